From an optimization exercise on the open Yosys and OpenROAD flow, aimed at a short achievable clock period and few clock cycles; shortcuts taken in it are not production practice. The RTL was checked by simulation tests, not by an equivalence proof against the original design. The runs stand in the order in which they began. Some may have run side by side, so a run need not build on the results above it, and the first need not be the original design. The series may have gaps, and a smaller design here may also do less where the tests do not look. Power figures rest on the tool's default switching activity, not on a simulated workload.

==> flow/design.v <==
module beebc_decoder (
    input  wire [2:0]  step,
    input  wire [3:0]  opcode,
    input  wire        cf,
    input  wire        zf,
    output reg  [15:0] cw
);
    localparam [15:0] CW_NONE    = 16'h0000;
    localparam [15:0] CW_FETCH0  = 16'h4004;  
    localparam [15:0] CW_FETCH1  = 16'h2408;  
    localparam [15:0] CW_ADDR    = 16'h6000;  
    localparam [15:0] CW_LDA_1   = 16'h2200;  
    localparam [15:0] CW_LDB     = 16'h2020;  
    localparam [15:0] CW_ADD_2   = 16'h0281;  
    localparam [15:0] CW_SUB_2   = 16'h02C1;  
    localparam [15:0] CW_STA_1   = 16'h1100;  
    localparam [15:0] CW_LDI_0   = 16'h0A00;  
    localparam [15:0] CW_JUMP    = 16'h0802;  
    localparam [15:0] CW_OUT_0   = 16'h0110;  
    localparam [15:0] CW_HLT_0   = 16'h8000;  
    function [15:0] ucode;
        input [3:0] op;
        input [1:0] slot;
        begin
            ucode = CW_NONE;
            case (op)
                4'd1: case (slot)           
                          2'd0: ucode = CW_ADDR;
                          2'd1: ucode = CW_LDA_1;
                          default: ucode = CW_NONE;
                      endcase
                4'd2: case (slot)           
                          2'd0: ucode = CW_ADDR;
                          2'd1: ucode = CW_LDB;
                          2'd2: ucode = CW_ADD_2;
                          default: ucode = CW_NONE;
                      endcase
                4'd3: case (slot)           
                          2'd0: ucode = CW_ADDR;
                          2'd1: ucode = CW_LDB;
                          2'd2: ucode = CW_SUB_2;
                          default: ucode = CW_NONE;
                      endcase
                4'd4: case (slot)           
                          2'd0: ucode = CW_ADDR;
                          2'd1: ucode = CW_STA_1;
                          default: ucode = CW_NONE;
                      endcase
                4'd5:  ucode = (slot == 2'd0) ? CW_LDI_0 : CW_NONE;  
                4'd6:  ucode = (slot == 2'd0) ? CW_JUMP  : CW_NONE;  
                4'd14: ucode = (slot == 2'd0) ? CW_OUT_0 : CW_NONE;  
                4'd15: ucode = (slot == 2'd0) ? CW_HLT_0 : CW_NONE;  
                default: ucode = CW_NONE;  
            endcase
        end
    endfunction
    always @(*) begin
        if (step == 3'd0)
            cw = CW_FETCH0;
        else if (step == 3'd1)
            cw = CW_FETCH1;
        else if (step == 3'd2 && opcode == 4'd7 && cf)
            cw = CW_JUMP;
        else if (step == 3'd2 && opcode == 4'd8 && zf)
            cw = CW_JUMP;
        else if (step <= 3'd5)
            cw = ucode(opcode, step[1:0] - 2'd2);
        else
            cw = CW_NONE;
    end
endmodule
module beebc_core (
    input  wire       clk,
    input  wire       rst,         
    output wire [3:0] mem_addr,
    input  wire [7:0] mem_rdata,
    output wire [7:0] mem_wdata,
    output wire       mem_we,
    output wire [7:0] out,
    output wire       out_strobe,
    output wire       halted
);
    reg  [3:0] pc;
    reg  [2:0] step;
    reg  [3:0] mar;
    reg  [7:0] ir;
    reg  [7:0] a;
    reg  [7:0] b;
    reg  [7:0] alu;
    reg  [7:0] out_r;
    reg        cf;
    reg        zf;
    reg        halted_r;
    reg        out_valid;   
    wire [15:0] cw;
    beebc_decoder u_dec (
        .step   (step),
        .opcode (ir[7:4]),
        .cf     (cf),
        .zf     (zf),
        .cw     (cw)
    );
    wire c_hlt = cw[15];
    wire c_mi  = cw[14];
    wire c_ro  = cw[13];
    wire c_ri  = cw[12];
    wire c_io  = cw[11];
    wire c_ii  = cw[10];
    wire c_ai  = cw[9];
    wire c_ao  = cw[8];
    wire c_eo  = cw[7];
    wire c_su  = cw[6];
    wire c_bi  = cw[5];
    wire c_oi  = cw[4];
    wire c_ce  = cw[3];
    wire c_co  = cw[2];
    wire c_j   = cw[1];
    wire c_fi  = cw[0];
    wire [8:0] sum  = {1'b0, a} + {1'b0, b};
    wire [7:0] diff = a - b;
    wire [7:0] alu_r   = c_su ? diff : sum[7:0];
    wire       alu_ovf = c_su ? (a < b) : sum[8];
    wire       alu_lat = (c_eo | c_fi) & ~alu_ovf;
    wire [7:0] alu_next = alu_lat ? alu_r : alu;
    reg [7:0] bus;
    always @(*) begin
        bus = 8'h00;
        if (c_ro) bus = mem_rdata;
        if (c_io) bus = {4'h0, ir[3:0]};
        if (c_ao) bus = a;
        if (c_co) bus = {4'h0, pc};
        if (c_eo) bus = alu_next;
    end
    wire run = ~halted_r;
    always @(posedge clk) begin
        if (rst) begin
            pc       <= 4'h0;
            step     <= 3'd0;
            mar      <= 4'h0;
            ir       <= 8'h00;
            a        <= 8'h00;
            b        <= 8'h00;
            alu      <= 8'h00;
            out_r    <= 8'h00;
            cf       <= 1'b0;
            zf       <= 1'b0;
            halted_r <= 1'b0;
        end else if (run) begin
            if (c_fi) begin
                cf <= alu_ovf;
                zf <= ~alu_ovf & (alu_r == 8'h00);
            end
            alu <= alu_next;
            if (c_mi) mar   <= bus[3:0];
            if (c_ii) ir    <= bus;
            if (c_ai) a     <= bus;
            if (c_bi) b     <= bus;
            if (c_oi) out_r <= bus;
            if (c_ce)
                pc <= (c_j ? bus[3:0] : pc) + 4'd1;
            else if (c_j)
                pc <= bus[3:0];
            step <= step + 3'd1;
            if (c_hlt) halted_r <= 1'b1;
        end
    end
    always @(posedge clk) begin
        if (rst)
            out_valid <= 1'b0;
        else
            out_valid <= c_oi & run;
    end
    assign mem_addr   = mar;
    assign mem_wdata  = bus;
    assign mem_we     = c_ri & run;
    assign out        = out_r;
    assign out_strobe = out_valid;
    assign halted     = halted_r;
endmodule
==> flow/run.sh <==
#!/bin/bash
# synth_recipe.tcl (not shown) runs the flow's synth.tcl, then flattens the netlist and writes it again
# the make line also repeats each setting of config.mk as NAME=value (left out here)
make -C /OpenROAD-flow-scripts/flow DESIGN_CONFIG=/design/flow/config.mk WORK_HOME=/design/flow/orfs CLKGATE_MAP_FILE= SYNTH_SCRIPT=/design/flow/synth_recipe.tcl finish
==> flow/config.mk <==
export PLATFORM = sky130hd
export DESIGN_NAME = beebc_core
export DESIGN_NICKNAME = beebc_core
export VERILOG_FILES = /design/flow/design.v
export SDC_FILE = /design/flow/constraint.sdc
export NUM_CORES = 4
export LEC_CHECK = 0
export CAP_MARGIN = 20
export CORE_MARGIN = 2
export CORE_UTILIZATION = 40
export SLEW_MARGIN = 20
==> flow/constraint.sdc <==
create_clock -name core_clock -period 5.0 [get_ports {clk}]
set_input_delay 1.0000 -clock core_clock [delete_from_list [all_inputs] [get_ports {clk}]]
set_output_delay 1.0000 -clock core_clock [all_outputs]
set_load 0.01 [all_outputs]
==> summary.txt, run 1 <==
* Pre-CTS WS at 571.3 ps
* Cell area after synthesis at 3710 um2
* Die Area at 10060 um2
* Pin count of the biggest net entering global routing at 33
* Critical Path Start Type: register
* Ant diodes at 0
* Routed WL at 10400 um
* Final GP Congestion at 0.9124
* Final ANT Viol Nets at 0
* Nets at 515
* Port buffer count at 32
* CTS tree: built
* Slew headroom at 37.23%
* Net Count, Synth at 492
* Ports at 33
* Kind of critical path: reg2out
* Via density at 5.824
* Post-CTS Setup Bufs at 0
* DR iter-0 viols at 260
* Share of cells above drive strength 1 at 8.316%
* Die H at 100.3 um
* Yosys Warn Count at 2
* Pins over their slew limit at 0
* Insertion delay to the later sink of the worst-skew pair at 330 ps
* Global route overflow at 0
* Hold WS at 478.1 ps
* # rows at 35
* Max-cap viol count at 0
* Pleak at 1.611 nW
* Worst slew pin tran at 940.5 ps
* Initial antenna violation count at 0
* Core Box Area at 9109 um2
* Post-synth cell types at 72
* Wirelength per Cell at 17.57 um
* Number of global-route vias before repair at 3235
* TNS Setup at 0 ps
* Initial Utilization at 40.73%
* H-tree levels at 2
* Area delta synth->final at 13.59%
* CP arrival at 3770 ps
* CTS root buf: clkbuf_8
* Status: finished clean
* Min Tclk post-route at 4772 ps
* Clock Tree Buf Depth at 2
* Commonest cells after routing, fill and taps aside: 55 x dfxtp_1, 54 x nor2_1, 38 x nand2_1
* Clock-pin slew of the registers on the worst-case setup and hold paths at 120 ps
* Setup WS post-layout at 228.2 ps
* Final Setup Violations at 0
* Final non-filler cell area at 4214 um2
* Core Util, Final at 46.26%
* Via count at 3448
* WP data required at 4000 ps
* CTS buffer count at 5
* Commonest non-fill, non-tap cell in the layout: dfxtp_1
* Period utilization at 95.44%
* EDFF count, synth at 0
* Dpl hpwl at 7778 um
* Number of iterations in the first detailed-routing pass at 5
* Power density over the cells at 216.7 nW/um2
* DRC at 0
* Max Fclk at 209.6 MHz
* Post-synth ARST share at 0%
* Worst Setup End Kind: output port
* Unrepaired setup endpoints after global routing: false
* Clock sink total at 55
* CP Max Fanout at 6
* Die width at 100.3 um
* Syn Area/Cell at 8.118 um2
* Worst R2R Setup Slack at 1530 ps
* Most used DFF post-synth: dfxtp_1
* Hold Vio Cnt, Final at 0
* Post-synthesis sequential area ratio at 29.68%
* Cell area after placement at 4111 um2
* GRT Total Usage at 21.54%
* Global-route wire length before repair at 17220 um
* FF+latch count, synth at 55
* VDD IR-drop max at 0.0001528 V
* Hold Crit Class: reg2reg
* Fin Clk Skew at 13.84 ps
* Mapped Cells at 457
kinds of logic (layout without fill, tap and decap cells):
family	Yosys count	after routing	share of synthesized area, %
buffers and inverters	60	84	6.812
DFF	55	55	29.68
adders and majority gates	25	25	8.837
and+or+nand+nor	161	161	21.18
AOI/OAI and AO/OA	137	137	28.37
muxes	10	10	2.799
xor gates and xnor gates	9	9	2.327
cell type report:
cell class	count	area (um2)
sequential	55	1101
tap	111	138.9
fill	896	4895
timing repair buffer	40	380.4
clock inverter	3	28.78
clock buffer	5	68.82
inverter	36	135.1
multi-input combinational	342	2361
Yosys cell counts, types with 2 or more instances:
| cell type | instances | area share [%] |
|---|---|---|
| inv_1 | 36 | 3.6 |
| a21oi_1 | 20 | 2.7 |
| xnor2_1 | 6 | 1.4 |
| and3_1 | 3 | 0.51 |
| nand3_1 | 13 | 1.8 |
| a31oi_1 | 13 | 2.2 |
| nor3b_1 | 5 | 1.0 |
| o211ai_1 | 3 | 0.61 |
| o21bai_1 | 4 | 0.81 |
| dfxtp_1 | 55 | 30 |
| a311oi_1 | 3 | 0.71 |
| o21a_1 | 3 | 0.61 |
| mux2_2 | 3 | 0.91 |
| nor3_1 | 9 | 1.2 |
| xor2_1 | 2 | 0.47 |
| a21o_1 | 4 | 0.81 |
| o22ai_1 | 7 | 1.2 |
| buf_4 | 3 | 0.61 |
| buf_2 | 6 | 0.81 |
| o21ai_0 | 25 | 3.4 |
| mux2i_1 | 7 | 1.9 |
| fa_1 | 2 | 1.1 |
| o32ai_1 | 4 | 0.94 |
| nor2b_1 | 6 | 1.0 |
| nand2b_1 | 5 | 0.84 |
| nor4_1 | 5 | 0.84 |
| or3_1 | 5 | 0.84 |
| a221oi_1 | 6 | 1.4 |
| nor2_1 | 54 | 5.5 |
| o2111ai_1 | 2 | 0.47 |
| or2_0 | 2 | 0.34 |
| o31ai_1 | 4 | 0.81 |
| a211oi_2 | 3 | 1.0 |
| ha_1 | 23 | 7.8 |
| and2_1 | 5 | 0.84 |
| a211oi_1 | 13 | 2.6 |
| nand2_1 | 38 | 3.8 |
| o21ai_1 | 2 | 0.27 |
| o311ai_4 | 2 | 1.4 |
| clkbuf_1 | 12 | 1.2 |
| o2111a_1 | 3 | 0.91 |
worst max-delay path: stages (launching register included):
cell	delay, ps
dfxtp_1	400
inv_1	60
ha_1	230
fa_1	400
nor2b_1	180
o211ai_1	160
a32oi_1	440
or2_1	280
nand2_1	190
o311ai_4	540
inv_1	80
clkdlybuf4s50_1	490
metal layers:
metal  global-route usage [%]  vias up  wire length [um]
li1                         -     1700                 -
met1                    31.50     1627              5042
met2                    34.33      111              4752
met3                    2.228       10               508
met4                    4.636        0                99
met5                        0        -                 0
power breakdown:
| part | internal, W | total [W] | leakage, nW | switching [W] |
|---|---|---|---|---|
| Clock | 0.000106 | 0.000279 | 0.0511 | 0.000173 |
| Sequential | 0.000451 | 0.000467 | 0.445 | 0.0000154 |
| Combinational | 0.0000682 | 0.000167 | 1.11 | 0.0000990 |
| Total | 0.000626 | 0.000913 | 1.61 | 0.000287 |
what timing repair did:
item                       in CTS  in global routing
hold buffers                    0                  0
setup endpoints to repair       0                  4
gates resized for setup         0                  2
final timing paths:
check                        from             endpoint  depth (start not counted)
max             a[0]$_SDFFE_PP0P_         mem_wdata[3]                         11
min           alu[5]$_SDFFE_PP0N_  alu[5]$_SDFFE_PP0N_                          2
max reg2reg  step[0]$_SDFFE_PP0N_   pc[2]$_SDFFE_PP0N_                         14
min reg2reg   alu[5]$_SDFFE_PP0N_  alu[5]$_SDFFE_PP0N_                          2
metrics by stage:
| step | power (W) | instances |
|---|---|---|
| finish | 0.0009132 | 592 |
| floorplan | 0.0005845 | 457 |
| detailed placement | 0.0006414 | 584 |
| global route | 0.0009600 | 592 |
| CTS | 0.0009152 | 592 |
| global placement | 0.0006399 | 584 |
Testbench counts, summed over its fixed seeds: cycles 165,512.
==> inputs of run 2 (changes only) <==
==> flow/design.v (replaced) <==
module beebc_decoder (
    input  wire [3:0] opcode,
    input  wire       cf,
    input  wire       zf,
    output wire       is_lda,
    output wire       is_alu,    
    output wire       is_sub,
    output wire       is_sta,
    output wire       is_ldi,
    output wire       is_out,
    output wire       is_hlt,
    output wire       taken      
);
    assign is_lda = (opcode == 4'd1);
    assign is_alu = (opcode == 4'd2) | (opcode == 4'd3);
    assign is_sub = (opcode == 4'd3);
    assign is_sta = (opcode == 4'd4);
    assign is_ldi = (opcode == 4'd5);
    assign is_out = (opcode == 4'd14);
    assign is_hlt = (opcode == 4'd15);
    assign taken  = (opcode == 4'd6) | ((opcode == 4'd7) & cf) | ((opcode == 4'd8) & zf);
endmodule
module beebc_core (
    input  wire       clk,
    input  wire       rst,         
    output wire [3:0] mem_addr,
    input  wire [7:0] mem_rdata,
    output wire [7:0] mem_wdata,
    output wire       mem_we,
    output wire [7:0] out,
    output wire       out_strobe,
    output wire       halted
);
    reg  [3:0] pc;
    reg  [7:0] ir;
    reg        irv;         
    reg  [7:0] a;
    reg  [7:0] alu;
    reg  [7:0] out_r;
    reg        cf;
    reg        zf;
    reg        halted_r;
    reg        out_valid;   
    reg  [7:0] mc [0:15];   
    reg [15:0] mv;          
    wire [3:0] n = ir[3:0];
    wire is_lda, is_alu, is_sub, is_sta, is_ldi, is_out, is_hlt, taken;
    beebc_decoder u_dec (
        .opcode (ir[7:4]),
        .cf     (cf),
        .zf     (zf),
        .is_lda (is_lda),
        .is_alu (is_alu),
        .is_sub (is_sub),
        .is_sta (is_sta),
        .is_ldi (is_ldi),
        .is_out (is_out),
        .is_hlt (is_hlt),
        .taken  (taken)
    );
    wire run = ~halted_r;
    wire exec = run & irv & ~(is_hlt & out_valid);
    wire [3:0] pc1 = pc + 4'd1;
    wire [3:0] pc2 = pc + 4'd2;
    wire [3:0] n1  = n + 4'd1;
    wire       vn   = mv[n];
    wire       vpc1 = mv[pc1];
    wire [7:0] cn   = mc[n];
    wire [7:0] cpc1 = mc[pc1];
    wire use_n  = is_sta | ((is_lda | is_alu | taken) & ~vn);
    wire use_n1 = taken & vn;
    reg  [3:0] addr;
    always @(*) begin
        if (~irv)        addr = pc;
        else if (use_n)  addr = n;
        else if (use_n1) addr = n1;
        else if (vpc1)   addr = pc2;
        else             addr = pc1;
    end
    wire [7:0] b    = vn ? cn : mem_rdata;
    wire [8:0] sum  = {1'b0, a} + {1'b0, b};
    wire [8:0] dif  = {1'b0, a} - {1'b0, b};
    wire [7:0] alu_r   = is_sub ? dif[7:0] : sum[7:0];
    wire       alu_ovf = is_sub ? dif[8] : sum[8];
    wire [7:0] alu_next = alu_ovf ? alu : alu_r;
    wire [3:0] next_pc = taken ? n : pc1;
    wire       sta_fwd = is_sta & (n == pc1);
    wire       vsrc    = taken ? vn : vpc1;
    wire [7:0] csrc    = taken ? cn : cpc1;
    wire       port_next = taken | ~(is_sta | ((is_lda | is_alu) & ~vn & (n != pc1)));
    wire we = exec & is_sta;
    integer i;
    always @(posedge clk) begin
        if (rst) begin
            mv <= 16'h0000;
        end else if (run) begin
            if (we) begin
                mc[n]  <= a;
                mv[n]  <= 1'b1;
            end else begin
                mc[addr] <= mem_rdata;
                mv[addr] <= 1'b1;
            end
        end
    end
    always @(posedge clk) begin
        if (rst) begin
            pc       <= 4'h0;
            irv      <= 1'b0;
            a        <= 8'h00;
            alu      <= 8'h00;
            out_r    <= 8'h00;
            cf       <= 1'b0;
            zf       <= 1'b0;
            halted_r <= 1'b0;
        end else if (run) begin
            if (~irv) begin
                ir  <= mem_rdata;
                irv <= 1'b1;
            end else if (exec) begin
                if (is_lda) a <= b;
                if (is_ldi) a <= {4'h0, n};
                if (is_alu) begin
                    a   <= alu_next;
                    alu <= alu_next;
                    cf  <= alu_ovf;
                    zf  <= ~alu_ovf & (alu_r == 8'h00);
                end
                if (is_out) out_r <= a;
                if (is_hlt) halted_r <= 1'b1;
                pc <= next_pc;
                if (sta_fwd) begin
                    ir  <= a;
                    irv <= 1'b1;
                end else if (vsrc) begin
                    ir  <= csrc;
                    irv <= 1'b1;
                end else begin
                    ir  <= mem_rdata;
                    irv <= port_next;
                end
            end
        end
    end
    always @(posedge clk) begin
        if (rst)
            out_valid <= 1'b0;
        else
            out_valid <= exec & is_out;
    end
    assign mem_addr   = addr;
    assign mem_wdata  = a;
    assign mem_we     = we;
    assign out        = out_r;
    assign out_strobe = out_valid;
    assign halted     = halted_r | (irv & is_hlt & ~out_valid);
endmodule
==> summary.txt, run 2 <==
* Largest Register: mc
* CTS tree: built
* Die width at 167.2 um (+67%)
* Syn Area/Cell at 12.65 um2 (+56%)
* CTS root buf: clkbuf_16
* CP max stage cell: clkdlybuf4s50_1
* Crit path top cell by count: mux2i_1
* Synth area leaders: edfxtp_1 38%, mux4_2 19%, dfxtp_1 10%, ha_1 3.2%, mux2i_1 3.0%
* Global route overflow at 0 (unchanged)
* DRC at 0 (unchanged)
* Clock Tree Buf Depth at 2 (unchanged)
* Final Setup Violations at 0 (unchanged)
* Commonest cells after routing, fill and taps aside: 136 x edfxtp_1, 88 x mux4_2, 81 x nor2_1
* Commonest non-fill, non-tap cell in the layout: edfxtp_1
* Wirelength per Cell at 22.90 um (+30%)
* Unrepaired setup endpoints after global routing: true
* Hold path start: alu[0]$_SDFFE_PP0P_
* Hold Vio Cnt, Final at 0 (unchanged)
* Crit-path cells: ha_2 > mux4_2 > mux2i_1 > mux2i_2 > mux2i_1 > nor2_1 > o31ai_4 > inv_1 > clkdlybuf4s50_1
* Post-CTS Setup Bufs at 0 (unchanged)
* Worst Setup End Kind: output port
* Via density at 5.983 (+2.7%)
* Worst reg2reg startpoint: ir[0]$_DFFE_PP_
* Cell area after synthesis at 10650 um2 (+190%)
* Clock-pin slew of the registers on the worst-case setup and hold paths at 80 ps (-40 ps)
* Worst R2R Setup Slack at 310 ps (-1220 ps)
* Global-route wire length before repair at 43800 um (+150%)
* Final ANT Viol Nets at 0 (unchanged)
* Post-synth ARST share at 0% (unchanged)
* Kind of critical path: reg2out
* Cell internal pwr at 0.003187 W (+410%)
* DR iter-0 viols at 664 (+160%)
* Post-synth cell types at 74 (+2.8%)
* Hold Crit Class: reg2reg
* GRT Total Usage at 20.69% (-0.85 points)
* Worst slew pin tran at 1027 ps (+85.99 ps)
* Max Fclk at 208.1 MHz (-0.69%)
* Psw at 0.001645 W (+470%)
* CTS Hold Bufs at 0 (unchanged)
* Hold path cells at 2 (unchanged)
* R2r endpoint: zf$_SDFFE_PP0P_
* Worst path bufs/invs at 2 (-1)
* EDFF count, synth at 136 (+136)
* Port buffer count at 32 (unchanged)
* Reg2Reg Depth at 16 (+2)
* Top delay family on crit path: multiplexers
* Initial antenna violation count at 0 (unchanged)
* Clk pwr share at 29.6% (-1.0 points)
* Pins over their slew limit at 0 (unchanged)
* Net Count, Synth at 881 (+79%)
* Ports at 33 (unchanged)
* Number of iterations in the first detailed-routing pass at 16 (+11)
* Min Tclk post-route at 4805 ps (+33.05 ps)
* Max-cap viol count at 0 (unchanged)
* WP data required at 4000 ps (about the same)
* Net Sw Frac at 34.05% (+2.6 points)
* Yosys Warn Count at 1 (-1)
* Ant diodes at 0 (unchanged)
* Number of global-route vias before repair at 7234 (+120%)
* Share of cells above drive strength 1 at 23.33% (+15 points)
* Core Box Area at 26130 um2 (+190%)
* Count leader, synth: edfxtp_1
* Final non-filler cell area at 12180 um2 (+190%)
* H-tree levels at 4 (+2)
* Power density over the cells at 396.7 nW/um2 (+83%)
* Pin count of the biggest net entering global routing at 43 (+30%)
* Period utilization at 96.10% (+0.66 points)
* Most used DFF post-synth: edfxtp_1
* Critical Path Start Type: register
* Max FFs per register at 128
* Die Area at 27950 um2 (+180%)
* VDD IR-drop max at 0.0002324 V (+52%)
* CP Max Fanout at 10 (+4)
* Top Registers: mc: 128 flops, mv: 16 flops
* Die H at 167.2 um (+67%)
* TNS Setup at 0 ps (unchanged)
* CTS buffer count at 17 (+12)
* Dpl hpwl at 19560 um (+150%)
* Initial Utilization at 40.76% (about the same)
* Nets at 926 (+80%)
* Area leader, netlist: edfxtp_1
* Insertion delay to the later sink of the worst-skew pair at 440 ps (+110 ps)
* Synth top area share at 38.34% (+8.7 points)
* Mapped Cells at 842 (+84%)
* Hold WS at 467.4 ps (-10.69 ps)
* Max incr delay on CP at 540 ps (about the same)
* Commonest cells post-synth: 136 x edfxtp_1, 88 x mux4_2, 81 x nor2_1
* Slew headroom at 31.19% (-6.0 points)
* Hold EP: alu[0]$_SDFFE_PP0P_
* Post-synthesis sequential area ratio at 48.30% (+19 points)
* Status: finished clean
* Final GP Congestion at 0.8872 (-2.8%)
* Via count at 7389 (+110%)
* Sequential power share at 39.9% (-11 points)
* Cell area after placement at 11530 um2 (+180%)
* Clock sink total at 189 (+240%)
* FF+latch count, synth at 189 (+240%)
* # fillers at 2325 (+160%)
* # rows at 59 (+69%)
* Gate power share at 30.5% (+12 points)
* Routed WL at 28280 um (+170%)
* CP arrival at 3800 ps (+30 ps)
* Pleak at 4.306 nW (+170%)
* Area delta synth->final at 14.36%
* Fin Clk Skew at 20.45 ps (+6.603 ps)
[run 2: cell types whose count changed after synthesis, moves of 16 or more]
| cell | change |
|---|---|
| a21oi_1 | +28 |
| clkbuf_1 | +20 |
| edfxtp_1 | +136 |
| mux2i_1 | +25 |
| mux4_2 | +88 |
| nand2_1 | +26 |
| nor2_1 | +27 |
| nor3_1 | +16 |
[run 2: power groups by stage]
stage	Combinational (W)	Sequential, W	Clock (W)
detailed placement	0.00146	0.00196	0
finish	0.00147	0.00193	0.00143
global placement	0.00146	0.00196	0
floorplan	0.00111	0.00189	0
CTS	0.00146	0.00193	0.00146
global route	0.00160	0.00194	0.00152
[run 2: layout make-up]
cell class | count | area (um2) | area share, %
timing repair buffer | 77 | 661.9 | 5.433
multi-input combinational | 571 | 5195 | 42.64
clock inverter | 15 | 216.5 | 1.777
sequential | 189 | 5147 | 42.25
inverter | 31 | 117.6 | 0.9654
tap | 335 | 419.2 | 3.440
clock buffer | 17 | 425.4 | 3.492
[run 2: worst max path at each step]
stage | start | depth (start not counted) | to
after global placement | register | 16 | zf$_SDFFE_PP0P_
after floorplan | register | 19 | a[6]$_SDFFE_PP0P_
final | pc[1]$_SDFFE_PP0P_ | 9 | mem_addr[2]
after CTS | pc[0]$_SDFFE_PP0P_ | 9 | mem_addr[2]
after global routing | pc[1]$_SDFFE_PP0P_ | 9 | mem_addr[2]
after detailed placement | register | 17 | alu[7]$_SDFFE_PP0P_
[run 2: tightest hold or removal path, cell delays in order (launching register included)]
cell and delay (ps):
dfxtp_1 320, nand2_1 50, a21oi_1 50
[run 2: layer usage]
metal  share of wire [%]  vias up  track usage (%)
li1                    -     3361                -
met2                  48      275            33.39
met1                  43     3722            28.53
met4                 1.8        0            5.822
met5                   0        -                0
met3                 6.6       31            4.302
[run 2: logic make-up (layout without fill, tap and decap cells)]
| logic type | Yosys count | after routing | share of synthesized area [%] |
|---|---|---|---|
| flip-flops | 189 | 189 | 48.30 |
| multiplexers | 138 | 138 | 23.66 |
| XOR/XNOR | 16 | 16 | 1.315 |
| adder cells (fa/ha/maj) | 29 | 29 | 3.547 |
| buffers and inverters | 82 | 140 | 3.183 |
| AO/OA/AOI/OAI | 164 | 164 | 10.16 |
| AND/OR/NAND/NOR | 224 | 224 | 9.843 |
[run 2: through the flow]
step	util (%)	total power [W]	std cells	setup slack (ps)
2_1_floorplan	-	0.002997	842	169.9
3_3_place_gp	44.13	0.003416	1203	401.9
3_5_place_dp	44.13	0.003417	1203	295.7
4_1_cts	46.59	0.004845	1235	46.35
5_1_grt	46.62	0.005063	1235	-26.92
6_report	46.62	0.004833	1235	195.2
[run 2: what timing repair did]
| action | in CTS | in global routing |
|---|---|---|
| endpoints found under the hold margin | 0 | 0 |
| setup endpoints to repair | 0 | 12 |
| resized for setup | 0 | 3 |
Testbench counts for the RTL of run 2, summed over its fixed seeds: cycles 25,604.
==> inputs of run 3 (changes only) <==
--- a/flow/config.mk
+++ b/flow/config.mk
@@ -5,7 +5,9 @@
 export SDC_FILE = /design/flow/constraint.sdc
 export NUM_CORES = 4
 export LEC_CHECK = 0
+export ABC_CLOCK_PERIOD_IN_PS = 2000
 export CAP_MARGIN = 20
 export CORE_MARGIN = 2
 export CORE_UTILIZATION = 40
+export SETUP_SLACK_MARGIN = 3.0
 export SLEW_MARGIN = 20
==> summary.txt, run 3 <==
* Status: finished clean
* Commonest non-fill, non-tap cell in the layout: edfxtp_1
* Post-synth ARST share at 0% (unchanged)
* Die width at 167.2 um (unchanged)
* R2r endpoint: a[5]$_SDFFE_PP0P_
* Post-Place Cells at 1179 (-2.0%)
* Post-synth cell types at 74 (unchanged)
* Worst R2R Setup Slack at 800 ps (+490 ps)
* CTS tree: built
* Net Count, Synth at 881 (unchanged)
* Pin count of the biggest net entering global routing at 39 (-9.3%)
* Ant diodes at 0 (unchanged)
* Top delay family on crit path: multiplexers
* Crit path top cell by count: mux2_4
* Reg2Reg Depth at 19 (+3)
* Cell area after synthesis at 10650 um2 (unchanged)
* Pleak at 5.420 nW (+26%)
* Largest Register: mc
* Met1 WL at 13650 um (+11%)
* Global-route wire length before repair at 51360 um (+17%)
* Slew headroom at 41.56% (+10 points)
* CP max stage cell: mux4_2
* Core Box Area at 26130 um2 (unchanged)
* Commonest cells after routing, fill and taps aside: 136 x edfxtp_1, 88 x mux4_2, 88 x buf_4
* FF+latch count, synth at 189 (unchanged)
* Fin Clk Skew at 29.31 ps (+8.868 ps)
* Unrepaired setup endpoints after global routing: true
* CP Max Fanout at 5 (-5)
* CTS buffer count at 17 (unchanged)
* Crit-path cells: buf_6 > mux4_2 > mux2_4 > mux2i_4 > buf_12 > mux2_4 > ha_4 > inv_2 > fa_2 > o21ba_4 > o21ai_2 > a21oi_1 > o21bai_1 > a2111oi_2 > a221o_1 > buf_4 > mux2i_2 > o221ai_1 > o211a_1
* Routed WL at 33940 um (+20%)
* Initial Utilization at 40.76% (unchanged)
* Insertion delay to the later sink of the worst-skew pair at 460 ps (+20 ps)
* Synth top area share at 38.34% (unchanged)
* TNS Setup at 0 ps (unchanged)
* # rows at 59 (unchanged)
* Critical Path Sink: a[5]$_SDFFE_PP0P_
* Final Setup Violations at 0 (unchanged)
* Via density at 6.086 (+1.7%)
* DRC at 0 (unchanged)
* Worst path bufs/invs at 4 (+2)
* Hold Vio Cnt, Final at 0 (unchanged)
* Clock sink total at 189 (unchanged)
* Clock-pin slew of the registers on the worst-case setup and hold paths at 90 ps (about the same)
* Area delta synth->final at 41.45%
* VDD IR-drop max at 0.0002038 V (-12%)
* Syn Area/Cell at 12.65 um2 (unchanged)
* Period utilization at 84.08% (-12 points)
* Final GP Congestion at 0.8704 (-1.9%)
* Nets at 1046 (+13%)
* Pins over their slew limit at 0 (unchanged)
* Synth area leaders: edfxtp_1 38%, mux4_2 19%, dfxtp_1 10%, ha_1 3.2%, mux2i_1 3.0%
* DR iter-0 viols at 917 (+38%)
* Worst path depth at 19 (+10)
* Routed wl met2 at 17290 um (+27%)
* WP data required at 5360 ps (+1360 ps)
* Max Fclk at 237.9 MHz (+14%)
* Commonest cells post-synth: 136 x edfxtp_1, 88 x mux4_2, 81 x nor2_1
* Worst slew pin tran at 873.4 ps (-153.1 ps)
* Max incr delay on CP at 500 ps (-40 ps)
* Area leader, netlist: edfxtp_1
* Mapped Cells at 842 (unchanged)
* Min Tclk post-route at 4204 ps (-600.8 ps)
* Final ANT Viol Nets at 0 (unchanged)
* EDFF count, synth at 136 (unchanged)
* Post-synthesis sequential area ratio at 48.30% (unchanged)
* Number of global-route vias before repair at 8308 (+15%)
* Max FFs per register at 128 (unchanged)
* Ports at 33 (unchanged)
* # fillers at 1986 (-15%)
* Die H at 167.2 um (unchanged)
* Initial antenna violation count at 0 (unchanged)
* Hold Crit Class: reg2reg
* Count leader, synth: edfxtp_1
* Worst setup path start: ir[0]$_DFFE_PP_
* Wirelength per Cell at 25.05 um (+9.4%)
* Yosys Warn Count at 1 (unchanged)
* Worst reg2reg startpoint: ir[0]$_DFFE_PP_
* Dpl hpwl at 19610 um (+0.25%)
* CP arrival at 4560 ps (+760 ps)
* Global route overflow at 0 (unchanged)
* Die Area at 27950 um2 (unchanged)
* Kind of critical path: reg2reg
* Highest metal used: met4
* Clock Tree Buf Depth at 2 (unchanged)
* CTS root buf: clkbuf_16
* Most used DFF post-synth: edfxtp_1
* Met3 Routed Length at 2189 um (+17%)
* GRT Total Usage at 24.42% (+3.7 points)
* Power density over the cells at 387.4 nW/um2 (-2.3%)
* Worst Setup End Kind: register
* Max-cap viol count at 0 (unchanged)
* Number of iterations in the first detailed-routing pass at 22 (+6)
* Via count at 8247 (+12%)
* Final cell count without fillers at 1355 (+9.7%)
* Top Registers: mc: 128 flops, mv: 16 flops
* Share of cells above drive strength 1 at 50.69% (+27 points)
* Port buffer count at 32 (unchanged)
* Critical Path Start Type: register
* H-tree levels at 4 (unchanged)
==> run 3: cell counts after synthesis <==
No cell type changed its count.
==> run 3: layout make-up <==
type	instances	area, um2	area share [%]
inverter	31	147.6	0.9798
clock buffer	17	425.4	2.823
sequential	189	5189	34.43
timing repair buffer	190	2130	14.13
multi-input combinational	578	6538	43.39
tap	335	419.2	2.782
clock inverter	15	220.2	1.461
==> run 3: worst min path at each step <==
| stage | from | endpoint | slack, ps | depth (start not counted) |
|---|---|---|---|---|
| 4_1_cts | alu[0]$_SDFFE_PP0P_ | alu[0]$_SDFFE_PP0P_ | 470 | 2 |
| 3_5_place_dp | alu[0]$_SDFFE_PP0P_ | alu[0]$_SDFFE_PP0P_ | 460 | 2 |
| 6_report | alu[0]$_SDFFE_PP0P_ | alu[0]$_SDFFE_PP0P_ | 470 | 2 |
| 5_1_grt | zf$_SDFFE_PP0P_ | zf$_SDFFE_PP0P_ | 500 | 2 |
| 3_3_place_gp | alu[0]$_SDFFE_PP0P_ | alu[0]$_SDFFE_PP0P_ | 450 | 2 |
| 2_1_floorplan | zf$_SDFFE_PP0P_ | zf$_SDFFE_PP0P_ | 440 | 2 |
==> run 3: kinds of logic after synthesis <==
logic type               Yosys count  synth area share [%]
adder cells (fa/ha/maj)           29                 3.547
multiplexers                     138                 23.66
AND/OR/NAND/NOR                  224                 9.843
buffers and inverters             82                 3.183
AO/OA/AOI/OAI                    164                 10.16
XOR/XNOR                          16                 1.315
flip-flops                       189                 48.30
==> run 3: layer usage <==
metal	vias up	track usage, %
li1	3620	-
met1	4217	33.05
met2	351	41.22
met3	59	3.191
met4	0	7.599
met5	-	0
==> run 3: report_power, final <==
| part | switching, W | total, W | internal, W | leakage (nW) |
|---|---|---|---|---|
| Clock | 0.000757 | 0.00147 | 0.000711 | 0.310 |
| Sequential | 0.000102 | 0.00191 | 0.00180 | 1.69 |
| Combinational | 0.00122 | 0.00246 | 0.00125 | 3.42 |
| Total | 0.00207 | 0.00584 | 0.00376 | 5.42 |
==> run 3: repair_timing <==
| action | 4_1_cts | 5_1_grt |
|---|---|---|
| setup endpoints to repair | 330 | 331 |
| gates resized for setup | 247 | 73 |
| hold buffers | 0 | 0 |
| cloned | 12 | 0 |
| setup buffers | 102 | 30 |
| pin swaps | 74 | 42 |
==> run 3: worst register-to-register path: cells and delay by family, from the launching register on <==
family                   cells  cell delay (ps)
flip-flops                   1              350
AO/OA/AOI/OAI                8             1380
multiplexers                 5             1400
buffers and inverters        4              480
adder cells (fa/ha/maj)      2              480
==> run 3: metrics by stage <==
stage	hold slack, ps	setup WS (ps)	total power, W	cell area, um2	util (%)
after floorplan	436.3	795.7	0.003202	11320	-
after global placement	449.2	521.4	0.003557	11890	45.48
after detailed placement	459.5	456.2	0.003570	11890	45.48
after CTS	471.4	829.4	0.005623	14600	55.86
after global routing	502.7	632.8	0.006060	15070	57.66
final	468.7	796.0	0.005837	15070	57.66
==> inputs of run 4 (changes only) <==
==> flow/design.v (replaced) <==
module beebc_decoder (
    input  wire [3:0] opcode,
    output wire       is_lda,
    output wire       is_alu,    
    output wire       is_sub,
    output wire       is_sta,
    output wire       is_ldi,
    output wire       is_jmp,
    output wire       is_jc,
    output wire       is_jz,
    output wire       is_out,
    output wire       is_hlt
);
    assign is_lda = (opcode == 4'd1);
    assign is_alu = (opcode == 4'd2) | (opcode == 4'd3);
    assign is_sub = (opcode == 4'd3);
    assign is_sta = (opcode == 4'd4);
    assign is_ldi = (opcode == 4'd5);
    assign is_jmp = (opcode == 4'd6);
    assign is_jc  = (opcode == 4'd7);
    assign is_jz  = (opcode == 4'd8);
    assign is_out = (opcode == 4'd14);
    assign is_hlt = (opcode == 4'd15);
endmodule
module beebc_core (
    input  wire       clk,
    input  wire       rst,         
    output wire [3:0] mem_addr,
    input  wire [7:0] mem_rdata,
    output wire [7:0] mem_wdata,
    output wire       mem_we,
    output wire [7:0] out,
    output wire       out_strobe,
    output wire       halted
);
    reg  [3:0] pc;
    reg  [7:0] ir;
    reg        irv;         
    reg  [7:0] a;
    reg  [7:0] alu;
    reg  [7:0] out_r;
    reg        cf;
    reg        zf;
    reg        halted_r;    
    reg        halted_o;    
    reg        out_valid;   
    reg  [7:0] mc [0:15];   
    reg [15:0] mv;          
    reg  [3:0] pa;          
    reg        pwe;         
    reg        opp;         
    wire [3:0] n = ir[3:0];
    wire is_lda, is_alu, is_sub, is_sta, is_ldi, is_jmp, is_jc, is_jz, is_out, is_hlt;
    beebc_decoder u_dec (
        .opcode (ir[7:4]),
        .is_lda (is_lda), .is_alu (is_alu), .is_sub (is_sub), .is_sta (is_sta),
        .is_ldi (is_ldi), .is_jmp (is_jmp), .is_jc  (is_jc),  .is_jz  (is_jz),
        .is_out (is_out), .is_hlt (is_hlt)
    );
    wire run   = ~halted_r;
    wire exec  = run & irv & ~(is_hlt & out_valid);
    wire taken = is_jmp | (is_jc & cf) | (is_jz & zf);
    wire [3:0] pc1 = pc + 4'd1;
    wire [7:0] b    = opp ? mem_rdata : mc[n];
    wire [8:0] sum  = {1'b0, a} + {1'b0, b};
    wire [8:0] dif  = {1'b0, a} - {1'b0, b};
    wire [7:0] alu_r   = is_sub ? dif[7:0] : sum[7:0];
    wire       alu_ovf = is_sub ? dif[8] : sum[8];
    wire [7:0] alu_next = alu_ovf ? alu : alu_r;
    wire [3:0] next_pc  = taken ? n : pc1;
    wire       port_rd  = ~pwe;
    wire       vsrc     = taken ? mv[n] : mv[pc1];
    wire [7:0] csrc     = taken ? mc[n] : mc[pc1];
    wire       sta_self = is_sta & (n == pc1);    
    reg  [7:0] nx;        
    reg        nxv;       
    reg  [3:0] npc;       
    always @(*) begin
        nx  = ir;
        nxv = irv;
        npc = pc;
        if (~irv) begin
            nx  = mem_rdata;
            nxv = 1'b1;
        end else if (exec) begin
            npc = next_pc;
            if (sta_self) begin
                nxv = 1'b0;
            end else if (vsrc) begin
                nx  = csrc;
                nxv = 1'b1;
            end else begin
                nx  = mem_rdata;
                nxv = port_rd & (pa == next_pc);
            end
        end
    end
    wire x_lda, x_alu, x_sub, x_sta, x_ldi, x_jmp, x_jc, x_jz, x_out, x_hlt;
    beebc_decoder u_dec_nx (
        .opcode (nx[7:4]),
        .is_lda (x_lda), .is_alu (x_alu), .is_sub (x_sub), .is_sta (x_sta),
        .is_ldi (x_ldi), .is_jmp (x_jmp), .is_jc  (x_jc),  .is_jz  (x_jz),
        .is_out (x_out), .is_hlt (x_hlt)
    );
    wire [3:0] xn       = nx[3:0];
    wire       x_vn     = mv[xn];
    wire       x_flags_known = ~(exec & is_alu);
    wire       x_taken  = x_jmp | (x_flags_known & ((x_jc & cf) | (x_jz & zf)));
    wire [3:0] npc1     = npc + 4'd1;
    wire [3:0] pf0      = x_taken ? xn : npc1;
    wire [3:0] pf1      = pf0 + 4'd1;
    wire       halt_nx  = halted_r | (exec & is_hlt);
    wire       outv_nx  = exec & is_out;
    reg  [3:0] pa_nx;
    reg        pwe_nx;
    reg        opp_nx;
    always @(*) begin
        pwe_nx = 1'b0;
        opp_nx = 1'b0;
        if (~nxv)
            pa_nx = npc;
        else if (x_sta) begin
            pa_nx  = xn;
            pwe_nx = ~halt_nx;
        end else if ((x_lda | x_alu) & ~x_vn) begin
            pa_nx  = xn;
            opp_nx = 1'b1;
        end else if (mv[pf0])
            pa_nx = pf1;
        else
            pa_nx = pf0;
    end
    always @(posedge clk) begin
        if (rst) begin
            mv <= 16'h0000;
        end else if (run) begin
            if (pwe)
                mc[pa] <= a;
            else
                mc[pa] <= mem_rdata;
            mv[pa] <= 1'b1;
        end
    end
    always @(posedge clk) begin
        if (rst) begin
            pc       <= 4'h0;
            irv      <= 1'b0;
            a        <= 8'h00;
            alu      <= 8'h00;
            out_r    <= 8'h00;
            cf       <= 1'b0;
            zf       <= 1'b0;
            halted_r <= 1'b0;
            halted_o <= 1'b0;
            out_valid <= 1'b0;
            pa       <= 4'h0;
            pwe      <= 1'b0;
            opp      <= 1'b0;
        end else begin
            out_valid <= outv_nx;
            if (run) begin
                pc  <= npc;
                ir  <= nx;
                irv <= nxv;
                pa  <= pa_nx;
                pwe <= pwe_nx;
                opp <= opp_nx;
                halted_o <= halt_nx | (nxv & x_hlt & ~outv_nx);
            end
            if (exec) begin
                if (is_lda) a <= b;
                if (is_ldi) a <= {4'h0, n};
                if (is_alu) begin
                    a   <= alu_next;
                    alu <= alu_next;
                    cf  <= alu_ovf;
                    zf  <= ~alu_ovf & (alu_r == 8'h00);
                end
                if (is_out) out_r <= a;
                if (is_hlt) halted_r <= 1'b1;
            end
        end
    end
    assign mem_addr   = pa;
    assign mem_wdata  = a;
    assign mem_we     = pwe;
    assign out        = out_r;
    assign out_strobe = out_valid;
    assign halted     = halted_o;
endmodule
==> summary.txt, run 4 <==
* Largest Register: mc
* Ant diodes at 0 (unchanged)
* Power density over the cells at 703.2 nW/um2 (+82%)
* CTS root buf: clkbuf_16
* Clock sink total at 196 (+3.7%)
* Pleak at 5.369 nW (-0.95%)
* CTS Hold Bufs at 0 (unchanged)
* Most used DFF post-synth: edfxtp_1
* Kind of critical path: reg2reg
* Yosys Warn Count at 1 (unchanged)
* Max Fclk at 223.4 MHz (-6.1%)
* Share of cells above drive strength 1 at 43.96% (-6.7 points)
* Min Tclk post-route at 4477 ps (+272.9 ps)
* Post-synth cell types at 81 (+9.5%)
* Synth top area share at 36.26% (-2.1 points)
* Number of global-route vias before repair at 8879 (+6.9%)
* Pins over their slew limit at 0 (unchanged)
* Global route overflow at 0 (unchanged)
* Insertion delay to the later sink of the worst-skew pair at 460 ps (about the same)
* Initial antenna violation count at 0 (unchanged)
* Final Setup Violations at 0 (unchanged)
* Pin count of the biggest net entering global routing at 57 (+46%)
* Syn Area/Cell at 11.91 um2 (-5.9%)
* Final cell count without fillers at 1488 (+9.8%)
* Port buffer count at 32 (unchanged)
* VDD IR-drop max at 0.0002633 V (+29%)
* Period utilization at 89.54% (+5.5 points)
* CTS tree: built
* Nets at 1133 (+8.3%)
* Reg area at 5345 um2 (+3.0%)
* Final GP Congestion at 0.9421 (+8.2%)
* WP data required at 5340 ps (-20 ps)
* Critical Path Start Type: register
* Global-route wire length before repair at 54510 um (+6.1%)
* Cell internal pwr at 0.006090 W (+62%)
* Routed WL at 36700 um (+8.1%)
* Unrepaired setup endpoints after global routing: true
* TNS Setup at 0 ps (unchanged)
* Number of iterations in the first detailed-routing pass at 7 (-68%)
* Wirelength per Cell at 24.67 um (-1.5%)
* Post-Place Cells at 1347 (+14%)
* Clk pwr share at 14.9% (-10 points)
* Max FFs per register at 128 (unchanged)
* Synth area leaders: edfxtp_1 36%, mux4_2 16%, dfxtp_1 11%, nor2_1 3.8%, mux2i_1 2.8%
* Core Util, Final at 54.42% (-3.2 points)
* Via count at 8974 (+8.8%)
* DRC at 0 (unchanged)
* Net Count, Synth at 982 (+11%)
* Clock Tree Buf Depth at 2 (unchanged)
* Top Registers: mc: 128 flops, mv: 16 flops
* Multi-input gate area at 6593 um2 (+0.84%)
* # rows at 61 (+3.4%)
* CTS buffer count at 17 (unchanged)
* EDFF count, synth at 136 (unchanged)
* Worst Setup End Kind: register
* Hold Vio Cnt, Final at 0 (unchanged)
* Net Sw Frac at 42.72% (+7.2 points)
* FF+latch count, synth at 196 (+3.7%)
* DR iter-0 viols at 940 (+2.5%)
* Core Box Area at 27780 um2 (+6.3%)
* Hold Crit Class: reg2reg
* Mapped Cells at 946 (+12%)
* Cell area after synthesis at 11260 um2 (+5.7%)
* Die H at 171.8 um (+2.8%)
* Dpl hpwl at 23930 um (+22%)
* Commonest cells post-synth: 136 x edfxtp_1, 114 x nor2_1, 82 x mux4_2
* Psw at 0.004542 W (+120%)
* Slew headroom at 52.02% (+10 points)
* Area leader, netlist: edfxtp_1
* Final ANT Viol Nets at 0 (unchanged)
* Clock-pin slew of the registers on the worst-case setup and hold paths at 90 ps (about the same)
* Die Area at 29520 um2 (+5.6%)
* Sequential power share at 22.1% (-11 points)
* Gate power share at 63.0% (+21 points)
* H-tree levels at 4 (unchanged)
* Max-cap viol count at 0 (unchanged)
* # fillers at 2297 (+16%)
* Fin Clk Skew at 19.32 ps (-9.994 ps)
* Commonest non-fill, non-tap cell in the layout: edfxtp_1
* Initial Utilization at 40.54% (-0.22 points)
* Die width at 171.8 um (+2.8%)
* Count leader, synth: edfxtp_1
* GRT Total Usage at 25.30% (+0.88 points)
* CP Max Fanout at 6 (+1)
* Status: finished clean
* Post-synth ARST share at 0% (unchanged)
* Ports at 33 (unchanged)
* Commonest cells after routing, fill and taps aside: 136 x edfxtp_1, 102 x buf_4, 93 x nor2_1
* Via density at 6.031 (-0.91%)
* Worst slew pin tran at 718.1 ps (-155.3 ps)
* Area delta synth->final at 34.24%
* CP arrival at 4820 ps (+260 ps)
* Post-synthesis sequential area ratio at 46.92% (-1.4 points)
==> run 4: final timing paths <==
path                               from                     to  slack, ps  cells past startpoint
setup / recovery        ir[5]$_DFFE_PP_     pa[2]$_SDFFE_PP0N_        520                     17
hold / removal    halted_o$_SDFFE_PP0N_  halted_o$_SDFFE_PP0N_        480                      2
setup reg to reg        ir[5]$_DFFE_PP_     pa[2]$_SDFFE_PP0N_        520                     17
hold reg to reg   halted_o$_SDFFE_PP0N_  halted_o$_SDFFE_PP0N_        480                      2
==> run 4: cell type report <==
type	count	share of cell area, %
repair buffers	184	12.25
multi-input cells	658	43.60
clock inverters	15	1.672
flip-flops and latches	196	35.35
inverters	40	1.183
well taps	378	3.128
clock buffers	17	2.814
==> run 4: worst max-delay path, stage by stage (launching register included) <==
cell	delay, ps
edfxtp_1	420
and3b_2	290
o21bai_4	270
nand2_2	120
a311o_1	340
a31o_4	270
o21a_4	240
or4_4	550
o221ai_4	110
buf_12	150
and4bb_4	290
nor3_4	60
or2_4	290
mux4_2	370
nand2_4	70
a31oi_1	220
mux2i_1	210
o211ai_1	100
==> run 4: power groups by stage <==
stage	Sequential (W)	Clock [W]	Combinational, W
floorplan	0.00223	0	0.00381
CTS	0.00234	0.00161	0.00611
detailed placement	0.00236	0	0.00499
global placement	0.00236	0	0.00499
global route	0.00237	0.00167	0.00712
finish	0.00235	0.00159	0.00669
==> run 4: through the flow <==
| step | setup slack, ps | hold WS (ps) | total power [W] | cell area (um2) |
|---|---|---|---|---|
| after floorplan | 667.5 | 450.3 | 0.006036 | 11960 |
| after global placement | 39.17 | 471.2 | 0.007346 | 12710 |
| after detailed placement | 84.99 | 472.6 | 0.007348 | 12710 |
| after CTS | 557.2 | 482.5 | 0.01005 | 14560 |
| after global routing | 375.4 | 484.1 | 0.01116 | 15120 |
| final | 523.0 | 479.6 | 0.01063 | 15120 |
==> run 4: layer usage <==
metal	part of all wire, %	track usage (%)
met1	41	32.98
met2	49	42.10
met3	7.0	4.211
met4	3.9	10.27
met5	0	0
==> run 4: what timing repair did <==
| item | in CTS | in global routing |
|---|---|---|
| resized for setup | 208 | 64 |
| gates cloned | 6 | 1 |
| endpoints found under the setup margin | 340 | 95 |
| pin swaps | 46 | 52 |
| setup buffers | 68 | 34 |
==> run 4: logic make-up (layout without fill, tap and decap cells) <==
family	after synthesis	after routing	share of synthesized area, %
AOI/OAI and AO/OA	198	200	11.94
xor gates and xnor gates	22	22	1.777
adders and majority gates	26	26	3.022
buffers and inverters	94	256	3.699
DFF	196	196	46.92
muxes	133	133	21.14
and+or+nand+nor	277	277	11.50
Testbench counts for the RTL of run 4, summed over its fixed seeds: cycles 26,291.
==> inputs of run 5 (changes only) <==
==> flow/design.v (replaced) <==
module beebc_decoder (
    input  wire [3:0] opcode,
    output wire       is_lda,
    output wire       is_alu,    
    output wire       is_sub,
    output wire       is_sta,
    output wire       is_ldi,
    output wire       is_jmp,
    output wire       is_jc,
    output wire       is_jz,
    output wire       is_out,
    output wire       is_hlt
);
    assign is_lda = (opcode == 4'd1);
    assign is_alu = (opcode == 4'd2) | (opcode == 4'd3);
    assign is_sub = (opcode == 4'd3);
    assign is_sta = (opcode == 4'd4);
    assign is_ldi = (opcode == 4'd5);
    assign is_jmp = (opcode == 4'd6);
    assign is_jc  = (opcode == 4'd7);
    assign is_jz  = (opcode == 4'd8);
    assign is_out = (opcode == 4'd14);
    assign is_hlt = (opcode == 4'd15);
endmodule
module beebc_core (
    input  wire       clk,
    input  wire       rst,         
    output wire [3:0] mem_addr,
    input  wire [7:0] mem_rdata,
    output wire [7:0] mem_wdata,
    output wire       mem_we,
    output wire [7:0] out,
    output wire       out_strobe,
    output wire       halted
);
    reg  [7:0] xir;
    reg        xv;          
    reg  [7:0] bop;         
    reg        bv;          
    reg  [7:0] fir;
    reg        fv;          
    reg  [3:0] fpc;
    reg  [7:0] a;
    reg  [7:0] alu;
    reg  [7:0] out_r;
    reg        cf;
    reg        zf;
    reg        halted_r;    
    reg        halted_o;    
    reg        out_valid;   
    reg  [7:0] mc [0:15];
    reg [15:0] mv;
    reg  [3:0] pa;          
    reg        pwe;         
    reg        p_opnd;      
    reg        p_fill;      
    wire run = ~halted_r;
    wire rd  = ~pwe;
    wire [3:0] xn = xir[3:0];
    wire x_lda, x_alu, x_sub, x_sta, x_ldi, x_jmp, x_jc, x_jz, x_out, x_hlt;
    beebc_decoder u_dx (
        .opcode (xir[7:4]),
        .is_lda (x_lda), .is_alu (x_alu), .is_sub (x_sub), .is_sta (x_sta),
        .is_ldi (x_ldi), .is_jmp (x_jmp), .is_jc  (x_jc),  .is_jz  (x_jz),
        .is_out (x_out), .is_hlt (x_hlt)
    );
    wire x_exec  = run & xv & ~((x_lda | x_alu) & ~bv) & ~(x_hlt & out_valid);
    wire advance = run & (~xv | x_exec);    
    wire [8:0] sum   = {1'b0, a} + {1'b0, bop};
    wire [8:0] dif   = {1'b0, a} - {1'b0, bop};
    wire       ovf   = x_sub ? dif[8] : sum[8];
    wire [7:0] r     = x_sub ? dif[7:0] : sum[7:0];
    wire       z_new = x_sub ? (a == bop) : ((a == 8'h00) & (bop == 8'h00));
    wire [7:0] alu_next = ovf ? alu : r;
    wire       x_flags = x_exec & x_alu;
    wire       cf_n  = x_flags ? ovf   : cf;
    wire       zf_n  = x_flags ? z_new : zf;
    wire       f_fill = ~fv & p_fill;
    wire       jv     = fv | f_fill;
    wire [7:0] jir    = fv ? fir : mem_rdata;
    wire [3:0] jn     = jir[3:0];
    wire j_lda, j_alu, j_sub, j_sta, j_ldi, j_jmp, j_jc, j_jz, j_out, j_hlt;
    beebc_decoder u_dj (
        .opcode (jir[7:4]),
        .is_lda (j_lda), .is_alu (j_alu), .is_sub (j_sub), .is_sta (j_sta),
        .is_ldi (j_ldi), .is_jmp (j_jmp), .is_jc  (j_jc),  .is_jz  (j_jz),
        .is_out (j_out), .is_hlt (j_hlt)
    );
    wire j_taken = j_jmp | (j_jc & cf_n) | (j_jz & zf_n);
    wire [3:0] fpc1 = fpc + 4'd1;
    wire [3:0] fpc2 = fpc + 4'd2;
    wire [3:0] jn1  = jn + 4'd1;
    wire       m1_w = pwe & (xn == jn);
    wire       m1_r = rd & (pa == jn);
    wire [7:0] m1   = m1_w ? a : (mv[jn] ? mc[jn] : mem_rdata);
    wire       m1ok = m1_w | mv[jn] | m1_r;
    wire       m2_w = pwe & (xn == fpc1);
    wire       m2_r = rd & (pa == fpc1);
    wire [7:0] m2   = m2_w ? a : (mv[fpc1] ? mc[fpc1] : mem_rdata);
    wire       m2ok = m2_w | mv[fpc1] | m2_r;
    wire halt_nx = halted_r | (x_exec & x_hlt);
    wire outv_nx = x_exec & x_out;
    wire       jd_sta  = j_sta & ~halt_nx;
    wire       jd_opnd = (j_lda | j_alu) & ~m1ok;
    wire [3:0] pf_t    = mv[jn1]  ? jn1 + 4'd1 : jn1;
    wire [3:0] pf_n    = mv[fpc2] ? fpc2 + 4'd1 : fpc2;
    wire [3:0] pa_t    = (jd_sta | jd_opnd) ? jn : (~m1ok ? jn   : pf_t);
    wire [3:0] pa_n    = (jd_sta | jd_opnd) ? jn : (~m2ok ? fpc1 : pf_n);
    wire       fill_t  = ~(jd_sta | jd_opnd) & ~m1ok;
    wire       fill_n  = ~(jd_sta | jd_opnd) & ~m2ok;
    wire       j_self  = j_sta & (jn == fpc1);
    wire       fv_h    = fv | f_fill;
    wire       hd_sta  = xv & x_sta & ~halt_nx;
    wire       hd_opnd = xv & (x_lda | x_alu) & ~bv & ~p_opnd;
    wire [3:0] pf_h    = mv[fpc1] ? fpc2 : fpc1;
    reg  [3:0] pa_nx;
    reg        pwe_nx, opnd_nx, fill_nx;
    always @(*) begin
        pa_nx = fpc; pwe_nx = 1'b0; opnd_nx = 1'b0; fill_nx = 1'b0;
        if (advance & jv) begin
            pwe_nx  = jd_sta;
            opnd_nx = jd_opnd;
            pa_nx   = j_taken ? pa_t : pa_n;
            fill_nx = j_taken ? fill_t : fill_n;
        end else if (advance) begin
            pa_nx   = fpc;
            fill_nx = 1'b1;
        end else begin
            if (hd_sta | hd_opnd) begin
                pa_nx   = xn;
                pwe_nx  = hd_sta;
                opnd_nx = hd_opnd;
            end else if (~fv_h) begin
                pa_nx   = fpc;
                fill_nx = 1'b1;
            end else
                pa_nx   = pf_h;
        end
    end
    always @(posedge clk) begin
        if (rst) begin
            mv <= 16'h0000;
        end else if (run) begin
            if (pwe)
                mc[pa] <= a;
            else
                mc[pa] <= mem_rdata;
            mv[pa] <= 1'b1;
        end
    end
    always @(posedge clk) begin
        if (rst) begin
            xv       <= 1'b0;
            fv       <= 1'b0;
            fpc      <= 4'h0;
            a        <= 8'h00;
            alu      <= 8'h00;
            out_r    <= 8'h00;
            cf       <= 1'b0;
            zf       <= 1'b0;
            halted_r <= 1'b0;
            halted_o <= 1'b0;
            out_valid <= 1'b0;
            pa       <= 4'h0;
            pwe      <= 1'b0;
            p_opnd   <= 1'b0;
            p_fill   <= 1'b1;
        end else begin
            out_valid <= outv_nx;
            if (run) begin
                pa     <= pa_nx;
                pwe    <= pwe_nx;
                p_opnd <= opnd_nx;
                p_fill <= fill_nx;
                if (advance) begin
                    xir <= jir;
                    xv  <= jv;
                    bop <= m1;
                    bv  <= m1ok;
                    if (jv) begin
                        fir <= j_taken ? m1 : m2;
                        fv  <= j_taken ? m1ok : (m2ok & ~j_self);
                        fpc <= j_taken ? jn : fpc1;
                    end
                    halted_o <= halt_nx | (jv & j_hlt & ~outv_nx);
                end else begin
                    if (p_opnd) begin
                        bop <= mem_rdata;
                        bv  <= 1'b1;
                    end
                    if (f_fill) begin
                        fir <= mem_rdata;
                        fv  <= 1'b1;
                    end
                    halted_o <= halt_nx | (xv & x_hlt & ~outv_nx);
                end
            end
            if (x_exec) begin
                if (x_lda) a <= bop;
                if (x_ldi) a <= {4'h0, xn};
                if (x_alu) begin
                    a   <= alu_next;
                    alu <= alu_next;
                    cf  <= ovf;
                    zf  <= z_new;
                end
                if (x_out) out_r <= a;
                if (x_hlt) halted_r <= 1'b1;
            end
        end
    end
    assign mem_addr   = pa;
    assign mem_wdata  = a;
    assign mem_we     = pwe;
    assign out        = out_r;
    assign out_strobe = out_valid;
    assign halted     = halted_o;
endmodule
==> summary.txt, run 5 <==
* Global-route wire length before repair at 65620 um (+20%)
* Crit-path cells: inv_1 > ha_2 > or3_4 > a311oi_4 > o221a_4 > nor4b_4 > and2_4 > o2bb2ai_4 > buf_12 > mux2_2 > a21oi_1
* Final Setup Violations at 0 (unchanged)
* # fillers at 2399 (+4.4%)
* Clock-pin slew of the registers on the worst-case setup and hold paths at 50 ps (-40 ps)
* Number of global-route vias before repair at 10970 (+24%)
* CTS root buf: clkbuf_16
* CTS buffer count at 25 (+8)
* Kind of critical path: reg2reg
* Global route overflow at 0 (unchanged)
* Initial Utilization at 40.89% (+0.35 points)
* Post-synthesis sequential area ratio at 45.78% (-1.1 points)
* Commonest cells after routing, fill and taps aside: 166 x nand2_1, 153 x edfxtp_1, 120 x buf_4
* Area leader, netlist: edfxtp_1
* Area delta synth->final at 40.94%
* Insertion delay to the later sink of the worst-skew pair at 550 ps (+90 ps)
* Worst Setup End Kind: register
* Main combinational cell family by area after synthesis: simple AND/OR/NAND/NOR gates
* Post-synth ARST share at 0% (unchanged)
* Yosys Warn Count at 1 (unchanged)
* Worst setup path start: bop[3]$_DFFE_PP_
* Commonest cells post-synth: 177 x nand2_1, 153 x edfxtp_1, 117 x nor2_1
* Max Fclk at 316.3 MHz (+42%)
* Most used DFF post-synth: edfxtp_1
* WP data required at 5370 ps (+30 ps)
* Worst path bufs/invs at 2 (+1)
* Initial antenna violation count at 0 (unchanged)
* Top delay family on crit path: compound AO/OA/AOI/OAI gates
* Via density at 6.121 (+1.5%)
* Max FFs per register at 128 (unchanged)
* Worst reg2reg startpoint: bop[3]$_DFFE_PP_
* Tot Pwr at 0.008980 W (-16%)
* Fin Clk Skew at 14.08 ps (-5.240 ps)
* Syn Area/Cell at 10.43 um2 (-12%)
* DR iter-0 viols at 1014 (+7.9%)
* Share of cells above drive strength 1 at 40.30% (-3.7 points)
* Synth top area share at 36.54% (+0.28 points)
* Clock sink total at 211 (+7.7%)
* Die Area at 32870 um2 (+11%)
* Hold Vio Cnt, Final at 0 (unchanged)
* Post-synthesis xor/xnor area fraction at 2.358% (+0.58 points)
* DRC at 0 (unchanged)
* Post-synthesis adder-cell area fraction at 3.105% (+0.083 points)
* Reg2Reg Depth at 11 (-6)
* Port buffer count at 32 (unchanged)
* Die width at 181.3 um (+5.5%)
* Critical Path Start Type: register
* # rows at 64 (+4.9%)
* Worst R2R Setup Slack at 1840 ps (+1320 ps)
* Hold Crit Class: reg2reg
* Nets at 1443 (+27%)
* Unrepaired setup endpoints after global routing: true
* H-tree levels at 1 (-3)
* Ports at 33 (unchanged)
* Post-synthesis compound-gate area fraction at 12.58% (+0.64 points)
* Routed WL at 43700 um (+19%)
* FF+latch count, synth at 211 (+7.7%)
* Core Box Area at 30750 um2 (+11%)
* Die H at 181.3 um (+5.5%)
* Worst path depth at 11 (-6)
* Mapped Cells at 1206 (+27%)
* CP Max Fanout at 14 (+8)
* Clock Tree Buf Depth at 3 (+1)
* CTS Hold Bufs at 0 (unchanged)
* Count leader, synth: nand2_1
* Core Util, Final at 57.63% (+3.2 points)
* Pins over their slew limit at 0 (unchanged)
* Cell area after synthesis at 12570 um2 (+12%)
* Mux cell area share after synthesis at 14.92% (-6.2 points)
* CP max stage cell: edfxtp_1
* Top Registers: mc: 128 flops, mv: 16 flops
* Final ANT Viol Nets at 0 (unchanged)
* Pleak at 6.483 nW (+21%)
* Power density over the cells at 506.8 nW/um2 (-28%)
* Max-cap viol count at 0 (unchanged)
* Final GP Congestion at 0.8752 (-7.1%)
* CTS tree: built
* Number of iterations in the first detailed-routing pass at 5 (-2)
* Worst slew pin tran at 828.0 ps (+109.9 ps)
* Commonest non-fill, non-tap cell in the layout: nand2_1
* Hold path start: out_r[3]$_SDFFE_PP0P_
* Period utilization at 63.23% (-26 points)
* VDD IR-drop max at 0.0002920 V (+11%)
* CP arrival at 3530 ps (-1290 ps)
* Simple-gate share of the synthesized area at 17.30% (+5.8 points)
* Net Count, Synth at 1246 (+27%)
* Min Tclk post-route at 3161 ps (-1316 ps)
* Pin count of the biggest net entering global routing at 36 (-37%)
* Wirelength per Cell at 24.04 um (-2.5%)
* Largest Register: mc
* Hold path cells at 2 (unchanged)
* Ant diodes at 0 (unchanged)
* TNS Setup at 0 ps (unchanged)
* Synth area leaders: edfxtp_1 37%, mux4_2 9.3%, dfxtp_1 9.2%, nand2_1 5.3%, nor2_1 3.5%
* EDFF count, synth at 153 (+13%)
* GRT Total Usage at 25.91% (+0.62 points)
* Max incr delay on CP at 440 ps (-110 ps)
* Slew headroom at 44.02% (-8.0 points)
* Post-synth cell types at 80 (-1.2%)
* Via count at 11130 (+24%)
* Dpl hpwl at 24270 um (+1.5%)
* Status: finished clean
[run 5: cell count changes in the layout (fill, tap and decap cells not counted), moves of 12 or more]
| cell | change |
|---|---|
| nand2_1 | +114 |
| nand3_1 | +32 |
| mux4_2 | -30 |
| a21oi_1 | +23 |
| buf_6 | +23 |
| buf_12 | +19 |
| buf_4 | +18 |
| edfxtp_1 | +17 |
| a311o_1 | +13 |
| a311oi_1 | +12 |
[run 5: cell families after synthesis]
group           Yosys count
fa+ha+maj                30
flops                   211
simple gates            466
mux                     118
compound gates          224
buf+inv                 124
xor+xnor                 33
[run 5: timing repair]
item	CTS	global route
setup endpoints to repair	376	204
pin swaps	56	43
setup buffers	123	56
gates resized for setup	291	110
cloned	18	2
[run 5: worst paths after layout]
| path | to |
|---|---|
| worst max-delay path | fir[5]$_DFFE_PP_ |
| worst min-delay path | out_r[3]$_SDFFE_PP0P_ |
| worst max register to register | fir[5]$_DFFE_PP_ |
| worst min register to register | out_r[3]$_SDFFE_PP0P_ |
[run 5: report_power, final]
| group | internal (W) | switching, W |
|---|---|---|
| clock network | 0.00102 | 0.000767 |
| registers | 0.00218 | 0.000247 |
| logic | 0.00235 | 0.00241 |
| total | 0.00556 | 0.00342 |
[run 5: tightest hold or removal path, stage by stage, from the launching register on]
cell,delay [ps]
dfxtp_2,320
mux2i_1,50
nor2_1,70
[run 5: cell type report]
| type | count | area, um2 | share of cell area (%) |
|---|---|---|---|
| Sequential cell | 211 | 5824 | 32.87 |
| Clock buffer | 36 | 729.5 | 4.116 |
| Timing Repair Buffer | 249 | 2888 | 16.30 |
| Clock inverter | 10 | 67.56 | 0.3813 |
| Inverter | 38 | 168.9 | 0.9532 |
| Tap cell | 396 | 495.5 | 2.796 |
| Timing Repair inverter | 3 | 26.28 | 0.1483 |
| Multi-Input combinational cell | 875 | 7521 | 42.44 |
[run 5: stage by stage]
stage	cells	instance area [um2]	hold slack [ps]	worst slack, ps
finish	1818	17720	478.2	1839
global route	1818	17720	500.7	1757
CTS	1760	16710	482.0	1906
detailed placement	1573	13720	481.0	514.0
global placement	1573	13720	469.7	514.6
floorplan	1206	13200	452.0	1723
[run 5: metal layers]
layer / global-route usage, % / vias to the layer above / share of wire [%]
met5: 0 / - / 0
met4: 9.528 / 0 / 4.1
met3: 3.911 / 125 / 7.8
met2: 44.77 / 504 / 49
met1: 32.93 / 5546 / 39
li1: - / 4953 / -
Testbench counts for the RTL of run 5, summed over its fixed seeds: cycles 26,379.
==> inputs of run 6 (changes only) <==
==> flow/design.v (replaced) <==
module beebc_decoder (
    input  wire [3:0] opcode,
    output wire       is_lda,
    output wire       is_alu,    
    output wire       is_sub,
    output wire       is_sta,
    output wire       is_ldi,
    output wire       is_jmp,
    output wire       is_jc,
    output wire       is_jz,
    output wire       is_out,
    output wire       is_hlt
);
    assign is_lda = (opcode == 4'd1);
    assign is_alu = (opcode == 4'd2) | (opcode == 4'd3);
    assign is_sub = (opcode == 4'd3);
    assign is_sta = (opcode == 4'd4);
    assign is_ldi = (opcode == 4'd5);
    assign is_jmp = (opcode == 4'd6);
    assign is_jc  = (opcode == 4'd7);
    assign is_jz  = (opcode == 4'd8);
    assign is_out = (opcode == 4'd14);
    assign is_hlt = (opcode == 4'd15);
endmodule
module beebc_core (
    input  wire       clk,
    input  wire       rst,         
    output wire [3:0] mem_addr,
    input  wire [7:0] mem_rdata,
    output wire [7:0] mem_wdata,
    output wire       mem_we,
    output wire [7:0] out,
    output wire       out_strobe,
    output wire       halted
);
    reg  [7:0] xir;
    reg [15:0] x_oh;        
    reg        xv;          
    reg  [7:0] bop;         
    reg        bv;          
    reg  [7:0] fir;
    reg [15:0] f_oh;        
    reg        fv;          
    reg  [3:0] fpc;
    reg  [3:0] fpc1;        
    reg  [3:0] fpc2;        
    reg [15:0] fpc1_oh;     
    reg  [7:0] a;
    reg  [7:0] alu;
    reg  [7:0] out_r;
    reg        cf;
    reg        zf;
    reg        halted_r;    
    reg        halted_o;    
    reg        out_valid;   
    reg  [7:0] mc [0:15];
    reg [15:0] mv;
    reg  [3:0] pa;          
    reg [15:0] pa_oh;       
    reg        pwe;         
    reg        p_opnd;      
    reg        p_fill;      
    function [15:0] dec16;
        input [3:0] v;
        dec16 = 16'h0001 << v;
    endfunction
    function [15:0] rotl;
        input [15:0] v;
        rotl = {v[14:0], v[15]};
    endfunction
    function [7:0] sel8;
        input [15:0] oh;
        integer k;
        begin
            sel8 = 8'h00;
            for (k = 0; k < 16; k = k + 1)
                sel8 = sel8 | (mc[k] & {8{oh[k]}});
        end
    endfunction
    wire run = ~halted_r;
    wire rd  = ~pwe;
    wire [3:0] xn = xir[3:0];
    reg x_lda, x_alu, x_sub, x_sta, x_ldi, x_out, x_hlt;
    wire x_exec  = run & xv & ~((x_lda | x_alu) & ~bv) & ~(x_hlt & out_valid);
    wire advance = run & (~xv | x_exec);    
    wire [7:0] sum, dif;
    wire       s_co, d_co;
    beebc_add8 u_add (.x(a), .y(bop),  .ci(1'b0), .s(sum), .co(s_co));
    beebc_add8 u_sub (.x(a), .y(~bop), .ci(1'b1), .s(dif), .co(d_co));
    wire       ovf   = x_sub ? ~d_co : s_co;    
    wire [7:0] r     = x_sub ? dif : sum;
    wire       z_new = x_sub ? (a == bop) : ((a == 8'h00) & (bop == 8'h00));
    wire [7:0] alu_next = ovf ? alu : r;
    wire       x_flags = x_exec & x_alu;
    wire       cf_n  = x_flags ? ovf   : cf;
    wire       zf_n  = x_flags ? z_new : zf;
    wire        f_fill = ~fv & p_fill;
    wire        jv     = fv | f_fill;
    wire  [7:0] jir    = fv ? fir : mem_rdata;
    wire  [3:0] jn     = jir[3:0];
    wire [15:0] j_oh   = fv ? f_oh : dec16(mem_rdata[3:0]);
    wire j_lda, j_alu, j_sub, j_sta, j_ldi, j_jmp, j_jc, j_jz, j_out, j_hlt;
    beebc_decoder u_dj (
        .opcode (jir[7:4]),
        .is_lda (j_lda), .is_alu (j_alu), .is_sub (j_sub), .is_sta (j_sta),
        .is_ldi (j_ldi), .is_jmp (j_jmp), .is_jc  (j_jc),  .is_jz  (j_jz),
        .is_out (j_out), .is_hlt (j_hlt)
    );
    wire j_taken = j_jmp | (j_jc & cf_n) | (j_jz & zf_n);
    wire       m1_w = pwe & |(x_oh & j_oh);
    wire       m1_r = rd  & |(pa_oh & j_oh);
    wire       m1_v = |(mv & j_oh);
    wire [7:0] m1   = m1_w ? a : (m1_v ? sel8(j_oh) : mem_rdata);
    wire       m1ok = m1_w | m1_v | m1_r;
    wire       m2_w = pwe & |(x_oh & fpc1_oh);
    wire       m2_r = rd  & |(pa_oh & fpc1_oh);
    wire       m2_v = |(mv & fpc1_oh);
    wire [7:0] m2   = m2_w ? a : (m2_v ? sel8(fpc1_oh) : mem_rdata);
    wire       m2ok = m2_w | m2_v | m2_r;
    wire       j_self = j_sta & (jn == fpc1);
    wire halt_nx = halted_r | (x_exec & x_hlt);
    wire outv_nx = x_exec & x_out;
    wire       jd_sta  = j_sta & ~halt_nx;
    wire       jd_opnd = (j_lda | j_alu) & ~m1ok;
    wire [3:0] jn1     = jn + 4'd1;
    wire [3:0] pa_t    = (jd_sta | jd_opnd) ? jn : (~m1ok ? jn   : jn1);
    wire [3:0] pa_n    = (jd_sta | jd_opnd) ? jn : (~m2ok ? fpc1 : fpc2);
    wire       fill_t  = ~(jd_sta | jd_opnd) & ~m1ok;
    wire       fill_n  = ~(jd_sta | jd_opnd) & ~m2ok;
    wire       fv_h    = fv | f_fill;
    wire       hd_sta  = xv & x_sta & ~halt_nx;
    wire       hd_opnd = xv & (x_lda | x_alu) & ~bv & ~p_opnd;
    wire [3:0] pf_h    = |(mv & fpc1_oh) ? fpc2 : fpc1;
    wire [15:0] fpc_oh  = {fpc1_oh[0], fpc1_oh[15:1]};
    wire [15:0] fpc2_oh = rotl(fpc1_oh);
    wire [15:0] jn1_oh  = rotl(j_oh);
    wire [15:0] pa_t_oh = (jd_sta | jd_opnd) ? j_oh : (~m1ok ? j_oh    : jn1_oh);
    wire [15:0] pa_n_oh = (jd_sta | jd_opnd) ? j_oh : (~m2ok ? fpc1_oh : fpc2_oh);
    wire [15:0] pf_h_oh = |(mv & fpc1_oh) ? fpc2_oh : fpc1_oh;
    reg  [3:0] pa_nx;
    reg [15:0] pa_oh_nx;
    reg        pwe_nx, opnd_nx, fill_nx;
    always @(*) begin
        pa_nx = fpc; pa_oh_nx = fpc_oh;
        pwe_nx = 1'b0; opnd_nx = 1'b0; fill_nx = 1'b0;
        if (advance & jv) begin
            pwe_nx   = jd_sta;
            opnd_nx  = jd_opnd;
            pa_nx    = j_taken ? pa_t : pa_n;
            pa_oh_nx = j_taken ? pa_t_oh : pa_n_oh;
            fill_nx  = j_taken ? fill_t : fill_n;
        end else if (advance) begin
            pa_nx    = fpc;
            pa_oh_nx = fpc_oh;
            fill_nx  = 1'b1;
        end else begin
            if (hd_sta | hd_opnd) begin
                pa_nx    = xn;
                pa_oh_nx = x_oh;
                pwe_nx   = hd_sta;
                opnd_nx  = hd_opnd;
            end else if (~fv_h) begin
                pa_nx    = fpc;
                pa_oh_nx = fpc_oh;
                fill_nx  = 1'b1;
            end else begin
                pa_nx    = pf_h;
                pa_oh_nx = pf_h_oh;
            end
        end
    end
    always @(posedge clk) begin
        if (rst) begin
            mv <= 16'h0000;
        end else if (run) begin
            if (pwe)
                mc[pa] <= a;
            else
                mc[pa] <= mem_rdata;
            mv[pa] <= 1'b1;
        end
    end
    wire [7:0] fir_nx = j_taken ? m1 : m2;
    always @(posedge clk) begin
        if (rst) begin
            xv       <= 1'b0;
            fv       <= 1'b0;
            fpc      <= 4'h0;
            fpc1     <= 4'h1;
            fpc2     <= 4'h2;
            fpc1_oh  <= 16'h0002;
            a        <= 8'h00;
            alu      <= 8'h00;
            out_r    <= 8'h00;
            cf       <= 1'b0;
            zf       <= 1'b0;
            halted_r <= 1'b0;
            halted_o <= 1'b0;
            out_valid <= 1'b0;
            pa       <= 4'h0;
            pa_oh    <= 16'h0001;
            pwe      <= 1'b0;
            p_opnd   <= 1'b0;
            p_fill   <= 1'b1;
        end else begin
            out_valid <= outv_nx;
            if (run) begin
                pa     <= pa_nx;
                pa_oh  <= pa_oh_nx;
                pwe    <= pwe_nx;
                p_opnd <= opnd_nx;
                p_fill <= fill_nx;
                if (advance) begin
                    xir  <= jir;
                    x_lda <= j_lda;
                    x_alu <= j_alu;
                    x_sub <= j_sub;
                    x_sta <= j_sta;
                    x_ldi <= j_ldi;
                    x_out <= j_out;
                    x_hlt <= j_hlt;
                    x_oh <= j_oh;
                    xv   <= jv;
                    bop  <= m1;
                    bv   <= m1ok;
                    if (jv) begin
                        fir  <= fir_nx;
                        f_oh <= j_taken ? dec16(m1[3:0]) : dec16(m2[3:0]);
                        fv   <= j_taken ? m1ok : (m2ok & ~j_self);
                        if (j_taken) begin
                            fpc     <= jn;
                            fpc1    <= jn + 4'd1;
                            fpc2    <= jn + 4'd2;
                            fpc1_oh <= rotl(j_oh);
                        end else begin
                            fpc     <= fpc1;
                            fpc1    <= fpc2;
                            fpc2    <= fpc2 + 4'd1;
                            fpc1_oh <= rotl(fpc1_oh);
                        end
                    end
                    halted_o <= halt_nx | (jv & j_hlt & ~outv_nx);
                end else begin
                    if (p_opnd) begin
                        bop <= mem_rdata;
                        bv  <= 1'b1;
                    end
                    if (f_fill) begin
                        fir  <= mem_rdata;
                        f_oh <= dec16(mem_rdata[3:0]);
                        fv   <= 1'b1;
                    end
                    halted_o <= halt_nx | (xv & x_hlt & ~outv_nx);
                end
            end
            if (x_exec) begin
                if (x_lda) a <= bop;
                if (x_ldi) a <= {4'h0, xn};
                if (x_alu) begin
                    a   <= alu_next;
                    alu <= alu_next;
                    cf  <= ovf;
                    zf  <= z_new;
                end
                if (x_out) out_r <= a;
                if (x_hlt) halted_r <= 1'b1;
            end
        end
    end
    assign mem_addr   = pa;
    assign mem_wdata  = a;
    assign mem_we     = pwe;
    assign out        = out_r;
    assign out_strobe = out_valid;
    assign halted     = halted_o;
endmodule
module beebc_add8 (
    input  wire [7:0] x,
    input  wire [7:0] y,
    input  wire       ci,
    output wire [7:0] s,
    output wire       co
);
    wire [7:0] p = x ^ y;
    wire [7:0] g0 = {x[7:1] & y[7:1], (x[0] & y[0]) | (p[0] & ci)};
    wire [7:0] p0 = p;
    wire [7:0] g1, p1, g2, p2, g3;
    genvar i;
    generate
        for (i = 0; i < 8; i = i + 1) begin : l1
            if (i >= 1) begin : a
                assign g1[i] = g0[i] | (p0[i] & g0[i-1]);
                assign p1[i] = p0[i] & p0[i-1];
            end else begin : b
                assign g1[i] = g0[i];
                assign p1[i] = p0[i];
            end
        end
        for (i = 0; i < 8; i = i + 1) begin : l2
            if (i >= 2) begin : a
                assign g2[i] = g1[i] | (p1[i] & g1[i-2]);
                assign p2[i] = p1[i] & p1[i-2];
            end else begin : b
                assign g2[i] = g1[i];
                assign p2[i] = p1[i];
            end
        end
        for (i = 0; i < 8; i = i + 1) begin : l3
            if (i >= 4) begin : a
                assign g3[i] = g2[i] | (p2[i] & g2[i-4]);
            end else begin : b
                assign g3[i] = g2[i];
            end
        end
    endgenerate
    wire [7:0] c = {g3[6:0], ci};
    assign s  = p ^ c;
    assign co = g3[7];
endmodule
==> summary.txt, run 6 <==
* Mapped Cells at 1628 (+35%)
* Nets at 1924 (+33%)
* Unrepaired setup endpoints after global routing: true
* FF+latch count, synth at 286 (+36%)
* Cell area after synthesis at 16550 um2 (+32%)
* Max-cap viol count at 0 (unchanged)
* GRT Total Usage at 32.75% (+6.8 points)
* Final Setup Violations at 0 (unchanged)
* Commonest cells post-synth: 188 x edfxtp_1, 158 x nor2_1, 108 x a21oi_1
* Post-synth cell types at 102 (+28%)
* Wirelength per Cell at 30.42 um (+27%)
* Min Tclk post-route at 3338 ps (+176.3 ps)
* Initial antenna violation count at 0 (unchanged)
* Worst setup path start: bop[7]$_DFFE_PP_
* Pins over their slew limit at 0 (unchanged)
* Ports at 33 (unchanged)
* Die Area at 43010 um2 (+31%)
* Via count at 16800 (+51%)
* Max Fclk at 299.6 MHz (-5.3%)
* Fin Clk Skew at 27.34 ps (+13.26 ps)
* Pin count of the biggest net entering global routing at 58 (+61%)
* Final GP Congestion at 0.9648 (+10%)
* Core Box Area at 40830 um2 (+33%)
* Share of cells above drive strength 1 at 40.14% (-0.16 points)
* Final ANT Viol Nets at 0 (unchanged)
* CTS buffer count at 30 (+20%)
* Post-synthesis xor/xnor area fraction at 0.7410% (-1.6 points)
* Count leader, synth: edfxtp_1
* Kind of critical path: reg2reg
* Max FFs per register at 128 (unchanged)
* Insertion delay to the later sink of the worst-skew pair at 590 ps (+40 ps)
* Synth area leaders: edfxtp_1 34%, dfxtp_1 12%, a221oi_1 5.0%, nor2_1 3.6%, a22o_1 3.5%
* Hold Vio Cnt, Final at 0 (unchanged)
* Area leader, netlist: edfxtp_1
* Dpl hpwl at 45170 um (+86%)
* Hold path start: out_r[3]$_SDFFE_PP0P_
* Main combinational cell family by area after synthesis: compound AO/OA/AOI/OAI gates
* DRC at 0 (unchanged)
* H-tree levels at 1 (unchanged)
* Worst reg2reg startpoint: bop[7]$_DFFE_PP_
* CP Max Fanout at 8 (-6)
* # rows at 74 (+16%)
* Net Count, Synth at 1665 (+34%)
* CP arrival at 3740 ps (+210 ps)
* Period utilization at 66.75% (+3.5 points)
* Synth top area share at 34.11% (-2.4 points)
* Syn Area/Cell at 10.16 um2 (-2.5%)
* Post-synth ARST share at 0% (unchanged)
* Ant diodes at 0 (unchanged)
* EDFF count, synth at 188 (+23%)
* Area delta synth->final at 42.02%
* Die H at 207.4 um (+14%)
* Post-synthesis adder-cell area fraction at 2.132% (-0.97 points)
* VDD IR-drop max at 0.0003200 V (+9.6%)
* Worst Setup End Kind: register
* # fillers at 3239 (+35%)
* Routed WL at 74320 um (+70%)
* Global route overflow at 0 (unchanged)
* Status: finished clean
* Simple-gate share of the synthesized area at 12.78% (-4.5 points)
* Clock-pin slew of the registers on the worst-case setup and hold paths at 60 ps (about the same)
* Reg area at 7674 um2 (+32%)
* Largest Register: mc
* Most used DFF post-synth: edfxtp_1
* Clock sink total at 286 (+36%)
* Die width at 207.4 um (+14%)
* Final cell count without fillers at 2443 (+34%)
* Global-route wire length before repair at 106600 um (+63%)
* Port buffer count at 32 (unchanged)
* Commonest cells after routing, fill and taps aside: 191 x buf_4, 188 x edfxtp_1, 124 x nor2_1
* Post-Place Cells at 2124 (+35%)
* CTS root buf: clkbuf_16
* WP data required at 5400 ps (+30 ps)
* Hold Crit Class: reg2reg
* Via density at 6.878 (+12%)
* Pleak at 8.475 nW (+31%)
* Number of global-route vias before repair at 15920 (+45%)
* Slew headroom at 24.16% (-20 points)
* Commonest non-fill, non-tap cell in the layout: buf_4
* CTS tree: built
* Critical Path Start Type: register
* Yosys Warn Count at 1 (unchanged)
* CTS Hold Bufs at 0 (unchanged)
* Initial Utilization at 40.53% (-0.36 points)
* Worst slew pin tran at 1138 ps (+309.6 ps)
* Mux cell area share after synthesis at 5.625% (-9.3 points)
* Number of iterations in the first detailed-routing pass at 6 (+1)
* Power density over the cells at 653.7 nW/um2 (+29%)
* DR iter-0 viols at 2297 (+130%)
* Post-synthesis sequential area ratio at 45.97% (+0.19 points)
* TNS Setup at 0 ps (unchanged)
* Multi-input gate area at 9721 um2 (+29%)
* Post-synthesis compound-gate area fraction at 26.99% (+14 points)
* Clock Tree Buf Depth at 3 (unchanged)
[run 6: cell count changes after synthesis, sizes merged, moves of 35 or more]
cell    change
inv        +38
nor2       +41
edfxtp     +35
nand2      -78
mux4       -51
a221oi     +99
o21ai      +35
a22oi      +43
dfxtp      +40
a22o       +67
[run 6: cell families (layout without fill, tap and decap cells)]
family,after synthesis,count (layout)
xor+xnor,14,14
fa+ha+maj,27,27
simple gates,437,438
mux,86,86
buf+inv,210,491
flops,286,286
compound gates,568,569
[run 6: final cells by class]
class                           instances  area share, %
Inverter                               75          1.224
Multi-Input combinational cell       1134          41.36
Clock buffer                           32          3.226
Clock inverter                         24          1.288
Timing Repair Buffer                  360          17.42
Tap cell                              532          2.832
Sequential cell                       286          32.65
[run 6: final timing paths]
kind	to	slack, ps	cells after the start
setup reg to reg	f_oh[6]$_DFFE_PP_	1660	14
hold / removal	out_r[3]$_SDFFE_PP0P_	460	2
hold reg to reg	out_r[3]$_SDFFE_PP0P_	460	2
setup / recovery	f_oh[6]$_DFFE_PP_	1660	14
[run 6: routing by layer]
metal	global-route usage [%]	part of all wire [%]
met1	41.60	37
met2	51.46	44
met3	7.383	11
met4	18.74	7.8
met5	0	0
[run 6: timing repair]
action | in CTS | in global routing
setup buffers | 188 | 50
setup endpoints to repair | 473 | 244
cloned | 22 | 3
pin swaps | 88 | 63
gates resized for setup | 428 | 109
[run 6: critical path: stages, from the launching register on]
cell and delay [ps]:
edfxtp_1 420, inv_1 60, ha_1 350, nor3b_1 170
a21oi_1 210, o2111a_2 300, a21oi_4 70, buf_4 140
o32ai_4 330, buf_4 230, a2111oi_4 50, a221oi_4 350
buf_4 190, nand3_4 110, o22ai_1 180
[run 6: stage by stage]
stage	power (W)	hold slack [ps]	area [um2]	utilization [%]	worst slack, ps
after floorplan	0.008042	436.4	17330	-	1599
after global placement	0.009874	443.2	17990	44.05	474.5
after detailed placement	0.009935	450.1	18000	44.09	427.7
after CTS	0.01427	460.5	22500	55.11	1741
after global routing	0.01588	472.9	23500	57.56	1503
final	0.01536	461.3	23500	57.56	1662
[run 6: power by group]
| group | leakage (nW) | internal (W) | switching, W |
|---|---|---|---|
| clock | 0.510 | 0.00142 | 0.000990 |
| combinational | 5.39 | 0.00399 | 0.00502 |
| sequential | 2.58 | 0.00324 | 0.000710 |
Testbench counts for the RTL of run 6, summed over its fixed seeds: cycles 26,421.
==> inputs of run 7 (changes only) <==
--- a/flow/design.v
+++ b/flow/design.v
@@ -118,7 +118,7 @@
     wire [7:0] m2   = m2_w ? a : (m2_v ? sel8(fpc1_oh) : mem_rdata);
     wire       m2ok = m2_w | m2_v | m2_r;
     wire       j_self = j_sta & (jn == fpc1);
-    wire halt_nx = halted_r | (x_exec & x_hlt);
+    wire halt_nx = halted_r | halted_o | (x_exec & x_hlt);
     wire outv_nx = x_exec & x_out;
     wire       jd_sta  = j_sta & ~halt_nx;
     wire       jd_opnd = (j_lda | j_alu) & ~m1ok;
@@ -181,6 +181,12 @@
         end
     end
     wire [7:0] fir_nx = j_taken ? m1 : m2;
+    wire m1_hlt = m1ok & (m1[7:4] == 4'hf);
+    wire m2_hlt = m2ok & ~j_self & (m2[7:4] == 4'hf);
+    wire fa_hlt = j_taken ? m1_hlt : m2_hlt;
+    wire early_a = jv & ~((j_lda | j_alu) & ~m1ok) & ~j_sta & ~j_out & fa_hlt;
+    wire fh_hlt = fv ? (fir[7:4] == 4'hf) : (f_fill & (mem_rdata[7:4] == 4'hf));
+    wire early_h = xv & ~((x_lda | x_alu) & ~bv & ~p_opnd) & ~x_sta & ~x_out & fh_hlt;
     always @(posedge clk) begin
         if (rst) begin
             xv       <= 1'b0;
@@ -239,7 +245,7 @@
                             fpc1_oh <= rotl(fpc1_oh);
                         end
                     end
-                    halted_o <= halt_nx | (jv & j_hlt & ~outv_nx);
+                    halted_o <= halt_nx | (((jv & j_hlt) | early_a) & ~outv_nx);
                 end else begin
                     if (p_opnd) begin
                         bop <= mem_rdata;
@@ -250,7 +256,7 @@
                         f_oh <= dec16(mem_rdata[3:0]);
                         fv   <= 1'b1;
                     end
-                    halted_o <= halt_nx | (xv & x_hlt & ~outv_nx);
+                    halted_o <= halt_nx | (((xv & x_hlt) | early_h) & ~outv_nx);
                 end
             end
             if (x_exec) begin
@@ -265,6 +271,9 @@
                 if (x_out) out_r <= a;
                 if (x_hlt) halted_r <= 1'b1;
             end
+            if (halted_o) halted_r <= 1'b1;
+            if (x_exec) begin
+            end
         end
     end
     assign mem_addr   = pa;
==> summary.txt, run 7 <==
* Core Box Area at 40740 um2 (-0.23%)
* Initial Utilization at 40.40% (-0.13 points)
* TNS Setup at 0 ps (unchanged)
* Min Tclk post-route at 3490 ps (+152.7 ps)
* H-tree levels at 1 (unchanged)
* Commonest cells after routing, fill and taps aside: 188 x edfxtp_1, 166 x buf_4, 118 x nand2_1
* Final ANT Viol Nets at 0 (unchanged)
* EDFF count, synth at 188 (unchanged)
* Setup WS post-layout at 1510 ps (-152.7 ps)
* Pre-CTS WS at 122.8 ps (-304.9 ps)
* Number of iterations in the first detailed-routing pass at 7 (+1)
* Clock sink total at 286 (unchanged)
* Mapped Cells at 1667 (+2.4%)
* Cell area after synthesis at 16460 um2 (-0.55%)
* CTS tree: built
* Yosys Warn Count at 1 (unchanged)
* Number of global-route vias before repair at 15810 (-0.66%)
* Die H at 206.8 um (-0.27%)
* GRT Total Usage at 34.98% (+2.2 points)
* DRC at 0 (unchanged)
* Max incr delay on CP at 460 ps (+40 ps)
* Via count at 16590 (-1.3%)
* Fin Clk Skew at 22.88 ps (-4.456 ps)
* FF+latch count, synth at 286 (unchanged)
* DR iter-0 viols at 2424 (+5.5%)
* Worst slew pin tran at 1136 ps (-1.519 ps)
* Global-route wire length before repair at 108800 um (+2.1%)
* Synth top area share at 34.30% (+0.19 points)
* Clock Tree Buf Depth at 3 (unchanged)
* Wirelength per Cell at 31.23 um (+2.7%)
* Hold Crit Class: reg2reg
* Worst reg2reg startpoint: bop[0]$_DFFE_PP_
* Global route overflow at 0 (unchanged)
* Post-synthesis sequential area ratio at 46.23% (+0.26 points)
* Clock-pin slew of the registers on the worst-case setup and hold paths at 60 ps (about the same)
* Nets at 1911 (-0.68%)
* CTS root buf: clkbuf_16
* Post-synth ARST share at 0% (unchanged)
* Hold path start: out_r[4]$_SDFFE_PP0P_
* Ports at 33 (unchanged)
* Worst Setup End Kind: register
* # rows at 74 (unchanged)
* Status: finished clean
* Worst path bufs/invs at 4 (unchanged)
* CP max stage cell: or3b_4
* Routed WL at 76020 um (+2.3%)
* Area delta synth->final at 37.57%
* Dpl hpwl at 47180 um (+4.5%)
* Commonest cells post-synth: 188 x edfxtp_1, 144 x nand2_1, 140 x nor2_1
* Pin count of the biggest net entering global routing at 64 (+10%)
* Worst setup path start: bop[0]$_DFFE_PP_
* CTS Hold Bufs at 0 (unchanged)
* Insertion delay to the later sink of the worst-skew pair at 610 ps (+20 ps)
* Initial antenna violation count at 3 (+3)
* Post-synth cell types at 94 (-7.8%)
* WP data required at 5450 ps (+50 ps)
* Crit-path cells: ha_2 > inv_2 > fa_2 > nor3_4 > o311ai_4 > nand4b_1 > o211ai_1 > buf_4 > buf_6 > o21a_4 > buf_12 > mux2i_4 > a221oi_4 > or3b_4 > o22ai_2
* Share of cells above drive strength 1 at 35.91% (-4.2 points)
* Critical Path Start Type: register
* Die width at 206.8 um (-0.27%)
* Max-cap viol count at 0 (unchanged)
* VDD IR-drop max at 0.0003873 V (+21%)
* Largest Register: mc
* Count leader, synth: edfxtp_1
* Max Fclk at 286.5 MHz (-4.4%)
* # fillers at 3437 (+6.1%)
* Pleak at 8.229 nW (-2.9%)
* Top delay family on crit path: compound AO/OA/AOI/OAI gates
* CTS buffer count at 31 (+3.3%)
* Max FFs per register at 128 (unchanged)
* Net Count, Synth at 1704 (+2.3%)
* Commonest non-fill, non-tap cell in the layout: edfxtp_1
* Port buffer count at 32 (unchanged)
* Final GP Congestion at 1.050 (+8.8%)
* Hold Vio Cnt, Final at 0 (unchanged)
* Slew headroom at 24.02% (-0.13 points)
* Most used DFF post-synth: edfxtp_1
* Via density at 6.816 (-0.89%)
* Period utilization at 69.81% (+3.1 points)
* Syn Area/Cell at 9.872 um2 (-2.9%)
* Pins over their slew limit at 0 (unchanged)
* Area leader, netlist: edfxtp_1
* CP Max Fanout at 4 (-4)
* Power density over the cells at 591.0 nW/um2 (-9.6%)
* Unrepaired setup endpoints after global routing: true
* CP arrival at 3940 ps (+200 ps)
* Kind of critical path: reg2reg
* Synth area leaders: edfxtp_1 34%, dfxtp_1 12%, mux2i_1 4.3%, a221oi_1 4.0%, a21oi_1 3.6%
* Final Setup Violations at 0 (unchanged)
* Die Area at 42780 um2 (-0.54%)
-- run 7: changes by cell type after synthesis, sizes merged, moves of 15 or more --
cell | previous run | this run
nand2 | 99 | 146
a221oi | 110 | 77
clkbuf | 71 | 102
inv | 75 | 45
buf | 64 | 43
mux2i | 49 | 70
nor2 | 159 | 140
mux2 | 36 | 19
a22oi | 45 | 61
nand3 | 30 | 46
a211oi | 35 | 20
-- run 7: worst reg2reg max path, stage by stage (launching register included) --
cell and delay [ps]:
edfxtp_1 400, ha_2 210, inv_2 40, fa_2 360, nor3_4 250, o311ai_4 110, nand4b_1 110, o211ai_1 100
buf_4 160, buf_6 120, o21a_4 210, buf_12 130, mux2i_4 210, a221oi_4 330, or3b_4 460, o22ai_2 130
-- run 7: power breakdown --
part | switching [W] | internal (W) | total (W)
registers | 0.000782 | 0.00324 | 0.00403
clock network | 0.00102 | 0.00130 | 0.00232
logic | 0.00408 | 0.00295 | 0.00703
-- run 7: what timing repair did --
item / in CTS / in global routing
pin swaps: 94 / 71
endpoints found under the setup margin: 481 / 238
setup buffers: 153 / 35
cloned: 16 / 1
resized for setup: 400 / 132
-- run 7: cell families (layout without fill, tap and decap cells) --
| group | Yosys count | after routing | synth area share [%] |
|---|---|---|---|
| buffers and inverters | 190 | 419 | 5.740 |
| AOI/OAI and AO/OA | 565 | 568 | 25.02 |
| and+or+nand+nor | 497 | 497 | 14.60 |
| other | 0 | 3 | 0 |
| adders and majority gates | 27 | 27 | 2.144 |
| xor gates and xnor gates | 13 | 13 | 0.6919 |
| DFF | 286 | 286 | 46.23 |
| muxes | 89 | 89 | 5.580 |
-- run 7: area by class of cell --
type	count	area, um2	area share, %
well taps	532	665.6	2.940
repair buffers	315	3475	15.35
multi-input cells	1194	9635	42.56
flip-flops and latches	286	7662	33.85
diodes	3	7.507	0.03316
inverters	45	182.7	0.8069
repair inverters	1	5.005	0.02211
clock buffers	36	794.5	3.509
clock inverters	22	211.5	0.9340
-- run 7: worst paths after layout --
kind | end | slack (ps) | cells past startpoint
setup / recovery | f_oh[6]$_DFFE_PP_ | 1510 | 15
hold / removal | out_r[4]$_SDFFE_PP0P_ | 460 | 2
setup reg to reg | f_oh[6]$_DFFE_PP_ | 1510 | 15
hold reg to reg | out_r[4]$_SDFFE_PP0P_ | 460 | 2
-- run 7: routing by layer --
layer  wire length (um)  track usage, %  share of wire (%)
met5                  9               0              0.012
met4               6032           21.12                7.9
met3               8829           10.08                 12
met2              33530           55.47                 44
met1              27620           42.23                 36
-- run 7: per-stage QoR --
step	power, W	hold slack [ps]	util [%]	instances	instance area (um2)
final	0.01338	457.7	55.57	2434	22640
after global routing	0.01383	472.3	55.55	2431	22630
after CTS	0.01251	459.9	53.35	2395	21740
after detailed placement	0.008957	445.8	44.03	2168	17940
after global placement	0.008926	442.2	44.02	2168	17930
after floorplan	0.007193	436.1	-	1667	17260
Testbench counts for the RTL of run 7, summed over its fixed seeds: cycles 25,888.
==> inputs of run 8 (changes only) <==
--- a/flow/design.v
+++ b/flow/design.v
@@ -38,6 +38,7 @@
     reg        xv;          
     reg  [7:0] bop;         
     reg        bv;          
+    reg x_lda, x_alu, x_sub, x_sta, x_ldi, x_out, x_hlt;    
     reg  [7:0] fir;
     reg [15:0] f_oh;        
     reg        fv;          
@@ -45,6 +46,15 @@
     reg  [3:0] fpc1;        
     reg  [3:0] fpc2;        
     reg [15:0] fpc1_oh;     
+    reg        pend;        
+    reg        pkind;       
+    reg  [7:0] firb;
+    reg [15:0] fb_oh;
+    reg        fbv;
+    reg  [3:0] fpcb;
+    reg  [3:0] fpcb1;
+    reg  [3:0] fpcb2;
+    reg [15:0] fpcb1_oh;
     reg  [7:0] a;
     reg  [7:0] alu;
     reg  [7:0] out_r;
@@ -68,6 +78,10 @@
         input [15:0] v;
         rotl = {v[14:0], v[15]};
     endfunction
+    function [15:0] rotr;
+        input [15:0] v;
+        rotr = {v[0], v[15:1]};
+    endfunction
     function [7:0] sel8;
         input [15:0] oh;
         integer k;
@@ -80,9 +94,9 @@
     wire run = ~halted_r;
     wire rd  = ~pwe;
     wire [3:0] xn = xir[3:0];
-    reg x_lda, x_alu, x_sub, x_sta, x_ldi, x_out, x_hlt;
     wire x_exec  = run & xv & ~((x_lda | x_alu) & ~bv) & ~(x_hlt & out_valid);
     wire advance = run & (~xv | x_exec);    
+    wire x_flags = x_exec & x_alu;          
     wire [7:0] sum, dif;
     wire       s_co, d_co;
     beebc_add8 u_add (.x(a), .y(bop),  .ci(1'b0), .s(sum), .co(s_co));
@@ -91,11 +105,8 @@
     wire [7:0] r     = x_sub ? dif : sum;
     wire       z_new = x_sub ? (a == bop) : ((a == 8'h00) & (bop == 8'h00));
     wire [7:0] alu_next = ovf ? alu : r;
-    wire       x_flags = x_exec & x_alu;
-    wire       cf_n  = x_flags ? ovf   : cf;
-    wire       zf_n  = x_flags ? z_new : zf;
-    wire        f_fill = ~fv & p_fill;
-    wire        jv     = fv | f_fill;
+    wire        f_fill = ~fv & p_fill & ~pend;
+    wire        jv     = (fv & ~pend) | f_fill;
     wire  [7:0] jir    = fv ? fir : mem_rdata;
     wire  [3:0] jn     = jir[3:0];
     wire [15:0] j_oh   = fv ? f_oh : dec16(mem_rdata[3:0]);
@@ -106,7 +117,8 @@
         .is_ldi (j_ldi), .is_jmp (j_jmp), .is_jc  (j_jc),  .is_jz  (j_jz),
         .is_out (j_out), .is_hlt (j_hlt)
     );
-    wire j_taken = j_jmp | (j_jc & cf_n) | (j_jz & zf_n);
+    wire j_pend  = x_flags & (j_jc | j_jz);
+    wire j_taken = j_jmp | (~x_flags & ((j_jc & cf) | (j_jz & zf)));
     wire       m1_w = pwe & |(x_oh & j_oh);
     wire       m1_r = rd  & |(pa_oh & j_oh);
     wire       m1_v = |(mv & j_oh);
@@ -118,24 +130,40 @@
     wire [7:0] m2   = m2_w ? a : (m2_v ? sel8(fpc1_oh) : mem_rdata);
     wire       m2ok = m2_w | m2_v | m2_r;
     wire       j_self = j_sta & (jn == fpc1);
+    wire       m2okf  = m2ok & ~j_self;
+    wire        psel    = pkind ? zf : cf;
+    wire [15:0] pa_fpc_oh  = rotr(fpc1_oh);
+    wire [15:0] pa_fpcb_oh = rotr(fpcb1_oh);
+    wire        pr_a    = rd & |(pa_oh & pa_fpc_oh);     
+    wire        pr_b    = rd & |(pa_oh & pa_fpcb_oh);    
+    wire        pv      = psel ? (fv | pr_a) : (fbv | pr_b);
+    wire  [7:0] pir     = psel ? (fv ? fir : mem_rdata) : (fbv ? firb : mem_rdata);
+    wire [15:0] p_oh    = psel ? (fv ? f_oh : dec16(mem_rdata[3:0]))
+                               : (fbv ? fb_oh : dec16(mem_rdata[3:0]));
+    wire  [3:0] ppc     = psel ? fpc  : fpcb;
+    wire  [3:0] ppc1    = psel ? fpc1 : fpcb1;
+    wire  [3:0] ppc2    = psel ? fpc2 : fpcb2;
+    wire [15:0] ppc1_oh = psel ? fpc1_oh : fpcb1_oh;
     wire halt_nx = halted_r | halted_o | (x_exec & x_hlt);
     wire outv_nx = x_exec & x_out;
     wire       jd_sta  = j_sta & ~halt_nx;
     wire       jd_opnd = (j_lda | j_alu) & ~m1ok;
     wire [3:0] jn1     = jn + 4'd1;
     wire [3:0] pa_t    = (jd_sta | jd_opnd) ? jn : (~m1ok ? jn   : jn1);
-    wire [3:0] pa_n    = (jd_sta | jd_opnd) ? jn : (~m2ok ? fpc1 : fpc2);
+    wire [3:0] pa_n    = (jd_sta | jd_opnd) ? jn : (~m2okf ? fpc1 : fpc2);
     wire       fill_t  = ~(jd_sta | jd_opnd) & ~m1ok;
-    wire       fill_n  = ~(jd_sta | jd_opnd) & ~m2ok;
+    wire       fill_n  = ~(jd_sta | jd_opnd) & ~m2okf;
+    wire [3:0] pa_p    = ~m2okf ? fpc1 : (~m1ok ? jn : fpc2);
     wire       fv_h    = fv | f_fill;
     wire       hd_sta  = xv & x_sta & ~halt_nx;
     wire       hd_opnd = xv & (x_lda | x_alu) & ~bv & ~p_opnd;
     wire [3:0] pf_h    = |(mv & fpc1_oh) ? fpc2 : fpc1;
-    wire [15:0] fpc_oh  = {fpc1_oh[0], fpc1_oh[15:1]};
+    wire [15:0] fpc_oh  = rotr(fpc1_oh);
     wire [15:0] fpc2_oh = rotl(fpc1_oh);
     wire [15:0] jn1_oh  = rotl(j_oh);
     wire [15:0] pa_t_oh = (jd_sta | jd_opnd) ? j_oh : (~m1ok ? j_oh    : jn1_oh);
-    wire [15:0] pa_n_oh = (jd_sta | jd_opnd) ? j_oh : (~m2ok ? fpc1_oh : fpc2_oh);
+    wire [15:0] pa_n_oh = (jd_sta | jd_opnd) ? j_oh : (~m2okf ? fpc1_oh : fpc2_oh);
+    wire [15:0] pa_p_oh = ~m2okf ? fpc1_oh : (~m1ok ? j_oh : fpc2_oh);
     wire [15:0] pf_h_oh = |(mv & fpc1_oh) ? fpc2_oh : fpc1_oh;
     reg  [3:0] pa_nx;
     reg [15:0] pa_oh_nx;
@@ -146,9 +174,18 @@
         if (advance & jv) begin
             pwe_nx   = jd_sta;
             opnd_nx  = jd_opnd;
-            pa_nx    = j_taken ? pa_t : pa_n;
-            pa_oh_nx = j_taken ? pa_t_oh : pa_n_oh;
-            fill_nx  = j_taken ? fill_t : fill_n;
+            if (j_pend) begin
+                pa_nx    = pa_p;
+                pa_oh_nx = pa_p_oh;
+            end else begin
+                pa_nx    = j_taken ? pa_t : pa_n;
+                pa_oh_nx = j_taken ? pa_t_oh : pa_n_oh;
+                fill_nx  = j_taken ? fill_t : fill_n;
+            end
+        end else if (advance & pend) begin
+            pa_nx    = pv ? ppc1 : ppc;
+            pa_oh_nx = pv ? ppc1_oh : rotr(ppc1_oh);
+            fill_nx  = ~pv;
         end else if (advance) begin
             pa_nx    = fpc;
             pa_oh_nx = fpc_oh;
@@ -169,6 +206,12 @@
             end
         end
     end
+    wire m1_hlt  = m1ok & (m1[7:4] == 4'hf);
+    wire m2_hlt  = m2okf & (m2[7:4] == 4'hf);
+    wire fa_hlt  = ~j_pend & (j_taken ? m1_hlt : m2_hlt);
+    wire early_a = jv & ~((j_lda | j_alu) & ~m1ok) & ~j_sta & ~j_out & fa_hlt;
+    wire fh_hlt  = ~pend & (fv ? (fir[7:4] == 4'hf) : (f_fill & (mem_rdata[7:4] == 4'hf)));
+    wire early_h = xv & ~((x_lda | x_alu) & ~bv & ~p_opnd) & ~x_sta & ~x_out & fh_hlt;
     always @(posedge clk) begin
         if (rst) begin
             mv <= 16'h0000;
@@ -180,17 +223,13 @@
             mv[pa] <= 1'b1;
         end
     end
-    wire [7:0] fir_nx = j_taken ? m1 : m2;
-    wire m1_hlt = m1ok & (m1[7:4] == 4'hf);
-    wire m2_hlt = m2ok & ~j_self & (m2[7:4] == 4'hf);
-    wire fa_hlt = j_taken ? m1_hlt : m2_hlt;
-    wire early_a = jv & ~((j_lda | j_alu) & ~m1ok) & ~j_sta & ~j_out & fa_hlt;
-    wire fh_hlt = fv ? (fir[7:4] == 4'hf) : (f_fill & (mem_rdata[7:4] == 4'hf));
-    wire early_h = xv & ~((x_lda | x_alu) & ~bv & ~p_opnd) & ~x_sta & ~x_out & fh_hlt;
+    wire       use_a  = j_taken | j_pend;      
+    wire [7:0] fir_nx = use_a ? m1 : m2;
     always @(posedge clk) begin
         if (rst) begin
             xv       <= 1'b0;
             fv       <= 1'b0;
+            pend     <= 1'b0;
             fpc      <= 4'h0;
             fpc1     <= 4'h1;
             fpc2     <= 4'h2;
@@ -217,7 +256,9 @@
                 p_opnd <= opnd_nx;
                 p_fill <= fill_nx;
                 if (advance) begin
-                    xir  <= jir;
+                    xir   <= jir;
+                    x_oh  <= j_oh;
+                    xv    <= jv;
                     x_lda <= j_lda;
                     x_alu <= j_alu;
                     x_sub <= j_sub;
@@ -225,15 +266,15 @@
                     x_ldi <= j_ldi;
                     x_out <= j_out;
                     x_hlt <= j_hlt;
-                    x_oh <= j_oh;
-                    xv   <= jv;
-                    bop  <= m1;
-                    bv   <= m1ok;
+                    bop   <= m1;
+                    bv    <= m1ok;
                     if (jv) begin
                         fir  <= fir_nx;
-                        f_oh <= j_taken ? dec16(m1[3:0]) : dec16(m2[3:0]);
-                        fv   <= j_taken ? m1ok : (m2ok & ~j_self);
-                        if (j_taken) begin
+                        f_oh <= use_a ? dec16(m1[3:0]) : dec16(m2[3:0]);
+                        fv   <= use_a ? m1ok : m2okf;
+                        pend <= j_pend;
+                        pkind <= j_jz;
+                        if (use_a) begin
                             fpc     <= jn;
                             fpc1    <= jn + 4'd1;
                             fpc2    <= jn + 4'd2;
@@ -244,6 +285,22 @@
                             fpc2    <= fpc2 + 4'd1;
                             fpc1_oh <= rotl(fpc1_oh);
                         end
+                        firb     <= m2;
+                        fb_oh    <= dec16(m2[3:0]);
+                        fbv      <= m2okf;
+                        fpcb     <= fpc1;
+                        fpcb1    <= fpc2;
+                        fpcb2    <= fpc2 + 4'd1;
+                        fpcb1_oh <= rotl(fpc1_oh);
+                    end else if (pend) begin
+                        fir     <= pir;
+                        f_oh    <= p_oh;
+                        fv      <= pv;
+                        pend    <= 1'b0;
+                        fpc     <= ppc;
+                        fpc1    <= ppc1;
+                        fpc2    <= ppc2;
+                        fpc1_oh <= ppc1_oh;
                     end
                     halted_o <= halt_nx | (((jv & j_hlt) | early_a) & ~outv_nx);
                 end else begin
@@ -272,8 +329,6 @@
                 if (x_hlt) halted_r <= 1'b1;
             end
             if (halted_o) halted_r <= 1'b1;
-            if (x_exec) begin
-            end
         end
     end
     assign mem_addr   = pa;
==> summary.txt, run 8 <==
* Status: finished clean
* Ports at 33 (unchanged)
* Final GP Congestion at 1.062 (+1.2%)
* Via count at 23410 (+41%)
* Worst slew pin tran at 1046 ps (-89.69 ps)
* Insertion delay to the later sink of the worst-skew pair at 600 ps (about the same)
* Pins over their slew limit at 0 (unchanged)
* Port buffer count at 32 (unchanged)
* Final ANT Viol Nets at 0 (unchanged)
* GRT Total Usage at 40.69% (+5.7 points)
* Post-synthesis sequential area ratio at 44.49% (-1.7 points)
* EDFF count, synth at 242 (+29%)
* Core Util, Final at 59.28% (+3.7 points)
* Nets at 2555 (+34%)
* Worst Setup End Kind: register
* Syn Area/Cell at 9.647 um2 (-2.3%)
* Max-cap viol count at 0 (unchanged)
* Via density at 7.243 (+6.3%)
* Yosys Warn Count at 1 (unchanged)
* Die H at 232.0 um (+12%)
* Commonest cells after routing, fill and taps aside: 290 x buf_4, 242 x edfxtp_1, 143 x nor2_1
* CTS root buf: clkbuf_16
* Net Count, Synth at 2192 (+29%)
* Pleak at 11.14 nW (+35%)
* Die width at 232.0 um (+12%)
* Unrepaired setup endpoints after global routing: true
* Clock-pin slew of the registers on the worst-case setup and hold paths at 60 ps (about the same)
* Cell area after synthesis at 20790 um2 (+26%)
* Wirelength per Cell at 35.07 um (+12%)
* Initial Utilization at 40.52% (+0.13 points)
* Core Box Area at 51300 um2 (+26%)
* Largest Register: mc
* WP data required at 5480 ps (+30 ps)
* Hold Vio Cnt, Final at 0 (unchanged)
* Number of iterations in the first detailed-routing pass at 8 (+1)
* Hold Crit Class: reg2reg
* Commonest cells post-synth: 242 x edfxtp_1, 211 x nor2_1, 163 x nand2_1
* VDD IR-drop max at 0.0004368 V (+13%)
* Final Setup Violations at 0 (unchanged)
* Die Area at 53810 um2 (+26%)
* Post-synth cell types at 98 (+4.3%)
* Global-route wire length before repair at 158000 um (+45%)
* Clock sink total at 341 (+19%)
* CP Max Fanout at 6 (+2)
* Area delta synth->final at 46.29%
* CTS buffer count at 40 (+29%)
* Clock Tree Buf Depth at 3 (unchanged)
* Fin Clk Skew at 17.62 ps (-5.268 ps)
* TNS Setup at 0 ps (unchanged)
* Count leader, synth: edfxtp_1
* CTS tree: built
* CP arrival at 3910 ps (-30 ps)
* Dpl hpwl at 70220 um (+49%)
* DR iter-0 viols at 3862 (+59%)
* Mapped Cells at 2155 (+29%)
* # rows at 83 (+12%)
* Initial antenna violation count at 5 (+2)
* Critical Path Start Type: input pin
* Post-synth ARST share at 0% (unchanged)
* Max FFs per register at 128 (unchanged)
* Synth area leaders: edfxtp_1 35%, dfxtp_1 9.5%, a221oi_1 3.9%, nor2_1 3.8%, a21oi_1 3.7%
* Max Fclk at 291.2 MHz (+1.6%)
* Pin count of the biggest net entering global routing at 65 (+1.6%)
* Global route overflow at 0 (unchanged)
* Routed WL at 113300 um (+49%)
* FF+latch count, synth at 341 (+19%)
* Period utilization at 68.68% (-1.1 points)
* Area leader, netlist: edfxtp_1
* Share of cells above drive strength 1 at 41.91% (+6.0 points)
* Tot Pwr at 0.02434 W (+82%)
* H-tree levels at 2 (+1)
* Slew headroom at 29.50% (+5.5 points)
* Commonest non-fill, non-tap cell in the layout: buf_4
* Kind of critical path: in2reg
* Min Tclk post-route at 3434 ps (-56.18 ps)
* # fillers at 4115 (+20%)
* Most used DFF post-synth: edfxtp_1
* DRC at 0 (unchanged)
* Number of global-route vias before repair at 22010 (+39%)
* Power density over the cells at 800.3 nW/um2 (+35%)
* Synth top area share at 34.95% (+0.65 points)
-- run 8: cell count changes after synthesis, sizes merged, moves of 17 or more --
| cell | delta |
|---|---|
| clkbuf | +27 |
| o21ai | +53 |
| o22ai | +17 |
| edfxtp | +54 |
| a21oi | +36 |
| mux2i | -17 |
| a22oi | +26 |
| mux4 | +21 |
| nand2 | +17 |
| a211oi | +25 |
| nor2 | +71 |
-- run 8: cells by family (layout without fill, tap and decap cells) --
kind of cell               count (synthesis)  in the layout  synth area share [%]
adders and majority gates                 27             27                 1.697
other                                      0              6                     0
DFF                                      341            341                 44.49
buffers and inverters                    250            631                 4.995
xor gates and xnor gates                  17             17                0.7162
AOI/OAI and AO/OA                        793            798                 27.29
and+or+nand+nor                          624            629                 14.38
muxes                                    103            103                 6.433
-- run 8: path summary, 6_finish.rpt --
path / from / endpoint / slack [ps] / depth (start not counted)
setup / recovery: mem_rdata[2] / halted_o$_SDFFE_PP0N_ / 1570 / 13
hold / removal: out_r[5]$_SDFFE_PP0P_ / out_r[5]$_SDFFE_PP0P_ / 460 / 2
setup reg to reg: fv$_SDFFE_PP0P_ / halted_o$_SDFFE_PP0N_ / 1630 / 15
hold reg to reg: out_r[5]$_SDFFE_PP0P_ / out_r[5]$_SDFFE_PP0P_ / 460 / 2
-- run 8: layout make-up --
| class | count | area (um2) | area share [%] |
|---|---|---|---|
| diodes | 6 | 15.01 | 0.04937 |
| clock buffers | 49 | 1066 | 3.505 |
| clock inverters | 21 | 186.4 | 0.6130 |
| inverters | 63 | 275.3 | 0.9051 |
| multi-input cells | 1574 | 13190 | 43.36 |
| flip-flops and latches | 341 | 9358 | 30.77 |
| well taps | 680 | 850.8 | 2.798 |
| repair buffers | 498 | 5474 | 18.00 |
-- run 8: critical path: stages --
cell and delay (ps):
buf_8 120, buf_12 140, buf_8 120, nand2b_4 180, nor3_2 470, buf_4 250, a22oi_1 90, nand3_1 110
a21oi_1 50, nand3_1 290, a22oi_2 160, or4_4 560, o41ai_4 360
-- run 8: where the power goes --
group | total [W] | internal [W] | switching, W
Clock | 0.00293 | 0.00167 | 0.00126
Sequential | 0.00525 | 0.00418 | 0.00108
Combinational | 0.0162 | 0.00695 | 0.00920
Total | 0.0243 | 0.0128 | 0.0115
-- run 8: what timing repair did --
item                                    CTS  global route
pin swaps                               119           131
gates resized for setup                 597           190
setup buffers                           232            85
endpoints found under the hold margin     0             0
gates cloned                             25             3
hold buffers                              0             0
endpoints found under the setup margin  531           419
-- run 8: metrics by stage --
| step | instances | setup WS, ps | area [um2] | hold WS (ps) |
|---|---|---|---|---|
| 2_1_floorplan | 2155 | 1641 | 21900 | 428.8 |
| 3_3_place_gp | 2811 | 154.5 | 23040 | 443.3 |
| 3_5_place_dp | 2811 | 84.49 | 23040 | 449.4 |
| 4_1_cts | 3138 | 1681 | 28730 | 461.6 |
| 5_1_grt | 3226 | 1456 | 30400 | 489.5 |
| 6_report | 3232 | 1566 | 30410 | 463.8 |
-- run 8: layer usage --
metal | track usage [%] | vias to the layer above | share of wire [%] | wire length (um)
met5 | 0.09191 | - | 0.16 | 185
met3 | 13.21 | 743 | 14 | 15890
li1 | - | 9261 | - | -
met4 | 27.84 | 8 | 9.6 | 10870
met1 | 50.62 | 11160 | 35 | 39680
met2 | 59.85 | 2237 | 41 | 46730
Testbench counts for the RTL of run 8, summed over its fixed seeds: cycles 26,474.
==> inputs of run 9 (changes only) <==
--- a/flow/design.v
+++ b/flow/design.v
@@ -106,10 +106,10 @@
     wire       z_new = x_sub ? (a == bop) : ((a == 8'h00) & (bop == 8'h00));
     wire [7:0] alu_next = ovf ? alu : r;
     wire        f_fill = ~fv & p_fill & ~pend;
-    wire        jv     = (fv & ~pend) | f_fill;
-    wire  [7:0] jir    = fv ? fir : mem_rdata;
+    wire        jv     = fv & ~pend;
+    wire  [7:0] jir    = fir;
     wire  [3:0] jn     = jir[3:0];
-    wire [15:0] j_oh   = fv ? f_oh : dec16(mem_rdata[3:0]);
+    wire [15:0] j_oh   = f_oh;
     wire j_lda, j_alu, j_sub, j_sta, j_ldi, j_jmp, j_jc, j_jz, j_out, j_hlt;
     beebc_decoder u_dj (
         .opcode (jir[7:4]),
@@ -186,10 +186,13 @@
             pa_nx    = pv ? ppc1 : ppc;
             pa_oh_nx = pv ? ppc1_oh : rotr(ppc1_oh);
             fill_nx  = ~pv;
-        end else if (advance) begin
+        end else if (advance & ~f_fill) begin
             pa_nx    = fpc;
             pa_oh_nx = fpc_oh;
             fill_nx  = 1'b1;
+        end else if (advance) begin
+            pa_nx    = pf_h;
+            pa_oh_nx = pf_h_oh;
         end else begin
             if (hd_sta | hd_opnd) begin
                 pa_nx    = xn;
@@ -292,6 +295,10 @@
                         fpcb1    <= fpc2;
                         fpcb2    <= fpc2 + 4'd1;
                         fpcb1_oh <= rotl(fpc1_oh);
+                    end else if (f_fill) begin
+                        fir  <= mem_rdata;
+                        f_oh <= dec16(mem_rdata[3:0]);
+                        fv   <= 1'b1;
                     end else if (pend) begin
                         fir     <= pir;
                         f_oh    <= p_oh;
==> summary.txt, run 9 <==
* Number of global-route vias before repair at 19270 (-12%)
* Global route overflow at 0 (unchanged)
* Max FFs per register at 128 (unchanged)
* Initial antenna violation count at 0 (-5)
* DR iter-0 viols at 3545 (-8.2%)
* Kind of critical path: reg2reg
* Post-synthesis sequential area ratio at 46.96% (+2.5 points)
* Ports at 33 (unchanged)
* Via density at 6.931 (-4.3%)
* Min Tclk post-route at 2933 ps (-501.0 ps)
* # rows at 81 (-2.4%)
* Cell area after synthesis at 19700 um2 (-5.3%)
* Die width at 225.9 um (-2.6%)
* Pleak at 10.41 nW (-6.5%)
* H-tree levels at 2 (unchanged)
* Yosys Warn Count at 1 (unchanged)
* Die Area at 51030 um2 (-5.2%)
* Max-cap viol count at 0 (unchanged)
* Hold Crit Class: reg2reg
* DRC at 0 (unchanged)
* Routed WL at 94280 um (-17%)
* Initial Utilization at 40.40% (-0.12 points)
* Slew headroom at 15.62% (-14 points)
* CP arrival at 3270 ps (-640 ps)
* Multi-input gate area at 11950 um2 (-9.4%)
* Clock-pin slew of the registers on the worst-case setup and hold paths at 60 ps (about the same)
* CTS tree: built
* Hold Vio Cnt, Final at 0 (unchanged)
* Commonest non-fill, non-tap cell in the layout: edfxtp_1
* Nets at 2325 (-9.0%)
* Global-route wire length before repair at 133800 um (-15%)
* Via count at 20680 (-12%)
* Die H at 225.9 um (-2.6%)
* WP data required at 5340 ps (-140 ps)
* Unrepaired setup endpoints after global routing: true
* Final Setup Violations at 0 (unchanged)
* Area leader, netlist: edfxtp_1
* CTS root buf: clkbuf_16
* Final ANT Viol Nets at 0 (unchanged)
* Final cell count without fillers at 2984 (-7.7%)
* Commonest cells post-synth: 242 x edfxtp_1, 189 x nor2_1, 179 x nand2_1
* Final GP Congestion at 1.036 (-2.5%)
* Net Count, Synth at 1997 (-8.9%)
* Most used DFF post-synth: edfxtp_1
* Post-synth cell types at 94 (-4.1%)
* Synth area leaders: edfxtp_1 37%, dfxtp_1 10%, mux2i_1 5.4%, a221oi_1 4.9%, a22o_1 4.5%
* CTS buffer count at 41 (+2.5%)
* Share of cells above drive strength 1 at 40.99% (-0.92 points)
* Post-Place Cells at 2558 (-9.0%)
* CTS Hold Bufs at 0 (unchanged)
* Max Fclk at 340.9 MHz (+17%)
* Period utilization at 58.67% (-10 points)
* Post-synth ARST share at 0% (unchanged)
* Mapped Cells at 1960 (-9.0%)
* TNS Setup at 0 ps (unchanged)
* Largest Register: mc
* Number of iterations in the first detailed-routing pass at 7 (-1)
* GRT Total Usage at 36.13% (-4.6 points)
* Worst slew pin tran at 1255 ps (+208.5 ps)
* CP Max Fanout at 5 (-1)
* VDD IR-drop max at 0.0003883 V (-11%)
* Core Box Area at 48750 um2 (-5.0%)
* Ant diodes at 0 (-6)
* Clock sink total at 341 (unchanged)
* EDFF count, synth at 242 (unchanged)
* Insertion delay to the later sink of the worst-skew pair at 620 ps (+20 ps)
* Clock Tree Buf Depth at 3 (unchanged)
* Critical Path Start Type: register
* Count leader, synth: edfxtp_1
* Pins over their slew limit at 0 (unchanged)
* FF+latch count, synth at 341 (unchanged)
* Commonest cells after routing, fill and taps aside: 242 x edfxtp_1, 236 x buf_4, 150 x nor2_1
* Dpl hpwl at 52730 um (-25%)
* # fillers at 3852 (-6.4%)
* Wirelength per Cell at 31.60 um (-9.9%)
* Power density over the cells at 727.3 nW/um2 (-9.1%)
* Syn Area/Cell at 10.05 um2 (+4.2%)
* Fin Clk Skew at 34.58 ps (+16.97 ps)
* Area delta synth->final at 44.96%
* Synth top area share at 36.89% (+1.9 points)
* Port buffer count at 32 (unchanged)
* Pin count of the biggest net entering global routing at 44 (-32%)
* Reg area at 9373 um2 (+0.16%)
* Worst Setup End Kind: register
* Status: finished clean
run 9: cell types whose count changed after synthesis, moves of 23 or more:
cell / delta
mux2i_1: +55
clkbuf_1: -28
a211oi_1: -28
a22oi_1: -58
o21ai_0: -23
nand3_1: -32
a22o_1: +24
run 9: routing by layer:
metal | part of all wire [%] | track usage, % | vias up
li1 | - | - | 8347
met1 | 36 | 47.22 | 10000
met2 | 42 | 53.47 | 1819
met3 | 14 | 10.77 | 515
met4 | 8.3 | 20.00 | 0
met5 | 0 | 0 | -
run 9: timing repair:
action | in CTS | in global routing
gates cloned | 23 | 3
pin swaps | 146 | 112
endpoints found under the setup margin | 548 | 444
resized for setup | 557 | 143
setup buffers | 276 | 49
run 9: kinds of logic (layout without fill, tap and decap cells):
group	count (synthesis)	after routing	share of synthesized area (%)
buffers and inverters	207	552	4.783
XOR/XNOR	18	18	0.8005
AO/OA/AOI/OAI	673	674	24.72
adder cells (fa/ha/maj)	27	27	1.791
AND/OR/NAND/NOR	548	562	12.86
multiplexers	146	146	8.087
flip-flops	341	341	46.96
run 9: stage by stage:
stage	hold WS, ps	utilization (%)	area, um2	setup WS (ps)	power (W)
final	461.1	58.57	28550	2067	0.02076
after global routing	476.7	58.57	28550	2043	0.02117
after CTS	463.1	56.17	27380	2144	0.01917
after detailed placement	449.7	43.68	21290	993.6	0.01212
after global placement	444.5	43.68	21290	1065	0.01207
after floorplan	402.9	-	20560	1971	0.009955
run 9: critical path: stages (launching register included):
cell,delay [ps]
edfxtp_1,580
a22o_1,300
a221oi_4,250
nand4_4,140
buf_12,180
buf_12,130
mux2_4,310
a21oi_4,240
buf_4,170
buf_6,100
a21oi_4,40
o22ai_2,120
a21oi_2,90
run 9: path summary, 6_finish.rpt:
path | from | to | slack, ps | cells past startpoint
worst max register to register | f_oh[15]$_DFFE_PP_ | fir[1]$_DFFE_PP_ | 2070 | 12
worst min-delay path | out_r[2]$_SDFFE_PP0P_ | out_r[2]$_SDFFE_PP0P_ | 460 | 2
worst min register to register | out_r[2]$_SDFFE_PP0P_ | out_r[2]$_SDFFE_PP0P_ | 460 | 2
worst max-delay path | f_oh[15]$_DFFE_PP_ | fir[1]$_DFFE_PP_ | 2070 | 12
run 9: area by class of cell:
| class | count | area share [%] |
|---|---|---|
| Multi-Input combinational cell | 1427 | 41.84 |
| Sequential cell | 341 | 32.83 |
| Timing Repair Buffer | 440 | 16.71 |
| Clock buffer | 49 | 3.953 |
| Tap cell | 664 | 2.910 |
| Clock inverter | 26 | 1.065 |
| Inverter | 36 | 0.6705 |
| Timing Repair inverter | 1 | 0.02629 |
run 9: power breakdown:
part	internal (W)	leakage [nW]	switching, W	total, W
sequential	0.00390	3.10	0.000843	0.00474
clock	0.00188	0.694	0.00133	0.00322
combinational	0.00578	6.62	0.00703	0.0128
Testbench counts for the RTL of run 9, summed over its fixed seeds: cycles 27,735.
==> inputs of run 10 (changes only) <==
==> flow/design.v: back to that of run 5 <==
==> flow/config.mk (replaced) <==
export PLATFORM = sky130hd
export DESIGN_NAME = beebc_core
export DESIGN_NICKNAME = beebc_core
export VERILOG_FILES = /design/flow/design.v
export SDC_FILE = /design/flow/constraint.sdc
export NUM_CORES = 4
export LEC_CHECK = 0
export ABC_CLOCK_PERIOD_IN_PS = 1500
export CAP_MARGIN = 20
export CORE_MARGIN = 2
export CORE_UTILIZATION = 30
export SETUP_SLACK_MARGIN = 2.5
export SLEW_MARGIN = 20
export TNS_END_PERCENT = 100
==> summary.txt, run 10 <==
* Unrepaired setup endpoints after global routing: true
* Die width at 208.7 um (-7.6%)
* WP data required at 5380 ps (+40 ps)
* Net Count, Synth at 1246 (-38%)
* Kind of critical path: reg2reg
* Yosys Warn Count at 1 (unchanged)
* Nets at 1397 (-40%)
* CP Max Fanout at 7 (+2)
* DRC at 0 (unchanged)
* Synth top area share at 36.54% (-0.35 points)
* Initial Utilization at 30.18% (-10 points)
* Pleak at 6.171 nW (-41%)
* Die Area at 43560 um2 (-15%)
* Number of global-route vias before repair at 10480 (-46%)
* Main combinational cell family by area after synthesis: simple AND/OR/NAND/NOR gates
* Port buffer count at 32 (unchanged)
* Wirelength per Cell at 22.67 um (-28%)
* Simple-gate share of the synthesized area at 17.30% (+4.4 points)
* Max FFs per register at 128 (unchanged)
* Clock Tree Buf Depth at 3 (unchanged)
* # rows at 75 (-7.4%)
* CTS Hold Bufs at 0 (unchanged)
* Number of iterations in the first detailed-routing pass at 6 (-1)
* Commonest non-fill, non-tap cell in the layout: nand2_1
* Top Registers: mc: 128 flops, mv: 16 flops
* Worst slew pin tran at 911.4 ps (-343.6 ps)
* Post-synthesis compound-gate area fraction at 12.58% (-12 points)
* Hold Crit Class: reg2reg
* Final GP Congestion at 0.8633 (-17%)
* Max Fclk at 310.1 MHz (-9.0%)
* Routed WL at 43370 um (-54%)
* TNS Setup at 0 ps (unchanged)
* Most used DFF post-synth: edfxtp_1
* CP arrival at 3610 ps (+340 ps)
* Mux cell area share after synthesis at 14.92% (+6.8 points)
* Final Setup Violations at 0 (unchanged)
* Post-synthesis adder-cell area fraction at 3.105% (+1.3 points)
* VDD IR-drop max at 0.0002852 V (-27%)
* Ant diodes at 0 (unchanged)
* Mapped Cells at 1206 (-38%)
* Via count at 11140 (-46%)
* Area leader, netlist: edfxtp_1
* Global-route wire length before repair at 63810 um (-52%)
* Hold Vio Cnt, Final at 0 (unchanged)
* Post-synth ARST share at 0% (unchanged)
* Post-synth cell types at 80 (-15%)
* DR iter-0 viols at 1266 (-64%)
* Initial antenna violation count at 0 (unchanged)
* Hold WS at 489.4 ps (+28.38 ps)
* CTS tree: built
* Share of cells above drive strength 1 at 35.59% (-5.4 points)
* Global route overflow at 0 (unchanged)
* Critical Path Start Type: register
* Tot Pwr at 0.008623 W (-58%)
* Final ANT Viol Nets at 0 (unchanged)
* Die H at 208.7 um (-7.6%)
* Insertion delay to the later sink of the worst-skew pair at 540 ps (-80 ps)
* FF+latch count, synth at 211 (-38%)
* Area delta synth->final at 35.99%
* Clock sink total at 211 (-38%)
* Dpl hpwl at 25460 um (-52%)
* Commonest cells after routing, fill and taps aside: 163 x nand2_1, 153 x edfxtp_1, 101 x buf_4
* Period utilization at 64.50% (+5.8 points)
* EDFF count, synth at 153 (-37%)
* Post-Place Cells at 1719 (-33%)
* Clock-pin slew of the registers on the worst-case setup and hold paths at 60 ps (about the same)
* H-tree levels at 1 (-1)
* Slew headroom at 39.16% (+24 points)
* Final non-filler cell area at 17100 um2 (-40%)
* Synth area leaders: edfxtp_1 37%, mux4_2 9.3%, dfxtp_1 9.2%, nand2_1 5.3%, nor2_1 3.5%
* Worst Setup End Kind: register
* Pin count of the biggest net entering global routing at 62 (+41%)
* Min Tclk post-route at 3225 ps (+291.8 ps)
* Fin Clk Skew at 14.74 ps (-19.84 ps)
* CTS root buf: clkbuf_16
* Final cell count without fillers at 1913 (-36%)
* Post-synthesis sequential area ratio at 45.78% (-1.2 points)
* Max-cap viol count at 0 (unchanged)
* Commonest cells post-synth: 177 x nand2_1, 153 x edfxtp_1, 117 x nor2_1
* CTS buffer count at 24 (-41%)
* GRT Total Usage at 18.54% (-18 points)
* Cell area after placement at 13660 um2 (-36%)
* Cell area after synthesis at 12570 um2 (-36%)
* Via density at 5.823 (-16%)
* Syn Area/Cell at 10.43 um2 (+3.7%)
* Status: finished clean
* Pins over their slew limit at 0 (unchanged)
* Count leader, synth: nand2_1
* Power density over the cells at 504.3 nW/um2 (-31%)
* Largest Register: mc
* Core Box Area at 41670 um2 (-15%)
* Post-synthesis xor/xnor area fraction at 2.358% (+1.6 points)
* Ports at 33 (unchanged)
run 10: cell count changes in the layout (fill, tap and decap cells not counted), sizes merged, moves of 27 or more:
| cell | before | now |
|---|---|---|
| buf | 428 | 171 |
| a221oi | 117 | 11 |
| a22o | 102 | 0 |
| edfxtp | 242 | 153 |
| a21oi | 158 | 79 |
| nor2 | 195 | 119 |
| o21ai | 91 | 23 |
| mux2i | 110 | 44 |
| mux4 | 4 | 52 |
| dfxtp | 99 | 58 |
| o22ai | 30 | 2 |
| a22oi | 29 | 2 |
run 10: critical path, stage by stage (launching register included):
cell and delay [ps]:
edfxtp_1 370, ha_2 200, inv_2 40, fa_2 340, or3_4 350, a311oi_2 320
o221a_2 290, nor4b_4 70, and2_4 180, o2bb2ai_4 190, buf_12 160, buf_4 110
mux2_4 310, a21oi_2 150
run 10: per-stage QoR:
step | setup WS [ps] | utilization, %
CTS | 1875 | 38.59
global placement | 918.8 | 32.80
floorplan | 1723 | -
global route | 1747 | 41.04
finish | 1775 | 41.04
detailed placement | 870.3 | 32.80
run 10: cells by family (layout without fill, tap and decap cells):
group           after synthesis  in the layout
xor+xnor                     33             33
mux                         118            118
flops                       211            211
simple gates                466            469
fa+ha+maj                    30             30
compound gates              224            226
buf+inv                     124            287
run 10: final cells by class:
type / instances / area, um2
fill: 3855 / 24570
clock buffer: 29 / 619.3
timing repair buffer: 206 / 2330
inverter: 38 / 158.9
tap: 539 / 674.4
sequential: 211 / 5811
multi-input combinational: 876 / 7358
clock inverter: 14 / 147.6
run 10: where the power goes:
part	internal (W)	switching (W)
clock network	0.000991	0.000747
registers	0.00218	0.000287
logic	0.00212	0.00229
total	0.00530	0.00333
run 10: repair_timing:
item,CTS,global route
cloned,15,7
pin swaps,52,74
setup buffers,86,43
resized for setup,173,127
endpoints found under the setup margin,233,136
run 10: worst paths after layout:
kind                                 to  cells past startpoint  slack (ps)                   from
hold reg to reg   halted_o$_SDFFE_PP0N_                      2         490  halted_o$_SDFFE_PP0N_
hold / removal    halted_o$_SDFFE_PP0N_                      2         490  halted_o$_SDFFE_PP0N_
setup reg to reg       fir[5]$_DFFE_PP_                     13        1770       bop[0]$_DFFE_PP_
setup / recovery       fir[5]$_DFFE_PP_                     13        1770       bop[0]$_DFFE_PP_
run 10: per-layer routing:
layer  wire [um]  track usage (%)  up-vias  part of all wire (%)
met5           0                0        -                     0
met1       16980            24.46     5542                    39
met3        3384            2.164      112                   7.8
li1            -                -     4847                     -
met4        1558            6.010        0                   3.6
met2       21450            31.75      638                    49
Testbench counts for the RTL of run 10, summed over its fixed seeds: cycles 26,379.
==> inputs of run 11 (changes only) <==
==> flow/design.v (replaced) <==
module beebc_decoder (
    input  wire [3:0] opcode,
    output wire       is_lda,
    output wire       is_alu,    
    output wire       is_sub,
    output wire       is_sta,
    output wire       is_ldi,
    output wire       is_jmp,
    output wire       is_jc,
    output wire       is_jz,
    output wire       is_out,
    output wire       is_hlt
);
    assign is_lda = (opcode == 4'd1);
    assign is_alu = (opcode == 4'd2) | (opcode == 4'd3);
    assign is_sub = (opcode == 4'd3);
    assign is_sta = (opcode == 4'd4);
    assign is_ldi = (opcode == 4'd5);
    assign is_jmp = (opcode == 4'd6);
    assign is_jc  = (opcode == 4'd7);
    assign is_jz  = (opcode == 4'd8);
    assign is_out = (opcode == 4'd14);
    assign is_hlt = (opcode == 4'd15);
endmodule
module beebc_core (
    input  wire       clk,
    input  wire       rst,         
    output wire [3:0] mem_addr,
    input  wire [7:0] mem_rdata,
    output wire [7:0] mem_wdata,
    output wire       mem_we,
    output wire [7:0] out,
    output wire       out_strobe,
    output wire       halted
);
    reg  [7:0] xir;
    reg        xv;          
    reg  [7:0] bop;         
    reg        bv;          
    reg x_lda, x_alu, x_sub, x_sta, x_ldi, x_out, x_hlt;    
    reg  [7:0] fir;
    reg [15:0] f_oh;        
    reg        fv;          
    reg f_lda, f_alu, f_sub, f_sta, f_ldi, f_jmp, f_jc, f_jz, f_out, f_hlt;  
    reg  [3:0] fpc;
    reg  [3:0] fpc1;        
    reg  [3:0] fpc2;        
    reg [15:0] fpc1_oh;     
    reg        pend;        
    reg        pkind;       
    reg  [7:0] firb;
    reg [15:0] fb_oh;
    reg        fbv;
    reg  [3:0] fpcb;
    reg  [3:0] fpcb1;
    reg  [3:0] fpcb2;
    reg [15:0] fpcb1_oh;
    reg  [7:0] a;
    reg  [7:0] alu;
    reg  [7:0] out_r;
    reg        cf;
    reg        zf;
    reg        halted_r;    
    reg        halted_o;    
    reg        out_valid;   
    reg  [7:0] mc [0:15];
    reg [15:0] mc_oh [0:15];  
    reg [15:0] mv;
    reg  [3:0] pa;          
    reg        pwe;         
    reg        p_opnd;      
    reg        p_fill;      
    function [15:0] dec16;
        input [3:0] v;
        dec16 = 16'h0001 << v;
    endfunction
    function [15:0] rotl;
        input [15:0] v;
        rotl = {v[14:0], v[15]};
    endfunction
    function [15:0] rotr;
        input [15:0] v;
        rotr = {v[0], v[15:1]};
    endfunction
    function [7:0] sel8;
        input [15:0] oh;
        integer k;
        begin
            sel8 = 8'h00;
            for (k = 0; k < 16; k = k + 1)
                sel8 = sel8 | (mc[k] & {8{oh[k]}});
        end
    endfunction
    function [15:0] sel16;
        input [15:0] oh;
        integer k;
        begin
            sel16 = 16'h0000;
            for (k = 0; k < 16; k = k + 1)
                sel16 = sel16 | (mc_oh[k] & {16{oh[k]}});
        end
    endfunction
    wire run = ~halted_r;
    wire rd  = ~pwe;
    wire [3:0] xn = xir[3:0];
    wire x_exec  = run & xv & ~((x_lda | x_alu) & ~bv) & ~(x_hlt & out_valid);
    wire advance = run & (~xv | x_exec);    
    wire x_flags = x_exec & x_alu;          
    wire [7:0] sum, dif;
    wire       s_co, d_co;
    beebc_add8 u_add (.x(a), .y(bop),  .ci(1'b0), .s(sum), .co(s_co));
    beebc_add8 u_sub (.x(a), .y(~bop), .ci(1'b1), .s(dif), .co(d_co));
    wire       ovf   = x_sub ? ~d_co : s_co;    
    wire [7:0] r     = x_sub ? dif : sum;
    wire       z_new = x_sub ? (a == bop) : ((a == 8'h00) & (bop == 8'h00));
    wire [7:0] alu_next = ovf ? alu : r;
    wire  [3:0] jn     = fir[3:0];
    wire        jv     = fv & ~pend;
    wire j_pend  = x_flags & (f_jc | f_jz);
    wire j_taken = f_jmp | (~x_flags & ((f_jc & cf) | (f_jz & zf)));
    wire [15:0] rd_oh = dec16(mem_rdata[3:0]);
    wire        m1_w  = pwe & (xn == jn);
    wire        m1_r  = rd  & (pa == jn);
    wire        m1_v  = |(mv & f_oh);
    wire  [7:0] m1    = m1_v ? sel8(f_oh)  : mem_rdata;
    wire [15:0] m1_oh = m1_v ? sel16(f_oh) : rd_oh;
    wire        m1ok  = ~m1_w & (m1_v | m1_r);
    wire        m2_w  = pwe & (xn == fpc1);
    wire        m2_r  = rd  & (pa == fpc1);
    wire        m2_v  = |(mv & fpc1_oh);
    wire  [7:0] m2    = m2_v ? sel8(fpc1_oh)  : mem_rdata;
    wire [15:0] m2_oh = m2_v ? sel16(fpc1_oh) : rd_oh;
    wire        m2ok  = ~m2_w & (m2_v | m2_r);
    wire        j_self = f_sta & |(f_oh & fpc1_oh);
    wire        m2okf  = m2ok & ~j_self;
    wire        psel    = pkind ? zf : cf;
    wire        pr_b    = rd & (pa == fpcb);    
    wire        pr_a    = rd & (pa == fpc);     
    wire        pv      = psel ? (fv | pr_a) : (fbv | pr_b);
    wire  [7:0] pir     = psel ? (fv ? fir : mem_rdata) : (fbv ? firb : mem_rdata);
    wire [15:0] p_oh    = psel ? (fv ? f_oh : rd_oh) : (fbv ? fb_oh : rd_oh);
    wire  [3:0] ppc     = psel ? fpc  : fpcb;
    wire  [3:0] ppc1    = psel ? fpc1 : fpcb1;
    wire  [3:0] ppc2    = psel ? fpc2 : fpcb2;
    wire [15:0] ppc1_oh = psel ? fpc1_oh : fpcb1_oh;
    wire        f_fill  = ~fv & p_fill & ~pend;
    wire halt_nx = halted_r | halted_o | (x_exec & x_hlt);
    wire outv_nx = x_exec & x_out;
    wire       jd_sta  = f_sta & ~halt_nx;
    wire       jd_opnd = (f_lda | f_alu) & ~m1ok;
    wire [3:0] jn1     = jn + 4'd1;
    wire [3:0] pa_t    = (jd_sta | jd_opnd) ? jn : (~m1ok  ? jn   : jn1);
    wire [3:0] pa_n    = (jd_sta | jd_opnd) ? jn : (~m2okf ? fpc1 : fpc2);
    wire       fill_t  = ~(jd_sta | jd_opnd) & ~m1ok;
    wire       fill_n  = ~(jd_sta | jd_opnd) & ~m2okf;
    wire [3:0] pa_p    = ~m2okf ? fpc1 : (~m1ok ? jn : fpc2);
    wire       hd_sta  = xv & x_sta & ~halt_nx;
    wire       hd_opnd = xv & (x_lda | x_alu) & ~bv & ~p_opnd;
    wire       fv_h    = fv | f_fill;
    wire [3:0] pf_h    = |(mv & fpc1_oh) ? fpc2 : fpc1;
    wire [15:0] fpc2_oh = rotl(fpc1_oh);
    wire [15:0] jn1_oh  = rotl(f_oh);
    reg  [3:0] pa_nx;
    reg        pwe_nx, opnd_nx, fill_nx;
    always @(*) begin
        pa_nx = fpc;
        pwe_nx = 1'b0; opnd_nx = 1'b0; fill_nx = 1'b0;
        if (advance & jv) begin
            pwe_nx   = jd_sta;
            opnd_nx  = jd_opnd;
            if (j_pend) begin
                pa_nx    = pa_p;
            end else begin
                pa_nx    = j_taken ? pa_t : pa_n;
                fill_nx  = j_taken ? fill_t : fill_n;
            end
        end else if (advance & pend) begin
            pa_nx    = pv ? ppc1 : ppc;
            fill_nx  = ~pv;
        end else if (~advance & (hd_sta | hd_opnd)) begin
            pa_nx    = xn;
            pwe_nx   = hd_sta;
            opnd_nx  = hd_opnd;
        end else if (~fv_h) begin
            pa_nx    = fpc;
            fill_nx  = 1'b1;
        end else begin
            pa_nx    = pf_h;
        end
    end
    wire m1_hlt  = m1ok & (m1[7:4] == 4'hf);
    wire m2_hlt  = m2okf & (m2[7:4] == 4'hf);
    wire fa_hlt  = ~j_pend & (j_taken ? m1_hlt : m2_hlt);
    wire early_a = jv & ~((f_lda | f_alu) & ~m1ok) & ~f_sta & ~f_out & fa_hlt;
    wire fh_hlt  = ~pend & fv & f_hlt;
    wire early_h = xv & ~((x_lda | x_alu) & ~bv & ~p_opnd) & ~x_sta & ~x_out & fh_hlt;
    always @(posedge clk) begin
        if (rst) begin
            mv <= 16'h0000;
        end else if (run) begin
            if (pwe) begin
                mc[pa]    <= a;
                mc_oh[pa] <= dec16(a[3:0]);
            end else begin
                mc[pa]    <= mem_rdata;
                mc_oh[pa] <= rd_oh;
            end
            mv[pa] <= 1'b1;
        end
    end
    wire        use_a   = j_taken | j_pend;      
    wire  [7:0] fir_nx  = use_a ? m1 : m2;
    wire [15:0] f_oh_nx = use_a ? m1_oh : m2_oh;
    reg   [7:0] fload;
    always @(*) begin
        if (advance & jv)       fload = fir_nx;
        else if (advance & pend) fload = pir;
        else                     fload = mem_rdata;
    end
    wire fl_lda, fl_alu, fl_sub, fl_sta, fl_ldi, fl_jmp, fl_jc, fl_jz, fl_out, fl_hlt;
    beebc_decoder u_df (
        .opcode (fload[7:4]),
        .is_lda (fl_lda), .is_alu (fl_alu), .is_sub (fl_sub), .is_sta (fl_sta),
        .is_ldi (fl_ldi), .is_jmp (fl_jmp), .is_jc  (fl_jc),  .is_jz  (fl_jz),
        .is_out (fl_out), .is_hlt (fl_hlt)
    );
    wire f_load = (advance & (jv | pend)) | f_fill;
    always @(posedge clk) begin
        if (rst) begin
            xv       <= 1'b0;
            fv       <= 1'b0;
            pend     <= 1'b0;
            fpc      <= 4'h0;
            fpc1     <= 4'h1;
            fpc2     <= 4'h2;
            fpc1_oh  <= 16'h0002;
            a        <= 8'h00;
            alu      <= 8'h00;
            out_r    <= 8'h00;
            cf       <= 1'b0;
            zf       <= 1'b0;
            halted_r <= 1'b0;
            halted_o <= 1'b0;
            out_valid <= 1'b0;
            pa       <= 4'h0;
            pwe      <= 1'b0;
            p_opnd   <= 1'b0;
            p_fill   <= 1'b1;
        end else begin
            out_valid <= outv_nx;
            if (run) begin
                pa     <= pa_nx;
                pwe    <= pwe_nx;
                p_opnd <= opnd_nx;
                p_fill <= fill_nx;
                if (f_load) begin
                    fir   <= fload;
                    f_lda <= fl_lda;
                    f_alu <= fl_alu;
                    f_sub <= fl_sub;
                    f_sta <= fl_sta;
                    f_ldi <= fl_ldi;
                    f_jmp <= fl_jmp;
                    f_jc  <= fl_jc;
                    f_jz  <= fl_jz;
                    f_out <= fl_out;
                    f_hlt <= fl_hlt;
                end
                if (advance) begin
                    xir   <= fir;
                    xv    <= jv;
                    x_lda <= f_lda;
                    x_alu <= f_alu;
                    x_sub <= f_sub;
                    x_sta <= f_sta;
                    x_ldi <= f_ldi;
                    x_out <= f_out;
                    x_hlt <= f_hlt;
                    bop   <= m1;
                    bv    <= m1ok;
                    if (jv) begin
                        f_oh <= f_oh_nx;
                        fv   <= use_a ? m1ok : m2okf;
                        pend <= j_pend;
                        pkind <= f_jz;
                        if (use_a) begin
                            fpc     <= jn;
                            fpc1    <= jn1;
                            fpc2    <= jn + 4'd2;
                            fpc1_oh <= jn1_oh;
                        end else begin
                            fpc     <= fpc1;
                            fpc1    <= fpc2;
                            fpc2    <= fpc2 + 4'd1;
                            fpc1_oh <= fpc2_oh;
                        end
                        firb     <= m2;
                        fb_oh    <= m2_oh;
                        fbv      <= m2okf;
                        fpcb     <= fpc1;
                        fpcb1    <= fpc2;
                        fpcb2    <= fpc2 + 4'd1;
                        fpcb1_oh <= fpc2_oh;
                    end else if (pend) begin
                        f_oh    <= p_oh;
                        fv      <= pv;
                        pend    <= 1'b0;
                        fpc     <= ppc;
                        fpc1    <= ppc1;
                        fpc2    <= ppc2;
                        fpc1_oh <= ppc1_oh;
                    end else if (f_fill) begin
                        f_oh <= rd_oh;
                        fv   <= 1'b1;
                    end
                    halted_o <= halt_nx | (((jv & f_hlt) | early_a) & ~outv_nx);
                end else begin
                    if (p_opnd) begin
                        bop <= mem_rdata;
                        bv  <= 1'b1;
                    end
                    if (f_fill) begin
                        f_oh <= rd_oh;
                        fv   <= 1'b1;
                    end
                    halted_o <= halt_nx | (((xv & x_hlt) | early_h) & ~outv_nx);
                end
            end
            if (x_exec) begin
                if (x_lda) a <= bop;
                if (x_ldi) a <= {4'h0, xn};
                if (x_alu) begin
                    a   <= alu_next;
                    alu <= alu_next;
                    cf  <= ovf;
                    zf  <= z_new;
                end
                if (x_out) out_r <= a;
                if (x_hlt) halted_r <= 1'b1;
            end
            if (halted_o) halted_r <= 1'b1;
        end
    end
    assign mem_addr   = pa;
    assign mem_wdata  = a;
    assign mem_we     = pwe;
    assign out        = out_r;
    assign out_strobe = out_valid;
    assign halted     = halted_o;
endmodule
module beebc_add8 (
    input  wire [7:0] x,
    input  wire [7:0] y,
    input  wire       ci,
    output wire [7:0] s,
    output wire       co
);
    wire [7:0] p = x ^ y;
    wire [7:0] g0 = {x[7:1] & y[7:1], (x[0] & y[0]) | (p[0] & ci)};
    wire [7:0] p0 = p;
    wire [7:0] g1, p1, g2, p2, g3;
    genvar i;
    generate
        for (i = 0; i < 8; i = i + 1) begin : l1
            if (i >= 1) begin : a
                assign g1[i] = g0[i] | (p0[i] & g0[i-1]);
                assign p1[i] = p0[i] & p0[i-1];
            end else begin : b
                assign g1[i] = g0[i];
                assign p1[i] = p0[i];
            end
        end
        for (i = 0; i < 8; i = i + 1) begin : l2
            if (i >= 2) begin : a
                assign g2[i] = g1[i] | (p1[i] & g1[i-2]);
                assign p2[i] = p1[i] & p1[i-2];
            end else begin : b
                assign g2[i] = g1[i];
                assign p2[i] = p1[i];
            end
        end
        for (i = 0; i < 8; i = i + 1) begin : l3
            if (i >= 4) begin : a
                assign g3[i] = g2[i] | (p2[i] & g2[i-4]);
            end else begin : b
                assign g3[i] = g2[i];
            end
        end
    endgenerate
    wire [7:0] c = {g3[6:0], ci};
    assign s  = p ^ c;
    assign co = g3[7];
endmodule
==> flow/config.mk (replaced) <==
export PLATFORM = sky130hd
export DESIGN_NAME = beebc_core
export DESIGN_NICKNAME = beebc_core
export VERILOG_FILES = /design/flow/design.v
export SDC_FILE = /design/flow/constraint.sdc
export NUM_CORES = 4
export LEC_CHECK = 0
export ABC_CLOCK_PERIOD_IN_PS = 2000
export CAP_MARGIN = 20
export CORE_MARGIN = 2
export CORE_UTILIZATION = 40
export SETUP_SLACK_MARGIN = 3.0
export SLEW_MARGIN = 20
==> summary.txt, run 11 <==
* Cell area after synthesis at 27470 um2 (+120%)
* Worst slew pin tran at 1038 ps (+126.7 ps)
* Synth top area share at 53.79% (+17 points)
* Via count at 26010 (+130%)
* Die Area at 70770 um2 (+62%)
* Syn Area/Cell at 11.64 um2 (+12%)
* Nets at 2697 (+93%)
* Clock sink total at 575 (+170%)
* CTS root buf: clkbuf_16
* Worst setup path start: f_oh[1]$_DFFE_PP_
* Area leader, netlist: edfxtp_1
* Count leader, synth: edfxtp_1
* Global route overflow at 0 (unchanged)
* Initial Utilization at 40.26% (+10 points)
* Critical Path Sink: f_sta$_DFFE_PP_
* Pleak at 13.30 nW (+120%)
* Insertion delay to the later sink of the worst-skew pair at 670 ps (+130 ps)
* Most used DFF post-synth: edfxtp_1
* Min Tclk post-route at 3003 ps (-221.7 ps)
* Commonest cells after routing, fill and taps aside: 492 x edfxtp_1, 185 x buf_4, 161 x nand2_1
* Wirelength per Cell at 36.17 um (+60%)
* # fillers at 5427 (+41%)
* Final non-filler cell area at 37200 um2 (+120%)
* CTS buffer count at 59 (+150%)
* Kind of critical path: reg2reg
* Mapped Cells at 2360 (+96%)
* Pre-CTS WS at 1361 ps (+490.2 ps)
* Pin count of the biggest net entering global routing at 81 (+31%)
* Post-synthesis sequential area ratio at 59.84% (+14 points)
* Net Count, Synth at 2396 (+92%)
* DRC at 0 (unchanged)
* Setup WS post-layout at 1997 ps (+221.7 ps)
* Fin Clk Skew at 40.77 ps (+26.03 ps)
* Worst Setup End Kind: register
* H-tree levels at 2 (+1)
* Clock-pin slew of the registers on the worst-case setup and hold paths at 70 ps (about the same)
* Post-Place Cells at 3155 (+84%)
* Pins over their slew limit at 0 (unchanged)
* WP data required at 5510 ps (+130 ps)
* FF+latch count, synth at 575 (+170%)
* Yosys Warn Count at 1 (unchanged)
* Clock Tree Buf Depth at 3 (unchanged)
* TNS Setup at 0 ps (unchanged)
* Die width at 266.0 um (+27%)
* EDFF count, synth at 492 (+220%)
* GRT Total Usage at 34.54% (+16 points)
* Worst reg2reg startpoint: f_oh[1]$_DFFE_PP_
* Share of cells above drive strength 1 at 33.69% (-1.9 points)
* Hold WS at 429.7 ps (-59.70 ps)
* Dpl hpwl at 59970 um (+140%)
* Max Fclk at 333.0 MHz (+7.4%)
* Die H at 266.0 um (+27%)
* Final Setup Violations at 0 (unchanged)
* Reg2Reg Depth at 11 (-2)
* Port buffer count at 32 (unchanged)
* Largest Register: mc_oh
* Final GP Congestion at 0.9136 (+5.8%)
* VDD IR-drop max at 0.0003892 V (+36%)
* Status: finished clean
* Hold Crit Class: reg2reg
* R2r endpoint: f_sta$_DFFE_PP_
* Ports at 33 (unchanged)
* Core Box Area at 68230 um2 (+64%)
* Hold Vio Cnt, Final at 0 (unchanged)
* Via density at 7.234 (+24%)
* Cell area after placement at 28800 um2 (+110%)
* Final ANT Viol Nets at 0 (unchanged)
* Number of iterations in the first detailed-routing pass at 9 (+3)
* Multi-input gate area at 12110 um2 (+65%)
* Slew headroom at 30.80% (-8.4 points)
* # rows at 96 (+28%)
* Reg area at 16540 um2 (+180%)
* Period utilization at 60.07% (-4.4 points)
* Global-route wire length before repair at 173900 um (+170%)
* Max-cap viol count at 0 (unchanged)
* Unrepaired setup endpoints after global routing: true
* Power density over the cells at 740.7 nW/um2 (+47%)
* Area delta synth->final at 35.46%
* Number of global-route vias before repair at 23670 (+130%)
* Commonest non-fill, non-tap cell in the layout: edfxtp_1
* Critical Path Start Type: register
* Synth area leaders: edfxtp_1 54%, dfxtp_1 6.0%, a22o_1 4.2%, a22oi_1 4.1%, a221oi_1 4.1%
* CP Max Fanout at 4 (-3)
* CTS tree: built
* CP arrival at 3520 ps (-90 ps)
* Commonest cells post-synth: 492 x edfxtp_1, 217 x nand2_1, 151 x a22oi_1
* Max FFs per register at 256 (+100%)
* Top Registers: mc_oh: 256 flops, mc: 128 flops
* DR iter-0 viols at 4930 (+290%)
* Final cell count without fillers at 3595 (+88%)
* Post-synth ARST share at 0% (unchanged)
* Routed WL at 130000 um (+200%)
* Post-synth cell types at 74 (-7.5%)
* Worst R2R Setup Slack at 2000 ps (+220 ps)
* Initial antenna violation count at 9 (+9)
-- run 11: cell count changes in the layout (fill, tap and decap cells not counted), sizes merged, moves of 49 or more --
cell / before / now
edfxtp: 153 / 492
buf: 171 / 398
a22oi: 2 / 151
a22o: 0 / 133
a221oi: 11 / 134
a21oi: 79 / 148
o21ai: 23 / 76
mux4: 52 / 0
clkbuf: 34 / 83
-- run 11: area by class of cell --
class                           instances  area share, %
Sequential cell                       575          44.46
Multi-Input combinational cell       1559          32.54
Timing Repair Buffer                  429          14.01
Clock buffer                           71          4.170
Tap cell                              882          2.966
Clock inverter                         39          1.419
Inverter                               37         0.4204
Antenna cell                            3        0.02018
-- run 11: power by group --
group | leakage (nW) | internal [W] | switching (W) | total (W)
Sequential | 5.28 | 0.00631 | 0.000785 | 0.00709
Clock | 1.00 | 0.00275 | 0.00203 | 0.00478
Combinational | 7.02 | 0.00656 | 0.00913 | 0.0157
-- run 11: cells by family (layout without fill, tap and decap cells) --
logic type	count (synthesis)	count (layout)	synth area share, %
xor gates and xnor gates	35	35	1.116
adders and majority gates	26	26	1.239
DFF	575	575	59.84
muxes	57	57	2.137
and+or+nand+nor	634	644	10.77
other	0	3	0
AOI/OAI and AO/OA	796	797	21.24
buffers and inverters	237	576	3.658
-- run 11: how the worst min path moves through the flow --
stage	startpoint	endpoint	slack [ps]	cells after the start
after floorplan	f_ldi$_DFFE_PP_	x_ldi$_DFFE_PP_	400	0
after global placement	f_ldi$_DFFE_PP_	x_ldi$_DFFE_PP_	410	0
after detailed placement	f_sub$_DFFE_PP_	x_sub$_DFFE_PP_	420	0
after CTS	f_sub$_DFFE_PP_	x_sub$_DFFE_PP_	430	0
after global routing	f_ldi$_DFFE_PP_	x_ldi$_DFFE_PP_	450	0
final	f_sub$_DFFE_PP_	x_sub$_DFFE_PP_	430	0
-- run 11: worst max-delay path, stage by stage, from the launching register on --
cell      delay, ps
edfxtp_1        460
buf_12          170
buf_4           140
a22o_1          220
a221oi_2        170
nand4_1         390
mux2_4          430
mux2_4          270
o21ai_4         140
inv_2            80
or2_4           250
nor2_2          110
-- run 11: stage by stage --
stage,utilization [%],power [W]
2_1_floorplan,-,0.01249
3_3_place_gp,42.20,0.01564
3_5_place_dp,42.21,0.01576
4_1_cts,51.68,0.02452
5_1_grt,54.52,0.02789
6_report,54.53,0.02756
-- run 11: per-layer routing --
metal | up-vias | track usage [%] | routed length [um]
li1 | 10000 | - | -
met1 | 12460 | 42.25 | 43280
met4 | 12 | 24.22 | 11950
met2 | 2681 | 49.39 | 52450
met5 | - | 0.06930 | 204
met3 | 855 | 14.21 | 22170
-- run 11: timing repair --
item,CTS,global route
resized for setup,639,266
hold buffers,0,0
setup endpoints to repair,1048,893
cloned,31,11
setup buffers,209,75
pin swaps,155,169
Testbench counts for the RTL of run 11, summed over its fixed seeds: cycles 27,888.
==> inputs of run 12 (changes only) <==
--- a/flow/design.v
+++ b/flow/design.v
@@ -41,7 +41,6 @@
     reg  [7:0] fir;
     reg [15:0] f_oh;        
     reg        fv;          
-    reg f_lda, f_alu, f_sub, f_sta, f_ldi, f_jmp, f_jc, f_jz, f_out, f_hlt;  
     reg  [3:0] fpc;
     reg  [3:0] fpc1;        
     reg  [3:0] fpc2;        
@@ -64,7 +63,6 @@
     reg        halted_o;    
     reg        out_valid;   
     reg  [7:0] mc [0:15];
-    reg [15:0] mc_oh [0:15];  
     reg [15:0] mv;
     reg  [3:0] pa;          
     reg        pwe;         
@@ -91,15 +89,6 @@
                 sel8 = sel8 | (mc[k] & {8{oh[k]}});
         end
     endfunction
-    function [15:0] sel16;
-        input [15:0] oh;
-        integer k;
-        begin
-            sel16 = 16'h0000;
-            for (k = 0; k < 16; k = k + 1)
-                sel16 = sel16 | (mc_oh[k] & {16{oh[k]}});
-        end
-    endfunction
     wire run = ~halted_r;
     wire rd  = ~pwe;
     wire [3:0] xn = xir[3:0];
@@ -116,20 +105,27 @@
     wire [7:0] alu_next = ovf ? alu : r;
     wire  [3:0] jn     = fir[3:0];
     wire        jv     = fv & ~pend;
+    wire f_lda, f_alu, f_sub, f_sta, f_ldi, f_jmp, f_jc, f_jz, f_out, f_hlt;
+    beebc_decoder u_dj (
+        .opcode (fir[7:4]),
+        .is_lda (f_lda), .is_alu (f_alu), .is_sub (f_sub), .is_sta (f_sta),
+        .is_ldi (f_ldi), .is_jmp (f_jmp), .is_jc  (f_jc),  .is_jz  (f_jz),
+        .is_out (f_out), .is_hlt (f_hlt)
+    );
     wire j_pend  = x_flags & (f_jc | f_jz);
     wire j_taken = f_jmp | (~x_flags & ((f_jc & cf) | (f_jz & zf)));
     wire [15:0] rd_oh = dec16(mem_rdata[3:0]);
     wire        m1_w  = pwe & (xn == jn);
     wire        m1_r  = rd  & (pa == jn);
     wire        m1_v  = |(mv & f_oh);
-    wire  [7:0] m1    = m1_v ? sel8(f_oh)  : mem_rdata;
-    wire [15:0] m1_oh = m1_v ? sel16(f_oh) : rd_oh;
+    wire  [7:0] m1    = sel8(f_oh & mv) | (mem_rdata & {8{m1_r}});
+    wire [15:0] m1_oh = dec16(m1[3:0]);
     wire        m1ok  = ~m1_w & (m1_v | m1_r);
     wire        m2_w  = pwe & (xn == fpc1);
     wire        m2_r  = rd  & (pa == fpc1);
     wire        m2_v  = |(mv & fpc1_oh);
-    wire  [7:0] m2    = m2_v ? sel8(fpc1_oh)  : mem_rdata;
-    wire [15:0] m2_oh = m2_v ? sel16(fpc1_oh) : rd_oh;
+    wire  [7:0] m2    = sel8(fpc1_oh & mv) | (mem_rdata & {8{m2_r}});
+    wire [15:0] m2_oh = dec16(m2[3:0]);
     wire        m2ok  = ~m2_w & (m2_v | m2_r);
     wire        j_self = f_sta & |(f_oh & fpc1_oh);
     wire        m2okf  = m2ok & ~j_self;
@@ -200,10 +196,8 @@
         end else if (run) begin
             if (pwe) begin
                 mc[pa]    <= a;
-                mc_oh[pa] <= dec16(a[3:0]);
             end else begin
                 mc[pa]    <= mem_rdata;
-                mc_oh[pa] <= rd_oh;
             end
             mv[pa] <= 1'b1;
         end
@@ -217,13 +211,6 @@
         else if (advance & pend) fload = pir;
         else                     fload = mem_rdata;
     end
-    wire fl_lda, fl_alu, fl_sub, fl_sta, fl_ldi, fl_jmp, fl_jc, fl_jz, fl_out, fl_hlt;
-    beebc_decoder u_df (
-        .opcode (fload[7:4]),
-        .is_lda (fl_lda), .is_alu (fl_alu), .is_sub (fl_sub), .is_sta (fl_sta),
-        .is_ldi (fl_ldi), .is_jmp (fl_jmp), .is_jc  (fl_jc),  .is_jz  (fl_jz),
-        .is_out (fl_out), .is_hlt (fl_hlt)
-    );
     wire f_load = (advance & (jv | pend)) | f_fill;
     always @(posedge clk) begin
         if (rst) begin
@@ -255,16 +242,6 @@
                 p_fill <= fill_nx;
                 if (f_load) begin
                     fir   <= fload;
-                    f_lda <= fl_lda;
-                    f_alu <= fl_alu;
-                    f_sub <= fl_sub;
-                    f_sta <= fl_sta;
-                    f_ldi <= fl_ldi;
-                    f_jmp <= fl_jmp;
-                    f_jc  <= fl_jc;
-                    f_jz  <= fl_jz;
-                    f_out <= fl_out;
-                    f_hlt <= fl_hlt;
                 end
                 if (advance) begin
                     xir   <= fir;
==> summary.txt, run 12 <==
* Nets at 1843 (-32%)
* CP Max Fanout at 8 (+4)
* Fin Clk Skew at 35.28 ps (-5.494 ps)
* Syn Area/Cell at 10.23 um2 (-12%)
* Sequential power share at 28.4% (+2.7 points)
* Kind of critical path: reg2reg
* Max incr delay on CP at 560 ps (+100 ps)
* Post-synthesis sequential area ratio at 52.39% (-7.5 points)
* Hold WS at 452.2 ps (+22.51 ps)
* WP data required at 5460 ps (-50 ps)
* Slew headroom at 41.33% (+11 points)
* Tot Pwr at 0.01441 W (-48%)
* Mapped Cells at 1577 (-33%)
* Post-synth ARST share at 0% (unchanged)
* Wirelength per Cell at 27.45 um (-24%)
* Post-synthesis xor/xnor area fraction at 1.847% (+0.73 points)
* Commonest cells post-synth: 226 x edfxtp_1, 143 x nor2_1, 136 x nand2_1
* Number of global-route vias before repair at 14400 (-39%)
* # fillers at 3213 (-41%)
* # rows at 73 (-24%)
* Dpl hpwl at 37340 um (-38%)
* Post-synthesis compound-gate area fraction at 20.34% (-0.90 points)
* GRT Total Usage at 29.77% (-4.8 points)
* Area leader, netlist: edfxtp_1
* Cell area after synthesis at 16130 um2 (-41%)
* Pre-CTS WS at 1393 ps (+32.63 ps)
* Mux cell area share after synthesis at 4.446% (+2.3 points)
* Net Sw Frac at 40.80% (-2.5 points)
* Crit path top cell by count: or4_4
* Clk pwr share at 18.9% (+1.6 points)
* Clock-pin slew of the registers on the worst-case setup and hold paths at 60 ps (about the same)
* Crit-path cells: and2_4 > or4_4 > or4_4 > o211ai_4 > buf_12 > buf_4 > nor2_1 > a211oi_1 > a2111oi_2 > nor3_1
* Psw at 0.005879 W (-51%)
* Die width at 204.8 um (-23%)
* Post-synth cell types at 69 (-6.8%)
* Most used DFF post-synth: edfxtp_1
* Pleak at 8.276 nW (-38%)
* Commonest cells after routing, fill and taps aside: 226 x edfxtp_1, 163 x buf_4, 110 x a22oi_1, 110 x nor2_1, 109 x nand2_1
* H-tree levels at 2 (unchanged)
* Hold Vio Cnt, Final at 0 (unchanged)
* CTS buffer count at 36 (-39%)
* DR iter-0 viols at 2191 (-56%)
* Global route overflow at 0 (unchanged)
* Clock sink total at 309 (-46%)
* Power density over the cells at 641.8 nW/um2 (-13%)
* Largest Register: mc
* Die H at 204.8 um (-23%)
* Period utilization at 54.41% (-5.7 points)
* DRC at 0 (unchanged)
* TNS Setup at 0 ps (unchanged)
* Ports at 33 (unchanged)
* Commonest non-fill, non-tap cell in the layout: edfxtp_1
* Critical Path Start Type: register
* Worst Setup End Kind: register
* Routed WL at 64690 um (-50%)
* Gate power share at 52.7% (-4.2 points)
* Die Area at 41930 um2 (-41%)
* Max Fclk at 367.6 MHz (+10%)
* CTS tree: built
* Number of iterations in the first detailed-routing pass at 8 (-1)
* Initial Utilization at 40.59% (+0.33 points)
* Port buffer count at 32 (unchanged)
* Synth area leaders: edfxtp_1 42%, dfxtp_1 10%, a22oi_1 5.8%, a21oi_1 3.4%, nor2_1 3.3%
* Count leader, synth: edfxtp_1
* Status: finished clean
* Simple-gate share of the synthesized area at 15.07% (+4.3 points)
* Core Box Area at 39730 um2 (-42%)
* CTS Hold Bufs at 0 (unchanged)
* Synth top area share at 42.09% (-12 points)
* Share of cells above drive strength 1 at 39.05% (+5.4 points)
* Yosys Warn Count at 1 (unchanged)
* EDFF count, synth at 226 (-54%)
* Final Setup Violations at 0 (unchanged)
* Area delta synth->final at 39.20%
* Max FFs per register at 128 (-50%)
* Top delay family on crit path: simple AND/OR/NAND/NOR gates
* Pin count of the biggest net entering global routing at 55 (-32%)
* Hold Crit Class: reg2reg
* VDD IR-drop max at 0.0003374 V (-13%)
* Worst path bufs/invs at 2 (-1)
* Unrepaired setup endpoints after global routing: true
* Pins over their slew limit at 0 (unchanged)
* Initial antenna violation count at 0 (-9)
* Via density at 6.453 (-11%)
* Core Util, Final at 56.50% (+2.0 points)
* Max-cap viol count at 0 (unchanged)
* CP arrival at 3180 ps (-340 ps)
* Worst slew pin tran at 880.1 ps (-157.9 ps)
* Main combinational cell family by area after synthesis: compound AO/OA/AOI/OAI gates
* Net Count, Synth at 1614 (-33%)
* Final GP Congestion at 0.9738 (+6.6%)
* Insertion delay to the later sink of the worst-skew pair at 560 ps (-110 ps)
* FF+latch count, synth at 309 (-46%)
* Post-synthesis adder-cell area fraction at 2.188% (+0.95 points)
* CP max stage cell: or4_4
* Via count at 15210 (-42%)
* Min Tclk post-route at 2720 ps (-283.0 ps)
* Setup WS post-layout at 2280 ps (+283.0 ps)
* Final ANT Viol Nets at 0 (unchanged)
* Cell internal pwr at 0.008528 W (-45%)
* Global-route wire length before repair at 92050 um (-47%)
* CTS root buf: clkbuf_16
* Clock Tree Buf Depth at 3 (unchanged)
-- run 12: cell types whose count changed in the layout (fill, tap and decap cells not counted), moves of 37 or more --
cell and delta:
a21oi_1 -37, a221oi_1 -90, a22o_1 -129, a22oi_1 -38, buf_12 -47, edfxtp_1 -266, nand2_1 -52
-- run 12: repair_timing --
action / in CTS / in global routing
pin swaps: 106 / 95
gates cloned: 7 / 2
setup buffers: 195 / 57
resized for setup: 432 / 191
setup endpoints to repair: 405 / 257
-- run 12: worst min-delay path: cells and delay by family, from the launching register on --
kind	cells	cell delay, ps
compound gates	1	50
flops	1	310
simple gates	1	50
-- run 12: per-stage QoR --
stage	cell area, um2	std cells
floorplan	16740	1577
global placement	17180	2032
detailed placement	17180	2032
CTS	21170	2297
global route	22440	2356
finish	22450	2357
-- run 12: final timing paths --
path	slack [ps]	start	endpoint	depth (start not counted)
setup / recovery	2280	fpc1_oh[7]$_SDFFE_PP0P_	pa[1]$_SDFFE_PP0N_	10
hold / removal	450	out_r[7]$_SDFFE_PP0P_	out_r[7]$_SDFFE_PP0P_	2
setup reg to reg	2280	fpc1_oh[7]$_SDFFE_PP0P_	pa[1]$_SDFFE_PP0N_	10
hold reg to reg	450	out_r[7]$_SDFFE_PP0P_	out_r[7]$_SDFFE_PP0P_	2
-- run 12: layer usage --
layer	global-route usage, %	up-vias	part of all wire [%]
li1	-	6471	-
met2	45.93	1069	44
met4	14.42	2	6.3
met3	8.081	293	11
met5	0	-	0.093
met1	38.64	7374	38
-- run 12: logic make-up after synthesis --
logic type / Yosys count
AND/OR/NAND/NOR: 504
AO/OA/AOI/OAI: 485
adder cells (fa/ha/maj): 27
buffers and inverters: 152
XOR/XNOR: 34
flip-flops: 309
multiplexers: 66
-- run 12: cell type report --
cell class,count,area (um2),share of cell area (%)
Tap cell,525,656.9,2.926
Antenna cell,1,2.502,0.01115
Timing Repair Buffer,308,3109,13.85
Clock buffer,49,999.7,4.454
Inverter,32,135.1,0.6020
Clock inverter,14,203.9,0.9086
Sequential cell,309,8564,38.15
Multi-Input combinational cell,1119,8775,39.09
-- run 12: power by group through the flow --
| stage | clock network, W | logic [W] | registers (W) |
|---|---|---|---|
| 4_1_cts | 0.00274 | 0.00645 | 0.00407 |
| 6_report | 0.00272 | 0.00759 | 0.00409 |
| 3_3_place_gp | 0 | 0.00436 | 0.00425 |
| 2_1_floorplan | 0 | 0.00350 | 0.00380 |
| 5_1_grt | 0.00284 | 0.00795 | 0.00412 |
| 3_5_place_dp | 0 | 0.00440 | 0.00426 |
Testbench counts for the RTL of run 12, summed over its fixed seeds: cycles 27,888.
==> inputs of run 13 (changes only) <==
--- a/flow/design.v
+++ b/flow/design.v
@@ -103,6 +103,9 @@
     wire [7:0] r     = x_sub ? dif : sum;
     wire       z_new = x_sub ? (a == bop) : ((a == 8'h00) & (bop == 8'h00));
     wire [7:0] alu_next = ovf ? alu : r;
+    wire [7:0] a_ld  = (x_exec & x_lda) ? bop : ((x_exec & x_ldi) ? {4'h0, xn} : a);
+    wire [7:0] a_nr  = x_flags ? r : a_ld;
+    wire [7:0] a_nx  = (x_flags & ovf) ? alu : a_nr;
     wire  [3:0] jn     = fir[3:0];
     wire        jv     = fv & ~pend;
     wire f_lda, f_alu, f_sub, f_sta, f_ldi, f_jmp, f_jc, f_jz, f_out, f_hlt;
@@ -143,47 +146,65 @@
     wire halt_nx = halted_r | halted_o | (x_exec & x_hlt);
     wire outv_nx = x_exec & x_out;
     wire       jd_sta  = f_sta & ~halt_nx;
-    wire       jd_opnd = (f_lda | f_alu) & ~m1ok;
+    wire       f_ld    = f_lda | f_alu;
     wire [3:0] jn1     = jn + 4'd1;
-    wire [3:0] pa_t    = (jd_sta | jd_opnd) ? jn : (~m1ok  ? jn   : jn1);
-    wire [3:0] pa_n    = (jd_sta | jd_opnd) ? jn : (~m2okf ? fpc1 : fpc2);
-    wire       fill_t  = ~(jd_sta | jd_opnd) & ~m1ok;
-    wire       fill_n  = ~(jd_sta | jd_opnd) & ~m2okf;
-    wire [3:0] pa_p    = ~m2okf ? fpc1 : (~m1ok ? jn : fpc2);
+    wire [15:0] fpc2_oh = rotl(fpc1_oh);
+    wire [15:0] jn1_oh  = rotl(f_oh);
     wire       hd_sta  = xv & x_sta & ~halt_nx;
     wire       hd_opnd = xv & (x_lda | x_alu) & ~bv & ~p_opnd;
     wire       fv_h    = fv | f_fill;
     wire [3:0] pf_h    = |(mv & fpc1_oh) ? fpc2 : fpc1;
-    wire [15:0] fpc2_oh = rotl(fpc1_oh);
-    wire [15:0] jn1_oh  = rotl(f_oh);
-    reg  [3:0] pa_nx;
-    reg        pwe_nx, opnd_nx, fill_nx;
-    always @(*) begin
-        pa_nx = fpc;
-        pwe_nx = 1'b0; opnd_nx = 1'b0; fill_nx = 1'b0;
-        if (advance & jv) begin
-            pwe_nx   = jd_sta;
-            opnd_nx  = jd_opnd;
-            if (j_pend) begin
-                pa_nx    = pa_p;
-            end else begin
-                pa_nx    = j_taken ? pa_t : pa_n;
-                fill_nx  = j_taken ? fill_t : fill_n;
+    wire       s_step  = advance & jv;
+    wire       s_pick  = advance & pend;
+    wire       s_hold  = ~advance & (hd_sta | hd_opnd);
+    wire       s_fill  = ~fv_h;
+    wire [3:0] c_pa   [0:3];
+    wire       c_opnd [0:3];
+    wire       c_fill [0:3];
+    genvar gi;
+    generate
+        for (gi = 0; gi < 4; gi = gi + 1) begin : dec
+            wire ok1 = gi[0];    
+            wire ok2 = gi[1];    
+            wire opnd = f_ld & ~ok1;
+            reg [3:0] pa_c;
+            reg       fill_c;
+            always @(*) begin
+                fill_c = 1'b0;
+                if (s_step) begin
+                    if (jd_sta | opnd)
+                        pa_c = jn;
+                    else if (j_pend)
+                        pa_c = ~ok2 ? fpc1 : (~ok1 ? jn : fpc2);
+                    else if (j_taken) begin
+                        pa_c   = ok1 ? jn1 : jn;
+                        fill_c = ~ok1;
+                    end else begin
+                        pa_c   = ok2 ? fpc2 : fpc1;
+                        fill_c = ~ok2;
+                    end
+                end else if (s_pick) begin
+                    pa_c   = pv ? ppc1 : ppc;
+                    fill_c = ~pv;
+                end else if (s_hold)
+                    pa_c = xn;
+                else if (s_fill) begin
+                    pa_c   = fpc;
+                    fill_c = 1'b1;
+                end else
+                    pa_c = pf_h;
             end
-        end else if (advance & pend) begin
-            pa_nx    = pv ? ppc1 : ppc;
-            fill_nx  = ~pv;
-        end else if (~advance & (hd_sta | hd_opnd)) begin
-            pa_nx    = xn;
-            pwe_nx   = hd_sta;
-            opnd_nx  = hd_opnd;
-        end else if (~fv_h) begin
-            pa_nx    = fpc;
-            fill_nx  = 1'b1;
-        end else begin
-            pa_nx    = pf_h;
+            assign c_pa[gi]   = pa_c;
+            assign c_fill[gi] = fill_c;
+            assign c_opnd[gi] = s_step ? opnd : (s_hold & hd_opnd);
         end
-    end
+    endgenerate
+    wire [1:0] okc     = {m2okf, m1ok};
+    wire [3:0] pa_nx   = c_pa[okc];
+    wire       fill_nx = c_fill[okc];
+    wire       opnd_nx = c_opnd[okc];
+    wire       pwe_nx  = s_step ? jd_sta : (s_hold & hd_sta);
+    wire       jd_opnd = f_ld & ~m1ok;
     wire m1_hlt  = m1ok & (m1[7:4] == 4'hf);
     wire m2_hlt  = m2okf & (m2[7:4] == 4'hf);
     wire fa_hlt  = ~j_pend & (j_taken ? m1_hlt : m2_hlt);
@@ -303,15 +324,13 @@
                     halted_o <= halt_nx | (((xv & x_hlt) | early_h) & ~outv_nx);
                 end
             end
+            a <= a_nx;
+            if (x_flags) begin
+                alu <= alu_next;
+                cf  <= ovf;
+                zf  <= z_new;
+            end
             if (x_exec) begin
-                if (x_lda) a <= bop;
-                if (x_ldi) a <= {4'h0, xn};
-                if (x_alu) begin
-                    a   <= alu_next;
-                    alu <= alu_next;
-                    cf  <= ovf;
-                    zf  <= z_new;
-                end
                 if (x_out) out_r <= a;
                 if (x_hlt) halted_r <= 1'b1;
             end
==> summary.txt, run 13 <==
* Global-route wire length before repair at 95980 um (+4.3%)
* Global route overflow at 0 (unchanged)
* DR iter-0 viols at 2424 (+11%)
* Post-synth cell types at 83 (+20%)
* Status: finished clean
* Max FFs per register at 128 (unchanged)
* Commonest non-fill, non-tap cell in the layout: edfxtp_1
* Crit-path cells: nor2_1 > nand2_2 > nand2_1 > a211oi_1 > a211oi_1 > nor3_1 > or4_1
* Worst Setup End Kind: register
* Pins over their slew limit at 0 (unchanged)
* TNS Setup at 0 ps (unchanged)
* Number of iterations in the first detailed-routing pass at 9 (+1)
* Ports at 33 (unchanged)
* Synth area leaders: edfxtp_1 41%, dfxtp_1 10%, a22oi_1 4.9%, nor2_1 3.2%, mux2i_1 3.2%
* Commonest cells after routing, fill and taps aside: 226 x edfxtp_1, 183 x buf_4, 120 x nor2_1
* Fin Clk Skew at 21.63 ps (-13.65 ps)
* Die Area at 42560 um2 (+1.5%)
* H-tree levels at 2 (unchanged)
* Core Util, Final at 57.48% (+0.99 points)
* Kind of critical path: reg2reg
* Port buffer count at 32 (unchanged)
* Power density over the cells at 648.2 nW/um2 (+0.99%)
* Cell area after synthesis at 16370 um2 (+1.5%)
* Mapped Cells at 1569 (-0.51%)
* CP max stage cell: nand2_1
* Final Setup Violations at 0 (unchanged)
* Syn Area/Cell at 10.43 um2 (+2.0%)
* Insertion delay to the later sink of the worst-skew pair at 550 ps (about the same)
* CTS Hold Bufs at 0 (unchanged)
* Clock Tree Buf Depth at 3 (unchanged)
* Clock-pin slew of the registers on the worst-case setup and hold paths at 60 ps (about the same)
* Via density at 6.749 (+4.6%)
* Ant diodes at 0 (-1)
* Net Count, Synth at 1606 (-0.50%)
* Critical Path Start Type: register
* Final GP Congestion at 0.9894 (+1.6%)
* Worst slew pin tran at 994.1 ps (+114.0 ps)
* Min Tclk post-route at 2659 ps (-61.45 ps)
* Area leader, netlist: edfxtp_1
* EDFF count, synth at 226 (unchanged)
* Slew headroom at 33.72% (-7.6 points)
* CP Max Fanout at 18 (+10)
* Hold Crit Class: reg2reg
* Via count at 16240 (+6.8%)
* GRT Total Usage at 30.47% (+0.70 points)
* Largest Register: mc
* # fillers at 3145 (-2.1%)
* Routed WL at 70050 um (+8.3%)
* Top delay family on crit path: simple AND/OR/NAND/NOR gates
* Pleak at 8.590 nW (+3.8%)
* Area delta synth->final at 42.71%
* Period utilization at 53.18% (-1.2 points)
* VDD IR-drop max at 0.0002990 V (-11%)
* Worst path bufs/invs at 0 (-2)
* Max incr delay on CP at 470 ps (-90 ps)
* CP arrival at 3070 ps (-110 ps)
* Initial Utilization at 40.28% (-0.31 points)
* Share of cells above drive strength 1 at 41.46% (+2.4 points)
* CTS buffer count at 35 (-2.8%)
* FF+latch count, synth at 309 (unchanged)
* # rows at 74 (+1.4%)
* Final non-filler cell area at 23360 um2 (+4.1%)
* Wirelength per Cell at 29.11 um (+6.1%)
* Dpl hpwl at 38160 um (+2.2%)
* Pin count of the biggest net entering global routing at 73 (+33%)
* Number of global-route vias before repair at 15080 (+4.7%)
* Clock sink total at 309 (unchanged)
* Core Box Area at 40650 um2 (+2.3%)
* Die H at 206.3 um (+0.75%)
* Die width at 206.3 um (+0.75%)
* Max Fclk at 376.1 MHz (+2.3%)
* Max-cap viol count at 0 (unchanged)
* Most used DFF post-synth: edfxtp_1
* Final ANT Viol Nets at 0 (unchanged)
* Nets at 1885 (+2.3%)
* Hold Vio Cnt, Final at 0 (unchanged)
* Crit path top cell by count: a211oi_1
* Yosys Warn Count at 1 (unchanged)
* WP data required at 5410 ps (-50 ps)
* Initial antenna violation count at 0 (unchanged)
* DRC at 0 (unchanged)
* Synth top area share at 41.45% (-0.63 points)
* CTS root buf: clkbuf_16
* Post-synth ARST share at 0% (unchanged)
* Commonest cells post-synth: 226 x edfxtp_1, 141 x nor2_1, 106 x a22oi_1
* CTS tree: built
* Cell area after placement at 17190 um2 (about the same)
* Count leader, synth: edfxtp_1
* Unrepaired setup endpoints after global routing: true
* Post-synthesis sequential area ratio at 51.60% (-0.79 points)
==> run 13: changes by cell type after synthesis, sizes merged, moves of 7 or more <==
cell / change
a21oi: -7
clkbuf: -27
a22oi: -18
o311ai: +9
nand2: -45
o21ai: -31
a221oi: -9
and2: +9
a32oi: +16
buf: +31
o221ai: +7
nor3: +9
==> run 13: per-stage QoR <==
step | power, W | cells | worst slack (ps) | hold slack, ps
finish | 0.01514 | 2406 | 2341 | 451.7
global route | 0.01560 | 2406 | 2291 | 471.1
CTS | 0.01363 | 2325 | 2424 | 453.5
detailed placement | 0.008789 | 2026 | 1520 | 449.0
global placement | 0.008742 | 2026 | 1537 | 440.8
floorplan | 0.007369 | 1569 | 1934 | 402.9
==> run 13: where the power goes <==
part | internal (W) | switching, W | leakage [nW]
clock | 0.00143 | 0.00108 | 0.519
sequential | 0.00355 | 0.000693 | 2.81
combinational | 0.00382 | 0.00457 | 5.26
==> run 13: cells by family (layout without fill, tap and decap cells) <==
group	Yosys count	after routing	synth area share [%]
simple gates	486	492	14.98
compound gates	481	485	20.79
flops	309	309	51.60
buf+inv	160	449	4.104
mux	71	77	4.501
xor+xnor	35	35	1.872
fa+ha+maj	27	27	2.155
==> run 13: layout make-up <==
cell class	instances	area, um2	area share (%)
clock buffer	51	987.2	4.225
clock inverter	12	102.6	0.4391
sequential	309	8548	36.59
tap	532	665.6	2.849
inverter	36	158.9	0.6801
timing repair buffer	350	3740	16.01
multi-input combinational	1116	9161	39.21
==> run 13: path summary, 6_finish.rpt <==
| check | startpoint | to | slack [ps] | depth (start not counted) |
|---|---|---|---|---|
| setup / recovery | pend$_SDFFE_PP0P_ | pa[0]$_SDFFE_PP0N_ | 2340 | 7 |
| hold / removal | out_r[3]$_SDFFE_PP0P_ | out_r[3]$_SDFFE_PP0P_ | 450 | 2 |
| hold reg to reg | out_r[3]$_SDFFE_PP0P_ | out_r[3]$_SDFFE_PP0P_ | 450 | 2 |
| setup reg to reg | pend$_SDFFE_PP0P_ | pa[0]$_SDFFE_PP0N_ | 2340 | 7 |
==> run 13: routing by layer <==
| layer | vias to the layer above | GRT usage (%) | routed length, um |
|---|---|---|---|
| li1 | 6651 | - | - |
| met1 | 7682 | 39.08 | 25310 |
| met2 | 1447 | 46.67 | 30150 |
| met3 | 458 | 8.735 | 9345 |
| met4 | 0 | 15.94 | 5231 |
| met5 | - | 0 | 0 |
==> run 13: tightest hold or removal path, delay by kind of cell, from the launching register on <==
kind               cells  cell delay (ps)
DFF                    1              310
and+or+nand+nor        1               50
AOI/OAI and AO/OA      1               50
==> run 13: timing repair <==
item                                    in CTS  in global routing
gates resized for setup                    521                181
endpoints found under the setup margin     487                353
cloned                                      18                 11
pin swaps                                  139                115
setup buffers                              218                 70
Testbench counts for the RTL of run 13, summed over its fixed seeds: cycles 27,888.
==> inputs of run 14 (changes only) <==
--- a/flow/design.v
+++ b/flow/design.v
@@ -143,6 +143,23 @@
     wire  [3:0] ppc2    = psel ? fpc2 : fpcb2;
     wire [15:0] ppc1_oh = psel ? fpc1_oh : fpcb1_oh;
     wire        f_fill  = ~fv & p_fill & ~pend;
+    wire b_lda, b_alu, b_sub, b_sta, b_ldi, b_jmp, b_jc, b_jz, b_out, b_hlt;
+    beebc_decoder u_db (
+        .opcode (mem_rdata[7:4]),
+        .is_lda (b_lda), .is_alu (b_alu), .is_sub (b_sub), .is_sta (b_sta),
+        .is_ldi (b_ldi), .is_jmp (b_jmp), .is_jc  (b_jc),  .is_jz  (b_jz),
+        .is_out (b_out), .is_hlt (b_hlt)
+    );
+    wire        byp    = advance & f_fill;
+    wire  [3:0] b_n    = mem_rdata[3:0];
+    wire        b_self = (b_n == fpc);              
+    wire        b_bv   = |(mv & rd_oh) | b_self;
+    wire  [7:0] b_op   = sel8(rd_oh & mv) | (mem_rdata & {8{b_self}});
+    wire        b_ld   = b_lda | b_alu;
+    wire        b_pend = x_flags & (b_jc | b_jz);
+    wire        b_use  = b_jmp | (x_flags ? (b_jc | b_jz) : ((b_jc & cf) | (b_jz & zf)));
+    wire  [3:0] b_fpc  = b_use ? b_n : fpc1;
+    wire        b_fv   = ~b_use & m2_v & ~(b_sta & (b_n == fpc1));
     wire halt_nx = halted_r | halted_o | (x_exec & x_hlt);
     wire outv_nx = x_exec & x_out;
     wire       jd_sta  = f_sta & ~halt_nx;
@@ -186,6 +203,17 @@
                 end else if (s_pick) begin
                     pa_c   = pv ? ppc1 : ppc;
                     fill_c = ~pv;
+                end else if (byp) begin
+                    if (b_sta | (b_ld & ~b_bv))
+                        pa_c = b_n;
+                    else if (b_pend)
+                        pa_c = fpc1;
+                    else if (b_fv)
+                        pa_c = fpc2;
+                    else begin
+                        pa_c   = b_fpc;
+                        fill_c = 1'b1;
+                    end
                 end else if (s_hold)
                     pa_c = xn;
                 else if (s_fill) begin
@@ -196,14 +224,14 @@
             end
             assign c_pa[gi]   = pa_c;
             assign c_fill[gi] = fill_c;
-            assign c_opnd[gi] = s_step ? opnd : (s_hold & hd_opnd);
+            assign c_opnd[gi] = s_step ? opnd : (byp ? (b_ld & ~b_bv) : (s_hold & hd_opnd));
         end
     endgenerate
     wire [1:0] okc     = {m2okf, m1ok};
     wire [3:0] pa_nx   = c_pa[okc];
     wire       fill_nx = c_fill[okc];
     wire       opnd_nx = c_opnd[okc];
-    wire       pwe_nx  = s_step ? jd_sta : (s_hold & hd_sta);
+    wire       pwe_nx  = s_step ? jd_sta : (byp ? (b_sta & ~halt_nx) : (s_hold & hd_sta));
     wire       jd_opnd = f_ld & ~m1ok;
     wire m1_hlt  = m1ok & (m1[7:4] == 4'hf);
     wire m2_hlt  = m2okf & (m2[7:4] == 4'hf);
@@ -228,7 +256,8 @@
     wire [15:0] f_oh_nx = use_a ? m1_oh : m2_oh;
     reg   [7:0] fload;
     always @(*) begin
-        if (advance & jv)       fload = fir_nx;
+        if (byp)                fload = m2;
+        else if (advance & jv)  fload = fir_nx;
         else if (advance & pend) fload = pir;
         else                     fload = mem_rdata;
     end
@@ -264,7 +293,33 @@
                 if (f_load) begin
                     fir   <= fload;
                 end
-                if (advance) begin
+                if (byp) begin
+                    xir   <= mem_rdata;
+                    xv    <= 1'b1;
+                    x_lda <= b_lda;
+                    x_alu <= b_alu;
+                    x_sub <= b_sub;
+                    x_sta <= b_sta;
+                    x_ldi <= b_ldi;
+                    x_out <= b_out;
+                    x_hlt <= b_hlt;
+                    bop   <= b_op;
+                    bv    <= b_bv;
+                    fv    <= b_fv;
+                    f_oh  <= m2_oh;
+                    fbv   <= 1'b0;
+                    pend  <= b_pend;
+                    pkind <= b_jz;
+                    fpc     <= b_fpc;
+                    fpc1    <= b_use ? b_n + 4'd1 : fpc2;
+                    fpc2    <= b_use ? b_n + 4'd2 : fpc2 + 4'd1;
+                    fpc1_oh <= b_use ? rotl(rd_oh) : fpc2_oh;
+                    fpcb     <= fpc1;
+                    fpcb1    <= fpc2;
+                    fpcb2    <= fpc2 + 4'd1;
+                    fpcb1_oh <= fpc2_oh;
+                    halted_o <= halt_nx | (b_hlt & ~outv_nx);
+                end else if (advance) begin
                     xir   <= fir;
                     xv    <= jv;
                     x_lda <= f_lda;
@@ -307,9 +362,6 @@
                         fpc1    <= ppc1;
                         fpc2    <= ppc2;
                         fpc1_oh <= ppc1_oh;
-                    end else if (f_fill) begin
-                        f_oh <= rd_oh;
-                        fv   <= 1'b1;
                     end
                     halted_o <= halt_nx | (((jv & f_hlt) | early_a) & ~outv_nx);
                 end else begin
==> summary.txt, run 14 <==
* Clock Tree Buf Depth at 3 (unchanged)
* Commonest non-fill, non-tap cell in the layout: buf_4
* CTS root buf: clkbuf_16
* Clock sink total at 309 (unchanged)
* Cell area after synthesis at 18810 um2 (+15%)
* Main combinational cell family by area after synthesis: compound AO/OA/AOI/OAI gates
* Ports at 33 (unchanged)
* EDFF count, synth at 226 (unchanged)
* Commonest cells post-synth: 226 x edfxtp_1, 186 x nor2_1, 159 x nand2_1
* Net Count, Synth at 2011 (+25%)
* Min Tclk post-route at 3002 ps (+342.7 ps)
* Fin Clk Skew at 36.91 ps (+15.28 ps)
* Routed wl met2 at 44840 um (+49%)
* Syn Area/Cell at 9.561 um2 (-8.4%)
* Simple-gate share of the synthesized area at 17.36% (+2.4 points)
* TNS Setup at 0 ps (unchanged)
* Global route overflow at 0 (unchanged)
* Net Sw Frac at 46.02% (+4.1 points)
* Worst slew pin tran at 764.5 ps (-229.6 ps)
* Port buffer count at 32 (unchanged)
* Hold Vio Cnt, Final at 0 (unchanged)
* Status: finished clean
* Worst path bufs/invs at 3 (+3)
* CTS buffer count at 38 (+8.6%)
* Period utilization at 60.03% (+6.9 points)
* Area delta synth->final at 51.27%
* Post-synthesis adder-cell area fraction at 2.342% (+0.19 points)
* Core Box Area at 46460 um2 (+14%)
* Max FFs per register at 128 (unchanged)
* Crit path top cell by count: a31oi_2
* Mux cell area share after synthesis at 4.025% (-0.48 points)
* Final Setup Violations at 0 (unchanged)
* Max incr delay on CP at 590 ps (+120 ps)
* Dpl hpwl at 61190 um (+60%)
* Final ANT Viol Nets at 0 (unchanged)
* Number of global-route vias before repair at 19560 (+30%)
* Hold Crit Class: reg2reg
* Top delay family on crit path: compound AO/OA/AOI/OAI gates
* Gate power share at 63.0% (+7.6 points)
* Nets at 2434 (+29%)
* Number of iterations in the first detailed-routing pass at 7 (-2)
* Die Area at 48770 um2 (+15%)
* Max Fclk at 333.2 MHz (-11%)
* Largest Register: mc
* Post-synth cell types at 93 (+12%)
* Count leader, synth: edfxtp_1
* Pins over their slew limit at 0 (unchanged)
* Area leader, netlist: edfxtp_1
* Post-synthesis xor/xnor area fraction at 2.235% (+0.36 points)
* Reg area at 8571 um2 (+0.26%)
* Most used DFF post-synth: edfxtp_1
* DRC at 0 (unchanged)
* Post-synthesis compound-gate area fraction at 23.52% (+2.7 points)
* Yosys Warn Count at 1 (unchanged)
* Sequential power share at 22.7% (-5.3 points)
* Met1 WL at 37560 um (+48%)
* Cell internal pwr at 0.01048 W (+19%)
* Power density over the cells at 682.4 nW/um2 (+5.3%)
* Share of cells above drive strength 1 at 45.56% (+4.1 points)
* Psw at 0.008934 W (+41%)
* Global-route wire length before repair at 143400 um (+49%)
* Final non-filler cell area at 28450 um2 (+22%)
* Initial antenna violation count at 1 (+1)
* Commonest cells after routing, fill and taps aside: 326 x buf_4, 226 x edfxtp_1, 140 x nor2_1
* Synth area leaders: edfxtp_1 36%, dfxtp_1 8.8%, nor2_1 3.7%, a32oi_1 3.3%, a22oi_1 3.2%
* CP Max Fanout at 6 (-12)
* Slew headroom at 48.73% (+15 points)
* Unrepaired setup endpoints after global routing: true
* Worst Setup End Kind: register
* Routed WL at 109000 um (+56%)
* Kind of critical path: reg2reg
* Synth top area share at 36.09% (-5.4 points)
* H-tree levels at 2 (unchanged)
* FF+latch count, synth at 309 (unchanged)
* Post-synth ARST share at 0% (unchanged)
* # fillers at 3564 (+13%)
* Post-synthesis sequential area ratio at 44.92% (-6.7 points)
* Crit-path cells: ha_2 > fa_2 > inv_2 > a21oi_2 > o21bai_1 > a21o_1 > a31oi_2 > a31oi_2 > buf_4 > buf_6 > mux2i_1 > o21ai_1 > a21oi_1
* Clock-pin slew of the registers on the worst-case setup and hold paths at 60 ps (about the same)
* VDD IR-drop max at 0.0004562 V (+53%)
* CP max stage cell: edfxtp_1
* GRT Total Usage at 40.32% (+9.9 points)
* Highest metal used: met5
* Critical Path Start Type: register
* Final GP Congestion at 1.029 (+4.0%)
* Cell area after placement at 20220 um2 (+18%)
* Hold WS at 463.0 ps (+11.35 ps)
* CP arrival at 3490 ps (+420 ps)
* Insertion delay to the later sink of the worst-skew pair at 590 ps (+40 ps)
* Multi-input gate area at 11910 um2 (+30%)
* Met3 Routed Length at 15790 um (+69%)
* Mapped Cells at 1967 (+25%)
* Clk pwr share at 14.3% (-2.2 points)
* Post-Place Cells at 2480 (+22%)
* DR iter-0 viols at 3786 (+56%)
* # rows at 79 (+6.8%)
* Via count at 21680 (+33%)
* WP data required at 5490 ps (+80 ps)
* Pin count of the biggest net entering global routing at 59 (-19%)
* Final cell count without fillers at 3028 (+26%)
* CTS tree: built
* Die width at 220.8 um (+7.0%)
* CTS Hold Bufs at 0 (unchanged)
* Max-cap viol count at 0 (unchanged)
* Initial Utilization at 40.48% (+0.20 points)
* Via density at 7.159 (+6.1%)
* Die H at 220.8 um (+7.0%)
* Wirelength per Cell at 35.99 um (+24%)
* Pleak at 10.62 nW (+24%)
-- run 14: cell count changes in the layout (fill, tap and decap cells not counted), moves of 29 or more --
cell,previous run,this run
buf_4,183,326
nand2_1,73,127
a32oi_1,30,66
nand3_1,19,55
buf_6,104,138
a31oi_1,8,37
-- run 14: through the flow --
step,setup slack [ps],utilization [%],total power [W]
after floorplan,2037,-,0.008787
after global placement,895.9,43.50,0.01090
after detailed placement,842.4,43.52,0.01091
after CTS,2265,56.12,0.01653
after global routing,1992,61.23,0.01978
final,1998,61.24,0.01941
-- run 14: cell families after synthesis --
kind of cell	after synthesis
compound gates	618
xor+xnor	48
buf+inv	224
simple gates	665
fa+ha+maj	34
flops	309
mux	69
-- run 14: what timing repair did --
action                                  CTS  global route
pin swaps                               174           185
setup buffers                           294           163
gates resized for setup                 643           233
gates cloned                             14             6
endpoints found under the setup margin  525           313
-- run 14: power groups by stage --
stage	clock network [W]	registers [W]	logic, W
2_1_floorplan	0	0.00391	0.00487
3_3_place_gp	0	0.00467	0.00623
3_5_place_dp	0	0.00466	0.00626
4_1_cts	0.00277	0.00433	0.00944
5_1_grt	0.00288	0.00442	0.0125
6_report	0.00278	0.00441	0.0122
-- run 14: cell type report --
class	instances	area share, %
timing repair inverter	1	0.03079
tap	607	2.670
multi-input combinational	1439	41.85
antenna	2	0.01759
inverter	42	0.7169
clock buffer	56	3.760
clock inverter	13	0.4662
sequential	309	30.13
timing repair buffer	559	20.36
-- run 14: path summary, 6_finish.rpt --
check | startpoint | slack [ps] | endpoint | depth (start not counted)
worst max-delay path | bop[0]$_DFFE_PP_ | 2000 | a[0]$_SDFFE_PP0P_ | 13
worst min register to register | out_r[7]$_SDFFE_PP0P_ | 460 | out_r[7]$_SDFFE_PP0P_ | 2
worst max register to register | bop[0]$_DFFE_PP_ | 2000 | a[0]$_SDFFE_PP0P_ | 13
worst min-delay path | out_r[7]$_SDFFE_PP0P_ | 460 | out_r[7]$_SDFFE_PP0P_ | 2
-- run 14: tightest hold or removal path: cells and delay by family, from the launching register on --
kind	cells	cell delay, ps
AO/OA/AOI/OAI	1	50
AND/OR/NAND/NOR	1	50
flip-flops	1	320
-- run 14: metal layers --
metal / up-vias / track usage (%)
met3: 714 / 14.99
met5: - / 0.2933
met1: 10390 / 49.13
met4: 2 / 25.50
li1: 8488 / -
met2: 2078 / 60.19
Testbench counts for the RTL of run 14, summed over its fixed seeds: cycles 26,560.
==> inputs of run 15 (changes only) <==
--- a/flow/design.v
+++ b/flow/design.v
@@ -92,18 +92,19 @@
     wire run = ~halted_r;
     wire rd  = ~pwe;
     wire [3:0] xn = xir[3:0];
-    wire x_exec  = run & xv & ~((x_lda | x_alu) & ~bv) & ~(x_hlt & out_valid);
+    wire x_exec  = run & xv & ~((x_lda | x_alu) & ~bv & ~p_opnd) & ~(x_hlt & out_valid);
+    wire [7:0] b = bv ? bop : mem_rdata;
     wire advance = run & (~xv | x_exec);    
     wire x_flags = x_exec & x_alu;          
     wire [7:0] sum, dif;
     wire       s_co, d_co;
-    beebc_add8 u_add (.x(a), .y(bop),  .ci(1'b0), .s(sum), .co(s_co));
-    beebc_add8 u_sub (.x(a), .y(~bop), .ci(1'b1), .s(dif), .co(d_co));
+    beebc_add8 u_add (.x(a), .y(b),    .ci(1'b0), .s(sum), .co(s_co));
+    beebc_add8 u_sub (.x(a), .y(~b),   .ci(1'b1), .s(dif), .co(d_co));
     wire       ovf   = x_sub ? ~d_co : s_co;    
     wire [7:0] r     = x_sub ? dif : sum;
-    wire       z_new = x_sub ? (a == bop) : ((a == 8'h00) & (bop == 8'h00));
+    wire       z_new = x_sub ? (a == b) : ((a == 8'h00) & (b == 8'h00));
     wire [7:0] alu_next = ovf ? alu : r;
-    wire [7:0] a_ld  = (x_exec & x_lda) ? bop : ((x_exec & x_ldi) ? {4'h0, xn} : a);
+    wire [7:0] a_ld  = (x_exec & x_lda) ? b : ((x_exec & x_ldi) ? {4'h0, xn} : a);
     wire [7:0] a_nr  = x_flags ? r : a_ld;
     wire [7:0] a_nx  = (x_flags & ovf) ? alu : a_nr;
     wire  [3:0] jn     = fir[3:0];
==> summary.txt, run 15 <==
* GRT Total Usage at 41.86% (+1.5 points)
* Status: finished clean
* EDFF count, synth at 226 (unchanged)
* Power density over the cells at 712.0 nW/um2 (+4.3%)
* CTS root buf: clkbuf_16
* CTS tree: built
* Net Sw Frac at 47.95% (+1.9 points)
* Hold Vio Cnt, Final at 0 (unchanged)
* Worst R2R Setup Slack at 1900 ps (-100 ps)
* Pin count of the biggest net entering global routing at 51 (-14%)
* Max-cap viol count at 0 (unchanged)
* DR iter-0 viols at 4905 (+30%)
* Dpl hpwl at 61380 um (+0.30%)
* Highest metal used: met5
* Hold WS at 463.9 ps (+0.8340 ps)
* Area leader, netlist: edfxtp_1
* CP Max Fanout at 11 (+5)
* Syn Area/Cell at 8.931 um2 (-6.6%)
* Port buffer count at 32 (unchanged)
* Nets at 2597 (+6.7%)
* Initial antenna violation count at 6 (+5)
* Die H at 221.5 um (+0.28%)
* CP max stage cell: clkdlybuf4s15_2
* Critical Path Start Type: input pin
* Commonest cells post-synth: 226 x edfxtp_1, 202 x nand3_1, 192 x nand2_1
* WP data required at 5450 ps (-40 ps)
* Final GP Congestion at 1.035 (+0.64%)
* Post-synth cell types at 85 (-8.6%)
* Slew headroom at 40.11% (-8.6 points)
* Cell internal pwr at 0.01109 W (+5.8%)
* Gate power share at 65.9% (+2.9 points)
* H-tree levels at 2 (unchanged)
* Via density at 7.422 (+3.7%)
* CP arrival at 3580 ps (+90 ps)
* Global-route wire length before repair at 149100 um (+4.0%)
* Hold path start: out_r[1]$_SDFFE_PP0P_
* DRC at 0 (unchanged)
* R2r endpoint: f_oh[12]$_DFFE_PP_
* Most used DFF post-synth: edfxtp_1
* Yosys Warn Count at 1 (unchanged)
* Pins over their slew limit at 0 (unchanged)
* Reg2Reg Depth at 10 (-3)
* Number of iterations in the first detailed-routing pass at 19 (+12)
* Share of cells above drive strength 1 at 45.38% (-0.17 points)
* Reg area at 8613 um2 (+0.50%)
* Ports at 33 (unchanged)
* # fillers at 3367 (-5.5%)
* TNS Setup at 0 ps (unchanged)
* Psw at 0.01022 W (+14%)
* Clock Tree Buf Depth at 3 (unchanged)
* Met3 Routed Length at 18530 um (+17%)
* Unrepaired setup endpoints after global routing: true
* Kind of critical path: in2reg
* Area delta synth->final at 58.24%
* Commonest cells after routing, fill and taps aside: 308 x buf_4, 226 x edfxtp_1, 185 x nand3_1
* Max incr delay on CP at 380 ps (-210 ps)
* Hold Crit Class: reg2reg
* Max Fclk at 319.4 MHz (-4.1%)
* FF+latch count, synth at 309 (unchanged)
* Final ANT Viol Nets at 0 (unchanged)
* Die Area at 49040 um2 (+0.57%)
* Die width at 221.5 um (+0.28%)
* Min Tclk post-route at 3131 ps (+129.5 ps)
* Synth top area share at 35.88% (-0.21 points)
* CTS buffer count at 36 (-5.3%)
* Core Box Area at 46650 um2 (+0.43%)
* Worst reg2reg startpoint: fir[5]$_DFFE_PP_
* Net Count, Synth at 2163 (+7.6%)
* Post-synth ARST share at 0% (unchanged)
* Via count at 23670 (+9.2%)
* Wirelength per Cell at 37.12 um (+3.2%)
* Clock-pin slew of the registers on the worst-case setup and hold paths at 60 ps (about the same)
* Mapped Cells at 2118 (+7.7%)
* Worst slew pin tran at 889.0 ps (+124.5 ps)
* Largest Register: mc
* Global route overflow at 0 (unchanged)
* Count leader, synth: edfxtp_1
* Initial Utilization at 40.54% (+0.062 points)
* Worst setup path start: mem_rdata[7]
* Final Setup Violations at 0 (unchanged)
* Clk pwr share at 12.7% (-1.6 points)
* Max FFs per register at 128 (unchanged)
* Commonest non-fill, non-tap cell in the layout: buf_4
* Multi-input gate area at 12550 um2 (+5.4%)
* Pleak at 11.07 nW (+4.2%)
* Number of global-route vias before repair at 20720 (+5.9%)
* Met1 WL at 39050 um (+4.0%)
* Routed WL at 118400 um (+8.6%)
* Routed wl met2 at 47770 um (+6.5%)
* Worst Setup End Kind: register
* Insertion delay to the later sink of the worst-skew pair at 610 ps (+20 ps)
* Hold path cells at 2 (unchanged)
* Hold EP: out_r[1]$_SDFFE_PP0P_
* Crit-path cells: clkdlybuf4s15_2 > nand2b_4 > or3_4 > mux2i_4 > or2_4 > buf_12 > mux2i_1 > o22ai_1 > a211oi_1 > nor3_1
* # rows at 79 (unchanged)
* Clock sink total at 309 (unchanged)
* Synth area leaders: edfxtp_1 36%, dfxtp_1 8.8%, nand3_1 5.3%, a21oi_1 4.1%, nand2_1 3.8%
* Fin Clk Skew at 22.60 ps (-14.31 ps)
* Period utilization at 62.62% (+2.6 points)
* Post-synthesis sequential area ratio at 44.66% (-0.26 points)
* Cell area after synthesis at 18920 um2 (+0.58%)
* Sequential power share at 21.4% (-1.3 points)
* VDD IR-drop max at 0.0003472 V (-24%)
==> run 15: cell types whose count changed in the layout (fill, tap and decap cells not counted), sizes merged, moves of 25 or more <==
cell	before	now
a32oi	72	28
a21oi	108	154
nand3	76	202
a211oi	16	41
a31oi	44	19
nand2	159	193
==> run 15: layer usage <==
| metal | global-route usage, % | vias up |
|---|---|---|
| met5 | 0 | - |
| met4 | 29.32 | 6 |
| met3 | 14.59 | 983 |
| met2 | 62.26 | 2604 |
| met1 | 50.79 | 11130 |
| li1 | - | 8949 |
==> run 15: worst max-delay path by stage <==
stage                              end  cells after the start
3_3_place_gp         a[6]$_SDFFE_PP0P_                     13
3_5_place_dp         a[6]$_SDFFE_PP0P_                     13
5_1_grt        fpc1_oh[4]$_SDFFE_PP0P_                     11
6_report       fpc1_oh[4]$_SDFFE_PP0P_                     10
2_1_floorplan        a[1]$_SDFFE_PP0P_                     15
4_1_cts              a[1]$_SDFFE_PP0P_                     13
==> run 15: layout make-up <==
class	instances	area share, %
clock inverters	13	0.3762
repair buffers	577	22.13
well taps	607	2.537
clock buffers	51	3.436
flip-flops and latches	309	28.78
repair inverters	1	0.05434
diodes	4	0.03344
inverters	51	0.7190
multi-input cells	1576	41.93
==> run 15: timing repair <==
item	4_1_cts	5_1_grt
resized for setup	684	336
pin swaps	169	194
endpoints found under the setup margin	525	487
hold buffers	0	0
setup buffers	325	125
gates cloned	24	19
==> run 15: power by group through the flow <==
stage | clock network, W | registers (W) | logic [W]
floorplan | 0 | 0.00396 | 0.00513
global placement | 0 | 0.00493 | 0.00667
detailed placement | 0 | 0.00489 | 0.00668
CTS | 0.00267 | 0.00443 | 0.0108
global route | 0.00280 | 0.00456 | 0.0142
finish | 0.00271 | 0.00456 | 0.0140
==> run 15: through the flow <==
step	std cells	utilization [%]	area, um2	setup slack [ps]	power [W]
after floorplan	2118	-	19840	1580	0.009088
after global placement	2628	43.39	20250	610.2	0.01159
after global routing	3185	64.14	29920	1895	0.02152
final	3189	64.16	29930	1869	0.02131
after CTS	3041	57.69	26910	2101	0.01791
after detailed placement	2628	43.39	20250	504.0	0.01157
==> run 15: cells by family (layout without fill, tap and decap cells) <==
family,Yosys count,after routing,synth area share (%)
AO/OA/AOI/OAI,612,612,21.77
flip-flops,309,309,44.66
AND/OR/NAND/NOR,827,834,21.22
buffers and inverters,243,693,5.166
multiplexers,47,50,2.705
other,0,4,0
XOR/XNOR,45,45,2.084
adder cells (fa/ha/maj),35,35,2.395
==> run 15: worst max-delay path, delay by kind of cell <==
family,cells,cell delay (ps)
multiplexers,2,630
buffers and inverters,2,530
AND/OR/NAND/NOR,4,980
AO/OA/AOI/OAI,2,410
Testbench counts for the RTL of run 15, summed over its fixed seeds: cycles 26,090.
==> inputs of run 16 (changes only) <==
--- a/flow/design.v
+++ b/flow/design.v
@@ -304,7 +304,6 @@
                     x_ldi <= b_ldi;
                     x_out <= b_out;
                     x_hlt <= b_hlt;
-                    bop   <= b_op;
                     bv    <= b_bv;
                     fv    <= b_fv;
                     f_oh  <= m2_oh;
@@ -330,7 +329,6 @@
                     x_ldi <= f_ldi;
                     x_out <= f_out;
                     x_hlt <= f_hlt;
-                    bop   <= m1;
                     bv    <= m1ok;
                     if (jv) begin
                         f_oh <= f_oh_nx;
@@ -367,7 +365,6 @@
                     halted_o <= halt_nx | (((jv & f_hlt) | early_a) & ~outv_nx);
                 end else begin
                     if (p_opnd) begin
-                        bop <= mem_rdata;
                         bv  <= 1'b1;
                     end
                     if (f_fill) begin
@@ -378,6 +375,7 @@
                 end
             end
             a <= a_nx;
+            bop <= byp ? b_op : (advance ? m1 : mem_rdata);
             if (x_flags) begin
                 alu <= alu_next;
                 cf  <= ovf;
==> summary.txt, run 16 <==
* Die width at 219.6 um (-0.86%)
* Commonest non-fill, non-tap cell in the layout: buf_4
* Ports at 33 (unchanged)
* Mapped Cells at 1980 (-6.5%)
* Fin Clk Skew at 22.56 ps (-0.04300 ps)
* Max incr delay on CP at 450 ps (+70 ps)
* Slew headroom at 34.29% (-5.8 points)
* Net Count, Synth at 2025 (-6.4%)
* Largest Register: mc
* Area delta synth->final at 46.23%
* Crit-path cells: buf_4 > buf_6 > or2_4 > o2111a_2 > buf_6 > a211o_4 > buf_6 > nand3_4 > o221ai_2 > a311oi_2 > a21oi_1
* CP arrival at 3390 ps (-190 ps)
* Hold Vio Cnt, Final at 0 (unchanged)
* Global-route wire length before repair at 137800 um (-7.6%)
* Most used DFF post-synth: edfxtp_1
* Wirelength per Cell at 34.02 um (-8.4%)
* H-tree levels at 2 (unchanged)
* DR iter-0 viols at 3904 (-20%)
* Clock Tree Buf Depth at 3 (unchanged)
* CTS root buf: clkbuf_16
* Worst Setup End Kind: register
* Post-synth cell types at 95 (+12%)
* Port buffer count at 32 (unchanged)
* Kind of critical path: reg2reg
* Via count at 20870 (-12%)
* Pleak at 9.839 nW (-11%)
* Dpl hpwl at 56810 um (-7.4%)
* Hold Crit Class: reg2reg
* Status: finished clean
* Initial antenna violation count at 2 (-4)
* CTS tree: built
* Final Setup Violations at 0 (unchanged)
* Worst slew pin tran at 975.3 ps (+86.31 ps)
* Insertion delay to the later sink of the worst-skew pair at 580 ps (-30 ps)
* Die Area at 48210 um2 (-1.7%)
* Syn Area/Cell at 9.387 um2 (+5.1%)
* EDFF count, synth at 226 (unchanged)
* Synth top area share at 36.51% (+0.64 points)
* Via density at 7.161 (-3.5%)
* Count leader, synth: edfxtp_1
* Critical Path Start Type: register
* Clock sink total at 309 (unchanged)
* Final ANT Viol Nets at 0 (unchanged)
* Commonest cells post-synth: 226 x edfxtp_1, 191 x nor2_1, 163 x nand2_1
* Number of iterations in the first detailed-routing pass at 10 (-9)
* CTS Hold Bufs at 0 (unchanged)
* WP data required at 5310 ps (-140 ps)
* Crit path top cell by count: buf_6
* Yosys Warn Count at 1 (unchanged)
* Post-synth ARST share at 0% (unchanged)
* Final cell count without fillers at 2914 (-8.6%)
* Post-Place Cells at 2483 (-5.5%)
* DRC at 0 (unchanged)
* Max Fclk at 324.6 MHz (+1.6%)
* Nets at 2330 (-10%)
* Min Tclk post-route at 3081 ps (-50.03 ps)
* Pin count of the biggest net entering global routing at 45 (-12%)
* Pins over their slew limit at 0 (unchanged)
* Routed WL at 99140 um (-16%)
* Cell area after synthesis at 18590 um2 (-1.7%)
* GRT Total Usage at 39.50% (-2.4 points)
* TNS Setup at 0 ps (unchanged)
* FF+latch count, synth at 309 (unchanged)
* Area leader, netlist: edfxtp_1
* CTS buffer count at 37 (+2.8%)
* VDD IR-drop max at 0.0004803 V (+38%)
* CP Max Fanout at 4 (-7)
* Max-cap viol count at 0 (unchanged)
* Global route overflow at 0 (unchanged)
* Multi-input gate area at 11530 um2 (-8.1%)
* Number of global-route vias before repair at 19490 (-5.9%)
* Clock-pin slew of the registers on the worst-case setup and hold paths at 60 ps (about the same)
* Unrepaired setup endpoints after global routing: true
* Synth area leaders: edfxtp_1 37%, dfxtp_1 8.9%, a21oi_1 4.4%, nor2_1 3.9%, a22oi_1 3.4%
* Core Box Area at 45580 um2 (-2.3%)
* Commonest cells after routing, fill and taps aside: 235 x buf_4, 226 x edfxtp_1, 144 x nor2_1
* # rows at 78 (-1.3%)
* Max FFs per register at 128 (unchanged)
* Final GP Congestion at 1.031 (-0.42%)
* Die H at 219.6 um (-0.86%)
* CP max stage cell: edfxtp_1
* Power density over the cells at 730.6 nW/um2 (+2.6%)
* # fillers at 3516 (+4.4%)
* Post-synthesis sequential area ratio at 45.45% (+0.79 points)
* Reg area at 8574 um2 (-0.45%)
* Share of cells above drive strength 1 at 41.29% (-4.1 points)
* Period utilization at 61.62% (-1.0 points)
* Initial Utilization at 40.78% (+0.24 points)
-- run 16: final cells by class --
class,instances,area share [%]
antenna,1,0.009207
clock buffer,51,3.987
clock inverter,16,0.4512
inverter,46,0.8609
multi-input combinational,1450,42.43
sequential,309,31.55
tap,600,2.762
timing repair buffer,440,17.91
timing repair inverter,1,0.04143
-- run 16: logic make-up (layout without fill, tap and decap cells) --
logic type | Yosys count | count (layout) | synth area share, %
and+or+nand+nor | 668 | 674 | 17.37
muxes | 56 | 56 | 3.117
adders and majority gates | 35 | 35 | 2.437
DFF | 309 | 309 | 45.45
other | 0 | 1 | 0
buffers and inverters | 228 | 554 | 5.278
xor gates and xnor gates | 44 | 44 | 2.073
AOI/OAI and AO/OA | 640 | 641 | 24.27
-- run 16: path summary, 6_finish.rpt --
check | start | cells past startpoint | endpoint | slack [ps]
max | bv$_DFFE_PP_ | 11 | f_oh[11]$_DFFE_PP_ | 1920
min | alu[7]$_SDFFE_PP0P_ | 2 | alu[7]$_SDFFE_PP0P_ | 460
max reg2reg | bv$_DFFE_PP_ | 11 | f_oh[11]$_DFFE_PP_ | 1920
min reg2reg | alu[7]$_SDFFE_PP0P_ | 2 | alu[7]$_SDFFE_PP0P_ | 460
-- run 16: metal layers --
layer	part of all wire, %	track usage [%]	up-vias
li1	-	-	8270
met2	41	57.49	1976
met3	14	12.73	614
met5	0	0	-
met1	36	50.44	10010
met4	9.1	25.20	0
-- run 16: what timing repair did --
item,CTS,global route
endpoints found under the hold margin,0,0
pin swaps,203,103
gates cloned,18,2
setup endpoints to repair,521,464
resized for setup,643,130
setup buffers,267,76
-- run 16: per-stage QoR --
stage | cell area (um2) | setup WS (ps) | utilization [%] | power (W) | hold WS (ps)
after floorplan | 19860 | 1553 | - | 0.009495 | 406.4
after global placement | 20050 | 830.8 | 43.99 | 0.01186 | 441.9
after detailed placement | 20050 | 735.6 | 43.99 | 0.01189 | 452.9
after CTS | 25880 | 2022 | 56.79 | 0.01807 | 463.4
after global routing | 27180 | 1853 | 59.63 | 0.02032 | 486.1
final | 27180 | 1919 | 59.63 | 0.01986 | 463.3
-- run 16: critical path: cells and delay by family (launching register included) --
family / cells / cell delay (ps)
AO/OA/AOI/OAI: 5 / 1400
buffers and inverters: 4 / 580
flip-flops: 1 / 450
AND/OR/NAND/NOR: 2 / 380
-- run 16: power breakdown --
| group | switching, W | internal [W] | leakage, nW |
|---|---|---|---|
| registers | 0.000932 | 0.00372 | 2.81 |
| clock network | 0.00119 | 0.00158 | 0.580 |
| logic | 0.00716 | 0.00527 | 6.45 |
Testbench counts for the RTL of run 16, summed over its fixed seeds: cycles 26,090.
==> inputs of run 17 (changes only) <==
--- a/flow/design.v
+++ b/flow/design.v
@@ -92,10 +92,10 @@
     wire run = ~halted_r;
     wire rd  = ~pwe;
     wire [3:0] xn = xir[3:0];
-    wire x_exec  = run & xv & ~((x_lda | x_alu) & ~bv & ~p_opnd) & ~(x_hlt & out_valid);
+    wire x_exec  = run & xv & ~(x_hlt & out_valid);
     wire [7:0] b = bv ? bop : mem_rdata;
     wire advance = run & (~xv | x_exec);    
-    wire x_flags = x_exec & x_alu;          
+    wire x_flags = run & xv & x_alu;        
     wire [7:0] sum, dif;
     wire       s_co, d_co;
     beebc_add8 u_add (.x(a), .y(b),    .ci(1'b0), .s(sum), .co(s_co));
@@ -168,13 +168,10 @@
     wire [3:0] jn1     = jn + 4'd1;
     wire [15:0] fpc2_oh = rotl(fpc1_oh);
     wire [15:0] jn1_oh  = rotl(f_oh);
-    wire       hd_sta  = xv & x_sta & ~halt_nx;
-    wire       hd_opnd = xv & (x_lda | x_alu) & ~bv & ~p_opnd;
     wire       fv_h    = fv | f_fill;
     wire [3:0] pf_h    = |(mv & fpc1_oh) ? fpc2 : fpc1;
     wire       s_step  = advance & jv;
     wire       s_pick  = advance & pend;
-    wire       s_hold  = ~advance & (hd_sta | hd_opnd);
     wire       s_fill  = ~fv_h;
     wire [3:0] c_pa   [0:3];
     wire       c_opnd [0:3];
@@ -215,9 +212,7 @@
                         pa_c   = b_fpc;
                         fill_c = 1'b1;
                     end
-                end else if (s_hold)
-                    pa_c = xn;
-                else if (s_fill) begin
+                end else if (s_fill) begin
                     pa_c   = fpc;
                     fill_c = 1'b1;
                 end else
@@ -225,14 +220,14 @@
             end
             assign c_pa[gi]   = pa_c;
             assign c_fill[gi] = fill_c;
-            assign c_opnd[gi] = s_step ? opnd : (byp ? (b_ld & ~b_bv) : (s_hold & hd_opnd));
+            assign c_opnd[gi] = s_step ? opnd : (byp & b_ld & ~b_bv);
         end
     endgenerate
     wire [1:0] okc     = {m2okf, m1ok};
     wire [3:0] pa_nx   = c_pa[okc];
     wire       fill_nx = c_fill[okc];
     wire       opnd_nx = c_opnd[okc];
-    wire       pwe_nx  = s_step ? jd_sta : (byp ? (b_sta & ~halt_nx) : (s_hold & hd_sta));
+    wire       pwe_nx  = s_step ? jd_sta : (byp & b_sta & ~halt_nx);
     wire       jd_opnd = f_ld & ~m1ok;
     wire m1_hlt  = m1ok & (m1[7:4] == 4'hf);
     wire m2_hlt  = m2okf & (m2[7:4] == 4'hf);
==> summary.txt, run 17 <==
* Status: finished clean
* Post-synthesis sequential area ratio at 45.87% (+0.42 points)
* Die H at 218.2 um (-0.62%)
* Most used DFF post-synth: edfxtp_1
* Initial antenna violation count at 2 (unchanged)
* Max FFs per register at 128 (unchanged)
* DR iter-0 viols at 3567 (-8.6%)
* Largest Register: mc
* CTS root buf: clkbuf_16
* Setup WS post-layout at 1931 ps (+11.67 ps)
* GRT Total Usage at 39.26% (-0.24 points)
* Power density over the cells at 663.0 nW/um2 (-9.3%)
* Worst slew pin tran at 748.6 ps (-226.7 ps)
* Die width at 218.2 um (-0.62%)
* Worst Setup End Kind: register
* WP data required at 5460 ps (+150 ps)
* Commonest cells after routing, fill and taps aside: 259 x buf_4, 225 x edfxtp_1, 178 x nand2_1
* Hold Crit Class: reg2reg
* EDFF count, synth at 225 (-0.44%)
* Unrepaired setup endpoints after global routing: true
* Yosys Warn Count at 1 (unchanged)
* VDD IR-drop max at 0.0006432 V (+34%)
* Fin Clk Skew at 26.74 ps (+4.183 ps)
* Ports at 33 (unchanged)
* CTS Hold Bufs at 0 (unchanged)
* Port buffer count at 32 (unchanged)
* Worst reg2reg startpoint: bv$_DFFE_PP_
* Initial Utilization at 40.44% (-0.34 points)
* Reg2Reg Depth at 15 (+4)
* Hold path start: alu[7]$_SDFFE_PP0P_
* Core Box Area at 45380 um2 (-0.43%)
* Worst R2R Setup Slack at 1930 ps (about the same)
* Hold EP: alu[7]$_SDFFE_PP0P_
* Pins over their slew limit at 0 (unchanged)
* Hold path cells at 2 (unchanged)
* R2r endpoint: a[6]$_SDFFE_PP0P_
* Global route overflow at 0 (unchanged)
* Via density at 6.940 (-3.1%)
* Pin count of the biggest net entering global routing at 55 (+22%)
* Max-cap viol count at 0 (unchanged)
* Area leader, netlist: edfxtp_1
* Final ANT Viol Nets at 0 (unchanged)
* Pre-CTS WS at 476.2 ps (-259.4 ps)
* TNS Setup at 0 ps (unchanged)
* Final Setup Violations at 0 (unchanged)
* Kind of critical path: reg2reg
* Commonest cells post-synth: 225 x edfxtp_1, 215 x nand2_1, 163 x a22oi_1, 163 x nor2_1, 144 x a21oi_1
* Post-synth ARST share at 0% (unchanged)
* Share of cells above drive strength 1 at 43.91% (+2.6 points)
* Critical Path Start Type: register
* Synth area leaders: edfxtp_1 37%, dfxtp_1 9.1%, a22oi_1 6.7%, nand2_1 4.4%, a21oi_1 3.9%
* CP arrival at 3530 ps (+140 ps)
* Slew headroom at 50.04% (+16 points)
* CTS tree: built
* Net Count, Synth at 2001 (-1.2%)
* Worst setup path start: bv$_DFFE_PP_
* CTS buffer count at 35 (-5.4%)
* Via count at 20430 (-2.1%)
* Nets at 2360 (+1.3%)
* Dpl hpwl at 55860 um (-1.7%)
* Clock-pin slew of the registers on the worst-case setup and hold paths at 70 ps (about the same)
* Insertion delay to the later sink of the worst-skew pair at 570 ps (about the same)
* Global-route wire length before repair at 134900 um (-2.1%)
* Hold Vio Cnt, Final at 0 (unchanged)
* Max Fclk at 325.8 MHz (+0.38%)
* Min Tclk post-route at 3069 ps (-11.67 ps)
* Syn Area/Cell at 9.383 um2 (about the same)
* Die Area at 47610 um2 (-1.2%)
* Area delta synth->final at 50.63%
* Post-synth cell types at 82 (-14%)
* Mapped Cells at 1956 (-1.2%)
* Clock Tree Buf Depth at 3 (unchanged)
* Cell area after synthesis at 18350 um2 (-1.3%)
* Pleak at 10.32 nW (+4.9%)
* FF+latch count, synth at 308 (-0.32%)
* DRC at 0 (unchanged)
* H-tree levels at 2 (unchanged)
* Routed WL at 98080 um (-1.1%)
* Clock sink total at 308 (-0.32%)
* Period utilization at 61.39% (-0.23 points)
* Number of iterations in the first detailed-routing pass at 10 (unchanged)
* Final GP Congestion at 0.9700 (-5.9%)
* Synth top area share at 36.81% (+0.30 points)
* CP Max Fanout at 6 (+2)
* Count leader, synth: edfxtp_1
* # rows at 78 (unchanged)
* Commonest non-fill, non-tap cell in the layout: buf_4
* Hold WS at 485.6 ps (+22.33 ps)
* Wirelength per Cell at 33.33 um (-2.0%)
* Number of global-route vias before repair at 19050 (-2.3%)
## run 17: changes by cell type after synthesis, moves of 11 or more
cell | before | now
a22oi_1 | 85 | 163
a32oi_1 | 54 | 2
nand2_1 | 163 | 215
nand3_1 | 96 | 51
and2_1 | 18 | 46
nor2_1 | 191 | 163
clkbuf_1 | 138 | 115
a21oi_1 | 162 | 144
buf_2 | 12 | 30
o221ai_1 | 26 | 8
o21ai_0 | 91 | 80
## run 17: per-layer routing
layer | GRT usage, % | vias up | part of all wire [%]
met3 | 12.11 | 577 | 13
met4 | 25.42 | 2 | 8.8
met2 | 58.57 | 1899 | 42
met5 | 0 | - | 0.014
li1 | - | 8176 | -
met1 | 49.14 | 9771 | 36
## run 17: power breakdown
group / internal, W / switching, W
combinational: 0.00503 / 0.00627
sequential: 0.00360 / 0.000674
clock: 0.00161 / 0.00115
## run 17: logic make-up (layout without fill, tap and decap cells)
group	Yosys count	count (layout)	share of synthesized area (%)
multiplexers	61	61	3.436
buffers and inverters	207	589	4.752
adder cells (fa/ha/maj)	35	35	2.468
flip-flops	308	308	45.87
AND/OR/NAND/NOR	678	680	18.00
AO/OA/AOI/OAI	621	622	23.28
other	0	2	0
XOR/XNOR	46	46	2.195
## run 17: stage by stage
stage / instances / cell area [um2] / utilization, % / power (W)
after floorplan: 1956 / 19440 / - / 0.008644
after global placement: 2479 / 19840 / 43.71 / 0.01080
after detailed placement: 2479 / 19840 / 43.71 / 0.01082
after CTS: 2844 / 26050 / 57.40 / 0.01664
after global routing: 2941 / 27640 / 60.90 / 0.01882
final: 2943 / 27640 / 60.92 / 0.01833
## run 17: repair_timing
| action | CTS | global route |
|---|---|---|
| gates cloned | 16 | 6 |
| pin swaps | 221 | 132 |
| gates resized for setup | 735 | 156 |
| setup buffers | 286 | 91 |
| setup endpoints to repair | 519 | 271 |
## run 17: worst max-delay path by stage
stage | endpoint | slack (ps)
2_1_floorplan | a[4]$_SDFFE_PP0P_ | 1680
3_3_place_gp | a[6]$_SDFFE_PP0P_ | 600
3_5_place_dp | a[6]$_SDFFE_PP0P_ | 480
4_1_cts | a[6]$_SDFFE_PP0P_ | 1980
5_1_grt | a[6]$_SDFFE_PP0P_ | 1770
6_report | a[6]$_SDFFE_PP0P_ | 1930
## run 17: final cells by class
type                            instances  area, um2
Fill cell                            3553      17740
Multi-Input combinational cell       1444      11620
Clock inverter                         22      272.8
Antenna cell                            2      5.005
Inverter                               41      195.2
Clock buffer                           41      898.4
Tap cell                              600      750.7
Timing Repair Buffer                  485       5356
Sequential cell                       308       8546
## run 17: worst max-delay path: stages, from the launching register on
cell and delay [ps]:
edfxtp_1 400, buf_12 150, mux2i_4 270, inv_2 80, ha_4 170, fa_2 350, nor2b_1 160, o21ai_2 70
a21boi_1 130, o21a_1 150, o21a_1 180, o311ai_4 160, nor2_2 170, buf_6 150, o211ai_1 130, a311oi_1 230
Testbench counts for the RTL of run 17, summed over its fixed seeds: cycles 26,090.
==> inputs of run 18 (changes only) <==
--- a/flow/design.v
+++ b/flow/design.v
@@ -37,6 +37,7 @@
     reg        xv;          
     reg  [7:0] bop;         
     reg        bv;          
+    reg        bsel_n;      
     reg x_lda, x_alu, x_sub, x_sta, x_ldi, x_out, x_hlt;    
     reg  [7:0] fir;
     reg [15:0] f_oh;        
@@ -93,7 +94,7 @@
     wire rd  = ~pwe;
     wire [3:0] xn = xir[3:0];
     wire x_exec  = run & xv & ~(x_hlt & out_valid);
-    wire [7:0] b = bv ? bop : mem_rdata;
+    wire [7:0] b = bsel_n ? mem_rdata : bop;
     wire advance = run & (~xv | x_exec);    
     wire x_flags = run & xv & x_alu;        
     wire [7:0] sum, dif;
@@ -300,6 +301,7 @@
                     x_out <= b_out;
                     x_hlt <= b_hlt;
                     bv    <= b_bv;
+                    bsel_n <= ~b_bv;
                     fv    <= b_fv;
                     f_oh  <= m2_oh;
                     fbv   <= 1'b0;
@@ -325,6 +327,7 @@
                     x_out <= f_out;
                     x_hlt <= f_hlt;
                     bv    <= m1ok;
+                    bsel_n <= ~m1ok;
                     if (jv) begin
                         f_oh <= f_oh_nx;
                         fv   <= use_a ? m1ok : m2okf;
@@ -361,6 +364,7 @@
                 end else begin
                     if (p_opnd) begin
                         bv  <= 1'b1;
+                        bsel_n <= 1'b0;
                     end
                     if (f_fill) begin
                         f_oh <= rd_oh;
==> summary.txt, run 18 <==
* Post-synth cell types at 101 (+23%)
* GRT Total Usage at 38.92% (-0.34 points)
* Final GP Congestion at 1.021 (+5.2%)
* Worst slew pin tran at 816.9 ps (+68.31 ps)
* Wirelength per Cell at 34.59 um (+3.8%)
* Final Setup Violations at 0 (unchanged)
* Worst reg2reg startpoint: bsel_n$_DFFE_PP_
* CP Max Fanout at 4 (-2)
* Pleak at 9.971 nW (-3.4%)
* Multi-input gate area at 11930 um2 (+2.7%)
* Clock-pin slew of the registers on the worst-case setup and hold paths at 60 ps (about the same)
* # fillers at 3827 (+7.7%)
* FF+latch count, synth at 308 (unchanged)
* CTS Hold Bufs at 0 (unchanged)
* Hold Crit Class: reg2reg
* Setup WS post-layout at 1812 ps (-118.3 ps)
* Syn Area/Cell at 9.477 um2 (+1.0%)
* Nets at 2323 (-1.6%)
* Critical Path Start Type: register
* Status: finished clean
* CTS tree: built
* CTS root buf: clkbuf_16
* R2r endpoint: a[1]$_SDFFE_PP0P_
* # rows at 79 (+1.3%)
* Final ANT Viol Nets at 0 (unchanged)
* VDD IR-drop max at 0.0004985 V (-22%)
* Final non-filler cell area at 27040 um2 (-2.2%)
* Reg2Reg Depth at 14 (-1)
* Net Count, Synth at 2033 (+1.6%)
* Mapped Cells at 1988 (+1.6%)
* Min Tclk post-route at 3188 ps (+118.3 ps)
* Global-route wire length before repair at 138900 um (+2.9%)
* Worst Setup End Kind: register
* Initial Utilization at 40.47% (about the same)
* Mux cell area share after synthesis at 3.513% (+0.077 points)
* TNS Setup at 0 ps (unchanged)
* DRC at 0 (unchanged)
* Max FFs per register at 128 (unchanged)
* Share of cells above drive strength 1 at 41.40% (-2.5 points)
* Pin count of the biggest net entering global routing at 44 (-20%)
* Core Box Area at 46560 um2 (+2.6%)
* Hold Vio Cnt, Final at 0 (unchanged)
* CTS buffer count at 38 (+8.6%)
* Dpl hpwl at 61030 um (+9.3%)
* Hold WS at 459.5 ps (-26.15 ps)
* Post-synthesis adder-cell area fraction at 2.404% (-0.064 points)
* Number of global-route vias before repair at 19100 (+0.30%)
* Main combinational cell family by area after synthesis: compound AO/OA/AOI/OAI gates
* Worst R2R Setup Slack at 1810 ps (-120 ps)
* H-tree levels at 2 (unchanged)
* Synth top area share at 35.86% (-0.95 points)
* GRT met3 Usage at 11.74% (-0.37 points)
* Insertion delay to the later sink of the worst-skew pair at 580 ps (about the same)
* Die H at 221.0 um (+1.3%)
* Hold path cells at 2 (unchanged)
* Clock Tree Buf Depth at 3 (unchanged)
* Clock sink total at 308 (unchanged)
* Global route overflow at 0 (unchanged)
* Kind of critical path: reg2reg
* Largest Register: mc
* Initial antenna violation count at 3 (+1)
* Count leader, synth: edfxtp_1
* DR iter-0 viols at 3316 (-7.0%)
* Number of iterations in the first detailed-routing pass at 8 (-2)
* Routed WL at 100800 um (+2.8%)
* Hold path start: out_r[4]$_SDFFE_PP0P_
* Crit-path cells: mux2i_4 > inv_2 > ha_4 > inv_2 > fa_2 > o21bai_1 > a21oi_2 > or4b_4 > a311oi_4 > a221oi_4 > buf_4 > buf_6 > mux2i_1 > a21oi_1
* Commonest cells after routing, fill and taps aside: 230 x buf_4, 225 x edfxtp_1, 148 x nand2_1
* Simple-gate share of the synthesized area at 18.23% (+0.23 points)
* Cell area after synthesis at 18840 um2 (+2.7%)
* Max Fclk at 313.7 MHz (-3.7%)
* Met2 GRT Util at 58.35% (-0.22 points)
* Crit path top cell by count: inv_2
* Pins over their slew limit at 0 (unchanged)
* Ports at 33 (unchanged)
* Die width at 221.0 um (+1.3%)
* Slew headroom at 45.09% (-5.0 points)
* Hold EP: out_r[4]$_SDFFE_PP0P_
* CP max stage cell: edfxtp_1
* Power density over the cells at 663.9 nW/um2 (+0.14%)
* WP data required at 5480 ps (+20 ps)
* Commonest non-fill, non-tap cell in the layout: buf_4
* Fin Clk Skew at 25.78 ps (-0.9549 ps)
* Unrepaired setup endpoints after global routing: true
* Area delta synth->final at 43.51%
* Post-synth ARST share at 0% (unchanged)
* Global-route met1 utilization at 49.17% (about the same)
* Ant diodes at 0 (-2)
* Die Area at 48850 um2 (+2.6%)
* Port buffer count at 32 (unchanged)
* Post-synthesis sequential area ratio at 44.68% (-1.2 points)
* Pre-CTS WS at 257.5 ps (-218.7 ps)
* Period utilization at 63.76% (+2.4 points)
* Commonest cells post-synth: 225 x edfxtp_1, 179 x nand2_1, 168 x nor2_1
* EDFF count, synth at 225 (unchanged)
* Reg area at 8559 um2 (+0.16%)
* CP arrival at 3660 ps (+130 ps)
* Yosys Warn Count at 1 (unchanged)
* Max incr delay on CP at 500 ps (+100 ps)
* Via count at 20460 (+0.15%)
* Area leader, netlist: edfxtp_1
* Most used DFF post-synth: edfxtp_1
* Via density at 7.020 (+1.1%)
* Synth area leaders: edfxtp_1 36%, dfxtp_1 8.8%, a21oi_1 3.7%, a22oi_1 3.6%, nand2_1 3.6%
* Post-synthesis xor/xnor area fraction at 2.092% (-0.10 points)
* Post-synthesis compound-gate area fraction at 23.70% (+0.41 points)
* GRT Max-Usage Layer: met2
* Cell area after placement at 20220 um2 (+1.9%)
* Max-cap viol count at 0 (unchanged)
-- run 18: cell types whose count changed in the layout (fill, tap and decap cells not counted), moves of 11 or more --
cell / delta
a32oi_1: +30
and3_1: +20
buf_12: -16
buf_4: -29
nand2_1: -30
o21ai_1: -20
o21ai_0: +16
xor2_1: +11
a22o_1: +11
a311oi_1: +12
nand3_1: +16
a22oi_1: -63
a21oi_2: -17
xnor2_1: -12
-- run 18: timing repair --
| action | 4_1_cts | 5_1_grt |
|---|---|---|
| pin swaps | 194 | 142 |
| endpoints found under the setup margin | 497 | 396 |
| setup buffers | 225 | 74 |
| gates cloned | 9 | 2 |
| resized for setup | 677 | 179 |
-- run 18: layer usage --
layer  up-vias  part of all wire (%)
li1       8288                     -
met1      9869                    36
met2      1746                    42
met3       547                    13
met4         6                   8.5
met5         -                 0.064
-- run 18: kinds of logic (layout without fill, tap and decap cells) --
| logic type | count (synthesis) | count (layout) |
|---|---|---|
| xor+xnor | 45 | 45 |
| flops | 308 | 308 |
| compound gates | 630 | 630 |
| buf+inv | 221 | 535 |
| fa+ha+maj | 35 | 35 |
| mux | 63 | 63 |
| simple gates | 686 | 691 |
-- run 18: report_power, final --
| group | switching [W] | internal, W |
|---|---|---|
| registers | 0.000834 | 0.00363 |
| clock network | 0.00119 | 0.00156 |
| logic | 0.00620 | 0.00454 |
| total | 0.00822 | 0.00973 |
-- run 18: worst max-delay path, delay by kind of cell (launching register included) --
| family | cells | cell delay, ps |
|---|---|---|
| compound gates | 5 | 790 |
| flops | 1 | 500 |
| simple gates | 1 | 500 |
| fa+ha+maj | 2 | 480 |
| buf+inv | 4 | 450 |
| mux | 2 | 380 |
-- run 18: final cells by class --
| type | count | share of cell area [%] |
|---|---|---|
| multi-input cells | 1464 | 44.13 |
| clock buffers | 50 | 3.952 |
| repair inverters | 2 | 0.05553 |
| well taps | 607 | 2.809 |
| inverters | 49 | 0.8885 |
| repair buffers | 415 | 16.00 |
| flip-flops and latches | 308 | 31.66 |
| clock inverters | 19 | 0.5090 |
-- run 18: worst max-delay path by stage --
| stage | start | end |
|---|---|---|
| global placement | mem_rdata[1] | alu[7]$_SDFFE_PP0P_ |
| detailed placement | mem_rdata[1] | a[7]$_SDFFE_PP0P_ |
| finish | bsel_n$_DFFE_PP_ | a[1]$_SDFFE_PP0P_ |
| CTS | bsel_n$_DFFE_PP_ | a[6]$_SDFFE_PP0P_ |
| global route | bsel_n$_DFFE_PP_ | a[6]$_SDFFE_PP0P_ |
| floorplan | mem_rdata[0] | alu[7]$_SDFFE_PP0P_ |
-- run 18: through the flow --
stage / std cells / util, % / power [W]
6_report: 2914 / 58.07 / 0.01795
5_1_grt: 2914 / 58.07 / 0.01845
4_1_cts: 2838 / 54.80 / 0.01626
3_5_place_dp: 2535 / 43.43 / 0.01113
3_3_place_gp: 2535 / 43.43 / 0.01114
2_1_floorplan: 1988 / - / 0.008709
Testbench counts for the RTL of run 18, summed over its fixed seeds: cycles 26,090.
==> inputs of run 19 (changes only) <==
==> flow/design.v: back to that of run 13 <==
--- a/flow/config.mk
+++ b/flow/config.mk
@@ -5,9 +5,8 @@
 export SDC_FILE = /design/flow/constraint.sdc
 export NUM_CORES = 4
 export LEC_CHECK = 0
-export ABC_CLOCK_PERIOD_IN_PS = 2000
 export CAP_MARGIN = 20
 export CORE_MARGIN = 2
-export CORE_UTILIZATION = 40
+export CORE_UTILIZATION = 55
 export SETUP_SLACK_MARGIN = 3.0
 export SLEW_MARGIN = 20
==> summary.txt, run 19 <==
* Status: finished clean
* Psw at 0.006435 W (-22%)
* Clock sink total at 309 (+0.32%)
* Hold Vio Cnt, Final at 0 (unchanged)
* GRT Max-Usage Layer: met2
* Reg area at 8532 um2 (-0.32%)
* Max FFs per register at 128 (unchanged)
* CP max stage cell: edfxtp_1
* Synth area leaders: edfxtp_1 41%, dfxtp_1 10%, a22oi_1 4.9%, nor2_1 3.2%, mux2i_1 3.2%
* GRT Total Usage at 41.20% (+2.3 points)
* Worst slew pin tran at 782.5 ps (-34.38 ps)
* Core Box Area at 29480 um2 (-37%)
* Max Fclk at 368.6 MHz (+18%)
* Max incr delay on CP at 450 ps (-50 ps)
* Commonest cells after routing, fill and taps aside: 226 x edfxtp_1, 176 x buf_4, 116 x nor2_1
* Mapped Cells at 1569 (-21%)
* Top delay family on crit path: compound AO/OA/AOI/OAI gates
* Cell area after synthesis at 16370 um2 (-13%)
* Net Sw Frac at 41.09% (-4.7 points)
* CP Max Fanout at 4 (unchanged)
* # rows at 63 (-20%)
* Gate power share at 55.4% (-4.4 points)
* Min Tclk post-route at 2713 ps (-475.0 ps)
* Area delta synth->final at 41.98%
* Largest Register: mc
* Post-synth ARST share at 0% (unchanged)
* Met2 GRT Util at 62.81% (+4.5 points)
* Initial Utilization at 55.53% (+15 points)
* Worst reg2reg startpoint: bop[0]$_DFFE_PP_
* # fillers at 1765 (-54%)
* Count leader, synth: edfxtp_1
* Worst path bufs/invs at 1 (-3)
* Kind of critical path: reg2reg
* Global-route met1 utilization at 53.63% (+4.5 points)
* Final ANT Viol Nets at 0 (unchanged)
* Nets at 1888 (-19%)
* Clock-pin slew of the registers on the worst-case setup and hold paths at 60 ps (about the same)
* Hold Crit Class: reg2reg
* CTS tree: built
* H-tree levels at 2 (unchanged)
* Via density at 7.197 (+2.5%)
* VDD IR-drop max at 0.0003987 V (-20%)
* EDFF count, synth at 226 (+0.44%)
* Pleak at 8.644 nW (-13%)
* Ports at 33 (unchanged)
* Global-route wire length before repair at 95180 um (-31%)
* Port buffer count at 32 (unchanged)
* DRC at 0 (unchanged)
* Unrepaired setup endpoints after global routing: true
* CP arrival at 3080 ps (-580 ps)
* TNS Setup at 0 ps (unchanged)
* Pins over their slew limit at 0 (unchanged)
* Number of global-route vias before repair at 15050 (-21%)
* Die width at 176.5 um (-20%)
* Commonest non-fill, non-tap cell in the layout: edfxtp_1
* Routed WL at 68830 um (-32%)
* Global route overflow at 0 (unchanged)
* FF+latch count, synth at 309 (+0.32%)
* Multi-input gate area at 9010 um2 (-24%)
* Most used DFF post-synth: edfxtp_1
* GRT met3 Usage at 10.59% (-1.1 points)
* Post-synthesis sequential area ratio at 51.60% (+6.9 points)
* Slew headroom at 47.83% (+2.7 points)
* Dpl hpwl at 36830 um (-40%)
* Net Count, Synth at 1606 (-21%)
* Post-synth cell types at 83 (-18%)
* Final cell count without fillers at 2267 (-22%)
* Wirelength per Cell at 30.36 um (-12%)
* Via count at 16320 (-20%)
* Die H at 176.5 um (-20%)
* Power density over the cells at 673.8 nW/um2 (+1.5%)
* Period utilization at 54.26% (-9.5 points)
* Crit-path cells: ha_2 > fa_2 > nor2b_1 > o21ai_1 > a21boi_1 > buf_4 > o211ai_1 > and3b_1 > xnor2_2 > mux2i_1 > a2111oi_0
* Number of iterations in the first detailed-routing pass at 6 (-2)
* Syn Area/Cell at 10.43 um2 (+10%)
* Worst setup path start: bop[0]$_DFFE_PP_
* Commonest cells post-synth: 226 x edfxtp_1, 141 x nor2_1, 106 x a22oi_1
* Final Setup Violations at 0 (unchanged)
* Critical Path Start Type: register
* DR iter-0 viols at 2427 (-27%)
* CTS root buf: clkbuf_16
* Post-Place Cells at 1884 (-26%)
* Pin count of the biggest net entering global routing at 60 (+36%)
* Ant diodes at 0 (unchanged)
* Final GP Congestion at 0.9457 (-7.4%)
* Area leader, netlist: edfxtp_1
* Tot Pwr at 0.01566 W (-13%)
* Cell internal pwr at 0.009227 W (-5.1%)
* Synth top area share at 41.45% (+5.6 points)
* CTS buffer count at 36 (-5.3%)
* Clk pwr share at 17.4% (+2.1 points)
* Max-cap viol count at 0 (unchanged)
* Die Area at 31160 um2 (-36%)
* Initial antenna violation count at 0 (-3)
* Fin Clk Skew at 35.10 ps (+9.317 ps)
* Clock Tree Buf Depth at 3 (unchanged)
* Yosys Warn Count at 1 (unchanged)
* Insertion delay to the later sink of the worst-skew pair at 540 ps (-40 ps)
* Share of cells above drive strength 1 at 41.72% (+0.32 points)
* Worst Setup End Kind: register
* Hold path start: out_r[7]$_SDFFE_PP0P_
* Sequential power share at 27.2% (+2.4 points)
* WP data required at 5370 ps (-110 ps)
run 19: changes by cell type after synthesis, sizes merged, moves of 15 or more:
cell	delta
a22oi	+16
a222oi	-16
o22ai	-21
and3	-32
nand2	-88
nor2	-29
o21ai	-37
clkbuf	-58
a22o	-15
nand3	-38
a311oi	-19
a21oi	-35
a211oi	+27
run 19: cell type report:
class                   count  area share [%]
repair inverters            1         0.03230
clock inverters            20          0.9151
well taps                 390           2.099
clock buffers              44           4.274
multi-input cells        1106           38.76
flip-flops and latches    309           36.70
repair buffers            361           16.56
inverters                  36          0.6513
run 19: worst paths after layout:
path / to / slack [ps] / cells past startpoint
max: a[6]$_SDFFE_PP0P_ / 2290 / 11
min: out_r[7]$_SDFFE_PP0P_ / 450 / 2
max reg2reg: a[6]$_SDFFE_PP0P_ / 2290 / 11
min reg2reg: out_r[7]$_SDFFE_PP0P_ / 450 / 2
run 19: cells by family (layout without fill, tap and decap cells):
family	Yosys count	count (layout)	share of synthesized area, %
AOI/OAI and AO/OA	481	484	20.79
buffers and inverters	160	462	4.104
and+or+nand+nor	486	489	14.98
adders and majority gates	27	27	2.155
xor gates and xnor gates	35	35	1.872
muxes	71	71	4.501
DFF	309	309	51.60
run 19: metrics by stage:
step / cell area (um2) / setup WS (ps) / hold slack [ps] / utilization (%)
final: 23240 / 2287 / 451.9 / 78.85
after global routing: 23240 / 2265 / 463.2 / 78.85
after global placement: 17010 / 1470 / 442.0 / 57.70
after CTS: 21840 / 2421 / 451.7 / 74.08
after detailed placement: 17010 / 1408 / 446.5 / 57.70
after floorplan: 16750 / 1934 / 402.9 / -
run 19: tightest hold or removal path, stage by stage (launching register included):
cell and delay (ps):
dfxtp_1 300, nand2_1 50, a21oi_1 50
run 19: power groups by stage:
stage / logic, W / registers, W / clock network (W)
CTS: 0.00718 / 0.00419 / 0.00270
floorplan: 0.00348 / 0.00389 / 0
detailed placement: 0.00446 / 0.00433 / 0
global placement: 0.00441 / 0.00433 / 0
global route: 0.00897 / 0.00428 / 0.00282
finish: 0.00868 / 0.00426 / 0.00272
run 19: layer usage:
layer | vias to the layer above | share of wire [%]
li1 | 6634 | -
met1 | 7788 | 35
met2 | 1446 | 44
met3 | 447 | 13
met4 | 0 | 7.6
met5 | - | 0
run 19: what timing repair did:
action | in CTS | in global routing
gates cloned | 15 | 3
hold buffers | 0 | 0
pin swaps | 161 | 119
setup buffers | 235 | 66
setup endpoints to repair | 502 | 285
gates resized for setup | 522 | 169
Testbench counts for the RTL of run 19, summed over its fixed seeds: cycles 27,888.
==> inputs of run 20 (changes only) <==
--- a/flow/design.v
+++ b/flow/design.v
@@ -143,6 +143,23 @@
     wire  [3:0] ppc2    = psel ? fpc2 : fpcb2;
     wire [15:0] ppc1_oh = psel ? fpc1_oh : fpcb1_oh;
     wire        f_fill  = ~fv & p_fill & ~pend;
+    wire b_lda, b_alu, b_sub, b_sta, b_ldi, b_jmp, b_jc, b_jz, b_out, b_hlt;
+    beebc_decoder u_db (
+        .opcode (mem_rdata[7:4]),
+        .is_lda (b_lda), .is_alu (b_alu), .is_sub (b_sub), .is_sta (b_sta),
+        .is_ldi (b_ldi), .is_jmp (b_jmp), .is_jc  (b_jc),  .is_jz  (b_jz),
+        .is_out (b_out), .is_hlt (b_hlt)
+    );
+    wire        byp    = advance & f_fill;
+    wire  [3:0] b_n    = mem_rdata[3:0];
+    wire        b_self = (b_n == fpc);              
+    wire        b_bv   = |(mv & rd_oh) | b_self;
+    wire  [7:0] b_op   = sel8(rd_oh & mv) | (mem_rdata & {8{b_self}});
+    wire        b_ld   = b_lda | b_alu;
+    wire        b_pend = x_flags & (b_jc | b_jz);
+    wire        b_use  = b_jmp | (x_flags ? (b_jc | b_jz) : ((b_jc & cf) | (b_jz & zf)));
+    wire  [3:0] b_fpc  = b_use ? b_n : fpc1;
+    wire        b_fv   = ~b_use & m2_v & ~(b_sta & (b_n == fpc1));
     wire halt_nx = halted_r | halted_o | (x_exec & x_hlt);
     wire outv_nx = x_exec & x_out;
     wire       jd_sta  = f_sta & ~halt_nx;
@@ -186,6 +203,17 @@
                 end else if (s_pick) begin
                     pa_c   = pv ? ppc1 : ppc;
                     fill_c = ~pv;
+                end else if (byp) begin
+                    if (b_sta | (b_ld & ~b_bv))
+                        pa_c = b_n;
+                    else if (b_pend)
+                        pa_c = fpc1;
+                    else if (b_fv)
+                        pa_c = fpc2;
+                    else begin
+                        pa_c   = b_fpc;
+                        fill_c = 1'b1;
+                    end
                 end else if (s_hold)
                     pa_c = xn;
                 else if (s_fill) begin
@@ -196,14 +224,14 @@
             end
             assign c_pa[gi]   = pa_c;
             assign c_fill[gi] = fill_c;
-            assign c_opnd[gi] = s_step ? opnd : (s_hold & hd_opnd);
+            assign c_opnd[gi] = s_step ? opnd : (byp ? (b_ld & ~b_bv) : (s_hold & hd_opnd));
         end
     endgenerate
     wire [1:0] okc     = {m2okf, m1ok};
     wire [3:0] pa_nx   = c_pa[okc];
     wire       fill_nx = c_fill[okc];
     wire       opnd_nx = c_opnd[okc];
-    wire       pwe_nx  = s_step ? jd_sta : (s_hold & hd_sta);
+    wire       pwe_nx  = s_step ? jd_sta : (byp ? (b_sta & ~halt_nx) : (s_hold & hd_sta));
     wire       jd_opnd = f_ld & ~m1ok;
     wire m1_hlt  = m1ok & (m1[7:4] == 4'hf);
     wire m2_hlt  = m2okf & (m2[7:4] == 4'hf);
@@ -228,7 +256,8 @@
     wire [15:0] f_oh_nx = use_a ? m1_oh : m2_oh;
     reg   [7:0] fload;
     always @(*) begin
-        if (advance & jv)       fload = fir_nx;
+        if (byp)                fload = m2;
+        else if (advance & jv)  fload = fir_nx;
         else if (advance & pend) fload = pir;
         else                     fload = mem_rdata;
     end
@@ -264,7 +293,32 @@
                 if (f_load) begin
                     fir   <= fload;
                 end
-                if (advance) begin
+                if (byp) begin
+                    xir   <= mem_rdata;
+                    xv    <= 1'b1;
+                    x_lda <= b_lda;
+                    x_alu <= b_alu;
+                    x_sub <= b_sub;
+                    x_sta <= b_sta;
+                    x_ldi <= b_ldi;
+                    x_out <= b_out;
+                    x_hlt <= b_hlt;
+                    bv    <= b_bv;
+                    fv    <= b_fv;
+                    f_oh  <= m2_oh;
+                    fbv   <= 1'b0;
+                    pend  <= b_pend;
+                    pkind <= b_jz;
+                    fpc     <= b_fpc;
+                    fpc1    <= b_use ? b_n + 4'd1 : fpc2;
+                    fpc2    <= b_use ? b_n + 4'd2 : fpc2 + 4'd1;
+                    fpc1_oh <= b_use ? rotl(rd_oh) : fpc2_oh;
+                    fpcb     <= fpc1;
+                    fpcb1    <= fpc2;
+                    fpcb2    <= fpc2 + 4'd1;
+                    fpcb1_oh <= fpc2_oh;
+                    halted_o <= halt_nx | (b_hlt & ~outv_nx);
+                end else if (advance) begin
                     xir   <= fir;
                     xv    <= jv;
                     x_lda <= f_lda;
@@ -274,7 +328,6 @@
                     x_ldi <= f_ldi;
                     x_out <= f_out;
                     x_hlt <= f_hlt;
-                    bop   <= m1;
                     bv    <= m1ok;
                     if (jv) begin
                         f_oh <= f_oh_nx;
@@ -307,14 +360,10 @@
                         fpc1    <= ppc1;
                         fpc2    <= ppc2;
                         fpc1_oh <= ppc1_oh;
-                    end else if (f_fill) begin
-                        f_oh <= rd_oh;
-                        fv   <= 1'b1;
                     end
                     halted_o <= halt_nx | (((jv & f_hlt) | early_a) & ~outv_nx);
                 end else begin
                     if (p_opnd) begin
-                        bop <= mem_rdata;
                         bv  <= 1'b1;
                     end
                     if (f_fill) begin
@@ -325,6 +374,7 @@
                 end
             end
             a <= a_nx;
+            bop <= byp ? b_op : (advance ? m1 : mem_rdata);
             if (x_flags) begin
                 alu <= alu_next;
                 cf  <= ovf;
--- a/flow/config.mk
+++ b/flow/config.mk
@@ -5,8 +5,9 @@
 export SDC_FILE = /design/flow/constraint.sdc
 export NUM_CORES = 4
 export LEC_CHECK = 0
+export ABC_CLOCK_PERIOD_IN_PS = 2000
 export CAP_MARGIN = 20
 export CORE_MARGIN = 2
-export CORE_UTILIZATION = 55
+export CORE_UTILIZATION = 40
 export SETUP_SLACK_MARGIN = 3.0
 export SLEW_MARGIN = 20
==> summary.txt, run 20 <==
* DR iter-0 viols at 3745 (+54%)
* Min Tclk post-route at 3054 ps (+340.8 ps)
* Worst reg2reg startpoint: f_oh[9]$_DFFE_PP_
* FF+latch count, synth at 309 (unchanged)
* Ports at 33 (unchanged)
* Cell internal pwr at 0.009908 W (+7.4%)
* Final Setup Violations at 0 (unchanged)
* # rows at 78 (+24%)
* Yosys Warn Count at 1 (unchanged)
* Synth top area share at 36.75% (-4.7 points)
* EDFF count, synth at 226 (unchanged)
* Fin Clk Skew at 39.75 ps (+4.654 ps)
* Commonest cells after routing, fill and taps aside: 244 x buf_4, 226 x edfxtp_1, 156 x nand2_1
* Commonest cells post-synth: 226 x edfxtp_1, 200 x nand2_1, 194 x nor2_1
* Pins over their slew limit at 0 (unchanged)
* Critical Path Start Type: register
* Net Count, Synth at 2027 (+26%)
* Area leader, netlist: edfxtp_1
* Port buffer count at 32 (unchanged)
* Met1 WL at 36580 um (+50%)
* Period utilization at 61.07% (+6.8 points)
* Global-route wire length before repair at 138300 um (+45%)
* Commonest non-fill, non-tap cell in the layout: buf_4
* Net Sw Frac at 45.76% (+4.7 points)
* Final GP Congestion at 1.001 (+5.8%)
* Core Box Area at 45480 um2 (+54%)
* Psw at 0.008358 W (+30%)
* Pleak at 10.20 nW (+18%)
* Hold path start: out_r[1]$_SDFFE_PP0P_
* Clk pwr share at 14.9% (-2.5 points)
* # fillers at 3554 (+100%)
* Max Fclk at 327.5 MHz (-11%)
* GRT Total Usage at 40.33% (-0.87 points)
* Area delta synth->final at 49.48%
* Post-synth ARST share at 0% (unchanged)
* Reg2Reg Depth at 12 (+1)
* Clock Tree Buf Depth at 3 (unchanged)
* Hold Vio Cnt, Final at 0 (unchanged)
* Highest metal used: met5
* CP Max Fanout at 5 (+1)
* Dpl hpwl at 58230 um (+58%)
* Wirelength per Cell at 34.43 um (+13%)
* Clock-pin slew of the registers on the worst-case setup and hold paths at 60 ps (about the same)
* Most used DFF post-synth: edfxtp_1
* Final ANT Viol Nets at 0 (unchanged)
* Sequential power share at 24.1% (-3.1 points)
* Worst Setup End Kind: register
* Initial antenna violation count at 5 (+5)
* Worst setup path start: f_oh[9]$_DFFE_PP_
* Status: finished clean
* Share of cells above drive strength 1 at 43.16% (+1.4 points)
* Met3 Routed Length at 15060 um (+64%)
* WP data required at 5440 ps (+70 ps)
* Cell area after synthesis at 18470 um2 (+13%)
* Routed wl met2 at 41410 um (+38%)
* Via density at 7.087 (-1.5%)
* Post-Place Cells at 2508 (+33%)
* Worst R2R Setup Slack at 1950 ps (-340 ps)
* Die H at 218.9 um (+24%)
* Clock sink total at 309 (unchanged)
* Hold Crit Class: reg2reg
* CTS root buf: clkbuf_16
* Die Area at 47900 um2 (+54%)
* VDD IR-drop max at 0.0004942 V (+24%)
* TNS Setup at 0 ps (unchanged)
* Max-cap viol count at 0 (unchanged)
* Nets at 2378 (+26%)
* Syn Area/Cell at 9.313 um2 (-11%)
* Routed WL at 102100 um (+48%)
* Mapped Cells at 1983 (+26%)
* Number of global-route vias before repair at 18980 (+26%)
* Final cell count without fillers at 2965 (+31%)
* Worst slew pin tran at 1173 ps (+390.8 ps)
* CTS buffer count at 38 (+5.6%)
* CTS Hold Bufs at 0 (unchanged)
* Insertion delay to the later sink of the worst-skew pair at 590 ps (+50 ps)
* Number of iterations in the first detailed-routing pass at 10 (+4)
* Count leader, synth: edfxtp_1
* DRC at 0 (unchanged)
* Kind of critical path: reg2reg
* CP arrival at 3490 ps (+410 ps)
* Die width at 218.9 um (+24%)
* CTS tree: built
* Global route overflow at 0 (unchanged)
* Synth area leaders: edfxtp_1 37%, dfxtp_1 9.0%, a22oi_1 5.8%, nand2_1 4.1%, nor2_1 3.9%
* Power density over the cells at 661.7 nW/um2 (-1.8%)
* Slew headroom at 21.06% (-27 points)
* Via count at 21010 (+29%)
* Pin count of the biggest net entering global routing at 36 (-40%)
* Post-synthesis sequential area ratio at 45.75% (-5.9 points)
* Gate power share at 61.0% (+5.6 points)
* Max FFs per register at 128 (unchanged)
* Initial Utilization at 40.61% (-15 points)
* Unrepaired setup endpoints after global routing: true
* Largest Register: mc
* H-tree levels at 2 (unchanged)
* Post-synth cell types at 89 (+7.2%)
* Hold path cells at 2 (unchanged)
## run 20: changes by cell type after synthesis, moves of 28 or more
| cell | previous run | this run |
|---|---|---|
| a22oi_1 | 106 | 142 |
| nor2_1 | 141 | 194 |
| nand2_1 | 91 | 200 |
| clkbuf_1 | 78 | 108 |
| and3_1 | 11 | 40 |
| and2_1 | 61 | 33 |
| nand3_1 | 26 | 63 |
| a21oi_1 | 103 | 144 |
## run 20: through the flow
| stage | setup WS, ps | utilization, % | instance area (um2) | total power, W | hold WS [ps] |
|---|---|---|---|---|---|
| after floorplan | 1752 | - | 19410 | 0.008407 | 402.9 |
| after global placement | 825.4 | 43.68 | 19870 | 0.01061 | 441.6 |
| after detailed placement | 747.0 | 43.69 | 19870 | 0.01057 | 447.5 |
| after CTS | 2217 | 56.29 | 25600 | 0.01610 | 460.7 |
| after global routing | 1951 | 60.68 | 27600 | 0.01869 | 473.5 |
| final | 1946 | 60.70 | 27610 | 0.01827 | 459.4 |
## run 20: worst paths after layout
path                                               to
worst max register to register     pa[0]$_SDFFE_PP0N_
worst min-delay path            out_r[1]$_SDFFE_PP0P_
worst min register to register  out_r[1]$_SDFFE_PP0P_
worst max-delay path               pa[0]$_SDFFE_PP0N_
## run 20: cell type report
type                       instances  area (um2)  area share (%)
sequential                       309        8574           31.06
timing repair buffer             458        5034           18.23
clock inverter                    18       167.7          0.6074
tap                              600       750.7           2.719
timing repair inverter             1       7.507         0.02719
clock buffer                      49        1012           3.667
antenna                            4       10.01         0.03626
inverter                          51       222.7          0.8068
multi-input combinational       1475       11830           42.84
## run 20: critical path: stages, from the launching register on
cell and delay [ps]:
edfxtp_1 450, buf_6 160, a22o_1 180, a221oi_2 190
nand4_1 470, nand3_2 300, o211ai_4 150, buf_4 160
buf_4 130, o21a_1 170, o2111ai_1 200, o311a_1 270
a211oi_2 90
## run 20: power by group through the flow
stage | Sequential, W | Clock [W] | Combinational (W)
floorplan | 0.00392 | 0 | 0.00449
global placement | 0.00450 | 0 | 0.00611
detailed placement | 0.00448 | 0 | 0.00609
CTS | 0.00432 | 0.00272 | 0.00907
global route | 0.00440 | 0.00283 | 0.0115
finish | 0.00441 | 0.00272 | 0.0111
## run 20: what timing repair did
| item | CTS | global route |
|---|---|---|
| hold endpoints to repair | 0 | 0 |
| setup endpoints to repair | 508 | 377 |
| cloned | 25 | 11 |
| pin swaps | 169 | 156 |
| setup buffers | 245 | 105 |
| gates resized for setup | 697 | 224 |
## run 20: layer usage
metal	up-vias	global-route usage, %
met5	-	0
met4	2	24.50
met3	632	13.44
met2	1964	58.21
met1	10060	52.13
li1	8356	-
## run 20: logic make-up (layout without fill, tap and decap cells)
logic type | after synthesis | count (layout) | synth area share [%]
multiplexers | 44 | 50 | 2.480
adder cells (fa/ha/maj) | 34 | 34 | 2.385
other | 0 | 4 | 0
AO/OA/AOI/OAI | 640 | 642 | 24.28
buffers and inverters | 216 | 577 | 4.763
AND/OR/NAND/NOR | 696 | 705 | 18.27
flip-flops | 309 | 309 | 45.75
XOR/XNOR | 44 | 44 | 2.087
Testbench counts for the RTL of run 20, summed over its fixed seeds: cycles 26,560.
==> inputs of run 21 (changes only) <==
--- a/flow/design.v
+++ b/flow/design.v
@@ -54,7 +54,9 @@
     reg  [3:0] fpcb1;
     reg  [3:0] fpcb2;
     reg [15:0] fpcb1_oh;
-    reg  [7:0] a;
+    reg  [7:0] a_reg;
+    reg        a_is_alu;
+    wire [7:0] a;
     reg  [7:0] alu;
     reg  [7:0] out_r;
     reg        cf;
@@ -102,10 +104,7 @@
     wire       ovf   = x_sub ? ~d_co : s_co;    
     wire [7:0] r     = x_sub ? dif : sum;
     wire       z_new = x_sub ? (a == bop) : ((a == 8'h00) & (bop == 8'h00));
-    wire [7:0] alu_next = ovf ? alu : r;
-    wire [7:0] a_ld  = (x_exec & x_lda) ? bop : ((x_exec & x_ldi) ? {4'h0, xn} : a);
-    wire [7:0] a_nr  = x_flags ? r : a_ld;
-    wire [7:0] a_nx  = (x_flags & ovf) ? alu : a_nr;
+    assign a = a_is_alu ? alu : a_reg;
     wire  [3:0] jn     = fir[3:0];
     wire        jv     = fv & ~pend;
     wire f_lda, f_alu, f_sub, f_sta, f_ldi, f_jmp, f_jc, f_jz, f_out, f_hlt;
@@ -143,23 +142,6 @@
     wire  [3:0] ppc2    = psel ? fpc2 : fpcb2;
     wire [15:0] ppc1_oh = psel ? fpc1_oh : fpcb1_oh;
     wire        f_fill  = ~fv & p_fill & ~pend;
-    wire b_lda, b_alu, b_sub, b_sta, b_ldi, b_jmp, b_jc, b_jz, b_out, b_hlt;
-    beebc_decoder u_db (
-        .opcode (mem_rdata[7:4]),
-        .is_lda (b_lda), .is_alu (b_alu), .is_sub (b_sub), .is_sta (b_sta),
-        .is_ldi (b_ldi), .is_jmp (b_jmp), .is_jc  (b_jc),  .is_jz  (b_jz),
-        .is_out (b_out), .is_hlt (b_hlt)
-    );
-    wire        byp    = advance & f_fill;
-    wire  [3:0] b_n    = mem_rdata[3:0];
-    wire        b_self = (b_n == fpc);              
-    wire        b_bv   = |(mv & rd_oh) | b_self;
-    wire  [7:0] b_op   = sel8(rd_oh & mv) | (mem_rdata & {8{b_self}});
-    wire        b_ld   = b_lda | b_alu;
-    wire        b_pend = x_flags & (b_jc | b_jz);
-    wire        b_use  = b_jmp | (x_flags ? (b_jc | b_jz) : ((b_jc & cf) | (b_jz & zf)));
-    wire  [3:0] b_fpc  = b_use ? b_n : fpc1;
-    wire        b_fv   = ~b_use & m2_v & ~(b_sta & (b_n == fpc1));
     wire halt_nx = halted_r | halted_o | (x_exec & x_hlt);
     wire outv_nx = x_exec & x_out;
     wire       jd_sta  = f_sta & ~halt_nx;
@@ -203,17 +185,6 @@
                 end else if (s_pick) begin
                     pa_c   = pv ? ppc1 : ppc;
                     fill_c = ~pv;
-                end else if (byp) begin
-                    if (b_sta | (b_ld & ~b_bv))
-                        pa_c = b_n;
-                    else if (b_pend)
-                        pa_c = fpc1;
-                    else if (b_fv)
-                        pa_c = fpc2;
-                    else begin
-                        pa_c   = b_fpc;
-                        fill_c = 1'b1;
-                    end
                 end else if (s_hold)
                     pa_c = xn;
                 else if (s_fill) begin
@@ -224,14 +195,14 @@
             end
             assign c_pa[gi]   = pa_c;
             assign c_fill[gi] = fill_c;
-            assign c_opnd[gi] = s_step ? opnd : (byp ? (b_ld & ~b_bv) : (s_hold & hd_opnd));
+            assign c_opnd[gi] = s_step ? opnd : (s_hold & hd_opnd);
         end
     endgenerate
     wire [1:0] okc     = {m2okf, m1ok};
     wire [3:0] pa_nx   = c_pa[okc];
     wire       fill_nx = c_fill[okc];
     wire       opnd_nx = c_opnd[okc];
-    wire       pwe_nx  = s_step ? jd_sta : (byp ? (b_sta & ~halt_nx) : (s_hold & hd_sta));
+    wire       pwe_nx  = s_step ? jd_sta : (s_hold & hd_sta);
     wire       jd_opnd = f_ld & ~m1ok;
     wire m1_hlt  = m1ok & (m1[7:4] == 4'hf);
     wire m2_hlt  = m2okf & (m2[7:4] == 4'hf);
@@ -256,8 +227,7 @@
     wire [15:0] f_oh_nx = use_a ? m1_oh : m2_oh;
     reg   [7:0] fload;
     always @(*) begin
-        if (byp)                fload = m2;
-        else if (advance & jv)  fload = fir_nx;
+        if (advance & jv)       fload = fir_nx;
         else if (advance & pend) fload = pir;
         else                     fload = mem_rdata;
     end
@@ -271,7 +241,8 @@
             fpc1     <= 4'h1;
             fpc2     <= 4'h2;
             fpc1_oh  <= 16'h0002;
-            a        <= 8'h00;
+            a_reg    <= 8'h00;
+            a_is_alu <= 1'b0;
             alu      <= 8'h00;
             out_r    <= 8'h00;
             cf       <= 1'b0;
@@ -293,32 +264,7 @@
                 if (f_load) begin
                     fir   <= fload;
                 end
-                if (byp) begin
-                    xir   <= mem_rdata;
-                    xv    <= 1'b1;
-                    x_lda <= b_lda;
-                    x_alu <= b_alu;
-                    x_sub <= b_sub;
-                    x_sta <= b_sta;
-                    x_ldi <= b_ldi;
-                    x_out <= b_out;
-                    x_hlt <= b_hlt;
-                    bv    <= b_bv;
-                    fv    <= b_fv;
-                    f_oh  <= m2_oh;
-                    fbv   <= 1'b0;
-                    pend  <= b_pend;
-                    pkind <= b_jz;
-                    fpc     <= b_fpc;
-                    fpc1    <= b_use ? b_n + 4'd1 : fpc2;
-                    fpc2    <= b_use ? b_n + 4'd2 : fpc2 + 4'd1;
-                    fpc1_oh <= b_use ? rotl(rd_oh) : fpc2_oh;
-                    fpcb     <= fpc1;
-                    fpcb1    <= fpc2;
-                    fpcb2    <= fpc2 + 4'd1;
-                    fpcb1_oh <= fpc2_oh;
-                    halted_o <= halt_nx | (b_hlt & ~outv_nx);
-                end else if (advance) begin
+                if (advance) begin
                     xir   <= fir;
                     xv    <= jv;
                     x_lda <= f_lda;
@@ -328,6 +274,7 @@
                     x_ldi <= f_ldi;
                     x_out <= f_out;
                     x_hlt <= f_hlt;
+                    bop   <= m1;
                     bv    <= m1ok;
                     if (jv) begin
                         f_oh <= f_oh_nx;
@@ -360,10 +307,14 @@
                         fpc1    <= ppc1;
                         fpc2    <= ppc2;
                         fpc1_oh <= ppc1_oh;
+                    end else if (f_fill) begin
+                        f_oh <= rd_oh;
+                        fv   <= 1'b1;
                     end
                     halted_o <= halt_nx | (((jv & f_hlt) | early_a) & ~outv_nx);
                 end else begin
                     if (p_opnd) begin
+                        bop <= mem_rdata;
                         bv  <= 1'b1;
                     end
                     if (f_fill) begin
@@ -373,12 +324,14 @@
                     halted_o <= halt_nx | (((xv & x_hlt) | early_h) & ~outv_nx);
                 end
             end
-            a <= a_nx;
-            bop <= byp ? b_op : (advance ? m1 : mem_rdata);
             if (x_flags) begin
-                alu <= alu_next;
+                a_is_alu <= 1'b1;
+                if (~ovf) alu <= r;
                 cf  <= ovf;
                 zf  <= z_new;
+            end else if (x_exec & (x_lda | x_ldi)) begin
+                a_is_alu <= 1'b0;
+                a_reg    <= x_lda ? bop : {4'h0, xn};
             end
             if (x_exec) begin
                 if (x_out) out_r <= a;
==> summary.txt, run 21 <==
* Psw at 0.006079 W (-27%)
* Yosys Warn Count at 1 (unchanged)
* Period utilization at 56.24% (-4.8 points)
* Cell area after synthesis at 16140 um2 (-13%)
* Max Fclk at 355.6 MHz (+8.6%)
* Gate power share at 53.4% (-7.6 points)
* Via density at 6.595 (-6.9%)
* Cell area after placement at 17620 um2 (-11%)
* TNS Setup at 0 ps (unchanged)
* Initial antenna violation count at 1 (-4)
* DRC at 0 (unchanged)
* Fin Clk Skew at 24.35 ps (-15.40 ps)
* Pleak at 8.409 nW (-18%)
* Nets at 1899 (-20%)
* Mapped Cells at 1594 (-20%)
* Die H at 204.9 um (-6.4%)
* WP data required at 5460 ps (+20 ps)
* Max-cap viol count at 0 (unchanged)
* CTS buffer count at 34 (-11%)
* Pin count of the biggest net entering global routing at 79 (+120%)
* CP arrival at 3270 ps (-220 ps)
* Hold Vio Cnt, Final at 0 (unchanged)
* Post-synthesis sequential area ratio at 52.47% (+6.7 points)
* Commonest cells after routing, fill and taps aside: 226 x edfxtp_1, 190 x nor2_1, 182 x buf_4
* Worst slew pin tran at 874.8 ps (-298.5 ps)
* Power density over the cells at 631.2 nW/um2 (-4.6%)
* Wirelength per Cell at 28.28 um (-18%)
* Synth top area share at 42.05% (+5.3 points)
* Global-route wire length before repair at 96680 um (-30%)
* Post-synth ARST share at 0% (unchanged)
* Net Count, Synth at 1632 (-19%)
* Routed wl met2 at 29700 um (-28%)
* Ant diodes at 0 (-4)
* Count leader, synth: nor2_1
* Clock sink total at 310 (+0.32%)
* Number of global-route vias before repair at 14950 (-21%)
* Hold Crit Class: reg2reg
* Sequential power share at 29.6% (+5.5 points)
* Dpl hpwl at 39890 um (-31%)
* Insertion delay to the later sink of the worst-skew pair at 540 ps (-50 ps)
* Final cell count without fillers at 2408 (-19%)
* Final GP Congestion at 0.9938 (-0.68%)
* Slew headroom at 41.68% (+21 points)
* GRT Total Usage at 31.22% (-9.1 points)
* Pins over their slew limit at 0 (unchanged)
* Port buffer count at 32 (unchanged)
* Commonest non-fill, non-tap cell in the layout: edfxtp_1
* Hold path start: out_r[7]$_SDFFE_PP0P_
* Met1 WL at 25120 um (-31%)
* Most used DFF post-synth: edfxtp_1
* Via count at 15880 (-24%)
* Critical Path Start Type: register
* Synth area leaders: edfxtp_1 42%, dfxtp_1 10%, nor2_1 5.7%, a22oi_1 4.0%, a21oi_1 3.5%
* Reg2Reg Depth at 9 (-3)
* Final ANT Viol Nets at 0 (unchanged)
* Largest Register: mc
* Clock-pin slew of the registers on the worst-case setup and hold paths at 60 ps (about the same)
* Status: finished clean
* Net Sw Frac at 41.94% (-3.8 points)
* Final Setup Violations at 0 (unchanged)
* Kind of critical path: reg2reg
* Highest metal used: met4
* Commonest cells post-synth: 245 x nor2_1, 226 x edfxtp_1, 113 x a21oi_1
* FF+latch count, synth at 310 (+0.32%)
* EDFF count, synth at 226 (unchanged)
* VDD IR-drop max at 0.0003012 V (-39%)
* Unrepaired setup endpoints after global routing: true
* CTS tree: built
* Post-synth cell types at 69 (-22%)
* Max FFs per register at 128 (unchanged)
* CTS root buf: clkbuf_16
* Clk pwr share at 17.1% (+2.2 points)
* Worst reg2reg startpoint: fir[5]$_DFFE_PP_
* Hold path cells at 2 (unchanged)
* CP Max Fanout at 6 (+1)
* DR iter-0 viols at 2149 (-43%)
* Syn Area/Cell at 10.12 um2 (+8.7%)
* Post-Place Cells at 2056 (-18%)
* Area leader, netlist: edfxtp_1
* Initial Utilization at 40.52% (-0.083 points)
* Core Box Area at 39820 um2 (-12%)
* Worst Setup End Kind: register
* Routed WL at 68100 um (-33%)
* Cell internal pwr at 0.008415 W (-15%)
* Met3 Routed Length at 8509 um (-43%)
* Die Area at 41970 um2 (-12%)
* CTS Hold Bufs at 0 (unchanged)
* Clock Tree Buf Depth at 3 (unchanged)
* Number of iterations in the first detailed-routing pass at 9 (-1)
* Area delta synth->final at 42.29%
* # rows at 73 (-6.4%)
* Share of cells above drive strength 1 at 37.97% (-5.2 points)
* Ports at 33 (unchanged)
* Min Tclk post-route at 2812 ps (-241.7 ps)
* Final non-filler cell area at 22960 um2 (-17%)
* Global route overflow at 0 (unchanged)
* Die width at 204.9 um (-6.4%)
* H-tree levels at 2 (unchanged)
* Worst setup path start: fir[5]$_DFFE_PP_
run 21: layout make-up:
| type | instances | area (um2) |
|---|---|---|
| fillers | 3163 | 16860 |
| multi-input cells | 1132 | 8835 |
| flip-flops and latches | 310 | 8544 |
| repair buffers | 348 | 3701 |
| clock buffers | 46 | 983.4 |
| well taps | 525 | 656.9 |
| inverters | 34 | 152.6 |
| clock inverters | 12 | 82.58 |
| repair inverters | 1 | 7.507 |
run 21: per-stage QoR:
stage / hold slack [ps] / util (%) / power [W] / setup slack, ps
global route: 513.5 / 57.66 / 0.01495 / 2041
global placement: 466.9 / 44.24 / 0.008938 / 1556
finish: 494.6 / 57.66 / 0.01449 / 2188
floorplan: 406.4 / - / 0.007442 / 2460
CTS: 499.1 / 54.71 / 0.01325 / 2204
detailed placement: 476.0 / 44.24 / 0.008976 / 1505
run 21: path summary, 6_finish.rpt:
check / endpoint / slack (ps)
hold reg to reg: out_r[7]$_SDFFE_PP0P_ / 490
setup / recovery: pa[0]$_SDFFE_PP0N_ / 2190
setup reg to reg: pa[0]$_SDFFE_PP0N_ / 2190
hold / removal: out_r[7]$_SDFFE_PP0P_ / 490
run 21: per-layer routing:
| layer | track usage [%] | vias to the layer above |
|---|---|---|
| met5 | 0 | - |
| met4 | 17.57 | 0 |
| met3 | 7.938 | 318 |
| li1 | - | 6608 |
| met2 | 47.62 | 1242 |
| met1 | 40.43 | 7713 |
run 21: critical path: stages (launching register included):
cell,delay (ps)
edfxtp_1,490
buf_4,180
buf_4,140
nor3_4,310
nand3_1,290
nand2_1,270
o21ai_0,140
and3_1,230
o41ai_1,490
o41a_1,200
run 21: cell families (layout without fill, tap and decap cells):
group / after synthesis / in the layout / synth area share [%]
fa+ha+maj: 28 / 28 / 2.264
simple gates: 544 / 545 / 15.86
xor+xnor: 38 / 38 / 2.062
flops: 310 / 310 / 52.47
compound gates: 458 / 461 / 19.67
buf+inv: 156 / 441 / 3.783
mux: 60 / 60 / 3.892
run 21: power groups by stage:
stage / registers (W) / clock network [W] / logic, W
global route: 0.00430 / 0.00259 / 0.00806
floorplan: 0.00386 / 0 / 0.00358
detailed placement: 0.00437 / 0 / 0.00460
CTS: 0.00421 / 0.00248 / 0.00657
finish: 0.00429 / 0.00247 / 0.00773
global placement: 0.00437 / 0 / 0.00457
run 21: repair_timing:
| action | 4_1_cts | 5_1_grt |
|---|---|---|
| setup buffers | 218 | 65 |
| resized for setup | 399 | 121 |
| setup endpoints to repair | 511 | 370 |
| pin swaps | 130 | 98 |
| gates cloned | 10 | 1 |
Testbench counts for the RTL of run 21, summed over its fixed seeds: cycles 27,888.
==> inputs of run 22 (changes only) <==
--- a/flow/design.v
+++ b/flow/design.v
@@ -54,9 +54,7 @@
     reg  [3:0] fpcb1;
     reg  [3:0] fpcb2;
     reg [15:0] fpcb1_oh;
-    reg  [7:0] a_reg;
-    reg        a_is_alu;
-    wire [7:0] a;
+    reg  [7:0] a;
     reg  [7:0] alu;
     reg  [7:0] out_r;
     reg        cf;
@@ -104,7 +102,10 @@
     wire       ovf   = x_sub ? ~d_co : s_co;    
     wire [7:0] r     = x_sub ? dif : sum;
     wire       z_new = x_sub ? (a == bop) : ((a == 8'h00) & (bop == 8'h00));
-    assign a = a_is_alu ? alu : a_reg;
+    wire [7:0] alu_next = ovf ? alu : r;
+    wire [7:0] a_ld  = (x_exec & x_lda) ? bop : ((x_exec & x_ldi) ? {4'h0, xn} : a);
+    wire [7:0] a_nr  = x_flags ? r : a_ld;
+    wire [7:0] a_nx  = (x_flags & ovf) ? alu : a_nr;
     wire  [3:0] jn     = fir[3:0];
     wire        jv     = fv & ~pend;
     wire f_lda, f_alu, f_sub, f_sta, f_ldi, f_jmp, f_jc, f_jz, f_out, f_hlt;
@@ -241,8 +242,7 @@
             fpc1     <= 4'h1;
             fpc2     <= 4'h2;
             fpc1_oh  <= 16'h0002;
-            a_reg    <= 8'h00;
-            a_is_alu <= 1'b0;
+            a        <= 8'h00;
             alu      <= 8'h00;
             out_r    <= 8'h00;
             cf       <= 1'b0;
@@ -324,14 +324,11 @@
                     halted_o <= halt_nx | (((xv & x_hlt) | early_h) & ~outv_nx);
                 end
             end
+            a <= a_nx;
             if (x_flags) begin
-                a_is_alu <= 1'b1;
-                if (~ovf) alu <= r;
+                alu <= alu_next;
                 cf  <= ovf;
                 zf  <= z_new;
-            end else if (x_exec & (x_lda | x_ldi)) begin
-                a_is_alu <= 1'b0;
-                a_reg    <= x_lda ? bop : {4'h0, xn};
             end
             if (x_exec) begin
                 if (x_out) out_r <= a;
--- a/flow/config.mk
+++ b/flow/config.mk
@@ -5,9 +5,9 @@
 export SDC_FILE = /design/flow/constraint.sdc
 export NUM_CORES = 4
 export LEC_CHECK = 0
-export ABC_CLOCK_PERIOD_IN_PS = 2000
 export CAP_MARGIN = 20
 export CORE_MARGIN = 2
 export CORE_UTILIZATION = 40
 export SETUP_SLACK_MARGIN = 3.0
 export SLEW_MARGIN = 20
+export SYNTH_HIERARCHICAL = 1
==> summary.txt, run 22 <==
* Die width at 207.9 um (+1.5%)
* FF+latch count, synth at 309 (-0.32%)
* Wirelength per Cell at 29.43 um (+4.1%)
* Hold path cells at 2 (unchanged)
* Area delta synth->final at 38.79%
* Number of iterations in the first detailed-routing pass at 8 (-1)
* Post-synth cell types at 89 (+29%)
* Routed WL at 71950 um (+5.7%)
* Worst Setup End Kind: register
* Hold WS at 449.9 ps (-44.69 ps)
* Worst reg2reg startpoint: bop[0]$_DFFE_PP_
* Via density at 6.798 (+3.1%)
* DR iter-0 viols at 2701 (+26%)
* Min Tclk post-route at 2722 ps (-90.14 ps)
* DRC at 0 (unchanged)
* Unrepaired setup endpoints after global routing: true
* Hold Vio Cnt, Final at 0 (unchanged)
* Clock-pin slew of the registers on the worst-case setup and hold paths at 60 ps (about the same)
* R2r endpoint: a[1]$_SDFFE_PP0P_
* Clock sink total at 309 (-0.32%)
* Max Fclk at 367.4 MHz (+3.3%)
* Cell area after synthesis at 16630 um2 (+3.0%)
* Die H at 207.9 um (+1.5%)
* # rows at 74 (+1.4%)
* Post-synthesis sequential area ratio at 50.81% (-1.7 points)
* Worst R2R Setup Slack at 2280 ps (+90 ps)
* Fin Clk Skew at 22.25 ps (-2.100 ps)
* Most used DFF post-synth: edfxtp_1
* Final ANT Viol Nets at 0 (unchanged)
* Period utilization at 54.44% (-1.8 points)
* Final Setup Violations at 0 (unchanged)
* Post-Place Cells at 2088 (+1.6%)
* H-tree levels at 2 (unchanged)
* CTS root buf: clkbuf_16
* Commonest non-fill, non-tap cell in the layout: edfxtp_1
* Commonest cells post-synth: 226 x edfxtp_1, 204 x nor2_1, 111 x clkbuf_1
* Dpl hpwl at 39890 um (unchanged)
* Critical Path Start Type: register
* Area leader, netlist: edfxtp_1
* Max incr delay on CP at 450 ps (-40 ps)
* CTS Hold Bufs at 0 (unchanged)
* Initial antenna violation count at 4 (+3)
* Largest Register: mc
* Worst slew pin tran at 910.7 ps (+35.97 ps)
* Core Box Area at 40920 um2 (+2.8%)
* Syn Area/Cell at 10.21 um2 (+0.87%)
* Status: finished clean
* Kind of critical path: reg2reg
* Cell area after placement at 17440 um2 (-0.99%)
* Clock Tree Buf Depth at 3 (unchanged)
* Pleak at 8.363 nW (-0.54%)
* Final cell count without fillers at 2445 (+1.5%)
* Via count at 16620 (+4.7%)
* Global-route wire length before repair at 96990 um (+0.33%)
* Commonest cells after routing, fill and taps aside: 226 x edfxtp_1, 181 x buf_4, 145 x nor2_1
* CTS buffer count at 35 (+2.9%)
* Hold Crit Class: reg2reg
* Pins over their slew limit at 0 (unchanged)
* Reg2Reg Depth at 14 (+5)
* Slew headroom at 39.28% (-2.4 points)
* Count leader, synth: edfxtp_1
* Synth top area share at 40.82% (-1.2 points)
* Initial Utilization at 40.63% (+0.10 points)
* Crit-path cells: fa_2 > inv_2 > fa_2 > nor2b_4 > o21ai_2 > a21oi_2 > a211oi_2 > a21oi_2 > o21ai_4 > buf_6 > a21oi_1 > nor2_1 > a311o_1 > a21oi_1
* Port buffer count at 32 (unchanged)
* Yosys Warn Count at 7 (+6)
* Pin count of the biggest net entering global routing at 77 (-2.5%)
* CP max stage cell: edfxtp_1
* Worst path bufs/invs at 2 (unchanged)
* Post-synth ARST share at 0% (unchanged)
* CP arrival at 3180 ps (-90 ps)
* GRT Total Usage at 29.46% (-1.8 points)
* Hold EP: out_r[7]$_SDFFE_PP0P_
* WP data required at 5460 ps (about the same)
* Final non-filler cell area at 23080 um2 (+0.49%)
* TNS Setup at 0 ps (unchanged)
* Max FFs per register at 128 (unchanged)
* Mapped Cells at 1628 (+2.1%)
* Hold path start: out_r[7]$_SDFFE_PP0P_
* Top delay family on crit path: compound AO/OA/AOI/OAI gates
* Pre-CTS WS at 1413 ps (-92.04 ps)
* Die Area at 43210 um2 (+3.0%)
* Setup WS post-layout at 2278 ps (+90.14 ps)
* Net Count, Synth at 1665 (+2.0%)
* Ports at 33 (unchanged)
* Synth area leaders: edfxtp_1 41%, dfxtp_1 10%, nor2_1 4.6%, a32oi_1 3.8%, a22oi_1 2.9%
* Share of cells above drive strength 1 at 38.62% (+0.65 points)
* CTS tree: built
* VDD IR-drop max at 0.0003099 V (+2.9%)
* Number of global-route vias before repair at 14940 (-0.11%)
* Final GP Congestion at 0.9714 (-2.3%)
* Insertion delay to the later sink of the worst-skew pair at 550 ps (about the same)
* CP Max Fanout at 5 (-1)
* EDFF count, synth at 226 (unchanged)
* Nets at 1922 (+1.2%)
* Global route overflow at 0 (unchanged)
* Max-cap viol count at 0 (unchanged)
* Power density over the cells at 629.3 nW/um2 (-0.30%)
run 22: timing repair:
action | CTS | global route
setup buffers | 174 | 92
endpoints found under the hold margin | 0 | 0
endpoints found under the setup margin | 487 | 445
gates resized for setup | 462 | 207
cloned | 8 | 18
pin swaps | 79 | 104
run 22: metrics by stage:
| stage | util (%) | power (W) |
|---|---|---|
| 6_report | 56.39 | 0.01452 |
| 5_1_grt | 56.37 | 0.01495 |
| 4_1_cts | 51.87 | 0.01290 |
| 3_5_place_dp | 42.63 | 0.008626 |
| 3_3_place_gp | 42.60 | 0.008575 |
| 2_1_floorplan | - | 0.007117 |
run 22: final cells by class:
cell class	count	area, um2
Fill cell	3310	17850
Multi-Input combinational cell	1172	9200
Sequential cell	309	8582
Timing Repair Buffer	334	3364
Clock buffer	43	927.1
Tap cell	532	665.6
Clock inverter	20	196.4
Inverter	33	135.1
Antenna cell	2	5.005
run 22: logic make-up after synthesis:
logic type               after synthesis  synth area share, %
flip-flops                           309                50.81
AND/OR/NAND/NOR                      563                16.70
buffers and inverters                161                3.913
adder cells (fa/ha/maj)               27                2.213
AO/OA/AOI/OAI                        464                20.48
other                                  2              0.04517
multiplexers                          51                3.146
XOR/XNOR                              51                2.687
run 22: worst max path at each step:
stage                      from                   to  slack [ps]  depth (start not counted)
2_1_floorplan               rst   pa[1]$_SDFFE_PP0N_        1100                          6
3_3_place_gp   bop[0]$_DFFE_PP_  alu[1]$_SDFFE_PP0P_        1590                         12
3_5_place_dp   bop[0]$_DFFE_PP_  alu[5]$_SDFFE_PP0P_        1410                         12
4_1_cts        bop[0]$_DFFE_PP_    a[0]$_SDFFE_PP0P_        2200                         16
5_1_grt        bop[0]$_DFFE_PP_    a[6]$_SDFFE_PP0P_        2100                         13
6_report       bop[0]$_DFFE_PP_    a[1]$_SDFFE_PP0P_        2280                         14
run 22: worst reg2reg max path: cells and delay by family, from the launching register on:
kind / cells / cell delay (ps)
compound gates: 8 / 1220
flops: 1 / 450
simple gates: 2 / 180
buf+inv: 2 / 180
fa+ha+maj: 2 / 630
run 22: power breakdown:
part / total [W] / internal (W) / switching [W]
combinational: 0.00764 / 0.00341 / 0.00423
sequential: 0.00429 / 0.00348 / 0.000802
clock: 0.00259 / 0.00148 / 0.00111
total: 0.0145 / 0.00838 / 0.00614
run 22: modules after synthesis (local to each module, per instance):
| module | area (um2) | flops+latches | cells | copies in the design |
|---|---|---|---|---|
| beebc_decoder | 115.1 | 0 | 11 | 1 |
| beebc_core | 15840 | 309 | 1535 | 1 |
| beebc_add8 | 336.6 | 0 | 41 | 2 |
run 22: routing by layer:
layer	wire, um	GRT usage, %	up-vias
met5	87	0	-
met4	4193	12.89	6
met3	10480	8.850	376
met2	30840	44.33	1477
met1	26340	39.27	7932
li1	-	-	6831
Testbench counts for the RTL of run 22, summed over its fixed seeds: cycles 27,888.
==> inputs of run 23 (changes only) <==
--- a/flow/design.v
+++ b/flow/design.v
@@ -256,7 +256,7 @@
             p_fill   <= 1'b1;
         end else begin
             out_valid <= outv_nx;
-            if (run) begin
+            begin
                 pa     <= pa_nx;
                 pwe    <= pwe_nx;
                 p_opnd <= opnd_nx;
--- a/flow/config.mk
+++ b/flow/config.mk
@@ -5,9 +5,9 @@
 export SDC_FILE = /design/flow/constraint.sdc
 export NUM_CORES = 4
 export LEC_CHECK = 0
+export ABC_CLOCK_PERIOD_IN_PS = 2000
 export CAP_MARGIN = 20
 export CORE_MARGIN = 2
 export CORE_UTILIZATION = 40
 export SETUP_SLACK_MARGIN = 3.0
 export SLEW_MARGIN = 20
-export SYNTH_HIERARCHICAL = 1
==> summary.txt, run 23 <==
* VDD IR-drop max at 0.0003371 V (+8.8%)
* Post-synth ARST share at 0% (unchanged)
* Syn Area/Cell at 10.20 um2 (about the same)
* Share of cells above drive strength 1 at 35.87% (-2.8 points)
* Die width at 204.7 um (-1.5%)
* Largest Register: mc
* Pre-CTS WS at 1513 ps (+99.61 ps)
* Post-synthesis sequential area ratio at 52.44% (+1.6 points)
* Synth area leaders: edfxtp_1 42%, dfxtp_1 10%, a22oi_1 5.2%, nor2_1 3.9%, a21oi_1 3.5%
* Fin Clk Skew at 25.64 ps (+3.391 ps)
* Via count at 15270 (-8.1%)
* Gate power share at 51.7% (-0.9 points)
* Unrepaired setup endpoints after global routing: true
* Pin count of the biggest net entering global routing at 46 (-40%)
* Most used DFF post-synth: edfxtp_1
* CTS Hold Bufs at 0 (unchanged)
* Sequential power share at 29.3% (-0.2 points)
* CTS buffer count at 37 (+5.7%)
* Max-cap viol count at 0 (unchanged)
* Yosys Warn Count at 1 (-6)
* # fillers at 3360 (+1.5%)
* CP Max Fanout at 5 (unchanged)
* Worst R2R Setup Slack at 2280 ps (about the same)
* Final Setup Violations at 0 (unchanged)
* Synth top area share at 42.12% (+1.3 points)
* DRC at 0 (unchanged)
* Initial Utilization at 40.55% (-0.078 points)
* DR iter-0 viols at 2550 (-5.6%)
* Global route overflow at 0 (unchanged)
* FF+latch count, synth at 309 (unchanged)
* CP arrival at 3130 ps (-50 ps)
* Hold Vio Cnt, Final at 0 (unchanged)
* Area delta synth->final at 34.97%
* Kind of critical path: reg2reg
* CTS tree: built
* R2r endpoint: p_fill$_SDFF_PP1_
* Core Box Area at 39730 um2 (-2.9%)
* Area leader, netlist: edfxtp_1
* Insertion delay to the later sink of the worst-skew pair at 550 ps (about the same)
* Hold path start: out_r[1]$_SDFFE_PP0P_
* Final ANT Viol Nets at 0 (unchanged)
* GRT Total Usage at 31.78% (+2.3 points)
* Clock-pin slew of the registers on the worst-case setup and hold paths at 60 ps (about the same)
* Commonest non-fill, non-tap cell in the layout: edfxtp_1
* Port buffer count at 32 (unchanged)
* CTS root buf: clkbuf_16
* WP data required at 5410 ps (-50 ps)
* H-tree levels at 2 (unchanged)
* TNS Setup at 0 ps (unchanged)
* Final GP Congestion at 0.9878 (+1.7%)
* Routed WL at 68650 um (-4.6%)
* Tot Pwr at 0.01453 W (about the same)
* Cell internal pwr at 0.008400 W (+0.21%)
* Mapped Cells at 1579 (-3.0%)
* Power density over the cells at 668.1 nW/um2 (+6.2%)
* Final cell count without fillers at 2315 (-5.3%)
* Worst Setup End Kind: register
* Number of iterations in the first detailed-routing pass at 8 (unchanged)
* Die H at 204.7 um (-1.5%)
* Status: finished clean
* Ant diodes at 0 (-2)
* Cell area after synthesis at 16110 um2 (-3.1%)
* Critical Path Start Type: register
* Worst slew pin tran at 745.5 ps (-165.2 ps)
* Global-route wire length before repair at 97190 um (+0.20%)
* Reg2Reg Depth at 9 (-5)
* Pleak at 7.920 nW (-5.3%)
* Commonest cells after routing, fill and taps aside: 226 x edfxtp_1, 141 x nor2_1, 138 x buf_4
* Commonest cells post-synth: 226 x edfxtp_1, 168 x nor2_1, 125 x nand2_1
* Via density at 6.595 (-3.0%)
* Psw at 0.006127 W (-0.18%)
* Worst reg2reg startpoint: f_oh[0]$_DFFE_PP_
* EDFF count, synth at 226 (unchanged)
* Min Tclk post-route at 2724 ps (+1.980 ps)
* Max FFs per register at 128 (unchanged)
* Initial antenna violation count at 2 (-2)
* Period utilization at 54.47% (about the same)
* Nets at 1799 (-6.4%)
* # rows at 73 (-1.4%)
* Core Util, Final at 54.73% (-1.7 points)
* Hold Crit Class: reg2reg
* Slew headroom at 50.30% (+11 points)
* Net Count, Synth at 1616 (-2.9%)
* Ports at 33 (unchanged)
* Hold path cells at 2 (unchanged)
* Wirelength per Cell at 29.65 um (+0.77%)
* Clock sink total at 309 (unchanged)
* Setup WS post-layout at 2276 ps (-1.980 ps)
* Post-Place Cells at 2041 (-2.3%)
* Clk pwr share at 19.0% (+1.2 points)
* Number of global-route vias before repair at 14210 (-4.8%)
* Die Area at 41900 um2 (-3.0%)
* Hold EP: out_r[1]$_SDFFE_PP0P_
* Count leader, synth: edfxtp_1
* Pins over their slew limit at 0 (unchanged)
* Post-synth cell types at 75 (-16%)
* Dpl hpwl at 42930 um (+7.6%)
* Max Fclk at 367.1 MHz (about the same)
* Clock Tree Buf Depth at 3 (unchanged)
* Net Sw Frac at 42.17% (-0.095 points)
-- run 23: cells by family after synthesis --
logic type	share of synthesized area [%]
and+or+nand+nor	16.27
AOI/OAI and AO/OA	19.91
DFF	52.44
buffers and inverters	3.720
muxes	3.409
xor gates and xnor gates	2.066
adders and majority gates	2.190
-- run 23: how the worst max path moves through the flow --
stage | from | to | slack (ps) | cells past startpoint
2_1_floorplan | rst | fb_oh[0]$_DFFE_PP_ | 2370 | 4
5_1_grt | f_oh[0]$_DFFE_PP_ | p_fill$_SDFF_PP1_ | 2250 | 9
3_5_place_dp | mem_rdata[1] | f_oh[14]$_DFFE_PP_ | 1510 | 6
6_report | f_oh[0]$_DFFE_PP_ | p_fill$_SDFF_PP1_ | 2280 | 9
3_3_place_gp | mem_rdata[1] | f_oh[14]$_DFFE_PP_ | 1490 | 6
4_1_cts | f_oh[11]$_DFFE_PP_ | p_fill$_SDFF_PP1_ | 2410 | 9
-- run 23: per-layer routing --
layer  global-route usage, %  share of wire (%)  vias to the layer above
met2                   46.37                 42                     1228
met3                   7.350                 13                      320
met4                   17.13                7.2                        0
met1                   43.64                 38                     7337
met5                       0                  0                        -
li1                        -                  -                     6383
-- run 23: stage by stage --
stage / hold slack (ps) / cell area (um2)
5_1_grt: 487.5 / 21740
4_1_cts: 453.1 / 20460
3_5_place_dp: 448.3 / 17140
2_1_floorplan: 406.4 / 16700
3_3_place_gp: 443.0 / 17140
6_report: 450.8 / 21740
-- run 23: layout make-up --
cell class	instances	area, um2	share of cell area, %
Inverter	29	117.6	0.5409
Tap cell	525	656.9	3.021
Sequential cell	309	8554	39.34
Multi-Input combinational cell	1127	8572	39.42
Timing Repair Buffer	258	2613	12.01
Clock inverter	21	240.2	1.105
Clock buffer	46	991.0	4.557
-- run 23: repair_timing --
action                     4_1_cts  5_1_grt
pin swaps                       54      111
gates resized for setup        368      197
cloned                           9        1
setup buffers                  141       56
setup endpoints to repair      497      283
-- run 23: critical path, cell delays in order (launching register included) --
cell      delay (ps)
edfxtp_1         590
and2_4           290
or4_1            410
or3_4            360
o21ai_4          250
buf_6            160
mux2i_1          210
nor2_1            60
a21oi_1          130
o31ai_1          100
-- run 23: power groups by stage --
stage	combinational [W]	sequential [W]	clock [W]
after global routing	0.00780	0.00428	0.00288
after CTS	0.00621	0.00416	0.00278
after floorplan	0.00354	0.00384	0
after detailed placement	0.00456	0.00438	0
final	0.00751	0.00425	0.00277
after global placement	0.00459	0.00436	0
Testbench counts for the RTL of run 23, summed over its fixed seeds: cycles 27,888.
==> inputs of run 24 (changes only) <==
--- a/flow/design.v
+++ b/flow/design.v
@@ -105,7 +105,8 @@
     wire [7:0] alu_next = ovf ? alu : r;
     wire [7:0] a_ld  = (x_exec & x_lda) ? bop : ((x_exec & x_ldi) ? {4'h0, xn} : a);
     wire [7:0] a_nr  = x_flags ? r : a_ld;
-    wire [7:0] a_nx  = (x_flags & ovf) ? alu : a_nr;
+    wire [7:0] a_nx;
+    beebc_pick2 #(.W(8)) u_apick (.d0(a_nr), .d1(alu), .s(x_flags & ovf), .y(a_nx));
     wire  [3:0] jn     = fir[3:0];
     wire        jv     = fv & ~pend;
     wire f_lda, f_alu, f_sub, f_sta, f_ldi, f_jmp, f_jc, f_jz, f_out, f_hlt;
@@ -199,10 +200,16 @@
             assign c_opnd[gi] = s_step ? opnd : (s_hold & hd_opnd);
         end
     endgenerate
-    wire [1:0] okc     = {m2okf, m1ok};
-    wire [3:0] pa_nx   = c_pa[okc];
-    wire       fill_nx = c_fill[okc];
-    wire       opnd_nx = c_opnd[okc];
+    wire [3:0] pa_nx;
+    wire       fill_nx, opnd_nx;
+    beebc_pick4 #(.W(6)) u_pick (
+        .d0 ({c_pa[0], c_fill[0], c_opnd[0]}),
+        .d1 ({c_pa[1], c_fill[1], c_opnd[1]}),
+        .d2 ({c_pa[2], c_fill[2], c_opnd[2]}),
+        .d3 ({c_pa[3], c_fill[3], c_opnd[3]}),
+        .s  ({m2okf, m1ok}),
+        .y  ({pa_nx, fill_nx, opnd_nx})
+    );
     wire       pwe_nx  = s_step ? jd_sta : (s_hold & hd_sta);
     wire       jd_opnd = f_ld & ~m1ok;
     wire m1_hlt  = m1ok & (m1[7:4] == 4'hf);
@@ -387,3 +394,21 @@
     assign s  = p ^ c;
     assign co = g3[7];
 endmodule
+module beebc_pick4 #(parameter W = 1) (
+    input  wire [W-1:0] d0,
+    input  wire [W-1:0] d1,
+    input  wire [W-1:0] d2,
+    input  wire [W-1:0] d3,
+    input  wire [1:0]   s,
+    output wire [W-1:0] y
+);
+    assign y = s[1] ? (s[0] ? d3 : d2) : (s[0] ? d1 : d0);
+endmodule
+module beebc_pick2 #(parameter W = 1) (
+    input  wire [W-1:0] d0,
+    input  wire [W-1:0] d1,
+    input  wire         s,
+    output wire [W-1:0] y
+);
+    assign y = s ? d1 : d0;
+endmodule
--- a/flow/config.mk
+++ b/flow/config.mk
@@ -5,9 +5,9 @@
 export SDC_FILE = /design/flow/constraint.sdc
 export NUM_CORES = 4
 export LEC_CHECK = 0
-export ABC_CLOCK_PERIOD_IN_PS = 2000
 export CAP_MARGIN = 20
 export CORE_MARGIN = 2
 export CORE_UTILIZATION = 40
 export SETUP_SLACK_MARGIN = 3.0
 export SLEW_MARGIN = 20
+export SYNTH_HIERARCHICAL = 1
==> summary.txt, run 24 <==
* Worst reg2reg startpoint: bop[0]$_DFFE_PP_
* Die width at 209.8 um (+2.5%)
* Worst setup path start: bop[0]$_DFFE_PP_
* Via density at 6.591 (about the same)
* Nets at 1873 (+4.1%)
* Period utilization at 56.03% (+1.6 points)
* CP arrival at 3220 ps (+90 ps)
* Status: finished clean
* Psw at 0.006152 W (+0.41%)
* Area delta synth->final at 35.76%
* H-tree levels at 2 (unchanged)
* CTS tree: built
* Critical Path Start Type: register
* Syn Area/Cell at 10.54 um2 (+3.3%)
* GRT Total Usage at 28.75% (-3.0 points)
* Slew headroom at 52.49% (+2.2 points)
* Fin Clk Skew at 36.35 ps (+10.71 ps)
* Post-synthesis sequential area ratio at 49.88% (-2.6 points)
* Final GP Congestion at 0.9713 (-1.7%)
* Via count at 15810 (+3.6%)
* TNS Setup at 0 ps (unchanged)
* Die Area at 44000 um2 (+5.0%)
* Reg area at 8594 um2 (+0.47%)
* Unrepaired setup endpoints after global routing: true
* Max FFs per register at 128 (unchanged)
* Wirelength per Cell at 27.70 um (-6.6%)
* Cell area after synthesis at 16940 um2 (+5.1%)
* Worst slew pin tran at 712.6 ps (-32.87 ps)
* Pin count of the biggest net entering global routing at 55 (+20%)
* Pins over their slew limit at 0 (unchanged)
* Final ANT Viol Nets at 0 (unchanged)
* Core Box Area at 41850 um2 (+5.3%)
* Ports at 33 (unchanged)
* Dpl hpwl at 39980 um (-6.9%)
* EDFF count, synth at 226 (unchanged)
* Commonest cells after routing, fill and taps aside: 226 x edfxtp_1, 166 x buf_4, 105 x nand2_1
* Pleak at 8.417 nW (+6.3%)
* Hold Crit Class: reg2reg
* Number of global-route vias before repair at 14970 (+5.3%)
* Most used DFF post-synth: edfxtp_1
* CTS Hold Bufs at 0 (unchanged)
* Global-route wire length before repair at 95660 um (-1.6%)
* Area leader, netlist: edfxtp_1
* Largest Register: mc
* Kind of critical path: reg2reg
* DR iter-0 viols at 2375 (-6.9%)
* Commonest non-fill, non-tap cell in the layout: edfxtp_1
* Tot Pwr at 0.01497 W (+3.0%)
* Max-cap viol count at 0 (unchanged)
* Port buffer count at 32 (unchanged)
* Insertion delay to the later sink of the worst-skew pair at 570 ps (+20 ps)
* Mapped Cells at 1607 (+1.8%)
* DRC at 0 (unchanged)
* Power density over the cells at 651.0 nW/um2 (-2.6%)
* Post-synth ARST share at 0% (unchanged)
* Initial Utilization at 40.47% (-0.082 points)
* Ant diodes at 0 (unchanged)
* Gate power share at 52.6% (+0.9 points)
* Max Fclk at 357.0 MHz (-2.8%)
* Hold path start: out_r[1]$_SDFFE_PP0P_
* Sequential power share at 29.4% (about the same)
* Min Tclk post-route at 2801 ps (+77.58 ps)
* CTS buffer count at 35 (-5.4%)
* Post-synth cell types at 92 (+23%)
* # rows at 75 (+2.7%)
* Global route overflow at 0 (unchanged)
* Yosys Warn Count at 7 (+6)
* FF+latch count, synth at 309 (unchanged)
* Synth area leaders: edfxtp_1 40%, dfxtp_1 9.8%, a21oi_1 3.0%, mux2i_1 3.0%, a22oi_1 2.7%
* Synth top area share at 40.07% (-2.1 points)
* Cell internal pwr at 0.008817 W (+5.0%)
* Count leader, synth: edfxtp_1
* CTS root buf: clkbuf_16
* Worst Setup End Kind: register
* Routed WL at 66450 um (-3.2%)
* CP Max Fanout at 8 (+3)
* WP data required at 5410 ps (about the same)
* Clock sink total at 309 (unchanged)
* Number of iterations in the first detailed-routing pass at 7 (-1)
* Hold Vio Cnt, Final at 0 (unchanged)
* Share of cells above drive strength 1 at 38.60% (+2.7 points)
* Final Setup Violations at 0 (unchanged)
* # fillers at 3437 (+2.3%)
* Die H at 209.8 um (+2.5%)
* Multi-input gate area at 9134 um2 (+6.6%)
* Clock-pin slew of the registers on the worst-case setup and hold paths at 60 ps (about the same)
* Clk pwr share at 17.9% (-1.1 points)
* Initial antenna violation count at 2 (unchanged)
* Net Sw Frac at 41.10% (-1.1 points)
* VDD IR-drop max at 0.0002825 V (-16%)
* Net Count, Synth at 1644 (+1.7%)
* Clock Tree Buf Depth at 3 (unchanged)
* Commonest cells post-synth: 226 x edfxtp_1, 120 x nand2_1, 120 x nor2_1
-- run 24: power by group through the flow --
stage | Clock, W | Sequential (W) | Combinational [W]
floorplan | 0 | 0.00391 | 0.00400
global placement | 0 | 0.00456 | 0.00474
detailed placement | 0 | 0.00456 | 0.00480
CTS | 0.00269 | 0.00434 | 0.00696
global route | 0.00279 | 0.00443 | 0.00829
finish | 0.00269 | 0.00441 | 0.00788
-- run 24: critical path, cell delays in order (launching register included) --
cell and delay (ps):
edfxtp_1 450, fa_2 260, inv_2 40, fa_2 360, nor2b_4 140, o21ai_4 80, a21oi_4 160, a211oi_2 50
a21oi_1 130, nor2_1 70, a21oi_2 180, nand2_2 100, clkinvlp_4 110, buf_12 140, mux2_4 290, nor2b_1 120
-- run 24: cell families (layout without fill, tap and decap cells) --
logic type / Yosys count / after routing / synth area share, %
compound gates: 458 / 459 / 19.80
xor+xnor: 52 / 52 / 2.689
fa+ha+maj: 27 / 27 / 2.172
buf+inv: 160 / 409 / 4.159
flops: 309 / 309 / 49.88
mux: 75 / 75 / 5.194
other cells: 2 / 2 / 0.04434
simple gates: 524 / 527 / 16.06
-- run 24: through the flow --
stage | area, um2 | utilization, % | instances | setup slack (ps) | hold slack (ps)
floorplan | 17450 | - | 1607 | 2292 | 402.9
global placement | 17800 | 42.53 | 2068 | 1627 | 441.1
detailed placement | 17800 | 42.53 | 2068 | 1626 | 445.3
CTS | 21860 | 52.24 | 2328 | 2099 | 450.4
global route | 22990 | 54.94 | 2399 | 2041 | 482.8
finish | 22990 | 54.94 | 2399 | 2199 | 449.9
-- run 24: what timing repair did --
action,4_1_cts,5_1_grt
gates cloned,11,4
gates resized for setup,423,135
setup endpoints to repair,457,469
setup buffers,188,67
pin swaps,104,78
-- run 24: path summary, 6_finish.rpt --
path | endpoint | slack [ps] | cells after the start
setup / recovery | a[3]$_SDFF_PP0_ | 2200 | 15
hold / removal | out_r[1]$_SDFFE_PP0P_ | 450 | 2
setup reg to reg | a[3]$_SDFF_PP0_ | 2200 | 15
hold reg to reg | out_r[1]$_SDFFE_PP0P_ | 450 | 2
-- run 24: modules after synthesis (local to each module, per instance), a selection --
module / flops+latches / times used
beebc_core: 309 / 1
beebc_add8: 0 / 2
beebc_decoder: 0 / 1
-- run 24: layer usage --
metal | routed length, um | GRT usage [%] | up-vias
li1 | - | - | 6666
met1 | 25310 | 37.42 | 7667
met2 | 29360 | 45.62 | 1166
met3 | 8151 | 7.212 | 310
met4 | 3619 | 12.30 | 2
met5 | 8 | 0 | -
-- run 24: final cells by class --
| type | count | area share (%) |
|---|---|---|
| multi-input cells | 1142 | 39.72 |
| flip-flops and latches | 309 | 37.38 |
| repair buffers | 312 | 14.31 |
| clock buffers | 43 | 4.027 |
| well taps | 539 | 2.933 |
| inverters | 36 | 0.6203 |
| clock inverters | 18 | 1.012 |
Testbench counts for the RTL of run 24, summed over its fixed seeds: cycles 27,888.
==> inputs of run 25 (changes only) <==
--- a/flow/design.v
+++ b/flow/design.v
@@ -105,8 +105,12 @@
     wire [7:0] alu_next = ovf ? alu : r;
     wire [7:0] a_ld  = (x_exec & x_lda) ? bop : ((x_exec & x_ldi) ? {4'h0, xn} : a);
     wire [7:0] a_nr  = x_flags ? r : a_ld;
-    wire [7:0] a_nx;
-    beebc_pick2 #(.W(8)) u_apick (.d0(a_nr), .d1(alu), .s(x_flags & ovf), .y(a_nx));
+    wire [7:0] a_nx, alu_nx;
+    wire       cf_nx, zf_nx;
+    beebc_pick2 #(.W(8)) u_apick (.d0(rst ? 8'h00 : a_nr), .d1(alu), .s(~rst & x_flags & ovf), .y(a_nx));
+    beebc_pick2 #(.W(8)) u_lpick (.d0(rst ? 8'h00 : alu), .d1(r), .s(~rst & x_flags & ~ovf), .y(alu_nx));
+    assign cf_nx = rst ? 1'b0 : (x_flags ? ovf   : cf);
+    assign zf_nx = rst ? 1'b0 : (x_flags ? z_new : zf);
     wire  [3:0] jn     = fir[3:0];
     wire        jv     = fv & ~pend;
     wire f_lda, f_alu, f_sub, f_sta, f_ldi, f_jmp, f_jc, f_jz, f_out, f_hlt;
@@ -202,15 +206,16 @@
     endgenerate
     wire [3:0] pa_nx;
     wire       fill_nx, opnd_nx;
+    wire [5:0] c_rst = 6'b0000_1_0;
     beebc_pick4 #(.W(6)) u_pick (
-        .d0 ({c_pa[0], c_fill[0], c_opnd[0]}),
-        .d1 ({c_pa[1], c_fill[1], c_opnd[1]}),
-        .d2 ({c_pa[2], c_fill[2], c_opnd[2]}),
-        .d3 ({c_pa[3], c_fill[3], c_opnd[3]}),
+        .d0 (rst ? c_rst : {c_pa[0], c_fill[0], c_opnd[0]}),
+        .d1 (rst ? c_rst : {c_pa[1], c_fill[1], c_opnd[1]}),
+        .d2 (rst ? c_rst : {c_pa[2], c_fill[2], c_opnd[2]}),
+        .d3 (rst ? c_rst : {c_pa[3], c_fill[3], c_opnd[3]}),
         .s  ({m2okf, m1ok}),
         .y  ({pa_nx, fill_nx, opnd_nx})
     );
-    wire       pwe_nx  = s_step ? jd_sta : (s_hold & hd_sta);
+    wire       pwe_nx  = ~rst & (s_step ? jd_sta : (s_hold & hd_sta));
     wire       jd_opnd = f_ld & ~m1ok;
     wire m1_hlt  = m1ok & (m1[7:4] == 4'hf);
     wire m2_hlt  = m2okf & (m2[7:4] == 4'hf);
@@ -249,25 +254,13 @@
             fpc1     <= 4'h1;
             fpc2     <= 4'h2;
             fpc1_oh  <= 16'h0002;
-            a        <= 8'h00;
-            alu      <= 8'h00;
             out_r    <= 8'h00;
-            cf       <= 1'b0;
-            zf       <= 1'b0;
             halted_r <= 1'b0;
             halted_o <= 1'b0;
             out_valid <= 1'b0;
-            pa       <= 4'h0;
-            pwe      <= 1'b0;
-            p_opnd   <= 1'b0;
-            p_fill   <= 1'b1;
         end else begin
             out_valid <= outv_nx;
             begin
-                pa     <= pa_nx;
-                pwe    <= pwe_nx;
-                p_opnd <= opnd_nx;
-                p_fill <= fill_nx;
                 if (f_load) begin
                     fir   <= fload;
                 end
@@ -331,12 +324,6 @@
                     halted_o <= halt_nx | (((xv & x_hlt) | early_h) & ~outv_nx);
                 end
             end
-            a <= a_nx;
-            if (x_flags) begin
-                alu <= alu_next;
-                cf  <= ovf;
-                zf  <= z_new;
-            end
             if (x_exec) begin
                 if (x_out) out_r <= a;
                 if (x_hlt) halted_r <= 1'b1;
@@ -344,6 +331,16 @@
             if (halted_o) halted_r <= 1'b1;
         end
     end
+    always @(posedge clk) begin
+        pa     <= pa_nx;
+        pwe    <= pwe_nx;
+        p_opnd <= opnd_nx;
+        p_fill <= fill_nx;
+        a      <= a_nx;
+        alu    <= alu_nx;
+        cf     <= cf_nx;
+        zf     <= zf_nx;
+    end
     assign mem_addr   = pa;
     assign mem_wdata  = a;
     assign mem_we     = pwe;
==> summary.txt, run 25 <==
* Status: finished clean
* Unrepaired setup endpoints after global routing: true
* Synth top area share at 40.53% (+0.46 points)
* CP Max Fanout at 8 (unchanged)
* CP arrival at 3280 ps (+60 ps)
* H-tree levels at 2 (unchanged)
* Psw at 0.006321 W (+2.8%)
* Final Setup Violations at 0 (unchanged)
* Number of global-route vias before repair at 14700 (-1.8%)
* Count leader, synth: edfxtp_1
* FF+latch count, synth at 309 (unchanged)
* Nets at 1874 (+0.053%)
* Hold Vio Cnt, Final at 0 (unchanged)
* Share of cells above drive strength 1 at 43.54% (+4.9 points)
* Via count at 15580 (-1.4%)
* Kind of critical path: reg2reg
* Fin Clk Skew at 24.30 ps (-12.05 ps)
* Dpl hpwl at 37270 um (-6.8%)
* Global-route wire length before repair at 95860 um (+0.21%)
* Net Sw Frac at 41.18% (+0.079 points)
* # rows at 74 (-1.3%)
* Insertion delay to the later sink of the worst-skew pair at 560 ps (about the same)
* Max-cap viol count at 0 (unchanged)
* VDD IR-drop max at 0.0003381 V (+20%)
* Routed WL at 67730 um (+1.9%)
* Clock Tree Buf Depth at 3 (unchanged)
* R2r endpoint: a[2]$_DFF_P_
* Min Tclk post-route at 2847 ps (+45.35 ps)
* Core Box Area at 41110 um2 (-1.8%)
* Most used DFF post-synth: edfxtp_1
* DRC at 0 (unchanged)
* Commonest cells post-synth: 226 x edfxtp_1, 137 x nand2_1, 125 x nor2_1
* Critical Path Sink: a[2]$_DFF_P_
* Global route overflow at 0 (unchanged)
* Wirelength per Cell at 28.26 um (+2.0%)
* Slew headroom at 50.02% (-2.5 points)
* GRT Total Usage at 29.40% (+0.65 points)
* Final ANT Viol Nets at 0 (unchanged)
* Mapped Cells at 1599 (-0.50%)
* Area leader, netlist: edfxtp_1
* EDFF count, synth at 226 (unchanged)
* Critical Path Start Type: register
* Largest Register: mc
* Number of iterations in the first detailed-routing pass at 7 (unchanged)
* Worst setup path start: bop[0]$_DFFE_PP_
* Commonest cells after routing, fill and taps aside: 226 x edfxtp_1, 149 x buf_4, 107 x buf_6
* Area delta synth->final at 40.96%
* Ports at 33 (unchanged)
* Clk pwr share at 16.9% (-1.0 points)
* Max FFs per register at 128 (unchanged)
* DR iter-0 viols at 2292 (-3.5%)
* Die width at 208.6 um (-0.56%)
* Post-synthesis sequential area ratio at 50.45% (+0.57 points)
* Max Fclk at 351.3 MHz (-1.6%)
* Yosys Warn Count at 7 (unchanged)
* Worst slew pin tran at 749.8 ps (+37.14 ps)
* Worst R2R Setup Slack at 2150 ps (-50 ps)
* Post-synth ARST share at 0% (unchanged)
* Initial Utilization at 40.73% (+0.27 points)
* Commonest non-fill, non-tap cell in the layout: edfxtp_1
* TNS Setup at 0 ps (unchanged)
* Sequential power share at 27.6% (-1.8 points)
* Period utilization at 56.93% (+0.91 points)
* Clock sink total at 309 (unchanged)
* CTS Hold Bufs at 0 (unchanged)
* Synth area leaders: edfxtp_1 41%, dfxtp_1 9.9%, a22oi_1 5.6%, a21oi_1 3.2%, nand2_1 3.1%
* CTS root buf: clkbuf_16
* Via density at 6.501 (-1.4%)
* Setup WS post-layout at 2153 ps (-45.35 ps)
* Worst Setup End Kind: register
* Pleak at 8.629 nW (+2.5%)
* Syn Area/Cell at 10.47 um2 (-0.64%)
* Power density over the cells at 650.4 nW/um2 (about the same)
* Port buffer count at 32 (unchanged)
* Ant diodes at 0 (unchanged)
* Gate power share at 55.5% (+2.9 points)
* Clock-pin slew of the registers on the worst-case setup and hold paths at 60 ps (about the same)
* WP data required at 5440 ps (+30 ps)
* Die H at 208.6 um (-0.56%)
* Pin count of the biggest net entering global routing at 63 (+15%)
* Post-synth cell types at 89 (-3.3%)
* Pre-CTS WS at 1437 ps (-189.2 ps)
* Reg2Reg Depth at 12 (-3)
* CTS tree: built
* Net Count, Synth at 1636 (-0.49%)
* Hold Crit Class: reg2reg
* CTS buffer count at 36 (+2.9%)
* Die Area at 43510 um2 (-1.1%)
* Worst reg2reg startpoint: bop[0]$_DFFE_PP_
* Initial antenna violation count at 1 (-1)
* Final GP Congestion at 0.9062 (-6.7%)
* Cell area after synthesis at 16740 um2 (-1.1%)
* Pins over their slew limit at 0 (unchanged)
* # fillers at 3274 (-4.7%)
* Cell internal pwr at 0.009030 W (+2.4%)
## run 25: changes by cell type after synthesis, sizes merged, moves of 7 or more
cell,previous run,this run
clkbuf,83,70
a32oi,50,13
nand2b,11,3
a22o,10,1
buf,41,51
a221oi,17,9
mux2,19,42
a22oi,62,124
o221a,8,1
and2,41,56
mux2i,50,30
nand2,120,137
## run 25: stage by stage
| stage | cell area (um2) | power [W] | util, % | instances | hold WS (ps) |
|---|---|---|---|---|---|
| floorplan | 17300 | 0.007738 | - | 1599 | 402.9 |
| detailed placement | 17710 | 0.009174 | 43.07 | 2060 | 448.5 |
| global placement | 17710 | 0.009131 | 43.07 | 2060 | 445.2 |
| CTS | 22380 | 0.01411 | 54.45 | 2344 | 450.9 |
| global route | 23600 | 0.01588 | 57.42 | 2397 | 484.4 |
| finish | 23600 | 0.01535 | 57.42 | 2397 | 459.4 |
## run 25: cell families after synthesis
group           Yosys count  share of synthesized area, %
flops                   309                         50.45
mux                      78                         5.783
compound gates          445                         18.49
xor+xnor                 52                         2.720
buf+inv                 153                         4.042
fa+ha+maj                27                         2.197
simple gates            533                         16.27
other cells               2                       0.04485
## run 25: area by class of cell
type	count	area (um2)	area share (%)
multi-input combinational	1141	9580	40.59
sequential	309	8566	36.29
timing repair buffer	317	3520	14.91
clock buffer	52	1002	4.246
tap	532	665.6	2.820
inverter	32	136.4	0.5778
clock inverter	14	133.9	0.5672
## run 25: modules after synthesis (local to each module, per instance), a selection
module	cells	cell area [um2]
beebc_core	1481	15550
beebc_add8	41	336.6
beebc_decoder	11	115.1
## run 25: worst min path at each step
stage | cells after the start | slack (ps) | start | endpoint
4_1_cts | 2 | 450 | out_r[6]$_SDFFE_PP0P_ | out_r[6]$_SDFFE_PP0P_
3_3_place_gp | 2 | 450 | out_r[7]$_SDFFE_PP0P_ | out_r[7]$_SDFFE_PP0P_
5_1_grt | 2 | 480 | out_r[3]$_SDFFE_PP0P_ | out_r[3]$_SDFFE_PP0P_
6_report | 2 | 460 | out_r[6]$_SDFFE_PP0P_ | out_r[6]$_SDFFE_PP0P_
2_1_floorplan | 0 | 400 | fpc1[0]$_SDFFE_PP1P_ | fpcb[0]$_DFFE_PP_
3_5_place_dp | 2 | 450 | out_r[6]$_SDFFE_PP0P_ | out_r[6]$_SDFFE_PP0P_
## run 25: repair_timing
action | 4_1_cts | 5_1_grt
setup buffers | 199 | 52
cloned | 19 | 1
endpoints found under the setup margin | 385 | 225
resized for setup | 537 | 187
pin swaps | 146 | 125
## run 25: power by group through the flow
stage | combinational (W) | sequential, W | clock [W]
after CTS | 0.00732 | 0.00419 | 0.00260
after detailed placement | 0.00478 | 0.00439 | 0
after global placement | 0.00475 | 0.00438 | 0
after floorplan | 0.00384 | 0.00389 | 0
after global routing | 0.00890 | 0.00426 | 0.00272
final | 0.00853 | 0.00423 | 0.00259
## run 25: metal layers
| metal | share of wire [%] | vias up | track usage, % |
|---|---|---|---|
| li1 | - | 6580 | - |
| met5 | 0.027 | - | 0 |
| met1 | 38 | 7548 | 39.90 |
| met2 | 44 | 1174 | 45.60 |
| met4 | 5.5 | 2 | 11.97 |
| met3 | 12 | 279 | 6.703 |
## run 25: worst max-delay path, cell delays in order (launching register included)
cell and delay (ps):
edfxtp_1 460, fa_2 260, inv_2 40, fa_2 360, nor2b_4 150, o21ai_2 80, a21oi_2 220, a211oi_2 60
a21oi_1 140, nor2_1 70, a21oi_2 210, and3_4 350, mux2_4 320
Testbench counts for the RTL of run 25, summed over its fixed seeds: cycles 27,888.
==> inputs of run 26 (changes only) <==
==> flow/design.v: back to that of run 23 <==
--- a/flow/config.mk
+++ b/flow/config.mk
@@ -8,6 +8,6 @@
 export CAP_MARGIN = 20
 export CORE_MARGIN = 2
 export CORE_UTILIZATION = 40
-export SETUP_SLACK_MARGIN = 3.0
+export SETUP_SLACK_MARGIN = 2.4
 export SLEW_MARGIN = 20
-export SYNTH_HIERARCHICAL = 1
+export TNS_END_PERCENT = 100
==> summary.txt, run 26 <==
* CP Max Fanout at 7 (-1)
* Most used DFF post-synth: edfxtp_1
* Reg2Reg Depth at 8 (-4)
* Worst slew pin tran at 1046 ps (+296.0 ps)
* Area delta synth->final at 23.49%
* CP arrival at 1670 ps (-1610 ps)
* Post-synthesis sequential area ratio at 52.44% (+2.0 points)
* Worst setup path start: a[4]$_SDFFE_PP0P_
* Global route overflow at 0 (unchanged)
* # rows at 73 (-1.4%)
* Worst path bufs/invs at 1 (unchanged)
* GRT Total Usage at 30.31% (+0.91 points)
* R2r endpoint: pa[3]$_SDFF_PP0_
* DR iter-0 viols at 1828 (-20%)
* Worst path depth at 1 (-11)
* Insertion delay to the later sink of the worst-skew pair at 570 ps (about the same)
* Dpl hpwl at 42930 um (+15%)
* Net Count, Synth at 1616 (-1.2%)
* Global-route wire length before repair at 92800 um (-3.2%)
* Commonest cells post-synth: 226 x edfxtp_1, 168 x nor2_1, 125 x nand2_1
* Critical Path Sink: mem_wdata[4]
* Post-Place Cells at 2042 (-0.87%)
* Slew headroom at 29.30% (-21 points)
* Pins over their slew limit at 0 (unchanged)
* Via density at 6.588 (+1.3%)
* CTS buffer count at 36 (unchanged)
* Cell area after synthesis at 16110 um2 (-3.8%)
* Hold Crit Class: reg2reg
* Area leader, netlist: edfxtp_1
* Routed WL at 65430 um (-3.4%)
* Max incr delay on CP at 600 ps (+140 ps)
* H-tree levels at 2 (unchanged)
* Clock Tree Buf Depth at 3 (unchanged)
* Kind of critical path: reg2out
* Max Fclk at 375.0 MHz (+6.8%)
* Max FFs per register at 128 (unchanged)
* Share of cells above drive strength 1 at 22.91% (-21 points)
* Die width at 204.7 um (-1.9%)
* Commonest non-fill, non-tap cell in the layout: edfxtp_1
* CTS Hold Bufs at 0 (unchanged)
* Final GP Congestion at 0.9781 (+7.9%)
* Worst R2R Setup Slack at 2330 ps (+180 ps)
* Fin Clk Skew at 34.36 ps (+10.06 ps)
* Crit-path cells: clkdlybuf4s50_1
* VDD IR-drop max at 0.0003142 V (-7.1%)
* # fillers at 3626 (+11%)
* Port buffer count at 32 (unchanged)
* Wirelength per Cell at 29.54 um (+4.5%)
* Via count at 14590 (-6.4%)
* Pleak at 7.112 nW (-18%)
* FF+latch count, synth at 309 (unchanged)
* CP max stage cell: clkdlybuf4s50_1
* Ports at 33 (unchanged)
* Status: finished clean
* Die Area at 41900 um2 (-3.7%)
* Core Box Area at 39730 um2 (-3.4%)
* Synth top area share at 42.12% (+1.6 points)
* EDFF count, synth at 226 (unchanged)
* Mapped Cells at 1579 (-1.3%)
* Final Setup Violations at 0 (unchanged)
* TNS Setup at 0 ps (unchanged)
* Post-synth ARST share at 0% (unchanged)
* Worst reg2reg startpoint: f_oh[0]$_DFFE_PP_
* Final ANT Viol Nets at 0 (unchanged)
* Critical Path Start Type: register
* CTS root buf: clkbuf_16
* Pin count of the biggest net entering global routing at 41 (-35%)
* Count leader, synth: edfxtp_1
* Period utilization at 53.33% (-3.6 points)
* Synth area leaders: edfxtp_1 42%, dfxtp_1 10%, a22oi_1 5.2%, nor2_1 3.9%, a21oi_1 3.5%
* Clock-pin slew of the registers on the worst-case setup and hold paths at 50 ps (about the same)
* Post-synth cell types at 75 (-16%)
* CTS tree: built
* Max-cap viol count at 0 (unchanged)
* Worst Setup End Kind: output port
* Top delay family on crit path: buffers and inverters
* Unrepaired setup endpoints after global routing: true
* Yosys Warn Count at 1 (-6)
* Nets at 1700 (-9.3%)
* Die H at 204.7 um (-1.9%)
* Commonest cells after routing, fill and taps aside: 226 x edfxtp_1, 154 x nor2_1, 116 x nand2_1
* WP data required at 4000 ps (-1440 ps)
* Hold Vio Cnt, Final at 0 (unchanged)
* Number of global-route vias before repair at 13630 (-7.2%)
* Largest Register: mc
* Final cell count without fillers at 2215 (-7.6%)
* Power density over the cells at 654.7 nW/um2 (+0.67%)
* Initial antenna violation count at 1 (unchanged)
* Clock sink total at 309 (unchanged)
* Syn Area/Cell at 10.20 um2 (-2.6%)
* Min Tclk post-route at 2666 ps (-180.3 ps)
* Initial Utilization at 40.55% (-0.18 points)
* DRC at 0 (unchanged)
* Number of iterations in the first detailed-routing pass at 5 (-2)
==> run 26: changes by cell type in the layout (fill, tap and decap cells not counted), sizes merged, moves of 10 or more <==
cell           delta
a32oi            +26
mux2             -30
a22oi            -12
nand2            -12
o21ai            +15
nand3            -15
buf             -182
nor2             +44
xnor2            -12
nand3b           -11
mux2i            +11
clkdlybuf4s50    +20
nor2b            -10
==> run 26: routing by layer <==
layer,global-route usage (%),up-vias,wire [um]
met5,0,-,0
met4,15.40,0,3738
met3,7.270,234,7480
met2,44.21,1015,27960
met1,41.82,7142,26250
li1,-,6201,-
==> run 26: logic make-up after synthesis <==
family          synth area share [%]
buf+inv                        3.720
xor+xnor                       2.066
mux                            3.409
simple gates                   16.27
flops                          52.44
fa+ha+maj                      2.190
compound gates                 19.91
==> run 26: how the worst min path moves through the flow <==
stage          cells after the start                    end  slack [ps]                  start
6_report                           2  out_r[3]$_SDFFE_PP0P_         460  out_r[3]$_SDFFE_PP0P_
5_1_grt                            2  out_r[3]$_SDFFE_PP0P_         480  out_r[3]$_SDFFE_PP0P_
4_1_cts                            2  out_r[4]$_SDFFE_PP0P_         460  out_r[4]$_SDFFE_PP0P_
3_5_place_dp                       2  out_r[5]$_SDFFE_PP0P_         450  out_r[5]$_SDFFE_PP0P_
3_3_place_gp                       2  out_r[7]$_SDFFE_PP0P_         450  out_r[7]$_SDFFE_PP0P_
2_1_floorplan                      0      fpcb[0]$_DFFE_PP_         410   fpc1[0]$_SDFFE_PP1P_
==> run 26: cell type report <==
class | instances | area, um2 | share of cell area (%)
diodes | 1 | 2.502 | 0.01258
clock buffers | 46 | 999.7 | 5.025
clock inverters | 18 | 157.7 | 0.7925
inverters | 29 | 116.4 | 0.5849
multi-input cells | 1126 | 7876 | 39.59
flip-flops and latches | 309 | 8503 | 42.74
well taps | 525 | 656.9 | 3.302
repair buffers | 161 | 1582 | 7.950
==> run 26: stage by stage <==
stage	total power, W	hold slack [ps]	util, %	instance area [um2]	setup slack (ps)
final	0.01303	456.6	50.07	19890	2334
after global routing	0.01349	477.6	50.06	19890	2215
after CTS	0.01209	460.2	47.55	18890	2307
after detailed placement	0.008687	452.2	42.40	16850	1507
after global placement	0.008672	447.0	42.39	16840	1618
after floorplan	0.007039	406.4	-	16210	2367
==> run 26: repair_timing <==
action | in CTS | in global routing
gates resized for setup | 145 | 135
pin swaps | 34 | 59
setup buffers | 53 | 46
gates cloned | 4 | 5
setup endpoints to repair | 148 | 62
==> run 26: power by group <==
part           total [W]  internal, W  switching [W]
clock network    0.00265      0.00152        0.00112
logic            0.00605      0.00240        0.00365
registers        0.00433      0.00352       0.000814
Testbench counts for the RTL of run 26, summed over its fixed seeds: cycles 27,888.
==> inputs of run 27 (changes only) <==
--- a/flow/design.v
+++ b/flow/design.v
@@ -102,10 +102,14 @@
     wire       ovf   = x_sub ? ~d_co : s_co;    
     wire [7:0] r     = x_sub ? dif : sum;
     wire       z_new = x_sub ? (a == bop) : ((a == 8'h00) & (bop == 8'h00));
-    wire [7:0] alu_next = ovf ? alu : r;
-    wire [7:0] a_ld  = (x_exec & x_lda) ? bop : ((x_exec & x_ldi) ? {4'h0, xn} : a);
-    wire [7:0] a_nr  = x_flags ? r : a_ld;
-    wire [7:0] a_nx  = (x_flags & ovf) ? alu : a_nr;
+    wire       fa    = ~rst & x_flags & ~x_sub;
+    wire       fs    = ~rst & x_flags & x_sub;
+    wire [7:0] m_add = s_co ? alu : sum;
+    wire [7:0] m_sub = d_co ? dif : alu;
+    wire [7:0] a_ld  = rst ? 8'h00 : ((x_exec & x_lda) ? bop : ((x_exec & x_ldi) ? {4'h0, xn} : a));
+    wire [7:0] a_nx  = fa ? m_add : (fs ? m_sub : a_ld);
+    wire [7:0] alu_nx = fa ? m_add : (fs ? m_sub : (rst ? 8'h00 : alu));
+    wire       cf_nx = fa ? s_co : (fs ? ~d_co : (~rst & cf));
     wire  [3:0] jn     = fir[3:0];
     wire        jv     = fv & ~pend;
     wire f_lda, f_alu, f_sub, f_sta, f_ldi, f_jmp, f_jc, f_jz, f_out, f_hlt;
@@ -242,10 +246,7 @@
             fpc1     <= 4'h1;
             fpc2     <= 4'h2;
             fpc1_oh  <= 16'h0002;
-            a        <= 8'h00;
-            alu      <= 8'h00;
             out_r    <= 8'h00;
-            cf       <= 1'b0;
             zf       <= 1'b0;
             halted_r <= 1'b0;
             halted_o <= 1'b0;
@@ -324,12 +325,8 @@
                     halted_o <= halt_nx | (((xv & x_hlt) | early_h) & ~outv_nx);
                 end
             end
-            a <= a_nx;
-            if (x_flags) begin
-                alu <= alu_next;
-                cf  <= ovf;
+            if (x_flags)
                 zf  <= z_new;
-            end
             if (x_exec) begin
                 if (x_out) out_r <= a;
                 if (x_hlt) halted_r <= 1'b1;
@@ -337,6 +334,11 @@
             if (halted_o) halted_r <= 1'b1;
         end
     end
+    always @(posedge clk) begin
+        a   <= a_nx;
+        alu <= alu_nx;
+        cf  <= cf_nx;
+    end
     assign mem_addr   = pa;
     assign mem_wdata  = a;
     assign mem_we     = pwe;
--- a/flow/config.mk
+++ b/flow/config.mk
@@ -5,9 +5,9 @@
 export SDC_FILE = /design/flow/constraint.sdc
 export NUM_CORES = 4
 export LEC_CHECK = 0
+export ABC_CLOCK_PERIOD_IN_PS = 2000
 export CAP_MARGIN = 20
 export CORE_MARGIN = 2
 export CORE_UTILIZATION = 40
-export SETUP_SLACK_MARGIN = 2.4
+export SETUP_SLACK_MARGIN = 3.0
 export SLEW_MARGIN = 20
-export TNS_END_PERCENT = 100
==> summary.txt, run 27 <==
* Most used DFF post-synth: edfxtp_1
* Post-synthesis sequential area ratio at 52.60% (+0.16 points)
* Commonest non-fill, non-tap cell in the layout: edfxtp_1
* Core Util, Final at 56.58% (+6.5 points)
* Commonest cells after routing, fill and taps aside: 242 x edfxtp_1, 181 x buf_4, 127 x nor2_1
* Count leader, synth: edfxtp_1
* Pre-CTS WS at 1516 ps (+9.380 ps)
* Port buffer count at 32 (unchanged)
* Post-synthesis adder-cell area fraction at 2.156% (-0.034 points)
* GRT met3 Usage at 7.726% (+0.46 points)
* Max-cap viol count at 0 (unchanged)
* Clk pwr share at 20.2% (about the same)
* # fillers at 3173 (-12%)
* Insertion delay to the later sink of the worst-skew pair at 580 ps (about the same)
* Gate power share at 51.9% (+5.5 points)
* Ant diodes at 0 (-1)
* Routed WL at 65510 um (+0.12%)
* Area leader, netlist: edfxtp_1
* Pin count of the biggest net entering global routing at 55 (+34%)
* Dpl hpwl at 37030 um (-14%)
* Crit path top cell by count: inv_2
* Psw at 0.005670 W (+1.4%)
* Worst Setup End Kind: register
* Die Area at 42550 um2 (+1.6%)
* DRC at 0 (unchanged)
* Yosys Warn Count at 1 (unchanged)
* Die width at 206.3 um (+0.78%)
* Net Sw Frac at 40.49% (-2.4 points)
* Clock-pin slew of the registers on the worst-case setup and hold paths at 60 ps (about the same)
* Pins over their slew limit at 0 (unchanged)
* Via density at 6.537 (-0.77%)
* Main combinational cell family by area after synthesis: compound AO/OA/AOI/OAI gates
* Largest Register: mc
* Cell area after synthesis at 16370 um2 (+1.6%)
* Ports at 33 (unchanged)
* Post-synthesis compound-gate area fraction at 19.88% (-0.021 points)
* Clock sink total at 309 (unchanged)
* EDFF count, synth at 242 (+7.1%)
* Simple-gate share of the synthesized area at 14.78% (-1.5 points)
* Initial Utilization at 40.27% (-0.28 points)
* GRT Max-Usage Layer: met2
* Cell internal pwr at 0.008334 W (+12%)
* CTS root buf: clkbuf_16
* WP data required at 5270 ps (+1270 ps)
* Hold path start: out_r[2]$_SDFFE_PP0P_
* Post-synthesis xor/xnor area fraction at 2.141% (+0.075 points)
* # rows at 74 (+1.4%)
* TNS Setup at 0 ps (unchanged)
* Slew headroom at 53.63% (+24 points)
* Post-synth ARST share at 0% (unchanged)
* R2r endpoint: a[2]$_DFFE_PP_
* Reg2Reg Depth at 14 (+6)
* Pleak at 8.330 nW (+17%)
* Via count at 15360 (+5.3%)
* CP Max Fanout at 4 (-3)
* CTS buffer count at 36 (unchanged)
* GRT Total Usage at 28.35% (-2.0 points)
* Number of global-route vias before repair at 13870 (+1.7%)
* Max incr delay on CP at 470 ps (-130 ps)
* CP arrival at 3000 ps (+1330 ps)
* Status: finished clean
* Synth area leaders: edfxtp_1 44%, dfxtp_1 8.2%, a22oi_1 5.8%, nor2_1 3.6%, mux2i_1 3.5%
* Area delta synth->final at 40.52%
* Final GP Congestion at 0.9283 (-5.1%)
* Initial antenna violation count at 0 (-1)
* Commonest cells post-synth: 242 x edfxtp_1, 157 x nor2_1, 126 x a22oi_1
* Share of cells above drive strength 1 at 41.03% (+18 points)
* CTS tree: built
* FF+latch count, synth at 309 (unchanged)
* Hold Vio Cnt, Final at 0 (unchanged)
* Hold path cells at 2 (unchanged)
* Fin Clk Skew at 51.98 ps (+17.62 ps)
* Worst reg2reg startpoint: a[0]$_DFFE_PP_
* Mapped Cells at 1540 (-2.5%)
* Min Tclk post-route at 2731 ps (+64.57 ps)
* Die H at 206.3 um (+0.78%)
* Kind of critical path: reg2reg
* Global-route wire length before repair at 89180 um (-3.9%)
* Nets at 1829 (+7.6%)
* Clock Tree Buf Depth at 3 (unchanged)
* Hold Crit Class: reg2reg
* Syn Area/Cell at 10.63 um2 (+4.2%)
* Number of iterations in the first detailed-routing pass at 6 (+1)
* CP max stage cell: edfxtp_1
* Setup WS post-layout at 2269 ps (-64.57 ps)
* Power density over the cells at 608.9 nW/um2 (-7.0%)
* Met2 GRT Util at 43.13% (-1.1 points)
* Final cell count without fillers at 2350 (+6.1%)
* Synth top area share at 44.40% (+2.3 points)
* Post-Place Cells at 2001 (-2.0%)
* Final Setup Violations at 0 (unchanged)
* Crit-path cells: inv_2 > ha_4 > inv_2 > fa_2 > a21o_1 > a21oi_4 > o22ai_4 > nor2_4 > buf_6 > buf_4 > nor2_1 > a21oi_1 > o22ai_1 > o21bai_1
* Worst R2R Setup Slack at 2270 ps (-60 ps)
* Net Count, Synth at 1577 (-2.4%)
* Mux cell area share after synthesis at 4.648% (+1.2 points)
* Global route overflow at 0 (unchanged)
* Max FFs per register at 128 (unchanged)
* Critical Path Start Type: register
* Max Fclk at 366.2 MHz (-2.4%)
* Core Box Area at 40650 um2 (+2.3%)
* Tot Pwr at 0.01400 W (+7.5%)
* Wirelength per Cell at 27.88 um (-5.6%)
* CTS Hold Bufs at 0 (unchanged)
* VDD IR-drop max at 0.0003096 V (-1.5%)
* Sequential power share at 27.9% (-5.4 points)
* Post-synth cell types at 86 (+15%)
* Final ANT Viol Nets at 0 (unchanged)
* Hold EP: out_r[2]$_SDFFE_PP0P_
* DR iter-0 viols at 2055 (+12%)
* Global-route met1 utilization at 37.90% (-3.9 points)
* Period utilization at 54.62% (+1.3 points)
* H-tree levels at 2 (unchanged)
* Worst slew pin tran at 691.8 ps (-353.9 ps)
* Unrepaired setup endpoints after global routing: true
run 27: changes by cell type after synthesis, moves of 14 or more:
cell      before  now
a22oi_1      112  126
a32oi_1       39   15
buf_2         11   40
clkbuf_1      94   64
dfxtp_1       83   67
edfxtp_1     226  242
mux2i_1       40   58
nand2_1      125   84
nand3_1       37   20
run 27: worst max-delay path by stage:
stage | startpoint | end | slack, ps | cells after the start
3_5_place_dp | halted_r$_SDFFE_PP0P_ | fb_oh[2]$_DFFE_PP_ | 1520 | 6
6_report | a[0]$_DFFE_PP_ | a[2]$_DFFE_PP_ | 2270 | 14
5_1_grt | rst | a[5]$_DFFE_PP_ | 2180 | 7
3_3_place_gp | halted_r$_SDFFE_PP0P_ | fb_oh[10]$_DFFE_PP_ | 1610 | 6
4_1_cts | pwe$_SDFF_PP0_ | mem_we | 2330 | 1
2_1_floorplan | a[0]$_DFFE_PP_ | a[6]$_DFFE_PP_ | 2380 | 12
run 27: what timing repair did:
| item | CTS | global route |
|---|---|---|
| pin swaps | 68 | 131 |
| setup buffers | 168 | 101 |
| resized for setup | 353 | 269 |
| setup endpoints to repair | 484 | 222 |
| gates cloned | 1 | 15 |
run 27: metrics by stage:
| step | area (um2) | hold WS (ps) |
|---|---|---|
| 2_1_floorplan | 16950 | 402.9 |
| 3_3_place_gp | 17390 | 455.2 |
| 3_5_place_dp | 17390 | 466.9 |
| 4_1_cts | 20740 | 488.3 |
| 5_1_grt | 23000 | 487.7 |
| 6_report | 23000 | 477.9 |
run 27: cell families after synthesis:
kind of cell	after synthesis
AO/OA/AOI/OAI	468
buffers and inverters	143
AND/OR/NAND/NOR	479
XOR/XNOR	40
multiplexers	74
adder cells (fa/ha/maj)	27
flip-flops	309
run 27: worst max-delay path: cells and delay by family, from the launching register on:
kind	cells	cell delay, ps
AOI/OAI and AO/OA	6	910
buffers and inverters	4	380
DFF	1	470
and+or+nand+nor	2	200
adders and majority gates	2	480
run 27: power by group through the flow:
| stage | Clock [W] | Combinational (W) | Sequential (W) |
|---|---|---|---|
| floorplan | 0 | 0.00334 | 0.00369 |
| global placement | 0 | 0.00415 | 0.00407 |
| detailed placement | 0 | 0.00419 | 0.00408 |
| CTS | 0.00283 | 0.00557 | 0.00386 |
| global route | 0.00293 | 0.00759 | 0.00393 |
| finish | 0.00283 | 0.00726 | 0.00391 |
run 27: cell type report:
| type | instances | area (um2) | share of cell area, % |
|---|---|---|---|
| sequential | 309 | 8693 | 37.80 |
| clock inverter | 20 | 312.8 | 1.360 |
| multi-input combinational | 1092 | 8987 | 39.08 |
| tap | 532 | 665.6 | 2.894 |
| clock buffer | 44 | 940.9 | 4.091 |
| inverter | 29 | 125.1 | 0.5440 |
| timing repair buffer | 324 | 3273 | 14.23 |
run 27: routing by layer:
metal  part of all wire (%)  vias to the layer above
met5                  0.069                        -
li1                       -                     6425
met4                    5.9                        2
met3                     13                      321
met2                     43                     1234
met1                     38                     7380
Testbench counts for the RTL of run 27, summed over its fixed seeds: cycles 27,888.
==> inputs of run 28 (changes only) <==
--- a/flow/design.v
+++ b/flow/design.v
@@ -102,14 +102,10 @@
     wire       ovf   = x_sub ? ~d_co : s_co;    
     wire [7:0] r     = x_sub ? dif : sum;
     wire       z_new = x_sub ? (a == bop) : ((a == 8'h00) & (bop == 8'h00));
-    wire       fa    = ~rst & x_flags & ~x_sub;
-    wire       fs    = ~rst & x_flags & x_sub;
-    wire [7:0] m_add = s_co ? alu : sum;
-    wire [7:0] m_sub = d_co ? dif : alu;
-    wire [7:0] a_ld  = rst ? 8'h00 : ((x_exec & x_lda) ? bop : ((x_exec & x_ldi) ? {4'h0, xn} : a));
-    wire [7:0] a_nx  = fa ? m_add : (fs ? m_sub : a_ld);
-    wire [7:0] alu_nx = fa ? m_add : (fs ? m_sub : (rst ? 8'h00 : alu));
-    wire       cf_nx = fa ? s_co : (fs ? ~d_co : (~rst & cf));
+    wire [7:0] alu_next = ovf ? alu : r;
+    wire [7:0] a_ld  = (x_exec & x_lda) ? bop : ((x_exec & x_ldi) ? {4'h0, xn} : a);
+    wire [7:0] a_nr  = x_flags ? r : a_ld;
+    wire [7:0] a_nx  = (x_flags & ovf) ? alu : a_nr;
     wire  [3:0] jn     = fir[3:0];
     wire        jv     = fv & ~pend;
     wire f_lda, f_alu, f_sub, f_sta, f_ldi, f_jmp, f_jc, f_jz, f_out, f_hlt;
@@ -246,7 +242,10 @@
             fpc1     <= 4'h1;
             fpc2     <= 4'h2;
             fpc1_oh  <= 16'h0002;
+            a        <= 8'h00;
+            alu      <= 8'h00;
             out_r    <= 8'h00;
+            cf       <= 1'b0;
             zf       <= 1'b0;
             halted_r <= 1'b0;
             halted_o <= 1'b0;
@@ -325,8 +324,12 @@
                     halted_o <= halt_nx | (((xv & x_hlt) | early_h) & ~outv_nx);
                 end
             end
-            if (x_flags)
+            a <= a_nx;
+            if (x_flags) begin
+                alu <= alu_next;
+                cf  <= ovf;
                 zf  <= z_new;
+            end
             if (x_exec) begin
                 if (x_out) out_r <= a;
                 if (x_hlt) halted_r <= 1'b1;
@@ -334,11 +337,6 @@
             if (halted_o) halted_r <= 1'b1;
         end
     end
-    always @(posedge clk) begin
-        a   <= a_nx;
-        alu <= alu_nx;
-        cf  <= cf_nx;
-    end
     assign mem_addr   = pa;
     assign mem_wdata  = a;
     assign mem_we     = pwe;
--- a/flow/config.mk
+++ b/flow/config.mk
@@ -5,9 +5,9 @@
 export SDC_FILE = /design/flow/constraint.sdc
 export NUM_CORES = 4
 export LEC_CHECK = 0
-export ABC_CLOCK_PERIOD_IN_PS = 2000
 export CAP_MARGIN = 20
 export CORE_MARGIN = 2
 export CORE_UTILIZATION = 40
-export SETUP_SLACK_MARGIN = 3.0
+export SETUP_SLACK_MARGIN = 2.1
 export SLEW_MARGIN = 20
+export TNS_END_PERCENT = 100
==> summary.txt, run 28 <==
* Commonest cells after routing, fill and taps aside: 226 x edfxtp_1, 164 x nor2_1, 124 x nand2_1
* Global route overflow at 0 (unchanged)
* # rows at 73 (-1.4%)
* Global-route wire length before repair at 88400 um (-0.88%)
* Final ANT Viol Nets at 0 (unchanged)
* Cell area after synthesis at 16110 um2 (-1.6%)
* Largest Register: mc
* Status: finished clean
* Setup WS post-layout at 2116 ps (-152.9 ps)
* Slew headroom at 36.77% (-17 points)
* Area delta synth->final at 13.82%
* Commonest non-fill, non-tap cell in the layout: edfxtp_1
* EDFF count, synth at 226 (-6.6%)
* Period utilization at 57.68% (+3.1 points)
* Worst path bufs/invs at 1 (-3)
* Initial antenna violation count at 0 (unchanged)
* Die width at 204.7 um (-0.77%)
* Hold Vio Cnt, Final at 0 (unchanged)
* Nets at 1620 (-11%)
* CP max stage cell: dfxtp_1
* H-tree levels at 2 (unchanged)
* DR iter-0 viols at 2117 (+3.0%)
* Unrepaired setup endpoints after global routing: true
* Hold WS at 459.4 ps (-18.47 ps)
* DRC at 0 (unchanged)
* Clock sink total at 309 (unchanged)
* TNS Setup at 0 ps (unchanged)
* Reg2Reg Depth at 7 (-7)
* Post-synthesis sequential area ratio at 52.44% (-0.16 points)
* CP arrival at 1880 ps (-1120 ps)
* Dpl hpwl at 41320 um (+12%)
* Synth area leaders: edfxtp_1 42%, dfxtp_1 10%, a22oi_1 5.2%, nor2_1 3.9%, a21oi_1 3.5%
* Insertion delay to the later sink of the worst-skew pair at 560 ps (-20 ps)
* Hold path cells at 2 (unchanged)
* Max-cap viol count at 0 (unchanged)
* CP Max Fanout at 8 (+4)
* Post-synth ARST share at 0% (unchanged)
* Pin count of the biggest net entering global routing at 49 (-11%)
* WP data required at 4000 ps (-1270 ps)
* Count leader, synth: edfxtp_1
* Net Count, Synth at 1616 (+2.5%)
* Die H at 204.7 um (-0.77%)
* Port buffer count at 32 (unchanged)
* CTS buffer count at 35 (-2.8%)
* Max incr delay on CP at 700 ps (+230 ps)
* Yosys Warn Count at 1 (unchanged)
* Crit-path cells: clkdlybuf4s50_1
* Die Area at 41900 um2 (-1.5%)
* Core Box Area at 39730 um2 (-2.3%)
* Syn Area/Cell at 10.20 um2 (-4.0%)
* Top delay family on crit path: flip-flops
* Number of iterations in the first detailed-routing pass at 7 (+1)
* Clock Tree Buf Depth at 3 (unchanged)
* Fin Clk Skew at 30.77 ps (-21.21 ps)
* Worst path depth at 1 (-13)
* Share of cells above drive strength 1 at 11.55% (-29 points)
* Commonest cells post-synth: 226 x edfxtp_1, 168 x nor2_1, 125 x nand2_1
* FF+latch count, synth at 309 (unchanged)
* CTS tree: built
* VDD IR-drop max at 0.0002706 V (-13%)
* GRT Total Usage at 28.76% (+0.41 points)
* Pins over their slew limit at 0 (unchanged)
* Via density at 6.590 (+0.81%)
* Area leader, netlist: edfxtp_1
* Ports at 33 (unchanged)
* Clock-pin slew of the registers on the worst-case setup and hold paths at 60 ps (about the same)
* Pleak at 6.420 nW (-23%)
* Most used DFF post-synth: edfxtp_1
* Power density over the cells at 637.8 nW/um2 (+4.7%)
* Worst slew pin tran at 947.1 ps (+255.3 ps)
* Max FFs per register at 128 (unchanged)
* Mapped Cells at 1579 (+2.5%)
* Pre-CTS WS at 1404 ps (-112.0 ps)
* Max Fclk at 346.8 MHz (-5.3%)
* Ant diodes at 0 (unchanged)
* Critical Path Start Type: register
* Via count at 14070 (-8.4%)
* Hold Crit Class: reg2reg
* Initial Utilization at 40.55% (+0.28 points)
* CTS root buf: clkbuf_16
* Number of global-route vias before repair at 13120 (-5.4%)
* Routed WL at 60910 um (-7.0%)
* Kind of critical path: reg2out
* Worst Setup End Kind: output port
* Post-synth cell types at 75 (-13%)
* Final Setup Violations at 0 (unchanged)
* Wirelength per Cell at 28.53 um (+2.3%)
* Min Tclk post-route at 2884 ps (+152.9 ps)
* Synth top area share at 42.12% (-2.3 points)
* Final GP Congestion at 0.9610 (+3.5%)
## run 28: tightest hold or removal path: stages (launching register included)
cell and delay, ps:
dfxtp_1 310, nand2_1 50, a21oi_1 50
## run 28: logic make-up (layout without fill, tap and decap cells)
kind of cell	count (synthesis)	after routing	share of synthesized area (%)
adder cells (fa/ha/maj)	27	27	2.190
XOR/XNOR	38	38	2.066
flip-flops	309	309	52.44
AO/OA/AOI/OAI	467	467	19.91
AND/OR/NAND/NOR	539	541	16.27
multiplexers	53	53	3.409
buffers and inverters	146	175	3.720
## run 28: worst paths after layout
kind                         startpoint               endpoint  slack (ps)
hold / removal    out_r[6]$_SDFFE_PP0P_  out_r[6]$_SDFFE_PP0P_         460
hold reg to reg   out_r[6]$_SDFFE_PP0P_  out_r[6]$_SDFFE_PP0P_         460
setup reg to reg      f_oh[6]$_DFFE_PP_      f_oh[6]$_DFFE_PP_        2130
setup / recovery         pwe$_SDFF_PP0_                 mem_we        2120
## run 28: final cells by class
cell class / instances / area [um2]
Multi-Input combinational cell: 1126 / 7208
Clock inverter: 19 / 211.5
Timing Repair Buffer: 82 / 715.7
Tap cell: 525 / 656.9
Inverter: 29 / 116.4
Clock buffer: 45 / 964.7
Fill cell: 3704 / 21400
Sequential cell: 309 / 8463
## run 28: power breakdown
group	total [W]	leakage [nW]	internal [W]	switching, W
Clock	0.00267	0.575	0.00158	0.00109
Sequential	0.00435	2.80	0.00350	0.000842
Combinational	0.00468	3.05	0.00166	0.00302
Total	0.0117	6.42	0.00674	0.00495
## run 28: per-stage QoR
step | utilization [%] | std cells | total power, W | cell area [um2]
2_1_floorplan | - | 1579 | 0.006998 | 16120
3_3_place_gp | 42.37 | 2047 | 0.008664 | 16840
3_5_place_dp | 42.38 | 2047 | 0.008670 | 16840
4_1_cts | 45.68 | 2119 | 0.01144 | 18150
5_1_grt | 46.15 | 2135 | 0.01218 | 18340
6_report | 46.15 | 2135 | 0.01169 | 18340
## run 28: repair_timing
item,4_1_cts,5_1_grt
cloned,1,1
hold buffers,0,0
setup buffers,7,15
resized for setup,31,32
endpoints found under the setup margin,79,100
pin swaps,2,3
## run 28: metal layers
metal  track usage, %  up-vias  part of all wire, %
li1                 -     6024                    -
met1            41.51     6810                   42
met2            40.15     1004                   41
met3            6.968      232                   12
met4            13.72        0                  5.4
met5                0        -                    0
Testbench counts for the RTL of run 28, summed over its fixed seeds: cycles 27,888.
==> inputs of run 29 (changes only) <==
--- a/flow/design.v
+++ b/flow/design.v
@@ -102,10 +102,14 @@
     wire       ovf   = x_sub ? ~d_co : s_co;    
     wire [7:0] r     = x_sub ? dif : sum;
     wire       z_new = x_sub ? (a == bop) : ((a == 8'h00) & (bop == 8'h00));
-    wire [7:0] alu_next = ovf ? alu : r;
-    wire [7:0] a_ld  = (x_exec & x_lda) ? bop : ((x_exec & x_ldi) ? {4'h0, xn} : a);
-    wire [7:0] a_nr  = x_flags ? r : a_ld;
-    wire [7:0] a_nx  = (x_flags & ovf) ? alu : a_nr;
+    wire       fa    = ~rst & x_flags & ~x_sub;
+    wire       fs    = ~rst & x_flags & x_sub;
+    wire [7:0] m_add = s_co ? alu : sum;
+    wire [7:0] m_sub = d_co ? dif : alu;
+    wire [7:0] a_ld  = rst ? 8'h00 : ((x_exec & x_lda) ? bop : ((x_exec & x_ldi) ? {4'h0, xn} : a));
+    wire [7:0] a_nx  = fa ? m_add : (fs ? m_sub : a_ld);
+    wire [7:0] alu_nx = fa ? m_add : (fs ? m_sub : (rst ? 8'h00 : alu));
+    wire       cf_nx = fa ? s_co : (fs ? ~d_co : (~rst & cf));
     wire  [3:0] jn     = fir[3:0];
     wire        jv     = fv & ~pend;
     wire f_lda, f_alu, f_sub, f_sta, f_ldi, f_jmp, f_jc, f_jz, f_out, f_hlt;
@@ -242,10 +246,7 @@
             fpc1     <= 4'h1;
             fpc2     <= 4'h2;
             fpc1_oh  <= 16'h0002;
-            a        <= 8'h00;
-            alu      <= 8'h00;
             out_r    <= 8'h00;
-            cf       <= 1'b0;
             zf       <= 1'b0;
             halted_r <= 1'b0;
             halted_o <= 1'b0;
@@ -324,12 +325,8 @@
                     halted_o <= halt_nx | (((xv & x_hlt) | early_h) & ~outv_nx);
                 end
             end
-            a <= a_nx;
-            if (x_flags) begin
-                alu <= alu_next;
-                cf  <= ovf;
+            if (x_flags)
                 zf  <= z_new;
-            end
             if (x_exec) begin
                 if (x_out) out_r <= a;
                 if (x_hlt) halted_r <= 1'b1;
@@ -337,6 +334,11 @@
             if (halted_o) halted_r <= 1'b1;
         end
     end
+    always @(posedge clk) begin
+        a   <= a_nx;
+        alu <= alu_nx;
+        cf  <= cf_nx;
+    end
     assign mem_addr   = pa;
     assign mem_wdata  = a;
     assign mem_we     = pwe;
--- a/flow/config.mk
+++ b/flow/config.mk
@@ -8,6 +8,6 @@
 export CAP_MARGIN = 20
 export CORE_MARGIN = 2
 export CORE_UTILIZATION = 40
-export SETUP_SLACK_MARGIN = 2.1
+export SETUP_SLACK_MARGIN = 2.4
 export SLEW_MARGIN = 20
 export TNS_END_PERCENT = 100
==> summary.txt, run 29 <==
* Largest Register: mc
* Period utilization at 56.97% (-0.70 points)
* TNS Setup at 0 ps (unchanged)
* Slew headroom at 18.71% (-18 points)
* Die width at 206.3 um (+0.78%)
* Kind of critical path: reg2reg
* # rows at 74 (+1.4%)
* CP Max Fanout at 6 (-2)
* Final ANT Viol Nets at 0 (unchanged)
* Post-synthesis sequential area ratio at 52.60% (+0.16 points)
* Nets at 1643 (+1.4%)
* Tot Pwr at 0.01174 W (+0.38%)
* Hold path start: mv[1]$_SDFFE_PP0N_
* CTS buffer count at 35 (unchanged)
* VDD IR-drop max at 0.0002281 V (-16%)
* DR iter-0 viols at 2085 (-1.5%)
* CTS root buf: clkbuf_16
* Hold Crit Class: reg2reg
* Synth top area share at 44.40% (+2.3 points)
* Power density over the cells at 602.5 nW/um2 (-5.5%)
* Area leader, netlist: edfxtp_1
* Die Area at 42550 um2 (+1.6%)
* Syn Area/Cell at 10.63 um2 (+4.2%)
* Initial antenna violation count at 1 (+1)
* Global route overflow at 0 (unchanged)
* Final Setup Violations at 0 (unchanged)
* Clock Tree Buf Depth at 3 (unchanged)
* Clock-pin slew of the registers on the worst-case setup and hold paths at 60 ps (about the same)
* Worst slew pin tran at 1213 ps (+265.7 ps)
* Dpl hpwl at 38190 um (-7.6%)
* Min Tclk post-route at 2849 ps (-35.20 ps)
* Area delta synth->final at 19.04%
* Post-synth cell types at 86 (+15%)
* Core Box Area at 40650 um2 (+2.3%)
* EDFF count, synth at 242 (+7.1%)
* Cell area after synthesis at 16370 um2 (+1.6%)
* Commonest cells post-synth: 242 x edfxtp_1, 157 x nor2_1, 126 x a22oi_1
* Clock sink total at 309 (unchanged)
* Number of iterations in the first detailed-routing pass at 9 (+2)
* Fin Clk Skew at 27.07 ps (-3.706 ps)
* Die H at 206.3 um (+0.78%)
* Critical Path Start Type: register
* Final GP Congestion at 0.9465 (-1.5%)
* Post-synth ARST share at 0% (unchanged)
* Unrepaired setup endpoints after global routing: true
* WP data required at 5260 ps (+1260 ps)
* Worst reg2reg startpoint: a[0]$_DFFE_PP_
* Pin count of the biggest net entering global routing at 47 (-4.1%)
* R2r endpoint: a[1]$_DFFE_PP_
* Post-Place Cells at 2009 (-1.9%)
* Via density at 6.618 (+0.42%)
* Pleak at 6.853 nW (+6.7%)
* Reg2Reg Depth at 13 (+6)
* Hold path cells at 2 (unchanged)
* CP arrival at 3110 ps (+1230 ps)
* Global-route wire length before repair at 87490 um (-1.0%)
* Worst R2R Setup Slack at 2150 ps (+20 ps)
* Routed WL at 60490 um (-0.69%)
* Net Count, Synth at 1577 (-2.4%)
* Max FFs per register at 128 (unchanged)
* Max-cap viol count at 0 (unchanged)
* Worst Setup End Kind: register
* Insertion delay to the later sink of the worst-skew pair at 560 ps (about the same)
* Wirelength per Cell at 27.91 um (-2.2%)
* Number of global-route vias before repair at 13360 (+1.8%)
* FF+latch count, synth at 309 (unchanged)
* Commonest cells after routing, fill and taps aside: 242 x edfxtp_1, 147 x nor2_1, 126 x a22oi_1
* Synth area leaders: edfxtp_1 44%, dfxtp_1 8.2%, a22oi_1 5.8%, nor2_1 3.6%, mux2i_1 3.5%
* Yosys Warn Count at 1 (unchanged)
* Ports at 33 (unchanged)
* Mapped Cells at 1540 (-2.5%)
* Via count at 14340 (+1.9%)
* Status: finished clean
* Hold Vio Cnt, Final at 0 (unchanged)
* Initial Utilization at 40.27% (-0.28 points)
* Pins over their slew limit at 0 (unchanged)
* CTS tree: built
* H-tree levels at 2 (unchanged)
* GRT Total Usage at 27.87% (-0.89 points)
* # fillers at 3589 (-3.1%)
* Final cell count without fillers at 2167 (+1.5%)
* Commonest non-fill, non-tap cell in the layout: edfxtp_1
* Most used DFF post-synth: edfxtp_1
* Hold EP: mv[1]$_SDFFE_PP0N_
* Share of cells above drive strength 1 at 19.96% (+8.4 points)
* CTS Hold Bufs at 0 (unchanged)
* Port buffer count at 32 (unchanged)
* DRC at 0 (unchanged)
* Count leader, synth: edfxtp_1
* Max Fclk at 351.0 MHz (+1.2%)
[run 29: changes by cell type in the layout (fill, tap and decap cells not counted), moves of 17 or more]
| cell | delta |
|---|---|
| nand2_1 | -45 |
| nor2_1 | -17 |
| buf_4 | +38 |
| a32oi_1 | -24 |
| nand3_1 | -18 |
| mux2i_1 | +17 |
| o21ai_0 | -18 |
[run 29: cells by family after synthesis]
logic type | after synthesis | synth area share, %
buffers and inverters | 143 | 3.792
AOI/OAI and AO/OA | 468 | 19.88
and+or+nand+nor | 479 | 14.78
adders and majority gates | 27 | 2.156
muxes | 74 | 4.648
DFF | 309 | 52.60
xor gates and xnor gates | 40 | 2.140
[run 29: how the worst max path moves through the flow]
stage	from	to	slack (ps)	cells after the start
final	a[0]$_DFFE_PP_	a[1]$_DFFE_PP_	2150	13
after global routing	a[0]$_DFFE_PP_	a[1]$_DFFE_PP_	2060	13
after CTS	a[0]$_DFFE_PP_	a[4]$_DFFE_PP_	2230	13
after detailed placement	halted_r$_SDFFE_PP0P_	fb_oh[8]$_DFFE_PP_	1300	7
after global placement	halted_r$_SDFFE_PP0P_	fb_oh[0]$_DFFE_PP_	1430	7
after floorplan	a[2]$_DFFE_PP_	a[5]$_DFFE_PP_	2390	10
[run 29: worst max-delay path, cell delays in order, from the launching register on]
cell	delay (ps)
edfxtp_1	490
buf_6	180
inv_4	60
ha_4	130
inv_2	30
fa_2	340
a21o_1	190
a21oi_4	170
o22ai_4	100
nor2_4	260
mux2i_1	280
nor2_1	80
nor3_2	180
a21oi_1	60
[run 29: where the power goes]
group	switching [W]	leakage [nW]	internal, W
Clock	0.00110	0.553	0.00146
Sequential	0.000533	2.82	0.00338
Combinational	0.00318	3.48	0.00208
[run 29: layout make-up]
type	instances	area [um2]	area share, %
Multi-Input combinational cell	1091	7691	39.48
Tap cell	532	665.6	3.417
Clock buffer	39	900.9	4.624
Sequential cell	309	8631	44.30
Antenna cell	2	5.005	0.02569
Clock inverter	25	214.0	1.098
Timing Repair Buffer	140	1261	6.474
Inverter	29	113.9	0.5844
[run 29: metal layers]
metal / share of wire [%] / global-route usage, % / up-vias
met5: 0 / 0 / -
li1: - / - / 6054
met3: 12 / 7.553 / 231
met2: 44 / 42.37 / 1077
met4: 5.1 / 12.65 / 0
met1: 39 / 37.07 / 6979
[run 29: per-stage QoR]
stage	util (%)	setup WS [ps]	cell area [um2]	hold slack (ps)
global route	47.92	2057	19480	536.1
finish	47.93	2151	19480	495.1
CTS	46.45	2226	18880	487.4
global placement	41.98	1429	17060	454.4
detailed placement	42.00	1305	17070	472.0
floorplan	-	2390	16450	402.9
[run 29: what timing repair did]
| action | in CTS | in global routing |
|---|---|---|
| endpoints found under the setup margin | 256 | 258 |
| gates resized for setup | 109 | 82 |
| setup buffers | 54 | 34 |
| pin swaps | 30 | 35 |
| cloned | 3 | 1 |
Testbench counts for the RTL of run 29, summed over its fixed seeds: cycles 27,888.
==> inputs of run 30 (changes only) <==
--- a/flow/design.v
+++ b/flow/design.v
@@ -102,14 +102,10 @@
     wire       ovf   = x_sub ? ~d_co : s_co;    
     wire [7:0] r     = x_sub ? dif : sum;
     wire       z_new = x_sub ? (a == bop) : ((a == 8'h00) & (bop == 8'h00));
-    wire       fa    = ~rst & x_flags & ~x_sub;
-    wire       fs    = ~rst & x_flags & x_sub;
-    wire [7:0] m_add = s_co ? alu : sum;
-    wire [7:0] m_sub = d_co ? dif : alu;
-    wire [7:0] a_ld  = rst ? 8'h00 : ((x_exec & x_lda) ? bop : ((x_exec & x_ldi) ? {4'h0, xn} : a));
-    wire [7:0] a_nx  = fa ? m_add : (fs ? m_sub : a_ld);
-    wire [7:0] alu_nx = fa ? m_add : (fs ? m_sub : (rst ? 8'h00 : alu));
-    wire       cf_nx = fa ? s_co : (fs ? ~d_co : (~rst & cf));
+    wire [7:0] alu_next = ovf ? alu : r;
+    wire [7:0] a_ld  = (x_exec & x_lda) ? bop : ((x_exec & x_ldi) ? {4'h0, xn} : a);
+    wire [7:0] a_nr  = x_flags ? r : a_ld;
+    wire [7:0] a_nx  = (x_flags & ovf) ? alu : a_nr;
     wire  [3:0] jn     = fir[3:0];
     wire        jv     = fv & ~pend;
     wire f_lda, f_alu, f_sub, f_sta, f_ldi, f_jmp, f_jc, f_jz, f_out, f_hlt;
@@ -246,7 +242,10 @@
             fpc1     <= 4'h1;
             fpc2     <= 4'h2;
             fpc1_oh  <= 16'h0002;
+            a        <= 8'h00;
+            alu      <= 8'h00;
             out_r    <= 8'h00;
+            cf       <= 1'b0;
             zf       <= 1'b0;
             halted_r <= 1'b0;
             halted_o <= 1'b0;
@@ -325,8 +324,12 @@
                     halted_o <= halt_nx | (((xv & x_hlt) | early_h) & ~outv_nx);
                 end
             end
-            if (x_flags)
+            a <= a_nx;
+            if (x_flags) begin
+                alu <= alu_next;
+                cf  <= ovf;
                 zf  <= z_new;
+            end
             if (x_exec) begin
                 if (x_out) out_r <= a;
                 if (x_hlt) halted_r <= 1'b1;
@@ -334,11 +337,6 @@
             if (halted_o) halted_r <= 1'b1;
         end
     end
-    always @(posedge clk) begin
-        a   <= a_nx;
-        alu <= alu_nx;
-        cf  <= cf_nx;
-    end
     assign mem_addr   = pa;
     assign mem_wdata  = a;
     assign mem_we     = pwe;
--- a/flow/config.mk
+++ b/flow/config.mk
@@ -8,6 +8,6 @@
 export CAP_MARGIN = 20
 export CORE_MARGIN = 2
 export CORE_UTILIZATION = 40
-export SETUP_SLACK_MARGIN = 2.4
+export SETUP_SLACK_MARGIN = 2.7
 export SLEW_MARGIN = 20
 export TNS_END_PERCENT = 100
==> summary.txt, run 30 <==
* Status: finished clean
* TNS Setup at 0 ps (unchanged)
* Syn Area/Cell at 10.20 um2 (-4.0%)
* Most used DFF post-synth: edfxtp_1
* Share of cells above drive strength 1 at 29.41% (+9.4 points)
* DR iter-0 viols at 2542 (+22%)
* Number of global-route vias before repair at 13790 (+3.3%)
* # fillers at 3425 (-4.6%)
* Unrepaired setup endpoints after global routing: true
* Slew headroom at 48.32% (+30 points)
* Max FFs per register at 128 (unchanged)
* Area leader, netlist: edfxtp_1
* Die width at 204.7 um (-0.77%)
* Clock-pin slew of the registers on the worst-case setup and hold paths at 60 ps (about the same)
* Critical Path Start Type: register
* Cell area after synthesis at 16110 um2 (-1.6%)
* Commonest cells post-synth: 226 x edfxtp_1, 168 x nor2_1, 125 x nand2_1
* VDD IR-drop max at 0.0003684 V (+62%)
* EDFF count, synth at 226 (-6.6%)
* CTS buffer count at 35 (unchanged)
* Pin count of the biggest net entering global routing at 65 (+38%)
* Hold Crit Class: reg2reg
* Final Setup Violations at 0 (unchanged)
* Routed WL at 64920 um (+7.3%)
* FF+latch count, synth at 309 (unchanged)
* Global route overflow at 0 (unchanged)
* Max-cap viol count at 0 (unchanged)
* Pins over their slew limit at 0 (unchanged)
* Initial antenna violation count at 0 (-1)
* Worst slew pin tran at 771.0 ps (-441.8 ps)
* Commonest non-fill, non-tap cell in the layout: edfxtp_1
* Commonest cells after routing, fill and taps aside: 226 x edfxtp_1, 142 x nor2_1, 127 x buf_4
* Insertion delay to the later sink of the worst-skew pair at 570 ps (about the same)
* Die Area at 41900 um2 (-1.5%)
* Port buffer count at 32 (unchanged)
* DRC at 0 (unchanged)
* Ant diodes at 0 (-2)
* WP data required at 5420 ps (+160 ps)
* Wirelength per Cell at 28.56 um (+2.3%)
* CTS tree: built
* Count leader, synth: edfxtp_1
* Post-synth ARST share at 0% (unchanged)
* CP arrival at 3130 ps (+20 ps)
* Global-route wire length before repair at 92780 um (+6.0%)
* Worst Setup End Kind: register
* Via count at 14920 (+4.0%)
* Ports at 33 (unchanged)
* Nets at 1759 (+7.1%)
* Core Box Area at 39730 um2 (-2.3%)
* GRT Total Usage at 30.19% (+2.3 points)
* Power density over the cells at 656.2 nW/um2 (+8.9%)
* Clock sink total at 309 (unchanged)
* Synth top area share at 42.12% (-2.3 points)
* Min Tclk post-route at 2703 ps (-145.6 ps)
* Pleak at 7.599 nW (+11%)
* Post-synth cell types at 75 (-13%)
* CP Max Fanout at 8 (+2)
* Final GP Congestion at 0.9716 (+2.7%)
* Dpl hpwl at 40130 um (+5.1%)
* Via density at 6.563 (-0.83%)
* Largest Register: mc
* Fin Clk Skew at 39.53 ps (+12.46 ps)
* Net Count, Synth at 1616 (+2.5%)
* Period utilization at 54.06% (-2.9 points)
* H-tree levels at 2 (unchanged)
* Post-synthesis sequential area ratio at 52.44% (-0.16 points)
* Initial Utilization at 40.55% (+0.28 points)
* # rows at 73 (-1.4%)
* Mapped Cells at 1579 (+2.5%)
* Clock Tree Buf Depth at 3 (unchanged)
* CTS root buf: clkbuf_16
* Die H at 204.7 um (-0.77%)
* Number of iterations in the first detailed-routing pass at 7 (-2)
* Hold Vio Cnt, Final at 0 (unchanged)
* Final ANT Viol Nets at 0 (unchanged)
* Tot Pwr at 0.01364 W (+16%)
* Synth area leaders: edfxtp_1 42%, dfxtp_1 10%, a22oi_1 5.2%, nor2_1 3.9%, a21oi_1 3.5%
* Area delta synth->final at 28.98%
* Max Fclk at 370.0 MHz (+5.4%)
* Hold WS at 457.6 ps (-37.58 ps)
* Yosys Warn Count at 1 (unchanged)
* Kind of critical path: reg2reg
## run 30: cell types whose count changed in the layout (fill, tap and decap cells not counted), sizes merged, moves of 17 or more
cell | previous run | this run
nand3 | 20 | 37
mux2i | 58 | 41
buf | 108 | 189
nand2 | 85 | 125
a32oi | 16 | 39
## run 30: worst paths after layout
check | startpoint | endpoint | slack, ps | depth (start not counted)
max | f_oh[0]$_DFFE_PP_ | fv$_SDFF_PP0_ | 2300 | 9
min | out_r[5]$_SDFFE_PP0P_ | out_r[5]$_SDFFE_PP0P_ | 460 | 2
max reg2reg | f_oh[0]$_DFFE_PP_ | fv$_SDFF_PP0_ | 2300 | 9
min reg2reg | out_r[5]$_SDFFE_PP0P_ | out_r[5]$_SDFFE_PP0P_ | 460 | 2
## run 30: metal layers
layer  GRT usage, %  vias up  routed length [um]
met5              0        -                   0
met4          15.45        0                4222
met3          8.431      290                8723
met2          43.28     1168               27120
met1          41.49     7144               24860
li1               -     6316                   -
## run 30: metrics by stage
| step | utilization (%) | area [um2] | setup slack, ps | instances |
|---|---|---|---|---|
| 2_1_floorplan | - | 16380 | 2369 | 1579 |
| 3_3_place_gp | 42.60 | 16930 | 1740 | 2040 |
| 3_5_place_dp | 42.60 | 16930 | 1709 | 2040 |
| 4_1_cts | 49.82 | 19800 | 2443 | 2226 |
| 5_1_grt | 52.30 | 20780 | 2241 | 2273 |
| 6_report | 52.30 | 20780 | 2297 | 2273 |
## run 30: critical path: stages (launching register included)
cell,delay [ps]
edfxtp_1,530
and2_4,290
or4_1,410
or3_4,400
o21ai_4,280
buf_4,210
nor2_1,50
a21oi_2,100
o2111ai_1,130
o211a_1,160
## run 30: what timing repair did
| action | 4_1_cts | 5_1_grt |
|---|---|---|
| hold buffers | 0 | 0 |
| pin swaps | 98 | 82 |
| resized for setup | 288 | 138 |
| setup buffers | 119 | 45 |
| setup endpoints to repair | 261 | 208 |
| gates cloned | 4 | 2 |
## run 30: layout make-up
type | instances | area, um2 | share of cell area, %
Timing Repair Buffer | 222 | 2113 | 10.17
Clock inverter | 13 | 151.4 | 0.7286
Inverter | 29 | 123.9 | 0.5961
Sequential cell | 309 | 8522 | 41.01
Tap cell | 525 | 656.9 | 3.161
Clock buffer | 50 | 984.7 | 4.739
Multi-Input combinational cell | 1125 | 8228 | 39.60
## run 30: cells by family after synthesis
kind of cell,Yosys count,share of synthesized area (%)
compound gates,467,19.91
xor+xnor,38,2.066
fa+ha+maj,27,2.190
buf+inv,146,3.720
flops,309,52.44
mux,53,3.409
simple gates,539,16.27
## run 30: report_power, final
group / leakage, nW / internal, W / switching, W
Clock: 0.555 / 0.00153 / 0.00107
Sequential: 2.81 / 0.00352 / 0.000759
Combinational: 4.23 / 0.00276 / 0.00399
Testbench counts for the RTL of run 30, summed over its fixed seeds: cycles 27,888.
==> inputs of run 31 (changes only) <==
--- a/flow/design.v
+++ b/flow/design.v
@@ -143,6 +143,23 @@
     wire  [3:0] ppc2    = psel ? fpc2 : fpcb2;
     wire [15:0] ppc1_oh = psel ? fpc1_oh : fpcb1_oh;
     wire        f_fill  = ~fv & p_fill & ~pend;
+    wire b_lda, b_alu, b_sub, b_sta, b_ldi, b_jmp, b_jc, b_jz, b_out, b_hlt;
+    beebc_decoder u_db (
+        .opcode (mem_rdata[7:4]),
+        .is_lda (b_lda), .is_alu (b_alu), .is_sub (b_sub), .is_sta (b_sta),
+        .is_ldi (b_ldi), .is_jmp (b_jmp), .is_jc  (b_jc),  .is_jz  (b_jz),
+        .is_out (b_out), .is_hlt (b_hlt)
+    );
+    wire        byp    = advance & f_fill;
+    wire  [3:0] b_n    = mem_rdata[3:0];
+    wire        b_self = (b_n == fpc);              
+    wire        b_bv   = |(mv & rd_oh) | b_self;
+    wire  [7:0] b_op   = sel8(rd_oh & mv) | (mem_rdata & {8{b_self}});
+    wire        b_ld   = b_lda | b_alu;
+    wire        b_pend = x_flags & (b_jc | b_jz);
+    wire        b_use  = b_jmp | (x_flags ? (b_jc | b_jz) : ((b_jc & cf) | (b_jz & zf)));
+    wire  [3:0] b_fpc  = b_use ? b_n : fpc1;
+    wire        b_fv   = ~b_use & m2_v & ~(b_sta & (b_n == fpc1));
     wire halt_nx = halted_r | halted_o | (x_exec & x_hlt);
     wire outv_nx = x_exec & x_out;
     wire       jd_sta  = f_sta & ~halt_nx;
@@ -186,6 +203,17 @@
                 end else if (s_pick) begin
                     pa_c   = pv ? ppc1 : ppc;
                     fill_c = ~pv;
+                end else if (byp) begin
+                    if (b_sta | (b_ld & ~b_bv))
+                        pa_c = b_n;
+                    else if (b_pend)
+                        pa_c = fpc1;
+                    else if (b_fv)
+                        pa_c = fpc2;
+                    else begin
+                        pa_c   = b_fpc;
+                        fill_c = 1'b1;
+                    end
                 end else if (s_hold)
                     pa_c = xn;
                 else if (s_fill) begin
@@ -196,14 +224,14 @@
             end
             assign c_pa[gi]   = pa_c;
             assign c_fill[gi] = fill_c;
-            assign c_opnd[gi] = s_step ? opnd : (s_hold & hd_opnd);
+            assign c_opnd[gi] = s_step ? opnd : (byp ? (b_ld & ~b_bv) : (s_hold & hd_opnd));
         end
     endgenerate
     wire [1:0] okc     = {m2okf, m1ok};
     wire [3:0] pa_nx   = c_pa[okc];
     wire       fill_nx = c_fill[okc];
     wire       opnd_nx = c_opnd[okc];
-    wire       pwe_nx  = s_step ? jd_sta : (s_hold & hd_sta);
+    wire       pwe_nx  = s_step ? jd_sta : (byp ? (b_sta & ~halt_nx) : (s_hold & hd_sta));
     wire       jd_opnd = f_ld & ~m1ok;
     wire m1_hlt  = m1ok & (m1[7:4] == 4'hf);
     wire m2_hlt  = m2okf & (m2[7:4] == 4'hf);
@@ -228,7 +256,8 @@
     wire [15:0] f_oh_nx = use_a ? m1_oh : m2_oh;
     reg   [7:0] fload;
     always @(*) begin
-        if (advance & jv)       fload = fir_nx;
+        if (byp)                fload = m2;
+        else if (advance & jv)  fload = fir_nx;
         else if (advance & pend) fload = pir;
         else                     fload = mem_rdata;
     end
@@ -264,7 +293,32 @@
                 if (f_load) begin
                     fir   <= fload;
                 end
-                if (advance) begin
+                if (byp) begin
+                    xir   <= mem_rdata;
+                    xv    <= 1'b1;
+                    x_lda <= b_lda;
+                    x_alu <= b_alu;
+                    x_sub <= b_sub;
+                    x_sta <= b_sta;
+                    x_ldi <= b_ldi;
+                    x_out <= b_out;
+                    x_hlt <= b_hlt;
+                    bv    <= b_bv;
+                    fv    <= b_fv;
+                    f_oh  <= m2_oh;
+                    fbv   <= 1'b0;
+                    pend  <= b_pend;
+                    pkind <= b_jz;
+                    fpc     <= b_fpc;
+                    fpc1    <= b_use ? b_n + 4'd1 : fpc2;
+                    fpc2    <= b_use ? b_n + 4'd2 : fpc2 + 4'd1;
+                    fpc1_oh <= b_use ? rotl(rd_oh) : fpc2_oh;
+                    fpcb     <= fpc1;
+                    fpcb1    <= fpc2;
+                    fpcb2    <= fpc2 + 4'd1;
+                    fpcb1_oh <= fpc2_oh;
+                    halted_o <= halt_nx | (b_hlt & ~outv_nx);
+                end else if (advance) begin
                     xir   <= fir;
                     xv    <= jv;
                     x_lda <= f_lda;
@@ -274,7 +328,6 @@
                     x_ldi <= f_ldi;
                     x_out <= f_out;
                     x_hlt <= f_hlt;
-                    bop   <= m1;
                     bv    <= m1ok;
                     if (jv) begin
                         f_oh <= f_oh_nx;
@@ -307,14 +360,10 @@
                         fpc1    <= ppc1;
                         fpc2    <= ppc2;
                         fpc1_oh <= ppc1_oh;
-                    end else if (f_fill) begin
-                        f_oh <= rd_oh;
-                        fv   <= 1'b1;
                     end
                     halted_o <= halt_nx | (((jv & f_hlt) | early_a) & ~outv_nx);
                 end else begin
                     if (p_opnd) begin
-                        bop <= mem_rdata;
                         bv  <= 1'b1;
                     end
                     if (f_fill) begin
@@ -325,6 +374,7 @@
                 end
             end
             a <= a_nx;
+            bop <= byp ? b_op : (advance ? m1 : mem_rdata);
             if (x_flags) begin
                 alu <= alu_next;
                 cf  <= ovf;
--- a/flow/config.mk
+++ b/flow/config.mk
@@ -8,6 +8,6 @@
 export CAP_MARGIN = 20
 export CORE_MARGIN = 2
 export CORE_UTILIZATION = 40
-export SETUP_SLACK_MARGIN = 2.7
+export SETUP_SLACK_MARGIN = 2.4
 export SLEW_MARGIN = 20
 export TNS_END_PERCENT = 100
==> summary.txt, run 31 <==
* Worst reg2reg startpoint: f_oh[4]$_DFFE_PP_
* Count leader, synth: edfxtp_1
* CTS root buf: clkbuf_16
* Synth area leaders: edfxtp_1 37%, dfxtp_1 9.0%, a22oi_1 4.5%, a21oi_1 3.9%, nand2_1 3.4%
* Global-route wire length before repair at 120700 um (+30%)
* H-tree levels at 2 (unchanged)
* Syn Area/Cell at 9.399 um2 (-7.9%)
* Hold Crit Class: reg2reg
* Pin count of the biggest net entering global routing at 56 (-14%)
* Status: finished clean
* Post-synthesis sequential area ratio at 45.79% (-6.6 points)
* Clock-pin slew of the registers on the worst-case setup and hold paths at 60 ps (about the same)
* Min Tclk post-route at 2771 ps (+68.17 ps)
* Fin Clk Skew at 36.17 ps (-3.361 ps)
* Synth top area share at 36.78% (-5.3 points)
* Worst R2R Setup Slack at 2300 ps (about the same)
* GRT Total Usage at 34.57% (+4.4 points)
* Hold path cells at 2 (unchanged)
* DR iter-0 viols at 3004 (+18%)
* Critical Path Start Type: input pin
* Dpl hpwl at 54640 um (+36%)
* R2r endpoint: pa[1]$_SDFF_PP0_
* Port buffer count at 32 (unchanged)
* Area delta synth->final at 26.73%
* FF+latch count, synth at 309 (unchanged)
* Number of iterations in the first detailed-routing pass at 15 (+8)
* # fillers at 4163 (+22%)
* Max Fclk at 360.8 MHz (-2.5%)
* Post-synth cell types at 85 (+13%)
* Top delay family on crit path: simple AND/OR/NAND/NOR gates
* Kind of critical path: in2reg
* Power density over the cells at 639.6 nW/um2 (-2.5%)
* Hold Vio Cnt, Final at 0 (unchanged)
* Final Setup Violations at 0 (unchanged)
* Nets at 2114 (+20%)
* Max FFs per register at 128 (unchanged)
* Period utilization at 55.42% (+1.4 points)
* Hold EP: out_r[6]$_SDFFE_PP0P_
* WP data required at 5490 ps (+70 ps)
* Number of global-route vias before repair at 17090 (+24%)
* Max-cap viol count at 0 (unchanged)
* Clock sink total at 309 (unchanged)
* Reg area at 8527 um2 (about the same)
* Hold path start: out_r[6]$_SDFFE_PP0P_
* Die H at 218.8 um (+6.9%)
* Via count at 18850 (+26%)
* Initial antenna violation count at 0 (unchanged)
* Reg2Reg Depth at 11 (+2)
* Unrepaired setup endpoints after global routing: true
* Die width at 218.8 um (+6.9%)
* Via density at 6.988 (+6.5%)
* Slew headroom at 41.60% (-6.7 points)
* Core Util, Final at 51.41% (-0.89 points)
* CP arrival at 3270 ps (+140 ps)
* Core Box Area at 45480 um2 (+14%)
* # rows at 78 (+6.8%)
* Worst slew pin tran at 869.3 ps (+98.31 ps)
* Worst path bufs/invs at 2 (+1)
* Initial Utilization at 40.57% (about the same)
* Commonest non-fill, non-tap cell in the layout: edfxtp_1
* Commonest cells after routing, fill and taps aside: 226 x edfxtp_1, 156 x nand2_1, 156 x buf_4
* Final GP Congestion at 1.007 (+3.7%)
* Wirelength per Cell at 31.95 um (+12%)
* Commonest cells post-synth: 226 x edfxtp_1, 166 x nand2_1, 148 x clkbuf_1
* Ports at 33 (unchanged)
* Die Area at 47860 um2 (+14%)
* Routed WL at 86190 um (+33%)
* Post-synth ARST share at 0% (unchanged)
* Multi-input gate area at 10500 um2 (+28%)
* Share of cells above drive strength 1 at 25.79% (-3.6 points)
* Largest Register: mc
* CP max stage cell: or4_4
* Most used DFF post-synth: edfxtp_1
* Ant diodes at 0 (unchanged)
* Pins over their slew limit at 0 (unchanged)
* Worst Setup End Kind: register
* Cell area after synthesis at 18450 um2 (+15%)
* Clock Tree Buf Depth at 3 (unchanged)
* Net Count, Synth at 2007 (+24%)
* Crit path top cell by count: buf_12
* Area leader, netlist: edfxtp_1
* Max incr delay on CP at 560 ps (+30 ps)
* Crit-path cells: buf_12 > buf_12 > ha_4 > and4b_4 > or4_4 > a31oi_4 > and3_4 > nor3_4 > o221a_1 > o311ai_1 > and4_1
* Global route overflow at 0 (unchanged)
* VDD IR-drop max at 0.0003918 V (+6.3%)
* Mapped Cells at 1963 (+24%)
* Pleak at 8.274 nW (+8.9%)
* Yosys Warn Count at 1 (unchanged)
* Hold WS at 458.1 ps (+0.5630 ps)
* CP Max Fanout at 5 (-3)
* TNS Setup at 0 ps (unchanged)
* Insertion delay to the later sink of the worst-skew pair at 580 ps (about the same)
* CTS tree: built
* CTS buffer count at 37 (+5.7%)
* Final ANT Viol Nets at 0 (unchanged)
* EDFF count, synth at 226 (unchanged)
* DRC at 0 (unchanged)
run 31: worst min-delay path: cells and delay by family (launching register included):
family	cells	cell delay (ps)
AOI/OAI and AO/OA	1	50
DFF	1	310
and+or+nand+nor	1	50
run 31: how the worst max path moves through the flow:
| stage | start | endpoint | slack [ps] | cells after the start |
|---|---|---|---|---|
| 3_3_place_gp | mem_rdata[1] | pa[1]$_SDFF_PP0_ | 530 | 10 |
| 2_1_floorplan | mem_rdata[1] | pa[3]$_SDFF_PP0_ | 1830 | 12 |
| 6_report | mem_rdata[0] | pa[1]$_SDFF_PP0_ | 2230 | 11 |
| 5_1_grt | mem_rdata[0] | pa[1]$_SDFF_PP0_ | 2210 | 11 |
| 4_1_cts | mem_rdata[0] | pa[3]$_SDFF_PP0_ | 2280 | 11 |
| 3_5_place_dp | mem_rdata[1] | pa[3]$_SDFF_PP0_ | 430 | 10 |
run 31: layout make-up:
cell class,count,share of cell area [%]
multi-input combinational,1449,44.91
timing repair buffer,230,9.466
inverter,43,0.7652
clock inverter,24,1.038
tap,600,3.211
sequential,309,36.47
clock buffer,43,4.142
run 31: routing by layer:
layer,vias up,part of all wire (%),GRT usage (%)
met2,1490,43,52.23
met1,9157,39,46.10
met5,-,0,0
met4,0,5.2,14.77
li1,7841,-,-
met3,365,13,10.15
run 31: cells by family after synthesis:
| group | share of synthesized area [%] |
|---|---|
| AND/OR/NAND/NOR | 18.21 |
| multiplexers | 2.753 |
| buffers and inverters | 4.523 |
| XOR/XNOR | 2.231 |
| AO/OA/AOI/OAI | 24.11 |
| flip-flops | 45.79 |
| adder cells (fa/ha/maj) | 2.387 |
run 31: per-stage QoR:
stage	total power [W]	setup WS [ps]	instances	instance area, um2
final	0.01496	2229	2698	23380
after CTS	0.01368	2279	2627	22080
after floorplan	0.008001	1835	1963	18930
after global routing	0.01549	2209	2698	23380
after detailed placement	0.01017	433.1	2476	19540
after global placement	0.01014	526.1	2475	19540
run 31: power by group:
| group | internal [W] | total, W | switching (W) |
|---|---|---|---|
| sequential | 0.00357 | 0.00451 | 0.000944 |
| clock | 0.00161 | 0.00278 | 0.00117 |
| combinational | 0.00297 | 0.00767 | 0.00470 |
| total | 0.00814 | 0.0150 | 0.00681 |
run 31: timing repair:
item,CTS,global route
pin swaps,46,67
endpoints found under the setup margin,273,82
endpoints found under the hold margin,0,0
hold buffers,0,0
setup buffers,79,61
gates resized for setup,251,164
cloned,5,10
Testbench counts for the RTL of run 31, summed over its fixed seeds: cycles 26,560.
==> inputs of run 32 (changes only) <==
==> flow/design.v: back to that of run 23 <==
--- a/flow/config.mk
+++ b/flow/config.mk
@@ -7,7 +7,7 @@
 export LEC_CHECK = 0
 export CAP_MARGIN = 20
 export CORE_MARGIN = 2
-export CORE_UTILIZATION = 40
+export CORE_UTILIZATION = 50
 export SETUP_SLACK_MARGIN = 2.4
 export SLEW_MARGIN = 20
 export TNS_END_PERCENT = 100
==> summary.txt, run 32 <==
* CP Max Fanout at 11 (+6)
* Pins over their slew limit at 0 (unchanged)
* Max-cap viol count at 0 (unchanged)
* Clock-pin slew of the registers on the worst-case setup and hold paths at 60 ps (about the same)
* GRT Total Usage at 34.72% (+0.14 points)
* WP data required at 5410 ps (-80 ps)
* Final GP Congestion at 0.9433 (-6.4%)
* Critical Path Start Type: register
* # rows at 65 (-17%)
* Net Count, Synth at 1616 (-19%)
* VDD IR-drop max at 0.0003242 V (-17%)
* Max Fclk at 376.8 MHz (+4.4%)
* Wirelength per Cell at 28.72 um (-10%)
* Ports at 33 (unchanged)
* Post-synthesis xor/xnor area fraction at 2.066% (-0.17 points)
* Yosys Warn Count at 1 (unchanged)
* CTS buffer count at 35 (-5.4%)
* Cell area after synthesis at 16110 um2 (-13%)
* Pin count of the biggest net entering global routing at 55 (-1.8%)
* Multi-input gate area at 7684 um2 (-27%)
* TNS Setup at 0 ps (unchanged)
* Simple-gate share of the synthesized area at 16.27% (-1.9 points)
* Die Area at 33670 um2 (-30%)
* Slew headroom at 27.11% (-14 points)
* DRC at 0 (unchanged)
* Synth area leaders: edfxtp_1 42%, dfxtp_1 10%, a22oi_1 5.2%, nor2_1 3.9%, a21oi_1 3.5%
* Ant diodes at 0 (unchanged)
* CP max stage cell: edfxtp_1
* Hold Crit Class: reg2reg
* Most used DFF post-synth: edfxtp_1
* Commonest non-fill, non-tap cell in the layout: edfxtp_1
* Final Setup Violations at 0 (unchanged)
* Largest Register: mc
* Insertion delay to the later sink of the worst-skew pair at 530 ps (-50 ps)
* Number of iterations in the first detailed-routing pass at 8 (-7)
* Post-synth ARST share at 0% (unchanged)
* Via density at 6.930 (-0.83%)
* Main combinational cell family by area after synthesis: compound AO/OA/AOI/OAI gates
* H-tree levels at 2 (unchanged)
* Post-synthesis sequential area ratio at 52.44% (+6.6 points)
* CTS root buf: clkbuf_16
* Via count at 14460 (-23%)
* Reg area at 8501 um2 (-0.31%)
* CTS tree: built
* Kind of critical path: reg2reg
* Worst slew pin tran at 1086 ps (+216.7 ps)
* Synth top area share at 42.12% (+5.3 points)
* Max FFs per register at 128 (unchanged)
* EDFF count, synth at 226 (unchanged)
* Die H at 183.5 um (-16%)
* Share of cells above drive strength 1 at 20.95% (-4.8 points)
* Tot Pwr at 0.01243 W (-17%)
* Global-route wire length before repair at 86690 um (-28%)
* Area delta synth->final at 19.63%
* Max incr delay on CP at 420 ps (-140 ps)
* Syn Area/Cell at 10.20 um2 (+8.6%)
* Period utilization at 53.07% (-2.4 points)
* Power density over the cells at 645.1 nW/um2 (+0.86%)
* Post-synthesis adder-cell area fraction at 2.190% (-0.20 points)
* Status: finished clean
* Final ANT Viol Nets at 0 (unchanged)
* Fin Clk Skew at 23.24 ps (-12.92 ps)
* Nets at 1696 (-20%)
* Crit path top cell by count: buf_4
* Post-synth cell types at 75 (-12%)
* DR iter-0 viols at 2357 (-22%)
* Clock Tree Buf Depth at 3 (unchanged)
* Clock sink total at 309 (unchanged)
* Hold WS at 452.0 ps (-6.147 ps)
* Area leader, netlist: edfxtp_1
* Port buffer count at 32 (unchanged)
* Worst setup path start: fir[5]$_DFFE_PP_
* Routed WL at 59930 um (-30%)
* Number of global-route vias before repair at 13500 (-21%)
* Dpl hpwl at 37650 um (-31%)
* Mapped Cells at 1579 (-20%)
* Initial antenna violation count at 1 (+1)
* Count leader, synth: edfxtp_1
* Core Box Area at 31640 um2 (-30%)
* Die width at 183.5 um (-16%)
* FF+latch count, synth at 309 (unchanged)
* Crit-path cells: buf_4 > nor4b_4 > nor2_1 > o211ai_1 > buf_4 > clkbuf_16 > nor3_4 > and3_4 > a2111oi_2 > and4b_1
* Mux cell area share after synthesis at 3.409% (+0.66 points)
* Initial Utilization at 50.92% (+10 points)
* Worst path bufs/invs at 3 (+1)
* Global route overflow at 0 (unchanged)
* Min Tclk post-route at 2654 ps (-117.7 ps)
* Worst Setup End Kind: register
* # fillers at 2595 (-38%)
* Hold path start: out_r[5]$_SDFFE_PP0P_
* Pleak at 6.933 nW (-16%)
* Commonest cells after routing, fill and taps aside: 226 x edfxtp_1, 157 x nor2_1, 119 x nand2_1
* CP arrival at 3060 ps (-210 ps)
* Unrepaired setup endpoints after global routing: true
* Worst reg2reg startpoint: fir[5]$_DFFE_PP_
* Top delay family on crit path: simple AND/OR/NAND/NOR gates
* Hold Vio Cnt, Final at 0 (unchanged)
* Commonest cells post-synth: 226 x edfxtp_1, 168 x nor2_1, 125 x nand2_1
* Post-synthesis compound-gate area fraction at 19.91% (-4.2 points)
## run 32: cell count changes in the layout (fill, tap and decap cells not counted), moves of 20 or more
cell	change
nand3_1	-56
buf_4	-45
nor2_1	+40
nand2_1	-37
a21oi_1	-29
o21ai_1	-24
a22o_1	-22
nand4_1	-20
## run 32: worst register-to-register path, stage by stage, from the launching register on
cell and delay [ps]:
edfxtp_1 420, buf_4 170, nor4b_4 320, nor2_1 100
o211ai_1 370, buf_4 200, clkbuf_16 180, nor3_4 80
and3_4 220, a2111oi_2 260, and4b_1 220
## run 32: layout make-up
type | instances | share of cell area, %
sequential | 309 | 44.11
multi-input combinational | 1125 | 39.87
timing repair buffer | 159 | 7.200
clock buffer | 49 | 5.051
tap | 402 | 2.610
inverter | 29 | 0.5843
clock inverter | 14 | 0.5778
## run 32: stage by stage
| stage | std cells | cell area, um2 | setup slack [ps] | util [%] |
|---|---|---|---|---|
| floorplan | 1579 | 16210 | 2367 | - |
| global placement | 1915 | 16650 | 1532 | 52.62 |
| detailed placement | 1915 | 16650 | 1409 | 52.62 |
| CTS | 2030 | 18470 | 2346 | 58.37 |
| global route | 2087 | 19270 | 2266 | 60.92 |
| finish | 2087 | 19270 | 2346 | 60.92 |
## run 32: worst paths after layout
path | to | slack, ps | depth (start not counted)
max | pa[3]$_SDFF_PP0_ | 2350 | 10
min | out_r[5]$_SDFFE_PP0P_ | 450 | 2
max reg2reg | pa[3]$_SDFF_PP0_ | 2350 | 10
min reg2reg | out_r[5]$_SDFFE_PP0P_ | 450 | 2
## run 32: cells by family (layout without fill, tap and decap cells)
group	after synthesis	count (layout)
flops	309	309
compound gates	467	467
xor+xnor	38	38
mux	53	53
fa+ha+maj	27	27
simple gates	539	540
buf+inv	146	251
## run 32: power by group
group	leakage [nW]	switching [W]	internal, W
combinational	3.59	0.00344	0.00226
clock	0.535	0.00106	0.00142
sequential	2.81	0.000743	0.00352
total	6.93	0.00523	0.00720
## run 32: metal layers
metal | GRT usage, % | vias up | wire [um]
li1 | - | 6185 | -
met1 | 49.26 | 7019 | 24280
met2 | 50.81 | 1046 | 25580
met3 | 7.765 | 213 | 7076
met4 | 15.71 | 0 | 3004
met5 | 0 | - | 0
## run 32: what timing repair did
item | 4_1_cts | 5_1_grt
cloned | 3 | 1
pin swaps | 24 | 43
setup buffers | 49 | 56
hold buffers | 0 | 0
setup endpoints to repair | 181 | 44
resized for setup | 135 | 99
Testbench counts for the RTL of run 32, summed over its fixed seeds: cycles 27,888.
==> inputs of run 33 (changes only) <==
--- a/flow/design.v
+++ b/flow/design.v
@@ -143,6 +143,23 @@
     wire  [3:0] ppc2    = psel ? fpc2 : fpcb2;
     wire [15:0] ppc1_oh = psel ? fpc1_oh : fpcb1_oh;
     wire        f_fill  = ~fv & p_fill & ~pend;
+    wire b_lda, b_alu, b_sub, b_sta, b_ldi, b_jmp, b_jc, b_jz, b_out, b_hlt;
+    beebc_decoder u_db (
+        .opcode (mem_rdata[7:4]),
+        .is_lda (b_lda), .is_alu (b_alu), .is_sub (b_sub), .is_sta (b_sta),
+        .is_ldi (b_ldi), .is_jmp (b_jmp), .is_jc  (b_jc),  .is_jz  (b_jz),
+        .is_out (b_out), .is_hlt (b_hlt)
+    );
+    wire        byp    = advance & f_fill;
+    wire  [3:0] b_n    = mem_rdata[3:0];
+    wire        b_self = (b_n == fpc);              
+    wire        b_bv   = mv[b_n] | b_self;
+    wire  [7:0] b_op   = sel8(rd_oh & mv) | (mem_rdata & {8{b_self}});
+    wire        b_ld   = b_lda | b_alu;
+    wire        b_pend = x_flags & (b_jc | b_jz);
+    wire        b_use  = b_jmp | (x_flags ? (b_jc | b_jz) : ((b_jc & cf) | (b_jz & zf)));
+    wire  [3:0] b_fpc  = b_use ? b_n : fpc1;
+    wire        b_fv   = ~b_use & m2_v & ~(b_sta & (b_n == fpc1));
     wire halt_nx = halted_r | halted_o | (x_exec & x_hlt);
     wire outv_nx = x_exec & x_out;
     wire       jd_sta  = f_sta & ~halt_nx;
@@ -186,6 +203,17 @@
                 end else if (s_pick) begin
                     pa_c   = pv ? ppc1 : ppc;
                     fill_c = ~pv;
+                end else if (byp) begin
+                    if (b_sta | (b_ld & ~b_bv))
+                        pa_c = b_n;
+                    else if (b_pend)
+                        pa_c = fpc1;
+                    else if (b_fv)
+                        pa_c = fpc2;
+                    else begin
+                        pa_c   = b_fpc;
+                        fill_c = 1'b1;
+                    end
                 end else if (s_hold)
                     pa_c = xn;
                 else if (s_fill) begin
@@ -196,14 +224,14 @@
             end
             assign c_pa[gi]   = pa_c;
             assign c_fill[gi] = fill_c;
-            assign c_opnd[gi] = s_step ? opnd : (s_hold & hd_opnd);
+            assign c_opnd[gi] = s_step ? opnd : (byp ? (b_ld & ~b_bv) : (s_hold & hd_opnd));
         end
     endgenerate
     wire [1:0] okc     = {m2okf, m1ok};
     wire [3:0] pa_nx   = c_pa[okc];
     wire       fill_nx = c_fill[okc];
     wire       opnd_nx = c_opnd[okc];
-    wire       pwe_nx  = s_step ? jd_sta : (s_hold & hd_sta);
+    wire       pwe_nx  = s_step ? jd_sta : (byp ? (b_sta & ~halt_nx) : (s_hold & hd_sta));
     wire       jd_opnd = f_ld & ~m1ok;
     wire m1_hlt  = m1ok & (m1[7:4] == 4'hf);
     wire m2_hlt  = m2okf & (m2[7:4] == 4'hf);
@@ -228,7 +256,8 @@
     wire [15:0] f_oh_nx = use_a ? m1_oh : m2_oh;
     reg   [7:0] fload;
     always @(*) begin
-        if (advance & jv)       fload = fir_nx;
+        if (byp)                fload = m2;
+        else if (advance & jv)  fload = fir_nx;
         else if (advance & pend) fload = pir;
         else                     fload = mem_rdata;
     end
@@ -264,7 +293,32 @@
                 if (f_load) begin
                     fir   <= fload;
                 end
-                if (advance) begin
+                if (byp) begin
+                    xir   <= mem_rdata;
+                    xv    <= 1'b1;
+                    x_lda <= b_lda;
+                    x_alu <= b_alu;
+                    x_sub <= b_sub;
+                    x_sta <= b_sta;
+                    x_ldi <= b_ldi;
+                    x_out <= b_out;
+                    x_hlt <= b_hlt;
+                    bv    <= b_bv;
+                    fv    <= b_fv;
+                    f_oh  <= m2_oh;
+                    fbv   <= 1'b0;
+                    pend  <= b_pend;
+                    pkind <= b_jz;
+                    fpc     <= b_fpc;
+                    fpc1    <= b_use ? b_n + 4'd1 : fpc2;
+                    fpc2    <= b_use ? b_n + 4'd2 : fpc2 + 4'd1;
+                    fpc1_oh <= b_use ? rotl(rd_oh) : fpc2_oh;
+                    fpcb     <= fpc1;
+                    fpcb1    <= fpc2;
+                    fpcb2    <= fpc2 + 4'd1;
+                    fpcb1_oh <= fpc2_oh;
+                    halted_o <= halt_nx | (b_hlt & ~outv_nx);
+                end else if (advance) begin
                     xir   <= fir;
                     xv    <= jv;
                     x_lda <= f_lda;
@@ -274,7 +328,6 @@
                     x_ldi <= f_ldi;
                     x_out <= f_out;
                     x_hlt <= f_hlt;
-                    bop   <= m1;
                     bv    <= m1ok;
                     if (jv) begin
                         f_oh <= f_oh_nx;
@@ -307,14 +360,10 @@
                         fpc1    <= ppc1;
                         fpc2    <= ppc2;
                         fpc1_oh <= ppc1_oh;
-                    end else if (f_fill) begin
-                        f_oh <= rd_oh;
-                        fv   <= 1'b1;
                     end
                     halted_o <= halt_nx | (((jv & f_hlt) | early_a) & ~outv_nx);
                 end else begin
                     if (p_opnd) begin
-                        bop <= mem_rdata;
                         bv  <= 1'b1;
                     end
                     if (f_fill) begin
@@ -325,6 +374,7 @@
                 end
             end
             a <= a_nx;
+            bop <= byp ? b_op : (advance ? m1 : mem_rdata);
             if (x_flags) begin
                 alu <= alu_next;
                 cf  <= ovf;
--- a/flow/config.mk
+++ b/flow/config.mk
@@ -7,7 +7,7 @@
 export LEC_CHECK = 0
 export CAP_MARGIN = 20
 export CORE_MARGIN = 2
-export CORE_UTILIZATION = 50
+export CORE_UTILIZATION = 40
 export SETUP_SLACK_MARGIN = 2.4
 export SLEW_MARGIN = 20
 export TNS_END_PERCENT = 100
==> summary.txt, run 33 <==
* Synth top area share at 36.01% (-6.1 points)
* Die width at 221.1 um (+20%)
* Hold path start: out_r[1]$_SDFFE_PP0P_
* Slew headroom at 35.25% (+8.1 points)
* Global-route wire length before repair at 133300 um (+54%)
* Area delta synth->final at 28.96%
* Ports at 33 (unchanged)
* Syn Area/Cell at 9.357 um2 (-8.3%)
* Final ANT Viol Nets at 0 (unchanged)
* Share of cells above drive strength 1 at 26.99% (+6.0 points)
* Min Tclk post-route at 2759 ps (+105.0 ps)
* H-tree levels at 2 (unchanged)
* Via count at 20240 (+40%)
* Crit-path cells: a22o_1 > a221oi_2 > nand4_1 > a21o_4 > buf_12 > nand4bb_1 > o22ai_2 > a22o_1 > a31o_1
* Clock Tree Buf Depth at 3 (unchanged)
* Pins over their slew limit at 0 (unchanged)
* Post-synthesis sequential area ratio at 44.83% (-7.6 points)
* Commonest non-fill, non-tap cell in the layout: edfxtp_1
* Post-synth cell types at 91 (+21%)
* Core Box Area at 46560 um2 (+47%)
* GRT Max-Usage Layer: met2
* Initial antenna violation count at 3 (+2)
* Count leader, synth: edfxtp_1
* Initial Utilization at 40.48% (-10 points)
* Net Sw Frac at 46.02% (+3.9 points)
* Most used DFF post-synth: edfxtp_1
* Post-synthesis adder-cell area fraction at 2.337% (+0.15 points)
* GRT Total Usage at 36.92% (+2.2 points)
* Via density at 7.210 (+4.0%)
* Worst reg2reg startpoint: f_oh[2]$_DFFE_PP_
* Clock-pin slew of the registers on the worst-case setup and hold paths at 60 ps (about the same)
* Cell area after synthesis at 18840 um2 (+17%)
* Net Count, Synth at 2058 (+27%)
* Commonest cells after routing, fill and taps aside: 226 x edfxtp_1, 192 x buf_4, 187 x nand3_1
* Hold Vio Cnt, Final at 0 (unchanged)
* Routed WL at 95690 um (+60%)
* Synth area leaders: edfxtp_1 36%, dfxtp_1 8.8%, nand3_1 5.2%, a21oi_1 3.2%, nor2_1 3.0%
* Clk pwr share at 18.0% (-1.9 points)
* Gate power share at 56.4% (+11 points)
* Number of iterations in the first detailed-routing pass at 10 (+2)
* Post-synthesis xor/xnor area fraction at 2.184% (+0.12 points)
* CTS buffer count at 37 (+5.7%)
* CTS root buf: clkbuf_16
* Simple-gate share of the synthesized area at 19.69% (+3.4 points)
* Die Area at 48860 um2 (+45%)
* Nets at 2214 (+31%)
* TNS Setup at 0 ps (unchanged)
* Global route overflow at 0 (unchanged)
* Mapped Cells at 2014 (+28%)
* Pre-CTS WS at 994.1 ps (-415.0 ps)
* Setup WS post-layout at 2241 ps (-105.0 ps)
* CP Max Fanout at 5 (-6)
* DR iter-0 viols at 3421 (+45%)
* Psw at 0.007540 W (+44%)
* Cell internal pwr at 0.008843 W (+23%)
* Power density over the cells at 674.1 nW/um2 (+4.5%)
* Cell area after placement at 19990 um2 (+20%)
* Sequential power share at 25.6% (-8.7 points)
* Crit path top cell by count: a22o_1
* Pin count of the biggest net entering global routing at 71 (+29%)
* Unrepaired setup endpoints after global routing: true
* Worst Setup End Kind: register
* Die H at 221.1 um (+20%)
* Post-Place Cells at 2549 (+33%)
* VDD IR-drop max at 0.0005607 V (+73%)
* Number of global-route vias before repair at 18610 (+38%)
* GRT met3 Usage at 11.67% (+3.9 points)
* Hold Crit Class: reg2reg
* Critical Path Start Type: register
* Wirelength per Cell at 34.09 um (+19%)
* Max FFs per register at 128 (unchanged)
* Max-cap viol count at 0 (unchanged)
* FF+latch count, synth at 309 (unchanged)
* Dpl hpwl at 61680 um (+64%)
* DRC at 0 (unchanged)
* Area leader, netlist: edfxtp_1
* Worst slew pin tran at 964.8 ps (-121.2 ps)
* Clock sink total at 309 (unchanged)
* Kind of critical path: reg2reg
* Hold WS at 455.1 ps (+3.128 ps)
* CP arrival at 3290 ps (+230 ps)
* Mux cell area share after synthesis at 4.409% (+1.0 points)
* Pleak at 8.611 nW (+24%)
* Post-synthesis compound-gate area fraction at 21.61% (+1.7 points)
* CTS tree: built
* Global-route met1 utilization at 46.69% (-2.6 points)
* Final Setup Violations at 0 (unchanged)
* Commonest cells post-synth: 226 x edfxtp_1, 196 x nand3_1, 150 x nor2_1
* WP data required at 5530 ps (+120 ps)
* Status: finished clean
* EDFF count, synth at 226 (unchanged)
* Worst setup path start: f_oh[2]$_DFFE_PP_
* CP max stage cell: edfxtp_1
* Yosys Warn Count at 1 (unchanged)
* Period utilization at 55.17% (+2.1 points)
* Post-synth ARST share at 0% (unchanged)
* Port buffer count at 32 (unchanged)
* Fin Clk Skew at 34.19 ps (+10.95 ps)
* # fillers at 4143 (+60%)
* Final cell count without fillers at 2807 (+34%)
* Final GP Congestion at 0.9850 (+4.4%)
* Main combinational cell family by area after synthesis: compound AO/OA/AOI/OAI gates
* Insertion delay to the later sink of the worst-skew pair at 590 ps (+60 ps)
* Max incr delay on CP at 550 ps (+130 ps)
* Largest Register: mc
* Max Fclk at 362.5 MHz (-3.8%)
* Met2 GRT Util at 55.31% (+4.5 points)
* Final non-filler cell area at 24300 um2 (+26%)
* # rows at 79 (+22%)
run 33: cell types whose count changed after synthesis, moves of 17 or more:
| cell | change |
|---|---|
| o21ai_0 | +17 |
| inv_1 | +23 |
| and3_1 | +21 |
| nand4_1 | +26 |
| clkbuf_1 | +53 |
| a221oi_1 | +18 |
| nand3_1 | +159 |
| a22oi_1 | -61 |
| nor2_1 | -18 |
| o21ai_1 | +20 |
| o22ai_1 | +22 |
| a22o_1 | +21 |
| a211oi_1 | -17 |
run 33: worst max-delay path: cells and delay by family (launching register included):
| kind | cells | cell delay [ps] |
|---|---|---|
| AOI/OAI and AO/OA | 6 | 1440 |
| buffers and inverters | 1 | 140 |
| and+or+nand+nor | 2 | 570 |
| DFF | 1 | 550 |
run 33: cell type report:
type | count | area [um2] | share of cell area [%]
antenna | 3 | 7.507 | 0.03089
tap | 607 | 759.5 | 3.125
clock buffer | 50 | 1069 | 4.397
timing repair buffer | 297 | 2869 | 11.81
multi-input combinational | 1473 | 10600 | 43.62
clock inverter | 16 | 247.7 | 1.019
inverter | 52 | 225.2 | 0.9268
sequential | 309 | 8523 | 35.07
run 33: worst paths after layout:
check                                             end  slack, ps  depth (start not counted)
worst max-delay path              halted_o$_SDFF_PP0_       2240                          9
worst min-delay path            out_r[1]$_SDFFE_PP0P_        460                          2
worst max register to register    halted_o$_SDFF_PP0_       2240                          9
worst min register to register  out_r[1]$_SDFFE_PP0P_        460                          2
run 33: cells by family after synthesis:
logic type / after synthesis
AO/OA/AOI/OAI: 576
XOR/XNOR: 47
adder cells (fa/ha/maj): 34
buffers and inverters: 236
flip-flops: 309
multiplexers: 74
AND/OR/NAND/NOR: 738
run 33: what timing repair did:
item,4_1_cts,5_1_grt
endpoints found under the setup margin,226,161
hold endpoints to repair,0,0
gates resized for setup,265,142
pin swaps,44,67
hold buffers,0,0
gates cloned,6,5
setup buffers,114,64
run 33: stage by stage:
stage	util (%)	total power, W
2_1_floorplan	-	0.008052
3_3_place_gp	42.91	0.01068
3_5_place_dp	42.94	0.01068
4_1_cts	49.69	0.01494
5_1_grt	52.18	0.01677
6_report	52.20	0.01638
run 33: power by group through the flow:
stage | sequential, W | combinational (W) | clock (W)
finish | 0.00419 | 0.00924 | 0.00296
global route | 0.00421 | 0.00948 | 0.00308
CTS | 0.00414 | 0.00784 | 0.00297
detailed placement | 0.00457 | 0.00611 | 0
global placement | 0.00458 | 0.00610 | 0
floorplan | 0.00381 | 0.00424 | 0
run 33: layer usage:
metal | vias up | part of all wire (%)
li1 | 8138 | -
met1 | 9758 | 37
met2 | 1792 | 42
met3 | 547 | 13
met4 | 4 | 8.2
met5 | - | 0.025
Testbench counts for the RTL of run 33, summed over its fixed seeds: cycles 26,560.
==> inputs of run 34 (changes only) <==
--- a/flow/design.v
+++ b/flow/design.v
@@ -153,7 +153,7 @@
     wire        byp    = advance & f_fill;
     wire  [3:0] b_n    = mem_rdata[3:0];
     wire        b_self = (b_n == fpc);              
-    wire        b_bv   = mv[b_n] | b_self;
+    wire        b_bv   = |(mv & rd_oh) | b_self;
     wire  [7:0] b_op   = sel8(rd_oh & mv) | (mem_rdata & {8{b_self}});
     wire        b_ld   = b_lda | b_alu;
     wire        b_pend = x_flags & (b_jc | b_jz);
--- a/flow/config.mk
+++ b/flow/config.mk
@@ -7,7 +7,7 @@
 export LEC_CHECK = 0
 export CAP_MARGIN = 20
 export CORE_MARGIN = 2
-export CORE_UTILIZATION = 40
+export CORE_UTILIZATION = 50
 export SETUP_SLACK_MARGIN = 2.4
 export SLEW_MARGIN = 20
 export TNS_END_PERCENT = 100
==> summary.txt, run 34 <==
* CP arrival at 3180 ps (-110 ps)
* Clock-pin slew of the registers on the worst-case setup and hold paths at 60 ps (about the same)
* Synth top area share at 36.78% (+0.77 points)
* CP max stage cell: edfxtp_1
* Commonest cells post-synth: 226 x edfxtp_1, 166 x nand2_1, 148 x clkbuf_1
* Ports at 33 (unchanged)
* Hold Crit Class: reg2reg
* Die H at 196.1 um (-11%)
* TNS Setup at 0 ps (unchanged)
* Post-synthesis adder-cell area fraction at 2.387% (+0.050 points)
* DRC at 0 (unchanged)
* Post-synthesis xor/xnor area fraction at 2.231% (+0.047 points)
* Critical Path Start Type: register
* Worst reg2reg startpoint: f_oh[4]$_DFFE_PP_
* # fillers at 2924 (-29%)
* Routed WL at 83810 um (-12%)
* Tot Pwr at 0.01518 W (-7.4%)
* Power density over the cells at 654.9 nW/um2 (-2.9%)
* CTS root buf: clkbuf_16
* Worst Setup End Kind: register
* Multi-input gate area at 10610 um2 (+0.12%)
* Initial Utilization at 50.64% (+10 points)
* Status: finished clean
* Port buffer count at 32 (unchanged)
* Cell area after synthesis at 18450 um2 (-2.1%)
* Period utilization at 54.77% (-0.41 points)
* Post-synth cell types at 85 (-6.6%)
* Clock sink total at 309 (unchanged)
* Commonest cells after routing, fill and taps aside: 226 x edfxtp_1, 155 x nand2_1, 150 x buf_4
* Count leader, synth: edfxtp_1
* Post-synthesis sequential area ratio at 45.79% (+0.96 points)
* Final GP Congestion at 1.036 (+5.2%)
* Most used DFF post-synth: edfxtp_1
* Reg area at 8519 um2 (about the same)
* Number of global-route vias before repair at 17460 (-6.2%)
* Worst slew pin tran at 1195 ps (+230.2 ps)
* Main combinational cell family by area after synthesis: compound AO/OA/AOI/OAI gates
* CTS Hold Bufs at 0 (unchanged)
* Nets at 2099 (-5.2%)
* Post-synth ARST share at 0% (unchanged)
* Wirelength per Cell at 32.84 um (-3.7%)
* Max incr delay on CP at 470 ps (-80 ps)
* Crit-path cells: a22o_1 > a221oi_2 > nand4_1 > a221oi_2 > buf_6 > buf_4 > buf_6 > mux2i_1 > nand2_1 > o2111ai_2 > a22oi_1
* Pleak at 8.273 nW (-3.9%)
* Syn Area/Cell at 9.399 um2 (+0.45%)
* Global-route wire length before repair at 119700 um (-10%)
* Share of cells above drive strength 1 at 26.07% (-0.92 points)
* Max Fclk at 365.2 MHz (+0.74%)
* Clock Tree Buf Depth at 3 (unchanged)
* Core Box Area at 36430 um2 (-22%)
* Commonest non-fill, non-tap cell in the layout: edfxtp_1
* Max-cap viol count at 0 (unchanged)
* CTS tree: built
* Number of iterations in the first detailed-routing pass at 7 (-3)
* Area leader, netlist: edfxtp_1
* Dpl hpwl at 53190 um (-14%)
* Area delta synth->final at 25.60%
* Slew headroom at 19.72% (-16 points)
* # rows at 70 (-11%)
* H-tree levels at 2 (unchanged)
* WP data required at 5440 ps (-90 ps)
* Initial antenna violation count at 0 (-3)
* Global route overflow at 0 (unchanged)
* Final ANT Viol Nets at 0 (unchanged)
* FF+latch count, synth at 309 (unchanged)
* CTS buffer count at 36 (-2.7%)
* VDD IR-drop max at 0.0003952 V (-30%)
* Via count at 18870 (-6.7%)
* Min Tclk post-route at 2738 ps (-20.32 ps)
* Max FFs per register at 128 (unchanged)
* Pin count of the biggest net entering global routing at 56 (-21%)
* Insertion delay to the later sink of the worst-skew pair at 580 ps (about the same)
* GRT Total Usage at 42.53% (+5.6 points)
* EDFF count, synth at 226 (unchanged)
* Final Setup Violations at 0 (unchanged)
* Hold path start: out_r[0]$_SDFFE_PP0P_
* Synth area leaders: edfxtp_1 37%, dfxtp_1 9.0%, a22oi_1 4.5%, a21oi_1 3.9%, nand2_1 3.4%
* Hold Vio Cnt, Final at 0 (unchanged)
* Mapped Cells at 1963 (-2.5%)
* Pins over their slew limit at 0 (unchanged)
* Die width at 196.1 um (-11%)
* Largest Register: mc
* Final cell count without fillers at 2552 (-9.1%)
* Yosys Warn Count at 1 (unchanged)
* Mux cell area share after synthesis at 2.753% (-1.7 points)
* CP Max Fanout at 7 (+2)
* DR iter-0 viols at 3114 (-9.0%)
* Unrepaired setup endpoints after global routing: true
* Post-Place Cells at 2338 (-8.3%)
* Net Count, Synth at 2007 (-2.5%)
* Post-synthesis compound-gate area fraction at 24.11% (+2.5 points)
* Worst setup path start: f_oh[4]$_DFFE_PP_
* Kind of critical path: reg2reg
* Fin Clk Skew at 22.04 ps (-12.15 ps)
* Simple-gate share of the synthesized area at 18.21% (-1.5 points)
* Via density at 7.396 (+2.6%)
* Die Area at 38450 um2 (-21%)
run 34: cell families after synthesis:
| family | count (synthesis) |
|---|---|
| AND/OR/NAND/NOR | 668 |
| XOR/XNOR | 47 |
| flip-flops | 309 |
| AO/OA/AOI/OAI | 644 |
| adder cells (fa/ha/maj) | 34 |
| buffers and inverters | 213 |
| multiplexers | 48 |
run 34: layer usage:
layer	wire, um	vias up	share of wire (%)	track usage (%)
met4	6399	2	7.6	25.25
met2	35600	1649	42	63.19
met5	58	-	0.069	1.788
met3	10950	467	13	12.29
li1	-	7827	-	-
met1	30800	8929	37	55.08
run 34: layout make-up:
type / count / area share, %
multi-input combinational: 1448 / 45.80
sequential: 309 / 36.76
timing repair buffer: 217 / 8.536
clock buffer: 47 / 4.514
tap: 468 / 2.527
clock inverter: 19 / 1.091
inverter: 43 / 0.7613
antenna: 1 / 0.01080
run 34: power breakdown:
group	switching, W	internal, W	total [W]
Combinational	0.00485	0.00296	0.00781
Clock	0.00116	0.00175	0.00291
Sequential	0.000884	0.00357	0.00445
run 34: through the flow:
step / instance area, um2 / hold WS (ps) / worst slack, ps / utilization (%)
floorplan: 18930 / 406.4 / 1835 / -
global placement: 19320 / 442.6 / 829.3 / 53.03
detailed placement: 19320 / 449.3 / 827.5 / 53.03
CTS: 22230 / 456.8 / 2329 / 61.01
global route: 23170 / 476.4 / 2177 / 63.60
finish: 23170 / 458.6 / 2262 / 63.60
run 34: critical path, delay by kind of cell (launching register included):
kind,cells,cell delay (ps)
buffers and inverters,3,410
AO/OA/AOI/OAI,5,1040
multiplexers,1,170
AND/OR/NAND/NOR,2,500
flip-flops,1,470
run 34: final timing paths:
check | slack, ps | cells past startpoint | to
setup / recovery | 2260 | 11 | pa[2]$_SDFF_PP0_
hold / removal | 460 | 2 | out_r[0]$_SDFFE_PP0P_
setup reg to reg | 2260 | 11 | pa[2]$_SDFF_PP0_
hold reg to reg | 460 | 2 | out_r[0]$_SDFFE_PP0P_
run 34: repair_timing:
item,4_1_cts,5_1_grt
cloned,5,4
endpoints found under the hold margin,0,0
gates resized for setup,266,150
setup buffers,92,46
pin swaps,52,64
endpoints found under the setup margin,209,145
Testbench counts for the RTL of run 34, summed over its fixed seeds: cycles 26,560.
==> inputs of run 35 (changes only) <==
--- a/flow/design.v
+++ b/flow/design.v
@@ -153,7 +153,7 @@
     wire        byp    = advance & f_fill;
     wire  [3:0] b_n    = mem_rdata[3:0];
     wire        b_self = (b_n == fpc);              
-    wire        b_bv   = |(mv & rd_oh) | b_self;
+    wire        b_bv   = mv[b_n] | b_self;
     wire  [7:0] b_op   = sel8(rd_oh & mv) | (mem_rdata & {8{b_self}});
     wire        b_ld   = b_lda | b_alu;
     wire        b_pend = x_flags & (b_jc | b_jz);
==> summary.txt, run 35 <==
* Status: finished clean
* Hold EP: out_r[0]$_SDFFE_PP0P_
* Final Setup Violations at 0 (unchanged)
* DRC at 0 (unchanged)
* Hold path cells at 2 (unchanged)
* FF+latch count, synth at 309 (unchanged)
* Commonest cells after routing, fill and taps aside: 226 x edfxtp_1, 188 x nand3_1, 187 x buf_4
* Share of cells above drive strength 1 at 26.46% (+0.39 points)
* Nets at 2197 (+4.7%)
* Kind of critical path: reg2reg
* Reg2Reg Depth at 10 (-1)
* Max-cap viol count at 0 (unchanged)
* Area leader, netlist: edfxtp_1
* Insertion delay to the later sink of the worst-skew pair at 580 ps (about the same)
* Die H at 198.1 um (+1.0%)
* Worst slew pin tran at 1180 ps (-15.31 ps)
* Hold Vio Cnt, Final at 0 (unchanged)
* Core Box Area at 37400 um2 (+2.6%)
* Max incr delay on CP at 650 ps (+180 ps)
* Yosys Warn Count at 1 (unchanged)
* Global route overflow at 0 (unchanged)
* Synth area leaders: edfxtp_1 36%, dfxtp_1 8.8%, nand3_1 5.2%, a21oi_1 3.2%, nor2_1 3.0%
* CTS Hold Bufs at 0 (unchanged)
* Final cell count without fillers at 2689 (+5.4%)
* Max FFs per register at 128 (unchanged)
* Initial Utilization at 50.39% (-0.25 points)
* CP Max Fanout at 5 (-2)
* H-tree levels at 2 (unchanged)
* Worst R2R Setup Slack at 2160 ps (-100 ps)
* Initial antenna violation count at 2 (+2)
* Pin count of the biggest net entering global routing at 47 (-16%)
* Syn Area/Cell at 9.357 um2 (-0.45%)
* CTS root buf: clkbuf_16
* Pleak at 8.419 nW (+1.8%)
* Die width at 198.1 um (+1.0%)
* Most used DFF post-synth: edfxtp_1
* Mapped Cells at 2014 (+2.6%)
* VDD IR-drop max at 0.0004624 V (+17%)
* Period utilization at 56.74% (+2.0 points)
* Pins over their slew limit at 0 (unchanged)
* Worst Setup End Kind: register
* Clock-pin slew of the registers on the worst-case setup and hold paths at 70 ps (about the same)
* Port buffer count at 32 (unchanged)
* Post-synth ARST share at 0% (unchanged)
* EDFF count, synth at 226 (unchanged)
* Commonest cells post-synth: 226 x edfxtp_1, 196 x nand3_1, 150 x nor2_1
* Worst reg2reg startpoint: f_oh[2]$_DFFE_PP_
* Pre-CTS WS at 958.4 ps (+130.8 ps)
* Ports at 33 (unchanged)
* Die Area at 39260 um2 (+2.1%)
* Unrepaired setup endpoints after global routing: true
* WP data required at 5450 ps (about the same)
* Power density over the cells at 657.0 nW/um2 (+0.33%)
* Setup WS post-layout at 2163 ps (-98.52 ps)
* Net Count, Synth at 2058 (+2.5%)
* GRT Total Usage at 44.80% (+2.3 points)
* Hold path start: out_r[0]$_SDFFE_PP0P_
* Clock Tree Buf Depth at 3 (unchanged)
* Cell area after synthesis at 18840 um2 (+2.1%)
* Global-route wire length before repair at 126600 um (+5.8%)
* Dpl hpwl at 57550 um (+8.2%)
* # rows at 71 (+1.4%)
* Min Tclk post-route at 2837 ps (+98.52 ps)
* Post-synth cell types at 91 (+7.1%)
* Via density at 7.488 (+1.3%)
* Post-Place Cells at 2440 (+4.4%)
* Hold Crit Class: reg2reg
* R2r endpoint: halted_o$_SDFF_PP0_
* Synth top area share at 36.01% (-0.77 points)
* Routed WL at 91160 um (+8.8%)
* Number of iterations in the first detailed-routing pass at 11 (+4)
* Hold WS at 450.7 ps (-7.921 ps)
* CTS buffer count at 36 (unchanged)
* Crit-path cells: buf_4 > buf_4 > nand3_1 > nand4_1 > nor4_2 > nand2_1 > nand4_1 > o22ai_2 > a22o_1 > a31o_1
* Largest Register: mc
* Fin Clk Skew at 27.18 ps (+5.139 ps)
* Max Fclk at 352.5 MHz (-3.5%)
* Via count at 20140 (+6.7%)
* Final GP Congestion at 1.030 (-0.62%)
* Number of global-route vias before repair at 18500 (+5.9%)
* CP max stage cell: nor4_2
* TNS Setup at 0 ps (unchanged)
* Clock sink total at 309 (unchanged)
* Area delta synth->final at 26.59%
* Final ANT Viol Nets at 0 (unchanged)
* DR iter-0 viols at 3368 (+8.2%)
* CP arrival at 3290 ps (+110 ps)
* Wirelength per Cell at 33.90 um (+3.2%)
* Slew headroom at 20.82% (+1.1 points)
* Post-synthesis sequential area ratio at 44.83% (-0.96 points)
* CTS tree: built
* Count leader, synth: edfxtp_1
* Critical Path Start Type: register
* Commonest non-fill, non-tap cell in the layout: edfxtp_1
## run 35: power breakdown
| group | leakage [nW] | internal [W] | switching [W] |
|---|---|---|---|
| clock | 0.547 | 0.00153 | 0.00111 |
| combinational | 5.07 | 0.00333 | 0.00537 |
| sequential | 2.81 | 0.00351 | 0.000825 |
## run 35: worst max-delay path, delay by kind of cell (launching register included)
family / cells / cell delay, ps
AO/OA/AOI/OAI: 3 / 530
buffers and inverters: 2 / 370
flip-flops: 1 / 550
AND/OR/NAND/NOR: 5 / 1250
## run 35: cell type report
cell class,instances,area (um2)
Inverter,52,231.5
Fill cell,2976,13540
Clock inverter,10,103.9
Antenna cell,1,2.502
Sequential cell,309,8518
Tap cell,511,639.4
Multi-Input combinational cell,1473,10690
Clock buffer,52,1026
Timing Repair Buffer,281,2643
## run 35: through the flow
step           area, um2  power [W]  util (%)
3_5_place_dp       19760    0.01051     52.85
5_1_grt            23850    0.01606     63.78
3_3_place_gp       19760    0.01047     52.85
4_1_cts            22530    0.01425     60.24
6_report           23860    0.01567     63.79
2_1_floorplan      19140   0.008052         -
## run 35: per-layer routing
layer  global-route usage (%)  routed length (um)
met3                    16.11               12680
met2                    65.98               37720
met5                        0                  13
met4                    29.07                8567
met1                    55.47               32180
## run 35: worst max path at each step
| stage | startpoint | to | slack (ps) | depth (start not counted) |
|---|---|---|---|---|
| after floorplan | mem_rdata[0] | pa[2]$_SDFF_PP0_ | 2080 | 7 |
| after global placement | mem_rdata[1] | pa[2]$_SDFF_PP0_ | 1010 | 8 |
| after detailed placement | mem_rdata[1] | pa[2]$_SDFF_PP0_ | 960 | 8 |
| after CTS | fv$_SDFFE_PP0P_ | pa[0]$_SDFF_PP0_ | 2280 | 9 |
| after global routing | fir[0]$_DFFE_PP_ | pa[1]$_SDFF_PP0_ | 2130 | 11 |
| final | f_oh[2]$_DFFE_PP_ | halted_o$_SDFF_PP0_ | 2160 | 10 |
## run 35: timing repair
item,in CTS,in global routing
pin swaps,45,81
endpoints found under the hold margin,0,0
setup endpoints to repair,180,166
resized for setup,244,154
setup buffers,105,72
gates cloned,6,3
## run 35: logic make-up after synthesis
group           after synthesis  share of synthesized area [%]
simple gates                738                          19.69
flops                       309                          44.83
mux                          74                          4.409
fa+ha+maj                    34                          2.337
compound gates              576                          21.61
buf+inv                     236                          4.940
xor+xnor                     47                          2.184
Testbench counts for the RTL of run 35, summed over its fixed seeds: cycles 26,560.
==> inputs of run 36 (changes only) <==
--- a/flow/design.v
+++ b/flow/design.v
@@ -92,18 +92,19 @@
     wire run = ~halted_r;
     wire rd  = ~pwe;
     wire [3:0] xn = xir[3:0];
-    wire x_exec  = run & xv & ~((x_lda | x_alu) & ~bv) & ~(x_hlt & out_valid);
+    wire x_exec  = run & xv & ~(x_hlt & out_valid);
+    wire [7:0] b = bv ? bop : mem_rdata;
     wire advance = run & (~xv | x_exec);    
-    wire x_flags = x_exec & x_alu;          
+    wire x_flags = run & xv & x_alu;        
     wire [7:0] sum, dif;
     wire       s_co, d_co;
-    beebc_add8 u_add (.x(a), .y(bop),  .ci(1'b0), .s(sum), .co(s_co));
-    beebc_add8 u_sub (.x(a), .y(~bop), .ci(1'b1), .s(dif), .co(d_co));
+    beebc_add8 u_add (.x(a), .y(b),    .ci(1'b0), .s(sum), .co(s_co));
+    beebc_add8 u_sub (.x(a), .y(~b),   .ci(1'b1), .s(dif), .co(d_co));
     wire       ovf   = x_sub ? ~d_co : s_co;    
     wire [7:0] r     = x_sub ? dif : sum;
-    wire       z_new = x_sub ? (a == bop) : ((a == 8'h00) & (bop == 8'h00));
+    wire       z_new = x_sub ? (a == b) : ((a == 8'h00) & (b == 8'h00));
     wire [7:0] alu_next = ovf ? alu : r;
-    wire [7:0] a_ld  = (x_exec & x_lda) ? bop : ((x_exec & x_ldi) ? {4'h0, xn} : a);
+    wire [7:0] a_ld  = (x_exec & x_lda) ? b : ((x_exec & x_ldi) ? {4'h0, xn} : a);
     wire [7:0] a_nr  = x_flags ? r : a_ld;
     wire [7:0] a_nx  = (x_flags & ovf) ? alu : a_nr;
     wire  [3:0] jn     = fir[3:0];
@@ -167,13 +168,10 @@
     wire [3:0] jn1     = jn + 4'd1;
     wire [15:0] fpc2_oh = rotl(fpc1_oh);
     wire [15:0] jn1_oh  = rotl(f_oh);
-    wire       hd_sta  = xv & x_sta & ~halt_nx;
-    wire       hd_opnd = xv & (x_lda | x_alu) & ~bv & ~p_opnd;
     wire       fv_h    = fv | f_fill;
     wire [3:0] pf_h    = |(mv & fpc1_oh) ? fpc2 : fpc1;
     wire       s_step  = advance & jv;
     wire       s_pick  = advance & pend;
-    wire       s_hold  = ~advance & (hd_sta | hd_opnd);
     wire       s_fill  = ~fv_h;
     wire [3:0] c_pa   [0:3];
     wire       c_opnd [0:3];
@@ -214,9 +212,7 @@
                         pa_c   = b_fpc;
                         fill_c = 1'b1;
                     end
-                end else if (s_hold)
-                    pa_c = xn;
-                else if (s_fill) begin
+                end else if (s_fill) begin
                     pa_c   = fpc;
                     fill_c = 1'b1;
                 end else
@@ -224,14 +220,14 @@
             end
             assign c_pa[gi]   = pa_c;
             assign c_fill[gi] = fill_c;
-            assign c_opnd[gi] = s_step ? opnd : (byp ? (b_ld & ~b_bv) : (s_hold & hd_opnd));
+            assign c_opnd[gi] = s_step ? opnd : (byp & b_ld & ~b_bv);
         end
     endgenerate
     wire [1:0] okc     = {m2okf, m1ok};
     wire [3:0] pa_nx   = c_pa[okc];
     wire       fill_nx = c_fill[okc];
     wire       opnd_nx = c_opnd[okc];
-    wire       pwe_nx  = s_step ? jd_sta : (byp ? (b_sta & ~halt_nx) : (s_hold & hd_sta));
+    wire       pwe_nx  = s_step ? jd_sta : (byp & b_sta & ~halt_nx);
     wire       jd_opnd = f_ld & ~m1ok;
     wire m1_hlt  = m1ok & (m1[7:4] == 4'hf);
     wire m2_hlt  = m2okf & (m2[7:4] == 4'hf);
==> summary.txt, run 36 <==
* Global-route wire length before repair at 118000 um (-6.8%)
* Hold WS at 487.2 ps (+36.42 ps)
* Worst path bufs/invs at 6 (+4)
* Insertion delay to the later sink of the worst-skew pair at 580 ps (about the same)
* Number of global-route vias before repair at 17200 (-7.0%)
* Worst slew pin tran at 948.5 ps (-231.2 ps)
* Kind of critical path: reg2reg
* FF+latch count, synth at 309 (unchanged)
* CTS buffer count at 37 (+2.8%)
* Ports at 33 (unchanged)
* Routed WL at 84260 um (-7.6%)
* Clock sink total at 309 (unchanged)
* VDD IR-drop max at 0.0004139 V (-10%)
* Count leader, synth: edfxtp_1
* Final ANT Viol Nets at 0 (unchanged)
* H-tree levels at 2 (unchanged)
* Initial Utilization at 50.64% (+0.26 points)
* Max FFs per register at 128 (unchanged)
* Reg area at 8507 um2 (-0.13%)
* Commonest cells after routing, fill and taps aside: 226 x edfxtp_1, 169 x buf_4, 165 x nor2_1
* Share of cells above drive strength 1 at 28.39% (+1.9 points)
* Post-synthesis adder-cell area fraction at 2.455% (+0.12 points)
* Clock-pin slew of the registers on the worst-case setup and hold paths at 60 ps (about the same)
* TNS Setup at 0 ps (unchanged)
* Cell area after synthesis at 18450 um2 (-2.1%)
* Simple-gate share of the synthesized area at 17.06% (-2.6 points)
* # fillers at 2900 (-2.6%)
* Crit path top cell by count: buf_6
* Status: finished clean
* Synth top area share at 36.78% (+0.77 points)
* DR iter-0 viols at 3490 (+3.6%)
* Commonest cells post-synth: 226 x edfxtp_1, 187 x nor2_1, 152 x a22oi_1
* Post-synthesis xor/xnor area fraction at 2.231% (+0.047 points)
* Net Count, Synth at 1971 (-4.2%)
* CP max stage cell: edfxtp_1
* Number of iterations in the first detailed-routing pass at 7 (-4)
* Cell area after placement at 19390 um2 (-1.9%)
* CP Max Fanout at 6 (+1)
* Top delay family on crit path: buffers and inverters
* Final GP Congestion at 1.013 (-1.6%)
* Largest Register: mc
* Post-synth cell types at 87 (-4.4%)
* Die H at 196.1 um (-1.0%)
* Pin count of the biggest net entering global routing at 51 (+8.5%)
* Die Area at 38460 um2 (-2.0%)
* Hold Crit Class: reg2reg
* CP arrival at 3590 ps (+300 ps)
* Max Fclk at 314.5 MHz (-11%)
* WP data required at 5410 ps (-40 ps)
* Max incr delay on CP at 460 ps (-190 ps)
* Main combinational cell family by area after synthesis: compound AO/OA/AOI/OAI gates
* Area leader, netlist: edfxtp_1
* EDFF count, synth at 226 (unchanged)
* Synth area leaders: edfxtp_1 37%, dfxtp_1 9.0%, a22oi_1 6.2%, nor2_1 3.8%, a21oi_1 3.5%
* Pins over their slew limit at 0 (unchanged)
* Commonest non-fill, non-tap cell in the layout: edfxtp_1
* Fin Clk Skew at 33.51 ps (+6.327 ps)
* DRC at 0 (unchanged)
* Period utilization at 63.59% (+6.9 points)
* Ant diodes at 0 (-1)
* Worst Setup End Kind: register
* Min Tclk post-route at 3179 ps (+342.5 ps)
* Core Box Area at 36430 um2 (-2.6%)
* Critical Path Start Type: register
* Final Setup Violations at 0 (unchanged)
* Post-synth ARST share at 0% (unchanged)
* Pleak at 8.373 nW (-0.54%)
* Initial antenna violation count at 1 (-1)
* Via density at 7.420 (-0.91%)
* Post-synthesis compound-gate area fraction at 24.03% (+2.4 points)
* CTS root buf: clkbuf_16
* CTS tree: built
* Mapped Cells at 1926 (-4.4%)
* Unrepaired setup endpoints after global routing: true
* Syn Area/Cell at 9.580 um2 (+2.4%)
* Post-synthesis sequential area ratio at 45.79% (+0.95 points)
* Most used DFF post-synth: edfxtp_1
* Die width at 196.1 um (-1.0%)
* Hold Vio Cnt, Final at 0 (unchanged)
* Crit-path cells: mux2i_4 > inv_2 > buf_6 > ha_4 > fa_2 > nor2b_2 > o21ai_2 > a21oi_2 > o311a_1 > o41ai_4 > buf_4 > nor3_4 > buf_6 > buf_16 > buf_6 > a211oi_2
* Via count at 19000 (-5.7%)
* Port buffer count at 32 (unchanged)
* Final non-filler cell area at 23470 um2 (-1.6%)
* Power density over the cells at 630.1 nW/um2 (-4.1%)
* GRT Total Usage at 42.00% (-2.8 points)
* Clock Tree Buf Depth at 3 (unchanged)
* Area delta synth->final at 27.21%
* Mux cell area share after synthesis at 4.238% (-0.17 points)
* Dpl hpwl at 52030 um (-9.6%)
* # rows at 70 (-1.4%)
* Yosys Warn Count at 1 (unchanged)
* Global route overflow at 0 (unchanged)
* Slew headroom at 36.28% (+15 points)
* Nets at 2109 (-4.0%)
* Wirelength per Cell at 32.92 um (-2.9%)
* Max-cap viol count at 0 (unchanged)
* Multi-input gate area at 10550 um2 (-1.3%)
-- run 36: changes by cell type in the layout (fill, tap and decap cells not counted), moves of 9 or more --
cell      before  now
inv_1         40   31
mux2i_1       56   33
a22o_1        24   10
and2_4        15   31
a222oi_1      12    0
buf_4        187  169
nand3_1      188   43
a22oi_1       50  144
o22ai_1       32   18
a221oi_2      24   12
nor2_1       132  165
nand2_1      106  139
and3_1        24    3
a32o_1        16    0
-- run 36: timing repair --
item                                    CTS  global route
setup buffers                            79            93
hold buffers                              0             0
gates cloned                              3             5
endpoints found under the setup margin  164           295
gates resized for setup                 228           180
pin swaps                                27            82
-- run 36: area by class of cell --
cell class | count | share of cell area [%]
clock buffers | 54 | 4.302
well taps | 468 | 2.495
multi-input cells | 1420 | 44.95
clock inverters | 13 | 0.5544
repair buffers | 259 | 10.82
inverters | 37 | 0.6397
flip-flops and latches | 309 | 36.24
-- run 36: path summary, 6_finish.rpt --
path	slack (ps)	endpoint	from	cells past startpoint
min reg2reg	490	alu[7]$_SDFFE_PP0P_	alu[7]$_SDFFE_PP0P_	2
min	490	alu[7]$_SDFFE_PP0P_	alu[7]$_SDFFE_PP0P_	2
max	1820	alu[0]$_SDFFE_PP0P_	bv$_DFFE_PP_	16
max reg2reg	1820	alu[0]$_SDFFE_PP0P_	bv$_DFFE_PP_	16
-- run 36: through the flow --
step	std cells	total power, W	setup WS [ps]	utilization, %
6_report	2560	0.01479	1821	64.42
5_1_grt	2560	0.01528	1657	64.42
2_1_floorplan	1926	0.008006	1354	-
3_3_place_gp	2313	0.01011	475.3	53.23
4_1_cts	2462	0.01362	1890	60.26
3_5_place_dp	2313	0.01016	365.4	53.23
-- run 36: worst min-delay path, stage by stage, from the launching register on --
cell	delay, ps
dfxtp_1	300
nand2_1	90
o2bb2ai_2	60
-- run 36: metal layers --
metal	vias up	wire, um	track usage, %
li1	7725	-	-
met1	9099	30660	54.29
met2	1713	36180	63.45
met3	456	11700	12.41
met4	2	5721	22.90
met5	-	9	0
-- run 36: cells by family (layout without fill, tap and decap cells) --
group | Yosys count | in the layout
DFF | 309 | 309
adders and majority gates | 35 | 35
AOI/OAI and AO/OA | 632 | 632
xor gates and xnor gates | 47 | 47
and+or+nand+nor | 639 | 641
buffers and inverters | 199 | 363
muxes | 65 | 65
-- run 36: report_power, final --
part	total, W	leakage [nW]	internal [W]	switching, W
Clock	0.00266	0.551	0.00151	0.00115
Combinational	0.00775	5.02	0.00305	0.00470
Sequential	0.00438	2.81	0.00354	0.000842
Testbench counts for the RTL of run 36, summed over its fixed seeds: cycles 26,090.
==> inputs of run 37 (changes only) <==
==> flow/design.v: back to that of run 31 <==
--- a/flow/config.mk
+++ b/flow/config.mk
@@ -8,6 +8,6 @@
 export CAP_MARGIN = 20
 export CORE_MARGIN = 2
 export CORE_UTILIZATION = 50
-export SETUP_SLACK_MARGIN = 2.4
+export SETUP_SLACK_MARGIN = 2.6
 export SLEW_MARGIN = 20
 export TNS_END_PERCENT = 100
==> summary.txt, run 37 <==
* TNS Setup at 0 ps (unchanged)
* CTS buffer count at 36 (-2.7%)
* Post-synthesis sequential area ratio at 45.79% (about the same)
* Clock Tree Buf Depth at 3 (unchanged)
* Routed wl met2 at 36800 um (+1.7%)
* Die H at 196.1 um (about the same)
* Count leader, synth: edfxtp_1
* Max-cap viol count at 0 (unchanged)
* Psw at 0.007699 W (+15%)
* Pleak at 9.246 nW (+10%)
* Max Fclk at 360.8 MHz (+15%)
* Wirelength per Cell at 33.45 um (+1.6%)
* Status: finished clean
* Via count at 20170 (+6.2%)
* Die width at 196.1 um (about the same)
* Final ANT Viol Nets at 0 (unchanged)
* Mapped Cells at 1963 (+1.9%)
* Kind of critical path: reg2reg
* CP max stage cell: nor4b_1
* Number of iterations in the first detailed-routing pass at 11 (+4)
* CTS tree: built
* Number of global-route vias before repair at 18370 (+6.8%)
* Die Area at 38450 um2 (about the same)
* # fillers at 2623 (-9.6%)
* Insertion delay to the later sink of the worst-skew pair at 580 ps (about the same)
* Area delta synth->final at 37.06%
* Tot Pwr at 0.01682 W (+14%)
* Slew headroom at 35.67% (-0.61 points)
* Fin Clk Skew at 26.01 ps (-7.498 ps)
* EDFF count, synth at 226 (unchanged)
* CTS root buf: clkbuf_16
* Net Count, Synth at 2007 (+1.8%)
* Met1 WL at 30900 um (+0.79%)
* Hold Crit Class: reg2reg
* H-tree levels at 2 (unchanged)
* Sequential power share at 26.5% (-3.1 points)
* Worst R2R Setup Slack at 2230 ps (+410 ps)
* Cell area after synthesis at 18450 um2 (about the same)
* GRT Total Usage at 43.94% (+1.9 points)
* Post-synth cell types at 85 (-2.3%)
* Met3 Routed Length at 13650 um (+17%)
* Cell internal pwr at 0.009124 W (+13%)
* VDD IR-drop max at 0.0004122 V (-0.40%)
* Min Tclk post-route at 2771 ps (-408.0 ps)
* Setup WS post-layout at 2229 ps (+408.0 ps)
* Max FFs per register at 128 (unchanged)
* Initial antenna violation count at 1 (unchanged)
* Gate power share at 56.2% (+3.8 points)
* Worst Setup End Kind: register
* # rows at 70 (unchanged)
* Dpl hpwl at 52250 um (+0.43%)
* DRC at 0 (unchanged)
* FF+latch count, synth at 309 (unchanged)
* Highest metal used: met5
* Nets at 2214 (+5.0%)
* Commonest cells post-synth: 226 x edfxtp_1, 166 x nand2_1, 148 x clkbuf_1
* Port buffer count at 32 (unchanged)
* Routed WL at 89200 um (+5.9%)
* Pins over their slew limit at 0 (unchanged)
* Syn Area/Cell at 9.399 um2 (-1.9%)
* Clk pwr share at 17.2% (-0.8 points)
* Final non-filler cell area at 25290 um2 (+7.7%)
* Period utilization at 55.43% (-8.2 points)
* CTS Hold Bufs at 0 (unchanged)
* Net Sw Frac at 45.77% (+0.52 points)
* CP arrival at 3230 ps (-360 ps)
* Area leader, netlist: edfxtp_1
* Core Box Area at 36430 um2 (unchanged)
* Yosys Warn Count at 1 (unchanged)
* Final GP Congestion at 1.007 (-0.63%)
* Crit-path cells: nor4b_1 > a32oi_1 > o22ai_2 > nand2b_1 > a21oi_1 > nor3_1 > o21ai_1 > and4_1
* Synth top area share at 36.78% (about the same)
* Ports at 33 (unchanged)
* Cell area after placement at 19440 um2 (+0.26%)
* Final Setup Violations at 0 (unchanged)
* Clock sink total at 309 (unchanged)
* Commonest cells after routing, fill and taps aside: 226 x edfxtp_1, 207 x buf_4, 139 x nand2_1
* Worst slew pin tran at 964.9 ps (+16.39 ps)
* Global-route wire length before repair at 124000 um (+5.1%)
* Pin count of the biggest net entering global routing at 67 (+31%)
* Critical Path Start Type: register
* Most used DFF post-synth: edfxtp_1
* Power density over the cells at 665.2 nW/um2 (+5.6%)
* Initial Utilization at 50.64% (about the same)
* DR iter-0 viols at 3612 (+3.5%)
* Largest Register: mc
* Post-synth ARST share at 0% (unchanged)
* Max incr delay on CP at 680 ps (+220 ps)
* Global route overflow at 0 (unchanged)
* Hold path cells at 2 (unchanged)
* Clock-pin slew of the registers on the worst-case setup and hold paths at 60 ps (about the same)
* Worst reg2reg startpoint: fir[4]$_DFFE_PP_
* Share of cells above drive strength 1 at 35.71% (+7.3 points)
* Hold Vio Cnt, Final at 0 (unchanged)
* Hold path start: out_r[3]$_SDFFE_PP0P_
* Hold EP: out_r[3]$_SDFFE_PP0P_
* Pre-CTS WS at 718.5 ps (+353.1 ps)
* Synth area leaders: edfxtp_1 37%, dfxtp_1 9.0%, a22oi_1 4.5%, a21oi_1 3.9%, nand2_1 3.4%
* Commonest non-fill, non-tap cell in the layout: edfxtp_1
* CP Max Fanout at 8 (+2)
* WP data required at 5450 ps (+40 ps)
* Via density at 7.562 (+1.9%)
* R2r endpoint: pa[1]$_SDFF_PP0_
* Reg2Reg Depth at 8 (-8)
* Unrepaired setup endpoints after global routing: true
-- run 37: kinds of logic (layout without fill, tap and decap cells) --
family,count (synthesis),after routing,synth area share [%]
AND/OR/NAND/NOR,668,674,18.21
buffers and inverters,213,438,4.523
adder cells (fa/ha/maj),34,34,2.387
AO/OA/AOI/OAI,644,648,24.11
other,0,1,0
multiplexers,48,48,2.753
flip-flops,309,309,45.79
XOR/XNOR,47,47,2.231
-- run 37: what timing repair did --
item,4_1_cts,5_1_grt
setup buffers,168,71
gates cloned,11,4
endpoints found under the setup margin,296,342
pin swaps,123,127
gates resized for setup,447,256
-- run 37: stage by stage --
step | std cells | hold WS (ps) | utilization, %
floorplan | 1963 | 406.4 | -
global placement | 2346 | 443.5 | 53.37
detailed placement | 2346 | 446.2 | 53.37
CTS | 2591 | 454.8 | 64.77
global route | 2666 | 472.9 | 69.40
finish | 2667 | 453.7 | 69.41
-- run 37: worst max-delay path by stage --
stage / start / to / slack [ps] / depth (start not counted)
floorplan: mem_rdata[1] / pa[3]$_SDFF_PP0_ / 1840 / 12
global route: fir[4]$_DFFE_PP_ / pa[3]$_SDFF_PP0_ / 2170 / 7
global placement: mem_rdata[1] / pa[3]$_SDFF_PP0_ / 770 / 11
detailed placement: mem_rdata[1] / pa[3]$_SDFF_PP0_ / 720 / 11
CTS: fpc1_oh[6]$_SDFFE_PP0P_ / pa[3]$_SDFF_PP0_ / 2320 / 10
finish: fir[4]$_DFFE_PP_ / pa[1]$_SDFF_PP0_ / 2230 / 8
-- run 37: area by class of cell --
type                    instances  area [um2]  area share (%)
repair buffers                329        3184           12.59
clock buffers                  45        1018           4.028
flip-flops and latches        309        8541           33.77
inverters                      43       188.9          0.7471
diodes                          1       2.502        0.009896
clock inverters                21       270.3           1.069
well taps                     468       585.6           2.316
multi-input cells            1451       11500           45.47
-- run 37: critical path: cells and delay by family (launching register included) --
kind,cells,cell delay [ps]
simple gates,4,1310
compound gates,4,830
flops,1,530
-- run 37: power by group through the flow --
stage	sequential (W)	combinational, W	clock, W
detailed placement	0.00455	0.00569	0
finish	0.00446	0.00946	0.00290
CTS	0.00439	0.00769	0.00290
floorplan	0.00392	0.00413	0
global placement	0.00456	0.00566	0
global route	0.00447	0.00975	0.00301
-- run 37: per-layer routing --
layer / up-vias / global-route usage [%]
met5: - / 1.149
met4: 4 / 26.99
met3: 662 / 15.82
met2: 1968 / 64.60
met1: 9471 / 55.16
li1: 8063 / -
Testbench counts for the RTL of run 37, summed over its fixed seeds: cycles 26,560.
==> inputs of run 38 (changes only) <==
--- a/flow/design.v
+++ b/flow/design.v
@@ -40,11 +40,13 @@
     reg x_lda, x_alu, x_sub, x_sta, x_ldi, x_out, x_hlt;    
     reg  [7:0] fir;
     reg [15:0] f_oh;        
+    reg [15:0] f_ohn;       
     reg        fv;          
     reg  [3:0] fpc;
     reg  [3:0] fpc1;        
     reg  [3:0] fpc2;        
     reg [15:0] fpc1_oh;     
+    reg [15:0] fpc1_ohn;    
     reg        pend;        
     reg        pkind;       
     reg  [7:0] firb;
@@ -120,13 +122,13 @@
     wire [15:0] rd_oh = dec16(mem_rdata[3:0]);
     wire        m1_w  = pwe & (xn == jn);
     wire        m1_r  = rd  & (pa == jn);
-    wire        m1_v  = |(mv & f_oh);
+    wire        m1_v  = |(mv & ~f_ohn);
     wire  [7:0] m1    = sel8(f_oh & mv) | (mem_rdata & {8{m1_r}});
     wire [15:0] m1_oh = dec16(m1[3:0]);
     wire        m1ok  = ~m1_w & (m1_v | m1_r);
     wire        m2_w  = pwe & (xn == fpc1);
     wire        m2_r  = rd  & (pa == fpc1);
-    wire        m2_v  = |(mv & fpc1_oh);
+    wire        m2_v  = |(mv & ~fpc1_ohn);
     wire  [7:0] m2    = sel8(fpc1_oh & mv) | (mem_rdata & {8{m2_r}});
     wire [15:0] m2_oh = dec16(m2[3:0]);
     wire        m2ok  = ~m2_w & (m2_v | m2_r);
@@ -170,7 +172,7 @@
     wire       hd_sta  = xv & x_sta & ~halt_nx;
     wire       hd_opnd = xv & (x_lda | x_alu) & ~bv & ~p_opnd;
     wire       fv_h    = fv | f_fill;
-    wire [3:0] pf_h    = |(mv & fpc1_oh) ? fpc2 : fpc1;
+    wire [3:0] pf_h    = m2_v ? fpc2 : fpc1;
     wire       s_step  = advance & jv;
     wire       s_pick  = advance & pend;
     wire       s_hold  = ~advance & (hd_sta | hd_opnd);
@@ -270,7 +272,8 @@
             fpc      <= 4'h0;
             fpc1     <= 4'h1;
             fpc2     <= 4'h2;
-            fpc1_oh  <= 16'h0002;
+            fpc1_oh <= 16'h0002;
+            fpc1_ohn <= ~(16'h0002);
             a        <= 8'h00;
             alu      <= 8'h00;
             out_r    <= 8'h00;
@@ -305,7 +308,8 @@
                     x_hlt <= b_hlt;
                     bv    <= b_bv;
                     fv    <= b_fv;
-                    f_oh  <= m2_oh;
+                    f_oh <= m2_oh;
+                    f_ohn <= ~(m2_oh);
                     fbv   <= 1'b0;
                     pend  <= b_pend;
                     pkind <= b_jz;
@@ -313,6 +317,7 @@
                     fpc1    <= b_use ? b_n + 4'd1 : fpc2;
                     fpc2    <= b_use ? b_n + 4'd2 : fpc2 + 4'd1;
                     fpc1_oh <= b_use ? rotl(rd_oh) : fpc2_oh;
+                    fpc1_ohn <= ~(b_use ? rotl(rd_oh) : fpc2_oh);
                     fpcb     <= fpc1;
                     fpcb1    <= fpc2;
                     fpcb2    <= fpc2 + 4'd1;
@@ -331,6 +336,7 @@
                     bv    <= m1ok;
                     if (jv) begin
                         f_oh <= f_oh_nx;
+                        f_ohn <= ~(f_oh_nx);
                         fv   <= use_a ? m1ok : m2okf;
                         pend <= j_pend;
                         pkind <= f_jz;
@@ -339,11 +345,13 @@
                             fpc1    <= jn1;
                             fpc2    <= jn + 4'd2;
                             fpc1_oh <= jn1_oh;
+                            fpc1_ohn <= ~(jn1_oh);
                         end else begin
                             fpc     <= fpc1;
                             fpc1    <= fpc2;
                             fpc2    <= fpc2 + 4'd1;
                             fpc1_oh <= fpc2_oh;
+                            fpc1_ohn <= ~(fpc2_oh);
                         end
                         firb     <= m2;
                         fb_oh    <= m2_oh;
@@ -353,13 +361,15 @@
                         fpcb2    <= fpc2 + 4'd1;
                         fpcb1_oh <= fpc2_oh;
                     end else if (pend) begin
-                        f_oh    <= p_oh;
+                        f_oh <= p_oh;
+                        f_ohn <= ~(p_oh);
                         fv      <= pv;
                         pend    <= 1'b0;
                         fpc     <= ppc;
                         fpc1    <= ppc1;
                         fpc2    <= ppc2;
                         fpc1_oh <= ppc1_oh;
+                        fpc1_ohn <= ~(ppc1_oh);
                     end
                     halted_o <= halt_nx | (((jv & f_hlt) | early_a) & ~outv_nx);
                 end else begin
@@ -368,6 +378,7 @@
                     end
                     if (f_fill) begin
                         f_oh <= rd_oh;
+                        f_ohn <= ~(rd_oh);
                         fv   <= 1'b1;
                     end
                     halted_o <= halt_nx | (((xv & x_hlt) | early_h) & ~outv_nx);
--- a/flow/config.mk
+++ b/flow/config.mk
@@ -8,6 +8,6 @@
 export CAP_MARGIN = 20
 export CORE_MARGIN = 2
 export CORE_UTILIZATION = 50
-export SETUP_SLACK_MARGIN = 2.6
+export SETUP_SLACK_MARGIN = 2.4
 export SLEW_MARGIN = 20
 export TNS_END_PERCENT = 100
==> summary.txt, run 38 <==
* Yosys Warn Count at 1 (unchanged)
* Number of iterations in the first detailed-routing pass at 10 (-1)
* Unrepaired setup endpoints after global routing: true
* Fin Clk Skew at 30.09 ps (+4.080 ps)
* Die H at 206.6 um (+5.4%)
* Commonest cells post-synth: 246 x nand2_1, 242 x edfxtp_1, 215 x nand3_1
* Clock sink total at 341 (+10%)
* Hold path start: out_r[4]$_SDFFE_PP0P_
* GRT Total Usage at 44.20% (+0.27 points)
* Final ANT Viol Nets at 0 (unchanged)
* Initial Utilization at 50.49% (-0.15 points)
* Cell area after synthesis at 20520 um2 (+11%)
* Via count at 21350 (+5.9%)
* # rows at 74 (+5.7%)
* Final GP Congestion at 1.068 (+6.1%)
* Port buffer count at 32 (unchanged)
* Clock Tree Buf Depth at 3 (unchanged)
* Tot Pwr at 0.01762 W (+4.8%)
* Hold path cells at 2 (unchanged)
* CTS tree: built
* Cell area after placement at 21530 um2 (+11%)
* Simple-gate share of the synthesized area at 21.90% (+3.7 points)
* Largest Register: mc
* Mapped Cells at 2218 (+13%)
* DR iter-0 viols at 3619 (+0.19%)
* EDFF count, synth at 242 (+7.1%)
* GRT met3 Usage at 11.33% (-4.5 points)
* Max incr delay on CP at 550 ps (-130 ps)
* Insertion delay to the later sink of the worst-skew pair at 580 ps (about the same)
* CP arrival at 3360 ps (+130 ps)
* Met2 GRT Util at 67.70% (+3.1 points)
* Pleak at 9.378 nW (+1.4%)
* CP max stage cell: or4_4
* CP Max Fanout at 5 (-3)
* Post-synth ARST share at 0% (unchanged)
* Min Tclk post-route at 2879 ps (+107.7 ps)
* Post-synthesis adder-cell area fraction at 2.146% (-0.24 points)
* Hold Vio Cnt, Final at 0 (unchanged)
* Hold Crit Class: reg2reg
* Kind of critical path: in2reg
* Post-synthesis sequential area ratio at 45.06% (-0.72 points)
* Max FFs per register at 128 (unchanged)
* GRT Max-Usage Layer: met2
* Slew headroom at 44.56% (+8.9 points)
* CTS root buf: clkbuf_16
* Die Area at 42680 um2 (+11%)
* Core Util, Final at 63.89% (-5.5 points)
* Via density at 7.341 (-2.9%)
* Most used DFF post-synth: edfxtp_1
* Dpl hpwl at 63890 um (+22%)
* Worst path bufs/invs at 1 (+1)
* R2r endpoint: f_ohn[9]$_DFFE_PP_
* Worst Setup End Kind: register
* Period utilization at 57.58% (+2.2 points)
* Top delay family on crit path: simple AND/OR/NAND/NOR gates
* Wirelength per Cell at 33.54 um (+0.27%)
* Synth top area share at 35.41% (-1.4 points)
* Global-route met1 utilization at 55.76% (+0.60 points)
* Critical Path Start Type: input pin
* Final Setup Violations at 0 (unchanged)
* Worst R2R Setup Slack at 2160 ps (-70 ps)
* Worst reg2reg startpoint: f_oh[11]$_DFFE_PP_
* Main combinational cell family by area after synthesis: simple AND/OR/NAND/NOR gates
* Net Count, Synth at 2262 (+13%)
* Commonest cells after routing, fill and taps aside: 242 x edfxtp_1, 230 x nand2_1, 201 x nand3_1
* Share of cells above drive strength 1 at 28.54% (-7.2 points)
* Clock-pin slew of the registers on the worst-case setup and hold paths at 60 ps (about the same)
* Global-route wire length before repair at 135000 um (+8.9%)
* Final non-filler cell area at 25970 um2 (+2.7%)
* Synth area leaders: edfxtp_1 35%, dfxtp_1 9.7%, nand3_1 5.2%, nand2_1 4.5%, a21oi_1 2.8%
* Crit-path cells: buf_8 > ha_4 > ha_4 > and3b_2 > or4_4 > nor3_4 > a31oi_4 > and2_4 > o21ai_2 > o311ai_2 > a2111oi_2
* Initial antenna violation count at 2 (+1)
* Count leader, synth: nand2_1
* Pins over their slew limit at 0 (unchanged)
* Status: finished clean
* Post-synthesis compound-gate area fraction at 20.67% (-3.4 points)
* Crit path top cell by count: ha_4
* Area delta synth->final at 26.53%
* WP data required at 5480 ps (+30 ps)
* Max-cap viol count at 0 (unchanged)
* Die width at 206.6 um (+5.4%)
* Area leader, netlist: edfxtp_1
* Worst slew pin tran at 831.6 ps (-133.3 ps)
* Syn Area/Cell at 9.253 um2 (-1.6%)
* Reg2Reg Depth at 13 (+5)
* Mux cell area share after synthesis at 3.170% (+0.42 points)
* DRC at 0 (unchanged)
* FF+latch count, synth at 341 (+10%)
* Post-synthesis xor/xnor area fraction at 2.048% (-0.18 points)
* VDD IR-drop max at 0.0003720 V (-9.8%)
* Post-synth cell types at 99 (+16%)
* TNS Setup at 0 ps (unchanged)
* Nets at 2390 (+7.9%)
* Routed WL at 97560 um (+9.4%)
* Power density over the cells at 678.6 nW/um2 (+2.0%)
* H-tree levels at 2 (unchanged)
* Commonest non-fill, non-tap cell in the layout: edfxtp_1
* Hold EP: out_r[4]$_SDFFE_PP0P_
* Global route overflow at 0 (unchanged)
* Number of global-route vias before repair at 19340 (+5.3%)
* Pin count of the biggest net entering global routing at 43 (-36%)
* Ports at 33 (unchanged)
* CTS buffer count at 40 (+11%)
* Core Box Area at 40650 um2 (+12%)
* Max Fclk at 347.3 MHz (-3.7%)
==> run 38: where the power goes <==
group          internal (W)  switching, W
sequential          0.00403       0.00102
combinational       0.00371       0.00597
clock               0.00162       0.00127
total               0.00936       0.00827
==> run 38: worst register-to-register path: stages (launching register included) <==
cell,delay (ps)
edfxtp_1,500
buf_12,200
buf_6,140
nand3_1,70
nand4_1,130
nor4_4,330
o21ai_1,150
buf_6,170
buf_6,130
buf_4,140
nor2_4,170
a22oi_2,90
o2111ai_2,230
o211ai_1,110
==> run 38: metrics by stage <==
step                      hold WS (ps)  worst slack (ps)  std cells
after global routing             470.0              2027       2909
after global placement           431.6             900.6       2652
after detailed placement         444.5             804.5       2652
after CTS                        454.2              2108       2825
final                            451.5              2121       2909
after floorplan                  406.4              1719       2218
==> run 38: what timing repair did <==
action | in CTS | in global routing
pin swaps | 53 | 114
setup buffers | 98 | 81
cloned | 3 | 2
resized for setup | 284 | 204
hold buffers | 0 | 0
endpoints found under the setup margin | 232 | 141
==> run 38: layer usage <==
layer | vias up | share of wire [%]
li1 | 8697 | -
met1 | 10150 | 35
met2 | 1910 | 43
met3 | 600 | 13
met4 | 2 | 9.0
met5 | - | 0.013
==> run 38: cell type report <==
class / instances / area [um2]
Fill cell: 3299 / 14680
Multi-Input combinational cell: 1637 / 11860
Sequential cell: 341 / 9353
Timing Repair Buffer: 278 / 2628
Clock buffer: 51 / 1096
Tap cell: 532 / 665.6
Inverter: 48 / 205.2
Clock inverter: 21 / 155.1
Antenna cell: 1 / 2.502
==> run 38: how the worst max path moves through the flow <==
stage,cells after the start,slack [ps],from,endpoint
after floorplan,11,1720,mem_rdata[1],pa[2]$_SDFF_PP0_
after global placement,11,900,mem_rdata[1],pa[2]$_SDFF_PP0_
after detailed placement,11,800,mem_rdata[1],pa[2]$_SDFF_PP0_
after CTS,11,2110,mem_rdata[0],pa[2]$_SDFF_PP0_
after global routing,11,2030,mem_rdata[1],pa[2]$_SDFF_PP0_
final,11,2120,mem_rdata[0],pa[2]$_SDFF_PP0_
==> run 38: cells by family (layout without fill, tap and decap cells) <==
group | after synthesis | after routing
AOI/OAI and AO/OA | 597 | 598
xor gates and xnor gates | 48 | 48
adders and majority gates | 34 | 34
buffers and inverters | 244 | 398
DFF | 341 | 341
muxes | 60 | 61
other | 0 | 1
and+or+nand+nor | 894 | 896
Testbench counts for the RTL of run 38, summed over its fixed seeds: cycles 26,560.
==> inputs of run 39 (changes only) <==
==> flow/design.v: back to that of run 31 <==
--- a/flow/config.mk
+++ b/flow/config.mk
@@ -7,7 +7,7 @@
 export LEC_CHECK = 0
 export CAP_MARGIN = 20
 export CORE_MARGIN = 2
-export CORE_UTILIZATION = 50
+export CORE_UTILIZATION = 60
 export SETUP_SLACK_MARGIN = 2.4
 export SLEW_MARGIN = 20
 export TNS_END_PERCENT = 100
==> summary.txt, run 39 <==
* Commonest cells post-synth: 226 x edfxtp_1, 166 x nand2_1, 148 x clkbuf_1
* Kind of critical path: reg2reg
* Post-synthesis sequential area ratio at 45.79% (+0.72 points)
* Net Count, Synth at 2007 (-11%)
* Pin count of the biggest net entering global routing at 69 (+60%)
* # rows at 64 (-14%)
* Critical Path Start Type: register
* Worst reg2reg startpoint: f_oh[12]$_DFFE_PP_
* Status: finished clean
* Ant diodes at 0 (-1)
* Wirelength per Cell at 34.07 um (+1.6%)
* Clock sink total at 309 (-9.4%)
* Max incr delay on CP at 580 ps (+30 ps)
* Reg2Reg Depth at 9 (-4)
* Max Fclk at 345.3 MHz (-0.59%)
* Syn Area/Cell at 9.399 um2 (+1.6%)
* CTS tree: built
* Unrepaired setup endpoints after global routing: true
* Routed WL at 84790 um (-13%)
* Synth top area share at 36.78% (+1.4 points)
* Port buffer count at 32 (unchanged)
* Commonest cells after routing, fill and taps aside: 226 x edfxtp_1, 159 x buf_4, 155 x nand2_1
* CP Max Fanout at 8 (+3)
* Area leader, netlist: edfxtp_1
* Pre-CTS WS at 714.2 ps (-90.31 ps)
* Power density over the cells at 648.6 nW/um2 (-4.4%)
* R2r endpoint: pa[3]$_SDFF_PP0_
* Pins over their slew limit at 0 (unchanged)
* Yosys Warn Count at 1 (unchanged)
* Pleak at 8.209 nW (-12%)
* Post-synth cell types at 85 (-14%)
* Area delta synth->final at 24.55%
* Commonest non-fill, non-tap cell in the layout: edfxtp_1
* CTS Hold Bufs at 0 (unchanged)
* Ports at 33 (unchanged)
* CP max stage cell: edfxtp_1
* Post-synth ARST share at 0% (unchanged)
* Clock-pin slew of the registers on the worst-case setup and hold paths at 60 ps (about the same)
* Initial antenna violation count at 1 (-1)
* Crit-path cells: buf_6 > a221oi_4 > nand4_1 > a221oi_2 > buf_6 > buf_4 > a22oi_1 > a211oi_1 > a2111oi_2
* Crit path top cell by count: buf_6
* DR iter-0 viols at 4144 (+15%)
* Final Setup Violations at 0 (unchanged)
* Number of global-route vias before repair at 17920 (-7.4%)
* Hold Vio Cnt, Final at 0 (unchanged)
* Period utilization at 57.92% (+0.34 points)
* Worst setup path start: f_oh[12]$_DFFE_PP_
* Worst Setup End Kind: register
* GRT Total Usage at 49.67% (+5.5 points)
* Core Box Area at 30430 um2 (-25%)
* Count leader, synth: edfxtp_1
* Final non-filler cell area at 22980 um2 (-12%)
* Final GP Congestion at 1.035 (-3.1%)
* H-tree levels at 2 (unchanged)
* Share of cells above drive strength 1 at 25.90% (-2.6 points)
* Hold path start: out_r[2]$_SDFFE_PP0P_
* Mapped Cells at 1963 (-11%)
* VDD IR-drop max at 0.0004457 V (+20%)
* Cell area after placement at 19180 um2 (-11%)
* Die H at 179.4 um (-13%)
* Slew headroom at 23.57% (-21 points)
* CTS buffer count at 35 (-13%)
* Fin Clk Skew at 20.87 ps (-9.226 ps)
* Max-cap viol count at 0 (unchanged)
* Most used DFF post-synth: edfxtp_1
* WP data required at 5360 ps (-120 ps)
* Cell area after synthesis at 18450 um2 (-10%)
* FF+latch count, synth at 309 (-9.4%)
* Nets at 2112 (-12%)
* Hold path cells at 2 (unchanged)
* CP arrival at 3260 ps (-100 ps)
* DRC at 0 (unchanged)
* TNS Setup at 0 ps (unchanged)
* Dpl hpwl at 50680 um (-21%)
* Die Area at 32170 um2 (-25%)
* EDFF count, synth at 226 (-6.6%)
* Global-route wire length before repair at 116400 um (-14%)
* Worst path bufs/invs at 3 (+2)
* Via density at 8.058 (+9.8%)
* Initial Utilization at 60.63% (+10 points)
* Die width at 179.4 um (-13%)
* Clock Tree Buf Depth at 3 (unchanged)
* Setup WS post-layout at 2104 ps (-17.05 ps)
* Min Tclk post-route at 2896 ps (+17.05 ps)
* Number of iterations in the first detailed-routing pass at 15 (+5)
* Hold EP: out_r[2]$_SDFFE_PP0P_
* Insertion delay to the later sink of the worst-skew pair at 530 ps (-50 ps)
* Synth area leaders: edfxtp_1 37%, dfxtp_1 9.0%, a22oi_1 4.5%, a21oi_1 3.9%, nand2_1 3.4%
* Hold WS at 457.4 ps (+5.917 ps)
* Top delay family on crit path: compound AO/OA/AOI/OAI gates
* Worst slew pin tran at 1142 ps (+310.6 ps)
* Tot Pwr at 0.01490 W (-15%)
* Global route overflow at 0 (unchanged)
* Final ANT Viol Nets at 0 (unchanged)
* Largest Register: mc
* Hold Crit Class: reg2reg
* CTS root buf: clkbuf_16
* Via count at 20060 (-6.1%)
* Worst R2R Setup Slack at 2100 ps (-60 ps)
* Max FFs per register at 128 (unchanged)
## run 39: cell type report
class	count	area (um2)
clock buffer	49	1076
clock inverter	13	96.34
fill	2004	7450
inverter	43	183.9
multi-input combinational	1449	10540
sequential	309	8517
tap	396	495.5
timing repair buffer	230	2071
## run 39: tightest hold or removal path: stages, from the launching register on
cell	delay, ps
dfxtp_1	300
nand2_1	50
a21oi_1	60
## run 39: metal layers
layer,part of all wire [%],vias up,track usage (%),wire length [um]
met5,0.20,-,0,171
li1,-,7828,-,-
met3,16,724,17.26,13760
met4,9.3,8,30.44,7876
met2,42,2170,73.72,35380
met1,33,9326,62.43,27610
## run 39: cells by family after synthesis
logic type      share of synthesized area (%)
flops                                   45.79
simple gates                            18.21
mux                                     2.753
fa+ha+maj                               2.387
xor+xnor                                2.231
buf+inv                                 4.523
compound gates                          24.11
## run 39: power by group
| group | switching [W] | leakage, nW | internal, W |
|---|---|---|---|
| Clock | 0.00109 | 0.577 | 0.00156 |
| Sequential | 0.00100 | 2.81 | 0.00357 |
| Combinational | 0.00485 | 4.82 | 0.00284 |
## run 39: worst max-delay path by stage
stage | cells past startpoint | endpoint | slack (ps)
3_3_place_gp | 12 | pa[3]$_SDFF_PP0_ | 770
6_report | 9 | pa[3]$_SDFF_PP0_ | 2100
2_1_floorplan | 12 | pa[3]$_SDFF_PP0_ | 1830
4_1_cts | 12 | pa[3]$_SDFF_PP0_ | 2260
5_1_grt | 8 | pa[3]$_SDFF_PP0_ | 2100
3_5_place_dp | 12 | pa[3]$_SDFF_PP0_ | 710
## run 39: repair_timing
action	in CTS	in global routing
gates resized for setup	264	146
cloned	7	4
endpoints found under the setup margin	227	154
setup buffers	96	59
pin swaps	66	63
## run 39: through the flow
| stage | utilization, % | instances |
|---|---|---|
| global placement | 63.01 | 2260 |
| finish | 75.52 | 2489 |
| detailed placement | 63.04 | 2261 |
| CTS | 71.97 | 2426 |
| global route | 75.52 | 2489 |
| floorplan | - | 1963 |
Testbench counts for the RTL of run 39, summed over its fixed seeds: cycles 26,560.

==> separate check: timing with driven ports <==
The flow's constraints put no driver on any port. The routed layouts listed below were extracted and timed again, unchanged, in two steps.
Step 1: set_driving_cell puts a clkbuf_16 on clk and a buf_2 on each other input, an assumption about the parent block.
Step 2 times the ports against the registers' clock, not the clock port: input delays grow and output delays shrink by t, the midpoint of the rising clock arrivals with the driver on.
a / b / c = ideal / step 1 / step 2; a / b = the first two.
run	t, ns	setup slack, ns	hold WS [ns]	latest minus earliest clock arrival (ns)
run 1	0.350	0.228 / 0.197 / 0.547	0.478 / 0.478 / 0.478	0.014 / 0.014
run 2	0.484	0.195 / 0.144 / 0.313	0.467 / 0.467 / 0.467	0.021 / 0.020
run 3	0.492	0.796 / 0.796 / 0.680	0.469 / 0.469 / 0.469	0.030 / 0.029
run 4	0.496	0.523 / 0.523 / 0.292	0.480 / 0.480 / 0.480	0.019 / 0.019
run 5	0.597	1.839 / 1.839 / 1.411	0.478 / 0.478 / 0.478	0.014 / 0.015
run 6	0.631	1.662 / 1.662 / 1.054	0.461 / 0.461 / 0.461	0.027 / 0.027
run 7	0.665	1.510 / 1.510 / 0.899	0.458 / 0.458 / 0.458	0.023 / 0.023
run 8	0.651	1.566 / 1.530 / 0.879	0.464 / 0.464 / 0.464	0.017 / 0.018
run 9	0.661	2.067 / 2.067 / 1.666	0.461 / 0.461 / 0.461	0.034 / 0.035
run 10	0.587	1.775 / 1.775 / 1.307	0.489 / 0.489 / 0.489	0.015 / 0.015
run 11	0.719	1.997 / 1.997 / 1.997	0.430 / 0.430 / 0.430	0.041 / 0.042
run 12	0.603	2.280 / 2.280 / 1.995	0.452 / 0.452 / 0.452	0.035 / 0.035
run 13	0.597	2.341 / 2.341 / 1.860	0.452 / 0.452 / 0.452	0.022 / 0.022
run 14	0.633	1.998 / 1.998 / 1.817	0.463 / 0.463 / 0.463	0.037 / 0.037
run 15	0.657	1.869 / 1.903 / 1.250	0.464 / 0.464 / 0.464	0.024 / 0.024
run 16	0.631	1.919 / 1.919 / 1.463	0.463 / 0.463 / 0.463	0.024 / 0.023
run 17	0.627	1.931 / 1.931 / 1.396	0.486 / 0.486 / 0.486	0.027 / 0.027
run 18	0.628	1.812 / 1.812 / 1.302	0.459 / 0.459 / 0.459	0.026 / 0.026
run 19	0.583	2.287 / 2.287 / 1.959	0.452 / 0.452 / 0.452	0.036 / 0.035
run 20	0.630	1.946 / 1.946 / 1.493	0.459 / 0.459 / 0.459	0.040 / 0.040
run 21	0.580	2.188 / 2.135 / 1.962	0.495 / 0.495 / 0.495	0.027 / 0.026
run 22	0.599	2.278 / 2.278 / 1.708	0.450 / 0.450 / 0.450	0.023 / 0.023
run 23	0.601	2.276 / 2.276 / 2.007	0.451 / 0.451 / 0.451	0.025 / 0.026
run 24	0.607	2.199 / 2.199 / 1.906	0.450 / 0.450 / 0.450	0.036 / 0.037
run 25	0.609	2.153 / 2.153 / 1.894	0.459 / 0.459 / 0.459	0.027 / 0.028
run 26	0.612	2.334 / 2.276 / 1.832	0.457 / 0.457 / 0.457	0.035 / 0.034
run 27	0.612	2.269 / 2.269 / 1.771	0.478 / 0.478 / 0.478	0.052 / 0.052
run 28	0.596	2.116 / 2.060 / 1.744	0.459 / 0.459 / 0.459	0.032 / 0.032
run 29	0.597	2.151 / 2.151 / 1.742	0.495 / 0.495 / 0.495	0.027 / 0.028
run 30	0.601	2.297 / 2.297 / 1.973	0.458 / 0.458 / 0.458	0.041 / 0.041
run 31	0.623	2.229 / 2.237 / 1.615	0.458 / 0.458 / 0.458	0.037 / 0.037
run 32	0.569	2.346 / 2.346 / 2.018	0.452 / 0.452 / 0.452	0.023 / 0.024
run 33	0.633	2.241 / 2.241 / 1.627	0.455 / 0.455 / 0.455	0.034 / 0.035
run 34	0.625	2.262 / 2.262 / 1.649	0.459 / 0.459 / 0.459	0.022 / 0.023
run 35	0.628	2.163 / 2.163 / 1.585	0.451 / 0.451 / 0.451	0.028 / 0.028
run 36	0.625	1.821 / 1.821 / 1.243	0.487 / 0.487 / 0.487	0.034 / 0.034
run 37	0.619	2.229 / 2.229 / 1.664	0.454 / 0.454 / 0.454	0.027 / 0.027
run 38	0.627	2.121 / 2.137 / 1.510	0.451 / 0.451 / 0.451	0.031 / 0.030
run 39	0.577	2.104 / 2.104 / 1.556	0.457 / 0.457 / 0.457	0.021 / 0.021
After both steps setup and hold are still met in every run listed. The setup slack of run 8, which loses most, moves by -0.036 ns with the drivers and by -0.687 ns with both steps.
